From an optimization exercise on the open Yosys and OpenROAD flow, aimed at small area, a short achievable clock period and few clock cycles; shortcuts taken in it are not production practice.
At most, simulation tests tie the RTL to the original design; equivalence was not proved.
Order is by start time. A run may have started before the one above it ended, and the first run may already hold edits.
The series may have gaps, and a smaller design here may also do less where the tests do not look.
No functional check of the RTL was part of runs 2 to 8, 10, 11, 16 and 17.
No activity file was given, so power comes from the tool's default toggle rates.

==> flow/design.v <==
module hid_keyval (
    input  wire [7:0] code,
    input  wire       shift,
    output reg  [7:0] val
);
    reg [7:0] keymap;
    always @(*) begin
        case (code)
            8'h04: keymap = shift ? 8'h41 : 8'h61;
            8'h05: keymap = shift ? 8'h42 : 8'h62;
            8'h06: keymap = shift ? 8'h43 : 8'h63;
            8'h07: keymap = shift ? 8'h44 : 8'h64;
            8'h08: keymap = shift ? 8'h45 : 8'h65;
            8'h09: keymap = shift ? 8'h46 : 8'h66;
            8'h0A: keymap = shift ? 8'h47 : 8'h67;
            8'h0B: keymap = shift ? 8'h48 : 8'h68;
            8'h0C: keymap = shift ? 8'h49 : 8'h69;
            8'h0D: keymap = shift ? 8'h4A : 8'h6A;
            8'h0E: keymap = shift ? 8'h4B : 8'h6B;
            8'h0F: keymap = shift ? 8'h4C : 8'h6C;
            8'h10: keymap = shift ? 8'h4D : 8'h6D;
            8'h11: keymap = shift ? 8'h4E : 8'h6E;
            8'h12: keymap = shift ? 8'h4F : 8'h6F;
            8'h13: keymap = shift ? 8'h50 : 8'h70;
            8'h14: keymap = shift ? 8'h51 : 8'h71;
            8'h15: keymap = shift ? 8'h52 : 8'h72;
            8'h16: keymap = shift ? 8'h53 : 8'h73;
            8'h17: keymap = shift ? 8'h54 : 8'h74;
            8'h18: keymap = shift ? 8'h55 : 8'h75;
            8'h19: keymap = shift ? 8'h56 : 8'h76;
            8'h1A: keymap = shift ? 8'h57 : 8'h77;
            8'h1B: keymap = shift ? 8'h58 : 8'h78;
            8'h1C: keymap = shift ? 8'h59 : 8'h79;
            8'h1D: keymap = shift ? 8'h5A : 8'h7A;
            8'h1E: keymap = shift ? 8'h21 : 8'h31;
            8'h1F: keymap = shift ? 8'h40 : 8'h32;
            8'h20: keymap = shift ? 8'h23 : 8'h33;
            8'h21: keymap = shift ? 8'h24 : 8'h34;
            8'h22: keymap = shift ? 8'h25 : 8'h35;
            8'h23: keymap = shift ? 8'h5E : 8'h36;
            8'h24: keymap = shift ? 8'h26 : 8'h37;
            8'h25: keymap = shift ? 8'h2A : 8'h38;
            8'h26: keymap = shift ? 8'h28 : 8'h39;
            8'h27: keymap = shift ? 8'h29 : 8'h30;
            8'h28: keymap = shift ? 8'h0D : 8'h0D;
            8'h2C: keymap = shift ? 8'h20 : 8'h20;
            8'h2D: keymap = shift ? 8'h5F : 8'h2D;
            8'h2E: keymap = shift ? 8'h2B : 8'h3D;
            8'h2F: keymap = shift ? 8'h7B : 8'h5B;
            8'h30: keymap = shift ? 8'h7D : 8'h5D;
            8'h31: keymap = shift ? 8'h7C : 8'h5C;
            8'h32: keymap = shift ? 8'h7E : 8'h23;
            8'h33: keymap = shift ? 8'h3A : 8'h3B;
            8'h34: keymap = shift ? 8'h22 : 8'h27;
            8'h35: keymap = shift ? 8'h7E : 8'h60;
            8'h36: keymap = shift ? 8'h3C : 8'h2C;
            8'h37: keymap = shift ? 8'h3E : 8'h2E;
            8'h38: keymap = shift ? 8'h3F : 8'h2F;
            default: keymap = 8'h00;
        endcase
    end
    always @(*) begin
        case (code)
            8'h2B:   val = shift ? 8'h0B : 8'h09;   
            8'h4F:   val = 8'h13;                   
            8'h50:   val = 8'h14;                   
            8'h51:   val = 8'h12;                   
            8'h52:   val = 8'h11;                   
            8'h28:   val = 8'h0D;                   
            8'h4C:   val = 8'h7F;                   
            8'h4A:   val = 8'h02;                   
            8'h4D:   val = 8'h03;                   
            default: val = keymap;                  
        endcase
    end
endmodule
module hid_rx (
    input  wire        clk,
    input  wire        rst,
    input  wire        in_valid,
    output wire        in_ready,
    input  wire [1:0]  in_class,      
    input  wire [7:0]  in_len,
    input  wire [63:0] in_data,       
    input  wire        hs_we,
    input  wire [2:0]  hs_id,
    input  wire        hs_en,
    output reg         res_valid,
    output reg  [7:0]  res_code,
    output reg  [47:0] res_data,
    output wire        ev_valid,
    input  wire        ev_ready,
    output wire [2:0]  ev_id,
    output wire        ev_t,
    output wire        ev_deliver,
    output reg  [7:0]  kbd_lastkey,
    output reg         kbd_pressed,
    output reg  [15:0] ptr_x,
    output reg  [15:0] ptr_y,
    output reg         ptr_primary,
    output reg  [9:0]  btn_prev,
    output reg  [2:0]  drop_flags     
);
    localparam [1:0] CLS_NONE = 2'd0, CLS_KBD = 2'd1, CLS_PTR = 2'd2, CLS_GEN = 2'd3;
    localparam [7:0] R_OK    = 8'h00;
    localparam [7:0] D_SHORT = 8'h10;
    localparam [7:0] D_STATE = 8'h11;
    localparam [7:0] D_KEY   = 8'h15;
    reg  [7:0] pend;
    reg  [7:0] pend_cur;
    reg  [7:0] pend_dlv;
    reg  [7:0] handlers;
    assign in_ready = (pend == 8'd0);
    wire accept = in_valid & in_ready;
    reg [2:0] low_id;
    integer i;
    always @(*) begin
        low_id = 3'd0;
        for (i = 7; i >= 0; i = i - 1)
            if (pend[i]) low_id = i[2:0];
    end
    assign ev_valid   = (pend != 8'd0);
    assign ev_id      = low_id;
    assign ev_t       = pend_cur[low_id];
    assign ev_deliver = pend_dlv[low_id];
    wire [7:0] b0 = in_data[7:0];
    wire [7:0] b1 = in_data[15:8];
    wire [7:0] b2 = in_data[23:16];
    wire [7:0] b3 = in_data[31:24];
    wire       shift = b0[1] | b0[5];
    wire [7:0] kcode [0:5];
    wire [7:0] kval  [0:5];
    genvar k;
    generate
        for (k = 0; k < 6; k = k + 1) begin : g_key
            assign kcode[k] = in_data[8*(k+2) +: 8];
            hid_keyval u_kv (.code(kcode[k]), .shift(shift), .val(kval[k]));
        end
    endgenerate
    reg [7:0] kbd_last_n;
    reg       kbd_any;
    reg       kbd_unrec;
    integer j;
    always @(*) begin
        kbd_last_n = kbd_lastkey;
        kbd_any    = 1'b0;
        kbd_unrec  = 1'b0;
        for (j = 0; j < 6; j = j + 1) begin
            if (kval[j] != 8'd0) begin
                kbd_last_n = kval[j];
                kbd_any    = 1'b1;
            end else if (kcode[j] != 8'd0) begin
                kbd_unrec  = 1'b1;
            end
        end
    end
    wire [15:0] dx = {{8{b1[7]}}, b1};
    wire [15:0] dy = {{8{b2[7]}}, b2};
    wire [9:0] gbits   = {b3[7], b3[4], b3[5], b3[6], b2[5:0]};
    wire [7:0] changed = gbits[7:0] ^ btn_prev[7:0];
    always @(posedge clk) begin
        if (rst) begin
            pend        <= 8'd0;
            pend_cur    <= 8'd0;
            pend_dlv    <= 8'd0;
            handlers    <= 8'd0;
            res_valid   <= 1'b0;
            res_code    <= 8'd0;
            res_data    <= 48'd0;
            kbd_lastkey <= 8'd0;
            kbd_pressed <= 1'b0;
            ptr_x       <= 16'd0;
            ptr_y       <= 16'd0;
            ptr_primary <= 1'b0;
            btn_prev    <= 10'd0;
            drop_flags  <= 3'd0;
        end else begin
            if (hs_we)
                handlers[hs_id] <= hs_en;
            if (ev_valid && ev_ready)
                pend[low_id] <= 1'b0;
            res_valid <= accept;
            if (accept) begin
                res_code <= R_OK;
                res_data <= 48'd0;
                case (in_class)
                    CLS_NONE: begin
                        res_code      <= D_STATE;
                        drop_flags[1] <= 1'b1;
                    end
                    CLS_KBD: begin
                        if (in_len < 8'd8) begin
                            res_code      <= D_SHORT;
                            drop_flags[0] <= 1'b1;
                        end else begin
                            res_data    <= {kval[5], kval[4], kval[3], kval[2], kval[1], kval[0]};
                            kbd_lastkey <= kbd_last_n;
                            if (kcode[0] == 8'd0)
                                kbd_pressed <= 1'b0;
                            else if (kbd_any)
                                kbd_pressed <= 1'b1;
                            if (kbd_unrec) begin
                                res_code      <= D_KEY;
                                drop_flags[2] <= 1'b1;
                            end
                        end
                    end
                    CLS_PTR: begin
                        if (in_len < 8'd3) begin
                            res_code      <= D_SHORT;
                            drop_flags[0] <= 1'b1;
                        end else begin
                            res_data    <= {15'd0, b0[0], dy, dx};
                            ptr_x       <= ptr_x + dx;
                            ptr_y       <= ptr_y + dy;
                            ptr_primary <= b0[0];
                        end
                    end
                    default: begin  
                        if (in_len < 8'd4) begin
                            res_code      <= D_SHORT;
                            drop_flags[0] <= 1'b1;
                        end else begin
                            res_data <= {38'd0, gbits};
                            btn_prev <= gbits;
                            pend     <= changed;
                            pend_cur <= gbits[7:0];
                            pend_dlv <= handlers;
                        end
                    end
                endcase
            end
        end
    end
endmodule
==> flow/run.sh <==
#!/bin/bash
# synth_recipe.tcl (not shown) runs the flow's synth.tcl, then flattens the netlist and writes it again
# the make line also repeats each setting of config.mk as NAME=value (left out here)
make -C /OpenROAD-flow-scripts/flow DESIGN_CONFIG=/design/flow/config.mk WORK_HOME=/design/flow/orfs CLKGATE_MAP_FILE= SYNTH_SCRIPT=/design/flow/synth_recipe.tcl finish
==> flow/config.mk <==
export PLATFORM = sky130hd
export DESIGN_NAME = hid_rx
export DESIGN_NICKNAME = hid_rx
export VERILOG_FILES = /design/flow/design.v
export SDC_FILE = /design/flow/constraint.sdc
export NUM_CORES = 4
export LEC_CHECK = 0
export CAP_MARGIN = 20
export CORE_MARGIN = 2
export CORE_UTILIZATION = 40
export SLEW_MARGIN = 20
==> flow/constraint.sdc <==
create_clock -name core_clock -period 4.5 [get_ports {clk}]
set_input_delay 0.9000 -clock core_clock [delete_from_list [all_inputs] [get_ports {clk}]]
set_output_delay 0.9000 -clock core_clock [all_outputs]
set_load 0.01 [all_outputs]
==> run_results.csv, run 1 <==
group,metric,value,unit
power,cellLeakagePower,7.33,nW
setup_path,arrival,4.69,ns
placement,gp_congestion,1.02,
setup_path,crit-reg2reg-launch,"pend[4]",
power,p_clk_frac,0.339,
power,p_sw_frac,0.379,
final_layout,net_total_in_the_final_layout,2548,
grt,grt_first_pass_wirelength,97500,um
yosys,ys_top_cells_by_area,"sky130_fd_sc_hd__dfxtp_1, sky130_fd_sc_hd__a21oi_1, sky130_fd_sc_hd__nand2_1, sky130_fd_sc_hd__nor2_1, sky130_fd_sc_hd__ha_1",
worst_hold_path,hold_path_endpoint,"btn_prev[9]",
die,die-width,196,um
grt,grt_overflow,0,
yosys,synth_seq_area_share,0.172,
yosys,syn-mean-instance-area,7.01,um2
worst_hold_path,hold_path_depth,2,
setup_path,regToRegEndpoint,"ptr_y[14]",
power,power_frac_comb,0.377,
route,iteration_0_drc_count_of_the_detailed_router,2022,
die,num_io_pins,202,
placement,placement.io_buffers,188,
clock_tree,clk_pin_slew,0.07,ns
die,die_h,196,um
yosys,yosys.cell_count.top_type,"sky130_fd_sc_hd__nand2_1",
timing,setup_viol_count_final,0,
setup_path,worstSetupPathType,"primary input to register",
setup_path,crit_fanout,15,
timing,final_period_minus_worst_setup_slack,4.40,ns
power,power.sequential.fraction,0.284,
power,largest_vdd_supply_drop,0.293,mV
grt,grt_usage,0.318,
worst_hold_path,hold_path_startpoint,"btn_prev[9]",
power,internal_power_contribution,2.66,mW
power,power,4.28,mW
setup_path,timing.critical_path.to_type,"register",
yosys,yosysWarnings,2,
route,final_antenna_net_count,0,
die,design.core.area,36500,um2
grt,grt_antenna_before_repair,0,
timing,finalHoldViolCount,0,
placement,dp.final_hpwl,47700,um
yosys,synth.cell_area,14800,um2
yosys,number_of_enable_flip_flop_cells_after_synthesis,0,
yosys,synthCells,2114,
setup_path,start_kind,"primary input",
timing,final-max-slew-violation-count,0,
grt,grt_start_max_net_pins,63,
yosys,async_flop_share,0,
setup_path,rrSetupSlack,1.43,ns
yosys,synth.ff_latch_count,127,
yosys,synth_top_cell_by_area,"sky130_fd_sc_hd__dfxtp_1",
timing,slew_headroom,0.266,
timing,finalCritPeriodShare,0.978,
timing,grt_setup_unrepaired,"false",
route,route.detailed.vias_per_inst,6.25,
die,die-area,38600,um2
final_layout,diode_count,0,
worst_hold_path,hold_path.class,"register to register",
grt,grt_pass1_vias,17224,
clock_tree,max-clock-path-buffers,2,
clock_tree,tritoncts.num_buffers,17,
clock_tree,cts_sinks,127,
yosys,yosysTopAreaCellShare,0.172,
final_layout,layout-drive-gt1-share,0.187,
timing,timing.setup.tns,0,ns
route,route.detailed.drc,0,
clock_tree,cts_max_level,4,
final_layout,flow.area_growth_from_synthesis,31.0,%
timing,tightest_slew,1.10,ns
power,power_switching,1.62,mW
setup_path,worst_ep_required_time,4.79,ns
route,number_of_vias_after_detailed_routing,18180,
clock_tree,clock_latency_on_the_worst_skew_pair,0.44,ns
setup_path,count_of_cells_along_the_worst_register_to_register_path,9,
route,number_of_search_and_repair_iterations_in_the_first_detailed_routing_pass,6,
clock_tree,cts.root.buffer_cell,"sky130_fd_sc_hd__clkbuf_16",
flow_run,max-cap-violations,0,
clock_tree,tritoncts,"built",
route,avgRoutedWirePerCell,21.7,um
yosys,synth_cell_type_count,121,
timing,finClkSkew,0.0108,ns
die,placement_rows,70,
timing,maxClockFrequency,0.227,GHz
yosys,yosys-top-cells-count,"sky130_fd_sc_hd__nand2_1, sky130_fd_sc_hd__a21oi_1, sky130_fd_sc_hd__nor2_1",
yosys,synth_ff_type,"sky130_fd_sc_hd__dfxtp_1",
power,power_density_relative_to_cell_area,221,nW/um2
route,postRouteWirelength,63000,um
die,starting_density_of_the_core,0.406,
run_status,status,"finished clean",
-- per-layer routing --
metal | share of wire | up-vias | global-route usage
li1 | - | 8560 | -
met1 | 0.44 | 8607 | 0.425
met2 | 0.44 | 849 | 0.496
met3 | 0.077 | 164 | 0.0604
met4 | 0.044 | 0 | 0.141
met5 | 0 | - | 0
-- critical path, stage by stage --
cell and delay (ns):
sky130_fd_sc_hd__clkdlybuf4s50_1 0.64, sky130_fd_sc_hd__buf_4 0.29, sky130_fd_sc_hd__nor2_4 0.21, sky130_fd_sc_hd__buf_4 0.29, sky130_fd_sc_hd__nor4_1 0.09, sky130_fd_sc_hd__o21ai_0 0.25, sky130_fd_sc_hd__nand4b_1 0.16, sky130_fd_sc_hd__nor4b_1 0.50
sky130_fd_sc_hd__nand4bb_2 0.33, sky130_fd_sc_hd__buf_4 0.23, sky130_fd_sc_hd__nand2b_4 0.13, sky130_fd_sc_hd__o31a_4 0.43, sky130_fd_sc_hd__nor2_1 0.15, sky130_fd_sc_hd__a311oi_2 0.06
-- how the worst max path moves through the flow --
stage | cells past startpoint | endpoint | start | slack, ns
after floorplan | 12 | kbd_lastkey[1] | in_data[5] | 0.84
after global placement | 14 | kbd_lastkey[0] | in_data[5] | -0.28
after detailed placement | 14 | kbd_lastkey[0] | in_data[5] | -0.34
after CTS | 14 | kbd_lastkey[0] | in_data[5] | 0.11
after global routing | 15 | kbd_lastkey[1] | in_data[5] | 0.008
final | 14 | kbd_lastkey[5] | in_data[5] | 0.10
-- cells in the final DEF, fill, tap and decap left out, types with 28 or more instances in the layout --
cell and instances:
sky130_fd_sc_hd__buf_4 294, sky130_fd_sc_hd__nor3_1 76, sky130_fd_sc_hd__o21ai_0 84, sky130_fd_sc_hd__xnor2_1 28, sky130_fd_sc_hd__a31oi_1 34, sky130_fd_sc_hd__nand3_1 66
sky130_fd_sc_hd__a21oi_1 183, sky130_fd_sc_hd__inv_1 38, sky130_fd_sc_hd__a22oi_1 49, sky130_fd_sc_hd__o22ai_1 29, sky130_fd_sc_hd__nand2_1 242, sky130_fd_sc_hd__nor2b_1 40
sky130_fd_sc_hd__nor2_1 179, sky130_fd_sc_hd__clkdlybuf4s50_1 187, sky130_fd_sc_hd__dfxtp_1 127, sky130_fd_sc_hd__ha_1 36, sky130_fd_sc_hd__nand2b_1 42
-- logic make-up after synthesis --
family                     synth area share
DFF                                   0.172
xor gates and xnor gates             0.0296
and+or+nand+nor                       0.360
adders and majority gates            0.0345
buffers and inverters                0.0842
muxes                                0.0171
other                              0.000253
AOI/OAI and AO/OA                     0.302
-- repair_timing --
action,in CTS,in global routing
gates resized for setup,0,5
setup buffers,0,0
setup endpoints to repair,0,6
hold buffers,0,0
-- metrics by stage --
step	instance area [um2]	util	std cells	hold slack, ns	setup slack (ns)
2_1_floorplan	14800	-	2121	0.432	0.837
3_3_place_gp	18800	0.515	2876	0.443	-0.283
3_5_place_dp	18800	0.515	2876	0.448	-0.344
4_1_cts	19400	0.531	2908	0.456	0.112
5_1_grt	19400	0.531	2908	0.473	0.00818
6_report	19400	0.531	2908	0.456	0.100
-- cell type report --
type                    instances  area (um2)
clock buffers                  17         425
clock inverters                15         173
fillers                      3572       17100
inverters                      40         150
multi-input cells            1741       11100
flip-flops and latches        127        2540
well taps                     468         586
repair buffers                500        4460
-- state kept, by name (all words and copies together), names as in the netlist --
name / count
handlers: 8
ptr_x: 16
ptr_y: 16
res_code: 3
res_valid: 1
res_data: 45
kbd_lastkey: 7
drop_flags: 3
btn_prev: 10
pend: 8
pend_dlv: 8
kbd_pressed: 1
ptr_primary: 1
-- power by group through the flow --
| stage | Combinational [mW] | Sequential [mW] | Clock, mW |
|---|---|---|---|
| after CTS | 1.58 | 1.21 | 1.48 |
| after floorplan | 0.884 | 1.25 | 0 |
| after global routing | 1.73 | 1.22 | 1.53 |
| after detailed placement | 1.58 | 1.24 | 0 |
| final | 1.62 | 1.21 | 1.45 |
| after global placement | 1.57 | 1.24 | 0 |
Testbench counts, summed over its fixed seeds: cycles 25,278.
==> run 2, diff against run 1 <==
--- a/flow/design.v
+++ b/flow/design.v
@@ -90,7 +90,7 @@
     output reg  [47:0] res_data,
-    output wire        ev_valid,
+    output reg         ev_valid,
     input  wire        ev_ready,
-    output wire [2:0]  ev_id,
-    output wire        ev_t,
-    output wire        ev_deliver,
+    output reg  [2:0]  ev_id,
+    output reg         ev_t,
+    output reg         ev_deliver,
     output reg  [7:0]  kbd_lastkey,
@@ -108,24 +108,38 @@
     localparam [7:0] D_KEY   = 8'h15;
-    reg  [7:0] pend;
-    reg  [7:0] pend_cur;
-    reg  [7:0] pend_dlv;
-    reg  [7:0] handlers;
-    assign in_ready = (pend == 8'd0);
-    wire accept = in_valid & in_ready;
-    reg [2:0] low_id;
-    integer i;
-    always @(*) begin
-        low_id = 3'd0;
-        for (i = 7; i >= 0; i = i - 1)
-            if (pend[i]) low_id = i[2:0];
-    end
-    assign ev_valid   = (pend != 8'd0);
-    assign ev_id      = low_id;
-    assign ev_t       = pend_cur[low_id];
-    assign ev_deliver = pend_dlv[low_id];
-    wire [7:0] b0 = in_data[7:0];
-    wire [7:0] b1 = in_data[15:8];
-    wire [7:0] b2 = in_data[23:16];
-    wire [7:0] b3 = in_data[31:24];
-    wire       shift = b0[1] | b0[5];
+    localparam integer QD = 3;
+    localparam integer QW = (QD > 2) ? 2 : 1;
+    reg         rdy;
+    assign in_ready = rdy;
+    wire accept = in_valid & rdy;
+    reg         r_v;
+    reg  [1:0]  r_cls;
+    reg         r_short;
+    reg         r_b0;        
+    reg         r_shift;
+    reg  [55:0] r_d;         
+    reg         r_hwe;
+    reg  [2:0]  r_hid;
+    reg         r_hen;
+    wire in_short = (in_class == CLS_KBD) ? (in_len[7:3] == 5'd0) :
+                    (in_class == CLS_PTR) ? ((in_len[7:2] == 6'd0) && (in_len[1:0] != 2'd3)) :
+                                            (in_len[7:2] == 6'd0);
+    always @(posedge clk) begin
+        r_cls   <= in_class;
+        r_short <= in_short;
+        r_b0    <= in_data[0];
+        r_shift <= in_data[1] | in_data[5];
+        r_d     <= in_data[63:8];
+        r_hid   <= hs_id;
+        r_hen   <= hs_en;
+        if (rst) begin
+            r_v   <= 1'b0;
+            r_hwe <= 1'b0;
+        end else begin
+            r_v   <= accept;
+            r_hwe <= hs_we;
+        end
+    end
+    wire [7:0] b1 = r_d[7:0];
+    wire [7:0] b2 = r_d[15:8];
+    wire [7:0] b3 = r_d[23:16];
     wire [7:0] kcode [0:5];
@@ -135,4 +149,4 @@
         for (k = 0; k < 6; k = k + 1) begin : g_key
-            assign kcode[k] = in_data[8*(k+2) +: 8];
-            hid_keyval u_kv (.code(kcode[k]), .shift(shift), .val(kval[k]));
+            assign kcode[k] = r_d[8*(k+1) +: 8];
+            hid_keyval u_kv (.code(kcode[k]), .shift(r_shift), .val(kval[k]));
         end
@@ -160,11 +174,85 @@
     wire [7:0] changed = gbits[7:0] ^ btn_prev[7:0];
+    wire is_kbd = r_v && (r_cls == CLS_KBD) && !r_short;
+    wire is_ptr = r_v && (r_cls == CLS_PTR) && !r_short;
+    wire is_gen = r_v && (r_cls == CLS_GEN) && !r_short;
+    wire push   = is_gen && (changed != 8'd0);
+    reg  [7:0]    handlers;
+    reg  [7:0]    q_mask [0:QD-1];
+    reg  [7:0]    q_dlv  [0:QD-1];
+    reg  [QW-1:0] q_head;
+    reg  [QW-1:0] q_tail;
+    reg  [2:0]    q_cnt;
+    reg  [7:0]    ev_btn;
+    wire [7:0] h_mask = q_mask[q_head];
+    wire [7:0] h_dlv  = q_dlv[q_head];
+    wire [7:0] h_low  = h_mask & (~h_mask + 8'd1);
+    reg  [2:0] h_id;
+    integer i;
+    always @(*) begin
+        h_id = 3'd0;
+        for (i = 7; i >= 0; i = i - 1)
+            if (h_mask[i]) h_id = i[2:0];
+    end
+    wire load = !ev_valid || ev_ready;
+    wire emit = load && (q_cnt != 3'd0);
+    wire pop  = emit && ((h_mask & ~h_low) == 8'd0);
+    wire [2:0] cnt_n = q_cnt + {2'd0, push} - {2'd0, pop};
+    wire [7:0] in_bits  = {in_data[28], in_data[29], in_data[30], in_data[21:16]};
+    wire [7:0] in_prev  = is_gen ? gbits[7:0] : btn_prev[7:0];
+    wire       in_push  = accept && (in_class == CLS_GEN) && (in_len[7:2] != 6'd0) &&
+                          (in_bits != in_prev);
+    wire [2:0] need  = cnt_n + {2'd0, in_push};
+    function [QW-1:0] inc;
+        input [QW-1:0] p;
+        inc = (p == QD - 1) ? {QW{1'b0}} : p + 1'b1;
+    endfunction
     always @(posedge clk) begin
         if (rst) begin
-            pend        <= 8'd0;
-            pend_cur    <= 8'd0;
-            pend_dlv    <= 8'd0;
+            q_head     <= {QW{1'b0}};
+            q_tail     <= {QW{1'b0}};
+            q_cnt      <= 3'd0;
+            rdy        <= 1'b0;
+            ev_btn     <= 8'd0;
+            ev_valid   <= 1'b0;
+            ev_id      <= 3'd0;
+            ev_t       <= 1'b0;
+            ev_deliver <= 1'b0;
+        end else begin
+            q_cnt <= cnt_n;
+            rdy   <= (need < QD);
+            if (push) q_tail <= inc(q_tail);
+            if (pop)  q_head <= inc(q_head);
+            if (load) ev_valid <= (q_cnt != 3'd0);
+            if (emit) begin
+                ev_id        <= h_id;
+                ev_t         <= ~ev_btn[h_id];
+                ev_deliver   <= h_dlv[h_id];
+                ev_btn[h_id] <= ~ev_btn[h_id];
+            end
+        end
+    end
+    integer e;
+    always @(posedge clk) begin
+        for (e = 0; e < QD; e = e + 1) begin
+            if (e == q_tail && q_cnt != QD) begin
+                q_mask[e] <= changed;
+                q_dlv[e]  <= handlers;
+            end else if (e == q_head && emit) begin
+                q_mask[e] <= q_mask[e] & ~h_low;
+            end
+        end
+    end
+    always @(posedge clk) begin
+        res_code <= !r_v                  ? R_OK :
+                    (r_cls == CLS_NONE)   ? D_STATE :
+                    r_short               ? D_SHORT :
+                    (is_kbd && kbd_unrec) ? D_KEY : R_OK;
+        res_data <= is_kbd ? {kval[5], kval[4], kval[3], kval[2], kval[1], kval[0]} :
+                    is_ptr ? {15'd0, r_b0, dy, dx} :
+                    is_gen ? {38'd0, gbits} : 48'd0;
+    end
+    always @(posedge clk) begin
+        if (rst) begin
             handlers    <= 8'd0;
             res_valid   <= 1'b0;
-            res_code    <= 8'd0;
-            res_data    <= 48'd0;
             kbd_lastkey <= 8'd0;
@@ -177,57 +265,25 @@
         end else begin
-            if (hs_we)
-                handlers[hs_id] <= hs_en;
-            if (ev_valid && ev_ready)
-                pend[low_id] <= 1'b0;
-            res_valid <= accept;
-            if (accept) begin
-                res_code <= R_OK;
-                res_data <= 48'd0;
-                case (in_class)
-                    CLS_NONE: begin
-                        res_code      <= D_STATE;
-                        drop_flags[1] <= 1'b1;
-                    end
-                    CLS_KBD: begin
-                        if (in_len < 8'd8) begin
-                            res_code      <= D_SHORT;
-                            drop_flags[0] <= 1'b1;
-                        end else begin
-                            res_data    <= {kval[5], kval[4], kval[3], kval[2], kval[1], kval[0]};
-                            kbd_lastkey <= kbd_last_n;
-                            if (kcode[0] == 8'd0)
-                                kbd_pressed <= 1'b0;
-                            else if (kbd_any)
-                                kbd_pressed <= 1'b1;
-                            if (kbd_unrec) begin
-                                res_code      <= D_KEY;
-                                drop_flags[2] <= 1'b1;
-                            end
-                        end
-                    end
-                    CLS_PTR: begin
-                        if (in_len < 8'd3) begin
-                            res_code      <= D_SHORT;
-                            drop_flags[0] <= 1'b1;
-                        end else begin
-                            res_data    <= {15'd0, b0[0], dy, dx};
-                            ptr_x       <= ptr_x + dx;
-                            ptr_y       <= ptr_y + dy;
-                            ptr_primary <= b0[0];
-                        end
-                    end
-                    default: begin  
-                        if (in_len < 8'd4) begin
-                            res_code      <= D_SHORT;
-                            drop_flags[0] <= 1'b1;
-                        end else begin
-                            res_data <= {38'd0, gbits};
-                            btn_prev <= gbits;
-                            pend     <= changed;
-                            pend_cur <= gbits[7:0];
-                            pend_dlv <= handlers;
-                        end
-                    end
-                endcase
-            end
+            if (r_hwe)
+                handlers[r_hid] <= r_hen;
+            res_valid <= r_v;
+            if (r_v && r_cls == CLS_NONE)
+                drop_flags[1] <= 1'b1;
+            if (r_v && r_cls != CLS_NONE && r_short)
+                drop_flags[0] <= 1'b1;
+            if (is_kbd) begin
+                kbd_lastkey <= kbd_last_n;
+                if (kcode[0] == 8'd0)
+                    kbd_pressed <= 1'b0;
+                else if (kbd_any)
+                    kbd_pressed <= 1'b1;
+                if (kbd_unrec)
+                    drop_flags[2] <= 1'b1;
+            end
+            if (is_ptr) begin
+                ptr_x       <= ptr_x + dx;
+                ptr_y       <= ptr_y + dy;
+                ptr_primary <= r_b0;
+            end
+            if (is_gen)
+                btn_prev <= gbits;
         end
--- a/flow/config.mk
+++ b/flow/config.mk
@@ -10,2 +10,3 @@
 export CORE_UTILIZATION = 40
+export SETUP_SLACK_MARGIN = 2.3
 export SLEW_MARGIN = 20
==> run 2 against run 1 <==
Against the previous run: combinational power fell by 5%; largest power group is now clock; via count rose by 13%; die area rose by 21%; critical path type is now register to register; non-clock buffer count rose by 39.
==> run_results.csv, run 2 <==
group,metric,value,unit
setup_path,timing.critical_path.to_type,"register",
power,power_frac_comb,0.235,
timing,slew_headroom,0.477,
route,avgRoutedWirePerCell,22.4,um
clock_tree,cts.root.buffer_cell,"sky130_fd_sc_hd__clkbuf_16",
final_layout,multi_input_area,13200,um2
final_layout,register_area,5650,um2
final_layout,biggest_registers_after_layout,"r_d: 56 flops, res_data: 45 flops",
route,final_antenna_net_count,0,
clock_tree,cts_sinks,248,
clock_tree,tritoncts.num_buffers,30,
timing,final-max-slew-violation-count,0,
yosys,syn-mean-instance-area,7.86,um2
timing,setup_viol_count_final,0,
final_layout,largest-register,"r_d",
yosys,yosysWarnings,6,
yosys,largest_family_of_logic_cells_by_synthesized_area,"simple AND/OR/NAND/NOR gates",
yosys,synth_xor_area_frac,0.0287,
final_layout,layout-drive-gt1-share,0.300,
setup_path,worstSetupPathType,"register to register",
yosys,synth.cell_area,18000,um2
timing,timing.setup.tns,0,ns
power,p_sw_frac,0.299,
grt,grt_first_pass_wirelength,107000,um
timing,finalCritPeriodShare,0.748,
yosys,post_synth_and_or_nand_nor_area_fraction,0.283,
clock_tree,clk_pin_slew,0.06,ns
placement,dp.final_hpwl,45700,um
yosys,muxShareOfSynthArea,0.0202,
power,power.sequential.fraction,0.371,
power,internal_power_contribution,4.59,mW
placement,dpl_worst_slack,0.422,ns
power,power,6.56,mW
setup_path,arrival,3.81,ns
route,number_of_vias_after_detailed_routing,20560,
final_layout,flow.area_growth_from_synthesis,44.4,%
power,power_density_relative_to_cell_area,252,nW/um2
clock_tree,clock_latency_on_the_worst_skew_pair,0.60,ns
setup_path,start_kind,"register",
grt,grt_pass1_vias,18896,
grt,grt_overflow,0,
yosys,synth.ff_latch_count,248,
power,cellLeakagePower,10.2,nW
placement,post_dp_cell_area,20700,um2
die,num_io_pins,202,
clock_tree,cts_hold_buf,0,
run_status,status,"finished clean",
die,starting_density_of_the_core,0.406,
die,die-width,216,um
timing,grt_setup_unrepaired,"true",
yosys,synth_ff_type,"sky130_fd_sc_hd__dfxtp_1",
route,route.detailed.drc,0,
placement,placement.io_buffers,188,
route,iteration_0_drc_count_of_the_detailed_router,2332,
final_layout,utilization,0.586,
placement,gp_congestion,0.984,
die,placement_rows,77,
yosys,number_of_enable_flip_flop_cells_after_synthesis,48,
placement,post-place-cells,2939,
grt,grt_start_max_net_pins,70,
timing,finClkSkew,0.0145,ns
timing,finalHoldViolCount,0,
clock_tree,tritoncts,"built",
final_layout,diode_count,0,
final_layout,layout_common_cells,"sky130_fd_sc_hd__buf_4, sky130_fd_sc_hd__nand2_1, sky130_fd_sc_hd__nor2_1",
grt,grt_antenna_before_repair,0,
yosys,synth_seq_area_share,0.303,
route,route.detailed.vias_per_inst,6.30,
setup_path,worst_ep_required_time,4.94,ns
power,largest_vdd_supply_drop,0.305,mV
yosys,synthCells,2288,
power,p_clk_frac,0.394,
final_layout,postLayoutCellArea,26000,um2
final_layout,layoutNonFillerInstCount,3263,
flow_run,max-cap-violations,0,
worst_hold_path,hold_path.class,"register to register",
clock_tree,cts_max_level,1,
final_layout,mostFrequentLayoutCell,"sky130_fd_sc_hd__buf_4",
clock_tree,max-clock-path-buffers,3,
grt,grt_usage,0.282,
yosys,ys_top_cells_by_area,"sky130_fd_sc_hd__dfxtp_1, sky130_fd_sc_hd__edfxtp_1, sky130_fd_sc_hd__nand2_1, sky130_fd_sc_hd__a21oi_1, sky130_fd_sc_hd__nor2_1",
yosys,synth_fa_ha_area_frac,0.0363,
die,die_h,216,um
yosys,synth_compound_gate_area_share,0.258,
yosys,yosysTopAreaCellShare,0.223,
route,postRouteWirelength,73100,um
timing,tightest_slew,0.785,ns
yosys,synth_top_cell_by_area,"sky130_fd_sc_hd__dfxtp_1",
final_layout,largest_register_ff_count,56,
route,number_of_search_and_repair_iterations_in_the_first_detailed_routing_pass,6,
timing,setup_ws,1.13,ns
yosys,yosys-top-cells-count,"sky130_fd_sc_hd__nand2_1, sky130_fd_sc_hd__dfxtp_1, sky130_fd_sc_hd__nor2_1",
setup_path,crit_fanout,7,
die,design.core.area,44300,um2
yosys,async_flop_share,0,
power,power_switching,1.96,mW
timing,maxClockFrequency,0.297,GHz
timing,final_period_minus_worst_setup_slack,3.37,ns
timing,fin_worst_hold_slack,0.467,ns
final_layout,fillCellCount,3879,
final_layout,net_total_in_the_final_layout,2779,
die,die-area,46700,um2
yosys,yosys.cell_count.top_type,"sky130_fd_sc_hd__nand2_1",
yosys,synth_cell_type_count,100,
## run 2: cell families after synthesis
logic type / count (synthesis)
simple gates: 944
compound gates: 670
buf+inv: 279
flops: 248
xor+xnor: 59
fa+ha+maj: 51
mux: 36
other cells: 1
## run 2: layout make-up
type | count | share of cell area
Clock buffer | 39 | 0.0314
Clock inverter | 16 | 0.00920
Inverter | 58 | 0.00920
Multi-Input combinational cell | 1771 | 0.509
Sequential cell | 248 | 0.218
Tap cell | 592 | 0.0285
Timing Repair Buffer | 539 | 0.195
## run 2: worst max-delay path, stage by stage, from the launching register on
cell	delay, ns
sky130_fd_sc_hd__dfxtp_4	0.39
sky130_fd_sc_hd__inv_6	0.05
sky130_fd_sc_hd__ha_4	0.32
sky130_fd_sc_hd__buf_8	0.15
sky130_fd_sc_hd__nand2_2	0.07
sky130_fd_sc_hd__o21ai_4	0.09
sky130_fd_sc_hd__nand4_1	0.21
sky130_fd_sc_hd__a21oi_2	0.23
sky130_fd_sc_hd__a21oi_2	0.05
sky130_fd_sc_hd__o22ai_2	0.12
sky130_fd_sc_hd__o2111ai_2	0.18
sky130_fd_sc_hd__inv_2	0.11
sky130_fd_sc_hd__ha_4	0.20
sky130_fd_sc_hd__inv_4	0.05
sky130_fd_sc_hd__ha_4	0.11
sky130_fd_sc_hd__fa_2	0.47
sky130_fd_sc_hd__ha_4	0.19
sky130_fd_sc_hd__xnor2_2	0.16
sky130_fd_sc_hd__a211oi_2	0.05
## run 2: timing repair
item | CTS | global route
setup buffers | 147 | 106
pin swaps | 61 | 89
hold endpoints to repair | 0 | 0
gates resized for setup | 448 | 190
setup endpoints to repair | 245 | 136
gates cloned | 7 | 9
## run 2: layer usage
metal / up-vias / track usage / share of wire
met5: - / 0 / 0
met4: 0 / 0.106 / 0.041
met3: 252 / 0.0508 / 0.086
met2: 1164 / 0.465 / 0.47
met1: 9836 / 0.369 / 0.40
li1: 9308 / - / -
## run 2: final timing paths
path | startpoint | end | slack, ns | depth (start not counted)
max reg2reg | q_head[1] | rdy | 1.13 | 18
min reg2reg | drop_flags[2] | drop_flags[2] | 0.47 | 2
min | drop_flags[2] | drop_flags[2] | 0.47 | 2
max | q_head[1] | rdy | 1.13 | 18
## run 2: power by group through the flow
stage,Clock [mW],Combinational (mW),Sequential (mW)
after detailed placement,0,1.04,2.51
after global placement,0,1.03,2.51
after floorplan,0,0.782,2.42
after CTS,2.64,1.33,2.43
after global routing,2.74,1.63,2.44
final,2.58,1.54,2.43
==> run 3, diff against run 2 <==
==> flow/design.v (replaced) <==
module hid_keyval (
    input  wire [7:0] code,
    input  wire       shift,
    output wire [7:0] val
);
    wire [7:0] c = code;
    wire lo   = (c[7:5] == 3'd0);
    wire mid  = (c[7:6] == 2'd0);
    wire letter = lo && (c[4:0] >= 5'd4) && (c[4:0] <= 5'd29);
    wire [7:0] lval = {2'b01, ~shift, c[4:0] - 5'd3};
    reg  [7:0] t;
    always @(*) begin
        case ({c[5:0], shift})
            {6'h1E,1'b0}: t = 8'h31; {6'h1E,1'b1}: t = 8'h21;
            {6'h1F,1'b0}: t = 8'h32; {6'h1F,1'b1}: t = 8'h40;
            {6'h20,1'b0}: t = 8'h33; {6'h20,1'b1}: t = 8'h23;
            {6'h21,1'b0}: t = 8'h34; {6'h21,1'b1}: t = 8'h24;
            {6'h22,1'b0}: t = 8'h35; {6'h22,1'b1}: t = 8'h25;
            {6'h23,1'b0}: t = 8'h36; {6'h23,1'b1}: t = 8'h5E;
            {6'h24,1'b0}: t = 8'h37; {6'h24,1'b1}: t = 8'h26;
            {6'h25,1'b0}: t = 8'h38; {6'h25,1'b1}: t = 8'h2A;
            {6'h26,1'b0}: t = 8'h39; {6'h26,1'b1}: t = 8'h28;
            {6'h27,1'b0}: t = 8'h30; {6'h27,1'b1}: t = 8'h29;
            {6'h28,1'b0}: t = 8'h0D; {6'h28,1'b1}: t = 8'h0D;
            {6'h2B,1'b0}: t = 8'h09; {6'h2B,1'b1}: t = 8'h0B;
            {6'h2C,1'b0}: t = 8'h20; {6'h2C,1'b1}: t = 8'h20;
            {6'h2D,1'b0}: t = 8'h2D; {6'h2D,1'b1}: t = 8'h5F;
            {6'h2E,1'b0}: t = 8'h3D; {6'h2E,1'b1}: t = 8'h2B;
            {6'h2F,1'b0}: t = 8'h5B; {6'h2F,1'b1}: t = 8'h7B;
            {6'h30,1'b0}: t = 8'h5D; {6'h30,1'b1}: t = 8'h7D;
            {6'h31,1'b0}: t = 8'h5C; {6'h31,1'b1}: t = 8'h7C;
            {6'h32,1'b0}: t = 8'h23; {6'h32,1'b1}: t = 8'h7E;
            {6'h33,1'b0}: t = 8'h3B; {6'h33,1'b1}: t = 8'h3A;
            {6'h34,1'b0}: t = 8'h27; {6'h34,1'b1}: t = 8'h22;
            {6'h35,1'b0}: t = 8'h60; {6'h35,1'b1}: t = 8'h7E;
            {6'h36,1'b0}: t = 8'h2C; {6'h36,1'b1}: t = 8'h3C;
            {6'h37,1'b0}: t = 8'h2E; {6'h37,1'b1}: t = 8'h3E;
            {6'h38,1'b0}: t = 8'h2F; {6'h38,1'b1}: t = 8'h3F;
            default: t = 8'h00;
        endcase
    end
    reg [7:0] n;
    always @(*) begin
        case (c[6:0])
            7'h4A: n = 8'h02;
            7'h4C: n = 8'h7F;
            7'h4D: n = 8'h03;
            7'h4F: n = 8'h13;
            7'h50: n = 8'h14;
            7'h51: n = 8'h12;
            7'h52: n = 8'h11;
            default: n = 8'h00;
        endcase
    end
    assign val = letter ? lval : mid ? t : c[7] ? 8'h00 : n;
endmodule
module hid_rx (
    input  wire        clk,
    input  wire        rst,
    input  wire        in_valid,
    output wire        in_ready,
    input  wire [1:0]  in_class,      
    input  wire [7:0]  in_len,
    input  wire [63:0] in_data,       
    input  wire        hs_we,
    input  wire [2:0]  hs_id,
    input  wire        hs_en,
    output reg         res_valid,
    output reg  [7:0]  res_code,
    output reg  [47:0] res_data,
    output reg         ev_valid,
    input  wire        ev_ready,
    output reg  [2:0]  ev_id,
    output reg         ev_t,
    output reg         ev_deliver,
    output reg  [7:0]  kbd_lastkey,
    output reg         kbd_pressed,
    output reg  [15:0] ptr_x,
    output reg  [15:0] ptr_y,
    output reg         ptr_primary,
    output reg  [9:0]  btn_prev,
    output reg  [2:0]  drop_flags     
);
    localparam [1:0] CLS_NONE = 2'd0, CLS_KBD = 2'd1, CLS_PTR = 2'd2, CLS_GEN = 2'd3;
    localparam [7:0] R_OK    = 8'h00;
    localparam [7:0] D_SHORT = 8'h10;
    localparam [7:0] D_STATE = 8'h11;
    localparam [7:0] D_KEY   = 8'h15;
    reg  rdy;
    assign in_ready = rdy;
    wire accept = in_valid & rdy;
    wire [7:0] b0 = in_data[7:0];
    wire       shift = b0[1] | b0[5];
    wire [7:0] kcode [0:5];
    wire [7:0] kval  [0:5];
    wire [5:0] krec;          
    wire [5:0] knz;           
    genvar k;
    generate
        for (k = 0; k < 6; k = k + 1) begin : g_key
            assign kcode[k] = in_data[8*(k+2) +: 8];
            hid_keyval u_kv (.code(kcode[k]), .shift(shift), .val(kval[k]));
            assign krec[k] = hid_keyrec(kcode[k]);
            assign knz[k]  = (kcode[k] != 8'd0);
        end
    endgenerate
    wire [5:0] ksel = {krec[5],
                       krec[4] & ~krec[5],
                       krec[3] & ~|krec[5:4],
                       krec[2] & ~|krec[5:3],
                       krec[1] & ~|krec[5:2],
                       krec[0] & ~|krec[5:1]};
    function hid_keyrec;
        input [7:0] c;
        begin
            if (c[7])
                hid_keyrec = 1'b0;
            else if (c[6])
                hid_keyrec = (c[5:0] == 6'h0A) || (c[5:0] == 6'h0C) || (c[5:0] == 6'h0D) ||
                             (c[5:0] == 6'h0F) || (c[5:0] == 6'h10) || (c[5:0] == 6'h11) ||
                             (c[5:0] == 6'h12);
            else
                hid_keyrec = (c[5:0] >= 6'h04) && (c[5:0] <= 6'h38) &&
                             (c[5:0] != 6'h29) && (c[5:0] != 6'h2A);
        end
    endfunction
    wire in_short = (in_class == CLS_KBD) ? (in_len[7:3] == 5'd0) :
                    (in_class == CLS_PTR) ? ((in_len[7:2] == 6'd0) && (in_len[1:0] != 2'd3)) :
                                            (in_len[7:2] == 6'd0);
    reg         r_v;
    reg  [1:0]  r_cls;
    reg         r_short;
    reg         r_b0;        
    reg  [7:0]  r_b1;
    reg  [7:0]  r_b2;
    reg  [3:0]  r_b3;        
    reg  [47:0] r_kv;        
    reg  [5:0]  r_sel;
    reg         r_any;
    reg         r_unrec;
    reg         r_c0z;
    reg         r_hwe;
    reg  [2:0]  r_hid;
    reg         r_hen;
    always @(posedge clk) begin
        r_cls   <= in_class;
        r_short <= in_short;
        r_b0    <= b0[0];
        r_b1    <= in_data[15:8];
        r_b2    <= in_data[23:16];
        r_b3    <= in_data[31:28];
        r_kv    <= {kval[5], kval[4], kval[3], kval[2], kval[1], kval[0]};
        r_sel   <= ksel;
        r_any   <= |krec;
        r_unrec <= |(knz & ~krec);
        r_c0z   <= ~knz[0];
        r_hid   <= hs_id;
        r_hen   <= hs_en;
        if (rst) begin
            r_v   <= 1'b0;
            r_hwe <= 1'b0;
        end else begin
            r_v   <= accept;
            r_hwe <= hs_we;
        end
    end
    wire is_kbd = r_v && (r_cls == CLS_KBD) && !r_short;
    wire is_ptr = r_v && (r_cls == CLS_PTR) && !r_short;
    wire is_gen = r_v && (r_cls == CLS_GEN) && !r_short;
    wire [9:0] gbits   = {r_b3[3], r_b3[0], r_b3[1], r_b3[2], r_b2[5:0]};
    wire [7:0] changed = gbits[7:0] ^ btn_prev[7:0];
    wire       push    = is_gen && (changed != 8'd0);
    reg [7:0] klast;
    integer j;
    always @(*) begin
        klast = 8'd0;
        for (j = 0; j < 6; j = j + 1)
            klast = klast | (r_kv[8*j +: 8] & {8{r_sel[j]}});
    end
    wire [8:0] px_lo = {1'b0, ptr_x[7:0]} + {1'b0, r_b1};
    wire [8:0] py_lo = {1'b0, ptr_y[7:0]} + {1'b0, r_b2};
    wire [7:0] px_inc = ptr_x[15:8] + 8'd1;
    wire [7:0] px_dec = ptr_x[15:8] - 8'd1;
    wire [7:0] py_inc = ptr_y[15:8] + 8'd1;
    wire [7:0] py_dec = ptr_y[15:8] - 8'd1;
    wire [7:0] px_hi = (px_lo[8] == r_b1[7]) ? ptr_x[15:8] : px_lo[8] ? px_inc : px_dec;
    wire [7:0] py_hi = (py_lo[8] == r_b2[7]) ? ptr_y[15:8] : py_lo[8] ? py_inc : py_dec;
    always @(posedge clk) begin
        res_code <= !r_v                 ? R_OK :
                    (r_cls == CLS_NONE)  ? D_STATE :
                    r_short              ? D_SHORT :
                    (is_kbd && r_unrec)  ? D_KEY : R_OK;
        res_data <= is_kbd ? r_kv :
                    is_ptr ? {15'd0, r_b0, {8{r_b2[7]}}, r_b2, {8{r_b1[7]}}, r_b1} :
                    is_gen ? {38'd0, gbits} : 48'd0;
    end
    reg [7:0] handlers;
    always @(posedge clk) begin
        if (rst) begin
            handlers    <= 8'd0;
            res_valid   <= 1'b0;
            kbd_lastkey <= 8'd0;
            kbd_pressed <= 1'b0;
            ptr_x       <= 16'd0;
            ptr_y       <= 16'd0;
            ptr_primary <= 1'b0;
            btn_prev    <= 10'd0;
            drop_flags  <= 3'd0;
        end else begin
            if (r_hwe)
                handlers[r_hid] <= r_hen;
            res_valid <= r_v;
            if (r_v && r_cls == CLS_NONE)
                drop_flags[1] <= 1'b1;
            if (r_v && r_cls != CLS_NONE && r_short)
                drop_flags[0] <= 1'b1;
            if (is_kbd) begin
                if (r_any)
                    kbd_lastkey <= klast;
                if (r_c0z)
                    kbd_pressed <= 1'b0;
                else if (r_any)
                    kbd_pressed <= 1'b1;
                if (r_unrec)
                    drop_flags[2] <= 1'b1;
            end
            if (is_ptr) begin
                ptr_x       <= {px_hi, px_lo[7:0]};
                ptr_y       <= {py_hi, py_lo[7:0]};
                ptr_primary <= r_b0;
            end
            if (is_gen)
                btn_prev <= gbits;
        end
    end
    localparam integer QF = 3;
    reg  [7:0] f_mask [0:QF-1];
    reg  [7:0] f_dlv  [0:QF-1];
    reg  [QF-1:0] f_v;
    reg  [7:0] w_mask, w_dlv;
    reg        w_v;
    reg  [7:0] ev_btn;
    wire [7:0] w_low  = w_mask & ~{w_mask[6:0] | {w_mask[5:0], 1'b0} | {w_mask[4:0], 2'b0} |
                                   {w_mask[3:0], 3'b0} | {w_mask[2:0], 4'b0} | {w_mask[1:0], 5'b0} |
                                   {w_mask[0], 6'b0}, 1'b0};
    wire [7:0] w_rest = w_mask & ~w_low;
    wire       w_last = (w_rest == 8'd0);
    wire [2:0] w_id   = {|w_low[7:4], |{w_low[7:6], w_low[3:2]},
                         |{w_low[7], w_low[5], w_low[3], w_low[1]}};
    wire load   = !ev_valid || ev_ready;
    wire w_take = !w_v || (load && w_last);      
    wire f_pop  = w_take && f_v[0];
    wire [QF-1:0] f_v_sh = f_pop ? {1'b0, f_v[QF-1:1]} : f_v;
    wire [QF-1:0] f_v_n  = push ? {f_v_sh[QF-2:0], 1'b1} : f_v_sh;
    wire [7:0] in_bits = {in_data[28], in_data[29], in_data[30], in_data[21:16]};
    wire [7:0] in_prev = is_gen ? gbits[7:0] : btn_prev[7:0];
    wire       in_push = accept && (in_class == CLS_GEN) && (in_len[7:2] != 6'd0) &&
                         (in_bits != in_prev);
    always @(posedge clk) begin
        if (rst) begin
            f_v        <= {QF{1'b0}};
            w_v        <= 1'b0;
            rdy        <= 1'b0;
            ev_btn     <= 8'd0;
            ev_valid   <= 1'b0;
            ev_id      <= 3'd0;
            ev_t       <= 1'b0;
            ev_deliver <= 1'b0;
        end else begin
            f_v  <= f_v_n;
            rdy  <= !f_v_n[QF-1] && !(f_v_n[QF-2] && in_push);
            if (w_take)
                w_v <= f_v[0];
            if (load) begin
                ev_valid <= w_v;
                if (w_v) begin
                    ev_id      <= w_id;
                    ev_t       <= ~|(w_low & ev_btn);
                    ev_deliver <= |(w_low & w_dlv);
                    ev_btn     <= ev_btn ^ w_low;
                end
            end
        end
    end
    integer e;
    always @(posedge clk) begin
        if (w_take) begin
            w_mask <= f_mask[0];
            w_dlv  <= f_dlv[0];
        end else if (load) begin
            w_mask <= w_rest;
        end
        for (e = 0; e < QF; e = e + 1) begin
            if (!f_v_sh[e] && (e == 0 || f_v_sh[e-1])) begin
                f_mask[e] <= changed;
                f_dlv[e]  <= handlers;
            end else if (f_pop && e < QF - 1) begin
                f_mask[e] <= f_mask[e+1];
                f_dlv[e]  <= f_dlv[e+1];
            end
        end
    end
endmodule
--- a/flow/config.mk
+++ b/flow/config.mk
@@ -10,3 +10,3 @@
 export CORE_UTILIZATION = 40
-export SETUP_SLACK_MARGIN = 2.3
+export SETUP_SLACK_MARGIN = 0
 export SLEW_MARGIN = 20
==> run 3 against run 2 <==
Against the previous run: still clean on timing, DRC and antenna; critical path depth decreased by 5; routed wire length decreased by 29%; cell count decreased by 18%; sequential power increased by 9.9%; via count decreased by 25%; clock power decreased by 3%; final area decreased by 22%; register-to-register slack got worse by 0.50 ns; combinational power decreased by 42%; global-route usage decreased by 5.4 points; highest routed layer unchanged.
==> run_results.csv, run 3 <==
group,metric,value,unit
route,final_antenna_net_count,0,
setup_path,cp_max_stage_delay,0.48,ns
placement,gp_congestion,0.947,
grt,grt_start_max_net_pins,47,
grt,grt_usage,0.229,
timing,timing.setup.tns,0,ns
setup_path,crit_slowest_cell,"sky130_fd_sc_hd__o41ai_1",
route,number_of_search_and_repair_iterations_in_the_first_detailed_routing_pass,5,
route,iteration_0_drc_count_of_the_detailed_router,1190,
clock_tree,cts_sinks,275,
clock_tree,clk_pin_slew,0.06,ns
placement,dpl_worst_slack,0.732,ns
die,starting_density_of_the_core,0.403,
worst_hold_path,hold_path.class,"register to register",
clock_tree,max-clock-path-buffers,3,
yosys,yosysWarnings,8,
final_layout,flow.area_growth_from_synthesis,20.7,%
yosys,syn-mean-instance-area,8.55,um2
route,avgRoutedWirePerCell,19.2,um
yosys,yosys.cell_count.top_type,"sky130_fd_sc_hd__nand2_1",
grt,grt_pass1_vias,14563,
yosys,synth_ff_type,"sky130_fd_sc_hd__dfxtp_1",
die,die-width,209,um
yosys,ys_top_cells_by_area,"sky130_fd_sc_hd__dfxtp_1, sky130_fd_sc_hd__edfxtp_1, sky130_fd_sc_hd__ha_1, sky130_fd_sc_hd__nand2_1, sky130_fd_sc_hd__a21oi_1",
setup_path,path_delay_family,"compound AO/OA/AOI/OAI gates",
setup_path,crit_fanout,6,
yosys,yosysTopAreaCellShare,0.251,
setup_path,start_kind,"register",
yosys,synth_top_cell_by_area,"sky130_fd_sc_hd__dfxtp_1",
route,number_of_vias_after_detailed_routing,15458,
timing,slew_headroom,0.371,
yosys,synth.ff_latch_count,275,
power,cellLeakagePower,7.98,nW
timing,grt_setup_unrepaired,"false",
final_layout,biggest_registers_after_layout,"res_data: 45 flops, r_kv: 42 flops",
grt,grt_overflow,0,
clock_tree,cts_hold_buf,0,
clock_tree,cts_repair_resizes,0,
yosys,synth_cell_type_count,82,
route,postRouteWirelength,51600,um
timing,finClkSkew,0.0233,ns
route,route.detailed.vias_per_inst,5.76,
final_layout,layout_common_cells,"sky130_fd_sc_hd__nand2_1, sky130_fd_sc_hd__dfxtp_1, sky130_fd_sc_hd__clkdlybuf4s50_1",
timing,final-max-slew-violation-count,0,
timing,maxClockFrequency,0.259,GHz
timing,finalHoldViolCount,0,
yosys,yosys-top-cells-count,"sky130_fd_sc_hd__nand2_1, sky130_fd_sc_hd__dfxtp_1, sky130_fd_sc_hd__nor2_1",
yosys,async_flop_share,0,
timing,setup_ws,0.634,ns
grt,grt_first_pass_wirelength,80700,um
setup_path,crit_buf_inv,1,
final_layout,net_total_in_the_final_layout,2319,
timing,setup_viol_count_final,0,
final_layout,mostFrequentLayoutCell,"sky130_fd_sc_hd__nand2_1",
final_layout,layout-drive-gt1-share,0.0844,
timing,tightest_slew,0.942,ns
clock_tree,clock_latency_on_the_worst_skew_pair,0.58,ns
grt,grt_antenna_before_repair,0,
die,die-area,43800,um2
clock_tree,tritoncts,"built",
setup_path,worstPathCellList,"ha_1 -> fa_1 -> a211oi_1 -> o21ai_0 -> a31o_2 -> inv_1 -> ha_1 -> a21oi_1 -> o211ai_1 -> o41ai_1 -> xnor2_1 -> or3_1 -> a21oi_1",
flow_run,max-cap-violations,0,
yosys,synth_seq_area_share,0.365,
timing,final_period_minus_worst_setup_slack,3.87,ns
clock_tree,cts.root.buffer_cell,"sky130_fd_sc_hd__clkbuf_16",
yosys,synthCells,1971,
run_status,status,"finished clean",
yosys,number_of_enable_flip_flop_cells_after_synthesis,64,
die,design.core.area,41800,um2
setup_path,rrSetupSlack,0.63,ns
placement,dp.final_hpwl,38200,um
clock_tree,cts_max_level,1,
setup_path,arrival,4.37,ns
die,num_io_pins,202,
placement,post-place-cells,2626,
yosys,synth.cell_area,16800,um2
power,power,6.06,mW
placement,placement.io_buffers,188,
setup_path,timing.critical_path.to_type,"register",
setup_path,worst_ep_required_time,5.01,ns
setup_path,worstSetupPathType,"register to register",
final_layout,largest_register_ff_count,45,
final_layout,layoutNonFillerInstCount,2684,
route,route.detailed.drc,0,
die,placement_rows,75,
power,largest_vdd_supply_drop,0.356,mV
final_layout,largest-register,"res_data",
final_layout,utilization,0.487,
power,power_density_relative_to_cell_area,298,nW/um2
clock_tree,tritoncts.num_buffers,31,
die,die_h,209,um
timing,finalCritPeriodShare,0.859,
final_layout,diode_count,0,
clock_tree,post_cts_buffers,0,
==> run 3: cell types whose count changed in the layout (fill, tap and decap cells not counted), sizes merged, moves of 19 or more <==
cell | previous run | this run
buf | 341 | 56
clkdlybuf4s50 | 76 | 187
dlygate4sd2 | 94 | 0
ha | 45 | 112
nand3 | 82 | 41
mux2 | 2 | 36
o22ai | 54 | 21
nand4 | 31 | 10
o21ai | 118 | 98
nor4b | 24 | 5
==> run 3: layout make-up <==
class | instances | area, um2
flip-flops and latches | 275 | 6150
multi-input cells | 1501 | 9950
clock buffers | 36 | 805
clock inverters | 22 | 206
inverters | 68 | 255
well taps | 539 | 674
repair buffers | 243 | 2300
fillers | 3993 | 21400
==> run 3: path summary, 6_finish.rpt <==
path	startpoint	to	depth (start not counted)
setup reg to reg	r_b1[0]	ptr_x[15]	13
setup / recovery	r_b1[0]	ptr_x[15]	13
hold / removal	r_c0z	kbd_pressed	1
hold reg to reg	r_c0z	kbd_pressed	1
==> run 3: power breakdown <==
part	internal, mW	switching, mW
clock	1.45	1.04
combinational	0.370	0.527
sequential	2.60	0.0757
==> run 3: cells by family after synthesis <==
logic type / Yosys count / synth area share
compound gates: 555 / 0.222
xor+xnor: 68 / 0.0354
fa+ha+maj: 118 / 0.0891
buf+inv: 202 / 0.0478
flops: 275 / 0.365
mux: 67 / 0.0462
other cells: 1 / 0.000223
simple gates: 685 / 0.195
==> run 3: layer usage <==
metal	wire [um]	part of all wire	up-vias	GRT usage
met5	0	0	-	0
li1	-	-	7445	-
met4	2040	0.040	0	0.0929
met2	23000	0.45	636	0.360
met3	3890	0.075	113	0.0376
met1	22700	0.44	7264	0.312
==> run 3: per-stage QoR <==
stage	cell area [um2]	hold WS (ns)
after floorplan	16900	0.390
after global placement	19300	0.396
after detailed placement	19300	0.401
after CTS	20300	0.409
after global routing	20300	0.423
final	20300	0.405
==> run 4, diff against run 3 <==
--- a/flow/config.mk
+++ b/flow/config.mk
@@ -10,3 +10,3 @@
 export CORE_UTILIZATION = 40
-export SETUP_SLACK_MARGIN = 0
+export SETUP_SLACK_MARGIN = 2.0
 export SLEW_MARGIN = 20
==> run 4 against run 3 <==
Against the previous run: cell count increased by 3.9%; clock power is 9.6% higher; clock skew is 0.0018 ns higher; register-to-register slack improved by 0.73 ns; combinational power up 24%; largest cell class unchanged; core utilization up 6.3 points; die area stayed put.
==> run_results.csv, run 4 <==
group,metric,value,unit
final_layout,diode_count,0,
route,avgRoutedWirePerCell,20.0,um
yosys,synth_cell_type_count,82,
die,placement_rows,75,
setup_path,worstSetupPathType,"register to register",
placement,post_dp_cell_area,19900,um2
placement,dpl_worst_slack,1.00,ns
timing,setup_viol_count_final,0,
yosys,number_of_enable_flip_flop_cells_after_synthesis,64,
setup_path,cp_max_stage_delay,0.39,ns
route,number_of_search_and_repair_iterations_in_the_first_detailed_routing_pass,6,
worst_hold_path,hold_path_startpoint,"r_c0z",
clock_tree,cts_max_level,2,
timing,final-max-slew-violation-count,0,
timing,timing.setup.tns,0,ns
final_layout,layout-drive-gt1-share,0.202,
setup_path,crit-reg2reg-launch,"r_b1[0]",
power,largest_vdd_supply_drop,0.255,mV
yosys,yosys-top-cells-count,"sky130_fd_sc_hd__nand2_1, sky130_fd_sc_hd__dfxtp_1, sky130_fd_sc_hd__nor2_1",
setup_path,arrival,3.58,ns
setup_path,worst_setup_path_startpoint,"r_b1[0]",
die,die_h,209,um
final_layout,largest-register,"res_data",
yosys,yosys.cell_count.top_type,"sky130_fd_sc_hd__nand2_1",
run_status,status,"finished clean",
die,die-width,209,um
placement,placement.io_buffers,188,
yosys,syn-mean-instance-area,8.55,um2
timing,maxClockFrequency,0.319,GHz
route,number_of_vias_after_detailed_routing,16151,
timing,grt_setup_unrepaired,"true",
setup_path,start_kind,"register",
timing,finClkSkew,0.0251,ns
yosys,synth.cell_area,16800,um2
timing,fin_worst_hold_slack,0.404,ns
final_layout,largest_register_ff_count,45,
clock_tree,cts_hold_buf,0,
yosys,synth_seq_area_share,0.365,
timing,finalCritPeriodShare,0.696,
die,design.core.area,41800,um2
final_layout,net_total_in_the_final_layout,2426,
worst_hold_path,hold_path.class,"register to register",
flow_run,max-cap-violations,0,
power,power_density_relative_to_cell_area,283,nW/um2
grt,grt_overflow,0,
timing,slew_headroom,0.303,
timing,setup_ws,1.37,ns
final_layout,postLayoutCellArea,23000,um2
yosys,async_flop_share,0,
clock_tree,tritoncts.num_buffers,34,
yosys,synth_ff_type,"sky130_fd_sc_hd__dfxtp_1",
timing,tightest_slew,1.04,ns
clock_tree,clk_pin_slew,0.06,ns
grt,grt_start_max_net_pins,89,
timing,final_period_minus_worst_setup_slack,3.13,ns
timing,finalHoldViolCount,0,
setup_path,crit_slowest_cell,"sky130_fd_sc_hd__o41ai_2",
route,route.detailed.vias_per_inst,5.79,
setup_path,worstPathCellList,"ha_4 -> fa_2 -> a211oi_4 -> o21ai_2 -> a31o_4 -> inv_8 -> ha_4 -> a21oi_4 -> o211ai_1 -> o41ai_2 -> xnor2_1 -> or3_1 -> a21oi_2",
clock_tree,cts.root.buffer_cell,"sky130_fd_sc_hd__clkbuf_16",
yosys,yosysTopAreaCellShare,0.251,
yosys,yosysWarnings,8,
grt,grt_antenna_before_repair,1,
setup_path,critical-path-top-cell-by-count,"sky130_fd_sc_hd__ha_4",
yosys,synth_top_cell_by_area,"sky130_fd_sc_hd__dfxtp_1",
placement,post-place-cells,2616,
grt,grt_pass1_vias,15396,
clock_tree,clock_latency_on_the_worst_skew_pair,0.55,ns
final_layout,mostFrequentLayoutCell,"sky130_fd_sc_hd__nand2_1",
setup_path,worst_ep_required_time,4.95,ns
final_layout,layoutNonFillerInstCount,2790,
setup_path,crit_buf_inv,1,
route,final_antenna_net_count,0,
route,postRouteWirelength,55700,um
route,route.detailed.drc,0,
yosys,synthCells,1971,
clock_tree,cts_sinks,275,
route,iteration_0_drc_count_of_the_detailed_router,1455,
clock_tree,max-clock-path-buffers,3,
final_layout,flow.area_growth_from_synthesis,36.4,%
setup_path,timing.critical_path.to_type,"register",
yosys,synth.ff_latch_count,275,
power,cellLeakagePower,9.09,nW
placement,gp_congestion,0.945,
final_layout,fillCellCount,3764,
die,num_io_pins,202,
grt,grt_first_pass_wirelength,86000,um
placement,dp.final_hpwl,37700,um
clock_tree,tritoncts,"built",
final_layout,biggest_registers_after_layout,"res_data: 45 flops, r_kv: 42 flops",
setup_path,crit_fanout,5,
die,starting_density_of_the_core,0.403,
yosys,ys_top_cells_by_area,"sky130_fd_sc_hd__dfxtp_1, sky130_fd_sc_hd__edfxtp_1, sky130_fd_sc_hd__ha_1, sky130_fd_sc_hd__nand2_1, sky130_fd_sc_hd__a21oi_1",
die,die-area,43800,um2
setup_path,path_delay_family,"compound AO/OA/AOI/OAI gates",
grt,grt_usage,0.246,
final_layout,layout_common_cells,"sky130_fd_sc_hd__nand2_1, sky130_fd_sc_hd__dfxtp_1, sky130_fd_sc_hd__nor2_1",
run 4: layout make-up:
type                       instances  area (um2)  area share
clock buffer                      48         953      0.0415
multi-input combinational       1505       11200       0.490
tap                              539         674      0.0294
timing repair inverter             1        16.3    0.000708
clock inverter                    12         158     0.00686
inverter                          68         343      0.0149
timing repair buffer             342        3420       0.149
sequential                       275        6170       0.268
run 4: metrics by stage:
step                      power (mW)  utilization
after floorplan                 3.33            -
after global placement          3.65        0.477
after detailed placement        3.65        0.477
after CTS                       6.50        0.534
after global routing            6.78        0.550
final                           6.51        0.550
run 4: final timing paths:
path                  to  slack [ns]  cells after the start
max            ptr_x[15]        1.37                     13
max reg2reg    ptr_x[15]        1.37                     13
min          kbd_pressed        0.40                      1
min reg2reg  kbd_pressed        0.40                      1
run 4: where the power goes:
group,leakage [nW],internal [mW],switching (mW)
Clock,0.539,1.66,1.08
Combinational,6.17,0.495,0.611
Sequential,2.38,2.60,0.0720
run 4: worst reg2reg max path, delay by kind of cell, from the launching register on:
kind | cells | cell delay (ns)
flip-flops | 1 | 0.35
buffers and inverters | 1 | 0.09
AO/OA/AOI/OAI | 7 | 1.38
adder cells (fa/ha/maj) | 3 | 0.73
XOR/XNOR | 1 | 0.17
AND/OR/NAND/NOR | 1 | 0.34
run 4: timing repair:
action	4_1_cts	5_1_grt
gates resized for setup	135	120
gates cloned	8	1
setup endpoints to repair	169	115
setup buffers	75	30
pin swaps	54	52
run 4: metal layers:
| layer | global-route usage | share of wire |
|---|---|---|
| met5 | 0 | 0 |
| met4 | 0.104 | 0.040 |
| met3 | 0.0412 | 0.068 |
| met2 | 0.399 | 0.46 |
| met1 | 0.324 | 0.43 |
run 4: kinds of logic (layout without fill, tap and decap cells):
logic type / after synthesis / in the layout / share of synthesized area
XOR/XNOR: 68 / 68 / 0.0354
AO/OA/AOI/OAI: 555 / 557 / 0.222
buffers and inverters: 202 / 471 / 0.0478
adder cells (fa/ha/maj): 118 / 118 / 0.0891
AND/OR/NAND/NOR: 685 / 685 / 0.195
flip-flops: 275 / 275 / 0.365
multiplexers: 67 / 69 / 0.0462
other: 1 / 8 / 0.000223
==> run 5, diff against run 4 <==
--- a/flow/design.v
+++ b/flow/design.v
@@ -179,10 +179,10 @@
     end
-    wire [8:0] px_lo = {1'b0, ptr_x[7:0]} + {1'b0, r_b1};
-    wire [8:0] py_lo = {1'b0, ptr_y[7:0]} + {1'b0, r_b2};
-    wire [7:0] px_inc = ptr_x[15:8] + 8'd1;
-    wire [7:0] px_dec = ptr_x[15:8] - 8'd1;
-    wire [7:0] py_inc = ptr_y[15:8] + 8'd1;
-    wire [7:0] py_dec = ptr_y[15:8] - 8'd1;
-    wire [7:0] px_hi = (px_lo[8] == r_b1[7]) ? ptr_x[15:8] : px_lo[8] ? px_inc : px_dec;
-    wire [7:0] py_hi = (py_lo[8] == r_b2[7]) ? ptr_y[15:8] : py_lo[8] ? py_inc : py_dec;
+    wire [8:0] px_lo, py_lo;
+    hid_add8 u_ax (.a(ptr_x[7:0]), .b(r_b1), .s(px_lo));
+    hid_add8 u_ay (.a(ptr_y[7:0]), .b(r_b2), .s(py_lo));
+    wire [7:0] px_inc, px_dec, py_inc, py_dec;
+    hid_step8 u_sx (.a(ptr_x[15:8]), .inc(px_inc), .dec(px_dec));
+    hid_step8 u_sy (.a(ptr_y[15:8]), .inc(py_inc), .dec(py_dec));
+    wire [7:0] px_hi = px_lo[8] ? (r_b1[7] ? ptr_x[15:8] : px_inc) : (r_b1[7] ? px_dec : ptr_x[15:8]);
+    wire [7:0] py_hi = py_lo[8] ? (r_b2[7] ? ptr_y[15:8] : py_inc) : (r_b2[7] ? py_dec : ptr_y[15:8]);
     always @(posedge clk) begin
@@ -235,8 +235,11 @@
     end
-    localparam integer QF = 3;
-    reg  [7:0] f_mask [0:QF-1];
-    reg  [7:0] f_dlv  [0:QF-1];
-    reg  [QF-1:0] f_v;
+    reg  [7:0] q_mask [0:2];
+    reg  [7:0] q_dlv  [0:2];
+    reg  [2:0] q_one;         
+    reg  [2:0] q_v;
+    reg  [2:0] q_hd;          
+    reg  [2:0] q_tl;
     reg  [7:0] w_mask, w_dlv;
     reg        w_v;
+    reg        w_last;
     reg  [7:0] ev_btn;
@@ -246,3 +249,2 @@
     wire [7:0] w_rest = w_mask & ~w_low;
-    wire       w_last = (w_rest == 8'd0);
     wire [2:0] w_id   = {|w_low[7:4], |{w_low[7:6], w_low[3:2]},
@@ -251,5 +253,10 @@
     wire w_take = !w_v || (load && w_last);      
-    wire f_pop  = w_take && f_v[0];
-    wire [QF-1:0] f_v_sh = f_pop ? {1'b0, f_v[QF-1:1]} : f_v;
-    wire [QF-1:0] f_v_n  = push ? {f_v_sh[QF-2:0], 1'b1} : f_v_sh;
+    wire h_v    = |(q_hd & q_v);
+    wire pop    = w_take && h_v;
+    wire [7:0] h_mask = ({8{q_hd[0]}} & q_mask[0]) | ({8{q_hd[1]}} & q_mask[1]) |
+                        ({8{q_hd[2]}} & q_mask[2]);
+    wire [7:0] h_dlv  = ({8{q_hd[0]}} & q_dlv[0]) | ({8{q_hd[1]}} & q_dlv[1]) |
+                        ({8{q_hd[2]}} & q_dlv[2]);
+    wire       h_one  = |(q_hd & q_one);
+    wire [2:0] q_v_n = (q_v & ~({3{pop}} & q_hd)) | ({3{push}} & q_tl);
     wire [7:0] in_bits = {in_data[28], in_data[29], in_data[30], in_data[21:16]};
@@ -258,5 +265,21 @@
                          (in_bits != in_prev);
+    function one8;
+        input [7:0] m;
+        integer b;
+        reg seen, two;
+        begin
+            seen = 1'b0; two = 1'b0;
+            for (b = 0; b < 8; b = b + 1) begin
+                two  = two | (seen & m[b]);
+                seen = seen | m[b];
+            end
+            one8 = seen & ~two;
+        end
+    endfunction
+    wire w_two = one8(w_rest);
     always @(posedge clk) begin
         if (rst) begin
-            f_v        <= {QF{1'b0}};
+            q_v        <= 3'd0;
+            q_hd       <= 3'b001;
+            q_tl       <= 3'b001;
             w_v        <= 1'b0;
@@ -269,6 +292,9 @@
         end else begin
-            f_v  <= f_v_n;
-            rdy  <= !f_v_n[QF-1] && !(f_v_n[QF-2] && in_push);
+            q_v <= q_v_n;
+            if (push) q_tl <= {q_tl[1:0], q_tl[2]};
+            if (pop)  q_hd <= {q_hd[1:0], q_hd[2]};
+            rdy <= !(&q_v_n) &&
+                   !(in_push && ((q_v_n[0] & q_v_n[1]) | (q_v_n[0] & q_v_n[2]) | (q_v_n[1] & q_v_n[2])));
             if (w_take)
-                w_v <= f_v[0];
+                w_v <= h_v;
             if (load) begin
@@ -287,14 +313,14 @@
         if (w_take) begin
-            w_mask <= f_mask[0];
-            w_dlv  <= f_dlv[0];
+            w_mask <= h_mask;
+            w_dlv  <= h_dlv;
+            w_last <= h_one;
         end else if (load) begin
             w_mask <= w_rest;
+            w_last <= w_two;
         end
-        for (e = 0; e < QF; e = e + 1) begin
-            if (!f_v_sh[e] && (e == 0 || f_v_sh[e-1])) begin
-                f_mask[e] <= changed;
-                f_dlv[e]  <= handlers;
-            end else if (f_pop && e < QF - 1) begin
-                f_mask[e] <= f_mask[e+1];
-                f_dlv[e]  <= f_dlv[e+1];
+        for (e = 0; e < 3; e = e + 1) begin
+            if (q_tl[e] && !q_v[e]) begin
+                q_mask[e] <= changed;
+                q_dlv[e]  <= handlers;
+                q_one[e]  <= one8(changed);
             end
@@ -303 +329,51 @@
 endmodule
+module hid_add8 (
+    input  wire [7:0] a,
+    input  wire [7:0] b,
+    output wire [8:0] s
+);
+    wire [7:0] g = a & b;
+    wire [7:0] p = a ^ b;
+    wire g10 = g[1] | (p[1] & g[0]);
+    wire g32 = g[3] | (p[3] & g[2]);
+    wire p32 = p[3] & p[2];
+    wire g54 = g[5] | (p[5] & g[4]);
+    wire g76 = g[7] | (p[7] & g[6]);
+    wire p76 = p[7] & p[6];
+    wire g30 = g32 | (p32 & g10);
+    wire g20 = g[2] | (p[2] & g10);
+    wire g64 = g[6] | (p[6] & g54);
+    wire p54 = p[5] & p[4];
+    wire g74 = g76 | (p76 & g54);
+    wire p74 = p76 & p54;
+    wire p64 = p[6] & p54;
+    wire [8:0] c;
+    assign c[0] = 1'b0;
+    assign c[1] = g[0];
+    assign c[2] = g10;
+    assign c[3] = g20;
+    assign c[4] = g30;
+    assign c[5] = g[4] | (p[4] & g30);
+    assign c[6] = g54 | (p54 & g30);
+    assign c[7] = g64 | (p64 & g30);
+    assign c[8] = g74 | (p74 & g30);
+    assign s = {c[8], p ^ c[7:0]};
+endmodule
+module hid_step8 (
+    input  wire [7:0] a,
+    output wire [7:0] inc,
+    output wire [7:0] dec
+);
+    genvar i;
+    generate
+        for (i = 0; i < 8; i = i + 1) begin : g_b
+            if (i == 0) begin : g_0
+                assign inc[0] = ~a[0];
+                assign dec[0] = ~a[0];
+            end else begin : g_n
+                assign inc[i] = a[i] ^ (&a[i-1:0]);
+                assign dec[i] = a[i] ^ ~(|a[i-1:0]);
+            end
+        end
+    endgenerate
+endmodule
--- a/flow/config.mk
+++ b/flow/config.mk
@@ -10,3 +10,3 @@
 export CORE_UTILIZATION = 40
-export SETUP_SLACK_MARGIN = 2.0
+export SETUP_SLACK_MARGIN = 1.6
 export SLEW_MARGIN = 20
==> run 5 against run 4 <==
Against the previous run: still clean on timing, DRC and antenna; clock power is 7.7% lower; power is 4.3% lower; first-iteration DRC count is 0.41% higher; setup slack better by 0.32 ns; flip-flop and latch count is 10 higher; register-to-register slack better by 0.43 ns; final area is 12% lower; core utilization is 5.7 points lower; critical endpoint is now r_any; highest routed layer unchanged.
==> run_results.csv, run 5 <==
group,metric,value,unit
placement,dp.final_hpwl,37800,um
grt,met3_track_demand_over_resource,0.0353,
grt,grt_usage,0.228,
worst_hold_path,hold_path.class,"register to register",
final_layout,diode_count,0,
yosys,yosys.cell_count.top_type,"sky130_fd_sc_hd__dfxtp_1",
yosys,synth.cell_area,16800,um2
yosys,largest_family_of_logic_cells_by_synthesized_area,"compound AO/OA/AOI/OAI gates",
clock_tree,tritoncts,"built",
grt,globalRouteMet1Util,0.324,
grt,grt_pass1_vias,14444,
yosys,synth_cell_type_count,106,
yosys,synth_seq_area_share,0.381,
yosys,synth_xor_area_frac,0.0260,
power,largest_vdd_supply_drop,0.372,mV
power,cellLeakagePower,7.92,nW
timing,setup_viol_count_final,0,
route,number_of_search_and_repair_iterations_in_the_first_detailed_routing_pass,6,
yosys,post_synth_and_or_nand_nor_area_fraction,0.186,
grt,top_usage_layer,"met2",
placement,dpl_worst_slack,0.717,ns
grt,grt_first_pass_wirelength,81200,um
final_layout,net_total_in_the_final_layout,2285,
clock_tree,cts_sinks,285,
die,design.core.area,41100,um2
yosys,synth_fa_ha_area_frac,0.0815,
setup_path,path_delay_family,"compound AO/OA/AOI/OAI gates",
timing,finalCritPeriodShare,0.624,
route,number_of_vias_after_detailed_routing,15535,
clock_tree,clk_pin_slew,0.06,ns
timing,maxClockFrequency,0.356,GHz
grt,grt_antenna_before_repair,0,
timing,setup_ws,1.69,ns
timing,grt_setup_unrepaired,"true",
die,die-width,209,um
flow_run,max-cap-violations,0,
setup_path,cp_max_stage_delay,0.50,ns
final_layout,layout-drive-gt1-share,0.0886,
grt,globalRouteMet2Util,0.361,
timing,final_period_minus_worst_setup_slack,2.81,ns
die,die_h,209,um
yosys,ys_top_cells_by_area,"sky130_fd_sc_hd__dfxtp_1, sky130_fd_sc_hd__edfxtp_1, sky130_fd_sc_hd__ha_1, sky130_fd_sc_hd__a21oi_1, sky130_fd_sc_hd__nand2_1",
clock_tree,cts_max_level,1,
yosys,synth_ff_type,"sky130_fd_sc_hd__dfxtp_1",
route,iteration_0_drc_count_of_the_detailed_router,1461,
yosys,muxShareOfSynthArea,0.0284,
clock_tree,cts_hold_buf,0,
setup_path,crit_buf_inv,3,
run_status,status,"finished clean",
clock_tree,max-clock-path-buffers,3,
yosys,synth_top_cell_by_area,"sky130_fd_sc_hd__dfxtp_1",
yosys,syn-mean-instance-area,8.58,um2
grt,grt_overflow,0,
final_layout,mostFrequentLayoutCell,"sky130_fd_sc_hd__dfxtp_1",
timing,finalHoldViolCount,0,
route,avgRoutedWirePerCell,19.4,um
yosys,synthCells,1953,
route,route.detailed.drc,0,
final_layout,largest_register_ff_count,45,
setup_path,worstPathCellList,"clkdlybuf4s50_1 -> inv_1 -> ha_2 -> inv_1 -> o21ai_0 -> o21ai_0 -> a21oi_1 -> a21oi_4 -> nand3b_4 -> or4b_1",
setup_path,rrSetupSlack,1.80,ns
yosys,yosysWarnings,6,
route,final_antenna_net_count,0,
final_layout,biggest_registers_after_layout,"res_data: 45 flops, r_kv: 42 flops",
setup_path,worst_ep_required_time,4.96,ns
placement,placement.io_buffers,188,
yosys,synth.ff_latch_count,285,
yosys,async_flop_share,0,
die,starting_density_of_the_core,0.408,
setup_path,arrival,3.27,ns
yosys,yosys-top-cells-count,"sky130_fd_sc_hd__dfxtp_1, sky130_fd_sc_hd__nand2_1, sky130_fd_sc_hd__nor2_1",
timing,tightest_slew,0.994,ns
timing,timing.setup.tns,0,ns
setup_path,crit_slowest_cell,"sky130_fd_sc_hd__or4b_1",
yosys,number_of_enable_flip_flop_cells_after_synthesis,68,
clock_tree,cts.root.buffer_cell,"sky130_fd_sc_hd__clkbuf_16",
die,num_io_pins,202,
setup_path,start_kind,"primary input",
final_layout,layout_common_cells,"sky130_fd_sc_hd__dfxtp_1, sky130_fd_sc_hd__nand2_1, sky130_fd_sc_hd__clkdlybuf4s50_1",
setup_path,timing.critical_path.to_type,"register",
timing,final-max-slew-violation-count,0,
final_layout,flow.area_growth_from_synthesis,21.1,%
setup_path,worstSetupPathType,"primary input to register",
clock_tree,clock_latency_on_the_worst_skew_pair,0.60,ns
timing,slew_headroom,0.336,
clock_tree,tritoncts.num_buffers,31,
route,route.detailed.vias_per_inst,5.85,
yosys,yosysTopAreaCellShare,0.259,
die,placement_rows,74,
grt,grt_start_max_net_pins,68,
placement,gp_congestion,0.930,
route,postRouteWirelength,51400,um
final_layout,largest-register,"res_data",
setup_path,crit_fanout,7,
timing,fin_worst_hold_slack,0.421,ns
power,power_density_relative_to_cell_area,307,nW/um2
timing,finClkSkew,0.0222,ns
yosys,synth_compound_gate_area_share,0.241,
die,die-area,43600,um2
[run 5: cell types whose count changed in the layout (fill, tap and decap cells not counted), sizes merged, moves of 12 or more]
cell	previous run	this run
o22ai	21	33
buf	153	51
xnor2	41	29
mux2	36	14
a222oi	2	23
clkbuf	57	41
clkdlybuf4s50	144	179
inv	62	89
nor2b	50	34
dlygate4sd2	18	1
ha	112	98
a21oi	137	168
nand2	215	198
[run 5: worst reg2reg max path, cell delays in order (launching register included)]
cell                        delay, ns
sky130_fd_sc_hd__dfxtp_2         0.42
sky130_fd_sc_hd__ha_1            0.18
sky130_fd_sc_hd__inv_1           0.05
sky130_fd_sc_hd__fa_1            0.39
sky130_fd_sc_hd__nor2b_1         0.19
sky130_fd_sc_hd__o2111ai_2       0.16
sky130_fd_sc_hd__a21oi_2         0.25
sky130_fd_sc_hd__a211o_2         0.22
sky130_fd_sc_hd__mux2i_4         0.34
sky130_fd_sc_hd__a21oi_1         0.08
sky130_fd_sc_hd__mux2_1          0.31
[run 5: stage by stage]
stage / util / cells / power (mW) / cell area [um2]
final: 0.494 / 2654 / 6.23 / 20300
after global routing: 0.494 / 2654 / 6.47 / 20300
after CTS: 0.490 / 2653 / 6.26 / 20100
after detailed placement: 0.465 / 2596 / 3.73 / 19100
after global placement: 0.465 / 2596 / 3.73 / 19100
after floorplan: - / 1960 / 3.40 / 16800
[run 5: where the power goes]
group | switching (mW) | leakage (nW) | internal (mW) | total (mW)
Clock | 1.06 | 0.492 | 1.46 | 2.52
Sequential | 0.0926 | 2.47 | 2.71 | 2.80
Combinational | 0.534 | 4.96 | 0.373 | 0.907
Total | 1.69 | 7.92 | 4.54 | 6.23
[run 5: path summary, 6_finish.rpt]
| path | end | depth (start not counted) | startpoint |
|---|---|---|---|
| worst max-delay path | r_any | 10 | in_data[49] |
| worst max register to register | ptr_y[14] | 10 | r_b2[0] |
| worst min-delay path | kbd_pressed | 1 | r_c0z |
| worst min register to register | kbd_pressed | 1 | r_c0z |
[run 5: logic make-up after synthesis]
kind of cell | Yosys count
and+or+nand+nor | 647
AOI/OAI and AO/OA | 601
DFF | 285
buffers and inverters | 222
adders and majority gates | 106
xor gates and xnor gates | 48
muxes | 43
other | 1
[run 5: cell type report]
class / count / area [um2]
fill: 3925 / 20800
multi-input combinational: 1453 / 9610
sequential: 285 / 6390
timing repair buffer: 238 / 2290
clock buffer: 40 / 820
tap: 532 / 666
inverter: 89 / 340
clock inverter: 17 / 183
[run 5: per-layer routing]
layer	up-vias	wire length, um
li1	7459	-
met1	7381	23500
met2	614	23000
met3	81	3580
met4	0	1310
met5	-	0
[run 5: timing repair]
item	in CTS	in global routing
pin swaps	1	5
endpoints found under the setup margin	8	23
resized for setup	9	45
setup buffers	0	1
==> run 6, diff against run 5 <==
--- a/flow/config.mk
+++ b/flow/config.mk
@@ -10,3 +10,3 @@
 export CORE_UTILIZATION = 40
-export SETUP_SLACK_MARGIN = 1.6
+export SETUP_SLACK_MARGIN = 2.2
 export SLEW_MARGIN = 20
==> run 6 against run 5 <==
Against the previous run: cell count is 3.0% higher; final area is 7.9% higher; synthesized area stayed put; routed wire length is 6.4% higher; sequential power hardly changed; power is 4.8% higher; flip-flop and latch count stayed put; register-to-register slack better by 0.30 ns; clock power is 6% higher; count of clock-buffer cells in the layout is 5 higher; clock skew is 0.0026 ns lower; first-iteration DRC count is 15% higher.
==> run_results.csv, run 6 <==
group,metric,value,unit
run_status,status,"finished clean",
yosys,number_of_enable_flip_flop_cells_after_synthesis,68,
final_layout,layout_common_cells,"sky130_fd_sc_hd__nand2_1, sky130_fd_sc_hd__dfxtp_1, sky130_fd_sc_hd__nor2_1",
grt,globalRouteMet1Util,0.328,
power,power_density_relative_to_cell_area,298,nW/um2
route,avgRoutedWirePerCell,20.0,um
placement,placement.io_buffers,188,
final_layout,diode_count,0,
clock_tree,max-clock-path-buffers,3,
clock_tree,clock_latency_on_the_worst_skew_pair,0.59,ns
die,design.core.area,41100,um2
yosys,synth_top_cell_by_area,"sky130_fd_sc_hd__dfxtp_1",
timing,fin_worst_hold_slack,0.416,ns
yosys,yosys-top-cells-count,"sky130_fd_sc_hd__dfxtp_1, sky130_fd_sc_hd__nand2_1, sky130_fd_sc_hd__nor2_1",
clock_tree,clk_pin_slew,0.06,ns
yosys,synth_ff_type,"sky130_fd_sc_hd__dfxtp_1",
timing,finClkSkew,0.0196,ns
route,route.detailed.drc,0,
power,internal_power_contribution,4.75,mW
clock_tree,tritoncts.num_buffers,31,
power,p_sw_frac,0.272,
setup_path,cp_max_stage_delay,0.48,ns
timing,slew_headroom,0.348,
setup_path,worst_ep_required_time,4.95,ns
setup_path,crit_buf_inv,2,
setup_path,worstPathCellList,"clkdlybuf4s15_1 -> buf_6 -> ha_4 -> o31ai_2 -> o2bb2ai_1 -> a21o_1 -> a21oi_4 -> nand3b_4 -> or4b_1",
die,num_io_pins,202,
die,die-width,209,um
die,starting_density_of_the_core,0.408,
setup_path,crit_slowest_cell,"sky130_fd_sc_hd__or4b_1",
setup_path,rrSetupSlack,2.10,ns
setup_path,regToRegEndpoint,"ptr_x[14]",
worst_hold_path,hold_path.class,"register to register",
timing,setup_viol_count_final,0,
flow_run,max-cap-violations,0,
timing,grt_setup_unrepaired,"true",
power,power.sequential.fraction,0.429,
yosys,synth.ff_latch_count,285,
power,power_switching,1.77,mW
yosys,synthCells,1953,
timing,finalHoldViolCount,0,
final_layout,mostFrequentLayoutCell,"sky130_fd_sc_hd__nand2_1",
die,placement_rows,74,
setup_path,timing.critical_path.to_type,"register",
die,die-area,43600,um2
setup_path,count_of_cells_along_the_worst_register_to_register_path,11,
worst_hold_path,hold_path_startpoint,"r_c0z",
yosys,yosys.cell_count.top_type,"sky130_fd_sc_hd__dfxtp_1",
final_layout,net_total_in_the_final_layout,2364,
yosys,syn-mean-instance-area,8.58,um2
worst_hold_path,hold_path_depth,1,
clock_tree,cts_hold_buf,0,
grt,top_usage_layer,"met2",
grt,met3_track_demand_over_resource,0.0379,
yosys,yosysWarnings,6,
clock_tree,cts_sinks,285,
timing,finalCritPeriodShare,0.537,
setup_path,arrival,2.87,ns
grt,globalRouteMet2Util,0.385,
setup_path,crit-reg2reg-launch,"ptr_x[0]",
grt,grt_usage,0.239,
route,postRouteWirelength,54700,um
power,cellLeakagePower,9.08,nW
power,power_frac_comb,0.160,
setup_path,crit_fanout,11,
placement,gp_congestion,0.916,
yosys,synth.cell_area,16800,um2
timing,timing.setup.tns,0,ns
route,number_of_vias_after_detailed_routing,15982,
worst_hold_path,hold_path_endpoint,"kbd_pressed",
die,die_h,209,um
clock_tree,cts.root.buffer_cell,"sky130_fd_sc_hd__clkbuf_16",
yosys,synth_seq_area_share,0.381,
grt,grt_overflow,0,
final_layout,layout-drive-gt1-share,0.211,
final_layout,biggest_registers_after_layout,"res_data: 45 flops, r_kv: 42 flops",
setup_path,worstSetupPathType,"primary input to register",
timing,final_period_minus_worst_setup_slack,2.42,ns
grt,grt_pass1_vias,14859,
yosys,async_flop_share,0,
power,largest_vdd_supply_drop,0.257,mV
yosys,ys_top_cells_by_area,"sky130_fd_sc_hd__dfxtp_1, sky130_fd_sc_hd__edfxtp_1, sky130_fd_sc_hd__ha_1, sky130_fd_sc_hd__a21oi_1, sky130_fd_sc_hd__nand2_1",
power,p_clk_frac,0.411,
setup_path,path_delay_family,"compound AO/OA/AOI/OAI gates",
final_layout,largest_register_ff_count,45,
timing,tightest_slew,0.973,ns
route,number_of_search_and_repair_iterations_in_the_first_detailed_routing_pass,6,
clock_tree,tritoncts,"built",
grt,grt_start_max_net_pins,66,
yosys,synth_cell_type_count,106,
route,final_antenna_net_count,0,
final_layout,largest-register,"res_data",
clock_tree,cts_max_level,1,
route,route.detailed.vias_per_inst,5.85,
timing,final-max-slew-violation-count,0,
setup_path,start_kind,"primary input",
grt,grt_first_pass_wirelength,84100,um
placement,dp.final_hpwl,38000,um
yosys,yosysTopAreaCellShare,0.259,
grt,grt_antenna_before_repair,0,
final_layout,flow.area_growth_from_synthesis,30.7,%
route,iteration_0_drc_count_of_the_detailed_router,1677,
timing,maxClockFrequency,0.414,GHz
-- run 6: worst register-to-register path, stage by stage, from the launching register on --
cell and delay [ns]:
sky130_fd_sc_hd__dfxtp_4 0.37, sky130_fd_sc_hd__ha_4 0.13, sky130_fd_sc_hd__inv_2 0.03, sky130_fd_sc_hd__fa_2 0.37, sky130_fd_sc_hd__nor2b_2 0.14, sky130_fd_sc_hd__o21ai_2 0.07
sky130_fd_sc_hd__o21ai_2 0.13, sky130_fd_sc_hd__buf_6 0.14, sky130_fd_sc_hd__a31o_4 0.20, sky130_fd_sc_hd__mux2i_4 0.35, sky130_fd_sc_hd__a21oi_2 0.08, sky130_fd_sc_hd__mux2_4 0.30
-- run 6: per-layer routing --
| layer | wire (um) | share of wire | vias up |
|---|---|---|---|
| met4 | 1500 | 0.027 | 0 |
| met3 | 3480 | 0.064 | 91 |
| li1 | - | - | 7606 |
| met5 | 0 | 0 | - |
| met1 | 24600 | 0.45 | 7666 |
| met2 | 25100 | 0.46 | 619 |
-- run 6: layout make-up --
class	count	area [um2]
Clock buffer	45	921
Inverter	89	389
Timing Repair Buffer	314	2830
Sequential cell	285	6450
Tap cell	532	666
Multi-Input combinational cell	1453	10500
Fill cell	3834	19200
Timing Repair inverter	3	22.5
Clock inverter	13	174
-- run 6: how the worst max path moves through the flow --
stage                start         to  slack [ns]  depth (start not counted)
3_3_place_gp   in_data[33]      r_any        0.84                          8
5_1_grt           ptr_x[0]  ptr_x[14]        2.02                         11
6_report       in_data[49]      r_any        2.08                          9
4_1_cts        in_data[45]      r_any        2.00                          8
3_5_place_dp   in_data[33]      r_any        0.80                          8
2_1_floorplan   in_data[5]   r_kv[41]        1.78                         11
-- run 6: kinds of logic (layout without fill, tap and decap cells) --
kind of cell	Yosys count	after routing	synth area share
adders and majority gates	106	106	0.0815
AOI/OAI and AO/OA	601	601	0.241
buffers and inverters	222	464	0.0556
other	1	8	0.000224
muxes	43	43	0.0284
xor gates and xnor gates	48	48	0.0260
and+or+nand+nor	647	647	0.186
DFF	285	285	0.381
-- run 6: through the flow --
stage / util / setup WS, ns / power, mW / cells / instance area, um2
6_report: 0.533 / 2.08 / 6.52 / 2734 / 21900
5_1_grt: 0.533 / 2.02 / 6.77 / 2734 / 21900
4_1_cts: 0.518 / 2.00 / 6.50 / 2696 / 21300
3_5_place_dp: 0.470 / 0.800 / 3.75 / 2589 / 19300
3_3_place_gp: 0.470 / 0.837 / 3.74 / 2589 / 19300
2_1_floorplan: - / 1.78 / 3.43 / 1960 / 17100
-- run 6: power by group through the flow --
stage / combinational, mW / clock [mW] / sequential [mW]
floorplan: 0.618 / 0 / 2.81
global placement: 0.889 / 0 / 2.85
detailed placement: 0.892 / 0 / 2.86
CTS: 0.968 / 2.73 / 2.80
global route: 1.13 / 2.83 / 2.81
finish: 1.04 / 2.68 / 2.80
-- run 6: what timing repair did --
item                                    in CTS  in global routing
endpoints found under the setup margin     198                 68
pin swaps                                   47                 60
cloned                                       5                  0
resized for setup                          369                131
setup buffers                               44                 38
==> run 7, diff against run 6 <==
==> flow/flow/run.sh (new file) <==
#!/bin/bash
# The standard layout, with plain buf_1 cells as the port buffers
# (the resizer sizes them up where timing needs it).
set -euo pipefail
export BUFFER_PORTS_ARGS="-buffer_cell sky130_fd_sc_hd__buf_1"
bash standard.sh > standard_flow.log 2>&1
==> flow/standard.sh (new file) <==
#!/bin/bash
# synth_recipe.tcl (not shown) runs the flow's synth.tcl, then flattens the netlist and writes it again
# the make line also repeats each setting of config.mk as NAME=value (left out here)
make -C /OpenROAD-flow-scripts/flow DESIGN_CONFIG=/design/flow/config.mk WORK_HOME=/design/flow/orfs CLKGATE_MAP_FILE= SYNTH_SCRIPT=/design/flow/synth_recipe.tcl "${@:-finish}"
removed: flow/run.sh
==> run 7 against run 6 <==
Against the previous run: still clean; synthesized cell count did not move; worst hold slack improved by 0.0063 ns; non-clock buffer count shrank 16; combinational power barely moved; cell count is 0.73% lower; core utilization fell by 2.5 points; global-route usage down 0.51 points; maximum frequency is 1.8% lower; largest cell class unchanged.
==> run_results.csv, run 7 <==
group,metric,value,unit
worst_hold_path,hold_path.class,"primary input to register",
setup_path,crit-reg2reg-launch,"r_b2[0]",
yosys,number_of_enable_flip_flop_cells_after_synthesis,68,
clock_tree,cts_sinks,285,
yosys,yosys-top-cells-count,"sky130_fd_sc_hd__dfxtp_1, sky130_fd_sc_hd__nand2_1, sky130_fd_sc_hd__nor2_1",
flow_run,max-cap-violations,0,
clock_tree,cts.root.buffer_cell,"sky130_fd_sc_hd__clkbuf_16",
route,iteration_0_drc_count_of_the_detailed_router,1415,
grt,grt_first_pass_wirelength,82800,um
yosys,ys_top_cells_by_area,"sky130_fd_sc_hd__dfxtp_1, sky130_fd_sc_hd__edfxtp_1, sky130_fd_sc_hd__ha_1, sky130_fd_sc_hd__a21oi_1, sky130_fd_sc_hd__nand2_1",
final_layout,net_total_in_the_final_layout,2346,
clock_tree,clock_latency_on_the_worst_skew_pair,0.57,ns
timing,timing.setup.tns,0,ns
grt,grt_usage,0.234,
setup_path,timing.critical_path.to_type,"register",
die,die-width,209,um
timing,finalCritPeriodShare,0.546,
setup_path,regToRegEndpoint,"ptr_y[15]",
grt,grt_start_max_net_pins,65,
die,die-area,43600,um2
route,postRouteWirelength,54500,um
route,avgRoutedWirePerCell,20.1,um
final_layout,mostFrequentLayoutCell,"sky130_fd_sc_hd__dfxtp_1",
route,route.detailed.drc,0,
final_layout,diode_count,0,
final_layout,largest-register,"res_data",
timing,fin_worst_hold_slack,0.423,ns
run_status,status,"finished clean",
clock_tree,clk_pin_slew,0.06,ns
route,number_of_vias_after_detailed_routing,16009,
timing,grt_setup_unrepaired,"true",
setup_path,rrSetupSlack,2.13,ns
die,design.core.area,41100,um2
yosys,syn-mean-instance-area,8.58,um2
setup_path,count_of_cells_along_the_worst_register_to_register_path,11,
setup_path,critical-path-top-cell-by-count,"sky130_fd_sc_hd__buf_12",
final_layout,layout-drive-gt1-share,0.201,
final_layout,biggest_registers_after_layout,"res_data: 45 flops, r_kv: 42 flops",
setup_path,worst_ep_required_time,4.91,ns
setup_path,crit_fanout,9,
grt,grt_pass1_vias,14836,
setup_path,arrival,2.87,ns
placement,gp_congestion,0.943,
yosys,synthCells,1953,
die,die_h,209,um
die,num_io_pins,202,
setup_path,cp_max_stage_delay,0.33,ns
route,final_antenna_net_count,0,
die,placement_rows,74,
grt,grt_overflow,0,
final_layout,register_area,6420,um2
timing,setup_viol_count_final,0,
timing,tightest_slew,0.968,ns
power,power,6.42,mW
final_layout,multi_input_area,10600,um2
timing,finalHoldViolCount,0,
clock_tree,tritoncts,"built",
clock_tree,cts_hold_buf,0,
setup_path,worstPathCellList,"buf_8 -> or2_4 -> buf_12 -> buf_12 -> buf_4 -> ha_4 -> a2bb2oi_1 -> nor2_1 -> o21ai_1 -> a32o_1 -> nand2b_1 -> a221oi_2",
placement,placement.io_buffers,188,
timing,finClkSkew,0.0179,ns
power,largest_vdd_supply_drop,0.264,mV
yosys,synth_seq_area_share,0.381,
setup_path,worst_setup_path_startpoint,"in_data[5]",
clock_tree,max-clock-path-buffers,3,
setup_path,start_kind,"primary input",
yosys,synth.cell_area,16800,um2
timing,final_period_minus_worst_setup_slack,2.46,ns
yosys,synth_cell_type_count,106,
clock_tree,tritoncts.num_buffers,30,
setup_path,worstSetupPathType,"primary input to register",
grt,grt_antenna_before_repair,0,
die,starting_density_of_the_core,0.408,
final_layout,largest_register_ff_count,45,
yosys,yosysWarnings,6,
yosys,synth.ff_latch_count,285,
placement,dp.final_hpwl,37600,um
clock_tree,cts_max_level,1,
yosys,async_flop_share,0,
final_layout,flow.area_growth_from_synthesis,24.6,%
route,route.detailed.vias_per_inst,5.90,
timing,maxClockFrequency,0.407,GHz
setup_path,crit_end,"r_kv[20]",
yosys,yosysTopAreaCellShare,0.259,
power,power_density_relative_to_cell_area,307,nW/um2
timing,final-max-slew-violation-count,0,
final_layout,layout_common_cells,"sky130_fd_sc_hd__dfxtp_1, sky130_fd_sc_hd__nand2_1, sky130_fd_sc_hd__nor2_1",
yosys,yosys.cell_count.top_type,"sky130_fd_sc_hd__dfxtp_1",
worst_hold_path,hold_path_startpoint,"in_data[12]",
yosys,synth_ff_type,"sky130_fd_sc_hd__dfxtp_1",
setup_path,crit_slowest_cell,"sky130_fd_sc_hd__or2_4",
timing,slew_headroom,0.352,
yosys,synth_top_cell_by_area,"sky130_fd_sc_hd__dfxtp_1",
power,cellLeakagePower,8.00,nW
route,number_of_search_and_repair_iterations_in_the_first_detailed_routing_pass,5,
final_layout,fillCellCount,3896,
## run 7: cell counts after synthesis
Identical to the previous run, type by type.
## run 7: how the worst min path moves through the flow
| stage | endpoint | slack [ns] | cells past startpoint |
|---|---|---|---|
| after global placement | kbd_pressed | 0.40 | 1 |
| after global routing | r_hen | 0.41 | 1 |
| after floorplan | kbd_pressed | 0.39 | 1 |
| after detailed placement | kbd_pressed | 0.40 | 1 |
| after CTS | r_hid[0] | 0.40 | 1 |
| final | r_b1[4] | 0.42 | 1 |
## run 7: timing repair
item                       CTS  global route
cloned                       1             1
setup endpoints to repair   64            55
setup buffers               35            41
pin swaps                   39            74
gates resized for setup    128           168
## run 7: cells by family (layout without fill, tap and decap cells)
family	Yosys count	after routing	synth area share
simple gates	647	647	0.186
compound gates	601	601	0.241
flops	285	285	0.381
buf+inv	222	444	0.0556
fa+ha+maj	106	106	0.0815
xor+xnor	48	48	0.0260
mux	43	43	0.0284
other cells	1	8	0.000224
## run 7: stage by stage
| step | cell area (um2) | cells | worst slack (ns) | utilization |
|---|---|---|---|---|
| after floorplan | 17100 | 1960 | 1.78 | - |
| final | 20900 | 2714 | 2.04 | 0.508 |
| after global placement | 18100 | 2581 | 0.919 | 0.440 |
| after detailed placement | 18100 | 2581 | 0.863 | 0.440 |
| after global routing | 20900 | 2714 | 1.98 | 0.508 |
| after CTS | 19900 | 2672 | 2.06 | 0.484 |
## run 7: final cells by class
cell class	count	area share
sequential	285	0.308
clock inverter	10	0.00665
timing repair buffer	298	0.0852
multi-input combinational	1453	0.505
timing repair inverter	2	0.000779
inverter	89	0.0189
tap	532	0.0319
clock buffer	45	0.0438
## run 7: routing by layer
layer	part of all wire	GRT usage	vias to the layer above	wire length [um]
met1	0.44	0.319	7688	23900
met3	0.067	0.0347	117	3630
li1	-	-	7566	-
met5	0	0	-	0
met2	0.46	0.382	638	25200
met4	0.033	0.0741	0	1800
## run 7: worst max-delay path: cells and delay by family
| family | cells | cell delay, ns |
|---|---|---|
| buf+inv | 4 | 0.54 |
| simple gates | 3 | 0.62 |
| compound gates | 4 | 0.60 |
| fa+ha+maj | 1 | 0.20 |
## run 7: power by group
part	internal (mW)	switching, mW
sequential	2.71	0.0968
clock	1.58	1.03
combinational	0.403	0.606
total	4.68	1.74
==> run 8, diff against run 7 <==
--- a/flow/config.mk
+++ b/flow/config.mk
@@ -9,3 +9,3 @@
 export CORE_MARGIN = 2
-export CORE_UTILIZATION = 40
+export CORE_UTILIZATION = 60
 export SETUP_SLACK_MARGIN = 2.2
==> run 8 against run 7 <==
Against the previous run: via count down 1.2%; routed wire length down 8.9%; sequential power about the same; largest cell class unchanged; global-route usage up 8.8 points; register-to-register slack better by 0.02 ns; maximum frequency up 1.9%; setup slack better by 0.046 ns; combinational power down 5%; clock power down 7.7%; die area down 33%; flip-flop and latch count unchanged; critical path type unchanged; synthesized cell count unchanged.
==> run_results.csv, run 8 <==
group,metric,value,unit
worst_hold_path,hold_path_depth,1,
route,number_of_vias_after_detailed_routing,15810,
clock_tree,clk_pin_slew,0.06,ns
power,power,6.17,mW
timing,finalHoldViolCount,0,
die,placement_rows,61,
timing,final_period_minus_worst_setup_slack,2.41,ns
timing,tightest_slew,0.968,ns
setup_path,crit-reg2reg-launch,"r_b2[0]",
setup_path,start_kind,"primary input",
setup_path,worstSetupPathType,"primary input to register",
final_layout,layout-drive-gt1-share,0.174,
grt,grt_first_pass_wirelength,76400,um
clock_tree,cts_max_level,1,
power,power_density_relative_to_cell_area,307,nW/um2
die,die-width,171,um
die,starting_density_of_the_core,0.607,
clock_tree,tritoncts,"built",
yosys,yosysTopAreaCellShare,0.259,
final_layout,layout_common_cells,"sky130_fd_sc_hd__dfxtp_1, sky130_fd_sc_hd__nand2_1, sky130_fd_sc_hd__nor2_1",
grt,grt_start_max_net_pins,52,
yosys,synthCells,1953,
grt,grt_usage,0.322,
yosys,synth_ff_type,"sky130_fd_sc_hd__dfxtp_1",
grt,grt_antenna_before_repair,0,
final_layout,net_total_in_the_final_layout,2310,
yosys,synth_seq_area_share,0.381,
placement,dp.final_hpwl,33700,um
final_layout,flow.area_growth_from_synthesis,20.0,%
final_layout,diode_count,0,
setup_path,worst_ep_required_time,4.91,ns
yosys,yosys-top-cells-count,"sky130_fd_sc_hd__dfxtp_1, sky130_fd_sc_hd__nand2_1, sky130_fd_sc_hd__nor2_1",
clock_tree,cts.root.buffer_cell,"sky130_fd_sc_hd__clkbuf_16",
die,design.core.area,27600,um2
grt,grt_overflow,0,
route,final_antenna_net_count,0,
final_layout,fillCellCount,2116,
yosys,yosysWarnings,6,
timing,finalCritPeriodShare,0.536,
setup_path,crit_fanout,6,
timing,grt_setup_unrepaired,"true",
route,iteration_0_drc_count_of_the_detailed_router,1467,
timing,timing.setup.tns,0,ns
worst_hold_path,hold_path.class,"register to register",
clock_tree,max-clock-path-buffers,3,
clock_tree,tritoncts.num_buffers,28,
yosys,async_flop_share,0,
timing,maxClockFrequency,0.415,GHz
timing,final-max-slew-violation-count,0,
setup_path,timing.critical_path.to_type,"register",
flow_run,max-cap-violations,0,
die,die_h,171,um
run_status,status,"finished clean",
yosys,yosys.cell_count.top_type,"sky130_fd_sc_hd__dfxtp_1",
route,avgRoutedWirePerCell,19.7,um
yosys,synth_cell_type_count,106,
placement,placement.io_buffers,188,
worst_hold_path,hold_path_startpoint,"r_c0z",
final_layout,mostFrequentLayoutCell,"sky130_fd_sc_hd__dfxtp_1",
timing,slew_headroom,0.352,
final_layout,layoutNonFillerInstCount,2523,
clock_tree,cts_sinks,285,
yosys,synth_top_cell_by_area,"sky130_fd_sc_hd__dfxtp_1",
route,route.detailed.vias_per_inst,6.27,
yosys,syn-mean-instance-area,8.58,um2
route,route.detailed.drc,0,
timing,fin_worst_hold_slack,0.415,ns
yosys,ys_top_cells_by_area,"sky130_fd_sc_hd__dfxtp_1, sky130_fd_sc_hd__edfxtp_1, sky130_fd_sc_hd__ha_1, sky130_fd_sc_hd__a21oi_1, sky130_fd_sc_hd__nand2_1",
timing,setup_viol_count_final,0,
yosys,number_of_enable_flip_flop_cells_after_synthesis,68,
die,die-area,29300,um2
final_layout,largest-register,"res_data",
grt,grt_pass1_vias,14461,
placement,post-place-cells,2422,
clock_tree,clock_latency_on_the_worst_skew_pair,0.55,ns
route,number_of_search_and_repair_iterations_in_the_first_detailed_routing_pass,6,
power,largest_vdd_supply_drop,0.253,mV
power,cellLeakagePower,7.75,nW
placement,gp_congestion,0.969,
yosys,synth.cell_area,16800,um2
timing,finClkSkew,0.0172,ns
yosys,synth.ff_latch_count,285,
setup_path,arrival,2.82,ns
setup_path,count_of_cells_along_the_worst_register_to_register_path,11,
final_layout,biggest_registers_after_layout,"res_data: 45 flops, r_kv: 42 flops",
setup_path,worst_setup_path_startpoint,"in_data[33]",
final_layout,largest_register_ff_count,45,
route,postRouteWirelength,49600,um
die,num_io_pins,202,
-- run 8: routing by layer --
| layer | vias to the layer above | GRT usage | wire (um) |
|---|---|---|---|
| li1 | 7483 | - | - |
| met1 | 7496 | 0.435 | 20800 |
| met2 | 705 | 0.534 | 23500 |
| met3 | 126 | 0.0298 | 3290 |
| met4 | 0 | 0.127 | 2050 |
| met5 | - | 0 | 0 |
-- run 8: through the flow --
| stage | utilization | setup slack (ns) | area, um2 |
|---|---|---|---|
| 2_1_floorplan | - | 1.78 | 17100 |
| 3_3_place_gp | 0.646 | 0.806 | 17800 |
| 3_5_place_dp | 0.646 | 0.744 | 17800 |
| 4_1_cts | 0.712 | 2.10 | 19700 |
| 5_1_grt | 0.728 | 2.04 | 20100 |
| 6_report | 0.728 | 2.09 | 20100 |
-- run 8: layout make-up --
cell class	instances	area, um2	share of cell area
Timing Repair inverter	2	16.3	0.000809
Clock buffer	34	774	0.0385
Sequential cell	285	6420	0.319
Tap cell	378	473	0.0235
Multi-Input combinational cell	1453	10400	0.515
Clock inverter	18	190	0.00945
Inverter	89	389	0.0193
Timing Repair Buffer	264	1490	0.0741
-- run 8: worst max-delay path, cell delays in order --
cell and delay (ns):
sky130_fd_sc_hd__buf_2 0.13, sky130_fd_sc_hd__inv_2 0.15, sky130_fd_sc_hd__ha_4 0.20, sky130_fd_sc_hd__inv_1 0.08, sky130_fd_sc_hd__o21ai_1 0.23, sky130_fd_sc_hd__nor2_1 0.08, sky130_fd_sc_hd__a211oi_1 0.29, sky130_fd_sc_hd__a311oi_2 0.12
sky130_fd_sc_hd__buf_4 0.17, sky130_fd_sc_hd__a221oi_2 0.35, sky130_fd_sc_hd__nand4_1 0.13
-- run 8: logic make-up after synthesis --
group / count (synthesis) / synth area share
and+or+nand+nor: 647 / 0.186
AOI/OAI and AO/OA: 601 / 0.241
DFF: 285 / 0.381
buffers and inverters: 222 / 0.0556
adders and majority gates: 106 / 0.0815
xor gates and xnor gates: 48 / 0.0260
muxes: 43 / 0.0284
other: 1 / 0.000224
-- run 8: path summary, 6_finish.rpt --
kind	to	slack [ns]
worst max-delay path	r_unrec	2.09
worst min-delay path	kbd_pressed	0.41
worst max register to register	ptr_y[9]	2.15
worst min register to register	kbd_pressed	0.41
-- run 8: report_power, final --
| part | internal, mW | leakage [nW] | switching, mW |
|---|---|---|---|
| clock | 1.45 | 0.477 | 0.962 |
| sequential | 2.71 | 2.47 | 0.0946 |
| combinational | 0.376 | 4.79 | 0.581 |
-- run 8: repair_timing --
action | 4_1_cts | 5_1_grt
gates cloned | 3 | 1
hold buffers | 0 | 0
setup endpoints to repair | 63 | 56
setup buffers | 35 | 10
pin swaps | 44 | 50
gates resized for setup | 162 | 94
==> run 9, diff against run 8 <==
--- a/flow/design.v
+++ b/flow/design.v
@@ -5,52 +5,215 @@
 );
-    wire [7:0] c = code;
-    wire lo   = (c[7:5] == 3'd0);
-    wire mid  = (c[7:6] == 2'd0);
-    wire letter = lo && (c[4:0] >= 5'd4) && (c[4:0] <= 5'd29);
-    wire [7:0] lval = {2'b01, ~shift, c[4:0] - 5'd3};
-    reg  [7:0] t;
-    always @(*) begin
-        case ({c[5:0], shift})
-            {6'h1E,1'b0}: t = 8'h31; {6'h1E,1'b1}: t = 8'h21;
-            {6'h1F,1'b0}: t = 8'h32; {6'h1F,1'b1}: t = 8'h40;
-            {6'h20,1'b0}: t = 8'h33; {6'h20,1'b1}: t = 8'h23;
-            {6'h21,1'b0}: t = 8'h34; {6'h21,1'b1}: t = 8'h24;
-            {6'h22,1'b0}: t = 8'h35; {6'h22,1'b1}: t = 8'h25;
-            {6'h23,1'b0}: t = 8'h36; {6'h23,1'b1}: t = 8'h5E;
-            {6'h24,1'b0}: t = 8'h37; {6'h24,1'b1}: t = 8'h26;
-            {6'h25,1'b0}: t = 8'h38; {6'h25,1'b1}: t = 8'h2A;
-            {6'h26,1'b0}: t = 8'h39; {6'h26,1'b1}: t = 8'h28;
-            {6'h27,1'b0}: t = 8'h30; {6'h27,1'b1}: t = 8'h29;
-            {6'h28,1'b0}: t = 8'h0D; {6'h28,1'b1}: t = 8'h0D;
-            {6'h2B,1'b0}: t = 8'h09; {6'h2B,1'b1}: t = 8'h0B;
-            {6'h2C,1'b0}: t = 8'h20; {6'h2C,1'b1}: t = 8'h20;
-            {6'h2D,1'b0}: t = 8'h2D; {6'h2D,1'b1}: t = 8'h5F;
-            {6'h2E,1'b0}: t = 8'h3D; {6'h2E,1'b1}: t = 8'h2B;
-            {6'h2F,1'b0}: t = 8'h5B; {6'h2F,1'b1}: t = 8'h7B;
-            {6'h30,1'b0}: t = 8'h5D; {6'h30,1'b1}: t = 8'h7D;
-            {6'h31,1'b0}: t = 8'h5C; {6'h31,1'b1}: t = 8'h7C;
-            {6'h32,1'b0}: t = 8'h23; {6'h32,1'b1}: t = 8'h7E;
-            {6'h33,1'b0}: t = 8'h3B; {6'h33,1'b1}: t = 8'h3A;
-            {6'h34,1'b0}: t = 8'h27; {6'h34,1'b1}: t = 8'h22;
-            {6'h35,1'b0}: t = 8'h60; {6'h35,1'b1}: t = 8'h7E;
-            {6'h36,1'b0}: t = 8'h2C; {6'h36,1'b1}: t = 8'h3C;
-            {6'h37,1'b0}: t = 8'h2E; {6'h37,1'b1}: t = 8'h3E;
-            {6'h38,1'b0}: t = 8'h2F; {6'h38,1'b1}: t = 8'h3F;
-            default: t = 8'h00;
-        endcase
-    end
-    reg [7:0] n;
-    always @(*) begin
-        case (c[6:0])
-            7'h4A: n = 8'h02;
-            7'h4C: n = 8'h7F;
-            7'h4D: n = 8'h03;
-            7'h4F: n = 8'h13;
-            7'h50: n = 8'h14;
-            7'h51: n = 8'h12;
-            7'h52: n = 8'h11;
-            default: n = 8'h00;
-        endcase
-    end
-    assign val = letter ? lval : mid ? t : c[7] ? 8'h00 : n;
+wire new_n19, new_n20, new_n21, new_n22, new_n23, new_n24, new_n25,
+    new_n26, new_n27, new_n28, new_n29, new_n30, new_n31, new_n32, new_n33,
+    new_n34, new_n35, new_n36, new_n37, new_n38, new_n39, new_n40, new_n41,
+    new_n42, new_n43, new_n44, new_n45, new_n46, new_n47, new_n48, new_n49,
+    new_n50, new_n51, new_n52, new_n53, new_n54, new_n55, new_n56, new_n57,
+    new_n58, new_n59, new_n60, new_n61, new_n62, new_n63, new_n64, new_n65,
+    new_n66, new_n67, new_n68, new_n69, new_n70, new_n71, new_n73, new_n74,
+    new_n75, new_n76, new_n77, new_n78, new_n79, new_n80, new_n81, new_n82,
+    new_n83, new_n84, new_n85, new_n86, new_n87, new_n88, new_n89, new_n90,
+    new_n91, new_n92, new_n93, new_n94, new_n95, new_n96, new_n97, new_n98,
+    new_n99, new_n100, new_n101, new_n102, new_n103, new_n104, new_n106,
+    new_n107, new_n108, new_n109, new_n110, new_n111, new_n112, new_n113,
+    new_n114, new_n115, new_n116, new_n117, new_n118, new_n119, new_n120,
+    new_n121, new_n122, new_n123, new_n124, new_n125, new_n126, new_n127,
+    new_n128, new_n129, new_n130, new_n131, new_n132, new_n133, new_n135,
+    new_n136, new_n137, new_n138, new_n139, new_n140, new_n141, new_n142,
+    new_n143, new_n144, new_n145, new_n146, new_n147, new_n148, new_n149,
+    new_n150, new_n151, new_n152, new_n153, new_n154, new_n156, new_n157,
+    new_n158, new_n159, new_n160, new_n161, new_n162, new_n163, new_n164,
+    new_n165, new_n166, new_n167, new_n168, new_n169, new_n170, new_n171,
+    new_n172, new_n173, new_n174, new_n175, new_n176, new_n177, new_n178,
+    new_n180, new_n181, new_n182, new_n183, new_n184, new_n185, new_n186,
+    new_n187, new_n188, new_n189, new_n190, new_n191, new_n192, new_n193,
+    new_n194, new_n195, new_n197, new_n198, new_n199, new_n200, new_n201,
+    new_n202, new_n203, new_n204;
+  assign new_n19 = code[5] & ~code[6];
+  assign new_n20 = ~code[7] & new_n19;
+  assign new_n21 = ~code[2] & ~code[4];
+  assign new_n22 = ~code[3] & new_n21;
+  assign new_n23 = new_n20 & new_n22;
+  assign new_n24 = code[2] & code[4];
+  assign new_n25 = code[1] & new_n24;
+  assign new_n26 = code[3] & new_n25;
+  assign new_n27 = ~code[5] & ~code[7];
+  assign new_n28 = ~code[6] & new_n27;
+  assign new_n29 = ~new_n22 & new_n28;
+  assign new_n30 = ~new_n26 & new_n29;
+  assign new_n31 = ~new_n23 & ~new_n30;
+  assign new_n32 = ~code[0] & ~new_n31;
+  assign new_n33 = ~code[3] & new_n20;
+  assign new_n34 = ~shift & new_n33;
+  assign new_n35 = code[1] & code[4];
+  assign new_n36 = code[0] & ~new_n35;
+  assign new_n37 = ~new_n25 & ~new_n36;
+  assign new_n38 = new_n34 & new_n37;
+  assign new_n39 = ~code[0] & code[1];
+  assign new_n40 = code[3] & code[4];
+  assign new_n41 = code[2] & new_n40;
+  assign new_n42 = new_n28 & new_n41;
+  assign new_n43 = new_n39 & new_n42;
+  assign new_n44 = code[0] & code[1];
+  assign new_n45 = ~code[2] & ~new_n44;
+  assign new_n46 = code[3] & ~new_n45;
+  assign new_n47 = ~code[0] & ~code[1];
+  assign new_n48 = ~code[4] & ~new_n47;
+  assign new_n49 = new_n20 & new_n48;
+  assign new_n50 = new_n46 & new_n49;
+  assign new_n51 = ~code[1] & ~code[2];
+  assign new_n52 = ~code[0] & new_n51;
+  assign new_n53 = code[0] & shift;
+  assign new_n54 = code[2] & ~code[4];
+  assign new_n55 = code[1] & new_n54;
+  assign new_n56 = new_n53 & new_n55;
+  assign new_n57 = ~new_n52 & ~new_n56;
+  assign new_n58 = new_n20 & ~new_n57;
+  assign new_n59 = code[6] & new_n27;
+  assign new_n60 = ~code[2] & code[4];
+  assign new_n61 = ~code[3] & new_n60;
+  assign new_n62 = new_n39 & new_n61;
+  assign new_n63 = code[3] & ~code[4];
+  assign new_n64 = code[2] & new_n63;
+  assign new_n65 = ~new_n39 & new_n64;
+  assign new_n66 = ~new_n62 & ~new_n65;
+  assign new_n67 = new_n59 & ~new_n66;
+  assign new_n68 = ~new_n43 & ~new_n50;
+  assign new_n69 = ~new_n38 & new_n68;
+  assign new_n70 = ~new_n58 & ~new_n67;
+  assign new_n71 = new_n69 & new_n70;
+  assign val[0] = new_n32 | ~new_n71;
+  assign new_n73 = code[0] & ~code[1];
+  assign new_n74 = ~new_n39 & ~new_n73;
+  assign new_n75 = new_n30 & ~new_n74;
+  assign new_n76 = code[2] & shift;
+  assign new_n77 = new_n73 & ~new_n76;
+  assign new_n78 = ~code[1] & new_n60;
+  assign new_n79 = ~new_n39 & ~new_n55;
+  assign new_n80 = ~new_n77 & ~new_n78;
+  assign new_n81 = new_n79 & new_n80;
+  assign new_n82 = new_n33 & new_n81;
+  assign new_n83 = shift & new_n50;
+  assign new_n84 = code[3] & new_n20;
+  assign new_n85 = new_n52 & new_n84;
+  assign new_n86 = code[4] & new_n85;
+  assign new_n87 = new_n61 & new_n73;
+  assign new_n88 = ~code[2] & new_n39;
+  assign new_n89 = new_n63 & new_n88;
+  assign new_n90 = ~new_n65 & ~new_n87;
+  assign new_n91 = ~new_n89 & new_n90;
+  assign new_n92 = new_n59 & ~new_n91;
+  assign new_n93 = new_n20 & new_n61;
+  assign new_n94 = code[1] & new_n93;
+  assign new_n95 = new_n20 & new_n64;
+  assign new_n96 = new_n44 & new_n95;
+  assign new_n97 = ~shift & new_n44;
+  assign new_n98 = new_n42 & new_n97;
+  assign new_n99 = ~new_n94 & ~new_n96;
+  assign new_n100 = ~new_n98 & new_n99;
+  assign new_n101 = ~new_n75 & ~new_n82;
+  assign new_n102 = ~new_n83 & ~new_n86;
+  assign new_n103 = new_n101 & new_n102;
+  assign new_n104 = ~new_n92 & new_n100;
+  assign val[1] = ~new_n103 | ~new_n104;
+  assign new_n106 = new_n47 & new_n59;
+  assign new_n107 = new_n61 & new_n106;
+  assign new_n108 = ~shift & new_n39;
+  assign new_n109 = ~new_n73 & ~new_n108;
+  assign new_n110 = new_n95 & ~new_n109;
+  assign new_n111 = new_n23 & ~new_n47;
+  assign new_n112 = new_n24 & new_n53;
+  assign new_n113 = new_n47 & new_n54;
+  assign new_n114 = ~new_n25 & ~new_n112;
+  assign new_n115 = ~new_n113 & new_n114;
+  assign new_n116 = new_n33 & ~new_n115;
+  assign new_n117 = ~code[2] & new_n44;
+  assign new_n118 = code[2] & ~new_n44;
+  assign new_n119 = ~new_n117 & ~new_n118;
+  assign new_n120 = new_n30 & new_n119;
+  assign new_n121 = ~code[0] & new_n24;
+  assign new_n122 = new_n34 & new_n121;
+  assign new_n123 = new_n64 & new_n106;
+  assign new_n124 = code[1] & ~shift;
+  assign new_n125 = ~new_n44 & ~new_n124;
+  assign new_n126 = new_n93 & new_n125;
+  assign new_n127 = ~new_n123 & ~new_n126;
+  assign new_n128 = ~new_n85 & ~new_n107;
+  assign new_n129 = ~new_n110 & ~new_n111;
+  assign new_n130 = new_n128 & new_n129;
+  assign new_n131 = ~new_n116 & ~new_n120;
+  assign new_n132 = ~new_n122 & new_n127;
+  assign new_n133 = new_n131 & new_n132;
+  assign val[2] = ~new_n130 | ~new_n133;
+  assign new_n135 = new_n40 & ~new_n47;
+  assign new_n136 = new_n20 & ~new_n135;
+  assign new_n137 = new_n21 & new_n73;
+  assign new_n138 = code[4] & shift;
+  assign new_n139 = new_n88 & ~new_n138;
+  assign new_n140 = ~code[1] & ~shift;
+  assign new_n141 = ~new_n47 & ~new_n140;
+  assign new_n142 = code[2] & ~new_n48;
+  assign new_n143 = ~new_n141 & new_n142;
+  assign new_n144 = ~new_n51 & ~new_n97;
+  assign new_n145 = ~code[3] & ~code[4];
+  assign new_n146 = ~new_n144 & new_n145;
+  assign new_n147 = new_n136 & ~new_n137;
+  assign new_n148 = ~new_n139 & new_n147;
+  assign new_n149 = ~new_n143 & ~new_n146;
+  assign new_n150 = new_n148 & new_n149;
+  assign new_n151 = ~code[3] & new_n45;
+  assign new_n152 = ~new_n46 & ~new_n151;
+  assign new_n153 = new_n30 & ~new_n152;
+  assign new_n154 = ~new_n123 & ~new_n153;
+  assign val[3] = new_n150 | ~new_n154;
+  assign new_n156 = code[1] & code[3];
+  assign new_n157 = new_n76 & new_n156;
+  assign new_n158 = code[4] & new_n28;
+  assign new_n159 = ~new_n157 & new_n158;
+  assign new_n160 = ~new_n151 & new_n159;
+  assign new_n161 = new_n53 & new_n95;
+  assign new_n162 = new_n52 & new_n138;
+  assign new_n163 = new_n54 & new_n124;
+  assign new_n164 = ~new_n162 & ~new_n163;
+  assign new_n165 = new_n20 & ~new_n164;
+  assign new_n166 = ~new_n44 & new_n61;
+  assign new_n167 = new_n64 & new_n74;
+  assign new_n168 = ~new_n166 & ~new_n167;
+  assign new_n169 = new_n59 & ~new_n168;
+  assign new_n170 = ~shift & ~new_n24;
+  assign new_n171 = ~new_n35 & new_n170;
+  assign new_n172 = ~new_n47 & new_n138;
+  assign new_n173 = ~new_n117 & ~new_n172;
+  assign new_n174 = ~new_n171 & new_n173;
+  assign new_n175 = new_n33 & ~new_n174;
+  assign new_n176 = ~new_n160 & ~new_n161;
+  assign new_n177 = ~new_n165 & ~new_n169;
+  assign new_n178 = ~new_n175 & new_n177;
+  assign val[4] = ~new_n176 | ~new_n178;
+  assign new_n180 = shift & new_n73;
+  assign new_n181 = ~new_n24 & ~new_n97;
+  assign new_n182 = ~new_n180 & new_n181;
+  assign new_n183 = code[3] & ~new_n182;
+  assign new_n184 = shift & new_n44;
+  assign new_n185 = ~code[3] & ~new_n184;
+  assign new_n186 = new_n21 & ~new_n185;
+  assign new_n187 = new_n61 & new_n140;
+  assign new_n188 = new_n136 & ~new_n187;
+  assign new_n189 = ~new_n186 & new_n188;
+  assign new_n190 = ~new_n183 & new_n189;
+  assign new_n191 = ~shift & new_n30;
+  assign new_n192 = new_n42 & new_n124;
+  assign new_n193 = ~new_n43 & ~new_n123;
+  assign new_n194 = ~new_n192 & new_n193;
+  assign new_n195 = ~new_n191 & new_n194;
+  assign val[5] = new_n190 | ~new_n195;
+  assign new_n197 = code[4] & new_n73;
+  assign new_n198 = new_n33 & new_n197;
+  assign new_n199 = ~new_n23 & ~new_n42;
+  assign new_n200 = new_n184 & ~new_n199;
+  assign new_n201 = ~new_n30 & ~new_n96;
+  assign new_n202 = ~new_n161 & ~new_n198;
+  assign new_n203 = new_n201 & new_n202;
+  assign new_n204 = new_n127 & ~new_n200;
+  assign val[6] = ~new_n203 | ~new_n204;
+  assign val[7] = 1'b0;
 endmodule
@@ -115,11 +278,12 @@
         begin
-            if (c[7])
-                hid_keyrec = 1'b0;
-            else if (c[6])
-                hid_keyrec = (c[5:0] == 6'h0A) || (c[5:0] == 6'h0C) || (c[5:0] == 6'h0D) ||
-                             (c[5:0] == 6'h0F) || (c[5:0] == 6'h10) || (c[5:0] == 6'h11) ||
-                             (c[5:0] == 6'h12);
-            else
-                hid_keyrec = (c[5:0] >= 6'h04) && (c[5:0] <= 6'h38) &&
-                             (c[5:0] != 6'h29) && (c[5:0] != 6'h2A);
+            case (c[6:3])
+                4'h0:    hid_keyrec = c[2];
+                4'h1, 4'h2, 4'h3, 4'h4, 4'h6: hid_keyrec = 1'b1;
+                4'h5:    hid_keyrec = (c[2:0] == 3'd0) | c[2] | (c[1] & c[0]);
+                4'h7:    hid_keyrec = c[2:0] == 3'd0;
+                4'h9:    hid_keyrec = c[2:0] == 3'd2 || c[2:0] == 3'd4 || c[2:0] == 3'd5 || c[2:0] == 3'd7;
+                4'hA:    hid_keyrec = ~c[2] & ~(c[1] & c[0]);
+                default: hid_keyrec = 1'b0;
+            endcase
+            hid_keyrec = hid_keyrec & ~c[7];
         end
==> run 9 against run 8 <==
Against the previous run: still clean; register-to-register slack lost 0.03 ns; sequential power about the same; count of clock-buffer cells in the layout is 9 higher; combinational power down 16%; flip-flop and latch count did not move; routed wire length decreased by 1.9%; setup slack gained 0.028 ns; global-route usage grew 0.54 points; synthesized cell count decreased by 3.2%; sequential share of layout area grew 2.0 points; worst hold slack better by 0.026 ns; critical path type is now register to register.
==> run_results.csv, run 9 <==
group,metric,value,unit
placement,post_dp_cell_area,16900,um2
final_layout,layout-drive-gt1-share,0.135,
route,postRouteWirelength,48700,um
final_layout,postLayoutCellArea,18900,um2
timing,finalHoldViolCount,0,
clock_tree,cts_max_level,1,
clock_tree,cts_sinks,285,
route,route.detailed.drc,0,
power,power_density_relative_to_cell_area,326,nW/um2
route,avgRoutedWirePerCell,20.1,um
route,final_antenna_net_count,0,
yosys,ys_top_cells_by_area,"sky130_fd_sc_hd__dfxtp_1, sky130_fd_sc_hd__edfxtp_1, sky130_fd_sc_hd__ha_1, sky130_fd_sc_hd__nand2_1, sky130_fd_sc_hd__a21oi_1",
die,placement_rows,59,
clock_tree,max-clock-path-buffers,3,
setup_path,worst_ep_required_time,4.94,ns
timing,maxClockFrequency,0.420,GHz
yosys,synth_cell_type_count,83,
final_layout,biggest_registers_after_layout,"res_data: 45 flops, r_kv: 42 flops",
yosys,synth_ff_type,"sky130_fd_sc_hd__dfxtp_1",
placement,gp_congestion,0.989,
yosys,async_flop_share,0,
setup_path,worstSetupPathType,"register to register",
die,die-area,27900,um2
die,die_h,167,um
timing,finalCritPeriodShare,0.530,
final_layout,largest_register_ff_count,45,
timing,tightest_slew,0.990,ns
yosys,synth_top_cell_by_area,"sky130_fd_sc_hd__dfxtp_1",
final_layout,mostFrequentLayoutCell,"sky130_fd_sc_hd__nand2_1",
route,route.detailed.vias_per_inst,6.45,
grt,grt_first_pass_wirelength,75400,um
final_layout,diode_count,0,
timing,grt_setup_unrepaired,"true",
yosys,yosysWarnings,5,
clock_tree,tritoncts,"built",
setup_path,start_kind,"register",
yosys,yosysTopAreaCellShare,0.272,
final_layout,layout_common_cells,"sky130_fd_sc_hd__nand2_1, sky130_fd_sc_hd__dfxtp_1, sky130_fd_sc_hd__buf_1",
setup_path,timing.critical_path.to_type,"register",
route,number_of_search_and_repair_iterations_in_the_first_detailed_routing_pass,7,
clock_tree,tritoncts.num_buffers,30,
power,largest_vdd_supply_drop,0.340,mV
clock_tree,cts_hold_buf,0,
yosys,number_of_enable_flip_flop_cells_after_synthesis,68,
grt,grt_pass1_vias,14182,
yosys,synth_seq_area_share,0.400,
die,design.core.area,26100,um2
placement,placement.io_buffers,188,
yosys,synth.cell_area,16000,um2
setup_path,arrival,2.82,ns
timing,final_period_minus_worst_setup_slack,2.38,ns
flow_run,max-cap-violations,0,
die,die-width,167,um
timing,slew_headroom,0.337,
yosys,syn-mean-instance-area,8.43,um2
yosys,synth.ff_latch_count,285,
clock_tree,clk_pin_slew,0.06,ns
route,iteration_0_drc_count_of_the_detailed_router,1717,
grt,grt_usage,0.328,
die,starting_density_of_the_core,0.612,
yosys,yosys.cell_count.top_type,"sky130_fd_sc_hd__dfxtp_1",
timing,finClkSkew,0.0140,ns
final_layout,largest-register,"res_data",
run_status,status,"finished clean",
clock_tree,cts.root.buffer_cell,"sky130_fd_sc_hd__clkbuf_16",
grt,grt_antenna_before_repair,0,
placement,dp.final_hpwl,32700,um
final_layout,net_total_in_the_final_layout,2230,
worst_hold_path,hold_path.class,"primary input to register",
final_layout,flow.area_growth_from_synthesis,18.5,%
yosys,synthCells,1891,
timing,timing.setup.tns,0,ns
grt,grt_start_max_net_pins,70,
clock_tree,clock_latency_on_the_worst_skew_pair,0.55,ns
setup_path,crit_fanout,6,
die,num_io_pins,202,
route,number_of_vias_after_detailed_routing,15619,
yosys,yosys-top-cells-count,"sky130_fd_sc_hd__dfxtp_1, sky130_fd_sc_hd__nand2_1, sky130_fd_sc_hd__nor2_1",
timing,setup_viol_count_final,0,
timing,final-max-slew-violation-count,0,
grt,grt_overflow,0,
power,cellLeakagePower,7.22,nW
[run 9: changes by cell type after synthesis, moves of 14 or more]
cell                        delta
sky130_fd_sc_hd__buf_2        -23
sky130_fd_sc_hd__nand4_1      +14
sky130_fd_sc_hd__ha_1         -19
sky130_fd_sc_hd__nand2_1      +22
sky130_fd_sc_hd__nand3_1      +18
sky130_fd_sc_hd__clkbuf_1     +30
sky130_fd_sc_hd__a21oi_1      -23
sky130_fd_sc_hd__o22ai_1      -20
sky130_fd_sc_hd__o2111ai_1    +16
[run 9: cells by family after synthesis]
kind of cell / share of synthesized area
flip-flops: 0.400
AO/OA/AOI/OAI: 0.216
buffers and inverters: 0.0550
other: 0.000235
AND/OR/NAND/NOR: 0.219
multiplexers: 0.0159
XOR/XNOR: 0.0225
adder cells (fa/ha/maj): 0.0708
[run 9: power by group]
group          internal (mW)  total, mW  switching, mW
clock network           1.53       2.55           1.02
registers               2.71       2.80         0.0902
logic                  0.299      0.802          0.504
[run 9: cell type report]
| type | count | area, um2 |
|---|---|---|
| clock buffers | 43 | 881 |
| flip-flops and latches | 285 | 6410 |
| multi-input cells | 1395 | 9310 |
| repair buffers | 262 | 1360 |
| inverters | 88 | 354 |
| well taps | 335 | 419 |
| fillers | 1994 | 7160 |
| clock inverters | 13 | 161 |
[run 9: final timing paths]
check              startpoint  slack, ns          end  depth (start not counted)
hold reg to reg         r_c0z       0.46  kbd_pressed                          1
hold / removal    in_data[13]       0.44      r_b1[5]                          1
setup / recovery      r_b2[0]       2.12    ptr_y[14]                          9
setup reg to reg      r_b2[0]       2.12    ptr_y[14]                          9
[run 9: repair_timing]
item	4_1_cts	5_1_grt
cloned	4	1
resized for setup	88	63
setup endpoints to repair	56	45
pin swaps	21	26
setup buffers	25	22
[run 9: through the flow]
stage	worst slack (ns)	hold slack [ns]	util	total power, mW	std cells
after CTS	2.16	0.436	0.710	6.11	2398
after global placement	1.02	0.398	0.650	3.53	2313
final	2.12	0.440	0.725	6.15	2421
after detailed placement	1.05	0.436	0.650	3.55	2313
after floorplan	1.94	0.390	-	3.32	1898
after global routing	2.03	0.435	0.725	6.36	2421
[run 9: per-layer routing]
| metal | global-route usage | up-vias | wire length, um |
|---|---|---|---|
| li1 | - | 7268 | - |
| met1 | 0.427 | 7266 | 18500 |
| met2 | 0.544 | 915 | 23200 |
| met3 | 0.0409 | 170 | 4480 |
| met4 | 0.151 | 0 | 2490 |
| met5 | 0 | - | 0 |
[run 9: worst max-delay path, cell delays in order, from the launching register on]
cell	delay [ns]
sky130_fd_sc_hd__dfxtp_4	0.39
sky130_fd_sc_hd__ha_4	0.13
sky130_fd_sc_hd__inv_2	0.03
sky130_fd_sc_hd__fa_2	0.36
sky130_fd_sc_hd__nor2b_4	0.15
sky130_fd_sc_hd__o2111ai_4	0.21
sky130_fd_sc_hd__a31oi_4	0.34
sky130_fd_sc_hd__nand3_2	0.14
sky130_fd_sc_hd__a21oi_1	0.17
sky130_fd_sc_hd__mux2_2	0.35
Testbench counts for the RTL of run 9, summed over its fixed seeds: cycles 16,385.
==> run 10, diff against run 9 <==
--- a/flow/design.v
+++ b/flow/design.v
@@ -238,3 +238,3 @@
     output reg         ev_deliver,
-    output reg  [7:0]  kbd_lastkey,
+    output wire [7:0]  kbd_lastkey,
     output reg         kbd_pressed,
@@ -255,2 +255,5 @@
     wire [7:0] b0 = in_data[7:0];
+    wire [7:0] b1 = in_data[15:8];
+    wire [7:0] b2 = in_data[23:16];
+    wire [7:0] b3 = in_data[31:24];
     wire       shift = b0[1] | b0[5];
@@ -275,2 +278,4 @@
                        krec[0] & ~|krec[5:1]};
+    wire       kany   = |krec;
+    wire       kunrec = |(knz & ~krec);
     function hid_keyrec;
@@ -293,45 +298,25 @@
                                             (in_len[7:2] == 6'd0);
-    reg         r_v;
-    reg  [1:0]  r_cls;
-    reg         r_short;
-    reg         r_b0;        
-    reg  [7:0]  r_b1;
-    reg  [7:0]  r_b2;
-    reg  [3:0]  r_b3;        
-    reg  [47:0] r_kv;        
-    reg  [5:0]  r_sel;
-    reg         r_any;
-    reg         r_unrec;
-    reg         r_c0z;
-    reg         r_hwe;
-    reg  [2:0]  r_hid;
-    reg         r_hen;
-    always @(posedge clk) begin
-        r_cls   <= in_class;
-        r_short <= in_short;
-        r_b0    <= b0[0];
-        r_b1    <= in_data[15:8];
-        r_b2    <= in_data[23:16];
-        r_b3    <= in_data[31:28];
-        r_kv    <= {kval[5], kval[4], kval[3], kval[2], kval[1], kval[0]};
-        r_sel   <= ksel;
-        r_any   <= |krec;
-        r_unrec <= |(knz & ~krec);
-        r_c0z   <= ~knz[0];
-        r_hid   <= hs_id;
-        r_hen   <= hs_en;
-        if (rst) begin
-            r_v   <= 1'b0;
-            r_hwe <= 1'b0;
-        end else begin
-            r_v   <= accept;
-            r_hwe <= hs_we;
-        end
-    end
-    wire is_kbd = r_v && (r_cls == CLS_KBD) && !r_short;
-    wire is_ptr = r_v && (r_cls == CLS_PTR) && !r_short;
-    wire is_gen = r_v && (r_cls == CLS_GEN) && !r_short;
-    wire [9:0] gbits   = {r_b3[3], r_b3[0], r_b3[1], r_b3[2], r_b2[5:0]};
+    wire is_none = accept && (in_class == CLS_NONE);
+    wire is_kbd  = accept && (in_class == CLS_KBD) && !in_short;
+    wire is_ptr  = accept && (in_class == CLS_PTR) && !in_short;
+    wire is_gen  = accept && (in_class == CLS_GEN) && !in_short;
+    wire is_shrt = accept && (in_class != CLS_NONE) && in_short;
+    wire [9:0] gbits   = {b3[7], b3[4], b3[5], b3[6], b2[5:0]};
     wire [7:0] changed = gbits[7:0] ^ btn_prev[7:0];
     wire       push    = is_gen && (changed != 8'd0);
+    wire [8:0] px_lo, py_lo;
+    hid_add8 u_ax (.a(ptr_x[7:0]), .b(b1), .s(px_lo));
+    hid_add8 u_ay (.a(ptr_y[7:0]), .b(b2), .s(py_lo));
+    wire [7:0] px_inc, px_dec, py_inc, py_dec;
+    hid_step8 u_sx (.a(ptr_x[15:8]), .inc(px_inc), .dec(px_dec));
+    hid_step8 u_sy (.a(ptr_y[15:8]), .inc(py_inc), .dec(py_dec));
+    wire [7:0] px_hi1 = b1[7] ? ptr_x[15:8] : px_inc;
+    wire [7:0] px_hi0 = b1[7] ? px_dec : ptr_x[15:8];
+    wire [7:0] py_hi1 = b2[7] ? ptr_y[15:8] : py_inc;
+    wire [7:0] py_hi0 = b2[7] ? py_dec : ptr_y[15:8];
+    wire [7:0] px_hi = px_lo[8] ? px_hi1 : px_hi0;
+    wire [7:0] py_hi = py_lo[8] ? py_hi1 : py_hi0;
+    reg  [7:0] handlers;
+    reg  [6:0] k_sel;         
+    reg  [7:0] k_last;        
     reg [7:0] klast;
@@ -339,24 +324,15 @@
     always @(*) begin
-        klast = 8'd0;
+        klast = k_last & {8{k_sel[6]}};
         for (j = 0; j < 6; j = j + 1)
-            klast = klast | (r_kv[8*j +: 8] & {8{r_sel[j]}});
+            klast = klast | (res_data[8*j +: 8] & {8{k_sel[j]}});
     end
-    wire [8:0] px_lo, py_lo;
-    hid_add8 u_ax (.a(ptr_x[7:0]), .b(r_b1), .s(px_lo));
-    hid_add8 u_ay (.a(ptr_y[7:0]), .b(r_b2), .s(py_lo));
-    wire [7:0] px_inc, px_dec, py_inc, py_dec;
-    hid_step8 u_sx (.a(ptr_x[15:8]), .inc(px_inc), .dec(px_dec));
-    hid_step8 u_sy (.a(ptr_y[15:8]), .inc(py_inc), .dec(py_dec));
-    wire [7:0] px_hi = px_lo[8] ? (r_b1[7] ? ptr_x[15:8] : px_inc) : (r_b1[7] ? px_dec : ptr_x[15:8]);
-    wire [7:0] py_hi = py_lo[8] ? (r_b2[7] ? ptr_y[15:8] : py_inc) : (r_b2[7] ? py_dec : ptr_y[15:8]);
+    assign kbd_lastkey = klast;
     always @(posedge clk) begin
-        res_code <= !r_v                 ? R_OK :
-                    (r_cls == CLS_NONE)  ? D_STATE :
-                    r_short              ? D_SHORT :
-                    (is_kbd && r_unrec)  ? D_KEY : R_OK;
-        res_data <= is_kbd ? r_kv :
-                    is_ptr ? {15'd0, r_b0, {8{r_b2[7]}}, r_b2, {8{r_b1[7]}}, r_b1} :
+        res_code <= is_none              ? D_STATE :
+                    is_shrt              ? D_SHORT :
+                    (is_kbd && kunrec)   ? D_KEY : R_OK;
+        res_data <= is_kbd ? {kval[5], kval[4], kval[3], kval[2], kval[1], kval[0]} :
+                    is_ptr ? {15'd0, b0[0], {8{b2[7]}}, b2, {8{b1[7]}}, b1} :
                     is_gen ? {38'd0, gbits} : 48'd0;
     end
-    reg [7:0] handlers;
     always @(posedge clk) begin
@@ -365,3 +341,4 @@
             res_valid   <= 1'b0;
-            kbd_lastkey <= 8'd0;
+            k_sel       <= 7'b1000000;
+            k_last      <= 8'd0;
             kbd_pressed <= 1'b0;
@@ -373,17 +350,17 @@
         end else begin
-            if (r_hwe)
-                handlers[r_hid] <= r_hen;
-            res_valid <= r_v;
-            if (r_v && r_cls == CLS_NONE)
+            if (hs_we)
+                handlers[hs_id] <= hs_en;
+            res_valid <= accept;
+            k_last    <= klast;
+            k_sel     <= (is_kbd && kany) ? {1'b0, ksel} : 7'b1000000;
+            if (is_none)
                 drop_flags[1] <= 1'b1;
-            if (r_v && r_cls != CLS_NONE && r_short)
+            if (is_shrt)
                 drop_flags[0] <= 1'b1;
             if (is_kbd) begin
-                if (r_any)
-                    kbd_lastkey <= klast;
-                if (r_c0z)
+                if (!knz[0])
                     kbd_pressed <= 1'b0;
-                else if (r_any)
+                else if (kany)
                     kbd_pressed <= 1'b1;
-                if (r_unrec)
+                if (kunrec)
                     drop_flags[2] <= 1'b1;
@@ -393,3 +370,3 @@
                 ptr_y       <= {py_hi, py_lo[7:0]};
-                ptr_primary <= r_b0;
+                ptr_primary <= b0[0];
             end
@@ -425,6 +402,2 @@
     wire [2:0] q_v_n = (q_v & ~({3{pop}} & q_hd)) | ({3{push}} & q_tl);
-    wire [7:0] in_bits = {in_data[28], in_data[29], in_data[30], in_data[21:16]};
-    wire [7:0] in_prev = is_gen ? gbits[7:0] : btn_prev[7:0];
-    wire       in_push = accept && (in_class == CLS_GEN) && (in_len[7:2] != 6'd0) &&
-                         (in_bits != in_prev);
     function one8;
@@ -459,4 +432,3 @@
             if (pop)  q_hd <= {q_hd[1:0], q_hd[2]};
-            rdy <= !(&q_v_n) &&
-                   !(in_push && ((q_v_n[0] & q_v_n[1]) | (q_v_n[0] & q_v_n[2]) | (q_v_n[1] & q_v_n[2])));
+            rdy <= !(&q_v_n);
             if (w_take)
==> run 10 against run 9 <==
Against the previous run: cell count decreased by 5.0%; critical endpoint is now kbd_lastkey[1]; die area decreased by 9.6%; maximum frequency decreased by 6.7%; flip-flop and latch count decreased by 73; synthesized area decreased by 9.8%; global-route usage increased by 3.9 points; sequential power decreased by 25%; routed wire length increased by 2.7%; final area decreased by 3.7%; register-to-register slack got worse by 0.04 ns; core utilization increased by 5.0 points; setup slack got worse by 0.17 ns.
==> run_results.csv, run 10 <==
group,metric,value,unit
run_status,status,"finished clean",
die,die-area,25200,um2
route,route.detailed.vias_per_inst,6.71,
route,final_antenna_net_count,0,
grt,grt_start_max_net_pins,69,
route,postRouteWirelength,50000,um
yosys,yosysWarnings,5,
yosys,synth_top_cell_by_area,"sky130_fd_sc_hd__dfxtp_1",
route,avgRoutedWirePerCell,21.8,um
yosys,synth.ff_latch_count,212,
clock_tree,cts_max_level,1,
die,num_io_pins,202,
clock_tree,tritoncts.num_buffers,24,
grt,grt_first_pass_wirelength,76100,um
timing,setup_viol_count_final,0,
yosys,synth_ff_type,"sky130_fd_sc_hd__dfxtp_1",
yosys,ys_top_cells_by_area,"sky130_fd_sc_hd__dfxtp_1, sky130_fd_sc_hd__edfxtp_1, sky130_fd_sc_hd__ha_1, sky130_fd_sc_hd__a21oi_1, sky130_fd_sc_hd__nand2_1",
setup_path,start_kind,"register",
yosys,synth_cell_type_count,96,
timing,tightest_slew,1.11,ns
final_layout,layout-drive-gt1-share,0.211,
final_layout,flow.area_growth_from_synthesis,26.4,%
final_layout,layout_common_cells,"sky130_fd_sc_hd__nand2_1, sky130_fd_sc_hd__buf_1, sky130_fd_sc_hd__dfxtp_1",
yosys,syn-mean-instance-area,8.24,um2
setup_path,worstSetupPathType,"register to primary output",
timing,slew_headroom,0.253,
yosys,synth_seq_area_share,0.342,
grt,grt_overflow,0,
flow_run,max-cap-violations,0,
yosys,async_flop_share,0,
timing,finalHoldViolCount,0,
power,largest_vdd_supply_drop,0.261,mV
grt,grt_pass1_vias,13979,
die,die_h,159,um
final_layout,utilization,0.775,
final_layout,layoutNonFillerInstCount,2299,
worst_hold_path,hold_path.class,"register to register",
power,power_density_relative_to_cell_area,269,nW/um2
setup_path,timing.critical_path.to_type,"primary output",
timing,grt_setup_unrepaired,"true",
power,cellLeakagePower,6.64,nW
timing,fin_worst_hold_slack,0.450,ns
placement,dpl_worst_slack,0.891,ns
yosys,yosys.cell_count.top_type,"sky130_fd_sc_hd__nand2_1",
yosys,yosysTopAreaCellShare,0.200,
grt,grt_usage,0.367,
timing,setup_ws,1.94,ns
clock_tree,cts.root.buffer_cell,"sky130_fd_sc_hd__clkbuf_16",
setup_path,arrival,1.66,ns
route,iteration_0_drc_count_of_the_detailed_router,2012,
die,design.core.area,23500,um2
timing,timing.setup.tns,0,ns
timing,finalCritPeriodShare,0.568,
clock_tree,cts_sinks,212,
timing,finClkSkew,0.0240,ns
power,power,4.88,mW
grt,grt_antenna_before_repair,0,
final_layout,largest-register,"res_data",
timing,final-max-slew-violation-count,0,
die,die-width,159,um
placement,placement.io_buffers,189,
final_layout,net_total_in_the_final_layout,2131,
final_layout,diode_count,0,
yosys,synth.cell_area,14400,um2
final_layout,largest_register_ff_count,45,
final_layout,mostFrequentLayoutCell,"sky130_fd_sc_hd__nand2_1",
placement,post_dp_cell_area,15600,um2
clock_tree,clk_pin_slew,0.06,ns
timing,maxClockFrequency,0.391,GHz
placement,post-place-cells,2149,
placement,dp.final_hpwl,32200,um
die,starting_density_of_the_core,0.613,
route,number_of_vias_after_detailed_routing,15435,
timing,final_period_minus_worst_setup_slack,2.56,ns
clock_tree,clock_latency_on_the_worst_skew_pair,0.54,ns
setup_path,worst_ep_required_time,3.60,ns
final_layout,biggest_registers_after_layout,"res_data: 45 flops, q_dlv: 24 flops, q_mask: 24 flops",
clock_tree,cts_hold_buf,0,
yosys,synthCells,1746,
final_layout,postLayoutCellArea,18200,um2
setup_path,crit_fanout,4,
placement,gp_congestion,1.02,
clock_tree,tritoncts,"built",
route,number_of_search_and_repair_iterations_in_the_first_detailed_routing_pass,8,
die,placement_rows,56,
route,route.detailed.drc,0,
clock_tree,max-clock-path-buffers,3,
yosys,number_of_enable_flip_flop_cells_after_synthesis,68,
yosys,yosys-top-cells-count,"sky130_fd_sc_hd__nand2_1, sky130_fd_sc_hd__dfxtp_1, sky130_fd_sc_hd__a21oi_1",
run 10: changes by cell type after synthesis, moves of 12 or more:
| cell | change |
|---|---|
| sky130_fd_sc_hd__nand2_1 | -56 |
| sky130_fd_sc_hd__xnor2_1 | -12 |
| sky130_fd_sc_hd__and2_1 | -13 |
| sky130_fd_sc_hd__a31oi_1 | +17 |
| sky130_fd_sc_hd__nor2_1 | -39 |
| sky130_fd_sc_hd__dfxtp_1 | -73 |
| sky130_fd_sc_hd__buf_2 | +12 |
run 10: area by class of cell:
cell class	count	area, um2
well taps	319	399
clock buffers	38	687
inverters	78	347
clock inverters	5	42.5
repair buffers	324	1990
flip-flops and latches	212	4950
multi-input cells	1323	9770
fillers	1656	5290
run 10: kinds of logic after synthesis:
kind of cell | after synthesis | synth area share
simple gates | 631 | 0.223
compound gates | 536 | 0.255
buf+inv | 220 | 0.0612
flops | 212 | 0.342
fa+ha+maj | 87 | 0.0784
mux | 32 | 0.0232
xor+xnor | 27 | 0.0164
other cells | 1 | 0.000261
run 10: where the power goes:
group	internal, mW	leakage (nW)	total (mW)	switching (mW)
Sequential	2.04	1.85	2.10	0.0626
Combinational	0.363	4.44	0.945	0.582
Clock	1.05	0.353	1.84	0.791
run 10: critical path, stage by stage (launching register included):
cell                       delay (ns)
sky130_fd_sc_hd__dfxtp_4         0.36
sky130_fd_sc_hd__a222oi_1        0.39
sky130_fd_sc_hd__nand3_1         0.20
sky130_fd_sc_hd__buf_2           0.19
run 10: path summary, 6_finish.rpt:
check,start,endpoint,depth (start not counted),slack [ns]
worst max-delay path,k_sel[6],kbd_lastkey[1],3,1.94
worst max register to register,ptr_y[0],ptr_y[11],9,2.08
worst min register to register,ptr_primary,ptr_primary,2,0.45
worst min-delay path,ptr_primary,ptr_primary,2,0.45
run 10: what timing repair did:
item / CTS / global route
setup buffers: 70 / 33
setup endpoints to repair: 100 / 73
resized for setup: 167 / 108
endpoints found under the hold margin: 0 / 0
pin swaps: 48 / 54
gates cloned: 2 / 2
run 10: layer usage:
| layer | vias to the layer above | global-route usage | share of wire |
|---|---|---|---|
| met5 | - | 0 | 0 |
| met1 | 7243 | 0.473 | 0.37 |
| met2 | 1007 | 0.632 | 0.48 |
| met3 | 197 | 0.0441 | 0.099 |
| li1 | 6988 | - | - |
| met4 | 0 | 0.140 | 0.049 |
==> run 11, diff against run 10 <==
--- a/flow/config.mk
+++ b/flow/config.mk
@@ -12 +12,2 @@
 export SLEW_MARGIN = 20
+export TNS_END_PERCENT = 20
==> run 11 against run 10 <==
Against the previous run: count of clock-buffer cells in the layout down 5; final area decreased by 2.8%; worst hold slack improved by 0.0058 ns; global-route usage grew 0.30 points; sequential power barely moved; highest routed layer unchanged; largest cell class unchanged; still clean on timing, DRC and antenna; clock power up 23%.
==> run_results.csv, run 11 <==
group,metric,value,unit
worst_hold_path,hold_path.class,"register to register",
setup_path,rrSetupSlack,1.98,ns
yosys,yosys-top-cells-count,"sky130_fd_sc_hd__nand2_1, sky130_fd_sc_hd__dfxtp_1, sky130_fd_sc_hd__a21oi_1",
yosys,synth_seq_area_share,0.342,
final_layout,net_total_in_the_final_layout,2112,
yosys,yosys.cell_count.top_type,"sky130_fd_sc_hd__nand2_1",
clock_tree,cts_hold_buf,0,
placement,dpl_worst_slack,0.838,ns
run_status,status,"finished clean",
timing,finalHoldViolCount,0,
route,avgRoutedWirePerCell,21.6,um
grt,grt_start_max_net_pins,76,
clock_tree,tritoncts.num_buffers,25,
final_layout,layout-drive-gt1-share,0.160,
yosys,synth_ff_type,"sky130_fd_sc_hd__dfxtp_1",
placement,placement.io_buffers,189,
yosys,synth_cell_type_count,96,
final_layout,largest-register,"res_data",
final_layout,layout_common_cells,"sky130_fd_sc_hd__nand2_1, sky130_fd_sc_hd__buf_1, sky130_fd_sc_hd__dfxtp_1",
power,cellLeakagePower,6.57,nW
timing,final_period_minus_worst_setup_slack,2.63,ns
die,design.core.area,23500,um2
clock_tree,cts.root.buffer_cell,"sky130_fd_sc_hd__clkbuf_16",
power,power_density_relative_to_cell_area,297,nW/um2
final_layout,largest_register_ff_count,45,
final_layout,flow.area_growth_from_synthesis,22.8,%
yosys,synth.ff_latch_count,212,
setup_path,regToRegEndpoint,"ev_t",
timing,finClkSkew,0.0219,ns
route,postRouteWirelength,49400,um
timing,final-max-slew-violation-count,0,
timing,setup_ws,1.87,ns
final_layout,diode_count,0,
flow_run,max-cap-violations,0,
setup_path,worst_setup_path_startpoint,"k_sel[3]",
final_layout,fillCellCount,1775,
clock_tree,cts_sinks,212,
yosys,async_flop_share,0,
timing,timing.setup.tns,0,ns
timing,finalCritPeriodShare,0.584,
power,largest_vdd_supply_drop,0.277,mV
grt,grt_first_pass_wirelength,76800,um
setup_path,crit_end,"kbd_lastkey[3]",
timing,setup_viol_count_final,0,
setup_path,count_of_cells_along_the_worst_register_to_register_path,7,
final_layout,utilization,0.753,
yosys,synthCells,1746,
timing,grt_setup_unrepaired,"true",
yosys,yosysWarnings,5,
clock_tree,clk_pin_slew,0.06,ns
yosys,syn-mean-instance-area,8.24,um2
die,die-area,25200,um2
final_layout,biggest_registers_after_layout,"res_data: 45 flops, q_dlv: 24 flops, q_mask: 24 flops",
setup_path,timing.critical_path.to_type,"primary output",
setup_path,arrival,1.73,ns
die,die-width,159,um
grt,grt_overflow,0,
route,number_of_vias_after_detailed_routing,15366,
route,route.detailed.drc,0,
timing,tightest_slew,0.965,ns
setup_path,crit-reg2reg-launch,"w_mask[0]",
clock_tree,max-clock-path-buffers,3,
power,power_frac_comb,0.168,
power,p_clk_frac,0.433,
yosys,synth.cell_area,14400,um2
grt,grt_usage,0.370,
power,p_sw_frac,0.275,
die,starting_density_of_the_core,0.613,
yosys,number_of_enable_flip_flop_cells_after_synthesis,68,
yosys,synth_top_cell_by_area,"sky130_fd_sc_hd__dfxtp_1",
clock_tree,tritoncts,"built",
die,num_io_pins,202,
die,die_h,159,um
final_layout,mostFrequentLayoutCell,"sky130_fd_sc_hd__nand2_1",
power,internal_power_contribution,3.80,mW
placement,gp_congestion,1.01,
route,number_of_search_and_repair_iterations_in_the_first_detailed_routing_pass,8,
setup_path,start_kind,"register",
power,power_switching,1.45,mW
route,route.detailed.vias_per_inst,6.74,
setup_path,crit_fanout,8,
power,power,5.25,mW
clock_tree,cts_max_level,1,
setup_path,worstSetupPathType,"register to primary output",
setup_path,worst_ep_required_time,3.60,ns
yosys,ys_top_cells_by_area,"sky130_fd_sc_hd__dfxtp_1, sky130_fd_sc_hd__edfxtp_1, sky130_fd_sc_hd__ha_1, sky130_fd_sc_hd__a21oi_1, sky130_fd_sc_hd__nand2_1",
route,final_antenna_net_count,0,
yosys,yosysTopAreaCellShare,0.200,
die,placement_rows,56,
grt,grt_pass1_vias,14423,
timing,slew_headroom,0.355,
clock_tree,clock_latency_on_the_worst_skew_pair,0.55,ns
grt,grt_antenna_before_repair,0,
route,iteration_0_drc_count_of_the_detailed_router,1584,
placement,dp.final_hpwl,32700,um
power,power.sequential.fraction,0.399,
timing,maxClockFrequency,0.380,GHz
run 11: how the worst min path moves through the flow:
stage	start	to	slack, ns	depth (start not counted)
after floorplan	ev_btn[1]	ev_btn[1]	0.44	2
after global placement	drop_flags[1]	drop_flags[1]	0.43	2
after detailed placement	drop_flags[2]	drop_flags[2]	0.44	2
after CTS	drop_flags[2]	drop_flags[2]	0.45	2
after global routing	drop_flags[2]	drop_flags[2]	0.48	2
final	drop_flags[2]	drop_flags[2]	0.46	2
run 11: cell type report:
cell class,instances,area (um2),area share
multi-input combinational,1321,9180,0.519
inverter,78,332,0.0188
clock inverter,12,225,0.0127
sequential,212,4940,0.280
timing repair buffer,306,1910,0.108
tap,319,399,0.0226
clock buffer,33,696,0.0394
run 11: per-layer routing:
metal  track usage  vias to the layer above  wire [um]
li1              -                     6976          -
met1         0.471                     7241      18500
met2         0.628                      969      23700
met3        0.0533                      180       4700
met4         0.161                        0       2520
met5             0                        -          0
run 11: what timing repair did:
item,4_1_cts,5_1_grt
cloned,2,1
setup buffers,64,13
hold endpoints to repair,0,0
resized for setup,159,32
pin swaps,40,16
setup endpoints to repair,102,79
run 11: power by group through the flow:
stage	combinational (mW)	sequential, mW	clock (mW)
floorplan	0.515	2.12	0
global placement	0.725	2.13	0
detailed placement	0.737	2.14	0
CTS	0.830	2.09	2.28
global route	0.953	2.10	2.37
finish	0.882	2.10	2.27
run 11: critical path, stage by stage (launching register included):
cell,delay [ns]
sky130_fd_sc_hd__dfxtp_4,0.38
sky130_fd_sc_hd__a222oi_1,0.37
sky130_fd_sc_hd__buf_4,0.22
sky130_fd_sc_hd__nand3_4,0.08
sky130_fd_sc_hd__buf_6,0.14
run 11: cell families (layout without fill, tap and decap cells):
| logic type | after synthesis | after routing | synth area share |
|---|---|---|---|
| xor gates and xnor gates | 27 | 27 | 0.0164 |
| adders and majority gates | 87 | 87 | 0.0784 |
| buffers and inverters | 220 | 429 | 0.0612 |
| and+or+nand+nor | 631 | 632 | 0.223 |
| AOI/OAI and AO/OA | 536 | 536 | 0.255 |
| DFF | 212 | 212 | 0.342 |
| other | 1 | 7 | 0.000261 |
| muxes | 32 | 32 | 0.0232 |
run 11: per-stage QoR:
step | hold slack (ns) | instance area (um2) | std cells
final | 0.455 | 17700 | 2281
after global routing | 0.485 | 17700 | 2281
after CTS | 0.452 | 17400 | 2267
after detailed placement | 0.442 | 15400 | 2156
after global placement | 0.434 | 15400 | 2156
after floorplan | 0.440 | 14600 | 1752
==> run 12, diff against run 11 <==
==> flow/design.v: back to that of run 9 <==
--- a/flow/config.mk
+++ b/flow/config.mk
@@ -10,3 +10,3 @@
 export CORE_UTILIZATION = 60
-export SETUP_SLACK_MARGIN = 2.2
+export SETUP_SLACK_MARGIN = 2.0
 export SLEW_MARGIN = 20
==> run 12 against run 11 <==
Against the previous run: still clean; maximum frequency grew 4.5%; via count rose by 0.75%; non-clock buffer count fell by 65; clock power grew 7%; routed wire length is 1.7% lower; cell count up 5.0%; count of clock-buffer cells in the layout up 5; setup slack improved by 0.11 ns; first-iteration DRC count up 8.7%.
==> run_results.csv, run 12 <==
group,metric,value,unit
final_layout,largest_register_ff_count,45,
setup_path,crit_slowest_cell,"sky130_fd_sc_hd__edfxtp_1",
placement,post-place-cells,2314,
die,design.core.area,26100,um2
power,cellLeakagePower,7.04,nW
clock_tree,cts_max_level,1,
route,avgRoutedWirePerCell,20.3,um
yosys,yosysTopAreaCellShare,0.272,
clock_tree,tritoncts,"built",
timing,finClkSkew,0.00728,ns
timing,tightest_slew,1.08,ns
worst_hold_path,hold_path.class,"register to register",
timing,timing.setup.tns,0,ns
setup_path,worst_ep_required_time,4.91,ns
clock_tree,clk_pin_slew,0.06,ns
yosys,synth_cell_type_count,83,
final_layout,biggest_registers_after_layout,"res_data: 45 flops, r_kv: 42 flops",
timing,finalHoldViolCount,0,
power,power_frac_comb,0.127,
route,number_of_vias_after_detailed_routing,15481,
timing,maxClockFrequency,0.398,GHz
power,power,5.98,mW
power,p_clk_frac,0.405,
setup_path,arrival,2.92,ns
die,starting_density_of_the_core,0.612,
placement,dp.final_hpwl,32800,um
run_status,status,"finished clean",
setup_path,rrSetupSlack,1.99,ns
setup_path,worstSetupPathType,"register to register",
yosys,syn-mean-instance-area,8.43,um2
timing,finalCritPeriodShare,0.559,
final_layout,layout_common_cells,"sky130_fd_sc_hd__nand2_1, sky130_fd_sc_hd__dfxtp_1, sky130_fd_sc_hd__buf_1",
grt,grt_pass1_vias,13967,
yosys,synth_seq_area_share,0.400,
placement,dpl_worst_slack,1.05,ns
power,power.sequential.fraction,0.468,
final_layout,mostFrequentLayoutCell,"sky130_fd_sc_hd__nand2_1",
final_layout,layoutNonFillerInstCount,2394,
route,route.detailed.vias_per_inst,6.47,
clock_tree,clock_latency_on_the_worst_skew_pair,0.54,ns
yosys,yosysWarnings,5,
setup_path,cp_max_stage_delay,0.58,ns
grt,grt_first_pass_wirelength,74700,um
grt,grt_start_max_net_pins,71,
final_layout,layout-drive-gt1-share,0.103,
grt,grt_antenna_before_repair,0,
final_layout,net_total_in_the_final_layout,2207,
route,postRouteWirelength,48500,um
clock_tree,cts_sinks,285,
clock_tree,max-clock-path-buffers,3,
setup_path,start_kind,"register",
route,iteration_0_drc_count_of_the_detailed_router,1722,
timing,setup_viol_count_final,0,
power,largest_vdd_supply_drop,0.374,mV
worst_hold_path,hold_path_endpoint,"kbd_pressed",
final_layout,fillCellCount,2097,
timing,slew_headroom,0.275,
timing,final_period_minus_worst_setup_slack,2.51,ns
worst_hold_path,hold_path_depth,1,
die,die-width,167,um
flow_run,max-cap-violations,0,
final_layout,largest-register,"res_data",
final_layout,postLayoutCellArea,18300,um2
route,final_antenna_net_count,0,
route,number_of_search_and_repair_iterations_in_the_first_detailed_routing_pass,8,
setup_path,regToRegEndpoint,"ev_btn[7]",
yosys,synth.ff_latch_count,285,
timing,grt_setup_unrepaired,"true",
power,internal_power_contribution,4.41,mW
power,power_switching,1.57,mW
setup_path,worstPathCellList,"or4_4 -> or3_1 -> nor3b_4 -> ha_1 -> nand2_1 -> a21oi_1",
clock_tree,tritoncts.num_buffers,29,
power,power_density_relative_to_cell_area,327,nW/um2
yosys,synthCells,1891,
die,num_io_pins,202,
timing,final-max-slew-violation-count,0,
final_layout,flow.area_growth_from_synthesis,14.8,%
grt,grt_overflow,0,
setup_path,timing.critical_path.to_type,"register",
yosys,synth_top_cell_by_area,"sky130_fd_sc_hd__dfxtp_1",
setup_path,count_of_cells_along_the_worst_register_to_register_path,6,
yosys,async_flop_share,0,
placement,placement.io_buffers,188,
yosys,synth.cell_area,16000,um2
yosys,number_of_enable_flip_flop_cells_after_synthesis,68,
worst_hold_path,hold_path_startpoint,"r_c0z",
power,p_sw_frac,0.263,
die,placement_rows,59,
placement,post_dp_cell_area,16800,um2
route,route.detailed.drc,0,
placement,gp_congestion,0.951,
die,die-area,27900,um2
setup_path,crit-reg2reg-launch,"w_mask[0]",
timing,setup_ws,1.99,ns
clock_tree,cts.root.buffer_cell,"sky130_fd_sc_hd__clkbuf_16",
setup_path,crit_fanout,13,
yosys,ys_top_cells_by_area,"sky130_fd_sc_hd__dfxtp_1, sky130_fd_sc_hd__edfxtp_1, sky130_fd_sc_hd__ha_1, sky130_fd_sc_hd__nand2_1, sky130_fd_sc_hd__a21oi_1",
grt,grt_usage,0.324,
yosys,synth_ff_type,"sky130_fd_sc_hd__dfxtp_1",
die,die_h,167,um
yosys,yosys.cell_count.top_type,"sky130_fd_sc_hd__dfxtp_1",
final_layout,diode_count,0,
yosys,yosys-top-cells-count,"sky130_fd_sc_hd__dfxtp_1, sky130_fd_sc_hd__nand2_1, sky130_fd_sc_hd__nor2_1",
==> run 12: area by class of cell <==
cell class / instances / area, um2 / area share
Clock buffer: 38 / 810 / 0.0442
Clock inverter: 13 / 150 / 0.00820
Inverter: 88 / 340 / 0.0186
Multi-Input combinational cell: 1394 / 9050 / 0.494
Sequential cell: 285 / 6400 / 0.350
Tap cell: 335 / 419 / 0.0229
Timing Repair Buffer: 241 / 1140 / 0.0623
==> run 12: power groups by stage <==
stage	sequential, mW	combinational (mW)	clock [mW]
after floorplan	2.81	0.494	0
after global placement	2.85	0.679	0
after detailed placement	2.85	0.687	0
after CTS	2.79	0.706	2.45
after global routing	2.80	0.829	2.56
final	2.80	0.760	2.42
==> run 12: worst max-delay path by stage <==
stage	startpoint	slack (ns)	to
after floorplan	in_data[41]	1.94	r_unrec
after global placement	in_data[49]	1.02	r_sel[0]
after detailed placement	in_data[49]	1.05	r_sel[0]
after CTS	in_data[51]	1.97	r_unrec
after global routing	w_mask[0]	1.87	ev_btn[7]
final	w_mask[0]	1.99	ev_btn[7]
==> run 12: kinds of logic (layout without fill, tap and decap cells) <==
group	count (synthesis)	after routing	synth area share
other	1	8	0.000235
DFF	285	285	0.400
buffers and inverters	223	380	0.0550
adders and majority gates	87	87	0.0708
muxes	24	24	0.0159
xor gates and xnor gates	41	41	0.0225
and+or+nand+nor	718	721	0.219
AOI/OAI and AO/OA	512	513	0.216
==> run 12: critical path, delay by kind of cell, from the launching register on <==
family | cells | cell delay [ns]
flip-flops | 1 | 0.58
AND/OR/NAND/NOR | 4 | 1.44
AO/OA/AOI/OAI | 1 | 0.06
adder cells (fa/ha/maj) | 1 | 0.30
==> run 12: timing repair <==
action | CTS | global route
endpoints found under the setup margin | 37 | 65
pin swaps | 2 | 12
cloned | 1 | 3
gates resized for setup | 36 | 57
setup buffers | 9 | 16
hold buffers | 0 | 0
==> run 12: layer usage <==
layer,vias up,routed length [um],global-route usage
met5,-,0,0
met4,0,1960,0.109
met3,130,3930,0.0333
met2,851,23200,0.551
met1,7301,19500,0.434
li1,7199,-,-
==> run 12: through the flow <==
stage	util	hold WS (ns)
floorplan	-	0.390
global placement	0.646	0.401
detailed placement	0.646	0.403
CTS	0.690	0.407
global route	0.703	0.425
finish	0.703	0.406
Testbench counts for the RTL of run 12, summed over its fixed seeds: cycles 16,385.
==> run 13, diff against run 12 <==
--- a/flow/config.mk
+++ b/flow/config.mk
@@ -10,3 +10,3 @@
 export CORE_UTILIZATION = 60
-export SETUP_SLACK_MARGIN = 2.0
+export SETUP_SLACK_MARGIN = 2.2
 export SLEW_MARGIN = 20
==> run 13 against run 12 <==
Against the previous run: count of clock-buffer cells in the layout grew 4; setup slack gained 0.13 ns; first-iteration DRC count shrank 1.5%; cell count grew 0.50%; global-route usage grew 1.2 points; worst hold slack gained 0.0046 ns; synthesized cell count is the same; largest power group unchanged; maximum frequency grew 5.4%; critical path depth grew 4; via count grew 0.74%.
==> run_results.csv, run 13 <==
group,metric,value,unit
run_status,status,"finished clean",
route,number_of_vias_after_detailed_routing,15596,
final_layout,layout_common_cells,"sky130_fd_sc_hd__nand2_1, sky130_fd_sc_hd__dfxtp_1, sky130_fd_sc_hd__nor2_1, sky130_fd_sc_hd__buf_1, sky130_fd_sc_hd__a21oi_1",
placement,post-place-cells,2310,
yosys,syn-mean-instance-area,8.43,um2
setup_path,crit_fanout,7,
setup_path,crit_end,"ptr_x[10]",
setup_path,worst_ep_required_time,4.96,ns
timing,finalHoldViolCount,0,
placement,gp_congestion,0.969,
timing,maxClockFrequency,0.419,GHz
yosys,synth_top_cell_by_area,"sky130_fd_sc_hd__dfxtp_1",
placement,placement.io_buffers,188,
power,power.sequential.fraction,0.461,
setup_path,rrSetupSlack,2.11,ns
yosys,ys_top_cells_by_area,"sky130_fd_sc_hd__dfxtp_1, sky130_fd_sc_hd__edfxtp_1, sky130_fd_sc_hd__ha_1, sky130_fd_sc_hd__nand2_1, sky130_fd_sc_hd__a21oi_1",
route,wl_met1,19600,um
timing,grt_setup_unrepaired,"true",
die,placement_rows,59,
placement,dp.final_hpwl,33700,um
clock_tree,cts_sinks,285,
die,starting_density_of_the_core,0.612,
grt,grt_pass1_vias,14399,
setup_path,crit-reg2reg-launch,"ptr_x[0]",
clock_tree,clk_pin_slew,0.06,ns
grt,grt_first_pass_wirelength,77300,um
clock_tree,cts_max_level,1,
timing,final_period_minus_worst_setup_slack,2.39,ns
power,cellLeakagePower,7.15,nW
final_layout,layout-drive-gt1-share,0.122,
setup_path,start_kind,"register",
final_layout,layoutNonFillerInstCount,2406,
power,power_density_relative_to_cell_area,326,nW/um2
yosys,synth.ff_latch_count,285,
timing,finClkSkew,0.0141,ns
timing,timing.setup.tns,0,ns
yosys,number_of_enable_flip_flop_cells_after_synthesis,68,
setup_path,worst_setup_path_startpoint,"ptr_x[0]",
clock_tree,tritoncts,"built",
yosys,yosys.cell_count.top_type,"sky130_fd_sc_hd__dfxtp_1",
setup_path,worstSetupPathType,"register to register",
die,die-area,27900,um2
grt,grt_start_max_net_pins,56,
worst_hold_path,hold_path.class,"register to register",
route,top_layer,"met4",
yosys,yosysTopAreaCellShare,0.272,
die,die-width,167,um
yosys,synthCells,1891,
power,largest_vdd_supply_drop,0.410,mV
route,route.detailed.vias_per_inst,6.48,
final_layout,flow.area_growth_from_synthesis,16.8,%
clock_tree,cts.root.buffer_cell,"sky130_fd_sc_hd__clkbuf_16",
clock_tree,tritoncts.num_buffers,29,
yosys,yosysWarnings,5,
power,power_switching,1.63,mW
power,internal_power_contribution,4.44,mW
yosys,synth_seq_area_share,0.400,
timing,final-max-slew-violation-count,0,
yosys,yosys-top-cells-count,"sky130_fd_sc_hd__dfxtp_1, sky130_fd_sc_hd__nand2_1, sky130_fd_sc_hd__nor2_1",
final_layout,fillCellCount,2019,
power,power_frac_comb,0.129,
grt,grt_antenna_before_repair,1,
power,p_clk_frac,0.409,
flow_run,max-cap-violations,0,
die,die_h,167,um
timing,finalCritPeriodShare,0.530,
route,met2RoutedLength,23700,um
route,iteration_0_drc_count_of_the_detailed_router,1696,
yosys,synth_cell_type_count,83,
die,design.core.area,26100,um2
clock_tree,max-clock-path-buffers,3,
final_layout,mostFrequentLayoutCell,"sky130_fd_sc_hd__nand2_1",
route,final_antenna_net_count,0,
setup_path,regToRegEndpoint,"ptr_x[10]",
power,power,6.07,mW
yosys,synth_ff_type,"sky130_fd_sc_hd__dfxtp_1",
yosys,async_flop_share,0,
route,postRouteWirelength,49700,um
setup_path,count_of_cells_along_the_worst_register_to_register_path,10,
clock_tree,cts_hold_buf,0,
timing,setup_viol_count_final,0,
route,number_of_search_and_repair_iterations_in_the_first_detailed_routing_pass,6,
die,num_io_pins,202,
power,p_sw_frac,0.269,
setup_path,arrival,2.84,ns
route,route.detailed.drc,0,
final_layout,biggest_registers_after_layout,"res_data: 45 flops, r_kv: 42 flops",
final_layout,net_total_in_the_final_layout,2215,
yosys,synth.cell_area,16000,um2
grt,grt_overflow,0,
timing,slew_headroom,0.346,
clock_tree,clock_latency_on_the_worst_skew_pair,0.57,ns
final_layout,largest_register_ff_count,45,
grt,grt_usage,0.336,
final_layout,largest-register,"res_data",
route,avgRoutedWirePerCell,20.6,um
setup_path,timing.critical_path.to_type,"register",
timing,tightest_slew,0.977,ns
route,route.met3.wl,3960,um
[run 13: cell counts after synthesis]
No cell type changed its count.
[run 13: cells by family after synthesis]
family	after synthesis	synth area share
compound gates	512	0.216
xor+xnor	41	0.0225
fa+ha+maj	87	0.0708
buf+inv	223	0.0550
flops	285	0.400
mux	24	0.0159
other cells	1	0.000235
simple gates	718	0.219
[run 13: power groups by stage]
stage	clock network, mW	registers [mW]	logic (mW)
detailed placement	0	2.86	0.694
floorplan	0	2.81	0.502
global placement	0	2.85	0.685
CTS	2.50	2.80	0.738
finish	2.49	2.80	0.785
global route	2.59	2.81	0.857
[run 13: worst min path at each step]
stage | cells after the start | to | slack [ns] | from
after floorplan | 1 | kbd_pressed | 0.39 | r_c0z
after global placement | 1 | kbd_pressed | 0.40 | r_c0z
after detailed placement | 1 | kbd_pressed | 0.40 | r_c0z
after CTS | 1 | kbd_pressed | 0.41 | r_c0z
after global routing | 1 | r_hen | 0.41 | hs_en
final | 1 | kbd_pressed | 0.41 | r_c0z
[run 13: routing by layer]
layer / track usage / up-vias
met2: 0.563 / 831
met4: 0.151 / 0
met5: 0 / -
li1: - / 7236
met1: 0.436 / 7362
met3: 0.0430 / 167
[run 13: through the flow]
stage | hold WS [ns] | setup slack (ns) | util | instance area [um2]
finish | 0.411 | 2.11 | 0.715 | 18600
global route | 0.413 | 2.00 | 0.715 | 18600
CTS | 0.408 | 2.03 | 0.703 | 18300
detailed placement | 0.403 | 1.04 | 0.648 | 16900
global placement | 0.399 | 1.08 | 0.648 | 16900
floorplan | 0.390 | 1.94 | - | 16200
[run 13: repair_timing]
action | CTS | global route
setup endpoints to repair | 66 | 69
setup buffers | 21 | 16
endpoints found under the hold margin | 0 | 0
cloned | 1 | 3
resized for setup | 76 | 51
pin swaps | 19 | 20
[run 13: layout make-up]
class,count,area [um2],area share
timing repair buffer,249,1260,0.0677
clock inverter,12,135,0.00725
tap,335,419,0.0225
multi-input combinational,1394,9200,0.494
antenna,1,2.50,0.000134
inverter,88,350,0.0188
sequential,285,6410,0.344
clock buffer,42,857,0.0460
[run 13: critical path, stage by stage (launching register included)]
cell                        delay [ns]
sky130_fd_sc_hd__dfxtp_2          0.33
sky130_fd_sc_hd__ha_4             0.15
sky130_fd_sc_hd__inv_2            0.05
sky130_fd_sc_hd__fa_2             0.23
sky130_fd_sc_hd__nor2b_4          0.06
sky130_fd_sc_hd__o2111ai_2        0.21
sky130_fd_sc_hd__a31oi_1          0.11
sky130_fd_sc_hd__buf_4            0.17
sky130_fd_sc_hd__or4b_4           0.53
sky130_fd_sc_hd__a21oi_4          0.14
sky130_fd_sc_hd__mux2_4           0.30
==> run 14, diff against run 13 <==
--- a/flow/config.mk
+++ b/flow/config.mk
@@ -10,2 +10,4 @@
 export CORE_UTILIZATION = 60
+export CTS_BUF_LIST = sky130_fd_sc_hd__clkbuf_8
+export CTS_CLUSTER_SIZE = 30
 export SETUP_SLACK_MARGIN = 2.2
==> run 14 against run 13 <==
Against the previous run: flip-flop and latch count stayed put; count of clock-buffer cells in the layout rose by 10; non-clock buffer count increased by 3; power fell by 3.0%; combinational power barely moved; critical path type unchanged; largest cell class unchanged; largest power group unchanged; highest routed layer unchanged.
==> run_results.csv, run 14 <==
group,metric,value,unit
grt,grt_first_pass_wirelength,77200,um
yosys,largest_family_of_logic_cells_by_synthesized_area,"simple AND/OR/NAND/NOR gates",
yosys,post_synth_and_or_nand_nor_area_fraction,0.219,
yosys,synth_seq_area_share,0.400,
worst_hold_path,hold_path.class,"register to register",
final_layout,flow.area_growth_from_synthesis,16.9,%
die,die-width,167,um
route,avgRoutedWirePerCell,20.6,um
setup_path,worstSetupPathType,"register to register",
yosys,synth_cell_type_count,83,
grt,grt_antenna_before_repair,1,
grt,grt_start_max_net_pins,56,
final_layout,largest-register,"res_data",
placement,gp_congestion,0.969,
route,number_of_search_and_repair_iterations_in_the_first_detailed_routing_pass,6,
yosys,synth_xor_area_frac,0.0225,
timing,setup_ws,2.08,ns
route,iteration_0_drc_count_of_the_detailed_router,1807,
timing,final-max-slew-violation-count,0,
die,die-area,27900,um2
clock_tree,cts_max_level,2,
clock_tree,tritoncts,"built",
yosys,synth_top_cell_by_area,"sky130_fd_sc_hd__dfxtp_1",
route,final_antenna_net_count,0,
clock_tree,tritoncts.num_buffers,46,
grt,top_usage_layer,"met2",
yosys,yosysTopAreaCellShare,0.272,
yosys,yosysWarnings,5,
yosys,synth_compound_gate_area_share,0.216,
placement,dpl_worst_slack,1.04,ns
yosys,synthCells,1891,
clock_tree,cts_sinks,285,
final_layout,net_total_in_the_final_layout,2235,
die,die_h,167,um
clock_tree,clk_pin_slew,0.07,ns
timing,finalHoldViolCount,0,
grt,grt_pass1_vias,14542,
timing,final_period_minus_worst_setup_slack,2.42,ns
timing,fin_worst_hold_slack,0.394,ns
yosys,muxShareOfSynthArea,0.0159,
yosys,synth.ff_latch_count,285,
grt,met3_track_demand_over_resource,0.0516,
timing,maxClockFrequency,0.413,GHz
route,number_of_vias_after_detailed_routing,15739,
yosys,ys_top_cells_by_area,"sky130_fd_sc_hd__dfxtp_1, sky130_fd_sc_hd__edfxtp_1, sky130_fd_sc_hd__ha_1, sky130_fd_sc_hd__nand2_1, sky130_fd_sc_hd__a21oi_1",
final_layout,layout_common_cells,"sky130_fd_sc_hd__nand2_1, sky130_fd_sc_hd__dfxtp_1, sky130_fd_sc_hd__nor2_1, sky130_fd_sc_hd__buf_1, sky130_fd_sc_hd__a21oi_1",
run_status,status,"finished clean",
placement,placement.io_buffers,188,
timing,timing.setup.tns,0,ns
final_layout,multi_input_area,9200,um2
timing,setup_viol_count_final,0,
route,route.detailed.drc,0,
grt,grt_overflow,0,
die,starting_density_of_the_core,0.612,
final_layout,register_area,6410,um2
clock_tree,max-clock-path-buffers,3,
final_layout,fillCellCount,2010,
grt,globalRouteMet1Util,0.438,
route,route.detailed.vias_per_inst,6.44,
yosys,async_flop_share,0,
final_layout,biggest_registers_after_layout,"res_data: 45 flops, r_kv: 42 flops",
die,num_io_pins,202,
clock_tree,cts.root.buffer_cell,"sky130_fd_sc_hd__clkbuf_8",
die,design.core.area,26100,um2
timing,finalCritPeriodShare,0.538,
setup_path,crit_fanout,7,
yosys,syn-mean-instance-area,8.43,um2
timing,tightest_slew,1.00,ns
yosys,yosys.cell_count.top_type,"sky130_fd_sc_hd__dfxtp_1",
yosys,synth_ff_type,"sky130_fd_sc_hd__dfxtp_1",
yosys,yosys-top-cells-count,"sky130_fd_sc_hd__dfxtp_1, sky130_fd_sc_hd__nand2_1, sky130_fd_sc_hd__nor2_1",
setup_path,start_kind,"register",
die,placement_rows,59,
setup_path,arrival,2.88,ns
clock_tree,cts_hold_buf,0,
placement,dp.final_hpwl,33700,um
yosys,synth.cell_area,16000,um2
final_layout,utilization,0.715,
flow_run,max-cap-violations,0,
grt,grt_usage,0.338,
setup_path,worst_ep_required_time,4.96,ns
grt,globalRouteMet2Util,0.550,
clock_tree,clock_latency_on_the_worst_skew_pair,0.57,ns
setup_path,timing.critical_path.to_type,"register",
final_layout,largest_register_ff_count,45,
timing,finClkSkew,0.0187,ns
timing,grt_setup_unrepaired,"true",
timing,slew_headroom,0.328,
final_layout,mostFrequentLayoutCell,"sky130_fd_sc_hd__nand2_1",
power,power_density_relative_to_cell_area,316,nW/um2
power,largest_vdd_supply_drop,0.337,mV
route,postRouteWirelength,50400,um
yosys,synth_fa_ha_area_frac,0.0708,
yosys,number_of_enable_flip_flop_cells_after_synthesis,68,
power,cellLeakagePower,7.22,nW
final_layout,layout-drive-gt1-share,0.132,
[run 14: cell counts after synthesis]
Identical to the previous run, type by type.
[run 14: cells by family (layout without fill, tap and decap cells)]
group / Yosys count / in the layout
and+or+nand+nor: 718 / 721
AOI/OAI and AO/OA: 512 / 513
DFF: 285 / 285
buffers and inverters: 223 / 426
adders and majority gates: 87 / 87
xor gates and xnor gates: 41 / 41
muxes: 24 / 24
other: 1 / 11
[run 14: metal layers]
layer | share of wire | vias to the layer above
li1 | - | 7285
met4 | 0.054 | 0
met1 | 0.39 | 7370
met3 | 0.086 | 181
met5 | 0 | -
met2 | 0.47 | 903
[run 14: timing repair]
item | CTS | global route
gates cloned | 1 | 3
setup endpoints to repair | 68 | 69
setup buffers | 22 | 18
pin swaps | 17 | 21
resized for setup | 78 | 53
[run 14: worst paths after layout]
path	slack (ns)	cells past startpoint	startpoint	to
worst max-delay path	2.08	11	r_b1[0]	ptr_x[14]
worst max register to register	2.08	11	r_b1[0]	ptr_x[14]
worst min-delay path	0.39	1	r_c0z	kbd_pressed
worst min register to register	0.39	1	r_c0z	kbd_pressed
[run 14: area by class of cell]
type                            count  area share
Tap cell                          335      0.0225
Multi-Input combinational cell   1394       0.493
Inverter                           88      0.0188
Sequential cell                   285       0.344
Timing Repair Buffer              252      0.0694
Antenna cell                        3    0.000403
Clock inverter                     34      0.0132
Clock buffer                       52      0.0384
[run 14: report_power, final]
| group | switching, mW | internal, mW |
|---|---|---|
| registers | 0.0963 | 2.71 |
| logic | 0.497 | 0.286 |
| clock network | 1.06 | 1.25 |
[run 14: metrics by stage]
stage | area, um2 | power, mW | std cells
after global placement | 16900 | 3.54 | 2310
after floorplan | 16200 | 3.32 | 1898
final | 18600 | 5.89 | 2443
after CTS | 18300 | 5.84 | 2419
after detailed placement | 16900 | 3.55 | 2310
after global routing | 18600 | 6.10 | 2441
[run 14: worst max-delay path, cell delays in order, from the launching register on]
cell,delay (ns)
sky130_fd_sc_hd__dfxtp_2,0.36
sky130_fd_sc_hd__ha_4,0.14
sky130_fd_sc_hd__inv_2,0.03
sky130_fd_sc_hd__fa_2,0.37
sky130_fd_sc_hd__nor2b_4,0.14
sky130_fd_sc_hd__o2111ai_2,0.15
sky130_fd_sc_hd__a31oi_1,0.16
sky130_fd_sc_hd__buf_4,0.20
sky130_fd_sc_hd__buf_6,0.14
sky130_fd_sc_hd__nor4_4,0.04
sky130_fd_sc_hd__a31oi_1,0.21
sky130_fd_sc_hd__mux2_2,0.36
==> run 15, diff against run 14 <==
--- a/flow/config.mk
+++ b/flow/config.mk
@@ -10,5 +10,3 @@
 export CORE_UTILIZATION = 60
-export CTS_BUF_LIST = sky130_fd_sc_hd__clkbuf_8
-export CTS_CLUSTER_SIZE = 30
-export SETUP_SLACK_MARGIN = 2.2
+export SETUP_SLACK_MARGIN = 2.5
 export SLEW_MARGIN = 20
==> run 15 against run 14 <==
Against the previous run: first-iteration DRC count down 13%; clock power up 6%; core utilization up 3.6 points; largest power group unchanged.
==> run_results.csv, run 15 <==
group,metric,value,unit
timing,finalCritPeriodShare,0.540,
yosys,yosys.cell_count.top_type,"sky130_fd_sc_hd__dfxtp_1",
placement,dp.final_hpwl,32900,um
route,route.detailed.drc,0,
route,number_of_vias_after_detailed_routing,15909,
yosys,synth_seq_area_share,0.400,
yosys,synth_fa_ha_area_frac,0.0708,
die,starting_density_of_the_core,0.612,
grt,grt_first_pass_wirelength,78400,um
placement,post-place-cells,2308,
timing,grt_setup_unrepaired,"true",
clock_tree,max-clock-path-buffers,3,
route,number_of_search_and_repair_iterations_in_the_first_detailed_routing_pass,6,
power,largest_vdd_supply_drop,0.375,mV
grt,grt_usage,0.340,
route,final_antenna_net_count,0,
setup_path,arrival,2.86,ns
yosys,synth.ff_latch_count,285,
grt,grt_start_max_net_pins,56,
final_layout,mostFrequentLayoutCell,"sky130_fd_sc_hd__nand2_1",
clock_tree,tritoncts.num_buffers,30,
route,avgRoutedWirePerCell,20.8,um
clock_tree,cts_sinks,285,
yosys,yosys-top-cells-count,"sky130_fd_sc_hd__dfxtp_1, sky130_fd_sc_hd__nand2_1, sky130_fd_sc_hd__nor2_1",
yosys,post_synth_and_or_nand_nor_area_fraction,0.219,
die,num_io_pins,202,
final_layout,layout_common_cells,"sky130_fd_sc_hd__nand2_1, sky130_fd_sc_hd__dfxtp_1, sky130_fd_sc_hd__nor2_1",
clock_tree,cts_max_level,1,
worst_hold_path,hold_path.class,"register to register",
timing,final_period_minus_worst_setup_slack,2.43,ns
run_status,status,"finished clean",
final_layout,net_total_in_the_final_layout,2258,
die,die-width,167,um
flow_run,max-cap-violations,0,
die,die-area,27900,um2
timing,setup_viol_count_final,0,
die,die_h,167,um
die,design.core.area,26100,um2
yosys,synth_cell_type_count,83,
route,postRouteWirelength,50900,um
placement,gp_congestion,0.961,
clock_tree,cts.root.buffer_cell,"sky130_fd_sc_hd__clkbuf_16",
timing,final-max-slew-violation-count,0,
timing,fin_worst_hold_slack,0.412,ns
final_layout,layoutNonFillerInstCount,2448,
yosys,synth_compound_gate_area_share,0.216,
final_layout,fillCellCount,1889,
setup_path,worst_ep_required_time,4.93,ns
route,iteration_0_drc_count_of_the_detailed_router,1571,
yosys,number_of_enable_flip_flop_cells_after_synthesis,68,
yosys,synth_ff_type,"sky130_fd_sc_hd__dfxtp_1",
timing,finalHoldViolCount,0,
final_layout,layout-drive-gt1-share,0.174,
timing,tightest_slew,1.01,ns
timing,maxClockFrequency,0.412,GHz
final_layout,diode_count,0,
yosys,synth_top_cell_by_area,"sky130_fd_sc_hd__dfxtp_1",
yosys,synthCells,1891,
power,power_density_relative_to_cell_area,313,nW/um2
route,route.detailed.vias_per_inst,6.50,
clock_tree,tritoncts,"built",
grt,grt_antenna_before_repair,0,
grt,grt_pass1_vias,14804,
yosys,largest_family_of_logic_cells_by_synthesized_area,"simple AND/OR/NAND/NOR gates",
yosys,yosysWarnings,5,
power,cellLeakagePower,7.42,nW
final_layout,largest-register,"res_data",
placement,placement.io_buffers,188,
timing,timing.setup.tns,0,ns
timing,slew_headroom,0.325,
final_layout,flow.area_growth_from_synthesis,22.7,%
setup_path,rrSetupSlack,2.07,ns
grt,grt_overflow,0,
setup_path,timing.critical_path.to_type,"register",
die,placement_rows,59,
timing,finClkSkew,0.0125,ns
yosys,async_flop_share,0,
clock_tree,clock_latency_on_the_worst_skew_pair,0.55,ns
setup_path,start_kind,"register",
yosys,synth_xor_area_frac,0.0225,
clock_tree,cts_hold_buf,0,
yosys,syn-mean-instance-area,8.43,um2
setup_path,crit_fanout,4,
clock_tree,clk_pin_slew,0.06,ns
yosys,synth.cell_area,16000,um2
final_layout,biggest_registers_after_layout,"res_data: 45 flops, r_kv: 42 flops",
final_layout,largest_register_ff_count,45,
yosys,muxShareOfSynthArea,0.0159,
yosys,ys_top_cells_by_area,"sky130_fd_sc_hd__dfxtp_1, sky130_fd_sc_hd__edfxtp_1, sky130_fd_sc_hd__ha_1, sky130_fd_sc_hd__nand2_1, sky130_fd_sc_hd__a21oi_1",
yosys,yosysTopAreaCellShare,0.272,
setup_path,worstSetupPathType,"register to register",
[run 15: cell counts after synthesis]
Identical to the previous run, type by type.
[run 15: timing repair]
item | in CTS | in global routing
setup buffers | 43 | 32
resized for setup | 184 | 83
endpoints found under the setup margin | 131 | 183
pin swaps | 43 | 22
cloned | 5 | 5
[run 15: stage by stage]
step	power, mW	setup slack (ns)	instance area (um2)	util
3_3_place_gp	3.54	1.05	17000	0.650
5_1_grt	6.33	2.02	19600	0.751
6_report	6.12	2.07	19600	0.751
4_1_cts	6.04	2.15	18900	0.726
3_5_place_dp	3.55	1.03	17000	0.650
2_1_floorplan	3.32	1.94	16300	-
[run 15: layout make-up]
type	instances	area, um2	share of cell area
clock inverters	10	88.8	0.00454
well taps	335	419	0.0214
repair buffers	287	1730	0.0885
clock buffers	45	898	0.0459
multi-input cells	1398	9630	0.492
inverters	88	380	0.0194
flip-flops and latches	285	6420	0.328
[run 15: critical path: stages, from the launching register on]
cell and delay, ns:
sky130_fd_sc_hd__dfxtp_4 0.35, sky130_fd_sc_hd__ha_4 0.15, sky130_fd_sc_hd__inv_2 0.04, sky130_fd_sc_hd__fa_2 0.24, sky130_fd_sc_hd__nor2b_4 0.06, sky130_fd_sc_hd__o2111ai_4 0.32
sky130_fd_sc_hd__a31oi_4 0.16, sky130_fd_sc_hd__or4b_4 0.50, sky130_fd_sc_hd__a21oi_2 0.17, sky130_fd_sc_hd__mux2_4 0.31
[run 15: final timing paths]
| kind | startpoint | endpoint | cells past startpoint |
|---|---|---|---|
| hold reg to reg | r_c0z | kbd_pressed | 1 |
| setup / recovery | ptr_x[0] | ptr_x[10] | 9 |
| hold / removal | r_c0z | kbd_pressed | 1 |
| setup reg to reg | ptr_x[0] | ptr_x[10] | 9 |
[run 15: layer usage]
layer / routed length (um) / share of wire / track usage
met3: 4310 / 0.085 / 0.0394
met4: 2720 / 0.053 / 0.166
met5: 0 / 0 / 0
met2: 24100 / 0.47 / 0.566
met1: 19800 / 0.39 / 0.441
[run 15: kinds of logic after synthesis]
logic type / after synthesis
flops: 285
fa+ha+maj: 87
xor+xnor: 41
other cells: 1
compound gates: 512
buf+inv: 223
mux: 24
simple gates: 718
[run 15: where the power goes]
| part | internal, mW | switching, mW | leakage [nW] |
|---|---|---|---|
| logic | 0.341 | 0.534 | 4.47 |
| registers | 2.71 | 0.0932 | 2.47 |
| clock network | 1.43 | 1.01 | 0.484 |
| total | 4.48 | 1.64 | 7.42 |
==> run 16, diff against run 15 <==
--- a/flow/design.v
+++ b/flow/design.v
@@ -302,8 +302,4 @@
     reg  [5:0]  r_sel;
-    reg         r_any;
-    reg         r_unrec;
+    reg  [2:0]  r_unrec;     
     reg         r_c0z;
-    reg         r_hwe;
-    reg  [2:0]  r_hid;
-    reg         r_hen;
     always @(posedge clk) begin
@@ -317,13 +313,8 @@
         r_sel   <= ksel;
-        r_any   <= |krec;
-        r_unrec <= |(knz & ~krec);
+        r_unrec <= {|(knz[5:4] & ~krec[5:4]), |(knz[3:2] & ~krec[3:2]), |(knz[1:0] & ~krec[1:0])};
         r_c0z   <= ~knz[0];
-        r_hid   <= hs_id;
-        r_hen   <= hs_en;
         if (rst) begin
-            r_v   <= 1'b0;
-            r_hwe <= 1'b0;
+            r_v    <= 1'b0;
         end else begin
-            r_v   <= accept;
-            r_hwe <= hs_we;
+            r_v    <= accept;
         end
@@ -334,4 +325,9 @@
     wire [9:0] gbits   = {r_b3[3], r_b3[0], r_b3[1], r_b3[2], r_b2[5:0]};
-    wire [7:0] changed = gbits[7:0] ^ btn_prev[7:0];
-    wire       push    = is_gen && (changed != 8'd0);
+    wire       r_any   = |r_sel;
+    wire       unrec   = |r_unrec;
+    wire [7:0] in_bits = {in_data[28], in_data[29], in_data[30], in_data[21:16]};
+    wire [7:0] in_prev = is_gen ? gbits[7:0] : btn_prev[7:0];
+    wire [7:0] in_chg  = in_bits ^ in_prev;
+    wire       in_push = accept && (in_class == CLS_GEN) && (in_len[7:2] != 6'd0) &&
+                         (in_chg != 8'd0);
     reg [7:0] klast;
@@ -349,12 +345,16 @@
     hid_step8 u_sy (.a(ptr_y[15:8]), .inc(py_inc), .dec(py_dec));
-    wire [7:0] px_hi = px_lo[8] ? (r_b1[7] ? ptr_x[15:8] : px_inc) : (r_b1[7] ? px_dec : ptr_x[15:8]);
-    wire [7:0] py_hi = py_lo[8] ? (r_b2[7] ? ptr_y[15:8] : py_inc) : (r_b2[7] ? py_dec : ptr_y[15:8]);
+    wire [7:0] px_hi1 = r_b1[7] ? ptr_x[15:8] : px_inc;
+    wire [7:0] px_hi0 = r_b1[7] ? px_dec : ptr_x[15:8];
+    wire [7:0] py_hi1 = r_b2[7] ? ptr_y[15:8] : py_inc;
+    wire [7:0] py_hi0 = r_b2[7] ? py_dec : ptr_y[15:8];
+    wire [7:0] px_hi = px_lo[8] ? px_hi1 : px_hi0;
+    wire [7:0] py_hi = py_lo[8] ? py_hi1 : py_hi0;
     always @(posedge clk) begin
-        res_code <= !r_v                 ? R_OK :
-                    (r_cls == CLS_NONE)  ? D_STATE :
+        res_code <= (r_cls == CLS_NONE)  ? D_STATE :
                     r_short              ? D_SHORT :
-                    (is_kbd && r_unrec)  ? D_KEY : R_OK;
-        res_data <= is_kbd ? r_kv :
-                    is_ptr ? {15'd0, r_b0, {8{r_b2[7]}}, r_b2, {8{r_b1[7]}}, r_b1} :
-                    is_gen ? {38'd0, gbits} : 48'd0;
+                    (is_kbd && unrec)  ? D_KEY : R_OK;
+        res_data <= r_short                ? 48'd0 :
+                    (r_cls == CLS_KBD)     ? r_kv :
+                    (r_cls == CLS_PTR)     ? {15'd0, r_b0, {8{r_b2[7]}}, r_b2, {8{r_b1[7]}}, r_b1} :
+                    (r_cls == CLS_GEN)     ? {38'd0, gbits} : 48'd0;
     end
@@ -373,4 +373,4 @@
         end else begin
-            if (r_hwe)
-                handlers[r_hid] <= r_hen;
+            if (hs_we)
+                handlers[hs_id] <= hs_en;
             res_valid <= r_v;
@@ -381,4 +381,3 @@
             if (is_kbd) begin
-                if (r_any)
-                    kbd_lastkey <= klast;
+                kbd_lastkey <= klast | (kbd_lastkey & {8{~r_any}});
                 if (r_c0z)
@@ -387,3 +386,3 @@
                     kbd_pressed <= 1'b1;
-                if (r_unrec)
+                if (unrec)
                     drop_flags[2] <= 1'b1;
@@ -424,7 +423,3 @@
     wire       h_one  = |(q_hd & q_one);
-    wire [2:0] q_v_n = (q_v & ~({3{pop}} & q_hd)) | ({3{push}} & q_tl);
-    wire [7:0] in_bits = {in_data[28], in_data[29], in_data[30], in_data[21:16]};
-    wire [7:0] in_prev = is_gen ? gbits[7:0] : btn_prev[7:0];
-    wire       in_push = accept && (in_class == CLS_GEN) && (in_len[7:2] != 6'd0) &&
-                         (in_bits != in_prev);
+    wire [2:0] q_v_n = (q_v & ~({3{pop}} & q_hd)) | ({3{in_push}} & q_tl);
     function one8;
@@ -457,6 +452,5 @@
             q_v <= q_v_n;
-            if (push) q_tl <= {q_tl[1:0], q_tl[2]};
+            if (in_push) q_tl <= {q_tl[1:0], q_tl[2]};
             if (pop)  q_hd <= {q_hd[1:0], q_hd[2]};
-            rdy <= !(&q_v_n) &&
-                   !(in_push && ((q_v_n[0] & q_v_n[1]) | (q_v_n[0] & q_v_n[2]) | (q_v_n[1] & q_v_n[2])));
+            rdy <= !(&q_v_n);
             if (w_take)
@@ -486,5 +480,5 @@
             if (q_tl[e] && !q_v[e]) begin
-                q_mask[e] <= changed;
+                q_mask[e] <= in_chg;
                 q_dlv[e]  <= handlers;
-                q_one[e]  <= one8(changed);
+                q_one[e]  <= one8(in_chg);
             end
--- a/flow/config.mk
+++ b/flow/config.mk
@@ -9,4 +9,4 @@
 export CORE_MARGIN = 2
-export CORE_UTILIZATION = 60
-export SETUP_SLACK_MARGIN = 2.5
+export CORE_UTILIZATION = 55
+export SETUP_SLACK_MARGIN = 2.2
 export SLEW_MARGIN = 20
==> run 16 against run 15 <==
Against the previous run: largest cell class unchanged; global-route usage is 3.4 points lower; first-iteration DRC count is 6.0% lower; via count is 5.5% lower; clock power hardly changed; power is 0.56% lower; cell count is 0.78% lower; sequential share of layout area is 1.7 points higher; maximum frequency is 1.4% lower; final area is 5.8% lower; flip-flop and latch count is 3 lower; sequential power hardly changed; largest power group unchanged; register-to-register slack worse by 0.03 ns.
==> run_results.csv, run 16 <==
group,metric,value,unit
run_status,status,"finished clean",
power,p_clk_frac,0.400,
yosys,syn-mean-instance-area,8.39,um2
timing,maxClockFrequency,0.406,GHz
setup_path,worstSetupPathType,"register to register",
timing,grt_setup_unrepaired,"true",
route,final_antenna_net_count,0,
timing,slew_headroom,0.253,
clock_tree,tritoncts.num_buffers,29,
placement,gp_congestion,0.962,
yosys,async_flop_share,0,
yosys,synth_ff_type,"sky130_fd_sc_hd__dfxtp_1",
route,number_of_search_and_repair_iterations_in_the_first_detailed_routing_pass,6,
final_layout,largest_register_ff_count,45,
die,die_h,174,um
power,p_sw_frac,0.270,
die,starting_density_of_the_core,0.555,
grt,grt_start_max_net_pins,92,
setup_path,worst_ep_required_time,4.91,ns
timing,fin_worst_hold_slack,0.430,ns
final_layout,fillCellCount,2417,
final_layout,flow.area_growth_from_synthesis,16.6,%
timing,final-max-slew-violation-count,0,
power,power.sequential.fraction,0.462,
final_layout,mostFrequentLayoutCell,"sky130_fd_sc_hd__dfxtp_1",
setup_path,arrival,2.87,ns
grt,grt_first_pass_wirelength,75400,um
clock_tree,tritoncts,"built",
final_layout,largest-register,"res_data",
final_layout,biggest_registers_after_layout,"res_data: 45 flops, r_kv: 42 flops",
route,route.detailed.drc,0,
grt,grt_overflow,0,
yosys,yosys-top-cells-count,"sky130_fd_sc_hd__dfxtp_1, sky130_fd_sc_hd__nand2_1, sky130_fd_sc_hd__nor2_1",
die,design.core.area,28500,um2
clock_tree,cts_max_level,1,
power,cellLeakagePower,7.03,nW
timing,finClkSkew,0.0411,ns
route,number_of_vias_after_detailed_routing,15039,
timing,final_period_minus_worst_setup_slack,2.46,ns
setup_path,crit_fanout,5,
yosys,yosysWarnings,5,
yosys,synth_cell_type_count,85,
timing,timing.setup.tns,0,ns
grt,grt_pass1_vias,13818,
power,power_density_relative_to_cell_area,330,nW/um2
power,power_frac_comb,0.139,
final_layout,layout-drive-gt1-share,0.116,
power,power_switching,1.64,mW
yosys,synth.ff_latch_count,282,
worst_hold_path,hold_path.class,"register to register",
yosys,yosys.cell_count.top_type,"sky130_fd_sc_hd__dfxtp_1",
setup_path,timing.critical_path.to_type,"register",
grt,grt_usage,0.306,
timing,finalCritPeriodShare,0.547,
yosys,ys_top_cells_by_area,"sky130_fd_sc_hd__dfxtp_1, sky130_fd_sc_hd__edfxtp_1, sky130_fd_sc_hd__ha_1, sky130_fd_sc_hd__a21oi_1, sky130_fd_sc_hd__nand2_1",
clock_tree,clk_pin_slew,0.06,ns
die,num_io_pins,202,
clock_tree,max-clock-path-buffers,3,
route,postRouteWirelength,47700,um
grt,grt_antenna_before_repair,1,
yosys,synth_top_cell_by_area,"sky130_fd_sc_hd__dfxtp_1",
placement,dp.final_hpwl,32800,um
final_layout,layout_common_cells,"sky130_fd_sc_hd__dfxtp_1, sky130_fd_sc_hd__nand2_1, sky130_fd_sc_hd__nor2_1",
flow_run,max-cap-violations,0,
power,power,6.09,mW
timing,tightest_slew,1.12,ns
yosys,yosysTopAreaCellShare,0.271,
route,avgRoutedWirePerCell,19.6,um
yosys,number_of_enable_flip_flop_cells_after_synthesis,68,
setup_path,start_kind,"register",
yosys,synth_seq_area_share,0.400,
power,largest_vdd_supply_drop,0.289,mV
die,placement_rows,62,
clock_tree,cts.root.buffer_cell,"sky130_fd_sc_hd__clkbuf_16",
clock_tree,clock_latency_on_the_worst_skew_pair,0.56,ns
timing,finalHoldViolCount,0,
die,die-area,30100,um2
route,iteration_0_drc_count_of_the_detailed_router,1477,
yosys,synthCells,1884,
yosys,synth.cell_area,15800,um2
final_layout,net_total_in_the_final_layout,2189,
route,route.detailed.vias_per_inst,6.19,
power,internal_power_contribution,4.44,mW
placement,placement.io_buffers,189,
clock_tree,cts_sinks,282,
timing,setup_viol_count_final,0,
die,die-width,174,um
-- run 16: changes by cell type in the layout (fill, tap and decap cells not counted), sizes merged, moves of 8 or more --
cell,previous run,this run
o2111ai,18,10
a22oi,26,49
a21oi,141,158
nor2b,41,16
nand2,216,201
nor2,173,198
nor3,63,54
a221oi,14,4
buf,276,235
-- run 16: final timing paths --
check / start / depth (start not counted) / endpoint / slack [ns]
worst max-delay path: r_b1[4] / 8 / ptr_x[15] / 2.04
worst min-delay path: r_c0z / 1 / kbd_pressed / 0.43
worst max register to register: r_b1[4] / 8 / ptr_x[15] / 2.04
worst min register to register: r_c0z / 1 / kbd_pressed / 0.43
-- run 16: routing by layer --
layer / track usage / share of wire / vias up
met5: 0 / 0 / -
met4: 0.121 / 0.042 / 0
met3: 0.0311 / 0.072 / 123
met2: 0.513 / 0.48 / 770
met1: 0.409 / 0.41 / 7024
li1: - / - / 7122
-- run 16: worst max-delay path: stages, from the launching register on --
cell                       delay [ns]
sky130_fd_sc_hd__dfxtp_1         0.43
sky130_fd_sc_hd__ha_1            0.32
sky130_fd_sc_hd__a21o_1          0.21
sky130_fd_sc_hd__a21oi_4         0.22
sky130_fd_sc_hd__a32oi_2         0.17
sky130_fd_sc_hd__or4_1           0.52
sky130_fd_sc_hd__a211oi_2        0.25
sky130_fd_sc_hd__xnor2_1         0.15
sky130_fd_sc_hd__nor2_1          0.05
-- run 16: power by group through the flow --
stage | Combinational (mW) | Clock (mW) | Sequential [mW]
3_5_place_dp | 0.754 | 0 | 2.87
6_report | 0.843 | 2.43 | 2.81
5_1_grt | 0.927 | 2.56 | 2.82
2_1_floorplan | 0.559 | 0 | 2.82
4_1_cts | 0.780 | 2.46 | 2.81
3_3_place_gp | 0.748 | 0 | 2.87
-- run 16: stage by stage --
step | worst slack (ns) | instances | cell area (um2) | util
global placement | 1.20 | 2334 | 16700 | 0.587
floorplan | 2.06 | 1890 | 16100 | -
detailed placement | 1.21 | 2334 | 16700 | 0.587
finish | 2.04 | 2429 | 18400 | 0.647
global route | 1.95 | 2429 | 18400 | 0.647
CTS | 2.01 | 2406 | 18000 | 0.634
-- run 16: area by class of cell --
type | count | area, um2 | share of cell area
multi-input combinational | 1381 | 9110 | 0.494
sequential | 282 | 6350 | 0.345
timing repair buffer | 248 | 1200 | 0.0652
clock buffer | 39 | 805 | 0.0437
tap | 384 | 480 | 0.0261
inverter | 79 | 307 | 0.0166
clock inverter | 15 | 166 | 0.00903
antenna | 1 | 2.50 | 0.000136
-- run 16: kinds of logic (layout without fill, tap and decap cells) --
logic type	Yosys count	after routing	share of synthesized area
DFF	282	282	0.400
AOI/OAI and AO/OA	535	537	0.224
and+or+nand+nor	680	681	0.202
buffers and inverters	230	381	0.0587
adders and majority gates	86	86	0.0708
other	1	8	0.000237
xor gates and xnor gates	47	47	0.0275
muxes	23	23	0.0166
-- run 16: repair_timing --
item | in CTS | in global routing
gates cloned | 2 | 1
endpoints found under the setup margin | 84 | 69
hold buffers | 0 | 0
endpoints found under the hold margin | 0 | 0
resized for setup | 54 | 61
setup buffers | 16 | 21
pin swaps | 14 | 14
==> run 17, diff against run 16 <==
--- a/flow/config.mk
+++ b/flow/config.mk
@@ -10,2 +10,3 @@
 export CORE_UTILIZATION = 55
+export PLACE_DENSITY = 0.7
 export SETUP_SLACK_MARGIN = 2.2
==> run 17 against run 16 <==
Against the previous run: worst hold slack gained 0.0023 ns; flip-flop and latch count stayed put; global-route usage shrank 0.17 points; routed wire length up 1.0%; critical path depth unchanged; synthesized area is the same; sequential share of layout area down 0.32 points; via count is 0.66% higher; setup slack got worse by 0.014 ns; count of clock-buffer cells in the layout increased by 5; critical path type unchanged; largest cell class unchanged; largest power group unchanged.
==> run_results.csv, run 17 <==
group,metric,value,unit
clock_tree,clock_latency_on_the_worst_skew_pair,0.55,ns
die,die_h,174,um
final_layout,postLayoutCellArea,18600,um2
yosys,syn-mean-instance-area,8.39,um2
power,largest_vdd_supply_drop,0.232,mV
final_layout,largest_register_ff_count,45,
yosys,synthCells,1884,
route,route.detailed.drc,0,
yosys,yosys-top-cells-count,"sky130_fd_sc_hd__dfxtp_1, sky130_fd_sc_hd__nand2_1, sky130_fd_sc_hd__nor2_1",
timing,final_period_minus_worst_setup_slack,2.48,ns
timing,timing.setup.tns,0,ns
yosys,synth_cell_type_count,85,
clock_tree,cts_sinks,282,
timing,tightest_slew,0.997,ns
timing,finClkSkew,0.0196,ns
grt,grt_first_pass_wirelength,74500,um
timing,finalCritPeriodShare,0.550,
clock_tree,cts_max_level,1,
yosys,synth_compound_gate_area_share,0.224,
route,iteration_0_drc_count_of_the_detailed_router,1503,
clock_tree,tritoncts.num_buffers,29,
yosys,synth_seq_area_share,0.400,
run_status,status,"finished clean",
final_layout,mostFrequentLayoutCell,"sky130_fd_sc_hd__nand2_1",
yosys,largest_family_of_logic_cells_by_synthesized_area,"compound AO/OA/AOI/OAI gates",
route,number_of_search_and_repair_iterations_in_the_first_detailed_routing_pass,6,
yosys,muxShareOfSynthArea,0.0166,
yosys,synth_fa_ha_area_frac,0.0708,
grt,grt_pass1_vias,13663,
route,avgRoutedWirePerCell,19.8,um
final_layout,fillCellCount,2421,
die,placement_rows,62,
clock_tree,tritoncts,"built",
placement,post_dp_cell_area,16800,um2
worst_hold_path,hold_path.class,"register to register",
grt,grt_antenna_before_repair,1,
power,cellLeakagePower,7.08,nW
die,starting_density_of_the_core,0.555,
final_layout,register_area,6360,um2
clock_tree,cts_hold_buf,0,
setup_path,worst_ep_required_time,4.89,ns
clock_tree,max-clock-path-buffers,3,
final_layout,flow.area_growth_from_synthesis,17.8,%
route,final_antenna_net_count,0,
die,die-width,174,um
die,die-area,30100,um2
grt,grt_overflow,0,
route,postRouteWirelength,48200,um
grt,grt_start_max_net_pins,50,
flow_run,max-cap-violations,0,
final_layout,layout-drive-gt1-share,0.127,
die,num_io_pins,202,
timing,finalHoldViolCount,0,
route,number_of_vias_after_detailed_routing,15139,
grt,grt_usage,0.304,
clock_tree,clk_pin_slew,0.06,ns
final_layout,largest-register,"res_data",
final_layout,net_total_in_the_final_layout,2193,
yosys,synth.cell_area,15800,um2
placement,gp_congestion,0.940,
setup_path,crit_fanout,9,
final_layout,multi_input_area,9230,um2
final_layout,biggest_registers_after_layout,"res_data: 45 flops, r_kv: 42 flops",
final_layout,layout_common_cells,"sky130_fd_sc_hd__nand2_1, sky130_fd_sc_hd__dfxtp_1, sky130_fd_sc_hd__nor2_1",
yosys,synth_top_cell_by_area,"sky130_fd_sc_hd__dfxtp_1",
yosys,synth_xor_area_frac,0.0275,
setup_path,timing.critical_path.to_type,"register",
placement,placement.io_buffers,189,
yosys,yosysWarnings,5,
timing,slew_headroom,0.330,
yosys,yosys.cell_count.top_type,"sky130_fd_sc_hd__dfxtp_1",
route,route.detailed.vias_per_inst,6.22,
yosys,synth.ff_latch_count,282,
setup_path,arrival,2.87,ns
timing,final-max-slew-violation-count,0,
yosys,ys_top_cells_by_area,"sky130_fd_sc_hd__dfxtp_1, sky130_fd_sc_hd__edfxtp_1, sky130_fd_sc_hd__ha_1, sky130_fd_sc_hd__a21oi_1, sky130_fd_sc_hd__nand2_1",
timing,maxClockFrequency,0.404,GHz
die,design.core.area,28500,um2
yosys,post_synth_and_or_nand_nor_area_fraction,0.202,
setup_path,start_kind,"register",
power,power_density_relative_to_cell_area,322,nW/um2
timing,setup_viol_count_final,0,
yosys,number_of_enable_flip_flop_cells_after_synthesis,68,
setup_path,worstSetupPathType,"register to register",
yosys,synth_ff_type,"sky130_fd_sc_hd__dfxtp_1",
timing,grt_setup_unrepaired,"true",
clock_tree,cts.root.buffer_cell,"sky130_fd_sc_hd__clkbuf_16",
yosys,yosysTopAreaCellShare,0.271,
placement,dp.final_hpwl,33400,um
yosys,async_flop_share,0,
==> run 17: cell counts after synthesis <==
Identical to the previous run, type by type.
==> run 17: kinds of logic after synthesis <==
group | count (synthesis)
AO/OA/AOI/OAI | 535
XOR/XNOR | 47
adder cells (fa/ha/maj) | 86
buffers and inverters | 230
flip-flops | 282
multiplexers | 23
other | 1
AND/OR/NAND/NOR | 680
==> run 17: final timing paths <==
| kind | startpoint | cells past startpoint | to | slack [ns] |
|---|---|---|---|---|
| min reg2reg | r_c0z | 1 | kbd_pressed | 0.43 |
| max reg2reg | w_mask[2] | 8 | ev_t | 2.02 |
| min | r_c0z | 1 | kbd_pressed | 0.43 |
| max | w_mask[2] | 8 | ev_t | 2.02 |
==> run 17: final cells by class <==
| class | instances | area share |
|---|---|---|
| tap | 384 | 0.0258 |
| sequential | 282 | 0.342 |
| multi-input combinational | 1381 | 0.496 |
| inverter | 79 | 0.0166 |
| antenna | 1 | 0.000134 |
| clock buffer | 44 | 0.0469 |
| clock inverter | 10 | 0.00336 |
| timing repair buffer | 252 | 0.0697 |
==> run 17: layer usage <==
metal  track usage  part of all wire  vias up  routed length, um
met3        0.0414             0.086      139               4140
li1              -                 -     7122                  -
met4         0.126             0.042        0               2050
met1         0.408              0.41     7067              19800
met2         0.497              0.46      811              22200
met5             0                 0        -                  0
==> run 17: metrics by stage <==
step | setup slack (ns) | hold slack (ns) | instances | utilization | total power, mW
after floorplan | 2.06 | 0.408 | 1890 | - | 3.38
after global placement | 1.26 | 0.414 | 2339 | 0.589 | 3.62
after detailed placement | 1.23 | 0.429 | 2339 | 0.589 | 3.63
after CTS | 2.01 | 0.430 | 2413 | 0.637 | 5.95
after global routing | 1.91 | 0.435 | 2433 | 0.654 | 6.20
final | 2.02 | 0.433 | 2433 | 0.654 | 5.99
==> run 17: repair_timing <==
| action | 4_1_cts | 5_1_grt |
|---|---|---|
| pin swaps | 20 | 23 |
| resized for setup | 63 | 87 |
| endpoints found under the setup margin | 68 | 70 |
| setup buffers | 18 | 17 |
| gates cloned | 2 | 2 |
| endpoints found under the hold margin | 0 | 0 |
==> run 17: worst max-delay path, stage by stage (launching register included) <==
cell and delay (ns):
sky130_fd_sc_hd__edfxtp_1 0.51, sky130_fd_sc_hd__or4_1 0.60, sky130_fd_sc_hd__or3_1 0.42, sky130_fd_sc_hd__nor2_1 0.16, sky130_fd_sc_hd__and2_1 0.20, sky130_fd_sc_hd__ha_1 0.17, sky130_fd_sc_hd__nor4_1 0.06, sky130_fd_sc_hd__nand3_1 0.11
sky130_fd_sc_hd__a21oi_1 0.07
==> run 17: report_power, final <==
part           internal, mW  switching, mW
clock network          1.34          0.980
registers              2.71          0.114
logic                 0.315          0.535
total                  4.36           1.63
==> run 18, diff against run 17 <==
--- a/flow/design.v
+++ b/flow/design.v
@@ -400,3 +400,2 @@
     reg  [7:0] q_dlv  [0:2];
-    reg  [2:0] q_one;         
     reg  [2:0] q_v;
@@ -422,3 +421,2 @@
                         ({8{q_hd[2]}} & q_dlv[2]);
-    wire       h_one  = |(q_hd & q_one);
     wire [2:0] q_v_n = (q_v & ~({3{pop}} & q_hd)) | ({3{in_push}} & q_tl);
@@ -473,3 +471,3 @@
             w_dlv  <= h_dlv;
-            w_last <= h_one;
+            w_last <= one8(h_mask);
         end else if (load) begin
@@ -482,3 +480,2 @@
                 q_dlv[e]  <= handlers;
-                q_one[e]  <= one8(in_chg);
             end
--- a/flow/config.mk
+++ b/flow/config.mk
@@ -10,3 +10,2 @@
 export CORE_UTILIZATION = 55
-export PLACE_DENSITY = 0.7
 export SETUP_SLACK_MARGIN = 2.2
==> run 18 against run 17 <==
Against the previous run: count of clock-buffer cells in the layout decreased by 4; first-iteration DRC count decreased by 18%; die area shrank 2.6%; clock skew up 0.0074 ns; maximum frequency is 1.5% higher; sequential share of layout area increased by 0.69 points; routed wire length fell by 5.2%; register-to-register slack improved by 0.09 ns.
==> run_results.csv, run 18 <==
group,metric,value,unit
route,final_antenna_net_count,0,
grt,grt_overflow,0,
setup_path,cp_max_stage_delay,0.60,ns
die,placement_rows,61,
placement,gp_congestion,0.992,
setup_path,regToRegEndpoint,"ptr_y[15]",
placement,post-place-cells,2276,
worst_hold_path,hold_path_startpoint,"r_c0z",
yosys,synth_ff_type,"sky130_fd_sc_hd__dfxtp_1",
setup_path,path_delay_family,"compound AO/OA/AOI/OAI gates",
yosys,yosys-top-cells-count,"sky130_fd_sc_hd__dfxtp_1, sky130_fd_sc_hd__nand2_1, sky130_fd_sc_hd__nor2_1",
route,route.detailed.vias_per_inst,6.12,
final_layout,register_area,6280,um2
timing,grt_setup_unrepaired,"true",
route,number_of_vias_after_detailed_routing,14445,
power,power,6.18,mW
timing,tightest_slew,0.924,ns
final_layout,largest_register_ff_count,45,
timing,maxClockFrequency,0.410,GHz
route,avgRoutedWirePerCell,19.4,um
yosys,synth_cell_type_count,77,
yosys,yosysWarnings,5,
final_layout,fillCellCount,2441,
yosys,syn-mean-instance-area,8.43,um2
power,p_clk_frac,0.411,
run_status,status,"finished clean",
timing,setup_viol_count_final,0,
die,die-width,171,um
clock_tree,clock_latency_on_the_worst_skew_pair,0.56,ns
timing,setup_ws,2.06,ns
setup_path,crit_buf_inv,2,
final_layout,layout-drive-gt1-share,0.120,
setup_path,timing.critical_path.to_type,"register",
grt,grt_antenna_before_repair,2,
yosys,synth_seq_area_share,0.405,
flow_run,max-cap-violations,0,
setup_path,crit_fanout,14,
yosys,yosysTopAreaCellShare,0.278,
final_layout,layout_common_cells,"sky130_fd_sc_hd__dfxtp_1, sky130_fd_sc_hd__nand2_1, sky130_fd_sc_hd__nor2_1",
timing,final_period_minus_worst_setup_slack,2.44,ns
setup_path,count_of_cells_along_the_worst_register_to_register_path,10,
grt,grt_pass1_vias,13245,
die,num_io_pins,202,
yosys,synth.ff_latch_count,279,
yosys,synth_top_cell_by_area,"sky130_fd_sc_hd__dfxtp_1",
power,power_frac_comb,0.136,
final_layout,net_total_in_the_final_layout,2125,
power,power_density_relative_to_cell_area,343,nW/um2
clock_tree,max-clock-path-buffers,3,
placement,dp.final_hpwl,32100,um
timing,final-max-slew-violation-count,0,
worst_hold_path,hold_path_depth,1,
timing,timing.setup.tns,0,ns
clock_tree,cts_max_level,1,
clock_tree,cts_hold_buf,0,
timing,finalCritPeriodShare,0.542,
yosys,number_of_enable_flip_flop_cells_after_synthesis,65,
setup_path,arrival,2.87,ns
die,die_h,171,um
route,number_of_search_and_repair_iterations_in_the_first_detailed_routing_pass,5,
grt,grt_usage,0.303,
final_layout,flow.area_growth_from_synthesis,17.1,%
power,power.sequential.fraction,0.452,
setup_path,crit_slowest_cell,"sky130_fd_sc_hd__buf_1",
yosys,yosys.cell_count.top_type,"sky130_fd_sc_hd__dfxtp_1",
timing,slew_headroom,0.381,
setup_path,worstSetupPathType,"primary input to register",
setup_path,crit-reg2reg-launch,"r_b2[0]",
setup_path,start_kind,"primary input",
power,power_switching,1.65,mW
worst_hold_path,hold_path.class,"register to register",
power,cellLeakagePower,6.99,nW
placement,dpl_worst_slack,1.09,ns
yosys,synthCells,1824,
route,iteration_0_drc_count_of_the_detailed_router,1236,
setup_path,worst_ep_required_time,4.93,ns
final_layout,largest-register,"res_data",
yosys,async_flop_share,0,
final_layout,layoutNonFillerInstCount,2361,
die,die-area,29300,um2
clock_tree,clk_pin_slew,0.07,ns
clock_tree,cts.root.buffer_cell,"sky130_fd_sc_hd__clkbuf_16",
clock_tree,cts_sinks,279,
setup_path,rrSetupSlack,2.11,ns
yosys,ys_top_cells_by_area,"sky130_fd_sc_hd__dfxtp_1, sky130_fd_sc_hd__edfxtp_1, sky130_fd_sc_hd__ha_1, sky130_fd_sc_hd__nand2_1, sky130_fd_sc_hd__nor2_1",
setup_path,worst_setup_path_startpoint,"in_data[20]",
power,largest_vdd_supply_drop,0.318,mV
clock_tree,tritoncts.num_buffers,29,
power,p_sw_frac,0.267,
grt,grt_start_max_net_pins,80,
setup_path,worstPathCellList,"buf_1 -> inv_1 -> o31ai_2 -> o221ai_1 -> a221o_1",
final_layout,mostFrequentLayoutCell,"sky130_fd_sc_hd__dfxtp_1",
final_layout,biggest_registers_after_layout,"res_data: 45 flops, r_kv: 42 flops",
timing,finClkSkew,0.0270,ns
final_layout,multi_input_area,8810,um2
yosys,synth.cell_area,15400,um2
die,starting_density_of_the_core,0.557,
die,design.core.area,27600,um2
placement,placement.io_buffers,189,
clock_tree,tritoncts,"built",
route,postRouteWirelength,45700,um
power,internal_power_contribution,4.53,mW
timing,finalHoldViolCount,0,
route,route.detailed.drc,0,
worst_hold_path,hold_path_endpoint,"kbd_pressed",
grt,grt_first_pass_wirelength,71200,um
run 18: changes by cell type after synthesis, moves of 8 or more:
cell                       previous run  this run
sky130_fd_sc_hd__a211o_1              9         1
sky130_fd_sc_hd__a21oi_1            158       135
sky130_fd_sc_hd__clkbuf_1           124       105
sky130_fd_sc_hd__nand3_1             64        53
sky130_fd_sc_hd__nor2b_1             16        24
sky130_fd_sc_hd__o21ai_0             79        95
sky130_fd_sc_hd__o21ai_1             12         0
run 18: repair_timing:
item / CTS / global route
hold endpoints to repair: 0 / 0
endpoints found under the setup margin: 135 / 66
resized for setup: 63 / 63
setup buffers: 18 / 10
pin swaps: 14 / 8
run 18: cell families (layout without fill, tap and decap cells):
family                     count (synthesis)  count (layout)  share of synthesized area
DFF                                      279             279                      0.405
AOI/OAI and AO/OA                        513             513                      0.222
other                                      1              10                   0.000244
and+or+nand+nor                          655             655                      0.198
buffers and inverters                    214             364                     0.0554
adders and majority gates                 88              88                     0.0740
muxes                                     30              30                     0.0202
xor gates and xnor gates                  44              44                     0.0251
run 18: worst max-delay path by stage:
stage / endpoint / slack [ns] / cells past startpoint
after floorplan: r_sel[0] / 2.00 / 11
after global placement: r_sel[0] / 1.14 / 10
after detailed placement: r_sel[0] / 1.09 / 10
after CTS: w_last / 2.00 / 7
after global routing: ptr_y[15] / 2.02 / 9
final: r_kv[1] / 2.06 / 5
run 18: stage by stage:
step / utilization / hold slack (ns) / cell area, um2
finish: 0.652 / 0.437 / 18000
global route: 0.652 / 0.429 / 18000
CTS: 0.640 / 0.433 / 17700
detailed placement: 0.592 / 0.423 / 16400
global placement: 0.592 / 0.415 / 16400
floorplan: - / 0.408 / 15700
run 18: layer usage:
layer	routed length (um)	part of all wire	up-vias	GRT usage
met1	19400	0.42	6827	0.412
met5	0	0	-	0
met3	3520	0.077	83	0.0361
met4	1380	0.030	0	0.0962
li1	-	-	6874	-
met2	21400	0.47	661	0.504
run 18: area by class of cell:
| type | instances | area share |
|---|---|---|
| Inverter | 76 | 0.0170 |
| Timing Repair Buffer | 234 | 0.0621 |
| Sequential cell | 279 | 0.349 |
| Clock inverter | 14 | 0.0102 |
| Multi-Input combinational cell | 1337 | 0.489 |
| Antenna cell | 3 | 0.000417 |
| Tap cell | 378 | 0.0263 |
| Clock buffer | 40 | 0.0465 |
run 18: power groups by stage:
stage / Clock (mW) / Sequential [mW] / Combinational (mW)
final: 2.54 / 2.79 / 0.842
after floorplan: 0 / 2.80 / 0.563
after global routing: 2.69 / 2.81 / 0.929
after CTS: 2.56 / 2.80 / 0.783
after global placement: 0 / 2.85 / 0.749
after detailed placement: 0 / 2.85 / 0.758
Testbench counts for the RTL of run 18, summed over its fixed seeds: cycles 16,185.
==> run 19, diff against run 18 <==
--- a/flow/design.v
+++ b/flow/design.v
@@ -303,3 +303,7 @@
     reg  [2:0]  r_unrec;     
+    reg         r_push;      
     reg         r_c0z;
+    reg         r_hwe;
+    reg  [2:0]  r_hid;
+    reg         r_hen;
     always @(posedge clk) begin
@@ -315,6 +319,12 @@
         r_c0z   <= ~knz[0];
+        r_hid   <= hs_id;
+        r_hen   <= hs_en;
         if (rst) begin
             r_v    <= 1'b0;
+            r_hwe  <= 1'b0;
+            r_push <= 1'b0;
         end else begin
             r_v    <= accept;
+            r_hwe  <= hs_we;
+            r_push <= in_push;
         end
@@ -325,2 +335,4 @@
     wire [9:0] gbits   = {r_b3[3], r_b3[0], r_b3[1], r_b3[2], r_b2[5:0]};
+    wire [7:0] changed = gbits[7:0] ^ btn_prev[7:0];
+    wire       push    = r_push;
     wire       r_any   = |r_sel;
@@ -329,5 +341,4 @@
     wire [7:0] in_prev = is_gen ? gbits[7:0] : btn_prev[7:0];
-    wire [7:0] in_chg  = in_bits ^ in_prev;
     wire       in_push = accept && (in_class == CLS_GEN) && (in_len[7:2] != 6'd0) &&
-                         (in_chg != 8'd0);
+                         (in_bits != in_prev);
     reg [7:0] klast;
@@ -373,4 +384,4 @@
         end else begin
-            if (hs_we)
-                handlers[hs_id] <= hs_en;
+            if (r_hwe)
+                handlers[r_hid] <= r_hen;
             res_valid <= r_v;
@@ -400,2 +411,3 @@
     reg  [7:0] q_dlv  [0:2];
+    reg  [2:0] q_one;         
     reg  [2:0] q_v;
@@ -421,3 +433,4 @@
                         ({8{q_hd[2]}} & q_dlv[2]);
-    wire [2:0] q_v_n = (q_v & ~({3{pop}} & q_hd)) | ({3{in_push}} & q_tl);
+    wire       h_one  = |(q_hd & q_one);
+    wire [2:0] q_v_n = (q_v & ~({3{pop}} & q_hd)) | ({3{push}} & q_tl);
     function one8;
@@ -450,5 +463,6 @@
             q_v <= q_v_n;
-            if (in_push) q_tl <= {q_tl[1:0], q_tl[2]};
+            if (push) q_tl <= {q_tl[1:0], q_tl[2]};
             if (pop)  q_hd <= {q_hd[1:0], q_hd[2]};
-            rdy <= !(&q_v_n);
+            rdy <= !(&q_v_n) &&
+                   !(in_push && ((q_v_n[0] & q_v_n[1]) | (q_v_n[0] & q_v_n[2]) | (q_v_n[1] & q_v_n[2])));
             if (w_take)
@@ -471,3 +485,3 @@
             w_dlv  <= h_dlv;
-            w_last <= one8(h_mask);
+            w_last <= h_one;
         end else if (load) begin
@@ -478,4 +492,5 @@
             if (q_tl[e] && !q_v[e]) begin
-                q_mask[e] <= in_chg;
+                q_mask[e] <= changed;
                 q_dlv[e]  <= handlers;
+                q_one[e]  <= one8(changed);
             end
==> run 19 against run 18 <==
Against the previous run: still clean on timing, DRC and antenna; die area is 4.1% higher; count of clock-buffer cells in the layout fell by 2; maximum frequency grew 4.5%; setup slack improved by 0.11 ns; worst hold slack worse by 0.0095 ns; synthesized cell count is 3.4% higher; combinational power is 7.7% lower; cell count rose by 2.9%; critical path depth increased by 4; via count increased by 3.5%; sequential power rose by 2%; final area up 2.3%; largest cell class unchanged.
==> run_results.csv, run 19 <==
group,metric,value,unit
run_status,status,"finished clean",
clock_tree,cts.root.buffer_cell,"sky130_fd_sc_hd__clkbuf_16",
setup_path,worstSetupPathType,"primary input to register",
clock_tree,clock_latency_on_the_worst_skew_pair,0.56,ns
clock_tree,tritoncts,"built",
grt,globalRouteMet2Util,0.488,
flow_run,max-cap-violations,0,
die,placement_rows,62,
final_layout,biggest_registers_after_layout,"res_data: 45 flops, r_kv: 42 flops",
setup_path,worstPathCellList,"buf_1 -> buf_6 -> inv_4 -> a221o_1 -> nor4_1 -> o21ai_1 -> or2_0 -> and4b_1 -> nor4_2",
timing,tightest_slew,0.981,ns
timing,setup_ws,2.17,ns
final_layout,register_area,6460,um2
setup_path,worst_ep_required_time,4.95,ns
grt,grt_overflow,0,
timing,finClkSkew,0.0233,ns
setup_path,crit_slowest_cell,"sky130_fd_sc_hd__a221o_1",
setup_path,crit-reg2reg-launch,"w_mask[0]",
placement,placement.io_buffers,189,
final_layout,net_total_in_the_final_layout,2190,
timing,final_period_minus_worst_setup_slack,2.33,ns
timing,grt_setup_unrepaired,"true",
setup_path,crit_fanout,26,
yosys,ys_top_cells_by_area,"sky130_fd_sc_hd__dfxtp_1, sky130_fd_sc_hd__edfxtp_1, sky130_fd_sc_hd__ha_1, sky130_fd_sc_hd__nand2_1, sky130_fd_sc_hd__a21oi_1",
route,iteration_0_drc_count_of_the_detailed_router,1374,
yosys,synth.ff_latch_count,288,
placement,gp_congestion,0.977,
route,route.detailed.drc,0,
power,power,6.21,mW
grt,met3_track_demand_over_resource,0.0302,
route,route.detailed.vias_per_inst,6.16,
placement,dpl_worst_slack,1.29,ns
yosys,yosys.cell_count.top_type,"sky130_fd_sc_hd__dfxtp_1",
yosys,yosysWarnings,5,
die,design.core.area,28700,um2
final_layout,diode_count,0,
clock_tree,clk_pin_slew,0.06,ns
final_layout,fillCellCount,2525,
grt,grt_antenna_before_repair,0,
yosys,syn-mean-instance-area,8.50,um2
clock_tree,cts_hold_buf,0,
final_layout,largest-register,"res_data",
die,die_h,175,um
yosys,async_flop_share,0,
timing,finalCritPeriodShare,0.519,
final_layout,mostFrequentLayoutCell,"sky130_fd_sc_hd__dfxtp_1",
setup_path,timing.critical_path.to_type,"register",
clock_tree,cts_sinks,288,
clock_tree,tritoncts.num_buffers,29,
setup_path,crit_buf_inv,3,
placement,dp.final_hpwl,33100,um
route,number_of_vias_after_detailed_routing,14953,
yosys,number_of_enable_flip_flop_cells_after_synthesis,68,
final_layout,layout_common_cells,"sky130_fd_sc_hd__dfxtp_1, sky130_fd_sc_hd__nand2_1, sky130_fd_sc_hd__nor2_1",
grt,grt_usage,0.299,
yosys,synthCells,1886,
yosys,synth_xor_area_frac,0.0268,
yosys,synth_fa_ha_area_frac,0.0698,
worst_hold_path,hold_path_startpoint,"in_data[8]",
clock_tree,cts_max_level,1,
yosys,synth.cell_area,16000,um2
yosys,synth_compound_gate_area_share,0.224,
final_layout,flow.area_growth_from_synthesis,14.9,%
die,die-area,30500,um2
yosys,synth_ff_type,"sky130_fd_sc_hd__dfxtp_1",
setup_path,arrival,2.79,ns
setup_path,start_kind,"primary input",
grt,globalRouteMet1Util,0.421,
power,cellLeakagePower,7.11,nW
clock_tree,max-clock-path-buffers,3,
timing,finalHoldViolCount,0,
grt,grt_pass1_vias,13732,
power,power_density_relative_to_cell_area,337,nW/um2
timing,final-max-slew-violation-count,0,
yosys,muxShareOfSynthArea,0.0180,
die,die-width,175,um
die,starting_density_of_the_core,0.558,
yosys,yosysTopAreaCellShare,0.275,
timing,maxClockFrequency,0.429,GHz
final_layout,largest_register_ff_count,45,
yosys,synth_seq_area_share,0.402,
route,avgRoutedWirePerCell,19.5,um
timing,timing.setup.tns,0,ns
timing,slew_headroom,0.345,
setup_path,path_delay_family,"simple AND/OR/NAND/NOR gates",
timing,fin_worst_hold_slack,0.428,ns
worst_hold_path,hold_path.class,"primary input to register",
route,number_of_search_and_repair_iterations_in_the_first_detailed_routing_pass,6,
yosys,largest_family_of_logic_cells_by_synthesized_area,"compound AO/OA/AOI/OAI gates",
yosys,post_synth_and_or_nand_nor_area_fraction,0.201,
final_layout,multi_input_area,8940,um2
setup_path,worst_setup_path_startpoint,"in_data[20]",
power,largest_vdd_supply_drop,0.230,mV
grt,grt_first_pass_wirelength,74500,um
timing,setup_viol_count_final,0,
die,num_io_pins,202,
yosys,synth_top_cell_by_area,"sky130_fd_sc_hd__dfxtp_1",
yosys,yosys-top-cells-count,"sky130_fd_sc_hd__dfxtp_1, sky130_fd_sc_hd__nand2_1, sky130_fd_sc_hd__nor2_1",
route,final_antenna_net_count,0,
grt,grt_start_max_net_pins,63,
route,postRouteWirelength,47400,um
grt,top_usage_layer,"met2",
final_layout,layout-drive-gt1-share,0.106,
yosys,synth_cell_type_count,88,
setup_path,cp_max_stage_delay,0.36,ns
-- run 19: cell families (layout without fill, tap and decap cells) --
kind of cell	after synthesis	after routing
AO/OA/AOI/OAI	535	535
XOR/XNOR	49	49
adder cells (fa/ha/maj)	86	86
buffers and inverters	225	377
flip-flops	288	288
multiplexers	28	28
other	1	7
AND/OR/NAND/NOR	674	675
-- run 19: path summary, 6_finish.rpt --
| path | slack (ns) | end | depth (start not counted) |
|---|---|---|---|
| setup / recovery | 2.17 | rdy | 9 |
| hold / removal | 0.43 | r_b1[0] | 1 |
| setup reg to reg | 2.22 | ev_t | 8 |
| hold reg to reg | 0.44 | kbd_pressed | 1 |
-- run 19: routing by layer --
layer  up-vias  share of wire
met3        86          0.071
met4         0          0.029
met2       683           0.46
met5         -              0
li1       7141              -
met1      7043           0.43
-- run 19: worst reg2reg max path, delay by kind of cell, from the launching register on --
| family | cells | cell delay, ns |
|---|---|---|
| AOI/OAI and AO/OA | 1 | 0.08 |
| DFF | 1 | 0.57 |
| adders and majority gates | 1 | 0.18 |
| and+or+nand+nor | 6 | 1.31 |
-- run 19: final cells by class --
class | instances | area share
clock buffers | 38 | 0.0439
clock inverters | 16 | 0.0121
repair buffers | 242 | 0.0641
well taps | 384 | 0.0261
flip-flops and latches | 288 | 0.351
inverters | 81 | 0.0175
multi-input cells | 1380 | 0.485
-- run 19: where the power goes --
part	leakage, nW	internal, mW	switching [mW]
Combinational	4.11	0.282	0.495
Sequential	2.50	2.75	0.106
Clock	0.500	1.56	1.02
-- run 19: per-stage QoR --
stage	util	area [um2]	instances
2_1_floorplan	-	16100	1892
3_3_place_gp	0.587	16800	2342
3_5_place_dp	0.587	16800	2342
4_1_cts	0.630	18100	2406
5_1_grt	0.642	18400	2429
6_report	0.642	18400	2429
-- run 19: repair_timing --
action	CTS	global route
setup buffers	9	22
setup endpoints to repair	69	63
gates resized for setup	44	49
gates cloned	1	0
pin swaps	4	10
Testbench counts for the RTL of run 19, summed over its fixed seeds: cycles 16,385.
==> run 20, diff against run 19 <==
==> flow/design.v: back to that of run 18 <==
--- a/flow/config.mk
+++ b/flow/config.mk
@@ -9,3 +9,3 @@
 export CORE_MARGIN = 2
-export CORE_UTILIZATION = 55
+export CORE_UTILIZATION = 60
 export SETUP_SLACK_MARGIN = 2.2
==> run 20 against run 19 <==
Against the previous run: synthesized cell count fell by 3.3%; maximum frequency fell by 5.8%; via count fell by 1.6%; sequential power down 2%; sequential share of layout area fell by 0.33 points; still clean; flip-flop and latch count fell by 9; combinational power up 12%; register-to-register slack lost 0.20 ns; count of clock-buffer cells in the layout grew 4; first-iteration DRC count up 21%; die area fell by 12%.
==> run_results.csv, run 20 <==
group,metric,value,unit
clock_tree,cts_sinks,279,
die,die-area,26900,um2
flow_run,max-cap-violations,0,
yosys,ys_top_cells_by_area,"sky130_fd_sc_hd__dfxtp_1, sky130_fd_sc_hd__edfxtp_1, sky130_fd_sc_hd__ha_1, sky130_fd_sc_hd__nand2_1, sky130_fd_sc_hd__nor2_1",
route,iteration_0_drc_count_of_the_detailed_router,1668,
yosys,synth_ff_type,"sky130_fd_sc_hd__dfxtp_1",
final_layout,layoutNonFillerInstCount,2327,
route,postRouteWirelength,46300,um
placement,dp.final_hpwl,31500,um
clock_tree,cts_hold_buf,0,
yosys,number_of_enable_flip_flop_cells_after_synthesis,65,
yosys,synth_cell_type_count,77,
power,power_frac_comb,0.146,
yosys,synth.cell_area,15400,um2
final_layout,largest_register_ff_count,45,
timing,finalCritPeriodShare,0.550,
grt,grt_antenna_before_repair,3,
grt,grt_pass1_vias,13227,
setup_path,crit_fanout,6,
final_layout,biggest_registers_after_layout,"res_data: 45 flops, r_kv: 42 flops",
power,internal_power_contribution,4.31,mW
grt,grt_first_pass_wirelength,70100,um
grt,grt_usage,0.321,
clock_tree,tritoncts.num_buffers,28,
yosys,synthCells,1824,
run_status,status,"finished clean",
timing,finalHoldViolCount,0,
timing,grt_setup_unrepaired,"true",
yosys,synth_top_cell_by_area,"sky130_fd_sc_hd__dfxtp_1",
setup_path,regToRegEndpoint,"ptr_y[14]",
timing,timing.setup.tns,0,ns
power,power_density_relative_to_cell_area,328,nW/um2
timing,setup_viol_count_final,0,
timing,slew_headroom,0.376,
power,p_clk_frac,0.381,
die,die_h,164,um
setup_path,timing.critical_path.to_type,"register",
setup_path,count_of_cells_along_the_worst_register_to_register_path,9,
power,largest_vdd_supply_drop,0.322,mV
grt,grt_overflow,0,
yosys,yosys-top-cells-count,"sky130_fd_sc_hd__dfxtp_1, sky130_fd_sc_hd__nand2_1, sky130_fd_sc_hd__nor2_1",
final_layout,layout-drive-gt1-share,0.120,
worst_hold_path,hold_path.class,"primary input to register",
die,num_io_pins,202,
route,final_antenna_net_count,0,
yosys,async_flop_share,0,
placement,placement.io_buffers,189,
grt,grt_start_max_net_pins,80,
setup_path,start_kind,"register",
route,route.detailed.drc,0,
die,placement_rows,58,
yosys,synth_seq_area_share,0.405,
final_layout,flow.area_growth_from_synthesis,17.4,%
timing,final-max-slew-violation-count,0,
setup_path,worst_ep_required_time,4.98,ns
worst_hold_path,hold_path_startpoint,"in_data[11]",
die,starting_density_of_the_core,0.611,
clock_tree,clock_latency_on_the_worst_skew_pair,0.55,ns
route,number_of_vias_after_detailed_routing,14714,
clock_tree,clk_pin_slew,0.06,ns
timing,finClkSkew,0.0228,ns
placement,post_dp_cell_area,16300,um2
route,route.detailed.vias_per_inst,6.32,
power,power.sequential.fraction,0.473,
timing,final_period_minus_worst_setup_slack,2.48,ns
yosys,synth.ff_latch_count,279,
setup_path,crit-reg2reg-launch,"r_b2[2]",
clock_tree,max-clock-path-buffers,3,
route,number_of_search_and_repair_iterations_in_the_first_detailed_routing_pass,6,
yosys,syn-mean-instance-area,8.43,um2
yosys,yosys.cell_count.top_type,"sky130_fd_sc_hd__dfxtp_1",
final_layout,mostFrequentLayoutCell,"sky130_fd_sc_hd__dfxtp_1",
setup_path,worstSetupPathType,"register to register",
clock_tree,cts_max_level,1,
power,p_sw_frac,0.272,
power,cellLeakagePower,7.00,nW
final_layout,postLayoutCellArea,18100,um2
die,design.core.area,25200,um2
clock_tree,tritoncts,"built",
worst_hold_path,hold_path_depth,1,
timing,tightest_slew,0.932,ns
setup_path,arrival,2.95,ns
placement,gp_congestion,0.958,
route,avgRoutedWirePerCell,19.9,um
worst_hold_path,hold_path_endpoint,"r_b1[3]",
timing,maxClockFrequency,0.404,GHz
final_layout,largest-register,"res_data",
setup_path,rrSetupSlack,2.02,ns
die,die-width,164,um
placement,post-place-cells,2229,
yosys,yosysTopAreaCellShare,0.278,
clock_tree,cts.root.buffer_cell,"sky130_fd_sc_hd__clkbuf_16",
yosys,yosysWarnings,5,
final_layout,net_total_in_the_final_layout,2142,
power,power_switching,1.61,mW
final_layout,layout_common_cells,"sky130_fd_sc_hd__dfxtp_1, sky130_fd_sc_hd__nand2_1, sky130_fd_sc_hd__nor2_1",
run 20: metrics by stage:
| stage | setup WS (ns) | power (mW) | util | hold WS, ns |
|---|---|---|---|---|
| 5_1_grt | 1.93 | 6.14 | 0.717 | 0.432 |
| 3_5_place_dp | 1.16 | 3.61 | 0.648 | 0.440 |
| 4_1_cts | 2.03 | 5.85 | 0.695 | 0.434 |
| 6_report | 2.02 | 5.92 | 0.717 | 0.439 |
| 2_1_floorplan | 2.00 | 3.36 | - | 0.408 |
| 3_3_place_gp | 1.17 | 3.59 | 0.648 | 0.415 |
run 20: metal layers:
metal,global-route usage,vias to the layer above,routed length (um)
li1,-,6925,-
met1,0.438,6893,19000
met2,0.538,798,22200
met3,0.0295,98,3710
met4,0.103,0,1390
met5,0,-,0
run 20: kinds of logic (layout without fill, tap and decap cells):
logic type,count (synthesis),count (layout),synth area share
AO/OA/AOI/OAI,513,513,0.222
XOR/XNOR,44,44,0.0251
adder cells (fa/ha/maj),88,88,0.0740
buffers and inverters,214,377,0.0554
flip-flops,279,279,0.405
multiplexers,30,30,0.0202
other,1,10,0.000244
AND/OR/NAND/NOR,655,656,0.198
run 20: worst max-delay path by stage:
stage | to | cells after the start | slack [ns] | start
2_1_floorplan | r_sel[0] | 11 | 2.00 | in_data[56]
3_3_place_gp | r_sel[0] | 10 | 1.17 | in_data[41]
3_5_place_dp | r_sel[0] | 10 | 1.16 | in_data[41]
4_1_cts | ev_t | 9 | 2.03 | w_mask[3]
5_1_grt | ptr_y[15] | 9 | 1.93 | r_b2[1]
6_report | ptr_y[14] | 9 | 2.02 | r_b2[2]
run 20: power groups by stage:
stage | sequential [mW] | combinational, mW | clock, mW
after detailed placement | 2.85 | 0.755 | 0
after global placement | 2.85 | 0.746 | 0
final | 2.80 | 0.867 | 2.25
after global routing | 2.81 | 0.947 | 2.38
after floorplan | 2.80 | 0.563 | 0
after CTS | 2.80 | 0.782 | 2.27
run 20: worst max-delay path: stages (launching register included):
cell and delay, ns:
sky130_fd_sc_hd__dfxtp_4 0.39, sky130_fd_sc_hd__ha_1 0.30, sky130_fd_sc_hd__nor2b_2 0.17, sky130_fd_sc_hd__o2111a_1 0.26, sky130_fd_sc_hd__o31a_4 0.34, sky130_fd_sc_hd__nor4_4 0.29
sky130_fd_sc_hd__buf_4 0.17, sky130_fd_sc_hd__mux2i_1 0.06, sky130_fd_sc_hd__or3_1 0.31, sky130_fd_sc_hd__a21oi_1 0.12
run 20: area by class of cell:
type	count	area, um2
flip-flops and latches	279	6280
inverters	76	304
well taps	330	413
clock inverters	8	71.3
multi-input cells	1338	8890
diodes	3	7.51
repair buffers	251	1290
fillers	1942	7120
clock buffers	42	815
run 20: what timing repair did:
| action | in CTS | in global routing |
|---|---|---|
| pin swaps | 16 | 16 |
| gates cloned | 0 | 1 |
| endpoints found under the hold margin | 0 | 0 |
| setup buffers | 13 | 31 |
| gates resized for setup | 68 | 53 |
| endpoints found under the setup margin | 134 | 75 |
Testbench counts for the RTL of run 20, summed over its fixed seeds: cycles 16,185.
==> run 21, diff against run 20 <==
--- a/flow/config.mk
+++ b/flow/config.mk
@@ -9,4 +9,4 @@
 export CORE_MARGIN = 2
-export CORE_UTILIZATION = 60
-export SETUP_SLACK_MARGIN = 2.2
+export CORE_UTILIZATION = 55
+export SETUP_SLACK_MARGIN = 2.3
 export SLEW_MARGIN = 20
==> run 21 against run 20 <==
Against the previous run: synthesized cell count is the same; sequential share of layout area shrank 0.36 points; final area increased by 1.1%; sequential power is essentially flat; clock skew down 0.0035 ns; clock power increased by 15%; cell count is 1.8% higher; routed wire length grew 0.85%; register-to-register slack improved by 0.07 ns; combinational power up 0.6%; maximum frequency grew 2.8%; critical path type unchanged; largest cell class unchanged; largest power group unchanged.
==> run_results.csv, run 21 <==
group,metric,value,unit
die,placement_rows,61,
timing,slew_headroom,0.381,
grt,grt_antenna_before_repair,1,
final_layout,flow.area_growth_from_synthesis,18.7,%
timing,timing.setup.tns,0,ns
timing,grt_setup_unrepaired,"true",
setup_path,arrival,2.90,ns
route,route.met3.wl,3380,um
setup_path,cp_num_cells,10,
setup_path,crit_buf_inv,1,
setup_path,worst_setup_path_startpoint,"r_b2[0]",
yosys,syn-mean-instance-area,8.43,um2
yosys,async_flop_share,0,
final_layout,utilization,0.661,
yosys,synthCells,1824,
setup_path,cp_max_stage_delay,0.36,ns
route,final_antenna_net_count,0,
clock_tree,tritoncts.num_buffers,29,
worst_hold_path,hold_path.class,"primary input to register",
final_layout,layout-drive-gt1-share,0.132,
route,top_layer,"met4",
setup_path,rrSetupSlack,2.09,ns
yosys,synth.cell_area,15400,um2
die,starting_density_of_the_core,0.557,
setup_path,timing.critical_path.to_type,"register",
route,number_of_vias_after_detailed_routing,14776,
timing,final-max-slew-violation-count,0,
clock_tree,clk_pin_slew,0.06,ns
die,die-area,29300,um2
yosys,number_of_enable_flip_flop_cells_after_synthesis,65,
placement,gp_congestion,0.980,
clock_tree,cts_sinks,279,
final_layout,postLayoutCellArea,18300,um2
yosys,ys_top_cells_by_area,"sky130_fd_sc_hd__dfxtp_1, sky130_fd_sc_hd__edfxtp_1, sky130_fd_sc_hd__ha_1, sky130_fd_sc_hd__nand2_1, sky130_fd_sc_hd__nor2_1",
final_layout,largest_register_ff_count,45,
setup_path,count_of_cells_along_the_worst_register_to_register_path,10,
route,number_of_search_and_repair_iterations_in_the_first_detailed_routing_pass,7,
yosys,synth_cell_type_count,77,
placement,placement.io_buffers,189,
grt,grt_first_pass_wirelength,72200,um
setup_path,crit_end,"ptr_y[14]",
power,largest_vdd_supply_drop,0.272,mV
setup_path,crit_fanout,5,
timing,finClkSkew,0.0193,ns
flow_run,max-cap-violations,0,
setup_path,worstSetupPathType,"register to register",
clock_tree,cts.root.buffer_cell,"sky130_fd_sc_hd__clkbuf_16",
die,die_h,171,um
setup_path,worst_ep_required_time,4.99,ns
yosys,synth_top_cell_by_area,"sky130_fd_sc_hd__dfxtp_1",
route,route.detailed.vias_per_inst,6.23,
grt,grt_start_max_net_pins,47,
timing,setup_viol_count_final,0,
timing,maxClockFrequency,0.415,GHz
grt,grt_overflow,0,
final_layout,diode_count,0,
yosys,yosysWarnings,5,
final_layout,mostFrequentLayoutCell,"sky130_fd_sc_hd__dfxtp_1",
route,avgRoutedWirePerCell,19.7,um
yosys,synth_ff_type,"sky130_fd_sc_hd__dfxtp_1",
timing,finalHoldViolCount,0,
final_layout,largest-register,"res_data",
timing,fin_worst_hold_slack,0.420,ns
clock_tree,clock_latency_on_the_worst_skew_pair,0.57,ns
timing,tightest_slew,0.916,ns
final_layout,net_total_in_the_final_layout,2137,
final_layout,layout_common_cells,"sky130_fd_sc_hd__dfxtp_1, sky130_fd_sc_hd__nand2_1, sky130_fd_sc_hd__nor2_1",
route,iteration_0_drc_count_of_the_detailed_router,1629,
route,met2RoutedLength,22400,um
placement,post_dp_cell_area,16500,um2
setup_path,start_kind,"register",
setup_path,crit-reg2reg-launch,"r_b2[0]",
clock_tree,max-clock-path-buffers,3,
yosys,yosys-top-cells-count,"sky130_fd_sc_hd__dfxtp_1, sky130_fd_sc_hd__nand2_1, sky130_fd_sc_hd__nor2_1",
run_status,status,"finished clean",
final_layout,biggest_registers_after_layout,"res_data: 45 flops, r_kv: 42 flops",
placement,dp.final_hpwl,33100,um
yosys,synth.ff_latch_count,279,
power,power_density_relative_to_cell_area,343,nW/um2
route,postRouteWirelength,46700,um
yosys,synth_seq_area_share,0.405,
clock_tree,tritoncts,"built",
die,num_io_pins,202,
die,design.core.area,27600,um2
die,die-width,171,um
yosys,yosys.cell_count.top_type,"sky130_fd_sc_hd__dfxtp_1",
power,cellLeakagePower,7.07,nW
timing,final_period_minus_worst_setup_slack,2.41,ns
setup_path,regToRegEndpoint,"ptr_y[14]",
setup_path,worstPathCellList,"ha_4 -> inv_2 -> fa_2 -> nor2b_2 -> o2111a_1 -> o31a_4 -> nor4_4 -> mux2i_1 -> or3_1 -> a21oi_1",
grt,grt_pass1_vias,13450,
route,route.detailed.drc,0,
setup_path,crit_slowest_cell,"sky130_fd_sc_hd__dfxtp_4",
route,wl_met1,18900,um
grt,grt_usage,0.308,
setup_path,path_delay_family,"compound AO/OA/AOI/OAI gates",
yosys,yosysTopAreaCellShare,0.278,
clock_tree,cts_max_level,1,
timing,finalCritPeriodShare,0.536,
==> run 21: per-stage QoR <==
stage	power (mW)	worst slack, ns	instances
after global routing	6.48	2.00	2370
after floorplan	3.37	2.00	1830
after global placement	3.62	1.19	2284
after CTS	6.25	2.11	2356
after detailed placement	3.63	1.13	2284
final	6.26	2.09	2370
==> run 21: cell type report <==
class                      instances  area (um2)
sequential                       279        6280
timing repair buffer             245        1200
fill                            2303        9370
tap                              378         473
clock inverter                    12         208
clock buffer                      42         847
inverter                          76         315
multi-input combinational       1338        8940
==> run 21: worst min path at each step <==
stage               slack, ns           to  cells past startpoint   startpoint
floorplan                0.41  kbd_pressed                      1        r_c0z
global placement         0.42  kbd_pressed                      1        r_c0z
detailed placement       0.43  kbd_pressed                      1        r_c0z
CTS                      0.40      r_b1[0]                      1   in_data[8]
global route             0.41      r_b1[5]                      1  in_data[13]
finish                   0.42      r_b1[0]                      1   in_data[8]
==> run 21: cell families after synthesis <==
| kind of cell | Yosys count | share of synthesized area |
|---|---|---|
| AOI/OAI and AO/OA | 513 | 0.222 |
| other | 1 | 0.000244 |
| muxes | 30 | 0.0202 |
| adders and majority gates | 88 | 0.0740 |
| xor gates and xnor gates | 44 | 0.0251 |
| buffers and inverters | 214 | 0.0554 |
| and+or+nand+nor | 655 | 0.198 |
| DFF | 279 | 0.405 |
==> run 21: repair_timing <==
action / CTS / global route
cloned: 0 / 1
setup buffers: 18 / 13
setup endpoints to repair: 82 / 86
hold buffers: 0 / 0
gates resized for setup: 84 / 51
pin swaps: 21 / 21
==> run 21: worst register-to-register path, cell delays in order, from the launching register on <==
cell and delay (ns):
sky130_fd_sc_hd__dfxtp_4 0.36, sky130_fd_sc_hd__ha_4 0.16, sky130_fd_sc_hd__inv_2 0.04, sky130_fd_sc_hd__fa_2 0.20, sky130_fd_sc_hd__nor2b_2 0.05, sky130_fd_sc_hd__o2111a_1 0.26, sky130_fd_sc_hd__o31a_4 0.35, sky130_fd_sc_hd__nor4_4 0.28
sky130_fd_sc_hd__mux2i_1 0.15, sky130_fd_sc_hd__or3_1 0.35, sky130_fd_sc_hd__a21oi_1 0.13
==> run 21: power breakdown <==
group / switching [mW] / internal, mW
combinational: 0.550 / 0.322
sequential: 0.112 / 2.69
clock: 0.992 / 1.60
==> run 21: layer usage <==
metal | GRT usage | up-vias
li1 | - | 6920
met1 | 0.401 | 6961
met2 | 0.531 | 770
met3 | 0.0290 | 125
met4 | 0.116 | 0
met5 | 0 | -
==> run 22, diff against run 21 <==
==> flow/design.v: back to that of run 19 <==
==> run 22 against run 21 <==
Against the previous run: global-route usage down 1.0 points; register-to-register slack better by 0.14 ns; maximum frequency up 3.4%; highest routed layer unchanged; die area up 4.1%; sequential power up 2%; core utilization down 1.4 points; routed wire length up 2.6%; cell count up 2.6%; final area up 1.7%; clock skew down 0.0097 ns; first-iteration DRC count down 8.6%.
==> run_results.csv, run 22 <==
group,metric,value,unit
grt,grt_usage,0.298,
timing,tightest_slew,0.972,ns
setup_path,count_of_cells_along_the_worst_register_to_register_path,12,
die,num_io_pins,202,
final_layout,register_area,6460,um2
power,cellLeakagePower,7.16,nW
clock_tree,clock_latency_on_the_worst_skew_pair,0.54,ns
timing,final-max-slew-violation-count,0,
power,power_frac_comb,0.130,
timing,finalHoldViolCount,0,
power,power_density_relative_to_cell_area,329,nW/um2
grt,grt_start_max_net_pins,54,
power,p_clk_frac,0.403,
route,final_antenna_net_count,0,
run_status,status,"finished clean",
setup_path,start_kind,"primary input",
yosys,syn-mean-instance-area,8.50,um2
timing,slew_headroom,0.349,
die,die-area,30500,um2
final_layout,mostFrequentLayoutCell,"sky130_fd_sc_hd__dfxtp_1",
final_layout,layout-drive-gt1-share,0.115,
yosys,yosysWarnings,5,
placement,post-place-cells,2342,
yosys,synthCells,1886,
route,postRouteWirelength,47900,um
timing,finClkSkew,0.00958,ns
power,power,6.11,mW
die,design.core.area,28700,um2
grt,grt_overflow,0,
clock_tree,tritoncts,"built",
route,route.detailed.drc,0,
grt,grt_first_pass_wirelength,74200,um
setup_path,crit_end,"r_kv[10]",
yosys,synth_ff_type,"sky130_fd_sc_hd__dfxtp_1",
worst_hold_path,hold_path.class,"register to register",
final_layout,largest_register_ff_count,45,
final_layout,fillCellCount,2483,
setup_path,rrSetupSlack,2.23,ns
timing,setup_viol_count_final,0,
timing,timing.setup.tns,0,ns
power,power_switching,1.61,mW
power,internal_power_contribution,4.50,mW
route,avgRoutedWirePerCell,19.7,um
route,route.detailed.vias_per_inst,6.21,
power,p_sw_frac,0.264,
clock_tree,tritoncts.num_buffers,29,
yosys,yosysTopAreaCellShare,0.275,
route,number_of_vias_after_detailed_routing,15085,
final_layout,biggest_registers_after_layout,"res_data: 45 flops, r_kv: 42 flops",
clock_tree,max-clock-path-buffers,3,
power,largest_vdd_supply_drop,0.278,mV
grt,grt_pass1_vias,13478,
yosys,synth_seq_area_share,0.402,
yosys,yosys-top-cells-count,"sky130_fd_sc_hd__dfxtp_1, sky130_fd_sc_hd__nand2_1, sky130_fd_sc_hd__nor2_1",
timing,grt_setup_unrepaired,"true",
final_layout,postLayoutCellArea,18600,um2
timing,setup_ws,2.17,ns
setup_path,worst_ep_required_time,4.91,ns
timing,finalCritPeriodShare,0.518,
setup_path,worst_setup_path_startpoint,"in_data[27]",
final_layout,largest-register,"res_data",
placement,gp_congestion,0.982,
placement,placement.io_buffers,189,
final_layout,layout_common_cells,"sky130_fd_sc_hd__dfxtp_1, sky130_fd_sc_hd__nand2_1, sky130_fd_sc_hd__nor2_1",
placement,dpl_worst_slack,1.32,ns
yosys,synth_top_cell_by_area,"sky130_fd_sc_hd__dfxtp_1",
setup_path,arrival,2.74,ns
setup_path,crit-reg2reg-launch,"r_b2[0]",
yosys,async_flop_share,0,
route,number_of_search_and_repair_iterations_in_the_first_detailed_routing_pass,6,
clock_tree,clk_pin_slew,0.06,ns
timing,final_period_minus_worst_setup_slack,2.33,ns
clock_tree,cts_hold_buf,0,
clock_tree,cts.root.buffer_cell,"sky130_fd_sc_hd__clkbuf_16",
yosys,synth.cell_area,16000,um2
route,iteration_0_drc_count_of_the_detailed_router,1489,
grt,grt_antenna_before_repair,0,
yosys,yosys.cell_count.top_type,"sky130_fd_sc_hd__dfxtp_1",
final_layout,multi_input_area,9050,um2
yosys,synth.ff_latch_count,288,
die,starting_density_of_the_core,0.558,
placement,dp.final_hpwl,33600,um
timing,maxClockFrequency,0.429,GHz
setup_path,regToRegEndpoint,"ptr_y[15]",
final_layout,net_total_in_the_final_layout,2193,
setup_path,crit_fanout,20,
flow_run,max-cap-violations,0,
yosys,synth_cell_type_count,88,
die,placement_rows,62,
power,power.sequential.fraction,0.467,
yosys,ys_top_cells_by_area,"sky130_fd_sc_hd__dfxtp_1, sky130_fd_sc_hd__edfxtp_1, sky130_fd_sc_hd__ha_1, sky130_fd_sc_hd__nand2_1, sky130_fd_sc_hd__a21oi_1",
setup_path,worstSetupPathType,"primary input to register",
final_layout,layoutNonFillerInstCount,2431,
placement,post_dp_cell_area,17000,um2
die,die-width,175,um
yosys,number_of_enable_flip_flop_cells_after_synthesis,68,
final_layout,flow.area_growth_from_synthesis,15.8,%
setup_path,timing.critical_path.to_type,"register",
clock_tree,cts_sinks,288,
die,die_h,175,um
final_layout,diode_count,0,
clock_tree,cts_max_level,1,
run 22: cells by family after synthesis:
logic type,count (synthesis),synth area share
AND/OR/NAND/NOR,674,0.201
AO/OA/AOI/OAI,535,0.224
flip-flops,288,0.402
buffers and inverters,225,0.0581
adder cells (fa/ha/maj),86,0.0698
XOR/XNOR,49,0.0268
multiplexers,28,0.0180
other,1,0.000234
run 22: worst min path at each step:
stage	start	to	slack (ns)	cells past startpoint
after floorplan	r_c0z	kbd_pressed	0.40	1
after global placement	r_c0z	kbd_pressed	0.42	1
after detailed placement	r_c0z	kbd_pressed	0.43	1
after CTS	in_data[15]	r_b1[7]	0.43	1
after global routing	hs_id[0]	r_hid[0]	0.44	1
final	r_c0z	kbd_pressed	0.44	1
run 22: power by group through the flow:
stage | sequential, mW | clock, mW | combinational [mW]
2_1_floorplan | 2.86 | 0 | 0.547
3_3_place_gp | 2.90 | 0 | 0.730
3_5_place_dp | 2.90 | 0 | 0.736
4_1_cts | 2.85 | 2.50 | 0.755
5_1_grt | 2.86 | 2.59 | 0.872
6_report | 2.85 | 2.46 | 0.795
run 22: metal layers:
metal | vias to the layer above | share of wire | track usage | wire (um)
met5 | - | 0 | 0 | 0
met4 | 0 | 0.027 | 0.0809 | 1290
met3 | 81 | 0.082 | 0.0339 | 3920
met2 | 784 | 0.46 | 0.479 | 22000
met1 | 7059 | 0.43 | 0.425 | 20700
li1 | 7161 | - | - | -
run 22: timing repair:
item / CTS / global route
gates resized for setup: 62 / 39
cloned: 1 / 2
endpoints found under the setup margin: 90 / 79
setup buffers: 13 / 20
pin swaps: 14 / 9
run 22: worst max-delay path, stage by stage:
cell                       delay (ns)
sky130_fd_sc_hd__buf_1           0.65
sky130_fd_sc_hd__nand2b_1        0.21
sky130_fd_sc_hd__or2_2           0.40
sky130_fd_sc_hd__nor2_1          0.22
sky130_fd_sc_hd__a31o_2          0.16
sky130_fd_sc_hd__a221oi_1        0.05
sky130_fd_sc_hd__o311ai_1        0.14
run 22: final cells by class:
cell class | instances | area share
multi-input cells | 1380 | 0.488
flip-flops and latches | 288 | 0.348
repair buffers | 244 | 0.0661
clock buffers | 40 | 0.0446
well taps | 384 | 0.0259
inverters | 81 | 0.0186
clock inverters | 13 | 0.00843
repair inverters | 1 | 0.000270
run 22: per-stage QoR:
stage / utilization / hold WS (ns)
floorplan: - / 0.405
global placement: 0.592 / 0.418
detailed placement: 0.592 / 0.433
CTS: 0.636 / 0.428
global route: 0.647 / 0.444
finish: 0.647 / 0.437
Testbench counts for the RTL of run 22, summed over its fixed seeds: cycles 16,385.
==> run 23, diff against run 22 <==
==> flow/design.v: back to that of run 18 <==
--- a/flow/config.mk
+++ b/flow/config.mk
@@ -7,2 +7,3 @@
 export LEC_CHECK = 0
+export ABC_AREA = 1
 export CAP_MARGIN = 20
==> run 23 against run 22 <==
Against the previous run: still clean; first-iteration DRC count increased by 0.40%; synthesized cell count increased by 13%; sequential power decreased by 2%; maximum frequency grew 1.4%; critical endpoint is now r_sel[0]; largest power group unchanged.
==> run_results.csv, run 23 <==
group,metric,value,unit
flow_run,max-cap-violations,0,
yosys,yosysWarnings,5,
setup_path,crit-reg2reg-launch,"r_b2[3]",
yosys,ys_top_cells_by_area,"sky130_fd_sc_hd__dfxtp_1, sky130_fd_sc_hd__edfxtp_1, sky130_fd_sc_hd__nand2_1, sky130_fd_sc_hd__nor2_1, sky130_fd_sc_hd__inv_1",
setup_path,timing.critical_path.to_type,"register",
clock_tree,cts_sinks,279,
yosys,post_synth_and_or_nand_nor_area_fraction,0.259,
setup_path,crit_fanout,9,
yosys,synth_ff_type,"sky130_fd_sc_hd__dfxtp_1",
placement,dp.final_hpwl,34200,um
yosys,synth_cell_type_count,57,
setup_path,regToRegEndpoint,"ptr_y[7]",
power,cellLeakagePower,7.92,nW
route,route.detailed.vias_per_inst,5.82,
route,avgRoutedWirePerCell,17.4,um
run_status,status,"finished clean",
grt,grt_first_pass_wirelength,73300,um
final_layout,utilization,0.649,
route,final_antenna_net_count,0,
worst_hold_path,hold_path_depth,1,
clock_tree,cts_hold_buf,0,
die,die-width,172,um
yosys,yosysTopAreaCellShare,0.276,
setup_path,arrival,2.74,ns
worst_hold_path,hold_path_startpoint,"r_c0z",
final_layout,postLayoutCellArea,18000,um2
clock_tree,cts.root.buffer_cell,"sky130_fd_sc_hd__clkbuf_16",
timing,grt_setup_unrepaired,"true",
yosys,synthCells,2130,
timing,finClkSkew,0.0194,ns
final_layout,fillCellCount,2466,
route,number_of_search_and_repair_iterations_in_the_first_detailed_routing_pass,6,
yosys,synth_fa_ha_area_frac,0.0715,
yosys,largest_family_of_logic_cells_by_synthesized_area,"simple AND/OR/NAND/NOR gates",
worst_hold_path,hold_path.class,"register to register",
yosys,yosys.cell_count.top_type,"sky130_fd_sc_hd__nand2_1",
setup_path,start_kind,"primary input",
placement,post_dp_cell_area,16500,um2
final_layout,largest-register,"res_data",
final_layout,layout-drive-gt1-share,0.0755,
timing,finalHoldViolCount,0,
yosys,muxShareOfSynthArea,0,
setup_path,worst_ep_required_time,4.94,ns
clock_tree,clock_latency_on_the_worst_skew_pair,0.56,ns
die,starting_density_of_the_core,0.558,
clock_tree,cts_max_level,1,
setup_path,count_of_cells_along_the_worst_register_to_register_path,12,
worst_hold_path,hold_path_endpoint,"kbd_pressed",
power,largest_vdd_supply_drop,0.329,mV
placement,placement.io_buffers,189,
placement,gp_congestion,1.06,
timing,slew_headroom,0.492,
final_layout,diode_count,0,
timing,tightest_slew,0.756,ns
grt,grt_overflow,0,
route,number_of_vias_after_detailed_routing,15829,
final_layout,biggest_registers_after_layout,"res_data: 45 flops, r_kv: 42 flops",
die,die_h,172,um
grt,grt_usage,0.308,
timing,fin_worst_hold_slack,0.413,ns
power,power_density_relative_to_cell_area,343,nW/um2
timing,maxClockFrequency,0.435,GHz
yosys,syn-mean-instance-area,7.28,um2
grt,grt_start_max_net_pins,54,
yosys,async_flop_share,0,
yosys,synth_xor_area_frac,0.00452,
setup_path,rrSetupSlack,2.27,ns
yosys,synth_seq_area_share,0.402,
final_layout,flow.area_growth_from_synthesis,16.3,%
yosys,number_of_enable_flip_flop_cells_after_synthesis,65,
setup_path,worstPathCellList,"buf_1 -> clkinv_1 -> ha_1 -> nand2_1 -> a21oi_1 -> o21ai_0 -> a31oi_1 -> nand3_1 -> nor2_1",
yosys,synth_top_cell_by_area,"sky130_fd_sc_hd__dfxtp_1",
yosys,synth.cell_area,15500,um2
timing,final-max-slew-violation-count,0,
timing,timing.setup.tns,0,ns
timing,finalCritPeriodShare,0.511,
grt,grt_antenna_before_repair,0,
die,design.core.area,27800,um2
yosys,synth_compound_gate_area_share,0.171,
yosys,synth.ff_latch_count,279,
final_layout,layout_common_cells,"sky130_fd_sc_hd__nand2_1, sky130_fd_sc_hd__nor2_1, sky130_fd_sc_hd__inv_1",
clock_tree,max-clock-path-buffers,3,
setup_path,worstSetupPathType,"primary input to register",
die,num_io_pins,202,
route,route.detailed.drc,0,
die,die-area,29500,um2
clock_tree,tritoncts,"built",
final_layout,largest_register_ff_count,45,
route,postRouteWirelength,47300,um
die,placement_rows,61,
setup_path,path_delay_family,"buffers and inverters",
route,iteration_0_drc_count_of_the_detailed_router,1495,
setup_path,crit_buf_inv,2,
setup_path,crit_slowest_cell,"sky130_fd_sc_hd__ha_1",
final_layout,mostFrequentLayoutCell,"sky130_fd_sc_hd__nand2_1",
grt,grt_pass1_vias,14402,
yosys,yosys-top-cells-count,"sky130_fd_sc_hd__nand2_1, sky130_fd_sc_hd__nor2_1, sky130_fd_sc_hd__inv_1",
clock_tree,clk_pin_slew,0.06,ns
power,power,6.18,mW
setup_path,cp_max_stage_delay,0.42,ns
timing,setup_viol_count_final,0,
timing,final_period_minus_worst_setup_slack,2.30,ns
final_layout,net_total_in_the_final_layout,2488,
clock_tree,tritoncts.num_buffers,30,
==> run 23: worst max-delay path by stage <==
| stage | cells past startpoint | start | to |
|---|---|---|---|
| floorplan | 9 | in_data[16] | r_kv[1] |
| global placement | 8 | r_short | ptr_x[8] |
| detailed placement | 8 | r_short | ptr_x[8] |
| CTS | 14 | r_cls[1] | rdy |
| global route | 11 | in_data[41] | r_sel[2] |
| finish | 9 | in_data[16] | r_sel[0] |
==> run 23: layout make-up <==
type	count	area, um2	area share
repair buffers	227	1030	0.0570
multi-input cells	1498	8120	0.450
well taps	378	473	0.0262
clock buffers	37	838	0.0465
clock inverters	19	236	0.0131
inverters	284	1090	0.0603
flip-flops and latches	279	6250	0.347
==> run 23: metal layers <==
metal	track usage	part of all wire
met1	0.399	0.40
met3	0.0494	0.093
met2	0.511	0.45
met4	0.135	0.049
met5	0	0
==> run 23: report_power, final <==
part / total, mW / internal (mW) / leakage [nW] / switching, mW
combinational: 0.778 / 0.241 / 4.99 / 0.537
clock: 2.63 / 1.61 / 0.516 / 1.02
sequential: 2.78 / 2.69 / 2.41 / 0.0886
==> run 23: cell families (layout without fill, tap and decap cells) <==
| logic type | Yosys count | in the layout |
|---|---|---|
| AOI/OAI and AO/OA | 438 | 440 |
| xor gates and xnor gates | 8 | 8 |
| adders and majority gates | 85 | 85 |
| buffers and inverters | 364 | 567 |
| DFF | 279 | 279 |
| other | 1 | 7 |
| and+or+nand+nor | 955 | 958 |
==> run 23: metrics by stage <==
step | cells | setup slack [ns]
after CTS | 2699 | 2.26
after global routing | 2722 | 2.09
final | 2722 | 2.20
after global placement | 2635 | 1.46
after floorplan | 2136 | 2.21
after detailed placement | 2635 | 1.42
==> run 23: timing repair <==
item                       CTS  global route
setup buffers                5            21
resized for setup           31            48
cloned                       3             2
pin swaps                    6            13
setup endpoints to repair   46            86
Testbench counts for the RTL of run 23, summed over its fixed seeds: cycles 16,185.
==> run 24, diff against run 23 <==
--- a/flow/config.mk
+++ b/flow/config.mk
@@ -11,3 +11,3 @@
 export CORE_UTILIZATION = 55
-export SETUP_SLACK_MARGIN = 2.3
+export SETUP_SLACK_MARGIN = 2.2
 export SLEW_MARGIN = 20
==> run 24 against run 23 <==
Against the previous run: core utilization down 1.0 points; first-iteration DRC count is 9.0% lower; maximum frequency down 1.4%; cell count decreased by 0.59%; die area unchanged; critical path depth shrank 2; synthesized cell count stayed put; clock skew rose by 0.0080 ns; combinational power decreased by 2%; critical endpoint is now r_kv[37].
==> run_results.csv, run 24 <==
group,metric,value,unit
run_status,status,"finished clean",
yosys,yosys.cell_count.top_type,"sky130_fd_sc_hd__nand2_1",
setup_path,timing.critical_path.to_type,"register",
yosys,synth.cell_area,15500,um2
setup_path,worstPathCellList,"buf_1 -> nor2_1 -> nand2_1 -> inv_1 -> nor3_1 -> inv_1 -> o2111ai_1",
timing,finalCritPeriodShare,0.518,
placement,dp.final_hpwl,34100,um
clock_tree,cts_hold_buf,0,
route,route.detailed.vias_per_inst,5.85,
final_layout,layout_common_cells,"sky130_fd_sc_hd__nand2_1, sky130_fd_sc_hd__nor2_1, sky130_fd_sc_hd__inv_1",
clock_tree,clock_latency_on_the_worst_skew_pair,0.55,ns
setup_path,crit_slowest_cell,"sky130_fd_sc_hd__buf_1",
clock_tree,cts_sinks,279,
worst_hold_path,hold_path.class,"register to register",
yosys,yosys-top-cells-count,"sky130_fd_sc_hd__nand2_1, sky130_fd_sc_hd__nor2_1, sky130_fd_sc_hd__inv_1",
flow_run,max-cap-violations,0,
setup_path,cp_max_stage_delay,0.55,ns
final_layout,mostFrequentLayoutCell,"sky130_fd_sc_hd__nand2_1",
final_layout,layoutNonFillerInstCount,2706,
setup_path,worst_ep_required_time,4.96,ns
setup_path,arrival,2.79,ns
clock_tree,tritoncts.num_buffers,29,
timing,timing.setup.tns,0,ns
grt,grt_first_pass_wirelength,71900,um
final_layout,largest_register_ff_count,45,
die,die-area,29500,um2
die,placement_rows,61,
die,num_io_pins,202,
yosys,yosysWarnings,5,
setup_path,start_kind,"primary input",
grt,grt_overflow,0,
power,power_density_relative_to_cell_area,338,nW/um2
power,power_switching,1.61,mW
yosys,synth_ff_type,"sky130_fd_sc_hd__dfxtp_1",
die,starting_density_of_the_core,0.558,
yosys,ys_top_cells_by_area,"sky130_fd_sc_hd__dfxtp_1, sky130_fd_sc_hd__edfxtp_1, sky130_fd_sc_hd__nand2_1, sky130_fd_sc_hd__nor2_1, sky130_fd_sc_hd__inv_1",
timing,tightest_slew,0.886,ns
power,power,5.99,mW
clock_tree,cts.root.buffer_cell,"sky130_fd_sc_hd__clkbuf_16",
clock_tree,clk_pin_slew,0.06,ns
timing,finalHoldViolCount,0,
yosys,yosysTopAreaCellShare,0.276,
power,cellLeakagePower,7.79,nW
yosys,synth.ff_latch_count,279,
route,avgRoutedWirePerCell,17.2,um
yosys,synth_cell_type_count,57,
die,die-width,172,um
route,iteration_0_drc_count_of_the_detailed_router,1361,
final_layout,largest-register,"res_data",
final_layout,net_total_in_the_final_layout,2474,
power,p_clk_frac,0.409,
power,power.sequential.fraction,0.463,
yosys,synth_top_cell_by_area,"sky130_fd_sc_hd__dfxtp_1",
route,final_antenna_net_count,0,
timing,maxClockFrequency,0.429,GHz
yosys,synthCells,2130,
grt,grt_antenna_before_repair,0,
clock_tree,max-clock-path-buffers,3,
placement,placement.io_buffers,189,
clock_tree,cts_max_level,1,
route,route.detailed.drc,0,
final_layout,biggest_registers_after_layout,"res_data: 45 flops, r_kv: 42 flops",
setup_path,worstSetupPathType,"primary input to register",
die,die_h,172,um
yosys,syn-mean-instance-area,7.28,um2
power,p_sw_frac,0.268,
timing,final-max-slew-violation-count,0,
setup_path,crit_fanout,15,
timing,setup_viol_count_final,0,
timing,final_period_minus_worst_setup_slack,2.33,ns
route,postRouteWirelength,46700,um
clock_tree,tritoncts,"built",
route,number_of_search_and_repair_iterations_in_the_first_detailed_routing_pass,6,
yosys,number_of_enable_flip_flop_cells_after_synthesis,65,
timing,grt_setup_unrepaired,"true",
timing,finClkSkew,0.0274,ns
die,design.core.area,27800,um2
route,number_of_vias_after_detailed_routing,15818,
final_layout,layout-drive-gt1-share,0.0679,
final_layout,register_area,6250,um2
power,largest_vdd_supply_drop,0.282,mV
grt,grt_usage,0.303,
placement,post-place-cells,2633,
timing,slew_headroom,0.408,
final_layout,multi_input_area,8030,um2
grt,grt_pass1_vias,14351,
placement,gp_congestion,1.05,
final_layout,fillCellCount,2481,
final_layout,diode_count,0,
grt,grt_start_max_net_pins,54,
power,power_frac_comb,0.128,
final_layout,flow.area_growth_from_synthesis,14.5,%
yosys,synth_seq_area_share,0.402,
setup_path,critical-path-top-cell-by-count,"sky130_fd_sc_hd__inv_1",
power,internal_power_contribution,4.38,mW
yosys,async_flop_share,0,
## run 24: cell counts after synthesis
Identical to the previous run, type by type.
## run 24: path summary, 6_finish.rpt
| kind | startpoint | cells past startpoint | slack [ns] | endpoint |
|---|---|---|---|---|
| worst max-delay path | in_data[51] | 7 | 2.17 | r_kv[37] |
| worst min-delay path | r_c0z | 1 | 0.41 | kbd_pressed |
| worst max register to register | ptr_x[0] | 14 | 2.26 | ptr_x[13] |
| worst min register to register | r_c0z | 1 | 0.41 | kbd_pressed |
## run 24: cell type report
cell class / count / area share
inverters: 284 / 0.0607
well taps: 378 / 0.0266
repair buffers: 216 / 0.0525
clock buffers: 34 / 0.0436
clock inverters: 19 / 0.0121
flip-flops and latches: 279 / 0.352
multi-input cells: 1496 / 0.453
## run 24: cell families (layout without fill, tap and decap cells)
family	Yosys count	after routing	synth area share
xor gates and xnor gates	8	8	0.00452
other	1	7	0.000242
adders and majority gates	85	85	0.0715
and+or+nand+nor	955	958	0.259
AOI/OAI and AO/OA	438	438	0.171
DFF	279	279	0.402
buffers and inverters	364	553	0.0918
## run 24: layer usage
metal,global-route usage,up-vias,wire length [um],part of all wire
met1,0.385,7216,18800,0.40
li1,-,7509,-,-
met4,0.140,0,2130,0.046
met5,0,-,0,0
met2,0.512,911,21500,0.46
met3,0.0407,182,4230,0.091
## run 24: stage by stage
| stage | setup slack (ns) | cell area [um2] | hold WS (ns) | utilization |
|---|---|---|---|---|
| 2_1_floorplan | 2.17 | 15500 | 0.390 | - |
| 3_3_place_gp | 1.41 | 16400 | 0.415 | 0.592 |
| 3_5_place_dp | 1.40 | 16400 | 0.401 | 0.592 |
| 4_1_cts | 2.10 | 17500 | 0.409 | 0.629 |
| 5_1_grt | 2.10 | 17800 | 0.425 | 0.639 |
| 6_report | 2.17 | 17800 | 0.407 | 0.639 |
## run 24: critical path, delay by kind of cell
| kind | cells | cell delay, ns |
|---|---|---|
| AOI/OAI and AO/OA | 1 | 0.22 |
| buffers and inverters | 3 | 0.83 |
| and+or+nand+nor | 3 | 0.83 |
## run 24: what timing repair did
item | CTS | global route
pin swaps | 2 | 9
cloned | 1 | 2
setup buffers | 2 | 15
setup endpoints to repair | 39 | 53
resized for setup | 11 | 57
## run 24: power by group through the flow
stage / sequential (mW) / clock, mW / combinational [mW]
after floorplan: 2.80 / 0 / 0.498
after global placement: 2.83 / 0 / 0.720
after detailed placement: 2.83 / 0 / 0.719
after CTS: 2.77 / 2.48 / 0.727
after global routing: 2.79 / 2.59 / 0.850
final: 2.78 / 2.45 / 0.765
==> run 25, diff against run 24 <==
==> flow/flow/run.sh (replaced) <==
#!/bin/bash
# The standard layout, with plain buf_1 cells as the port buffers; after
# global placement the input-port buffers (which drive the decode logic) are
# resized up (flow/inbuf.tcl). The resizer sizes any of them further where
# timing needs it.
set -euo pipefail
export BUFFER_PORTS_ARGS="-buffer_cell sky130_fd_sc_hd__buf_1"
export POST_GLOBAL_PLACE_TCL="$PWD/flow/inbuf.tcl"
bash standard.sh > standard_flow.log 2>&1
==> flow/flow/inbuf.tcl (new file) <==
# Resize the buffers that buffer_ports put on the input ports.
set block [ord::get_db_block]
set n 0
foreach bterm [$block getBTerms] {
  if {[$bterm getIoType] != "INPUT"} { continue }
  set net [$bterm getNet]
  if {$net == "NULL"} { continue }
  foreach iterm [$net getITerms] {
    set inst [$iterm getInst]
    if {[[$inst getMaster] getName] == "sky130_fd_sc_hd__buf_1"} {
      replace_cell [$inst getName] sky130_fd_sc_hd__buf_2
      incr n
    }
  }
}
puts "inbuf.tcl: resized $n input-port buffers to sky130_fd_sc_hd__buf_2"
==> run 25 against run 24 <==
Against the previous run: clock skew decreased by 0.0041 ns; critical path depth increased by 3; count of clock-buffer cells in the layout decreased by 1; first-iteration DRC count increased by 4.6%; still clean; flip-flop and latch count unchanged; global-route usage increased by 0.62 points; register-to-register slack got worse by 0.02 ns; final area increased by 0.64%; cell count decreased by 0.18%; power increased by 1.4%; maximum frequency increased by 3.2%; non-clock buffer count decreased by 5.
==> run_results.csv, run 25 <==
group,metric,value,unit
route,final_antenna_net_count,0,
die,design.core.area,27800,um2
final_layout,biggest_registers_after_layout,"res_data: 45 flops, r_kv: 42 flops",
clock_tree,tritoncts.num_buffers,28,
yosys,yosysTopAreaCellShare,0.276,
worst_hold_path,hold_path.class,"register to register",
timing,setup_viol_count_final,0,
route,number_of_search_and_repair_iterations_in_the_first_detailed_routing_pass,5,
final_layout,utilization,0.643,
grt,grt_antenna_before_repair,0,
timing,setup_ws,2.24,ns
timing,finalCritPeriodShare,0.502,
setup_path,regToRegEndpoint,"ptr_x[14]",
yosys,synth.ff_latch_count,279,
die,num_io_pins,202,
yosys,yosys-top-cells-count,"sky130_fd_sc_hd__nand2_1, sky130_fd_sc_hd__nor2_1, sky130_fd_sc_hd__inv_1",
final_layout,mostFrequentLayoutCell,"sky130_fd_sc_hd__nand2_1",
timing,final-max-slew-violation-count,0,
timing,grt_setup_unrepaired,"true",
clock_tree,cts_max_level,1,
yosys,synth.cell_area,15500,um2
timing,slew_headroom,0.404,
setup_path,worstSetupPathType,"primary input to register",
final_layout,flow.area_growth_from_synthesis,15.3,%
setup_path,timing.critical_path.to_type,"register",
yosys,ys_top_cells_by_area,"sky130_fd_sc_hd__dfxtp_1, sky130_fd_sc_hd__edfxtp_1, sky130_fd_sc_hd__nand2_1, sky130_fd_sc_hd__nor2_1, sky130_fd_sc_hd__inv_1",
power,p_sw_frac,0.266,
setup_path,start_kind,"primary input",
grt,grt_overflow,0,
flow_run,max-cap-violations,0,
route,avgRoutedWirePerCell,17.5,um
final_layout,layout-drive-gt1-share,0.0900,
die,die-area,29500,um2
worst_hold_path,hold_path_startpoint,"r_kv[36]",
yosys,synthCells,2130,
timing,finalHoldViolCount,0,
yosys,syn-mean-instance-area,7.28,um2
final_layout,largest-register,"res_data",
yosys,synth_cell_type_count,57,
final_layout,largest_register_ff_count,45,
route,number_of_vias_after_detailed_routing,15801,
run_status,status,"finished clean",
grt,grt_usage,0.309,
timing,maxClockFrequency,0.443,GHz
power,cellLeakagePower,8.00,nW
clock_tree,cts.root.buffer_cell,"sky130_fd_sc_hd__clkbuf_16",
grt,grt_pass1_vias,14401,
route,iteration_0_drc_count_of_the_detailed_router,1424,
yosys,yosysWarnings,5,
route,route.detailed.drc,0,
die,placement_rows,61,
final_layout,layoutNonFillerInstCount,2701,
route,route.detailed.vias_per_inst,5.85,
yosys,number_of_enable_flip_flop_cells_after_synthesis,65,
placement,post-place-cells,2633,
power,power_density_relative_to_cell_area,340,nW/um2
placement,dpl_worst_slack,1.35,ns
setup_path,worst_setup_path_startpoint,"in_data[49]",
clock_tree,max-clock-path-buffers,3,
clock_tree,cts_hold_buf,0,
power,p_clk_frac,0.416,
setup_path,crit_fanout,11,
placement,placement.io_buffers,189,
power,power_frac_comb,0.128,
clock_tree,cts_sinks,279,
die,starting_density_of_the_core,0.558,
final_layout,diode_count,0,
setup_path,count_of_cells_along_the_worst_register_to_register_path,8,
setup_path,worst_ep_required_time,4.90,ns
timing,fin_worst_hold_slack,0.423,ns
final_layout,net_total_in_the_final_layout,2470,
yosys,async_flop_share,0,
route,postRouteWirelength,47400,um
clock_tree,tritoncts,"built",
yosys,yosys.cell_count.top_type,"sky130_fd_sc_hd__nand2_1",
setup_path,arrival,2.66,ns
power,power_switching,1.61,mW
final_layout,fillCellCount,2447,
yosys,synth_top_cell_by_area,"sky130_fd_sc_hd__dfxtp_1",
timing,timing.setup.tns,0,ns
timing,finClkSkew,0.0233,ns
setup_path,rrSetupSlack,2.24,ns
placement,dp.final_hpwl,34200,um
timing,tightest_slew,0.893,ns
final_layout,layout_common_cells,"sky130_fd_sc_hd__nand2_1, sky130_fd_sc_hd__nor2_1, sky130_fd_sc_hd__inv_1",
grt,grt_first_pass_wirelength,73200,um
grt,grt_start_max_net_pins,54,
power,internal_power_contribution,4.46,mW
yosys,synth_ff_type,"sky130_fd_sc_hd__dfxtp_1",
yosys,synth_seq_area_share,0.402,
die,die-width,172,um
clock_tree,clock_latency_on_the_worst_skew_pair,0.55,ns
worst_hold_path,hold_path_endpoint,"res_data[36]",
power,largest_vdd_supply_drop,0.288,mV
worst_hold_path,hold_path_depth,2,
clock_tree,clk_pin_slew,0.06,ns
setup_path,crit-reg2reg-launch,"r_b1[7]",
power,power.sequential.fraction,0.456,
die,die_h,172,um
timing,final_period_minus_worst_setup_slack,2.26,ns
==> run 25: per-stage QoR <==
step	instance area, um2	power (mW)
final	17900	6.08
after global routing	17900	6.31
after CTS	17600	6.07
after detailed placement	16500	3.56
after global placement	16400	3.55
after floorplan	15500	3.30
==> run 25: how the worst max path moves through the flow <==
| stage | end |
|---|---|
| floorplan | r_kv[1] |
| global placement | ptr_x[8] |
| detailed placement | ptr_x[8] |
| CTS | ptr_y[14] |
| global route | ptr_x[14] |
| finish | r_unrec[2] |
==> run 25: final cells by class <==
cell class / count / area (um2) / share of cell area
clock buffer: 33 / 751 / 0.0420
inverter: 284 / 1080 / 0.0602
tap: 378 / 473 / 0.0265
clock inverter: 18 / 248 / 0.0139
sequential: 279 / 6250 / 0.350
multi-input combinational: 1498 / 8080 / 0.452
timing repair buffer: 211 / 987 / 0.0553
==> run 25: timing repair <==
item | CTS | global route
pin swaps | 3 | 10
resized for setup | 7 | 48
cloned | 2 | 3
setup endpoints to repair | 30 | 37
setup buffers | 3 | 9
==> run 25: metal layers <==
metal | wire length (um) | track usage
met1 | 19000 | 0.395
met2 | 22100 | 0.521
met3 | 4270 | 0.0458
met4 | 2070 | 0.137
met5 | 0 | 0
==> run 25: power groups by stage <==
stage / logic, mW / clock network [mW] / registers (mW)
finish: 0.778 / 2.53 / 2.77
global route: 0.863 / 2.66 / 2.78
CTS: 0.740 / 2.55 / 2.77
detailed placement: 0.731 / 0 / 2.83
global placement: 0.720 / 0 / 2.83
floorplan: 0.498 / 0 / 2.80
==> run 25: cells by family (layout without fill, tap and decap cells) <==
| group | Yosys count | count (layout) | synth area share |
|---|---|---|---|
| compound gates | 438 | 439 | 0.171 |
| simple gates | 955 | 959 | 0.259 |
| buf+inv | 364 | 546 | 0.0918 |
| fa+ha+maj | 85 | 85 | 0.0715 |
| xor+xnor | 8 | 8 | 0.00452 |
| flops | 279 | 279 | 0.402 |
| other cells | 1 | 7 | 0.000242 |
==> run 25: worst max-delay path, stage by stage <==
cell and delay [ns]:
sky130_fd_sc_hd__buf_2 0.19, sky130_fd_sc_hd__inv_1 0.21, sky130_fd_sc_hd__ha_1 0.32, sky130_fd_sc_hd__inv_1 0.13, sky130_fd_sc_hd__a21oi_1 0.19, sky130_fd_sc_hd__o21ai_0 0.12
sky130_fd_sc_hd__nand2_1 0.07, sky130_fd_sc_hd__o2111ai_1 0.22, sky130_fd_sc_hd__o41ai_1 0.16, sky130_fd_sc_hd__o21ai_0 0.15
==> run 26, diff against run 25 <==
--- a/flow/flow/inbuf.tcl
+++ b/flow/flow/inbuf.tcl
@@ -10,3 +10,3 @@
     if {[[$inst getMaster] getName] == "sky130_fd_sc_hd__buf_1"} {
-      replace_cell [$inst getName] sky130_fd_sc_hd__buf_2
+      replace_cell [$inst getName] sky130_fd_sc_hd__buf_4
       incr n
@@ -15,2 +15,2 @@
 }
-puts "inbuf.tcl: resized $n input-port buffers to sky130_fd_sc_hd__buf_2"
+puts "inbuf.tcl: resized $n input-port buffers to sky130_fd_sc_hd__buf_4"
==> run 26 against run 25 <==
Against the previous run: die area unchanged; largest cell class unchanged; largest power group unchanged; maximum frequency increased by 0.37%; non-clock buffer count increased by 4; highest routed layer unchanged; cell count increased by 0.19%; sequential share of layout area decreased by 0.32 points.
==> run_results.csv, run 26 <==
group,metric,value,unit
grt,grt_start_max_net_pins,54,
timing,slew_headroom,0.416,
die,starting_density_of_the_core,0.558,
setup_path,crit_slowest_cell,"sky130_fd_sc_hd__ha_1",
power,cellLeakagePower,8.08,nW
setup_path,worstSetupPathType,"primary input to register",
timing,setup_ws,2.25,ns
yosys,synthCells,2130,
final_layout,flow.area_growth_from_synthesis,16.3,%
die,placement_rows,61,
final_layout,biggest_registers_after_layout,"res_data: 45 flops, r_kv: 42 flops",
grt,grt_usage,0.310,
yosys,post_synth_and_or_nand_nor_area_fraction,0.259,
timing,timing.setup.tns,0,ns
grt,globalRouteMet2Util,0.523,
setup_path,worst_ep_required_time,4.91,ns
route,number_of_search_and_repair_iterations_in_the_first_detailed_routing_pass,7,
setup_path,worstPathCellList,"buf_4 -> ha_1 -> inv_1 -> ha_1 -> o21ai_0 -> nor3_1 -> o21ai_0 -> nand2_1 -> nand4_1 -> inv_1 -> o21ai_0",
setup_path,crit_fanout,8,
setup_path,timing.critical_path.to_type,"register",
final_layout,diode_count,0,
clock_tree,cts.root.buffer_cell,"sky130_fd_sc_hd__clkbuf_16",
yosys,synth_cell_type_count,57,
timing,final_period_minus_worst_setup_slack,2.25,ns
worst_hold_path,hold_path_endpoint,"res_data[36]",
final_layout,mostFrequentLayoutCell,"sky130_fd_sc_hd__nand2_1",
setup_path,crit-reg2reg-launch,"r_b2[7]",
clock_tree,cts_max_level,1,
clock_tree,clk_pin_slew,0.06,ns
yosys,muxShareOfSynthArea,0,
timing,setup_viol_count_final,0,
setup_path,worst_setup_path_startpoint,"in_data[57]",
yosys,yosys.cell_count.top_type,"sky130_fd_sc_hd__nand2_1",
setup_path,start_kind,"primary input",
timing,maxClockFrequency,0.444,GHz
yosys,synth_compound_gate_area_share,0.171,
placement,dpl_worst_slack,1.38,ns
final_layout,layout_common_cells,"sky130_fd_sc_hd__nand2_1, sky130_fd_sc_hd__nor2_1, sky130_fd_sc_hd__inv_1",
grt,grt_overflow,0,
die,die-width,172,um
timing,grt_setup_unrepaired,"true",
setup_path,arrival,2.66,ns
flow_run,max-cap-violations,0,
yosys,async_flop_share,0,
final_layout,net_total_in_the_final_layout,2474,
placement,dp.final_hpwl,34300,um
setup_path,regToRegEndpoint,"ptr_y[14]",
yosys,yosys-top-cells-count,"sky130_fd_sc_hd__nand2_1, sky130_fd_sc_hd__nor2_1, sky130_fd_sc_hd__inv_1",
yosys,synth.ff_latch_count,279,
yosys,largest_family_of_logic_cells_by_synthesized_area,"simple AND/OR/NAND/NOR gates",
power,power,6.17,mW
timing,final-max-slew-violation-count,0,
grt,top_usage_layer,"met2",
grt,grt_first_pass_wirelength,73700,um
worst_hold_path,hold_path.class,"register to register",
yosys,synth_fa_ha_area_frac,0.0715,
yosys,yosysTopAreaCellShare,0.276,
yosys,ys_top_cells_by_area,"sky130_fd_sc_hd__dfxtp_1, sky130_fd_sc_hd__edfxtp_1, sky130_fd_sc_hd__nand2_1, sky130_fd_sc_hd__nor2_1, sky130_fd_sc_hd__inv_1",
die,die_h,172,um
yosys,synth_xor_area_frac,0.00452,
setup_path,path_delay_family,"buffers and inverters",
route,number_of_vias_after_detailed_routing,15838,
grt,grt_antenna_before_repair,0,
clock_tree,tritoncts.num_buffers,29,
grt,grt_pass1_vias,14516,
yosys,synth_seq_area_share,0.402,
timing,finalCritPeriodShare,0.500,
run_status,status,"finished clean",
placement,placement.io_buffers,189,
power,power_density_relative_to_cell_area,342,nW/um2
yosys,syn-mean-instance-area,7.28,um2
clock_tree,cts_hold_buf,0,
clock_tree,clock_latency_on_the_worst_skew_pair,0.55,ns
setup_path,critical-path-top-cell-by-count,"sky130_fd_sc_hd__o21ai_0",
worst_hold_path,hold_path_depth,2,
grt,met3_track_demand_over_resource,0.0462,
timing,tightest_slew,0.875,ns
route,route.detailed.vias_per_inst,5.85,
route,avgRoutedWirePerCell,17.5,um
yosys,yosysWarnings,5,
final_layout,layout-drive-gt1-share,0.0885,
die,die-area,29500,um2
die,num_io_pins,202,
route,postRouteWirelength,47400,um
route,route.detailed.drc,0,
die,design.core.area,27800,um2
grt,globalRouteMet1Util,0.398,
clock_tree,tritoncts,"built",
final_layout,largest_register_ff_count,45,
yosys,synth_ff_type,"sky130_fd_sc_hd__dfxtp_1",
power,largest_vdd_supply_drop,0.267,mV
route,iteration_0_drc_count_of_the_detailed_router,1583,
setup_path,cp_max_stage_delay,0.29,ns
setup_path,count_of_cells_along_the_worst_register_to_register_path,9,
timing,finalHoldViolCount,0,
route,final_antenna_net_count,0,
setup_path,cp_num_cells,11,
setup_path,crit_buf_inv,3,
yosys,synth.cell_area,15500,um2
worst_hold_path,hold_path_startpoint,"r_kv[36]",
timing,finClkSkew,0.0154,ns
yosys,number_of_enable_flip_flop_cells_after_synthesis,65,
clock_tree,max-clock-path-buffers,3,
setup_path,rrSetupSlack,2.30,ns
yosys,synth_top_cell_by_area,"sky130_fd_sc_hd__dfxtp_1",
clock_tree,cts_sinks,279,
final_layout,largest-register,"res_data",
==> run 26: worst max-delay path by stage <==
stage / end
2_1_floorplan: r_kv[1]
3_3_place_gp: ptr_x[8]
6_report: r_unrec[2]
5_1_grt: ev_btn[7]
3_5_place_dp: ptr_x[8]
4_1_cts: ptr_y[13]
==> run 26: area by class of cell <==
cell class | count | area [um2]
repair buffers | 215 | 1190
flip-flops and latches | 279 | 6250
multi-input cells | 1497 | 8010
well taps | 378 | 473
fillers | 2461 | 9750
inverters | 284 | 1080
clock inverters | 19 | 280
clock buffers | 34 | 754
==> run 26: metrics by stage <==
stage / util / instances / instance area, um2 / hold slack, ns
after floorplan: - / 2136 / 15500 / 0.390
after global placement: 0.592 / 2633 / 16400 / 0.415
after detailed placement: 0.602 / 2633 / 16700 / 0.400
after CTS: 0.642 / 2692 / 17800 / 0.425
after global routing: 0.649 / 2706 / 18000 / 0.428
final: 0.649 / 2706 / 18000 / 0.424
==> run 26: per-layer routing <==
metal	wire, um	part of all wire
met1	18900	0.40
met2	22100	0.47
met3	4440	0.094
met4	2060	0.043
met5	0	0
==> run 26: logic make-up after synthesis <==
group / count (synthesis)
XOR/XNOR: 8
buffers and inverters: 364
flip-flops: 279
AND/OR/NAND/NOR: 955
other: 1
AO/OA/AOI/OAI: 438
adder cells (fa/ha/maj): 85
==> run 26: repair_timing <==
action	4_1_cts	5_1_grt
setup buffers	4	12
resized for setup	13	30
endpoints found under the setup margin	31	37
pin swaps	4	8
gates cloned	2	2
==> run 26: tightest hold or removal path, cell delays in order, from the launching register on <==
cell and delay (ns):
sky130_fd_sc_hd__dfxtp_1 0.30, sky130_fd_sc_hd__inv_1 0.04, sky130_fd_sc_hd__nor2_1 0.03
==> run 26: report_power, final <==
| group | internal, mW | switching, mW | leakage [nW] |
|---|---|---|---|
| Sequential | 2.69 | 0.0891 | 2.41 |
| Combinational | 0.263 | 0.534 | 5.17 |
| Clock | 1.60 | 0.995 | 0.497 |
| Total | 4.55 | 1.62 | 8.08 |
==> run 27, diff against run 26 <==
--- a/flow/config.mk
+++ b/flow/config.mk
@@ -11,3 +11,3 @@
 export CORE_UTILIZATION = 55
-export SETUP_SLACK_MARGIN = 2.2
+export SETUP_SLACK_MARGIN = 2.3
 export SLEW_MARGIN = 20
==> run 27 against run 26 <==
Against the previous run: routed wire length increased by 0.78%; clock power increased by 5%; final area increased by 1.2%; synthesized cell count unchanged; global-route usage increased by 0.36 points; worst hold slack improved by 0.0070 ns; still clean on timing, DRC and antenna; power increased by 2.2%; sequential share of layout area decreased by 0.40 points; die area unchanged; clock skew increased by 0.0079 ns.
==> run_results.csv, run 27 <==
group,metric,value,unit
run_status,status,"finished clean",
timing,grt_setup_unrepaired,"true",
timing,final_period_minus_worst_setup_slack,2.26,ns
grt,grt_start_max_net_pins,54,
route,route.detailed.drc,0,
final_layout,largest_register_ff_count,45,
timing,maxClockFrequency,0.443,GHz
yosys,yosys.cell_count.top_type,"sky130_fd_sc_hd__nand2_1",
yosys,yosys-top-cells-count,"sky130_fd_sc_hd__nand2_1, sky130_fd_sc_hd__nor2_1, sky130_fd_sc_hd__inv_1",
final_layout,flow.area_growth_from_synthesis,17.7,%
final_layout,layout_common_cells,"sky130_fd_sc_hd__nand2_1, sky130_fd_sc_hd__nor2_1, sky130_fd_sc_hd__inv_1",
timing,finalCritPeriodShare,0.502,
yosys,synth_seq_area_share,0.402,
route,number_of_vias_after_detailed_routing,15938,
final_layout,mostFrequentLayoutCell,"sky130_fd_sc_hd__nand2_1",
die,num_io_pins,202,
final_layout,biggest_registers_after_layout,"res_data: 45 flops, r_kv: 42 flops",
timing,slew_headroom,0.426,
route,avgRoutedWirePerCell,17.6,um
timing,timing.setup.tns,0,ns
yosys,synth.ff_latch_count,279,
yosys,async_flop_share,0,
worst_hold_path,hold_path.class,"register to register",
yosys,synth.cell_area,15500,um2
grt,grt_antenna_before_repair,0,
yosys,synth_top_cell_by_area,"sky130_fd_sc_hd__dfxtp_1",
setup_path,rrSetupSlack,2.30,ns
power,cellLeakagePower,8.17,nW
timing,finalHoldViolCount,0,
grt,grt_pass1_vias,14535,
clock_tree,tritoncts.num_buffers,30,
final_layout,utilization,0.657,
final_layout,diode_count,0,
setup_path,start_kind,"primary input",
die,placement_rows,61,
timing,fin_worst_hold_slack,0.431,ns
clock_tree,cts_hold_buf,0,
final_layout,largest-register,"res_data",
clock_tree,cts.root.buffer_cell,"sky130_fd_sc_hd__clkbuf_16",
grt,grt_usage,0.314,
route,postRouteWirelength,47800,um
route,route.detailed.vias_per_inst,5.87,
timing,finClkSkew,0.0233,ns
clock_tree,cts_sinks,279,
grt,grt_first_pass_wirelength,74400,um
placement,dp.final_hpwl,34500,um
setup_path,timing.critical_path.to_type,"register",
setup_path,worstSetupPathType,"primary input to register",
yosys,syn-mean-instance-area,7.28,um2
placement,placement.io_buffers,189,
route,final_antenna_net_count,0,
clock_tree,max-clock-path-buffers,3,
flow_run,max-cap-violations,0,
clock_tree,tritoncts,"built",
setup_path,arrival,2.67,ns
yosys,ys_top_cells_by_area,"sky130_fd_sc_hd__dfxtp_1, sky130_fd_sc_hd__edfxtp_1, sky130_fd_sc_hd__nand2_1, sky130_fd_sc_hd__nor2_1, sky130_fd_sc_hd__inv_1",
setup_path,count_of_cells_along_the_worst_register_to_register_path,14,
grt,grt_overflow,0,
die,die-area,29500,um2
clock_tree,clock_latency_on_the_worst_skew_pair,0.56,ns
power,largest_vdd_supply_drop,0.276,mV
timing,final-max-slew-violation-count,0,
yosys,yosysWarnings,5,
yosys,synth_cell_type_count,57,
yosys,synth_ff_type,"sky130_fd_sc_hd__dfxtp_1",
timing,setup_viol_count_final,0,
yosys,synthCells,2130,
yosys,yosysTopAreaCellShare,0.276,
power,power_density_relative_to_cell_area,345,nW/um2
die,die-width,172,um
yosys,number_of_enable_flip_flop_cells_after_synthesis,65,
route,number_of_search_and_repair_iterations_in_the_first_detailed_routing_pass,7,
final_layout,layout-drive-gt1-share,0.0988,
setup_path,worst_ep_required_time,4.91,ns
setup_path,crit_fanout,12,
route,iteration_0_drc_count_of_the_detailed_router,1610,
worst_hold_path,hold_path_depth,1,
die,design.core.area,27800,um2
clock_tree,cts_max_level,1,
final_layout,net_total_in_the_final_layout,2483,
die,die_h,172,um
die,starting_density_of_the_core,0.558,
clock_tree,clk_pin_slew,0.06,ns
timing,tightest_slew,0.859,ns
-- run 27: changes by cell type in the layout (fill, tap and decap cells not counted), sizes merged --
cell / previous run / this run
nand2: 433 / 432
clkbuf: 35 / 36
buf: 214 / 222
clkinvlp: 4 / 3
clkinv: 13 / 16
a21oi: 122 / 124
nand3: 124 / 123
-- run 27: cell type report --
class / instances / area [um2]
sequential: 279 / 6250
multi-input combinational: 1497 / 8060
clock inverter: 21 / 307
timing repair buffer: 223 / 1280
inverter: 284 / 1070
fill: 2417 / 9530
tap: 378 / 473
clock buffer: 35 / 801
-- run 27: logic make-up after synthesis --
| logic type | share of synthesized area |
|---|---|
| AOI/OAI and AO/OA | 0.171 |
| xor gates and xnor gates | 0.00452 |
| adders and majority gates | 0.0715 |
| buffers and inverters | 0.0918 |
| DFF | 0.402 |
| other | 0.000242 |
| and+or+nand+nor | 0.259 |
-- run 27: worst paths after layout --
check,start,endpoint
max reg2reg,ptr_x[0],ptr_x[11]
max,in_data[17],r_kv[1]
min,r_c0z,kbd_pressed
min reg2reg,r_c0z,kbd_pressed
-- run 27: through the flow --
step	setup WS, ns	std cells	instance area, um2	total power, mW
global route	2.12	2717	18300	6.54
CTS	2.28	2701	18000	6.30
floorplan	2.21	2136	15500	3.30
detailed placement	1.42	2635	16700	3.58
finish	2.24	2717	18300	6.30
global placement	1.46	2635	16500	3.54
-- run 27: repair_timing --
action	CTS	global route
setup buffers	8	14
pin swaps	8	9
setup endpoints to repair	34	64
gates cloned	2	2
resized for setup	25	31
-- run 27: layer usage --
layer  global-route usage  routed length (um)  share of wire  up-vias
met2                0.519               21800           0.46      921
met4                0.141                2350          0.049        0
met5                    0                   0              0        -
met3               0.0492                4510          0.094      174
li1                     -                   -              -     7549
met1                0.407               19200           0.40     7294
-- run 27: critical path, stage by stage --
cell and delay [ns]:
sky130_fd_sc_hd__buf_4 0.16, sky130_fd_sc_hd__ha_1 0.27, sky130_fd_sc_hd__inv_2 0.14, sky130_fd_sc_hd__ha_1 0.18, sky130_fd_sc_hd__inv_1 0.06, sky130_fd_sc_hd__ha_1 0.20, sky130_fd_sc_hd__nand3_1 0.10, sky130_fd_sc_hd__nor2_1 0.05
sky130_fd_sc_hd__a2111oi_0 0.48, sky130_fd_sc_hd__nand3_1 0.12
-- run 27: power breakdown --
part	switching [mW]	internal (mW)
Combinational	0.537	0.266
Clock	1.04	1.68
Sequential	0.0886	2.69
==> run 28, diff against run 27 <==
--- a/flow/config.mk
+++ b/flow/config.mk
@@ -10,4 +10,4 @@
 export CORE_MARGIN = 2
-export CORE_UTILIZATION = 55
-export SETUP_SLACK_MARGIN = 2.3
+export CORE_UTILIZATION = 60
+export SETUP_SLACK_MARGIN = 2.2
 export SLEW_MARGIN = 20
==> run 28 against run 27 <==
Against the previous run: worst hold slack worse by 0.0029 ns; sequential power about the same; combinational power shrank 0.6%; flip-flop and latch count stayed put; register-to-register slack got worse by 0.07 ns; synthesized area unchanged.
==> run_results.csv, run 28 <==
group,metric,value,unit
final_layout,diode_count,0,
setup_path,critical-path-top-cell-by-count,"sky130_fd_sc_hd__buf_4",
setup_path,crit_buf_inv,4,
route,avgRoutedWirePerCell,17.7,um
timing,finalHoldViolCount,0,
yosys,ys_top_cells_by_area,"sky130_fd_sc_hd__dfxtp_1, sky130_fd_sc_hd__edfxtp_1, sky130_fd_sc_hd__nand2_1, sky130_fd_sc_hd__nor2_1, sky130_fd_sc_hd__inv_1",
grt,grt_usage,0.332,
route,route.detailed.drc,0,
power,power_density_relative_to_cell_area,332,nW/um2
clock_tree,clk_pin_slew,0.06,ns
yosys,yosysTopAreaCellShare,0.276,
setup_path,cp_max_stage_delay,0.35,ns
timing,timing.setup.tns,0,ns
flow_run,max-cap-violations,0,
route,iteration_0_drc_count_of_the_detailed_router,1584,
placement,dpl_worst_slack,1.44,ns
clock_tree,cts.root.buffer_cell,"sky130_fd_sc_hd__clkbuf_16",
route,number_of_vias_after_detailed_routing,15740,
die,starting_density_of_the_core,0.614,
final_layout,biggest_registers_after_layout,"res_data: 45 flops, r_kv: 42 flops",
final_layout,layout_common_cells,"sky130_fd_sc_hd__nand2_1, sky130_fd_sc_hd__nor2_1, sky130_fd_sc_hd__inv_1",
final_layout,largest_register_ff_count,45,
yosys,synth_cell_type_count,57,
setup_path,timing.critical_path.to_type,"register",
timing,grt_setup_unrepaired,"true",
yosys,synth.ff_latch_count,279,
route,postRouteWirelength,47100,um
yosys,synthCells,2130,
final_layout,layout-drive-gt1-share,0.0920,
setup_path,start_kind,"primary input",
yosys,synth_seq_area_share,0.402,
timing,finClkSkew,0.00902,ns
clock_tree,cts_max_level,1,
yosys,synth_top_cell_by_area,"sky130_fd_sc_hd__dfxtp_1",
die,design.core.area,25300,um2
timing,tightest_slew,0.870,ns
clock_tree,max-clock-path-buffers,3,
final_layout,net_total_in_the_final_layout,2474,
timing,maxClockFrequency,0.441,GHz
final_layout,largest-register,"res_data",
yosys,syn-mean-instance-area,7.28,um2
clock_tree,clock_latency_on_the_worst_skew_pair,0.54,ns
yosys,synth.cell_area,15500,um2
timing,setup_ws,2.23,ns
power,cellLeakagePower,8.04,nW
timing,slew_headroom,0.419,
worst_hold_path,hold_path.class,"register to register",
final_layout,layoutNonFillerInstCount,2657,
clock_tree,tritoncts.num_buffers,27,
yosys,async_flop_share,0,
die,die_h,165,um
die,die-width,165,um
setup_path,worstSetupPathType,"primary input to register",
setup_path,crit_slowest_cell,"sky130_fd_sc_hd__buf_4",
placement,placement.io_buffers,189,
grt,grt_pass1_vias,14306,
die,placement_rows,58,
timing,final-max-slew-violation-count,0,
timing,final_period_minus_worst_setup_slack,2.27,ns
grt,grt_antenna_before_repair,0,
grt,grt_overflow,0,
setup_path,path_delay_family,"buffers and inverters",
final_layout,mostFrequentLayoutCell,"sky130_fd_sc_hd__nand2_1",
yosys,synth_ff_type,"sky130_fd_sc_hd__dfxtp_1",
timing,setup_viol_count_final,0,
die,die-area,27100,um2
route,final_antenna_net_count,0,
final_layout,flow.area_growth_from_synthesis,15.6,%
placement,post_dp_cell_area,16700,um2
power,largest_vdd_supply_drop,0.301,mV
run_status,status,"finished clean",
yosys,yosys-top-cells-count,"sky130_fd_sc_hd__nand2_1, sky130_fd_sc_hd__nor2_1, sky130_fd_sc_hd__inv_1",
grt,grt_first_pass_wirelength,72100,um
clock_tree,tritoncts,"built",
placement,post-place-cells,2584,
setup_path,worstPathCellList,"buf_4 -> nor2_4 -> clkinvlp_4 -> buf_4 -> nor2_1 -> inv_1 -> a31oi_1 -> o31a_1 -> nand4_1",
placement,dp.final_hpwl,33700,um
route,number_of_search_and_repair_iterations_in_the_first_detailed_routing_pass,6,
grt,grt_start_max_net_pins,54,
setup_path,worst_ep_required_time,4.90,ns
timing,finalCritPeriodShare,0.504,
setup_path,crit_fanout,28,
yosys,number_of_enable_flip_flop_cells_after_synthesis,65,
setup_path,arrival,2.67,ns
final_layout,postLayoutCellArea,17900,um2
timing,fin_worst_hold_slack,0.428,ns
clock_tree,cts_sinks,279,
route,route.detailed.vias_per_inst,5.92,
die,num_io_pins,202,
yosys,yosys.cell_count.top_type,"sky130_fd_sc_hd__nand2_1",
yosys,yosysWarnings,5,
==> run 28: cell counts after synthesis <==
No cell type changed its count.
==> run 28: layout make-up <==
class                      count  area [um2]
multi-input combinational   1498        8040
fill                        1999        7340
sequential                   279        6250
timing repair buffer         216        1200
inverter                     284        1080
clock buffer                  35         746
tap                          330         413
clock inverter                15         191
==> run 28: stage by stage <==
| step | power, mW | utilization |
|---|---|---|
| finish | 5.94 | 0.710 |
| global route | 6.16 | 0.710 |
| CTS | 5.91 | 0.701 |
| detailed placement | 3.57 | 0.660 |
| global placement | 3.53 | 0.648 |
| floorplan | 3.30 | - |
==> run 28: cells by family after synthesis <==
| logic type | after synthesis | synth area share |
|---|---|---|
| buffers and inverters | 364 | 0.0918 |
| and+or+nand+nor | 955 | 0.259 |
| xor gates and xnor gates | 8 | 0.00452 |
| other | 1 | 0.000242 |
| DFF | 279 | 0.402 |
| adders and majority gates | 85 | 0.0715 |
| AOI/OAI and AO/OA | 438 | 0.171 |
==> run 28: final timing paths <==
kind	from	endpoint	slack (ns)	cells after the start
max	in_data[5]	r_kv[18]	2.23	9
min	r_c0z	kbd_pressed	0.43	1
max reg2reg	r_b1[0]	ptr_x[11]	2.23	13
min reg2reg	r_c0z	kbd_pressed	0.43	1
==> run 28: repair_timing <==
| item | 4_1_cts | 5_1_grt |
|---|---|---|
| pin swaps | 4 | 10 |
| resized for setup | 13 | 36 |
| cloned | 2 | 3 |
| setup endpoints to repair | 25 | 39 |
| setup buffers | 4 | 14 |
| hold buffers | 0 | 0 |
==> run 28: power breakdown <==
part / switching [mW] / leakage [nW] / internal, mW
sequential: 0.0878 / 2.41 / 2.69
clock: 0.967 / 0.451 / 1.40
combinational: 0.536 / 5.17 / 0.264
==> run 28: metal layers <==
layer  vias to the layer above  track usage  wire [um]  part of all wire
li1                       7528            -          -                 -
met1                      7100        0.421      18500              0.39
met2                       944        0.564      22400              0.48
met3                       168       0.0462       4070             0.086
met4                         0        0.147       2060             0.044
met5                         -            0          0                 0

[static timing again, ports no longer ideal]
How much do the figures lean on ideal ports? The routed layouts below were timed once more, with nothing changed but the port constraints.
Step 1 sets driving cells, clkbuf_16 on the clock port and buf_2 on the other inputs (assumed; they add their load-dependent delay and slew).
Step 2 times the ports against the registers' clock, not the clock port: input delays grow and output delays shrink by t, the midpoint of the rising clock arrivals with the driver on.
Three values: ideal ports, drivers, drivers and shift; two values: the first two.
| run | shift t [ns] | slack for setup (ns) | worst slew at a driven data input, ns | pins driven straight from the clock port |
|---|---|---|---|---|
| run 1 | 0.495 | 0.100 / 0.138 / -0.358 | 0.08 | 1 |
| run 2 | 0.649 | 1.132 / 1.132 / 0.974 | 0.07 | 1 |
| run 3 | 0.620 | 0.634 / 0.634 / 0.634 | 0.08 | 1 |
| run 4 | 0.590 | 1.369 / 1.369 / 1.369 | 0.07 | 1 |
| run 5 | 0.646 | 1.691 / 1.717 / 1.071 | 0.05 | 1 |
| run 6 | 0.635 | 2.085 / 2.099 / 1.481 | 0.06 | 1 |
| run 7 | 0.617 | 2.041 / 2.059 / 1.441 | 0.06 | 1 |
| run 8 | 0.586 | 2.088 / 2.116 / 1.530 | 0.06 | 1 |
| run 9 | 0.592 | 2.116 / 2.116 / 1.623 | 0.07 | 1 |
| run 10 | 0.577 | 1.944 / 1.889 / 1.371 | 0.07 | 1 |
| run 11 | 0.590 | 1.871 / 1.818 / 1.340 | 0.08 | 1 |
| run 12 | 0.586 | 1.985 / 1.985 / 1.475 | 0.08 | 1 |
| run 13 | 0.614 | 2.114 / 2.114 / 1.539 | 0.07 | 1 |
| run 14 | 0.597 | 2.080 / 2.051 / 1.453 | 0.08 | 1 |
| run 15 | 0.592 | 2.071 / 2.071 / 1.731 | 0.08 | 1 |
| run 16 | 0.593 | 2.038 / 2.038 / 1.544 | 0.08 | 1 |
| run 17 | 0.596 | 2.024 / 2.024 / 1.539 | 0.08 | 1 |
| run 18 | 0.594 | 2.061 / 2.081 / 1.487 | 0.10 | 1 |
| run 19 | 0.591 | 2.167 / 2.182 / 1.590 | 0.06 | 1 |
| run 20 | 0.581 | 2.023 / 2.023 / 1.552 | 0.07 | 1 |
| run 21 | 0.609 | 2.090 / 2.090 / 1.615 | 0.05 | 1 |
| run 22 | 0.587 | 2.169 / 2.192 / 1.605 | 0.06 | 1 |
| run 23 | 0.593 | 2.202 / 2.224 / 1.631 | 0.04 | 1 |
| run 24 | 0.580 | 2.170 / 2.190 / 1.610 | 0.05 | 1 |
| run 25 | 0.587 | 2.242 / 2.243 / 1.684 | 0.05 | 1 |
| run 26 | 0.585 | 2.250 / 2.265 / 1.681 | 0.05 | 1 |
| run 27 | 0.595 | 2.242 / 2.257 / 1.662 | 0.05 | 1 |
| run 28 | 0.587 | 2.231 / 2.233 / 1.664 | 0.07 | 1 |
Met with ideal ports but missed after step 2: setup timing in run 1. For run 14, which loses most, drivers alone change the setup slack by -0.029 ns; drivers and shift together by -0.627 ns.
